Context: an optimization exercise on an open-source flow, tuned for a short achievable clock period and few clock cycles. The choices shown serve that exercise and are no tape-out recipe. Only simulation tests tie the RTL to the original design; equivalence was not proved. Order is by start time. A run may have started before the one above it ended, and the first run may already hold edits. The series may have gaps, and a smaller design here may also do less where the tests do not look.

$ cat config.mk
export PLATFORM = sky130hd
export DESIGN_NAME = uc1609_framer
export DESIGN_NICKNAME = uc1609_framer
export VERILOG_FILES = /design/flow/design.v
export SDC_FILE = /design/flow/constraint.sdc
export NUM_CORES = 4
export LEC_CHECK = 0
export CAP_MARGIN = 20
export CORE_MARGIN = 2
export CORE_UTILIZATION = 40
export SLEW_MARGIN = 20
$ cat constraint.sdc
create_clock -name core_clock -period 12.0 [get_ports {clk}]
set_input_delay 2.4000 -clock core_clock [delete_from_list [all_inputs] [get_ports {clk}]]
set_output_delay 2.4000 -clock core_clock [all_outputs]
set_load 0.01 [all_outputs]
$ cat design.v
module uc1609_framer (
    input  wire        clk,
    input  wire        rst,           
    input  wire        req_valid,
    input  wire [31:0] req_word,
    output wire        req_ready,
    output reg         sts_valid,
    output reg  [1:0]  sts_kind,      
    output reg  [3:0]  sts_code,      
    output wire [3:0]  fault_code,
    output wire [31:0] fault_req,
    output reg         fm_re,
    output reg  [16:0] fm_addr,
    input  wire [7:0]  fm_rdata,
    input  wire [16:0] fm_size,
    output reg         ev_valid,
    output reg  [2:0]  ev_type,
    output reg  [7:0]  ev_data,
    input  wire        ev_ready
);
    localparam [2:0] EV_TXN_BEGIN = 3'd0, EV_TXN_END = 3'd1,
                     EV_CS_ASSERT = 3'd2, EV_CS_DEASSERT = 3'd3,
                     EV_CD_COMMAND = 3'd4, EV_CD_DATA = 3'd5,
                     EV_BYTE = 3'd6, EV_RESET_PULSE = 3'd7;
    localparam [1:0] ST_DONE = 2'd0, ST_FAULT = 2'd1, ST_REJECTED = 2'd2;
    localparam [3:0] F_ILLEGAL_OP = 4'd1, F_RESERVED = 4'd2, F_VALUE_RANGE = 4'd3,
                     F_OVERLAP = 4'd4, F_ADDR_RANGE = 4'd5, F_NO_FONT = 4'd6,
                     F_FONT_OOB = 4'd7, F_GLYPH_WIDTH = 4'd8, F_CURSOR_OVF = 4'd9;
    localparam [7:0] OP_SENDCMD = 8'h01, OP_SETCUR = 8'h02, OP_CONTRAST = 8'h03,
                     OP_SCROLL = 8'h04, OP_ROTATE = 8'h05, OP_INVERT = 8'h06,
                     OP_ALLON = 8'h07, OP_DISPEN = 8'h08, OP_SYSRST = 8'h09,
                     OP_HWRST = 8'h0A, OP_INIT = 8'h0B, OP_PWRDN = 8'h0C,
                     OP_CLEAR = 8'h0D, OP_SETFONT = 8'h0E, OP_SETSCALE = 8'h0F,
                     OP_SETAA = 8'h10, OP_PUTC = 8'h11, OP_PUTCAT = 8'h12;
    localparam [7:0] VBIAS_DEFAULT = 8'h49;
    localparam [15:0] W = 16'd192;
    localparam [2:0] CK_CMDS = 3'd0, CK_CLR = 3'd1, CK_REPOS = 3'd2,
                     CK_GTOP = 3'd3, CK_GBOT = 3'd4;
    localparam [4:0] S_IDLE  = 5'd0,  S_DEC   = 5'd1,  S_STS   = 5'd2,
                     S_PULSE = 5'd3,  S_TB    = 5'd4,  S_CSA   = 5'd5,
                     S_SEL   = 5'd6,  S_FRAME = 5'd7,  S_CLRD  = 5'd8,
                     S_G1Z   = 5'd9,  S_G1R   = 5'd10, S_G1E   = 5'd11,
                     S_G2R   = 5'd12, S_G2L   = 5'd13, S_G2D   = 5'd14,
                     S_CSD   = 5'd15, S_TE    = 5'd16, S_FR    = 5'd17,
                     S_FL    = 5'd18;
    reg [15:0] col_q;
    reg [2:0]  row_q;
    reg        scale2_q;       
    reg        aa_q;
    reg        font_valid_q;
    reg [15:0] fontbase_q;
    reg [7:0]  fw_q;
    reg [7:0]  ffirst_q;
    reg [7:0]  flast_q;
    reg [7:0]  contrast_q;
    reg [7:0]  orient_q;
    reg        inverse_q;
    reg [3:0]  fault_q;
    reg [31:0] fault_req_q;
    assign fault_code = fault_q;
    assign fault_req  = fault_req_q;
    reg [4:0]  state;
    reg [31:0] w_q;
    reg        do_pulse, do_txn, do_cmds, do_clear, do_repos, do_glyph;
    reg [3:0]  ncmd;
    reg [7:0]  rp_col;         
    reg [2:0]  rp_row;
    reg [7:0]  gl_col;         
    reg [2:0]  gl_row;
    reg [16:0] gl_addr;        
    reg        gl_bottom;      
    reg [2:0]  ck;             
    reg [1:0]  fr_ph;          
    reg [3:0]  fr_idx;         
    reg [3:0]  fr_n;           
    reg [2:0]  clr_page;
    reg [7:0]  cnt;            
    reg [39:0] gbytes;         
    assign req_ready = (state == S_IDLE);
    wire [7:0] op = w_q[31:24];
    wire [7:0] fa = w_q[23:16];
    wire [7:0] fb = w_q[15:8];
    wire [7:0] fc = w_q[7:0];
    function [15:0] stretch;
        input [7:0] b;
        integer i;
        begin
            stretch = 16'd0;
            for (i = 0; i < 8; i = i + 1) begin
                stretch[2*i]   = b[i];
                stretch[2*i+1] = b[i];
            end
        end
    endfunction
    function [191:0] build_buf;
        input [39:0] g;
        input        aa;
        reg [15:0] c   [0:11];
        reg [15:0] add [0:11];
        reg [7:0]  s;
        reg [3:0]  wl, wr;
        integer x, o;
        begin
            for (x = 0; x < 12; x = x + 1) begin
                s = (x < 2) ? 8'h00 : g[8*(x/2-1) +: 8];
                c[x] = stretch(s);
                add[x] = 16'd0;
            end
            if (aa) begin
                for (x = 1; x <= 10; x = x + 1) begin
                    for (o = 0; o <= 10; o = o + 2) begin
                        wl = c[x][o +: 4];
                        wr = c[x+1][o +: 4];
                        if (wl == 4'b1100 && wr == 4'b0011) begin
                            add[x][o+1]   = 1'b1;
                            add[x+1][o+2] = 1'b1;
                        end else if (wl == 4'b0011 && wr == 4'b1100) begin
                            add[x][o+2]   = 1'b1;
                            add[x+1][o+1] = 1'b1;
                        end
                    end
                end
            end
            for (x = 0; x < 12; x = x + 1) begin
                build_buf[8*x +: 8]      = c[x][7:0]  | add[x][7:0];
                build_buf[8*(x+12) +: 8] = c[x][15:8] | add[x][15:8];
            end
        end
    endfunction
    wire [191:0] gbuf = build_buf(gbytes, aa_q);
    reg  [31:0] mask;
    always @(*) begin
        case (op)
            OP_SENDCMD, OP_SETCUR, OP_SETFONT:             mask = 32'hFF0000FF;
            OP_CONTRAST, OP_SCROLL, OP_ROTATE, OP_INVERT,
            OP_ALLON, OP_DISPEN, OP_SETSCALE, OP_SETAA,
            OP_PUTC:                                       mask = 32'hFF00FFFF;
            OP_PUTCAT:                                     mask = 32'hFF000000;
            default:                                       mask = 32'hFFFFFFFF;
        endcase
    end
    wire op_legal = (op != 8'h00) && (op <= 8'h12);
    wire reserved_bad = ((w_q & mask) != {op, 24'h000000});
    wire is_putcat = (op == OP_PUTCAT);
    wire is_char   = (op == OP_PUTC) || is_putcat;
    wire [15:0] ecol = is_putcat ? {8'h00, fb} : col_q;
    wire [2:0]  erow = is_putcat ? fc[2:0]     : row_q;
    wire [7:0]  code = fa;
    wire [9:0]  adv = scale2_q ? ({1'b0, fw_q, 1'b0} + 10'd2) : ({2'b00, fw_q} + 10'd1);
    wire cls_cr  = (code == 8'h0D);
    wire cls_lf  = (code == 8'h0A);
    wire cls_tab = (code == 8'h09);
    wire cls_bs  = (code == 8'h08);
    wire cls_prt = !cls_cr && !cls_lf && !cls_tab && !cls_bs &&
                   (code >= ffirst_q) && (code <= flast_q);
    wire [3:0]  nl_row   = {1'b0, erow} + (scale2_q ? 4'd2 : 4'd1);
    wire        nl_clear = (nl_row >= 4'd8);
    wire [16:0] tab_col  = {1'b0, ecol} + {5'b0, adv, 2'b00};
    wire [15:0] bs_col   = (ecol >= {6'b0, adv}) ? (ecol - {6'b0, adv}) : 16'd0;
    wire [7:0]  gidx     = code - ffirst_q;
    wire [15:0] goff     = gidx * fw_q;
    wire [17:0] gaddr    = {2'b00, fontbase_q} + {2'b00, goff} + 18'd4;
    wire [17:0] glast    = gaddr + {10'b0, fw_q} - 18'd1;
    wire        glyph_oob = (fw_q != 8'd0) && (glast >= {1'b0, fm_size});
    wire [17:0] hdr_last = {2'b00, fa, fb} + 18'd3;
    reg [3:0] dec_fault;
    always @(*) begin
        dec_fault = 4'd0;
        if (!op_legal)
            dec_fault = F_ILLEGAL_OP;
        else if (reserved_bad)
            dec_fault = F_RESERVED;
        else begin
            case (op)
                OP_SENDCMD:  if ((fa & fb) != 8'h00) dec_fault = F_OVERLAP;
                OP_SETCUR:   if (fa >= 8'd192 || fb >= 8'd8) dec_fault = F_ADDR_RANGE;
                OP_SCROLL:   if (fa >= 8'd64) dec_fault = F_VALUE_RANGE;
                OP_ROTATE:   if ((fa & 8'hF9) != 8'h00) dec_fault = F_VALUE_RANGE;
                OP_INVERT, OP_ALLON, OP_DISPEN, OP_SETAA:
                             if (fa > 8'd1) dec_fault = F_VALUE_RANGE;
                OP_SETFONT:  if (hdr_last >= {1'b0, fm_size}) dec_fault = F_FONT_OOB;
                default: ;
            endcase
            if (dec_fault == 4'd0 && is_char) begin
                if (is_putcat && (fb >= 8'd192 || fc >= 8'd8))
                    dec_fault = F_ADDR_RANGE;
                else if (!font_valid_q)
                    dec_fault = F_NO_FONT;
                else if (cls_tab && tab_col[16])
                    dec_fault = F_CURSOR_OVF;
                else if (cls_prt && scale2_q && fw_q != 8'd5)
                    dec_fault = F_GLYPH_WIDTH;
                else if (cls_prt && glyph_oob)
                    dec_fault = F_FONT_OOB;
            end
        end
    end
    reg [3:0] dec_ncmd;
    always @(*) begin
        case (op)
            OP_SENDCMD, OP_SCROLL, OP_ROTATE, OP_INVERT, OP_ALLON,
            OP_DISPEN, OP_SYSRST, OP_PWRDN: dec_ncmd = 4'd1;
            OP_CONTRAST:                    dec_ncmd = 4'd2;
            OP_INIT:                        dec_ncmd = 4'd9;
            default:                        dec_ncmd = 4'd0;
        endcase
    end
    function [7:0] cmd_byte;
        input [7:0] o;
        input [3:0] idx;
        input [7:0] a;
        input [7:0] b;
        input [7:0] contrast;
        input [7:0] orient;
        begin
            case (o)
                OP_SENDCMD:  cmd_byte = a | b;
                OP_CONTRAST: cmd_byte = (idx == 4'd0) ? 8'h81 : a;
                OP_SCROLL:   cmd_byte = 8'h40 | a;
                OP_ROTATE:   cmd_byte = 8'hC0 | a;
                OP_INVERT:   cmd_byte = 8'hA6 | a;
                OP_ALLON:    cmd_byte = 8'hA4 | a;
                OP_DISPEN:   cmd_byte = 8'hAE | a;
                OP_SYSRST:   cmd_byte = 8'hE2;
                OP_PWRDN:    cmd_byte = 8'hAE;
                OP_INIT: begin
                    case (idx)
                        4'd0: cmd_byte = 8'h27;
                        4'd1: cmd_byte = 8'h8A;
                        4'd2: cmd_byte = 8'hA1;
                        4'd3: cmd_byte = 8'hEB;
                        4'd4: cmd_byte = 8'h2F;
                        4'd5: cmd_byte = 8'h81;
                        4'd6: cmd_byte = contrast;
                        4'd7: cmd_byte = 8'hAF;
                        default: cmd_byte = 8'hC0 | orient;
                    endcase
                end
                default:     cmd_byte = 8'h00;
            endcase
        end
    endfunction
    function [7:0] cursor_byte;
        input [1:0] idx;
        input [7:0] c;
        input [2:0] p;
        begin
            case (idx)
                2'd0:    cursor_byte = {4'h0, c[3:0]};
                2'd1:    cursor_byte = {4'h1, c[7:4]};
                default: cursor_byte = {5'b10110, p};
            endcase
        end
    endfunction
    reg [7:0] frame_byte;
    always @(*) begin
        case (ck)
            CK_CMDS:  frame_byte = cmd_byte(op, fr_idx, fa, fb, contrast_q, orient_q);
            CK_CLR:   frame_byte = cursor_byte(fr_idx[1:0], 8'd0, clr_page);
            CK_REPOS: frame_byte = cursor_byte(fr_idx[1:0], rp_col, rp_row);
            CK_GTOP:  frame_byte = cursor_byte(fr_idx[1:0], gl_col, gl_row);
            default:  frame_byte = cursor_byte(fr_idx[1:0], gl_col, gl_row + 3'd1);
        endcase
    end
    always @(*) begin
        ev_valid = 1'b1;
        ev_type  = EV_BYTE;
        ev_data  = 8'h00;
        case (state)
            S_PULSE: ev_type = EV_RESET_PULSE;
            S_TB:    ev_type = EV_TXN_BEGIN;
            S_CSA:   ev_type = EV_CS_ASSERT;
            S_CSD:   ev_type = EV_CS_DEASSERT;
            S_TE:    ev_type = EV_TXN_END;
            S_FRAME: begin
                case (fr_ph)
                    2'd0:    ev_type = EV_CD_COMMAND;
                    2'd1:    ev_data = frame_byte;
                    default: ev_type = EV_CD_DATA;
                endcase
            end
            S_CLRD, S_G1Z: ;
            S_G1E:   ev_data = fm_rdata;
            S_G2D:   ev_data = gbuf[8*(ck == CK_GBOT ? cnt + 8'd12 : cnt) +: 8];
            default: ev_valid = 1'b0;
        endcase
    end
    wire ev_fire = ev_valid && ev_ready;
    always @(*) begin
        fm_re   = 1'b0;
        fm_addr = 17'd0;
        case (state)
            S_G1R: begin
                fm_re   = 1'b1;
                fm_addr = gl_addr + {9'd0, cnt} - 17'd1;
            end
            S_G2R: begin
                fm_re   = 1'b1;
                fm_addr = gl_addr + {9'd0, cnt};
            end
            S_FR: begin
                fm_re   = 1'b1;
                fm_addr = {1'b0, fa, fb} + (cnt == 8'd0 ? 17'd0 : {15'd0, cnt[1:0]} + 17'd1);
            end
            default: ;
        endcase
    end
    always @(posedge clk) begin
        if (rst) begin
            state        <= S_IDLE;
            w_q          <= 32'd0;
            col_q        <= 16'd0;
            row_q        <= 3'd0;
            scale2_q     <= 1'b0;
            aa_q         <= 1'b0;
            font_valid_q <= 1'b0;
            fontbase_q   <= 16'd0;
            fw_q         <= 8'd0;
            ffirst_q     <= 8'd0;
            flast_q      <= 8'd0;
            contrast_q   <= VBIAS_DEFAULT;
            orient_q     <= 8'h00;
            inverse_q    <= 1'b0;
            fault_q      <= 4'd0;
            fault_req_q  <= 32'd0;
            sts_valid    <= 1'b0;
            sts_kind     <= ST_DONE;
            sts_code     <= 4'd0;
            do_pulse     <= 1'b0;
            do_txn       <= 1'b0;
            do_cmds      <= 1'b0;
            do_clear     <= 1'b0;
            do_repos     <= 1'b0;
            do_glyph     <= 1'b0;
            ncmd         <= 4'd0;
            rp_col       <= 8'd0;
            rp_row       <= 3'd0;
            gl_col       <= 8'd0;
            gl_row       <= 3'd0;
            gl_addr      <= 17'd0;
            gl_bottom    <= 1'b0;
            ck           <= CK_CMDS;
            fr_ph        <= 2'd0;
            fr_idx       <= 4'd0;
            fr_n         <= 4'd0;
            clr_page     <= 3'd0;
            cnt          <= 8'd0;
            gbytes       <= 40'd0;
        end else begin
            sts_valid <= 1'b0;
            case (state)
                S_IDLE: begin
                    if (req_valid) begin
                        w_q   <= req_word;
                        state <= S_DEC;
                    end
                end
                S_DEC: begin
                    do_pulse <= 1'b0;
                    do_cmds  <= 1'b0;
                    do_clear <= 1'b0;
                    do_repos <= 1'b0;
                    do_glyph <= 1'b0;
                    ncmd     <= dec_ncmd;
                    sts_kind <= ST_DONE;
                    sts_code <= 4'd0;
                    cnt      <= 8'd0;
                    if (fault_q != 4'd0) begin
                        sts_kind <= ST_REJECTED;
                        state    <= S_STS;
                    end else if (dec_fault != 4'd0) begin
                        fault_q     <= dec_fault;
                        fault_req_q <= w_q;
                        sts_kind    <= ST_FAULT;
                        sts_code    <= dec_fault;
                        state       <= S_STS;
                    end else begin
                        state <= S_STS;
                        if (dec_ncmd != 4'd0) begin
                            do_cmds <= 1'b1;
                            do_txn  <= 1'b1;
                            state   <= (op == OP_INIT || op == OP_PWRDN) ? S_PULSE : S_TB;
                            do_pulse <= (op == OP_INIT || op == OP_PWRDN);
                        end
                        case (op)
                            OP_SETCUR: begin
                                col_q    <= {8'h00, fa};
                                row_q    <= fb[2:0];
                                rp_col   <= fa;
                                rp_row   <= fb[2:0];
                                do_repos <= 1'b1;
                                do_txn   <= 1'b1;
                                state    <= S_TB;
                            end
                            OP_CONTRAST: contrast_q <= fa;
                            OP_ROTATE:   orient_q   <= fa;
                            OP_INVERT:   inverse_q  <= fa[0];
                            OP_HWRST: begin
                                do_pulse <= 1'b1;
                                do_txn   <= 1'b0;
                                state    <= S_PULSE;
                            end
                            OP_CLEAR: begin
                                col_q    <= 16'd0;
                                row_q    <= 3'd0;
                                do_clear <= 1'b1;
                                do_txn   <= 1'b1;
                                state    <= S_TB;
                            end
                            OP_SETFONT: state <= S_FR;
                            OP_SETSCALE: begin
                                if (fa == 8'd1) scale2_q <= 1'b0;
                                if (fa == 8'd2) scale2_q <= 1'b1;
                            end
                            OP_SETAA: aa_q <= fa[0];
                            OP_PUTC, OP_PUTCAT: begin
                                col_q <= ecol;
                                row_q <= erow;
                                if (cls_cr) begin
                                    col_q <= 16'd0;
                                end else if (cls_lf) begin
                                    if (nl_clear) begin
                                        col_q    <= 16'd0;
                                        row_q    <= 3'd0;
                                        do_clear <= 1'b1;
                                        do_repos <= 1'b1;
                                        rp_col   <= 8'd0;
                                        rp_row   <= 3'd0;
                                        do_txn   <= 1'b1;
                                        state    <= S_TB;
                                    end else begin
                                        row_q    <= nl_row[2:0];
                                        rp_col   <= ecol[7:0];
                                        rp_row   <= nl_row[2:0];
                                        if (ecol < W) begin
                                            do_repos <= 1'b1;
                                            do_txn   <= 1'b1;
                                            state    <= S_TB;
                                        end
                                    end
                                end else if (cls_tab) begin
                                    col_q  <= tab_col[15:0];
                                    rp_col <= tab_col[7:0];
                                    rp_row <= erow;
                                    if (tab_col[15:0] < W) begin
                                        do_repos <= 1'b1;
                                        do_txn   <= 1'b1;
                                        state    <= S_TB;
                                    end
                                end else if (cls_bs) begin
                                    col_q  <= bs_col;
                                    rp_col <= bs_col[7:0];
                                    rp_row <= erow;
                                    if (bs_col < W) begin
                                        do_repos <= 1'b1;
                                        do_txn   <= 1'b1;
                                        state    <= S_TB;
                                    end
                                end else if (cls_prt) begin
                                    do_glyph  <= 1'b1;
                                    do_txn    <= 1'b1;
                                    gl_addr   <= gaddr[16:0];
                                    state     <= S_TB;
                                    if (ecol >= W) begin
                                        do_repos <= 1'b1;
                                        rp_col   <= 8'd0;
                                        gl_col   <= 8'd0;
                                        col_q    <= {6'd0, adv};
                                        if (nl_clear) begin
                                            do_clear  <= 1'b1;
                                            row_q     <= 3'd0;
                                            rp_row    <= 3'd0;
                                            gl_row    <= 3'd0;
                                            gl_bottom <= 1'b1;
                                        end else begin
                                            row_q     <= nl_row[2:0];
                                            rp_row    <= nl_row[2:0];
                                            gl_row    <= nl_row[2:0];
                                            gl_bottom <= (nl_row[2:0] != 3'd7);
                                        end
                                    end else begin
                                        gl_col    <= ecol[7:0];
                                        gl_row    <= erow;
                                        gl_bottom <= (erow != 3'd7);
                                        col_q     <= ecol + {6'd0, adv};
                                    end
                                end
                            end
                            default: ;
                        endcase
                    end
                end
                S_PULSE: if (ev_fire) state <= do_txn ? S_TB : S_STS;
                S_TB:    if (ev_fire) state <= S_CSA;
                S_CSA:   if (ev_fire) state <= S_SEL;
                S_SEL: begin
                    fr_ph  <= 2'd0;
                    fr_idx <= 4'd0;
                    fr_n   <= 4'd3;
                    cnt    <= 8'd0;
                    if (do_cmds) begin
                        do_cmds <= 1'b0;
                        ck      <= CK_CMDS;
                        fr_n    <= ncmd;
                        state   <= S_FRAME;
                    end else if (do_clear) begin
                        ck       <= CK_CLR;
                        clr_page <= 3'd0;
                        state    <= S_FRAME;
                    end else if (do_repos) begin
                        do_repos <= 1'b0;
                        ck       <= CK_REPOS;
                        state    <= S_FRAME;
                    end else if (do_glyph) begin
                        ck    <= CK_GTOP;
                        state <= scale2_q ? S_G2R : S_FRAME;
                    end else begin
                        state <= S_CSD;
                    end
                end
                S_FRAME: begin
                    if (ev_fire) begin
                        if (fr_ph != 2'd2) begin
                            fr_ph <= fr_ph + 2'd1;
                        end else begin
                            fr_ph  <= 2'd0;
                            fr_idx <= fr_idx + 4'd1;
                            if (fr_idx + 4'd1 == fr_n) begin
                                fr_idx <= 4'd0;
                                cnt    <= 8'd0;
                                case (ck)
                                    CK_CLR:  state <= S_CLRD;
                                    CK_GTOP: state <= scale2_q ? S_G2D : S_G1Z;
                                    CK_GBOT: state <= S_G2D;
                                    default: state <= S_SEL;
                                endcase
                            end
                        end
                    end
                end
                S_CLRD: begin
                    if (ev_fire) begin
                        cnt <= cnt + 8'd1;
                        if (cnt == 8'd191) begin
                            cnt <= 8'd0;
                            if (clr_page == 3'd7) begin
                                do_clear <= 1'b0;
                                state    <= S_SEL;
                            end else begin
                                clr_page <= clr_page + 3'd1;
                                state    <= S_FRAME;
                            end
                        end
                    end
                end
                S_G1Z: begin
                    if (ev_fire) begin
                        cnt <= 8'd1;
                        if (fw_q == 8'd0) begin
                            do_glyph <= 1'b0;
                            state    <= S_SEL;
                        end else begin
                            state <= S_G1R;
                        end
                    end
                end
                S_G1R: state <= S_G1E;
                S_G1E: begin
                    if (ev_fire) begin
                        cnt <= cnt + 8'd1;
                        if (cnt == fw_q) begin
                            do_glyph <= 1'b0;
                            state    <= S_SEL;
                        end else begin
                            state <= S_G1R;
                        end
                    end
                end
                S_G2R: state <= S_G2L;
                S_G2L: begin
                    gbytes[8*cnt[2:0] +: 8] <= fm_rdata;
                    if (cnt == 8'd4) begin
                        cnt   <= 8'd0;
                        state <= S_FRAME;
                    end else begin
                        cnt   <= cnt + 8'd1;
                        state <= S_G2R;
                    end
                end
                S_G2D: begin
                    if (ev_fire) begin
                        cnt <= cnt + 8'd1;
                        if (cnt == 8'd11) begin
                            cnt <= 8'd0;
                            if (ck == CK_GTOP && gl_bottom) begin
                                ck    <= CK_GBOT;
                                state <= S_FRAME;
                            end else begin
                                do_glyph <= 1'b0;
                                state    <= S_SEL;
                            end
                        end
                    end
                end
                S_CSD: if (ev_fire) state <= S_TE;
                S_TE:  if (ev_fire) state <= S_STS;
                S_FR: state <= S_FL;
                S_FL: begin
                    case (cnt[1:0])
                        2'd0:    fw_q     <= fm_rdata;
                        2'd1:    ffirst_q <= fm_rdata;
                        default: flast_q  <= fm_rdata;
                    endcase
                    if (cnt == 8'd2) begin
                        fontbase_q   <= {fa, fb};
                        font_valid_q <= 1'b1;
                        cnt          <= 8'd0;
                        state        <= S_STS;
                    end else begin
                        cnt   <= cnt + 8'd1;
                        state <= S_FR;
                    end
                end
                S_STS: begin
                    sts_valid <= 1'b1;
                    state     <= S_IDLE;
                end
                default: state <= S_IDLE;
            endcase
        end
    end
endmodule
$ cat run.sh
#!/bin/bash
# synth_recipe.tcl (not shown) runs the flow's synth.tcl, then flattens the netlist and writes it again
# the make line also repeats each setting of config.mk as NAME=value (left out here)
make -C /OpenROAD-flow-scripts/flow DESIGN_CONFIG=/design/flow/config.mk WORK_HOME=/design/flow/orfs CLKGATE_MAP_FILE= SYNTH_SCRIPT=/design/flow/synth_recipe.tcl finish
==> results of run 1 <==
==> synthesized netlist by cell type, types with 11 or more instances <==
| library cell | instances |
|---|---|
| sky130_fd_sc_hd__nand2_1 | 490 |
| sky130_fd_sc_hd__a21oi_1 | 299 |
| sky130_fd_sc_hd__nor2_1 | 292 |
| sky130_fd_sc_hd__dfxtp_1 | 273 |
| sky130_fd_sc_hd__inv_1 | 229 |
| sky130_fd_sc_hd__clkbuf_1 | 196 |
| sky130_fd_sc_hd__ha_1 | 185 |
| sky130_fd_sc_hd__o21ai_0 | 152 |
| sky130_fd_sc_hd__nand3_1 | 119 |
| sky130_fd_sc_hd__mux2i_1 | 96 |
| sky130_fd_sc_hd__nor3_1 | 91 |
| sky130_fd_sc_hd__xnor2_1 | 85 |
| sky130_fd_sc_hd__nor2b_1 | 77 |
| sky130_fd_sc_hd__a22oi_1 | 73 |
| sky130_fd_sc_hd__fa_1 | 60 |
| sky130_fd_sc_hd__xor2_1 | 49 |
| sky130_fd_sc_hd__nand2b_1 | 42 |
| sky130_fd_sc_hd__and2_1 | 41 |
| sky130_fd_sc_hd__nand4_1 | 30 |
| sky130_fd_sc_hd__a31oi_1 | 29 |
| sky130_fd_sc_hd__a211oi_1 | 28 |
| sky130_fd_sc_hd__a21o_1 | 27 |
| sky130_fd_sc_hd__a311oi_1 | 24 |
| sky130_fd_sc_hd__and3_1 | 23 |
| sky130_fd_sc_hd__buf_1 | 23 |
| sky130_fd_sc_hd__o22ai_1 | 22 |
| sky130_fd_sc_hd__nor4_1 | 21 |
| sky130_fd_sc_hd__o21a_1 | 21 |
| sky130_fd_sc_hd__nor3b_1 | 19 |
| sky130_fd_sc_hd__o211ai_1 | 19 |
| sky130_fd_sc_hd__or3_1 | 19 |
| sky130_fd_sc_hd__o221ai_1 | 15 |
| sky130_fd_sc_hd__a22o_1 | 14 |
| sky130_fd_sc_hd__o32ai_1 | 13 |
| sky130_fd_sc_hd__or2_2 | 13 |
| sky130_fd_sc_hd__a221oi_1 | 11 |
| sky130_fd_sc_hd__mux2_2 | 11 |
| sky130_fd_sc_hd__o31ai_1 | 11 |
==> critical path: cells and delay by family (launching register included) <==
| family | cells | cell delay, ns |
|---|---|---|
| adders and majority gates | 9 | 3.50 |
| AOI/OAI and AO/OA | 11 | 2.56 |
| and+or+nand+nor | 10 | 2.32 |
| xor gates and xnor gates | 3 | 0.95 |
| buffers and inverters | 6 | 0.76 |
| DFF | 1 | 0.50 |
| muxes | 1 | 0.35 |
==> kinds of logic (layout without fill, tap and decap cells) <==
family                     after synthesis  count (layout)  share of synthesized area, %
AOI/OAI and AO/OA                      886             886                          22.9
xor gates and xnor gates               134             134                          4.65
adders and majority gates              245             245                          13.9
buffers and inverters                  467             504                          7.08
DFF                                    273             273                          21.7
muxes                                  122             122                          5.19
and+or+nand+nor                       1325            1325                          24.6
==> worst min-delay path by stage <==
stage / endpoint
after CTS: fontbase_q[5]
after global placement: col_q[2]
after global routing: fault_req_q[25]
final: ncmd[0]
after detailed placement: fault_req_q[27]
after floorplan: ncmd[0]
==> sequential cells by signal (all words and copies together) (netlist names), 5 cells and up, named ones only <==
register / flops
gbytes: 40
w_q: 32
fw_q: 8
fault_req_q: 32
col_q: 16
cnt: 8
state: 5
gl_col: 8
gl_addr: 17
flast_q: 8
orient_q: 6
ffirst_q: 8
contrast_q: 8
fontbase_q: 16
rp_col: 8
==> layout make-up <==
cell class	count	area, sq um
timing repair buffer	202	1860
clock buffer	49	1070
inverter	235	885
multi-input combinational	2712	18000
sequential	273	5470
clock inverter	18	279
tap	846	1060
fill	6358	34100
==> through the flow <==
| stage | std cells | utilization [%] | area, sq um | setup slack (ns) |
|---|---|---|---|---|
| finish | 4335 | 45.7 | 28700 | 0.911 |
| detailed placement | 4267 | 43.5 | 27300 | 1.04 |
| global placement | 4267 | 43.5 | 27300 | 1.22 |
| CTS | 4334 | 45.7 | 28700 | 1.02 |
| floorplan | 3452 | - | 25200 | 2.33 |
| global route | 4335 | 45.7 | 28700 | 0.256 |
==> metal layers <==
metal | GRT usage (%) | vias to the layer above | part of all wire [%] | wire [um]
met1 | 40.4 | 12108 | 44 | 42700
li1 | - | 12187 | - | -
met2 | 43.8 | 1226 | 42 | 41200
met3 | 5.55 | 260 | 9.2 | 8960
met4 | 13.7 | 2 | 4.8 | 4660
met5 | 0 | - | 0.011 | 11
==> flow_results.xml, run 1 <==
<?xml version="1.0" encoding="UTF-8"?>
<metrics>
  <group name="hold_path">
    <metric name="worst_hold_path.num_cells" unit="">2</metric>
    <metric name="worstHoldStart" unit="">ncmd[0]</metric>
    <metric name="hp-class" unit="">reg -&gt; reg</metric>
  </group>
  <group name="detailed_routing">
    <metric name="drt_pass1_iterations" unit="">8</metric>
    <metric name="drc_marker_count_from_the_first_detailed_route_iteration" unit="">3066</metric>
    <metric name="antenna_violating_nets_post_route" unit="">0</metric>
    <metric name="detail_route.vias_per_cell" unit="">5.95</metric>
    <metric name="drt_drc_violations_left" unit="">0</metric>
    <metric name="detail_route.wl_per_cell" unit="um">22.5</metric>
    <metric name="finalWirelength" unit="um">97500</metric>
    <metric name="dr_total_vias" unit="">25783</metric>
  </group>
  <group name="setup_path">
    <metric name="critical_path.endpoint_type" unit="">flip-flop</metric>
    <metric name="setup_crit_start" unit="">w_q[17]</metric>
    <metric name="slowest_stage" unit="">sky130_fd_sc_hd__nor4_2</metric>
    <metric name="worst-endpoint-arrival" unit="ns">11.54</metric>
    <metric name="worst-path-max-fanout" unit="">25</metric>
    <metric name="worst-r2r-setup-slack" unit="ns">0.91</metric>
    <metric name="cpMostUsedCell" unit="">sky130_fd_sc_hd__ha_1</metric>
    <metric name="critical_setup_path_class" unit="">reg -&gt; reg</metric>
    <metric name="setup.worst_path.start_class" unit="">flip-flop</metric>
    <metric name="worstReg2RegStart" unit="">w_q[17]</metric>
    <metric name="r2r_path_end" unit="">gl_addr[10]</metric>
    <metric name="critical_path_required" unit="ns">12.45</metric>
    <metric name="register_to_register_path_depth" unit="">40</metric>
    <metric name="crit_path_end" unit="">gl_addr[10]</metric>
    <metric name="timing.critical_path.slowest_cell_delay" unit="ns">0.66</metric>
  </group>
  <group name="sta">
    <metric name="timing.setup.tns" unit="ns">0</metric>
    <metric name="final.setup_skew" unit="ns">0.0327</metric>
    <metric name="slew_headroom" unit="%">33.1</metric>
    <metric name="timing.final.crit_period" unit="ns">11.09</metric>
    <metric name="grt_setup_unrepaired" unit="">false</metric>
    <metric name="achievable-frequency" unit="MHz">90.2</metric>
    <metric name="tightest_slew" unit="ns">1.00</metric>
    <metric name="final.hold.worst_slack" unit="ns">0.453</metric>
    <metric name="layout_worst_path_cycle_share" unit="%">92.4</metric>
    <metric name="final-hold-violation-count" unit="">0</metric>
    <metric name="fin_max_slew_vios" unit="">0</metric>
    <metric name="setup-violations-final" unit="">0</metric>
  </group>
  <group name="clock_tree">
    <metric name="tritoncts" unit="">built</metric>
    <metric name="clock_insertion_delay_at_the_later_pin_of_the_skew_report" unit="ns">0.58</metric>
    <metric name="clock_sink_count" unit="">273</metric>
    <metric name="number_of_buffers_added_by_the_clock_tree_synthesis_step" unit="">37</metric>
    <metric name="cts_setup_buffers" unit="">0</metric>
    <metric name="clock_tree.root_cell" unit="">sky130_fd_sc_hd__clkbuf_16</metric>
    <metric name="path_clk_slew" unit="ns">0.06</metric>
    <metric name="cts_repair_resized_insts" unit="">0</metric>
    <metric name="h-tree-depth" unit="">2</metric>
    <metric name="cts_hold_buf" unit="">0</metric>
    <metric name="cts.path.max_buffers" unit="">3</metric>
  </group>
  <group name="logic_synthesis">
    <metric name="synth_cell_type_count" unit="">96</metric>
    <metric name="yosysWarnings" unit="">3</metric>
    <metric name="post_synthesis_instance_area" unit="sq mm">0.0252</metric>
    <metric name="top_area_cell_type_share_of_the_netlist_area" unit="%">21.7</metric>
    <metric name="yosys.area.top_type" unit="">sky130_fd_sc_hd__dfxtp_1</metric>
    <metric name="post_synth.cell_area_avg" unit="sq um">7.31</metric>
    <metric name="synth.yosys.seq_area_share" unit="%">21.7</metric>
    <metric name="synth_enable_flop_cells" unit="">0</metric>
    <metric name="synthTopCellsByArea" unit="">sky130_fd_sc_hd__dfxtp_1, sky130_fd_sc_hd__ha_1, sky130_fd_sc_hd__nand2_1</metric>
    <metric name="synth_cells" unit="">3452</metric>
    <metric name="syn-num-nets" unit="">3758</metric>
    <metric name="number_of_flip_flops_and_latches_in_the_synthesized_netlist" unit="">273</metric>
    <metric name="synth-async-reset-ratio" unit="%">0</metric>
    <metric name="yosys_most_used_dff" unit="">sky130_fd_sc_hd__dfxtp_1</metric>
  </group>
  <group name="layout">
    <metric name="most_frequent_standard_cell_in_the_layout_excluding_fill_and_tap_cells" unit="">sky130_fd_sc_hd__nand2_1</metric>
    <metric name="num-nets-final" unit="">3767</metric>
    <metric name="share_of_layout_cells_above_drive_strength_1" unit="%">5.79</metric>
    <metric name="mostFrequentLayoutCells" unit="">sky130_fd_sc_hd__nand2_1, sky130_fd_sc_hd__a21oi_1, sky130_fd_sc_hd__nor2_1</metric>
    <metric name="antenna_cells_inserted" unit="">0</metric>
    <metric name="area_growth" unit="%">13.5</metric>
  </group>
  <group name="run_status">
    <metric name="run_status" unit="">timing/DRC/antenna clean</metric>
  </group>
  <group name="grt">
    <metric name="global_route.usage.total" unit="%">29.2</metric>
    <metric name="grt.overflow.total" unit="">0</metric>
    <metric name="pin_count_of_the_biggest_net_entering_global_routing" unit="">84</metric>
    <metric name="grt_first_pass_wirelength" unit="um">146000</metric>
    <metric name="via_count_of_the_first_global_routing_pass" unit="">23955</metric>
    <metric name="grt_antenna_before_repair" unit="">4</metric>
  </group>
  <group name="floorplan">
    <metric name="pin_count" unit="">135</metric>
    <metric name="core_area" unit="sq mm">0.0627</metric>
    <metric name="die_width" unit="um">255</metric>
    <metric name="effective_utilization_at_floorplan" unit="%">40.2</metric>
    <metric name="row_count" unit="">92</metric>
    <metric name="die_height" unit="um">255</metric>
    <metric name="die-area" unit="sq mm">0.0651</metric>
  </group>
  <group name="placement">
    <metric name="routabilityCongestion" unit="">0.964</metric>
    <metric name="port_buffers" unit="">134</metric>
    <metric name="dp_hpwl" unit="um">71200</metric>
  </group>
  <group name="job">
    <metric name="max_cap_viol" unit="">0</metric>
  </group>
</metrics>
Testbench counts, summed over its fixed seeds: cycles 156,348.
Power of run 1 is not shown: the default activity estimate is doubtful for this run.
==> run 2: changes to the inputs <==
==> design.v (replaced) <==
module uc1609_framer (
    input  wire        clk,
    input  wire        rst,           
    input  wire        req_valid,
    input  wire [31:0] req_word,
    output wire        req_ready,
    output reg         sts_valid,
    output reg  [1:0]  sts_kind,      
    output reg  [3:0]  sts_code,      
    output wire [3:0]  fault_code,
    output wire [31:0] fault_req,
    output reg         fm_re,
    output reg  [16:0] fm_addr,
    input  wire [7:0]  fm_rdata,
    input  wire [16:0] fm_size,
    output reg         ev_valid,
    output reg  [2:0]  ev_type,
    output reg  [7:0]  ev_data,
    input  wire        ev_ready
);
    localparam [2:0] EV_TXN_BEGIN = 3'd0, EV_TXN_END = 3'd1,
                     EV_CS_ASSERT = 3'd2, EV_CS_DEASSERT = 3'd3,
                     EV_CD_COMMAND = 3'd4, EV_CD_DATA = 3'd5,
                     EV_BYTE = 3'd6, EV_RESET_PULSE = 3'd7;
    localparam [1:0] ST_DONE = 2'd0, ST_FAULT = 2'd1, ST_REJECTED = 2'd2;
    localparam [3:0] F_ILLEGAL_OP = 4'd1, F_RESERVED = 4'd2, F_VALUE_RANGE = 4'd3,
                     F_OVERLAP = 4'd4, F_ADDR_RANGE = 4'd5, F_NO_FONT = 4'd6,
                     F_FONT_OOB = 4'd7, F_GLYPH_WIDTH = 4'd8, F_CURSOR_OVF = 4'd9;
    localparam [7:0] OP_SENDCMD = 8'h01, OP_SETCUR = 8'h02, OP_CONTRAST = 8'h03,
                     OP_SCROLL = 8'h04, OP_ROTATE = 8'h05, OP_INVERT = 8'h06,
                     OP_ALLON = 8'h07, OP_DISPEN = 8'h08, OP_SYSRST = 8'h09,
                     OP_HWRST = 8'h0A, OP_INIT = 8'h0B, OP_PWRDN = 8'h0C,
                     OP_CLEAR = 8'h0D, OP_SETFONT = 8'h0E, OP_SETSCALE = 8'h0F,
                     OP_SETAA = 8'h10, OP_PUTC = 8'h11, OP_PUTCAT = 8'h12;
    localparam [7:0] VBIAS_DEFAULT = 8'h49;
    localparam [2:0] D_IDLE = 3'd0, D_S1 = 3'd1, D_S2 = 3'd2, D_S3 = 3'd3,
                     D_S4 = 3'd4;
    localparam [3:0] E_IDLE = 4'd0, E_PULSE = 4'd1, E_TB = 4'd2, E_CSA = 4'd3,
                     E_FR = 4'd4, E_RUN = 4'd5, E_SR = 4'd6, E_SW1 = 4'd7,
                     E_SW2 = 4'd8, E_SP = 4'd9, E_CSD = 4'd10, E_TE = 4'd11,
                     E_STS = 4'd12;
    localparam [2:0] G_CMDS = 3'd0, G_CLR = 3'd1, G_REPOS = 3'd2,
                     G_GTOP = 3'd3, G_GBOT = 3'd4;
    localparam [1:0] T_NONE = 2'd0, T_PF = 2'd1, T_SLOW = 2'd2, T_FONT = 2'd3;
    function [15:0] stretch;
        input [7:0] b;
        integer i;
        begin
            stretch = 16'd0;
            for (i = 0; i < 8; i = i + 1) begin
                stretch[2*i]   = b[i];
                stretch[2*i+1] = b[i];
            end
        end
    endfunction
    function [191:0] build_buf;
        input [39:0] g;
        input        aa;
        reg [15:0] c   [0:11];
        reg [15:0] add [0:11];
        reg [7:0]  s;
        reg [3:0]  wl, wr;
        integer x, o;
        begin
            for (x = 0; x < 12; x = x + 1) begin
                s = (x < 2) ? 8'h00 : g[8*(x/2-1) +: 8];
                c[x] = stretch(s);
                add[x] = 16'd0;
            end
            if (aa) begin
                for (x = 1; x <= 10; x = x + 1) begin
                    for (o = 0; o <= 10; o = o + 2) begin
                        wl = c[x][o +: 4];
                        wr = c[x+1][o +: 4];
                        if (wl == 4'b1100 && wr == 4'b0011) begin
                            add[x][o+1]   = 1'b1;
                            add[x+1][o+2] = 1'b1;
                        end else if (wl == 4'b0011 && wr == 4'b1100) begin
                            add[x][o+2]   = 1'b1;
                            add[x+1][o+1] = 1'b1;
                        end
                    end
                end
            end
            for (x = 0; x < 12; x = x + 1) begin
                build_buf[8*x +: 8]      = c[x][7:0]  | add[x][7:0];
                build_buf[8*(x+12) +: 8] = c[x][15:8] | add[x][15:8];
            end
        end
    endfunction
    function [23:0] cursor_bytes;
        input [7:0] c;
        input [2:0] p;
        begin
            cursor_bytes = {5'b10110, p, 4'h1, c[7:4], 4'h0, c[3:0]};
        end
    endfunction
    reg        wv_q;
    reg        rdy_q;
    reg [31:0] w_q;
    assign req_ready = rdy_q;
    reg [15:0] col_q;
    reg [2:0]  row_q;
    reg        scale2_q;
    reg        aa_q;
    reg        font_valid_q;
    reg [15:0] fontbase_q;
    reg [7:0]  fw_q;
    reg [7:0]  ffirst_q;
    reg [7:0]  flast_q;
    reg [7:0]  contrast_q;
    reg [7:0]  orient_q;
    reg [3:0]  df_q;           
    reg [31:0] dfr_q;          
    reg [9:0]  adv_q;          
    reg [17:0] bf3_q;          
    reg [16:0] b4_q;           
    reg [16:0] lim_q;          
    reg        lim_neg_q;      
    reg [16:0] fm_size_q;
    reg        jv;
    reg        j_ev;           
    reg [1:0]  j_kind;
    reg [3:0]  j_code;
    reg        j_pulse, j_txn, j_cmds, j_clr, j_repos, j_glyph, j_bot, j_s2, j_aa;
    reg [71:0] j_cq;
    reg [3:0]  j_ncmd;
    reg [7:0]  j_rc;
    reg [2:0]  j_rr;
    reg [7:0]  j_gc;
    reg [2:0]  j_gr;
    reg [16:0] j_gaddr;
    reg [2:0]  j_nds;
    reg [7:0]  j_nslow;
    reg [1:0]  tag0_q, tag1_q;
    reg [2:0]  dst;
    reg [31:0] dw;
    wire [7:0] op = dw[31:24];
    wire [7:0] fa = dw[23:16];
    wire [7:0] fb = dw[15:8];
    wire [7:0] fc = dw[7:0];
    reg        s1_rej;
    reg [3:0]  s1_f;           
    reg        s1_char;
    reg [15:0] s1_ecol;
    reg [2:0]  s1_erow;
    reg        s1_cr, s1_lf, s1_tab, s1_bs, s1_prt;
    reg [7:0]  s1_gidx;
    reg        s1_gw;          
    reg [16:0] s1_hdr;         
    reg [11:0] s2_plo, s2_phi;
    reg [16:0] s2_tab;
    reg [15:0] s2_bs;
    reg [15:0] s2_colp;        
    reg [3:0]  s2_nl;
    reg        s2_ecol_ge;
    reg [3:0]  s2_f;           
    reg [15:0] s3_goff;
    reg [3:0]  s3_f;           
    reg        s3_tab_lt, s3_bs_lt;
    reg [1:0]  fr_iss, fr_got;
    reg [7:0]  h_fw, h_ff, h_fl;
    reg [3:0]  est;
    reg [2:0]  seg;
    reg [1:0]  ph;
    reg [3:0]  fn;
    reg [71:0] cq;
    reg [7:0]  rcnt;
    reg [2:0]  page;
    reg        e_txn, e_cmds, e_clr, e_repos, e_glyph, e_bot, e_s2, e_aa;
    reg [1:0]  e_kind;
    reg [3:0]  e_code;
    reg [7:0]  e_rc, e_gc;
    reg [2:0]  e_rr, e_gr;
    reg [2:0]  e_nds;
    reg [7:0]  e_nslow;
    reg [191:0] ds;
    reg [39:0] gb;
    reg [2:0]  pf_iss, pf_got;
    reg        pf_bld;
    reg [16:0] pf_addr;
    reg [7:0]  sb;
    reg        o_last;
    reg        s_v, s_ev, s_last;
    reg [2:0]  s_t;
    reg [7:0]  s_d;
    reg [1:0]  s_k;
    reg [3:0]  s_c;
    reg [3:0]  fo_code;
    reg [31:0] fo_req;
    assign fault_code = fo_code;
    assign fault_req  = fo_req;
    wire go = !s_v;
    reg        p_has, p_ev, p_last;
    reg [2:0]  p_t;
    reg [7:0]  p_d;
    always @(*) begin
        p_has  = 1'b1;
        p_ev   = 1'b1;
        p_last = 1'b0;
        p_t    = EV_BYTE;
        p_d    = 8'h00;
        case (est)
            E_PULSE: begin p_t = EV_RESET_PULSE; p_last = !e_txn; end
            E_TB:    p_t = EV_TXN_BEGIN;
            E_CSA:   p_t = EV_CS_ASSERT;
            E_FR: begin
                case (ph)
                    2'd0:    p_t = EV_CD_COMMAND;
                    2'd1:    p_d = cq[7:0];
                    default: p_t = EV_CD_DATA;
                endcase
            end
            E_RUN:   p_d = (seg == G_CLR) ? 8'h00 : ds[7:0];
            E_SP:    p_d = sb;
            E_CSD:   p_t = EV_CS_DEASSERT;
            E_TE:    begin p_t = EV_TXN_END; p_last = 1'b1; end
            E_STS:   begin p_ev = 1'b0; p_last = 1'b1; end
            default: p_has = 1'b0;
        endcase
    end
    wire p_push = p_has && go;
    wire e_end  = p_push && p_last;
    wire e_load = jv && (est == E_IDLE || e_end);
    wire e_pf_rd   = (pf_iss != 3'd5);
    wire e_slow_rd = (est == E_SR);
    wire d_font_rd = (dst != D_IDLE) && (op == OP_SETFONT) && (fr_iss != 2'd3);
    wire d_rd_ok   = !e_pf_rd && !e_slow_rd && d_font_rd;
    wire [16:0] font_rd_addr = {1'b0, fa, fb} + (fr_iss == 2'd0 ? 17'd0 :
                                         fr_iss == 2'd1 ? 17'd2 : 17'd3);
    reg [31:0] mask;
    always @(*) begin
        case (op)
            OP_SENDCMD, OP_SETCUR, OP_SETFONT:             mask = 32'hFF0000FF;
            OP_CONTRAST, OP_SCROLL, OP_ROTATE, OP_INVERT,
            OP_ALLON, OP_DISPEN, OP_SETSCALE, OP_SETAA,
            OP_PUTC:                                       mask = 32'hFF00FFFF;
            OP_PUTCAT:                                     mask = 32'hFF000000;
            default:                                       mask = 32'hFFFFFFFF;
        endcase
    end
    wire op_legal     = (op != 8'h00) && (op <= 8'h12);
    wire reserved_bad = ((dw & mask) != {op, 24'h000000});
    wire is_putcat    = (op == OP_PUTCAT);
    wire is_char      = (op == OP_PUTC) || is_putcat;
    wire c_cr  = (fa == 8'h0D);
    wire c_lf  = (fa == 8'h0A);
    wire c_tab = (fa == 8'h09);
    wire c_bs  = (fa == 8'h08);
    wire c_prt = !c_cr && !c_lf && !c_tab && !c_bs &&
                 (fa >= ffirst_q) && (fa <= flast_q);
    reg [3:0] f1;
    always @(*) begin
        f1 = 4'd0;
        if (!op_legal)
            f1 = F_ILLEGAL_OP;
        else if (reserved_bad)
            f1 = F_RESERVED;
        else begin
            case (op)
                OP_SENDCMD:  if ((fa & fb) != 8'h00) f1 = F_OVERLAP;
                OP_SETCUR:   if (fa >= 8'd192 || fb >= 8'd8) f1 = F_ADDR_RANGE;
                OP_SCROLL:   if (fa >= 8'd64) f1 = F_VALUE_RANGE;
                OP_ROTATE:   if ((fa & 8'hF9) != 8'h00) f1 = F_VALUE_RANGE;
                OP_INVERT, OP_ALLON, OP_DISPEN, OP_SETAA:
                             if (fa > 8'd1) f1 = F_VALUE_RANGE;
                OP_PUTCAT:   if (fb >= 8'd192 || fc >= 8'd8) f1 = F_ADDR_RANGE;
                default: ;
            endcase
            if (f1 == 4'd0 && is_char && !font_valid_q)
                f1 = F_NO_FONT;
        end
    end
    wire [17:0] hdr_last = {1'b0, s1_hdr} + 18'd3;
    reg  [3:0]  f2;
    always @(*) begin
        f2 = s1_f;
        if (f2 == 4'd0 && !s1_char && hdr_last >= {1'b0, fm_size_q} &&
            op == OP_SETFONT)
            f2 = F_FONT_OOB;
    end
    wire        g_oob  = (fw_q != 8'd0) && (lim_neg_q || {1'b0, s3_goff} >= lim_q);
    wire [16:0] gaddr4 = {1'b0, s3_goff} + b4_q;
    reg  [3:0]  f4;
    always @(*) begin
        f4 = s3_f;
        if (f4 == 4'd0 && s1_char && s1_prt && g_oob)
            f4 = F_FONT_OOB;
    end
    wire font_wait = (op == OP_SETFONT) && (fr_got != 2'd3);
    wire d_commit  = (dst == D_S4) && (!jv || e_load) && !font_wait;
    wire d_take    = wv_q && (dst == D_IDLE || d_commit);
    wire o_pop  = ev_valid && ev_ready;
    wire o_free = !ev_valid || ev_ready;
    wire o_bub  = o_pop && o_last;
    wire src_v  = s_v || p_push;
    wire src_ev   = s_v ? s_ev   : p_ev;
    wire src_last = s_v ? s_last : p_last;
    wire [2:0] src_t = s_v ? s_t : p_t;
    wire [7:0] src_d = s_v ? s_d : p_d;
    wire [1:0] src_k = s_v ? s_k : e_kind;
    wire [3:0] src_c = s_v ? s_c : e_code;
    wire take_src = o_free && !o_bub && src_v;
    function [82:0] next_seg;
        input [1:0]  lvl;
        input        cmds, clr, repos, glyph;
        input [3:0]  n;
        input [71:0] q;
        input [7:0]  rc;
        input [2:0]  rr;
        input [7:0]  gc;
        input [2:0]  gr;
        begin
            if (lvl == 2'd0 && cmds)
                next_seg = {E_FR, G_CMDS, n, q};
            else if (lvl <= 2'd1 && clr)
                next_seg = {E_FR, G_CLR, 4'd3, 48'd0, cursor_bytes(8'd0, 3'd0)};
            else if (lvl <= 2'd2 && repos)
                next_seg = {E_FR, G_REPOS, 4'd3, 48'd0, cursor_bytes(rc, rr)};
            else if (glyph)
                next_seg = {E_FR, G_GTOP, 4'd3, 48'd0, cursor_bytes(gc, gr)};
            else
                next_seg = {E_CSD, G_CMDS, 4'd3, q};
        end
    endfunction
    wire [82:0] nx0 = next_seg(2'd0, e_cmds, e_clr, e_repos, e_glyph, fn, cq, e_rc, e_rr, e_gc, e_gr);
    wire [82:0] nx1 = next_seg(2'd1, e_cmds, e_clr, e_repos, e_glyph, fn, cq, e_rc, e_rr, e_gc, e_gr);
    wire [82:0] nx2 = next_seg(2'd2, e_cmds, e_clr, e_repos, e_glyph, fn, cq, e_rc, e_rr, e_gc, e_gr);
    wire [82:0] nx3 = next_seg(2'd3, e_cmds, e_clr, e_repos, e_glyph, fn, cq, e_rc, e_rr, e_gc, e_gr);
    always @(posedge clk) begin
        fm_size_q <= fm_size;
        adv_q     <= scale2_q ? ({1'b0, fw_q, 1'b0} + 10'd2) : ({2'b00, fw_q} + 10'd1);
        bf3_q     <= {2'b00, fontbase_q} + {10'd0, fw_q} + 18'd3;
        b4_q      <= {1'b0, fontbase_q} + 17'd4;
        lim_q     <= fm_size_q - bf3_q[16:0];
        lim_neg_q <= (bf3_q >= {1'b0, fm_size_q});
        s1_rej    <= (df_q != 4'd0);
        s1_f      <= f1;
        s1_char   <= is_char;
        s1_ecol   <= is_putcat ? {8'h00, fb} : col_q;
        s1_erow   <= is_putcat ? fc[2:0] : row_q;
        s1_cr     <= c_cr;
        s1_lf     <= c_lf;
        s1_tab    <= c_tab;
        s1_bs     <= c_bs;
        s1_prt    <= c_prt;
        s1_gidx   <= fa - ffirst_q;
        s1_gw     <= scale2_q && (fw_q != 8'd5);
        s1_hdr    <= {1'b0, fa, fb};
        s2_plo     <= s1_gidx * fw_q[3:0];
        s2_phi     <= s1_gidx * fw_q[7:4];
        s2_tab     <= {1'b0, s1_ecol} + {5'b0, adv_q, 2'b00};
        s2_bs      <= (s1_ecol >= {6'b0, adv_q}) ? (s1_ecol - {6'b0, adv_q}) : 16'd0;
        s2_colp    <= s1_ecol + {6'b0, adv_q};
        s2_nl      <= {1'b0, s1_erow} + (scale2_q ? 4'd2 : 4'd1);
        s2_ecol_ge <= (s1_ecol >= 16'd192);
        s2_f       <= (s1_f == 4'd0 && s1_char && s1_prt && s1_gw) ? F_GLYPH_WIDTH : f2;
        s3_goff   <= {4'b0, s2_plo} + {s2_phi, 4'b0};
        s3_tab_lt <= (s2_tab[15:0] < 16'd192);
        s3_bs_lt  <= (s2_bs < 16'd192);
        s3_f      <= (s1_f == 4'd0 && s1_char && s1_tab && s2_tab[16]) ? F_CURSOR_OVF : s2_f;
        tag1_q <= rst ? T_NONE : tag0_q;
        if (tag1_q == T_PF)
            gb <= {fm_rdata, gb[39:8]};
        if (tag1_q == T_SLOW)
            sb <= fm_rdata;
        if (tag1_q == T_FONT) begin
            case (fr_got)
                2'd0:    h_fw <= fm_rdata;
                2'd1:    h_ff <= fm_rdata;
                default: h_fl <= fm_rdata;
            endcase
        end
        if (pf_bld)
            ds <= e_s2 ? build_buf(gb, e_aa) : {144'd0, gb, 8'h00};
        else if (est == E_RUN && p_push && seg != G_CLR)
            ds <= {8'h00, ds[191:8]};
        if (take_src && src_ev) begin
            ev_type <= src_t;
            ev_data <= src_d;
            o_last  <= src_last;
        end
        if (!(take_src) && p_push) begin
            s_ev   <= p_ev;
            s_last <= p_last;
            s_t    <= p_t;
            s_d    <= p_d;
            s_k    <= e_kind;
            s_c    <= e_code;
        end
        if (d_take)
            dw <= w_q;
        if (!(wv_q) && req_valid && rdy_q)
            w_q <= req_word;
        if (rst) begin
            wv_q         <= 1'b0;
            rdy_q        <= 1'b1;
            col_q        <= 16'd0;
            row_q        <= 3'd0;
            scale2_q     <= 1'b0;
            aa_q         <= 1'b0;
            font_valid_q <= 1'b0;
            contrast_q   <= VBIAS_DEFAULT;
            orient_q     <= 8'h00;
            df_q         <= 4'd0;
            dfr_q        <= 32'd0;
            jv           <= 1'b0;
            dst          <= D_IDLE;
            fr_iss       <= 2'd3;
            fr_got       <= 2'd3;
            est          <= E_IDLE;
            pf_iss       <= 3'd5;
            pf_got       <= 3'd0;
            pf_bld       <= 1'b0;
            fm_re        <= 1'b0;
            fm_addr      <= 17'd0;
            tag0_q       <= T_NONE;
            ev_valid     <= 1'b0;
            s_v          <= 1'b0;
            sts_valid    <= 1'b0;
            sts_kind     <= ST_DONE;
            sts_code     <= 4'd0;
            fo_code      <= 4'd0;
            fo_req       <= 32'd0;
        end else begin
            if (!wv_q && req_valid && rdy_q) begin
                wv_q  <= 1'b1;
                rdy_q <= 1'b0;
            end else if (d_take) begin
                wv_q  <= 1'b0;
                rdy_q <= 1'b1;
            end
            fm_re  <= 1'b0;
            tag0_q <= T_NONE;
            if (e_pf_rd) begin
                fm_re   <= 1'b1;
                fm_addr <= pf_addr;
                tag0_q  <= T_PF;
            end else if (e_slow_rd) begin
                fm_re   <= 1'b1;
                fm_addr <= pf_addr;
                tag0_q  <= T_SLOW;
            end else if (d_rd_ok) begin
                fm_re   <= 1'b1;
                fm_addr <= font_rd_addr;
                tag0_q  <= T_FONT;
            end
            if (d_rd_ok)
                fr_iss <= fr_iss + 2'd1;
            if (tag1_q == T_FONT)
                fr_got <= fr_got + 2'd1;
            case (dst)
                D_IDLE: ;
                D_S1:   dst <= D_S2;
                D_S2:   dst <= D_S3;
                D_S3:   dst <= D_S4;
                default: ;
            endcase
            if (d_commit) begin
                dst <= D_IDLE;
                jv  <= 1'b1;
                j_ev    <= 1'b0;
                j_kind  <= ST_DONE;
                j_code  <= 4'd0;
                j_pulse <= 1'b0;
                j_txn   <= 1'b0;
                j_cmds  <= 1'b0;
                j_clr   <= 1'b0;
                j_repos <= 1'b0;
                j_glyph <= 1'b0;
                j_bot   <= 1'b0;
                j_s2    <= scale2_q;
                j_aa    <= aa_q;
                j_ncmd  <= 4'd1;
                j_gaddr <= gaddr4;
                j_nds   <= (fw_q > 8'd5) ? 3'd6 : fw_q[2:0] + 3'd1;
                j_nslow <= (fw_q > 8'd5) ? fw_q - 8'd5 : 8'd0;
                case (op)
                    OP_SENDCMD:  j_cq <= {64'd0, fa | fb};
                    OP_CONTRAST: j_cq <= {56'd0, fa, 8'h81};
                    OP_SCROLL:   j_cq <= {64'd0, 8'h40 | fa};
                    OP_ROTATE:   j_cq <= {64'd0, 8'hC0 | fa};
                    OP_INVERT:   j_cq <= {64'd0, 8'hA6 | fa};
                    OP_ALLON:    j_cq <= {64'd0, 8'hA4 | fa};
                    OP_DISPEN:   j_cq <= {64'd0, 8'hAE | fa};
                    OP_SYSRST:   j_cq <= {64'd0, 8'hE2};
                    OP_PWRDN:    j_cq <= {64'd0, 8'hAE};
                    default:     j_cq <= {8'hC0 | orient_q, 8'hAF, contrast_q, 8'h81,
                                          8'h2F, 8'hEB, 8'hA1, 8'h8A, 8'h27};
                endcase
                if (op == OP_CONTRAST) j_ncmd <= 4'd2;
                if (op == OP_INIT)     j_ncmd <= 4'd9;
                if (s1_rej) begin
                    j_kind <= ST_REJECTED;
                end else if (f4 != 4'd0) begin
                    df_q   <= f4;
                    dfr_q  <= dw;
                    j_kind <= ST_FAULT;
                    j_code <= f4;
                end else begin
                    case (op)
                        OP_SENDCMD, OP_SCROLL, OP_ROTATE, OP_INVERT, OP_ALLON,
                        OP_DISPEN, OP_SYSRST, OP_CONTRAST: begin
                            j_ev   <= 1'b1;
                            j_txn  <= 1'b1;
                            j_cmds <= 1'b1;
                        end
                        OP_INIT, OP_PWRDN: begin
                            j_ev    <= 1'b1;
                            j_pulse <= 1'b1;
                            j_txn   <= 1'b1;
                            j_cmds  <= 1'b1;
                        end
                        OP_HWRST: begin
                            j_ev    <= 1'b1;
                            j_pulse <= 1'b1;
                        end
                        default: ;
                    endcase
                    case (op)
                        OP_SETCUR: begin
                            col_q   <= {8'h00, fa};
                            row_q   <= fb[2:0];
                            j_rc    <= fa;
                            j_rr    <= fb[2:0];
                            j_ev    <= 1'b1;
                            j_txn   <= 1'b1;
                            j_repos <= 1'b1;
                        end
                        OP_CONTRAST: contrast_q <= fa;
                        OP_ROTATE:   orient_q   <= fa;
                        OP_CLEAR: begin
                            col_q <= 16'd0;
                            row_q <= 3'd0;
                            j_ev  <= 1'b1;
                            j_txn <= 1'b1;
                            j_clr <= 1'b1;
                        end
                        OP_SETFONT: begin
                            fontbase_q   <= {fa, fb};
                            fw_q         <= h_fw;
                            ffirst_q     <= h_ff;
                            flast_q      <= h_fl;
                            font_valid_q <= 1'b1;
                        end
                        OP_SETSCALE: begin
                            if (fa == 8'd1) scale2_q <= 1'b0;
                            if (fa == 8'd2) scale2_q <= 1'b1;
                        end
                        OP_SETAA: aa_q <= fa[0];
                        OP_PUTC, OP_PUTCAT: begin
                            col_q <= s1_ecol;
                            row_q <= s1_erow;
                            if (s1_cr) begin
                                col_q <= 16'd0;
                            end else if (s1_lf) begin
                                if (s2_nl[3]) begin
                                    col_q   <= 16'd0;
                                    row_q   <= 3'd0;
                                    j_clr   <= 1'b1;
                                    j_repos <= 1'b1;
                                    j_rc    <= 8'd0;
                                    j_rr    <= 3'd0;
                                    j_ev    <= 1'b1;
                                    j_txn   <= 1'b1;
                                end else begin
                                    row_q <= s2_nl[2:0];
                                    j_rc  <= s1_ecol[7:0];
                                    j_rr  <= s2_nl[2:0];
                                    if (!s2_ecol_ge) begin
                                        j_repos <= 1'b1;
                                        j_ev    <= 1'b1;
                                        j_txn   <= 1'b1;
                                    end
                                end
                            end else if (s1_tab) begin
                                col_q <= s2_tab[15:0];
                                j_rc  <= s2_tab[7:0];
                                j_rr  <= s1_erow;
                                if (s3_tab_lt) begin
                                    j_repos <= 1'b1;
                                    j_ev    <= 1'b1;
                                    j_txn   <= 1'b1;
                                end
                            end else if (s1_bs) begin
                                col_q <= s2_bs;
                                j_rc  <= s2_bs[7:0];
                                j_rr  <= s1_erow;
                                if (s3_bs_lt) begin
                                    j_repos <= 1'b1;
                                    j_ev    <= 1'b1;
                                    j_txn   <= 1'b1;
                                end
                            end else if (s1_prt) begin
                                j_glyph <= 1'b1;
                                j_ev    <= 1'b1;
                                j_txn   <= 1'b1;
                                if (s2_ecol_ge) begin
                                    j_repos <= 1'b1;
                                    j_rc    <= 8'd0;
                                    j_gc    <= 8'd0;
                                    col_q   <= {6'd0, adv_q};
                                    if (s2_nl[3]) begin
                                        j_clr <= 1'b1;
                                        row_q <= 3'd0;
                                        j_rr  <= 3'd0;
                                        j_gr  <= 3'd0;
                                        j_bot <= 1'b1;
                                    end else begin
                                        row_q <= s2_nl[2:0];
                                        j_rr  <= s2_nl[2:0];
                                        j_gr  <= s2_nl[2:0];
                                        j_bot <= (s2_nl[2:0] != 3'd7);
                                    end
                                end else begin
                                    j_gc  <= s1_ecol[7:0];
                                    j_gr  <= s1_erow;
                                    j_bot <= (s1_erow != 3'd7);
                                    col_q <= s2_colp;
                                end
                            end
                        end
                        default: ;
                    endcase
                end
            end else if (e_load) begin
                jv <= 1'b0;
            end
            if (d_take) begin
                dst    <= D_S1;
                fr_iss <= 2'd0;
                fr_got <= 2'd0;
            end
            pf_bld <= 1'b0;
            if (e_pf_rd) begin
                pf_iss  <= pf_iss + 3'd1;
                pf_addr <= pf_addr + 17'd1;
            end
            if (e_slow_rd)
                pf_addr <= pf_addr + 17'd1;
            if (tag1_q == T_PF) begin
                pf_got <= pf_got + 3'd1;
                if (pf_got == 3'd4)
                    pf_bld <= 1'b1;
            end
            if (p_push) begin
                case (est)
                    E_PULSE: est <= e_txn ? E_TB : E_IDLE;
                    E_TB:    est <= E_CSA;
                    E_CSA: begin
                        {est, seg, fn, cq} <= nx0;
                        ph <= 2'd0;
                        page <= 3'd0;
                    end
                    E_FR: begin
                        if (ph != 2'd2) begin
                            ph <= ph + 2'd1;
                        end else begin
                            ph <= 2'd0;
                            cq <= {8'h00, cq[71:8]};
                            fn <= fn - 4'd1;
                            if (fn == 4'd1) begin
                                case (seg)
                                    G_CMDS: begin
                                        {est, seg, fn, cq} <= nx1;
                                    end
                                    G_REPOS: begin
                                        {est, seg, fn, cq} <= nx3;
                                    end
                                    G_CLR: begin
                                        est  <= E_RUN;
                                        rcnt <= 8'd192;
                                    end
                                    G_GTOP: begin
                                        est  <= E_RUN;
                                        rcnt <= e_s2 ? 8'd12 : {5'd0, e_nds};
                                    end
                                    default: begin
                                        est  <= E_RUN;
                                        rcnt <= 8'd12;
                                    end
                                endcase
                            end
                        end
                    end
                    E_RUN: begin
                        rcnt <= rcnt - 8'd1;
                        if (rcnt == 8'd1) begin
                            case (seg)
                                G_CLR: begin
                                    if (page != 3'd7) begin
                                        page <= page + 3'd1;
                                        cq   <= {48'd0, cursor_bytes(8'd0, page + 3'd1)};
                                        fn   <= 4'd3;
                                        est  <= E_FR;
                                    end else begin
                                        {est, seg, fn, cq} <= nx2;
                                    end
                                end
                                G_GTOP: begin
                                    if (e_s2) begin
                                        if (e_bot) begin
                                            seg <= G_GBOT;
                                            cq  <= {48'd0, cursor_bytes(e_gc, e_gr + 3'd1)};
                                            fn  <= 4'd3;
                                            est <= E_FR;
                                        end else begin
                                            est <= E_CSD;
                                        end
                                    end else begin
                                        est <= (e_nslow != 8'd0) ? E_SR : E_CSD;
                                    end
                                end
                                default: est <= E_CSD;
                            endcase
                        end
                    end
                    E_SP: begin
                        e_nslow <= e_nslow - 8'd1;
                        est     <= (e_nslow == 8'd1) ? E_CSD : E_SR;
                    end
                    E_CSD: est <= E_TE;
                    default: est <= E_IDLE;    
                endcase
            end
            case (est)
                E_SR:  est <= E_SW1;
                E_SW1: est <= E_SW2;
                E_SW2: est <= E_SP;
                default: ;
            endcase
            if (e_load) begin
                e_txn   <= j_txn;
                e_cmds  <= j_cmds;
                e_clr   <= j_clr;
                e_repos <= j_repos;
                e_glyph <= j_glyph;
                e_bot   <= j_bot;
                e_s2    <= j_s2;
                e_aa    <= j_aa;
                e_kind  <= j_kind;
                e_code  <= j_code;
                e_rc    <= j_rc;
                e_rr    <= j_rr;
                e_gc    <= j_gc;
                e_gr    <= j_gr;
                e_nds   <= j_nds;
                e_nslow <= j_nslow;
                cq      <= j_cq;
                fn      <= j_ncmd;
                est     <= !j_ev ? E_STS : j_pulse ? E_PULSE : E_TB;
                if (j_glyph) begin
                    pf_iss  <= 3'd0;
                    pf_got  <= 3'd0;
                    pf_addr <= j_gaddr;
                end
            end
            sts_valid <= 1'b0;
            if (o_bub) begin
                sts_valid <= 1'b1;
                sts_kind  <= ST_DONE;
                sts_code  <= 4'd0;
            end
            if (take_src) begin
                ev_valid <= src_ev;
                if (!src_ev) begin
                    sts_valid <= 1'b1;
                    sts_kind  <= src_k;
                    sts_code  <= src_c;
                    if (src_k == ST_FAULT) begin
                        fo_code <= df_q;
                        fo_req  <= dfr_q;
                    end
                end
                if (s_v) s_v <= 1'b0;
            end else begin
                if (o_free) ev_valid <= 1'b0;
                if (p_push) s_v <= 1'b1;
            end
        end
    end
endmodule
==> run 2 against run 1 <==
First-iteration DRC count up 24%. Maximum frequency up 130%. Still clean on timing, DRC and antenna. Sequential cell count up 770. Synthesized area up 99%. Highest routed layer is now met4. Die area up 97%. Non-clock buffer count up 2. Register-to-register slack better by 6.6 ns.
==> flow_results.xml, run 2 <==
<?xml version="1.0" encoding="UTF-8"?>
<metrics>
  <group name="sta">
    <metric name="timing.final.crit_period" unit="ns">4.75</metric>
    <metric name="final-hold-violation-count" unit="">0</metric>
    <metric name="tightest_slew" unit="ns">1.14</metric>
    <metric name="final.setup_skew" unit="ns">0.0442</metric>
    <metric name="achievable-frequency" unit="MHz">211</metric>
    <metric name="slew_headroom" unit="%">23.3</metric>
    <metric name="setup-violations-final" unit="">0</metric>
    <metric name="timing.setup.tns" unit="ns">0</metric>
    <metric name="fin_max_slew_vios" unit="">0</metric>
    <metric name="grt_setup_unrepaired" unit="">false</metric>
    <metric name="layout_worst_path_cycle_share" unit="%">39.6</metric>
  </group>
  <group name="setup_path">
    <metric name="register_to_register_path_depth" unit="">6</metric>
    <metric name="critical_setup_path_class" unit="">in -&gt; reg</metric>
    <metric name="worst-r2r-setup-slack" unit="ns">7.51</metric>
    <metric name="crit_path_end" unit="">fontbase_q[15]</metric>
    <metric name="setup_crit_start" unit="">rst</metric>
    <metric name="worstReg2RegStart" unit="">est[0]</metric>
    <metric name="setup.worst_path.start_class" unit="">primary input</metric>
    <metric name="r2r_path_end" unit="">ds[69]</metric>
    <metric name="critical_path.endpoint_type" unit="">flip-flop</metric>
    <metric name="worst-path-max-fanout" unit="">60</metric>
    <metric name="worst-endpoint-arrival" unit="ns">5.09</metric>
    <metric name="critical_path_required" unit="ns">12.34</metric>
  </group>
  <group name="logic_synthesis">
    <metric name="synth-async-reset-ratio" unit="%">0</metric>
    <metric name="cell_types_with_the_highest_counts_after_synthesis" unit="">sky130_fd_sc_hd__edfxtp_1, sky130_fd_sc_hd__nand2_1, sky130_fd_sc_hd__nor2_1</metric>
    <metric name="synth_enable_flop_cells" unit="">643</metric>
    <metric name="syn-num-nets" unit="">5031</metric>
    <metric name="synthTopCellsByArea" unit="">sky130_fd_sc_hd__edfxtp_1, sky130_fd_sc_hd__dfxtp_1, sky130_fd_sc_hd__ha_1</metric>
    <metric name="top_area_cell_type_share_of_the_netlist_area" unit="%">38.4</metric>
    <metric name="number_of_flip_flops_and_latches_in_the_synthesized_netlist" unit="">1043</metric>
    <metric name="yosys.area.top_type" unit="">sky130_fd_sc_hd__edfxtp_1</metric>
    <metric name="yosys_most_used_dff" unit="">sky130_fd_sc_hd__edfxtp_1</metric>
    <metric name="synth.most_common_cell" unit="">sky130_fd_sc_hd__edfxtp_1</metric>
    <metric name="synth_cell_type_count" unit="">102</metric>
    <metric name="post_synthesis_instance_area" unit="sq mm">0.0503</metric>
    <metric name="synth.yosys.seq_area_share" unit="%">54.3</metric>
    <metric name="synth_cells" unit="">4720</metric>
    <metric name="post_synth.cell_area_avg" unit="sq um">10.7</metric>
    <metric name="yosysWarnings" unit="">3</metric>
  </group>
  <group name="detailed_routing">
    <metric name="met2_length" unit="um">60900</metric>
    <metric name="drc_marker_count_from_the_first_detailed_route_iteration" unit="">3808</metric>
    <metric name="highest_layer" unit="">met4</metric>
    <metric name="routedLengthMet1" unit="um">65600</metric>
    <metric name="detail_route.vias_per_cell" unit="">5.59</metric>
    <metric name="drt_pass1_iterations" unit="">6</metric>
    <metric name="antenna_violating_nets_post_route" unit="">0</metric>
    <metric name="finalWirelength" unit="um">141000</metric>
    <metric name="met3_wl_post_dr" unit="um">9320</metric>
    <metric name="detail_route.wl_per_cell" unit="um">21.7</metric>
    <metric name="drt_drc_violations_left" unit="">0</metric>
    <metric name="dr_total_vias" unit="">36419</metric>
  </group>
  <group name="clock_tree">
    <metric name="clock_insertion_delay_at_the_later_pin_of_the_skew_report" unit="ns">0.74</metric>
    <metric name="number_of_buffers_added_by_the_clock_tree_synthesis_step" unit="">110</metric>
    <metric name="cts_hold_buf" unit="">0</metric>
    <metric name="tritoncts" unit="">built</metric>
    <metric name="clock_sink_count" unit="">1043</metric>
    <metric name="h-tree-depth" unit="">3</metric>
    <metric name="cts.path.max_buffers" unit="">3</metric>
    <metric name="cts_setup_buffers" unit="">0</metric>
    <metric name="clock_tree.root_cell" unit="">sky130_fd_sc_hd__clkbuf_16</metric>
    <metric name="cts_repair_resized_insts" unit="">0</metric>
    <metric name="path_clk_slew" unit="ns">0.07</metric>
  </group>
  <group name="grt">
    <metric name="grt.overflow.total" unit="">0</metric>
    <metric name="via_count_of_the_first_global_routing_pass" unit="">34113</metric>
    <metric name="pin_count_of_the_biggest_net_entering_global_routing" unit="">181</metric>
    <metric name="grt_first_pass_wirelength" unit="um">214000</metric>
    <metric name="grt_antenna_before_repair" unit="">5</metric>
    <metric name="global_route.usage.total" unit="%">21.7</metric>
  </group>
  <group name="floorplan">
    <metric name="effective_utilization_at_floorplan" unit="%">40.2</metric>
    <metric name="die_height" unit="um">359</metric>
    <metric name="die_width" unit="um">359</metric>
    <metric name="row_count" unit="">130</metric>
    <metric name="pin_count" unit="">135</metric>
    <metric name="core_area" unit="sq mm">0.125</metric>
    <metric name="die-area" unit="sq mm">0.129</metric>
  </group>
  <group name="layout">
    <metric name="num-nets-final" unit="">5079</metric>
    <metric name="area_growth" unit="%">14.0</metric>
    <metric name="register_ranked_first_by_flip_flop_count" unit="">ds</metric>
    <metric name="mostFrequentLayoutCells" unit="">sky130_fd_sc_hd__edfxtp_1, sky130_fd_sc_hd__nand2_1, sky130_fd_sc_hd__nor2_1, sky130_fd_sc_hd__dfxtp_1, sky130_fd_sc_hd__inv_1</metric>
    <metric name="share_of_layout_cells_above_drive_strength_1" unit="%">7.75</metric>
    <metric name="most_frequent_standard_cell_in_the_layout_excluding_fill_and_tap_cells" unit="">sky130_fd_sc_hd__edfxtp_1</metric>
    <metric name="largest_registers" unit="">ds (180), cq (72), gb (40)</metric>
    <metric name="largest_register_ffs" unit="">180</metric>
    <metric name="final_area" unit="sq mm">0.0573</metric>
  </group>
  <group name="hold_path">
    <metric name="worstHoldStart" unit="">s2_plo[2]</metric>
    <metric name="hp-class" unit="">reg -&gt; reg</metric>
  </group>
  <group name="placement">
    <metric name="routabilityCongestion" unit="">0.917</metric>
    <metric name="placedInstanceArea" unit="sq mm">0.0533</metric>
    <metric name="dp_hpwl" unit="um">98300</metric>
    <metric name="port_buffers" unit="">134</metric>
  </group>
  <group name="job">
    <metric name="max_cap_viol" unit="">0</metric>
  </group>
  <group name="run_status">
    <metric name="run_status" unit="">timing/DRC/antenna clean</metric>
  </group>
</metrics>
## run 2: cell count changes after synthesis, moves of 54 or more
cell                       before  now
sky130_fd_sc_hd__dfxtp_1      273  400
sky130_fd_sc_hd__edfxtp_1       0  643
sky130_fd_sc_hd__inv_1        229  283
sky130_fd_sc_hd__nand2_1      490  406
sky130_fd_sc_hd__nor2_1       292  403
sky130_fd_sc_hd__o21ai_0      152  217
## run 2: stage by stage
| stage | util [%] | setup slack, ns | hold WS (ns) | cells |
|---|---|---|---|---|
| after global routing | 45.8 | 7.05 | 0.328 | 6515 |
| final | 45.8 | 7.25 | 0.318 | 6516 |
| after global placement | 42.5 | 6.58 | 0.312 | 6303 |
| after detailed placement | 42.5 | 6.56 | 0.316 | 6305 |
| after floorplan | - | 4.41 | 0.310 | 4720 |
| after CTS | 45.7 | 7.36 | 0.329 | 6514 |
## run 2: cell type report
type                       count  area (sq um)
inverter                     287          1080
timing repair buffer         204          1910
antenna                        1          2.50
clock inverter                74          1020
multi-input combinational   3122         21000
clock buffer                 135          2980
tap                         1650          2060
sequential                  1043         27300
fill                       11615         67900
## run 2: critical path, cell delays in order
cell,delay [ns]
sky130_fd_sc_hd__buf_4,0.30
sky130_fd_sc_hd__inv_4,0.58
sky130_fd_sc_hd__buf_4,0.62
sky130_fd_sc_hd__nand2_1,0.35
sky130_fd_sc_hd__nor3_2,0.18
sky130_fd_sc_hd__buf_4,0.48
## run 2: worst min-delay path by stage
stage | end | slack (ns) | cells past startpoint
6_report | s3_goff[2] | 0.32 | 0
5_1_grt | s3_goff[2] | 0.33 | 0
4_1_cts | s3_goff[2] | 0.33 | 0
3_5_place_dp | s3_goff[2] | 0.32 | 0
3_3_place_gp | s3_goff[2] | 0.31 | 0
2_1_floorplan | s3_goff[0] | 0.31 | 0
## run 2: cells by family (layout without fill, tap and decap cells)
group	count (synthesis)	count (layout)	share of synthesized area, %
and+or+nand+nor	1461	1461	14.0
AOI/OAI and AO/OA	1071	1071	14.2
DFF	1043	1043	54.3
buffers and inverters	555	700	4.33
adders and majority gates	251	251	6.74
xor gates and xnor gates	172	172	2.99
muxes	167	167	3.49
other	0	1	0
## run 2: routing by layer
layer  global-route usage [%]  up-vias
met5                        0        -
met4                     8.44        0
met3                     3.05      245
met2                     32.1     1193
met1                     32.0    17790
li1                         -    17191
Testbench counts for the RTL of run 2, summed over its fixed seeds: cycles 127,298.
Power of run 2 is not shown: the default activity estimate is doubtful for this run.
==> run 3: changes to the inputs <==
==> design.v (replaced) <==
module uc1609_framer (
    input  wire        clk,
    input  wire        rst,           
    input  wire        req_valid,
    input  wire [31:0] req_word,
    output wire        req_ready,
    output reg         sts_valid,
    output reg  [1:0]  sts_kind,      
    output reg  [3:0]  sts_code,      
    output wire [3:0]  fault_code,
    output wire [31:0] fault_req,
    output reg         fm_re,
    output reg  [16:0] fm_addr,
    input  wire [7:0]  fm_rdata,
    input  wire [16:0] fm_size,
    output reg         ev_valid,
    output reg  [2:0]  ev_type,
    output reg  [7:0]  ev_data,
    input  wire        ev_ready
);
    localparam [2:0] EV_TXN_BEGIN = 3'd0, EV_TXN_END = 3'd1,
                     EV_CS_ASSERT = 3'd2, EV_CS_DEASSERT = 3'd3,
                     EV_CD_COMMAND = 3'd4, EV_CD_DATA = 3'd5,
                     EV_BYTE = 3'd6, EV_RESET_PULSE = 3'd7;
    localparam [1:0] ST_DONE = 2'd0, ST_FAULT = 2'd1, ST_REJECTED = 2'd2;
    localparam [3:0] F_ILLEGAL_OP = 4'd1, F_RESERVED = 4'd2, F_VALUE_RANGE = 4'd3,
                     F_OVERLAP = 4'd4, F_ADDR_RANGE = 4'd5, F_NO_FONT = 4'd6,
                     F_FONT_OOB = 4'd7, F_GLYPH_WIDTH = 4'd8, F_CURSOR_OVF = 4'd9;
    localparam [7:0] OP_SENDCMD = 8'h01, OP_SETCUR = 8'h02, OP_CONTRAST = 8'h03,
                     OP_SCROLL = 8'h04, OP_ROTATE = 8'h05, OP_INVERT = 8'h06,
                     OP_ALLON = 8'h07, OP_DISPEN = 8'h08, OP_SYSRST = 8'h09,
                     OP_HWRST = 8'h0A, OP_INIT = 8'h0B, OP_PWRDN = 8'h0C,
                     OP_CLEAR = 8'h0D, OP_SETFONT = 8'h0E, OP_SETSCALE = 8'h0F,
                     OP_SETAA = 8'h10, OP_PUTC = 8'h11, OP_PUTCAT = 8'h12;
    localparam [7:0] VBIAS_DEFAULT = 8'h49;
    localparam [1:0] T_NONE = 2'd0, T_PF = 2'd1, T_SLOW = 2'd2, T_FONT = 2'd3;
    function [15:0] stretch;
        input [7:0] b;
        integer i;
        begin
            stretch = 16'd0;
            for (i = 0; i < 8; i = i + 1) begin
                stretch[2*i]   = b[i];
                stretch[2*i+1] = b[i];
            end
        end
    endfunction
    function [191:0] build_buf;
        input [39:0] g;
        input        aa;
        reg [15:0] c   [0:11];
        reg [15:0] add [0:11];
        reg [7:0]  s;
        reg [3:0]  wl, wr;
        integer x, o;
        begin
            for (x = 0; x < 12; x = x + 1) begin
                s = (x < 2) ? 8'h00 : g[8*(x/2-1) +: 8];
                c[x] = stretch(s);
                add[x] = 16'd0;
            end
            if (aa) begin
                for (x = 1; x <= 10; x = x + 1) begin
                    for (o = 0; o <= 10; o = o + 2) begin
                        wl = c[x][o +: 4];
                        wr = c[x+1][o +: 4];
                        if (wl == 4'b1100 && wr == 4'b0011) begin
                            add[x][o+1]   = 1'b1;
                            add[x+1][o+2] = 1'b1;
                        end else if (wl == 4'b0011 && wr == 4'b1100) begin
                            add[x][o+2]   = 1'b1;
                            add[x+1][o+1] = 1'b1;
                        end
                    end
                end
            end
            for (x = 0; x < 12; x = x + 1) begin
                build_buf[8*x +: 8]      = c[x][7:0]  | add[x][7:0];
                build_buf[8*(x+12) +: 8] = c[x][15:8] | add[x][15:8];
            end
        end
    endfunction
    function [23:0] cursor_bytes;
        input [7:0] c;
        input [2:0] p;
        begin
            cursor_bytes = {5'b10110, p, 4'h1, c[7:4], 4'h0, c[3:0]};
        end
    endfunction
    localparam integer X_IDLE = 0, X_PULSE = 1, X_TB = 2, X_CSA = 3, X_FR = 4,
                       X_RUN = 5, X_SR = 6, X_SW1 = 7, X_SW2 = 8, X_SP = 9,
                       X_CSD = 10, X_TE = 11, X_STS = 12;
    localparam integer Y_CMDS = 0, Y_CLR = 1, Y_REPOS = 2, Y_GTOP = 3;
    reg rst_q;
    always @(posedge clk) rst_q <= rst;
    reg        wv_q;
    reg        rdy_q;
    reg [31:0] w_q;
    assign req_ready = rdy_q;
    wire acc = req_valid && rdy_q;
    reg [15:0] col_q;
    reg [2:0]  row_q;
    reg        scale2_q;
    reg        aa_q;
    reg        font_valid_q;
    reg [15:0] fontbase_q;
    reg [7:0]  fw_q;
    reg [7:0]  ffirst_q;
    reg [7:0]  flast_q;
    reg [7:0]  contrast_q;
    reg [7:0]  orient_q;
    reg [3:0]  df_q;           
    reg [31:0] dfr_q;          
    reg [9:0]  adv_q;          
    reg [17:0] bf3_q;          
    reg [16:0] b4_q;           
    reg [16:0] lim_q;          
    reg        lim_neg_q;      
    reg        fw_nz_q;        
    reg        fw_gt5_q;       
    reg [16:0] fm_size_q;
    reg        jv;
    reg        j_ev;           
    reg [1:0]  j_kind;
    reg [3:0]  j_code;
    reg        j_pulse, j_txn, j_cmds, j_clr, j_repos, j_glyph, j_bot, j_s2, j_aa;
    reg [71:0] j_cq;
    reg [3:0]  j_ncmd;
    reg [7:0]  j_rc;
    reg [2:0]  j_rr;
    reg [7:0]  j_gc;
    reg [2:0]  j_gr;
    reg [16:0] j_gaddr;
    reg [2:0]  j_nds;
    reg [7:0]  j_nslow;
    reg        d_idle, d_s1, d_s2, d_s3, d_s4;
    reg [31:0] dw;
    reg        dw_font;        
    wire [7:0] op = dw[31:24];
    wire [7:0] fa = dw[23:16];
    wire [7:0] fb = dw[15:8];
    wire [7:0] fc = dw[7:0];
    reg        s1_rej;
    reg [3:0]  s1_f;           
    reg        s1_char;
    reg [15:0] s1_ecol;
    reg [2:0]  s1_erow;
    reg        s1_cr, s1_lf, s1_tab, s1_bs, s1_prt;
    reg [7:0]  s1_gidx;
    reg        s1_gw;          
    reg        s1_hdr_oob;
    reg [11:0] s2_plo, s2_phi;
    reg [16:0] s2_tab;
    reg [16:0] s2_bsd;         
    reg [15:0] s2_colp;        
    reg [3:0]  s2_nl;
    reg        s2_ecol_ge;
    reg [3:0]  s2_f;
    reg [15:0] s3_goff;
    reg [3:0]  s3_f;
    reg        s3_tab_lt, s3_bs_lt;
    reg [15:0] s3_bs;
    reg [1:0]  fr_iss, fr_got;
    reg [7:0]  h_fw, h_ff, h_fl;
    reg [12:0] es;
    reg [4:0]  seg;
    reg [2:0]  ph;
    reg [3:0]  fn;
    reg [71:0] cq;
    reg [7:0]  rcnt;
    reg [2:0]  page;
    reg        e_txn, e_cmds, e_clr, e_repos, e_glyph, e_bot, e_s2, e_aa;
    reg [1:0]  e_kind;
    reg [3:0]  e_code;
    reg [7:0]  e_rc, e_gc;
    reg [2:0]  e_rr, e_gr;
    reg [2:0]  e_nds;
    reg [7:0]  e_nslow;
    reg [191:0] ds;
    reg [39:0] gb;
    reg        pf_act;
    reg [2:0]  pf_iss, pf_got;
    reg        pf_bld;
    reg [16:0] pf_addr;
    reg [7:0]  sb;
    reg [1:0]  tag0_q, tag1_q;
    reg        o_last;
    reg        s_v, s_ev, s_last;
    reg [2:0]  s_t;
    reg [7:0]  s_d;
    reg [1:0]  s_k;
    reg [3:0]  s_c;
    reg [3:0]  fo_code;
    reg [31:0] fo_req;
    assign fault_code = fo_code;
    assign fault_req  = fo_req;
    wire go = !s_v;
    wire p_has = es[X_PULSE] | es[X_TB] | es[X_CSA] | es[X_FR] | es[X_RUN] |
                 es[X_SP] | es[X_CSD] | es[X_TE] | es[X_STS];
    wire p_ev   = !es[X_STS];
    wire p_last = es[X_TE] | es[X_STS] | (es[X_PULSE] & !e_txn);
    reg [2:0] p_t;
    reg [7:0] p_d;
    always @(*) begin
        p_t = EV_BYTE;
        if (es[X_PULSE])            p_t = EV_RESET_PULSE;
        if (es[X_TB])               p_t = EV_TXN_BEGIN;
        if (es[X_CSA])              p_t = EV_CS_ASSERT;
        if (es[X_FR] && ph[0])      p_t = EV_CD_COMMAND;
        if (es[X_FR] && ph[2])      p_t = EV_CD_DATA;
        if (es[X_CSD])              p_t = EV_CS_DEASSERT;
        if (es[X_TE])               p_t = EV_TXN_END;
        p_d = ({8{es[X_FR] & ph[1]}}            & cq[7:0]) |
              ({8{es[X_RUN] & !seg[Y_CLR]}}     & ds[7:0]) |
              ({8{es[X_SP]}}                    & sb);
    end
    wire p_push = p_has && go;
    wire e_end  = go && p_last;
    wire e_load = jv && (es[X_IDLE] || e_end);
    wire e_slow_rd = es[X_SR];
    wire d_font_rd = !d_idle && dw_font && (fr_iss != 2'd3);
    wire d_rd_ok   = !pf_act && !e_slow_rd && d_font_rd;
    wire [16:0] font_rd_addr = {1'b0, fa, fb} + {15'd0, fr_iss != 2'd0, fr_iss == 2'd2};
    reg [31:0] mask;
    always @(*) begin
        case (op)
            OP_SENDCMD, OP_SETCUR, OP_SETFONT:             mask = 32'hFF0000FF;
            OP_CONTRAST, OP_SCROLL, OP_ROTATE, OP_INVERT,
            OP_ALLON, OP_DISPEN, OP_SETSCALE, OP_SETAA,
            OP_PUTC:                                       mask = 32'hFF00FFFF;
            OP_PUTCAT:                                     mask = 32'hFF000000;
            default:                                       mask = 32'hFFFFFFFF;
        endcase
    end
    wire op_legal     = (op != 8'h00) && (op <= 8'h12);
    wire reserved_bad = ((dw & mask) != {op, 24'h000000});
    wire is_putcat    = (op == OP_PUTCAT);
    wire is_char      = (op == OP_PUTC) || is_putcat;
    wire c_cr  = (fa == 8'h0D);
    wire c_lf  = (fa == 8'h0A);
    wire c_tab = (fa == 8'h09);
    wire c_bs  = (fa == 8'h08);
    wire c_prt = !c_cr && !c_lf && !c_tab && !c_bs &&
                 (fa >= ffirst_q) && (fa <= flast_q);
    reg [3:0] f1;
    always @(*) begin
        f1 = 4'd0;
        if (!op_legal)
            f1 = F_ILLEGAL_OP;
        else if (reserved_bad)
            f1 = F_RESERVED;
        else begin
            case (op)
                OP_SENDCMD:  if ((fa & fb) != 8'h00) f1 = F_OVERLAP;
                OP_SETCUR:   if (fa >= 8'd192 || fb >= 8'd8) f1 = F_ADDR_RANGE;
                OP_SCROLL:   if (fa >= 8'd64) f1 = F_VALUE_RANGE;
                OP_ROTATE:   if ((fa & 8'hF9) != 8'h00) f1 = F_VALUE_RANGE;
                OP_INVERT, OP_ALLON, OP_DISPEN, OP_SETAA:
                             if (fa > 8'd1) f1 = F_VALUE_RANGE;
                OP_PUTCAT:   if (fb >= 8'd192 || fc >= 8'd8) f1 = F_ADDR_RANGE;
                default: ;
            endcase
            if (f1 == 4'd0 && is_char && !font_valid_q)
                f1 = F_NO_FONT;
        end
    end
    wire        g_oob  = fw_nz_q && (lim_neg_q || {1'b0, s3_goff} >= lim_q);
    wire [16:0] gaddr4 = {1'b0, s3_goff} + b4_q;
    wire [3:0]  f4 = (s3_f == 4'd0 && s1_char && s1_prt && g_oob) ? F_FONT_OOB : s3_f;
    wire font_ok  = !dw_font || (fr_got == 2'd3);
    wire d_commit = d_s4 && (!jv || e_load) && font_ok;
    wire d_take   = wv_q && (d_idle || d_commit);
    function [81:0] next_seg;
        input [1:0]  lvl;
        input        cmds, clr, repos, glyph;
        input [3:0]  n;
        input [71:0] q;
        input [7:0]  rc;
        input [2:0]  rr;
        input [7:0]  gc;
        input [2:0]  gr;
        begin
            if (lvl == 2'd0 && cmds)
                next_seg = {1'b0, 5'b00001, n, q};
            else if (lvl <= 2'd1 && clr)
                next_seg = {1'b0, 5'b00010, 4'd3, 48'd0, cursor_bytes(8'd0, 3'd0)};
            else if (lvl <= 2'd2 && repos)
                next_seg = {1'b0, 5'b00100, 4'd3, 48'd0, cursor_bytes(rc, rr)};
            else if (glyph)
                next_seg = {1'b0, 5'b01000, 4'd3, 48'd0, cursor_bytes(gc, gr)};
            else
                next_seg = {1'b1, 5'b00001, 4'd3, q};
        end
    endfunction
    reg [12:0] es_n;
    reg [4:0]  seg_n;
    reg [2:0]  ph_n;
    reg [3:0]  fn_n;
    reg [71:0] cq_n;
    reg [7:0]  rcnt_n;
    reg [2:0]  page_n;
    reg [7:0]  nslow_n;
    reg [81:0] nx;
    always @(*) begin
        es_n    = es;
        seg_n   = seg;
        ph_n    = ph;
        fn_n    = fn;
        cq_n    = cq;
        rcnt_n  = rcnt;
        page_n  = page;
        nslow_n = e_nslow;
        nx      = 82'd0;
        if (p_push) begin
            es_n = 13'd0;
            if (es[X_PULSE]) begin
                es_n[X_TB]   = e_txn;
                es_n[X_IDLE] = !e_txn;
            end
            if (es[X_TB])  es_n[X_CSA] = 1'b1;
            if (es[X_CSA]) begin
                nx = next_seg(2'd0, e_cmds, e_clr, e_repos, e_glyph, fn, cq, e_rc, e_rr, e_gc, e_gr);
                es_n[X_CSD] = nx[81];
                es_n[X_FR]  = !nx[81];
                seg_n = nx[80:76];
                fn_n  = nx[75:72];
                cq_n  = nx[71:0];
                ph_n  = 3'b001;
                page_n = 3'd0;
            end
            if (es[X_FR]) begin
                es_n[X_FR] = 1'b1;
                ph_n = {ph[1:0], ph[2]};
                if (ph[2]) begin
                    cq_n = {8'h00, cq[71:8]};
                    fn_n = fn - 4'd1;
                    if (fn == 4'd1) begin
                        if (seg[Y_CMDS] || seg[Y_REPOS]) begin
                            if (seg[Y_CMDS])
                                nx = next_seg(2'd1, e_cmds, e_clr, e_repos, e_glyph, fn, cq, e_rc, e_rr, e_gc, e_gr);
                            else
                                nx = next_seg(2'd3, e_cmds, e_clr, e_repos, e_glyph, fn, cq, e_rc, e_rr, e_gc, e_gr);
                            es_n[X_FR]  = !nx[81];
                            es_n[X_CSD] = nx[81];
                            seg_n = nx[80:76];
                            fn_n  = nx[75:72];
                            cq_n  = nx[71:0];
                        end else begin
                            es_n[X_FR]  = 1'b0;
                            es_n[X_RUN] = 1'b1;
                            rcnt_n = seg[Y_CLR] ? 8'd192 :
                                     (seg[Y_GTOP] && !e_s2) ? {5'd0, e_nds} : 8'd12;
                        end
                    end
                end
            end
            if (es[X_RUN]) begin
                es_n[X_RUN] = 1'b1;
                rcnt_n = rcnt - 8'd1;
                if (rcnt == 8'd1) begin
                    es_n[X_RUN] = 1'b0;
                    if (seg[Y_CLR]) begin
                        if (page != 3'd7) begin
                            page_n = page + 3'd1;
                            cq_n   = {48'd0, cursor_bytes(8'd0, page + 3'd1)};
                            fn_n   = 4'd3;
                            es_n[X_FR] = 1'b1;
                        end else begin
                            nx = next_seg(2'd2, e_cmds, e_clr, e_repos, e_glyph, fn, cq, e_rc, e_rr, e_gc, e_gr);
                            es_n[X_FR]  = !nx[81];
                            es_n[X_CSD] = nx[81];
                            seg_n = nx[80:76];
                            fn_n  = nx[75:72];
                            cq_n  = nx[71:0];
                        end
                    end else if (seg[Y_GTOP] && e_s2 && e_bot) begin
                        seg_n = 5'b10000;
                        cq_n  = {48'd0, cursor_bytes(e_gc, e_gr + 3'd1)};
                        fn_n  = 4'd3;
                        es_n[X_FR] = 1'b1;
                    end else if (seg[Y_GTOP] && !e_s2 && e_nslow != 8'd0) begin
                        es_n[X_SR] = 1'b1;
                    end else begin
                        es_n[X_CSD] = 1'b1;
                    end
                end
            end
            if (es[X_SP]) begin
                nslow_n = e_nslow - 8'd1;
                es_n[X_CSD] = (e_nslow == 8'd1);
                es_n[X_SR]  = (e_nslow != 8'd1);
            end
            if (es[X_CSD]) es_n[X_TE] = 1'b1;
            if (es[X_TE] || es[X_STS]) es_n[X_IDLE] = 1'b1;
        end
        if (es[X_SR])  es_n = 13'd1 << X_SW1;
        if (es[X_SW1]) es_n = 13'd1 << X_SW2;
        if (es[X_SW2]) es_n = 13'd1 << X_SP;
        if (e_load) begin
            es_n = 13'd0;
            es_n[X_STS]   = !j_ev;
            es_n[X_PULSE] = j_ev && j_pulse;
            es_n[X_TB]    = j_ev && !j_pulse;
            cq_n    = j_cq;
            fn_n    = j_ncmd;
            nslow_n = j_nslow;
        end
    end
    wire       src_v    = s_v || p_push;
    wire       src_ev   = s_v ? s_ev   : p_ev;
    wire       src_last = s_v ? s_last : p_last;
    wire [2:0] src_t    = s_v ? s_t    : p_t;
    wire [7:0] src_d    = s_v ? s_d    : p_d;
    wire [1:0] src_k    = s_v ? s_k    : e_kind;
    wire [3:0] src_c    = s_v ? s_c    : e_code;
    wire ev_take = src_v && src_ev && (ev_valid ? (ev_ready && !o_last) : 1'b1);
    wire st_take = src_v && !src_ev && !ev_valid;
    wire take    = ev_take || st_take;
    wire o_bub   = ev_valid && ev_ready && o_last;
    always @(posedge clk) begin
        if (rst)
            rdy_q <= 1'b0;
        else if (rst_q)
            rdy_q <= 1'b1;
        else if (acc)
            rdy_q <= 1'b0;
        else if (d_take)
            rdy_q <= 1'b1;
        if (rst_q) begin
            wv_q         <= 1'b0;
            col_q        <= 16'd0;
            row_q        <= 3'd0;
            scale2_q     <= 1'b0;
            aa_q         <= 1'b0;
            font_valid_q <= 1'b0;
            contrast_q   <= VBIAS_DEFAULT;
            orient_q     <= 8'h00;
            df_q         <= 4'd0;
            jv           <= 1'b0;
            d_idle <= 1'b1; d_s1 <= 1'b0; d_s2 <= 1'b0; d_s3 <= 1'b0; d_s4 <= 1'b0;
            fr_iss       <= 2'd3;
            fr_got       <= 2'd3;
            es           <= 13'd1;
            pf_act       <= 1'b0;
            pf_bld       <= 1'b0;
            fm_re        <= 1'b0;
            tag0_q       <= T_NONE;
            tag1_q       <= T_NONE;
            ev_valid     <= 1'b0;
            s_v          <= 1'b0;
            sts_valid    <= 1'b0;
            fo_code      <= 4'd0;
            fo_req       <= 32'd0;
        end else begin
            if (acc)
                wv_q <= 1'b1;
            else if (d_take)
                wv_q <= 1'b0;
            fm_re  <= pf_act || e_slow_rd || d_rd_ok;
            tag0_q <= pf_act ? T_PF : e_slow_rd ? T_SLOW : d_rd_ok ? T_FONT : T_NONE;
            tag1_q <= tag0_q;
            if (d_rd_ok)
                fr_iss <= fr_iss + 2'd1;
            if (tag1_q == T_FONT)
                fr_got <= fr_got + 2'd1;
            if (d_take) begin
                fr_iss <= 2'd0;
                fr_got <= 2'd0;
            end
            d_s2 <= d_s1;
            d_s3 <= d_s2;
            if (d_s3) d_s4 <= 1'b1;
            if (d_commit) begin
                d_s4   <= 1'b0;
                d_idle <= 1'b1;
            end
            d_s1 <= d_take;
            if (d_take) d_idle <= 1'b0;
            if (d_commit)
                jv <= 1'b1;
            else if (e_load)
                jv <= 1'b0;
            if (d_commit) begin
                if (!s1_rej && f4 != 4'd0)
                    df_q <= f4;
                if (!s1_rej && f4 == 4'd0) begin
                    case (op)
                        OP_SETCUR: begin
                            col_q <= {8'h00, fa};
                            row_q <= fb[2:0];
                        end
                        OP_CONTRAST: contrast_q <= fa;
                        OP_ROTATE:   orient_q   <= fa;
                        OP_CLEAR: begin
                            col_q <= 16'd0;
                            row_q <= 3'd0;
                        end
                        OP_SETFONT:  font_valid_q <= 1'b1;
                        OP_SETSCALE: begin
                            if (fa == 8'd1) scale2_q <= 1'b0;
                            if (fa == 8'd2) scale2_q <= 1'b1;
                        end
                        OP_SETAA: aa_q <= fa[0];
                        OP_PUTC, OP_PUTCAT: begin
                            col_q <= s1_ecol;
                            row_q <= s1_erow;
                            if (s1_cr) begin
                                col_q <= 16'd0;
                            end else if (s1_lf) begin
                                if (s2_nl[3]) begin
                                    col_q <= 16'd0;
                                    row_q <= 3'd0;
                                end else begin
                                    row_q <= s2_nl[2:0];
                                end
                            end else if (s1_tab) begin
                                col_q <= s2_tab[15:0];
                            end else if (s1_bs) begin
                                col_q <= s3_bs;
                            end else if (s1_prt) begin
                                if (s2_ecol_ge) begin
                                    col_q <= {6'd0, adv_q};
                                    row_q <= s2_nl[3] ? 3'd0 : s2_nl[2:0];
                                end else begin
                                    col_q <= s2_colp;
                                end
                            end
                        end
                        default: ;
                    endcase
                end
            end
            es <= es_n;
            if (e_load && j_glyph) begin
                pf_act <= 1'b1;
            end else if (pf_act && pf_iss == 3'd4) begin
                pf_act <= 1'b0;
            end
            pf_bld <= (tag1_q == T_PF) && (pf_got == 3'd4);
            sts_valid <= o_bub || st_take;
            ev_valid  <= ev_take || (ev_valid && !ev_ready);
            if (s_v)
                s_v <= !take;
            else
                s_v <= p_push && !take;
            if (st_take && src_k == ST_FAULT) begin
                fo_code <= df_q;
                fo_req  <= dfr_q;
            end
        end
    end
    always @(posedge clk) begin
        fm_size_q <= fm_size;
        adv_q     <= scale2_q ? ({1'b0, fw_q, 1'b0} + 10'd2) : ({2'b00, fw_q} + 10'd1);
        bf3_q     <= {2'b00, fontbase_q} + {10'd0, fw_q} + 18'd3;
        b4_q      <= {1'b0, fontbase_q} + 17'd4;
        lim_q     <= fm_size_q - bf3_q[16:0];
        lim_neg_q <= (bf3_q >= {1'b0, fm_size_q});
        fw_nz_q   <= (fw_q != 8'd0);
        fw_gt5_q  <= (fw_q > 8'd5);
        if (acc)
            w_q <= req_word;
        if (d_take) begin
            dw      <= w_q;
            dw_font <= (w_q[31:24] == OP_SETFONT);
        end
        s1_rej     <= (df_q != 4'd0);
        s1_f       <= f1;
        s1_char    <= is_char;
        s1_ecol    <= is_putcat ? {8'h00, fb} : col_q;
        s1_erow    <= is_putcat ? fc[2:0] : row_q;
        s1_cr      <= c_cr;
        s1_lf      <= c_lf;
        s1_tab     <= c_tab;
        s1_bs      <= c_bs;
        s1_prt     <= c_prt;
        s1_gidx    <= fa - ffirst_q;
        s1_gw      <= scale2_q && (fw_q != 8'd5);
        s1_hdr_oob <= ({2'b00, fa, fb} + 18'd3 >= {1'b0, fm_size_q});
        s2_plo     <= s1_gidx * fw_q[3:0];
        s2_phi     <= s1_gidx * fw_q[7:4];
        s2_tab     <= {1'b0, s1_ecol} + {5'b0, adv_q, 2'b00};
        s2_bsd     <= {1'b0, s1_ecol} - {7'b0, adv_q};
        s2_colp    <= s1_ecol + {6'b0, adv_q};
        s2_nl      <= {1'b0, s1_erow} + (scale2_q ? 4'd2 : 4'd1);
        s2_ecol_ge <= (s1_ecol >= 16'd192);
        s2_f       <= (s1_f != 4'd0) ? s1_f :
                      (dw_font && s1_hdr_oob) ? F_FONT_OOB :
                      (s1_char && s1_prt && s1_gw) ? F_GLYPH_WIDTH : 4'd0;
        s3_goff    <= {4'b0, s2_plo} + {s2_phi, 4'b0};
        s3_tab_lt  <= (s2_tab[15:0] < 16'd192);
        s3_bs      <= s2_bsd[16] ? 16'd0 : s2_bsd[15:0];
        s3_bs_lt   <= s2_bsd[16] || (s2_bsd[15:0] < 16'd192);
        s3_f       <= (s2_f == 4'd0 && s1_char && s1_tab && s2_tab[16]) ? F_CURSOR_OVF : s2_f;
        if (tag1_q == T_FONT) begin
            case (fr_got)
                2'd0:    h_fw <= fm_rdata;
                2'd1:    h_ff <= fm_rdata;
                default: h_fl <= fm_rdata;
            endcase
        end
        if (d_commit) begin
            if (!s1_rej && f4 != 4'd0)
                dfr_q <= dw;
            if (!s1_rej && f4 == 4'd0 && op == OP_SETFONT) begin
                fontbase_q <= {fa, fb};
                fw_q       <= h_fw;
                ffirst_q   <= h_ff;
                flast_q    <= h_fl;
            end
            j_ev    <= 1'b0;
            j_kind  <= ST_DONE;
            j_code  <= 4'd0;
            j_pulse <= 1'b0;
            j_txn   <= 1'b0;
            j_cmds  <= 1'b0;
            j_clr   <= 1'b0;
            j_repos <= 1'b0;
            j_glyph <= 1'b0;
            j_bot   <= 1'b0;
            j_s2    <= scale2_q;
            j_aa    <= aa_q;
            j_ncmd  <= (op == OP_INIT) ? 4'd9 : (op == OP_CONTRAST) ? 4'd2 : 4'd1;
            j_gaddr <= gaddr4;
            j_nds   <= fw_gt5_q ? 3'd6 : fw_q[2:0] + 3'd1;
            j_nslow <= fw_gt5_q ? fw_q - 8'd5 : 8'd0;
            j_rc    <= 8'd0;
            j_rr    <= 3'd0;
            j_gc    <= 8'd0;
            j_gr    <= 3'd0;
            case (op)
                OP_SENDCMD:  j_cq <= {64'd0, fa | fb};
                OP_CONTRAST: j_cq <= {56'd0, fa, 8'h81};
                OP_SCROLL:   j_cq <= {64'd0, 8'h40 | fa};
                OP_ROTATE:   j_cq <= {64'd0, 8'hC0 | fa};
                OP_INVERT:   j_cq <= {64'd0, 8'hA6 | fa};
                OP_ALLON:    j_cq <= {64'd0, 8'hA4 | fa};
                OP_DISPEN:   j_cq <= {64'd0, 8'hAE | fa};
                OP_SYSRST:   j_cq <= {64'd0, 8'hE2};
                OP_PWRDN:    j_cq <= {64'd0, 8'hAE};
                default:     j_cq <= {8'hC0 | orient_q, 8'hAF, contrast_q, 8'h81,
                                      8'h2F, 8'hEB, 8'hA1, 8'h8A, 8'h27};
            endcase
            if (s1_rej) begin
                j_kind <= ST_REJECTED;
            end else if (f4 != 4'd0) begin
                j_kind <= ST_FAULT;
                j_code <= f4;
            end else begin
                case (op)
                    OP_SENDCMD, OP_SCROLL, OP_ROTATE, OP_INVERT, OP_ALLON,
                    OP_DISPEN, OP_SYSRST, OP_CONTRAST: begin
                        j_ev   <= 1'b1;
                        j_txn  <= 1'b1;
                        j_cmds <= 1'b1;
                    end
                    OP_INIT, OP_PWRDN: begin
                        j_ev    <= 1'b1;
                        j_pulse <= 1'b1;
                        j_txn   <= 1'b1;
                        j_cmds  <= 1'b1;
                    end
                    OP_HWRST: begin
                        j_ev    <= 1'b1;
                        j_pulse <= 1'b1;
                    end
                    OP_SETCUR: begin
                        j_rc    <= fa;
                        j_rr    <= fb[2:0];
                        j_ev    <= 1'b1;
                        j_txn   <= 1'b1;
                        j_repos <= 1'b1;
                    end
                    OP_CLEAR: begin
                        j_ev  <= 1'b1;
                        j_txn <= 1'b1;
                        j_clr <= 1'b1;
                    end
                    OP_PUTC, OP_PUTCAT: begin
                        if (s1_lf) begin
                            if (s2_nl[3]) begin
                                j_clr   <= 1'b1;
                                j_repos <= 1'b1;
                                j_ev    <= 1'b1;
                                j_txn   <= 1'b1;
                            end else begin
                                j_rc  <= s1_ecol[7:0];
                                j_rr  <= s2_nl[2:0];
                                if (!s2_ecol_ge) begin
                                    j_repos <= 1'b1;
                                    j_ev    <= 1'b1;
                                    j_txn   <= 1'b1;
                                end
                            end
                        end else if (s1_tab) begin
                            j_rc <= s2_tab[7:0];
                            j_rr <= s1_erow;
                            if (s3_tab_lt) begin
                                j_repos <= 1'b1;
                                j_ev    <= 1'b1;
                                j_txn   <= 1'b1;
                            end
                        end else if (s1_bs) begin
                            j_rc <= s3_bs[7:0];
                            j_rr <= s1_erow;
                            if (s3_bs_lt) begin
                                j_repos <= 1'b1;
                                j_ev    <= 1'b1;
                                j_txn   <= 1'b1;
                            end
                        end else if (s1_prt && !s1_cr) begin
                            j_glyph <= 1'b1;
                            j_ev    <= 1'b1;
                            j_txn   <= 1'b1;
                            if (s2_ecol_ge) begin
                                j_repos <= 1'b1;
                                if (s2_nl[3]) begin
                                    j_clr <= 1'b1;
                                    j_bot <= 1'b1;
                                end else begin
                                    j_rr  <= s2_nl[2:0];
                                    j_gr  <= s2_nl[2:0];
                                    j_bot <= (s2_nl[2:0] != 3'd7);
                                end
                            end else begin
                                j_gc  <= s1_ecol[7:0];
                                j_gr  <= s1_erow;
                                j_bot <= (s1_erow != 3'd7);
                            end
                        end
                    end
                    default: ;
                endcase
            end
        end
        if (e_load) begin
            e_txn   <= j_txn;
            e_cmds  <= j_cmds;
            e_clr   <= j_clr;
            e_repos <= j_repos;
            e_glyph <= j_glyph;
            e_bot   <= j_bot;
            e_s2    <= j_s2;
            e_aa    <= j_aa;
            e_kind  <= j_kind;
            e_code  <= j_code;
            e_rc    <= j_rc;
            e_rr    <= j_rr;
            e_gc    <= j_gc;
            e_gr    <= j_gr;
            e_nds   <= j_nds;
        end
        seg     <= seg_n;
        ph      <= ph_n;
        fn      <= fn_n;
        cq      <= cq_n;
        rcnt    <= rcnt_n;
        page    <= page_n;
        e_nslow <= nslow_n;
        if (e_load && j_glyph) begin
            pf_iss  <= 3'd0;
            pf_got  <= 3'd0;
            pf_addr <= j_gaddr;
        end else begin
            if (pf_act) begin
                pf_iss  <= pf_iss + 3'd1;
                pf_addr <= pf_addr + 17'd1;
            end
            if (e_slow_rd)
                pf_addr <= pf_addr + 17'd1;
            if (tag1_q == T_PF)
                pf_got <= pf_got + 3'd1;
        end
        if (pf_act || e_slow_rd)
            fm_addr <= pf_addr;
        else if (d_rd_ok)
            fm_addr <= font_rd_addr;
        if (tag1_q == T_PF)
            gb <= {fm_rdata, gb[39:8]};
        if (tag1_q == T_SLOW)
            sb <= fm_rdata;
        if (pf_bld)
            ds <= e_s2 ? build_buf(gb, e_aa) : {144'd0, gb, 8'h00};
        else if (es[X_RUN] && !seg[Y_CLR] && go)
            ds <= {8'h00, ds[191:8]};
        if (ev_take) begin
            ev_type <= src_t;
            ev_data <= src_d;
            o_last  <= src_last;
        end
        if (p_push) begin
            s_ev   <= p_ev;
            s_last <= p_last;
            s_t    <= p_t;
            s_d    <= p_d;
            s_k    <= e_kind;
            s_c    <= e_code;
        end
        if (st_take) begin
            sts_kind <= src_k;
            sts_code <= src_c;
        end else if (ev_valid && o_last) begin
            sts_kind <= ST_DONE;
            sts_code <= 4'd0;
        end
    end
endmodule
==> run 3 against run 2 <==
Final cell count shrank 4.0%. Hold slack gained 0.045 ns. Routed wire length shrank 4.0%. Non-clock buffer count shrank 14. Setup slack gained 0.64 ns. Sequential share of layout area grew 2.9 points. Critical path depth shrank 5. Die area shrank 2.3%. Register-to-register slack gained 0.39 ns. Clock-buffer cell count grew 22.
==> flow_results.xml, run 3 <==
<?xml version="1.0" encoding="UTF-8"?>
<metrics>
  <group name="detailed_routing">
    <metric name="drt_pass1_iterations" unit="">7</metric>
    <metric name="drt_drc_violations_left" unit="">0</metric>
    <metric name="drc_marker_count_from_the_first_detailed_route_iteration" unit="">4097</metric>
    <metric name="dr_total_vias" unit="">34477</metric>
    <metric name="finalWirelength" unit="um">135000</metric>
    <metric name="detail_route.wl_per_cell" unit="um">21.6</metric>
    <metric name="detail_route.vias_per_cell" unit="">5.51</metric>
    <metric name="antenna_violating_nets_post_route" unit="">0</metric>
  </group>
  <group name="sta">
    <metric name="achievable-frequency" unit="MHz">243</metric>
    <metric name="layout_worst_path_cycle_share" unit="%">34.2</metric>
    <metric name="tightest_slew" unit="ns">1.09</metric>
    <metric name="timing.setup.tns" unit="ns">0</metric>
    <metric name="slew_headroom" unit="%">27.0</metric>
    <metric name="final-hold-violation-count" unit="">0</metric>
    <metric name="setup-violations-final" unit="">0</metric>
    <metric name="fin_max_slew_vios" unit="">0</metric>
    <metric name="grt_setup_unrepaired" unit="">false</metric>
    <metric name="timing.final.crit_period" unit="ns">4.11</metric>
    <metric name="final.setup_skew" unit="ns">0.0219</metric>
  </group>
  <group name="setup_path">
    <metric name="worst-path-buf-inv" unit="">1</metric>
    <metric name="crit_path_end" unit="">ev_valid</metric>
    <metric name="worst-endpoint-arrival" unit="ns">1.71</metric>
    <metric name="setup.worst_path.start_class" unit="">flip-flop</metric>
    <metric name="setup_crit_start" unit="">ev_valid</metric>
    <metric name="critical_setup_path_class" unit="">reg -&gt; out</metric>
    <metric name="cpLargestDelayFamily" unit="">buffers and inverters</metric>
    <metric name="timing.critical_path.slowest_cell_delay" unit="ns">0.58</metric>
    <metric name="worst-r2r-setup-slack" unit="ns">7.90</metric>
    <metric name="register_to_register_path_depth" unit="">11</metric>
    <metric name="timing.critical_path.cells" unit="">clkdlybuf4s50_1</metric>
    <metric name="r2r_path_end" unit="">ffirst_q[4]</metric>
    <metric name="critical_path.endpoint_type" unit="">output pin</metric>
    <metric name="worst-path-max-fanout" unit="">8</metric>
    <metric name="crit_cells" unit="">1</metric>
    <metric name="slowest_stage" unit="">sky130_fd_sc_hd__clkdlybuf4s50_1</metric>
    <metric name="critical_path_required" unit="ns">9.60</metric>
    <metric name="worstReg2RegStart" unit="">lim_q[11]</metric>
  </group>
  <group name="layout">
    <metric name="multi_input_area" unit="sq mm">0.0189</metric>
    <metric name="largest_register_ffs" unit="">180</metric>
    <metric name="most_frequent_standard_cell_in_the_layout_excluding_fill_and_tap_cells" unit="">sky130_fd_sc_hd__edfxtp_1</metric>
    <metric name="area_growth" unit="%">13.9</metric>
    <metric name="num-nets-final" unit="">4842</metric>
    <metric name="fillCellCount" unit="">11156</metric>
    <metric name="share_of_layout_cells_above_drive_strength_1" unit="%">7.18</metric>
    <metric name="largest_registers" unit="">ds (180), cq (72), gb (40)</metric>
    <metric name="mostFrequentLayoutCells" unit="">sky130_fd_sc_hd__edfxtp_1, sky130_fd_sc_hd__nand2_1, sky130_fd_sc_hd__dfxtp_1</metric>
    <metric name="layout.area.seq" unit="sq mm">0.0283</metric>
    <metric name="register_ranked_first_by_flip_flop_count" unit="">ds</metric>
  </group>
  <group name="logic_synthesis">
    <metric name="synth.yosys.seq_area_share" unit="%">57.5</metric>
    <metric name="top_area_cell_type_share_of_the_netlist_area" unit="%">42.8</metric>
    <metric name="yosys_most_used_dff" unit="">sky130_fd_sc_hd__edfxtp_1</metric>
    <metric name="yosysWarnings" unit="">3</metric>
    <metric name="number_of_flip_flops_and_latches_in_the_synthesized_netlist" unit="">1062</metric>
    <metric name="post_synth.cell_area_avg" unit="sq um">11.0</metric>
    <metric name="synth.most_common_cell" unit="">sky130_fd_sc_hd__edfxtp_1</metric>
    <metric name="synth_cells" unit="">4458</metric>
    <metric name="synth_cell_type_count" unit="">89</metric>
    <metric name="yosys.area.top_type" unit="">sky130_fd_sc_hd__edfxtp_1</metric>
    <metric name="cell_types_with_the_highest_counts_after_synthesis" unit="">sky130_fd_sc_hd__edfxtp_1, sky130_fd_sc_hd__nand2_1, sky130_fd_sc_hd__dfxtp_1</metric>
    <metric name="synth-async-reset-ratio" unit="%">0</metric>
    <metric name="synth_enable_flop_cells" unit="">701</metric>
    <metric name="post_synthesis_instance_area" unit="sq mm">0.0492</metric>
    <metric name="synthTopCellsByArea" unit="">sky130_fd_sc_hd__edfxtp_1, sky130_fd_sc_hd__dfxtp_1, sky130_fd_sc_hd__ha_1</metric>
    <metric name="syn-num-nets" unit="">4772</metric>
  </group>
  <group name="placement">
    <metric name="port_buffers" unit="">134</metric>
    <metric name="dp_hpwl" unit="um">94600</metric>
    <metric name="routabilityCongestion" unit="">0.910</metric>
  </group>
  <group name="clock_tree">
    <metric name="h-tree-depth" unit="">3</metric>
    <metric name="path_clk_slew" unit="ns">0.06</metric>
    <metric name="cts.path.max_buffers" unit="">3</metric>
    <metric name="tritoncts" unit="">built</metric>
    <metric name="clock_tree.root_cell" unit="">sky130_fd_sc_hd__clkbuf_16</metric>
    <metric name="cts_repair_resized_insts" unit="">0</metric>
    <metric name="clock_sink_count" unit="">1062</metric>
    <metric name="cts_hold_buf" unit="">0</metric>
    <metric name="cts_setup_buffers" unit="">0</metric>
    <metric name="clock_insertion_delay_at_the_later_pin_of_the_skew_report" unit="ns">0.71</metric>
    <metric name="number_of_buffers_added_by_the_clock_tree_synthesis_step" unit="">111</metric>
  </group>
  <group name="hold_path">
    <metric name="worstHoldStart" unit="">s2_f[2]</metric>
    <metric name="hp-class" unit="">reg -&gt; reg</metric>
  </group>
  <group name="grt">
    <metric name="grt_antenna_before_repair" unit="">1</metric>
    <metric name="pin_count_of_the_biggest_net_entering_global_routing" unit="">91</metric>
    <metric name="via_count_of_the_first_global_routing_pass" unit="">32496</metric>
    <metric name="grt_first_pass_wirelength" unit="um">204000</metric>
    <metric name="global_route.usage.total" unit="%">21.2</metric>
    <metric name="grt.overflow.total" unit="">0</metric>
  </group>
  <group name="run_status">
    <metric name="run_status" unit="">timing/DRC/antenna clean</metric>
  </group>
  <group name="floorplan">
    <metric name="core_area" unit="sq mm">0.122</metric>
    <metric name="effective_utilization_at_floorplan" unit="%">40.3</metric>
    <metric name="die-area" unit="sq mm">0.126</metric>
    <metric name="die_width" unit="um">355</metric>
    <metric name="die_height" unit="um">355</metric>
    <metric name="pin_count" unit="">135</metric>
    <metric name="row_count" unit="">128</metric>
  </group>
  <group name="job">
    <metric name="max_cap_viol" unit="">0</metric>
  </group>
</metrics>
[run 3: changes by cell type after synthesis, sizes merged, moves of 39 or more]
| cell | before | now |
|---|---|---|
| mux2i | 106 | 53 |
| a31oi | 73 | 24 |
| edfxtp | 643 | 701 |
| nor2 | 404 | 347 |
| dfxtp | 400 | 361 |
| nor3 | 117 | 77 |
[run 3: cells by family (layout without fill, tap and decap cells)]
family                     after synthesis  after routing  synth area share [%]
AOI/OAI and AO/OA                      984            984                  13.1
xor gates and xnor gates               178            178                  3.17
adders and majority gates              253            253                  6.96
buffers and inverters                  533            702                  4.10
DFF                                   1062           1062                  57.5
muxes                                   85             85                  1.81
other                                    0              3                     0
and+or+nand+nor                       1363           1363                  13.3
[run 3: final cells by class]
| class | instances | area share, % |
|---|---|---|
| clock buffers | 157 | 5.84 |
| inverters | 300 | 2.02 |
| well taps | 1625 | 3.63 |
| flip-flops and latches | 1062 | 50.5 |
| diodes | 3 | 0.0134 |
| clock inverters | 55 | 1.03 |
| repair buffers | 190 | 3.15 |
| multi-input cells | 2863 | 33.8 |
[run 3: how the worst min path moves through the flow]
| stage | endpoint | depth (start not counted) | slack [ns] |
|---|---|---|---|
| final | s3_f[2] | 0 | 0.36 |
| after global routing | s3_f[2] | 0 | 0.36 |
| after CTS | s3_f[1] | 0 | 0.36 |
| after detailed placement | s3_f[2] | 0 | 0.35 |
| after global placement | s3_f[2] | 0 | 0.34 |
| after floorplan | s3_goff[0] | 0 | 0.31 |
[run 3: per-stage QoR]
stage / utilization [%] / std cells / instance area (sq um) / hold slack (ns) / setup WS (ns)
6_report: 45.9 / 6255 / 56000 / 0.363 / 7.89
2_1_floorplan: - / 4458 / 49200 / 0.310 / 5.35
5_1_grt: 45.9 / 6252 / 56000 / 0.358 / 7.69
3_5_place_dp: 42.8 / 6040 / 52100 / 0.346 / 7.79
4_1_cts: 45.9 / 6252 / 56000 / 0.356 / 7.85
3_3_place_gp: 42.8 / 6040 / 52100 / 0.343 / 7.82
[run 3: layer usage]
| layer | global-route usage, % | routed length [um] | vias to the layer above |
|---|---|---|---|
| met5 | 0 | 0 | - |
| met4 | 5.53 | 3240 | 0 |
| met3 | 3.67 | 10800 | 204 |
| met1 | 32.4 | 63600 | 16803 |
| li1 | - | - | 16166 |
| met2 | 30.8 | 57800 | 1304 |
Testbench counts for the RTL of run 3, summed over its fixed seeds: cycles 127,306.
Power of run 3 is not shown: the default activity estimate is doubtful for this run.
==> run 4: changes to the inputs <==
--- a/config.mk
+++ b/config.mk
@@ -7,2 +7,3 @@
 export LEC_CHECK = 0
+export ABC_CLOCK_PERIOD_IN_PS = 2500
 export CAP_MARGIN = 20
==> run 4 against run 3 <==
Core utilization unchanged. Synthesized cell count unchanged. Cell area unchanged. Final cell count unchanged. Routed wire length unchanged. Via count unchanged. Critical endpoint unchanged.
==> flow_results.xml, run 4 <==
<?xml version="1.0" encoding="UTF-8"?>
<metrics>
  <group name="setup_path">
    <metric name="worst-path-max-fanout" unit="">8</metric>
    <metric name="timing.critical_path.cells" unit="">clkdlybuf4s50_1</metric>
    <metric name="critical_setup_path_class" unit="">reg -&gt; out</metric>
    <metric name="worstReg2RegStart" unit="">lim_q[11]</metric>
    <metric name="worst-r2r-setup-slack" unit="ns">7.90</metric>
    <metric name="register_to_register_path_depth" unit="">11</metric>
    <metric name="worst-path-buf-inv" unit="">1</metric>
    <metric name="setup_crit_start" unit="">ev_valid</metric>
    <metric name="setup.worst_path.start_class" unit="">flip-flop</metric>
    <metric name="critical_path.endpoint_type" unit="">output pin</metric>
    <metric name="cpLargestDelayFamily" unit="">buffers and inverters</metric>
    <metric name="r2r_path_end" unit="">ffirst_q[4]</metric>
    <metric name="slowest_stage" unit="">sky130_fd_sc_hd__clkdlybuf4s50_1</metric>
    <metric name="critical_path_required" unit="ns">9.60</metric>
    <metric name="timing.critical_path.slowest_cell_delay" unit="ns">0.58</metric>
    <metric name="worst-endpoint-arrival" unit="ns">1.71</metric>
  </group>
  <group name="clock_tree">
    <metric name="clock_sink_count" unit="">1062</metric>
    <metric name="path_clk_slew" unit="ns">0.06</metric>
    <metric name="clock_tree.root_cell" unit="">sky130_fd_sc_hd__clkbuf_16</metric>
    <metric name="cts_hold_buf" unit="">0</metric>
    <metric name="cts_repair_resized_insts" unit="">0</metric>
    <metric name="tritoncts" unit="">built</metric>
    <metric name="cts_setup_buffers" unit="">0</metric>
    <metric name="h-tree-depth" unit="">3</metric>
    <metric name="clock_insertion_delay_at_the_later_pin_of_the_skew_report" unit="ns">0.71</metric>
    <metric name="cts.path.max_buffers" unit="">3</metric>
    <metric name="number_of_buffers_added_by_the_clock_tree_synthesis_step" unit="">111</metric>
  </group>
  <group name="logic_synthesis">
    <metric name="post_synth.cell_area_avg" unit="sq um">11.0</metric>
    <metric name="yosys.area.top_type" unit="">sky130_fd_sc_hd__edfxtp_1</metric>
    <metric name="synth_cell_type_count" unit="">89</metric>
    <metric name="yosysWarnings" unit="">3</metric>
    <metric name="synthTopCellsByArea" unit="">sky130_fd_sc_hd__edfxtp_1, sky130_fd_sc_hd__dfxtp_1, sky130_fd_sc_hd__ha_1</metric>
    <metric name="syn-num-nets" unit="">4772</metric>
    <metric name="yosys_most_used_dff" unit="">sky130_fd_sc_hd__edfxtp_1</metric>
    <metric name="synth_cells" unit="">4458</metric>
    <metric name="synth_enable_flop_cells" unit="">701</metric>
    <metric name="top_area_cell_type_share_of_the_netlist_area" unit="%">42.8</metric>
    <metric name="post_synthesis_instance_area" unit="sq mm">0.0492</metric>
    <metric name="synth.yosys.seq_area_share" unit="%">57.5</metric>
    <metric name="number_of_flip_flops_and_latches_in_the_synthesized_netlist" unit="">1062</metric>
    <metric name="cell_types_with_the_highest_counts_after_synthesis" unit="">sky130_fd_sc_hd__edfxtp_1, sky130_fd_sc_hd__nand2_1, sky130_fd_sc_hd__dfxtp_1</metric>
    <metric name="synth.most_common_cell" unit="">sky130_fd_sc_hd__edfxtp_1</metric>
    <metric name="synth-async-reset-ratio" unit="%">0</metric>
  </group>
  <group name="sta">
    <metric name="tightest_slew" unit="ns">1.09</metric>
    <metric name="timing.setup.tns" unit="ns">0</metric>
    <metric name="timing.final.crit_period" unit="ns">4.11</metric>
    <metric name="final-hold-violation-count" unit="">0</metric>
    <metric name="layout_worst_path_cycle_share" unit="%">34.2</metric>
    <metric name="worst_slack" unit="ns">7.89</metric>
    <metric name="grt_setup_unrepaired" unit="">false</metric>
    <metric name="final.setup_skew" unit="ns">0.0219</metric>
    <metric name="setup-violations-final" unit="">0</metric>
    <metric name="final.hold.worst_slack" unit="ns">0.363</metric>
    <metric name="slew_headroom" unit="%">27.0</metric>
    <metric name="fin_max_slew_vios" unit="">0</metric>
    <metric name="achievable-frequency" unit="MHz">243</metric>
  </group>
  <group name="grt">
    <metric name="grt.overflow.total" unit="">0</metric>
    <metric name="grt_first_pass_wirelength" unit="um">204000</metric>
    <metric name="grt_antenna_before_repair" unit="">1</metric>
    <metric name="via_count_of_the_first_global_routing_pass" unit="">32496</metric>
    <metric name="global_route.usage.total" unit="%">21.2</metric>
    <metric name="pin_count_of_the_biggest_net_entering_global_routing" unit="">91</metric>
  </group>
  <group name="detailed_routing">
    <metric name="drt_pass1_iterations" unit="">7</metric>
    <metric name="dr_total_vias" unit="">34477</metric>
    <metric name="drc_marker_count_from_the_first_detailed_route_iteration" unit="">4097</metric>
    <metric name="detail_route.wl_per_cell" unit="um">21.6</metric>
    <metric name="antenna_violating_nets_post_route" unit="">0</metric>
    <metric name="finalWirelength" unit="um">135000</metric>
    <metric name="detail_route.vias_per_cell" unit="">5.51</metric>
    <metric name="drt_drc_violations_left" unit="">0</metric>
  </group>
  <group name="floorplan">
    <metric name="die-area" unit="sq mm">0.126</metric>
    <metric name="effective_utilization_at_floorplan" unit="%">40.3</metric>
    <metric name="pin_count" unit="">135</metric>
    <metric name="die_width" unit="um">355</metric>
    <metric name="row_count" unit="">128</metric>
    <metric name="core_area" unit="sq mm">0.122</metric>
    <metric name="die_height" unit="um">355</metric>
  </group>
  <group name="placement">
    <metric name="dp_hpwl" unit="um">94600</metric>
    <metric name="place_worst_setup_slack" unit="ns">7.79</metric>
    <metric name="port_buffers" unit="">134</metric>
    <metric name="placedInstanceArea" unit="sq mm">0.0521</metric>
    <metric name="routabilityCongestion" unit="">0.910</metric>
  </group>
  <group name="layout">
    <metric name="multi_input_area" unit="sq mm">0.0189</metric>
    <metric name="most_frequent_standard_cell_in_the_layout_excluding_fill_and_tap_cells" unit="">sky130_fd_sc_hd__edfxtp_1</metric>
    <metric name="register_ranked_first_by_flip_flop_count" unit="">ds</metric>
    <metric name="layout.area.seq" unit="sq mm">0.0283</metric>
    <metric name="largest_register_ffs" unit="">180</metric>
    <metric name="final_area" unit="sq mm">0.0560</metric>
    <metric name="num-nets-final" unit="">4842</metric>
    <metric name="largest_registers" unit="">ds (180), cq (72), gb (40)</metric>
    <metric name="mostFrequentLayoutCells" unit="">sky130_fd_sc_hd__edfxtp_1, sky130_fd_sc_hd__nand2_1, sky130_fd_sc_hd__dfxtp_1</metric>
    <metric name="fillCellCount" unit="">11156</metric>
    <metric name="area_growth" unit="%">13.9</metric>
    <metric name="share_of_layout_cells_above_drive_strength_1" unit="%">7.18</metric>
  </group>
  <group name="hold_path">
    <metric name="min_to" unit="">s3_f[2]</metric>
    <metric name="worstHoldStart" unit="">s2_f[2]</metric>
    <metric name="worst_hold_path.num_cells" unit="">0</metric>
    <metric name="hp-class" unit="">reg -&gt; reg</metric>
  </group>
  <group name="run_status">
    <metric name="run_status" unit="">timing/DRC/antenna clean</metric>
  </group>
  <group name="job">
    <metric name="max_cap_viol" unit="">0</metric>
  </group>
</metrics>
[run 4: layer usage]
| layer | share of wire (%) | vias up | routed length, um | global-route usage, % |
|---|---|---|---|---|
| met5 | 0 | - | 0 | 0 |
| met4 | 2.4 | 0 | 3240 | 5.53 |
| met3 | 8.0 | 204 | 10800 | 3.67 |
| met2 | 43 | 1304 | 57800 | 30.8 |
| met1 | 47 | 16803 | 63600 | 32.4 |
| li1 | - | 16166 | - | - |
[run 4: logic make-up after synthesis]
family	Yosys count	synth area share, %
xor+xnor	178	3.17
flops	1062	57.5
compound gates	984	13.1
buf+inv	533	4.10
fa+ha+maj	253	6.96
mux	85	1.81
simple gates	1363	13.3
[run 4: final cells by class]
| class | instances | area share (%) |
|---|---|---|
| tap | 1625 | 3.63 |
| timing repair buffer | 190 | 3.15 |
| clock inverter | 55 | 1.03 |
| clock buffer | 157 | 5.84 |
| sequential | 1062 | 50.5 |
| antenna | 3 | 0.0134 |
| inverter | 300 | 2.02 |
| multi-input combinational | 2863 | 33.8 |
[run 4: worst max path at each step]
stage | endpoint | cells past startpoint | slack [ns]
detailed placement | ev_data[5] | 3 | 7.79
finish | ev_valid | 1 | 7.89
floorplan | ffirst_q[0] | 10 | 5.35
CTS | ev_valid | 1 | 7.85
global route | ffirst_q[5] | 11 | 7.69
global placement | ev_data[5] | 3 | 7.82
[run 4: metrics by stage]
step / instances / utilization [%]
finish: 6255 / 45.9
global route: 6252 / 45.9
CTS: 6252 / 45.9
detailed placement: 6040 / 42.8
global placement: 6040 / 42.8
floorplan: 4458 / -
Power of run 4 is not shown: the default activity estimate is doubtful for this run.
==> run 5: changes to the inputs <==
==> flow/run.sh (new file) <==
#!/bin/bash
set -euo pipefail
export BUFFER_PORTS_ARGS="-buffer_cell sky130_fd_sc_hd__buf_4"
bash standard.sh > standard_flow.log 2>&1
==> standard.sh (new file) <==
#!/bin/bash
# synth_recipe.tcl (not shown) runs the flow's synth.tcl, then flattens the netlist and writes it again
# the make line also repeats each setting of config.mk as NAME=value (left out here)
make -C /OpenROAD-flow-scripts/flow DESIGN_CONFIG=/design/flow/config.mk WORK_HOME=/design/flow/orfs CLKGATE_MAP_FILE= SYNTH_SCRIPT=/design/flow/synth_recipe.tcl "${@:-finish}"
--- a/config.mk
+++ b/config.mk
@@ -7,3 +7,2 @@
 export LEC_CHECK = 0
-export ABC_CLOCK_PERIOD_IN_PS = 2500
 export CAP_MARGIN = 20
removed: run.sh
==> run 5 against run 4 <==
Largest cell class unchanged. Sequential cell count did not move. Critical endpoint is now ds[54]. Cell area down 1.1%. Setup slack better by 0.029 ns. Sequential share of layout area rose by 0.54 points. First-iteration DRC count decreased by 13%. Routed wire length rose by 0.94%. Clock skew decreased by 0.0015 ns. Final cell count barely moved. Synthesized area did not move. Register-to-register slack better by 0.02 ns. Global-route usage rose by 0.22 points.
==> flow_results.xml, run 5 <==
<?xml version="1.0" encoding="UTF-8"?>
<metrics>
  <group name="run_status">
    <metric name="run_status" unit="">timing/DRC/antenna clean</metric>
  </group>
  <group name="setup_path">
    <metric name="worst-path-buf-inv" unit="">2</metric>
    <metric name="worstReg2RegStart" unit="">es[5]</metric>
    <metric name="worst-r2r-setup-slack" unit="ns">7.92</metric>
    <metric name="setup_crit_start" unit="">es[5]</metric>
    <metric name="cpLargestDelayFamily" unit="">buffers and inverters</metric>
    <metric name="critical_path_required" unit="ns">12.33</metric>
    <metric name="slowest_stage" unit="">sky130_fd_sc_hd__buf_4</metric>
    <metric name="timing.critical_path.cells" unit="">nor2b_1 &gt; a21o_4 &gt; buf_4 &gt; buf_4</metric>
    <metric name="critical_setup_path_class" unit="">reg -&gt; reg</metric>
    <metric name="crit_path_end" unit="">ds[54]</metric>
    <metric name="worst-endpoint-arrival" unit="ns">4.41</metric>
    <metric name="register_to_register_path_depth" unit="">4</metric>
    <metric name="crit_cells" unit="">4</metric>
    <metric name="worst-path-max-fanout" unit="">64</metric>
    <metric name="cpMostUsedCell" unit="">sky130_fd_sc_hd__buf_4</metric>
    <metric name="r2r_path_end" unit="">ds[54]</metric>
    <metric name="critical_path.endpoint_type" unit="">flip-flop</metric>
    <metric name="timing.critical_path.slowest_cell_delay" unit="ns">0.77</metric>
    <metric name="setup.worst_path.start_class" unit="">flip-flop</metric>
  </group>
  <group name="sta">
    <metric name="timing.setup.tns" unit="ns">0</metric>
    <metric name="final-hold-violation-count" unit="">0</metric>
    <metric name="grt_setup_unrepaired" unit="">false</metric>
    <metric name="layout_worst_path_cycle_share" unit="%">34.0</metric>
    <metric name="slew_headroom" unit="%">26.1</metric>
    <metric name="timing.final.crit_period" unit="ns">4.08</metric>
    <metric name="setup-violations-final" unit="">0</metric>
    <metric name="tightest_slew" unit="ns">1.10</metric>
    <metric name="achievable-frequency" unit="MHz">245</metric>
    <metric name="final.setup_skew" unit="ns">0.0204</metric>
    <metric name="fin_max_slew_vios" unit="">0</metric>
  </group>
  <group name="logic_synthesis">
    <metric name="synthTopCellsByArea" unit="">sky130_fd_sc_hd__edfxtp_1, sky130_fd_sc_hd__dfxtp_1, sky130_fd_sc_hd__ha_1</metric>
    <metric name="yosys_most_used_dff" unit="">sky130_fd_sc_hd__edfxtp_1</metric>
    <metric name="top_area_cell_type_share_of_the_netlist_area" unit="%">42.8</metric>
    <metric name="synth_enable_flop_cells" unit="">701</metric>
    <metric name="post_synth.cell_area_avg" unit="sq um">11.0</metric>
    <metric name="post_synthesis_instance_area" unit="sq mm">0.0492</metric>
    <metric name="synth_cell_type_count" unit="">89</metric>
    <metric name="synth.most_common_cell" unit="">sky130_fd_sc_hd__edfxtp_1</metric>
    <metric name="synth.yosys.seq_area_share" unit="%">57.5</metric>
    <metric name="yosys.area.top_type" unit="">sky130_fd_sc_hd__edfxtp_1</metric>
    <metric name="yosysWarnings" unit="">3</metric>
    <metric name="cell_types_with_the_highest_counts_after_synthesis" unit="">sky130_fd_sc_hd__edfxtp_1, sky130_fd_sc_hd__nand2_1, sky130_fd_sc_hd__dfxtp_1</metric>
    <metric name="syn-num-nets" unit="">4772</metric>
    <metric name="synth-async-reset-ratio" unit="%">0</metric>
    <metric name="synth_cells" unit="">4458</metric>
    <metric name="number_of_flip_flops_and_latches_in_the_synthesized_netlist" unit="">1062</metric>
  </group>
  <group name="layout">
    <metric name="register_ranked_first_by_flip_flop_count" unit="">ds</metric>
    <metric name="num-nets-final" unit="">4833</metric>
    <metric name="share_of_layout_cells_above_drive_strength_1" unit="%">9.25</metric>
    <metric name="most_frequent_standard_cell_in_the_layout_excluding_fill_and_tap_cells" unit="">sky130_fd_sc_hd__edfxtp_1</metric>
    <metric name="mostFrequentLayoutCells" unit="">sky130_fd_sc_hd__edfxtp_1, sky130_fd_sc_hd__nand2_1, sky130_fd_sc_hd__dfxtp_1</metric>
    <metric name="largest_register_ffs" unit="">180</metric>
    <metric name="fillCellCount" unit="">11136</metric>
    <metric name="largest_registers" unit="">ds (180), cq (72), gb (40)</metric>
    <metric name="area_growth" unit="%">12.7</metric>
  </group>
  <group name="grt">
    <metric name="pin_count_of_the_biggest_net_entering_global_routing" unit="">77</metric>
    <metric name="grt.overflow.total" unit="">0</metric>
    <metric name="global_route.usage.total" unit="%">21.4</metric>
    <metric name="via_count_of_the_first_global_routing_pass" unit="">32675</metric>
    <metric name="grt_antenna_before_repair" unit="">11</metric>
    <metric name="grt_first_pass_wirelength" unit="um">205000</metric>
  </group>
  <group name="detailed_routing">
    <metric name="drt_pass1_iterations" unit="">6</metric>
    <metric name="drt_drc_violations_left" unit="">0</metric>
    <metric name="detail_route.wl_per_cell" unit="um">21.8</metric>
    <metric name="finalWirelength" unit="um">137000</metric>
    <metric name="drc_marker_count_from_the_first_detailed_route_iteration" unit="">3557</metric>
    <metric name="detail_route.vias_per_cell" unit="">5.48</metric>
    <metric name="dr_total_vias" unit="">34276</metric>
    <metric name="antenna_violating_nets_post_route" unit="">0</metric>
  </group>
  <group name="placement">
    <metric name="routabilityCongestion" unit="">0.901</metric>
    <metric name="dp_hpwl" unit="um">97500</metric>
    <metric name="port_buffers" unit="">134</metric>
  </group>
  <group name="clock_tree">
    <metric name="cts.path.max_buffers" unit="">3</metric>
    <metric name="number_of_buffers_added_by_the_clock_tree_synthesis_step" unit="">108</metric>
    <metric name="h-tree-depth" unit="">3</metric>
    <metric name="cts_hold_buf" unit="">0</metric>
    <metric name="clock_insertion_delay_at_the_later_pin_of_the_skew_report" unit="ns">0.71</metric>
    <metric name="path_clk_slew" unit="ns">0.06</metric>
    <metric name="tritoncts" unit="">built</metric>
    <metric name="clock_sink_count" unit="">1062</metric>
    <metric name="clock_tree.root_cell" unit="">sky130_fd_sc_hd__clkbuf_16</metric>
    <metric name="cts_setup_buffers" unit="">0</metric>
    <metric name="cts_repair_resized_insts" unit="">0</metric>
  </group>
  <group name="floorplan">
    <metric name="row_count" unit="">128</metric>
    <metric name="die-area" unit="sq mm">0.126</metric>
    <metric name="die_width" unit="um">355</metric>
    <metric name="pin_count" unit="">135</metric>
    <metric name="effective_utilization_at_floorplan" unit="%">40.3</metric>
    <metric name="core_area" unit="sq mm">0.122</metric>
    <metric name="die_height" unit="um">355</metric>
  </group>
  <group name="hold_path">
    <metric name="hp-class" unit="">reg -&gt; reg</metric>
  </group>
  <group name="job">
    <metric name="max_cap_viol" unit="">0</metric>
  </group>
</metrics>
## run 5: worst min path at each step
stage,startpoint,to,slack [ns],depth (start not counted)
after floorplan,s2_plo[0],s3_goff[0],0.31,0
after global placement,s2_f[2],s3_f[2],0.35,0
after detailed placement,s2_f[2],s3_f[2],0.35,0
after CTS,s2_f[2],s3_f[2],0.35,0
after global routing,s2_f[2],s3_f[2],0.35,0
final,s2_f[2],s3_f[2],0.35,0
## run 5: area by class of cell
class / instances / area [sq um] / area share (%)
multi-input cells: 2863 / 18900 / 34.2
clock inverters: 45 / 414 / 0.748
repair buffers: 184 / 1410 / 2.54
flip-flops and latches: 1062 / 28300 / 51.1
clock buffers: 161 / 3140 / 5.67
inverters: 300 / 1130 / 2.04
diodes: 18 / 45.0 / 0.0813
well taps: 1625 / 2030 / 3.67
## run 5: worst register-to-register path, stage by stage (launching register included)
cell and delay (ns):
sky130_fd_sc_hd__dfxtp_1 0.66, sky130_fd_sc_hd__nor2b_1 0.66, sky130_fd_sc_hd__a21o_4 0.71, sky130_fd_sc_hd__buf_4 0.77, sky130_fd_sc_hd__buf_4 0.83
## run 5: logic make-up (layout without fill, tap and decap cells)
family,Yosys count,in the layout,synth area share [%]
AO/OA/AOI/OAI,984,984,13.1
XOR/XNOR,178,178,3.17
adder cells (fa/ha/maj),253,253,6.96
buffers and inverters,533,690,4.10
flip-flops,1062,1062,57.5
multiplexers,85,85,1.81
other,0,18,0
AND/OR/NAND/NOR,1363,1363,13.3
## run 5: metrics by stage
stage / util, % / hold WS [ns] / cells / setup WS [ns] / area, sq um
after global placement: 42.5 / 0.352 / 6031 / 8.01 / 51700
after floorplan: - / 0.310 / 4458 / 5.35 / 49200
after detailed placement: 42.5 / 0.349 / 6032 / 7.94 / 51800
after CTS: 45.4 / 0.350 / 6238 / 7.92 / 55300
final: 45.5 / 0.354 / 6258 / 7.92 / 55400
after global routing: 45.4 / 0.352 / 6253 / 7.60 / 55400
## run 5: metal layers
layer  share of wire, %  global-route usage [%]  vias up  wire length [um]
li1                   -                       -    16162                 -
met1                 46                    31.7    16567             62700
met2                 42                    30.8     1312             57400
met3                9.2                    5.13      231             12500
met4                2.8                    6.10        4              3770
met5               0.19                    1.47        -               264
Power of run 5 is not shown: the default activity estimate is doubtful for this run.
==> run 6: changes to the inputs <==
--- a/design.v
+++ b/design.v
@@ -121,2 +121,3 @@
     reg [16:0] fm_size_q;
+    reg [16:0] fsm3_q;         
     reg        jv;
@@ -128,2 +129,3 @@
     reg [3:0]  j_ncmd;
+    reg        j_n1;           
     reg [7:0]  j_rc;
@@ -131,7 +133,9 @@
     reg [7:0]  j_gc;
-    reg [2:0]  j_gr;
+    reg [2:0]  j_gr, j_gr1;
     reg [16:0] j_gaddr;
     reg [2:0]  j_nds;
+    reg        j_nds1;
     reg [7:0]  j_nslow;
-    reg        d_idle, d_s1, d_s2, d_s3, d_s4;
+    reg        j_nslow1;
+    reg        d_idle, d_s1, d_s2, d_s3, d_s4, d_s5, d_s6;
     reg [31:0] dw;
@@ -143,4 +147,7 @@
     reg        s1_rej;
-    reg [3:0]  s1_f;           
-    reg        s1_char;
+    reg [3:0]  s1_f;
+    reg        s1_char, s1_setcur, s1_contrast, s1_rotate, s1_clear, s1_setfont,
+               s1_setscale, s1_setaa, s1_cmds, s1_init, s1_pwrdn, s1_hwrst;
+    reg        s1_sc1, s1_sc2;
+    reg [7:0]  s1_cmdb;
     reg [15:0] s1_ecol;
@@ -149,5 +156,5 @@
     reg [7:0]  s1_gidx;
-    reg        s1_gw;          
+    reg        s1_gw;
     reg        s1_hdr_oob;
-    reg [11:0] s2_plo, s2_phi;
+    reg [9:0]  s2_pp0, s2_pp1, s2_pp2, s2_pp3;
     reg [16:0] s2_tab;
@@ -158,3 +165,3 @@
     reg [3:0]  s2_f;
-    reg [15:0] s3_goff;
+    reg [11:0] s3_q0, s3_q1;
     reg [3:0]  s3_f;
@@ -162,2 +169,17 @@
     reg [15:0] s3_bs;
+    reg [15:0] s4_goff;
+    reg [3:0]  s4_f;
+    reg        s4_ev, s4_pulse, s4_txn, s4_cmds, s4_clr, s4_repos, s4_glyph, s4_bot;
+    reg [7:0]  s4_rc, s4_gc;
+    reg [2:0]  s4_rr, s4_gr, s4_gr1;
+    reg [71:0] s4_cq;
+    reg [3:0]  s4_ncmd;
+    reg        s4_n1;
+    reg [15:0] s4_col;
+    reg [2:0]  s4_row;
+    reg        s4_crwe;
+    reg [16:0] s5_gaddr;
+    reg        s5_ok, s5_fs;
+    reg [1:0]  s5_kind;
+    reg [3:0]  s5_code;
     reg [1:0]  fr_iss, fr_got;
@@ -165,7 +187,9 @@
     reg [12:0] es;
-    reg [4:0]  seg;
+    reg [4:0]  seg;            
     reg [2:0]  ph;
     reg [3:0]  fn;
+    reg        fl;             
     reg [71:0] cq;
     reg [7:0]  rcnt;
+    reg        rl;             
     reg [2:0]  page;
@@ -175,5 +199,7 @@
     reg [7:0]  e_rc, e_gc;
-    reg [2:0]  e_rr, e_gr;
+    reg [2:0]  e_rr, e_gr, e_gr1;
     reg [2:0]  e_nds;
+    reg        e_nds1;
     reg [7:0]  e_nslow;
+    reg        e_nl1;          
     reg [191:0] ds;
@@ -266,9 +292,137 @@
     end
-    wire        g_oob  = fw_nz_q && (lim_neg_q || {1'b0, s3_goff} >= lim_q);
-    wire [16:0] gaddr4 = {1'b0, s3_goff} + b4_q;
-    wire [3:0]  f4 = (s3_f == 4'd0 && s1_char && s1_prt && g_oob) ? F_FONT_OOB : s3_f;
+    reg [7:0] cmdb;
+    always @(*) begin
+        case (op)
+            OP_SENDCMD:  cmdb = fa | fb;
+            OP_SCROLL:   cmdb = 8'h40 | fa;
+            OP_ROTATE:   cmdb = 8'hC0 | fa;
+            OP_INVERT:   cmdb = 8'hA6 | fa;
+            OP_ALLON:    cmdb = 8'hA4 | fa;
+            OP_DISPEN:   cmdb = 8'hAE | fa;
+            OP_SYSRST:   cmdb = 8'hE2;
+            default:     cmdb = 8'hAE;         
+        endcase
+    end
+    reg        jb_ev, jb_pulse, jb_txn, jb_cmds, jb_clr, jb_repos, jb_glyph, jb_bot;
+    reg [7:0]  jb_rc, jb_gc;
+    reg [2:0]  jb_rr, jb_gr;
+    reg [15:0] jb_col;
+    reg [2:0]  jb_row;
+    reg        jb_crwe;
+    always @(*) begin
+        jb_ev    = 1'b0;
+        jb_pulse = 1'b0;
+        jb_txn   = 1'b0;
+        jb_cmds  = 1'b0;
+        jb_clr   = 1'b0;
+        jb_repos = 1'b0;
+        jb_glyph = 1'b0;
+        jb_bot   = 1'b0;
+        jb_rc    = 8'd0;
+        jb_rr    = 3'd0;
+        jb_gc    = 8'd0;
+        jb_gr    = 3'd0;
+        jb_col   = s1_ecol;
+        jb_row   = s1_erow;
+        jb_crwe  = 1'b0;
+        if (s1_cmds) begin
+            jb_ev    = 1'b1;
+            jb_txn   = 1'b1;
+            jb_cmds  = 1'b1;
+            jb_pulse = s1_init || s1_pwrdn;
+        end
+        if (s1_hwrst) begin
+            jb_ev    = 1'b1;
+            jb_pulse = 1'b1;
+        end
+        if (s1_setcur) begin
+            jb_col   = {8'h00, fa};
+            jb_row   = fb[2:0];
+            jb_crwe  = 1'b1;
+            jb_rc    = fa;
+            jb_rr    = fb[2:0];
+            jb_ev    = 1'b1;
+            jb_txn   = 1'b1;
+            jb_repos = 1'b1;
+        end
+        if (s1_clear) begin
+            jb_col  = 16'd0;
+            jb_row  = 3'd0;
+            jb_crwe = 1'b1;
+            jb_ev   = 1'b1;
+            jb_txn  = 1'b1;
+            jb_clr  = 1'b1;
+        end
+        if (s1_char) begin
+            jb_crwe = 1'b1;
+            if (s1_cr) begin
+                jb_col = 16'd0;
+            end else if (s1_lf) begin
+                if (s2_nl[3]) begin
+                    jb_col   = 16'd0;
+                    jb_row   = 3'd0;
+                    jb_clr   = 1'b1;
+                    jb_repos = 1'b1;
+                    jb_ev    = 1'b1;
+                    jb_txn   = 1'b1;
+                end else begin
+                    jb_row = s2_nl[2:0];
+                    jb_rc  = s1_ecol[7:0];
+                    jb_rr  = s2_nl[2:0];
+                    if (!s2_ecol_ge) begin
+                        jb_repos = 1'b1;
+                        jb_ev    = 1'b1;
+                        jb_txn   = 1'b1;
+                    end
+                end
+            end else if (s1_tab) begin
+                jb_col = s2_tab[15:0];
+                jb_rc  = s2_tab[7:0];
+                jb_rr  = s1_erow;
+                if (s3_tab_lt) begin
+                    jb_repos = 1'b1;
+                    jb_ev    = 1'b1;
+                    jb_txn   = 1'b1;
+                end
+            end else if (s1_bs) begin
+                jb_col = s3_bs;
+                jb_rc  = s3_bs[7:0];
+                jb_rr  = s1_erow;
+                if (s3_bs_lt) begin
+                    jb_repos = 1'b1;
+                    jb_ev    = 1'b1;
+                    jb_txn   = 1'b1;
+                end
+            end else if (s1_prt) begin
+                jb_glyph = 1'b1;
+                jb_ev    = 1'b1;
+                jb_txn   = 1'b1;
+                if (s2_ecol_ge) begin
+                    jb_repos = 1'b1;
+                    jb_col   = {6'd0, adv_q};
+                    if (s2_nl[3]) begin
+                        jb_clr = 1'b1;
+                        jb_row = 3'd0;
+                        jb_bot = 1'b1;
+                    end else begin
+                        jb_row = s2_nl[2:0];
+                        jb_rr  = s2_nl[2:0];
+                        jb_gr  = s2_nl[2:0];
+                        jb_bot = (s2_nl[2:0] != 3'd7);
+                    end
+                end else begin
+                    jb_gc  = s1_ecol[7:0];
+                    jb_gr  = s1_erow;
+                    jb_bot = (s1_erow != 3'd7);
+                    jb_col = s2_colp;
+                end
+            end
+        end
+    end
+    wire       g_oob = fw_nz_q && (lim_neg_q || {1'b0, s4_goff} >= lim_q);
+    wire [3:0] f5    = (s4_f == 4'd0 && s1_char && s1_prt && g_oob) ? F_FONT_OOB : s4_f;
     wire font_ok  = !dw_font || (fr_got == 2'd3);
-    wire d_commit = d_s4 && (!jv || e_load) && font_ok;
+    wire d_commit = d_s6 && (!jv || e_load) && font_ok;
     wire d_take   = wv_q && (d_idle || d_commit);
-    function [81:0] next_seg;
+    function [82:0] next_seg;
         input [1:0]  lvl;
@@ -276,2 +430,3 @@
         input [3:0]  n;
+        input        n1;
         input [71:0] q;
@@ -283,11 +438,11 @@
             if (lvl == 2'd0 && cmds)
-                next_seg = {1'b0, 5'b00001, n, q};
+                next_seg = {1'b0, 5'b00001, n, n1, q};
             else if (lvl <= 2'd1 && clr)
-                next_seg = {1'b0, 5'b00010, 4'd3, 48'd0, cursor_bytes(8'd0, 3'd0)};
+                next_seg = {1'b0, 5'b00010, 4'd3, 1'b0, 48'd0, cursor_bytes(8'd0, 3'd0)};
             else if (lvl <= 2'd2 && repos)
-                next_seg = {1'b0, 5'b00100, 4'd3, 48'd0, cursor_bytes(rc, rr)};
+                next_seg = {1'b0, 5'b00100, 4'd3, 1'b0, 48'd0, cursor_bytes(rc, rr)};
             else if (glyph)
-                next_seg = {1'b0, 5'b01000, 4'd3, 48'd0, cursor_bytes(gc, gr)};
+                next_seg = {1'b0, 5'b01000, 4'd3, 1'b0, 48'd0, cursor_bytes(gc, gr)};
             else
-                next_seg = {1'b1, 5'b00001, 4'd3, q};
+                next_seg = {1'b1, 5'b00001, 4'd3, 1'b0, q};
         end
@@ -298,7 +453,10 @@
     reg [3:0]  fn_n;
+    reg        fl_n;
     reg [71:0] cq_n;
     reg [7:0]  rcnt_n;
+    reg        rl_n;
     reg [2:0]  page_n;
     reg [7:0]  nslow_n;
-    reg [81:0] nx;
+    reg        nl1_n;
+    reg [82:0] nx;
     always @(*) begin
@@ -308,7 +466,10 @@
         fn_n    = fn;
+        fl_n    = fl;
         cq_n    = cq;
         rcnt_n  = rcnt;
+        rl_n    = rl;
         page_n  = page;
         nslow_n = e_nslow;
-        nx      = 82'd0;
+        nl1_n   = e_nl1;
+        nx      = 83'd0;
         if (p_push) begin
@@ -321,9 +482,10 @@
             if (es[X_CSA]) begin
-                nx = next_seg(2'd0, e_cmds, e_clr, e_repos, e_glyph, fn, cq, e_rc, e_rr, e_gc, e_gr);
-                es_n[X_CSD] = nx[81];
-                es_n[X_FR]  = !nx[81];
-                seg_n = nx[80:76];
-                fn_n  = nx[75:72];
-                cq_n  = nx[71:0];
-                ph_n  = 3'b001;
+                nx = next_seg(2'd0, e_cmds, e_clr, e_repos, e_glyph, fn, fl, cq, e_rc, e_rr, e_gc, e_gr);
+                es_n[X_CSD] = nx[82];
+                es_n[X_FR]  = !nx[82];
+                seg_n  = nx[81:77];
+                fn_n   = nx[76:73];
+                fl_n   = nx[72];
+                cq_n   = nx[71:0];
+                ph_n   = 3'b001;
                 page_n = 3'd0;
@@ -336,12 +498,14 @@
                     fn_n = fn - 4'd1;
-                    if (fn == 4'd1) begin
+                    fl_n = (fn == 4'd2);
+                    if (fl) begin
                         if (seg[Y_CMDS] || seg[Y_REPOS]) begin
                             if (seg[Y_CMDS])
-                                nx = next_seg(2'd1, e_cmds, e_clr, e_repos, e_glyph, fn, cq, e_rc, e_rr, e_gc, e_gr);
+                                nx = next_seg(2'd1, e_cmds, e_clr, e_repos, e_glyph, fn, fl, cq, e_rc, e_rr, e_gc, e_gr);
                             else
-                                nx = next_seg(2'd3, e_cmds, e_clr, e_repos, e_glyph, fn, cq, e_rc, e_rr, e_gc, e_gr);
-                            es_n[X_FR]  = !nx[81];
-                            es_n[X_CSD] = nx[81];
-                            seg_n = nx[80:76];
-                            fn_n  = nx[75:72];
+                                nx = next_seg(2'd3, e_cmds, e_clr, e_repos, e_glyph, fn, fl, cq, e_rc, e_rr, e_gc, e_gr);
+                            es_n[X_FR]  = !nx[82];
+                            es_n[X_CSD] = nx[82];
+                            seg_n = nx[81:77];
+                            fn_n  = nx[76:73];
+                            fl_n  = nx[72];
                             cq_n  = nx[71:0];
@@ -350,4 +514,12 @@
                             es_n[X_RUN] = 1'b1;
-                            rcnt_n = seg[Y_CLR] ? 8'd192 :
-                                     (seg[Y_GTOP] && !e_s2) ? {5'd0, e_nds} : 8'd12;
+                            if (seg[Y_CLR]) begin
+                                rcnt_n = 8'd192;
+                                rl_n   = 1'b0;
+                            end else if (seg[Y_GTOP] && !e_s2) begin
+                                rcnt_n = {5'd0, e_nds};
+                                rl_n   = e_nds1;
+                            end else begin
+                                rcnt_n = 8'd12;
+                                rl_n   = 1'b0;
+                            end
                         end
@@ -359,3 +531,4 @@
                 rcnt_n = rcnt - 8'd1;
-                if (rcnt == 8'd1) begin
+                rl_n   = (rcnt == 8'd2);
+                if (rl) begin
                     es_n[X_RUN] = 1'b0;
@@ -366,9 +539,11 @@
                             fn_n   = 4'd3;
+                            fl_n   = 1'b0;
                             es_n[X_FR] = 1'b1;
                         end else begin
-                            nx = next_seg(2'd2, e_cmds, e_clr, e_repos, e_glyph, fn, cq, e_rc, e_rr, e_gc, e_gr);
-                            es_n[X_FR]  = !nx[81];
-                            es_n[X_CSD] = nx[81];
-                            seg_n = nx[80:76];
-                            fn_n  = nx[75:72];
+                            nx = next_seg(2'd2, e_cmds, e_clr, e_repos, e_glyph, fn, fl, cq, e_rc, e_rr, e_gc, e_gr);
+                            es_n[X_FR]  = !nx[82];
+                            es_n[X_CSD] = nx[82];
+                            seg_n = nx[81:77];
+                            fn_n  = nx[76:73];
+                            fl_n  = nx[72];
                             cq_n  = nx[71:0];
@@ -377,4 +552,5 @@
                         seg_n = 5'b10000;
-                        cq_n  = {48'd0, cursor_bytes(e_gc, e_gr + 3'd1)};
+                        cq_n  = {48'd0, cursor_bytes(e_gc, e_gr1)};
                         fn_n  = 4'd3;
+                        fl_n  = 1'b0;
                         es_n[X_FR] = 1'b1;
@@ -389,4 +565,5 @@
                 nslow_n = e_nslow - 8'd1;
-                es_n[X_CSD] = (e_nslow == 8'd1);
-                es_n[X_SR]  = (e_nslow != 8'd1);
+                nl1_n   = (e_nslow == 8'd2);
+                es_n[X_CSD] = e_nl1;
+                es_n[X_SR]  = !e_nl1;
             end
@@ -405,3 +582,5 @@
             fn_n    = j_ncmd;
+            fl_n    = j_n1;
             nslow_n = j_nslow;
+            nl1_n   = j_nslow1;
         end
@@ -439,3 +618,4 @@
             jv           <= 1'b0;
-            d_idle <= 1'b1; d_s1 <= 1'b0; d_s2 <= 1'b0; d_s3 <= 1'b0; d_s4 <= 1'b0;
+            d_idle <= 1'b1; d_s1 <= 1'b0; d_s2 <= 1'b0; d_s3 <= 1'b0;
+            d_s4 <= 1'b0; d_s5 <= 1'b0; d_s6 <= 1'b0;
             fr_iss       <= 2'd3;
@@ -471,5 +651,7 @@
             d_s3 <= d_s2;
-            if (d_s3) d_s4 <= 1'b1;
+            d_s4 <= d_s3;
+            d_s5 <= d_s4;
+            if (d_s5) d_s6 <= 1'b1;
             if (d_commit) begin
-                d_s4   <= 1'b0;
+                d_s6   <= 1'b0;
                 d_idle <= 1'b1;
@@ -483,49 +665,14 @@
             if (d_commit) begin
-                if (!s1_rej && f4 != 4'd0)
-                    df_q <= f4;
-                if (!s1_rej && f4 == 4'd0) begin
-                    case (op)
-                        OP_SETCUR: begin
-                            col_q <= {8'h00, fa};
-                            row_q <= fb[2:0];
-                        end
-                        OP_CONTRAST: contrast_q <= fa;
-                        OP_ROTATE:   orient_q   <= fa;
-                        OP_CLEAR: begin
-                            col_q <= 16'd0;
-                            row_q <= 3'd0;
-                        end
-                        OP_SETFONT:  font_valid_q <= 1'b1;
-                        OP_SETSCALE: begin
-                            if (fa == 8'd1) scale2_q <= 1'b0;
-                            if (fa == 8'd2) scale2_q <= 1'b1;
-                        end
-                        OP_SETAA: aa_q <= fa[0];
-                        OP_PUTC, OP_PUTCAT: begin
-                            col_q <= s1_ecol;
-                            row_q <= s1_erow;
-                            if (s1_cr) begin
-                                col_q <= 16'd0;
-                            end else if (s1_lf) begin
-                                if (s2_nl[3]) begin
-                                    col_q <= 16'd0;
-                                    row_q <= 3'd0;
-                                end else begin
-                                    row_q <= s2_nl[2:0];
-                                end
-                            end else if (s1_tab) begin
-                                col_q <= s2_tab[15:0];
-                            end else if (s1_bs) begin
-                                col_q <= s3_bs;
-                            end else if (s1_prt) begin
-                                if (s2_ecol_ge) begin
-                                    col_q <= {6'd0, adv_q};
-                                    row_q <= s2_nl[3] ? 3'd0 : s2_nl[2:0];
-                                end else begin
-                                    col_q <= s2_colp;
-                                end
-                            end
-                        end
-                        default: ;
-                    endcase
+                if (s5_fs)
+                    df_q <= s5_code;
+                if (s5_ok) begin
+                    if (s4_crwe) begin
+                        col_q <= s4_col;
+                        row_q <= s4_row;
+                    end
+                    if (s1_contrast) contrast_q <= fa;
+                    if (s1_rotate)   orient_q   <= fa;
+                    if (s1_setfont)  font_valid_q <= 1'b1;
+                    if (s1_setscale && (s1_sc1 || s1_sc2)) scale2_q <= s1_sc2;
+                    if (s1_setaa)    aa_q <= fa[0];
                 end
@@ -533,7 +680,6 @@
             es <= es_n;
-            if (e_load && j_glyph) begin
+            if (e_load && j_glyph)
                 pf_act <= 1'b1;
-            end else if (pf_act && pf_iss == 3'd4) begin
+            else if (pf_act && pf_iss == 3'd4)
                 pf_act <= 1'b0;
-            end
             pf_bld <= (tag1_q == T_PF) && (pf_got == 3'd4);
@@ -553,2 +699,3 @@
         fm_size_q <= fm_size;
+        fsm3_q    <= fm_size_q - 17'd3;
         adv_q     <= scale2_q ? ({1'b0, fw_q, 1'b0} + 10'd2) : ({2'b00, fw_q} + 10'd1);
@@ -566,17 +713,36 @@
         end
-        s1_rej     <= (df_q != 4'd0);
-        s1_f       <= f1;
-        s1_char    <= is_char;
-        s1_ecol    <= is_putcat ? {8'h00, fb} : col_q;
-        s1_erow    <= is_putcat ? fc[2:0] : row_q;
-        s1_cr      <= c_cr;
-        s1_lf      <= c_lf;
-        s1_tab     <= c_tab;
-        s1_bs      <= c_bs;
-        s1_prt     <= c_prt;
-        s1_gidx    <= fa - ffirst_q;
-        s1_gw      <= scale2_q && (fw_q != 8'd5);
-        s1_hdr_oob <= ({2'b00, fa, fb} + 18'd3 >= {1'b0, fm_size_q});
-        s2_plo     <= s1_gidx * fw_q[3:0];
-        s2_phi     <= s1_gidx * fw_q[7:4];
+        s1_rej      <= (df_q != 4'd0);
+        s1_f        <= f1;
+        s1_char     <= is_char;
+        s1_setcur   <= (op == OP_SETCUR);
+        s1_contrast <= (op == OP_CONTRAST);
+        s1_rotate   <= (op == OP_ROTATE);
+        s1_clear    <= (op == OP_CLEAR);
+        s1_setfont  <= (op == OP_SETFONT);
+        s1_setscale <= (op == OP_SETSCALE);
+        s1_setaa    <= (op == OP_SETAA);
+        s1_cmds     <= (op == OP_SENDCMD) || (op == OP_CONTRAST) || (op == OP_SCROLL) ||
+                       (op == OP_ROTATE) || (op == OP_INVERT) || (op == OP_ALLON) ||
+                       (op == OP_DISPEN) || (op == OP_SYSRST) || (op == OP_INIT) ||
+                       (op == OP_PWRDN);
+        s1_init     <= (op == OP_INIT);
+        s1_pwrdn    <= (op == OP_PWRDN);
+        s1_hwrst    <= (op == OP_HWRST);
+        s1_sc1      <= (fa == 8'd1);
+        s1_sc2      <= (fa == 8'd2);
+        s1_cmdb     <= cmdb;
+        s1_ecol     <= is_putcat ? {8'h00, fb} : col_q;
+        s1_erow     <= is_putcat ? fc[2:0] : row_q;
+        s1_cr       <= c_cr;
+        s1_lf       <= c_lf;
+        s1_tab      <= c_tab;
+        s1_bs       <= c_bs;
+        s1_prt      <= c_prt;
+        s1_gidx     <= fa - ffirst_q;
+        s1_gw       <= scale2_q && (fw_q != 8'd5);
+        s1_hdr_oob  <= ({1'b0, fa, fb} >= fsm3_q);
+        s2_pp0     <= {2'b00, s1_gidx} * {8'd0, fw_q[1:0]};
+        s2_pp1     <= {2'b00, s1_gidx} * {8'd0, fw_q[3:2]};
+        s2_pp2     <= {2'b00, s1_gidx} * {8'd0, fw_q[5:4]};
+        s2_pp3     <= {2'b00, s1_gidx} * {8'd0, fw_q[7:6]};
         s2_tab     <= {1'b0, s1_ecol} + {5'b0, adv_q, 2'b00};
@@ -587,5 +753,6 @@
         s2_f       <= (s1_f != 4'd0) ? s1_f :
-                      (dw_font && s1_hdr_oob) ? F_FONT_OOB :
+                      (s1_setfont && s1_hdr_oob) ? F_FONT_OOB :
                       (s1_char && s1_prt && s1_gw) ? F_GLYPH_WIDTH : 4'd0;
-        s3_goff    <= {4'b0, s2_plo} + {s2_phi, 4'b0};
+        s3_q0      <= {2'b00, s2_pp0} + {s2_pp1, 2'b00};
+        s3_q1      <= {2'b00, s2_pp2} + {s2_pp3, 2'b00};
         s3_tab_lt  <= (s2_tab[15:0] < 16'd192);
@@ -594,2 +761,30 @@
         s3_f       <= (s2_f == 4'd0 && s1_char && s1_tab && s2_tab[16]) ? F_CURSOR_OVF : s2_f;
+        s4_goff  <= {4'b0000, s3_q0} + {s3_q1, 4'b0000};
+        s4_f     <= s3_f;
+        s4_ev    <= jb_ev;
+        s4_pulse <= jb_pulse;
+        s4_txn   <= jb_txn;
+        s4_cmds  <= jb_cmds;
+        s4_clr   <= jb_clr;
+        s4_repos <= jb_repos;
+        s4_glyph <= jb_glyph;
+        s4_bot   <= jb_bot;
+        s4_rc    <= jb_rc;
+        s4_rr    <= jb_rr;
+        s4_gc    <= jb_gc;
+        s4_gr    <= jb_gr;
+        s4_gr1   <= jb_gr + 3'd1;
+        s4_col   <= jb_col;
+        s4_row   <= jb_row;
+        s4_crwe  <= jb_crwe;
+        s4_cq    <= s1_init ? {8'hC0 | orient_q, 8'hAF, contrast_q, 8'h81,
+                               8'h2F, 8'hEB, 8'hA1, 8'h8A, 8'h27} :
+                    s1_contrast ? {56'd0, fa, 8'h81} : {64'd0, s1_cmdb};
+        s4_ncmd  <= s1_init ? 4'd9 : s1_contrast ? 4'd2 : 4'd1;
+        s4_n1    <= !s1_init && !s1_contrast;
+        s5_gaddr <= {1'b0, s4_goff} + b4_q;
+        s5_ok    <= !s1_rej && (f5 == 4'd0);
+        s5_fs    <= !s1_rej && (f5 != 4'd0);
+        s5_kind  <= s1_rej ? ST_REJECTED : (f5 != 4'd0) ? ST_FAULT : ST_DONE;
+        s5_code  <= s1_rej ? 4'd0 : f5;
         if (tag1_q == T_FONT) begin
@@ -602,5 +797,5 @@
         if (d_commit) begin
-            if (!s1_rej && f4 != 4'd0)
+            if (s5_fs)
                 dfr_q <= dw;
-            if (!s1_rej && f4 == 4'd0 && op == OP_SETFONT) begin
+            if (s5_ok && s1_setfont) begin
                 fontbase_q <= {fa, fb};
@@ -610,126 +805,27 @@
             end
-            j_ev    <= 1'b0;
-            j_kind  <= ST_DONE;
-            j_code  <= 4'd0;
-            j_pulse <= 1'b0;
-            j_txn   <= 1'b0;
-            j_cmds  <= 1'b0;
-            j_clr   <= 1'b0;
-            j_repos <= 1'b0;
-            j_glyph <= 1'b0;
-            j_bot   <= 1'b0;
-            j_s2    <= scale2_q;
-            j_aa    <= aa_q;
-            j_ncmd  <= (op == OP_INIT) ? 4'd9 : (op == OP_CONTRAST) ? 4'd2 : 4'd1;
-            j_gaddr <= gaddr4;
-            j_nds   <= fw_gt5_q ? 3'd6 : fw_q[2:0] + 3'd1;
-            j_nslow <= fw_gt5_q ? fw_q - 8'd5 : 8'd0;
-            j_rc    <= 8'd0;
-            j_rr    <= 3'd0;
-            j_gc    <= 8'd0;
-            j_gr    <= 3'd0;
-            case (op)
-                OP_SENDCMD:  j_cq <= {64'd0, fa | fb};
-                OP_CONTRAST: j_cq <= {56'd0, fa, 8'h81};
-                OP_SCROLL:   j_cq <= {64'd0, 8'h40 | fa};
-                OP_ROTATE:   j_cq <= {64'd0, 8'hC0 | fa};
-                OP_INVERT:   j_cq <= {64'd0, 8'hA6 | fa};
-                OP_ALLON:    j_cq <= {64'd0, 8'hA4 | fa};
-                OP_DISPEN:   j_cq <= {64'd0, 8'hAE | fa};
-                OP_SYSRST:   j_cq <= {64'd0, 8'hE2};
-                OP_PWRDN:    j_cq <= {64'd0, 8'hAE};
-                default:     j_cq <= {8'hC0 | orient_q, 8'hAF, contrast_q, 8'h81,
-                                      8'h2F, 8'hEB, 8'hA1, 8'h8A, 8'h27};
-            endcase
-            if (s1_rej) begin
-                j_kind <= ST_REJECTED;
-            end else if (f4 != 4'd0) begin
-                j_kind <= ST_FAULT;
-                j_code <= f4;
-            end else begin
-                case (op)
-                    OP_SENDCMD, OP_SCROLL, OP_ROTATE, OP_INVERT, OP_ALLON,
-                    OP_DISPEN, OP_SYSRST, OP_CONTRAST: begin
-                        j_ev   <= 1'b1;
-                        j_txn  <= 1'b1;
-                        j_cmds <= 1'b1;
-                    end
-                    OP_INIT, OP_PWRDN: begin
-                        j_ev    <= 1'b1;
-                        j_pulse <= 1'b1;
-                        j_txn   <= 1'b1;
-                        j_cmds  <= 1'b1;
-                    end
-                    OP_HWRST: begin
-                        j_ev    <= 1'b1;
-                        j_pulse <= 1'b1;
-                    end
-                    OP_SETCUR: begin
-                        j_rc    <= fa;
-                        j_rr    <= fb[2:0];
-                        j_ev    <= 1'b1;
-                        j_txn   <= 1'b1;
-                        j_repos <= 1'b1;
-                    end
-                    OP_CLEAR: begin
-                        j_ev  <= 1'b1;
-                        j_txn <= 1'b1;
-                        j_clr <= 1'b1;
-                    end
-                    OP_PUTC, OP_PUTCAT: begin
-                        if (s1_lf) begin
-                            if (s2_nl[3]) begin
-                                j_clr   <= 1'b1;
-                                j_repos <= 1'b1;
-                                j_ev    <= 1'b1;
-                                j_txn   <= 1'b1;
-                            end else begin
-                                j_rc  <= s1_ecol[7:0];
-                                j_rr  <= s2_nl[2:0];
-                                if (!s2_ecol_ge) begin
-                                    j_repos <= 1'b1;
-                                    j_ev    <= 1'b1;
-                                    j_txn   <= 1'b1;
-                                end
-                            end
-                        end else if (s1_tab) begin
-                            j_rc <= s2_tab[7:0];
-                            j_rr <= s1_erow;
-                            if (s3_tab_lt) begin
-                                j_repos <= 1'b1;
-                                j_ev    <= 1'b1;
-                                j_txn   <= 1'b1;
-                            end
-                        end else if (s1_bs) begin
-                            j_rc <= s3_bs[7:0];
-                            j_rr <= s1_erow;
-                            if (s3_bs_lt) begin
-                                j_repos <= 1'b1;
-                                j_ev    <= 1'b1;
-                                j_txn   <= 1'b1;
-                            end
-                        end else if (s1_prt && !s1_cr) begin
-                            j_glyph <= 1'b1;
-                            j_ev    <= 1'b1;
-                            j_txn   <= 1'b1;
-                            if (s2_ecol_ge) begin
-                                j_repos <= 1'b1;
-                                if (s2_nl[3]) begin
-                                    j_clr <= 1'b1;
-                                    j_bot <= 1'b1;
-                                end else begin
-                                    j_rr  <= s2_nl[2:0];
-                                    j_gr  <= s2_nl[2:0];
-                                    j_bot <= (s2_nl[2:0] != 3'd7);
-                                end
-                            end else begin
-                                j_gc  <= s1_ecol[7:0];
-                                j_gr  <= s1_erow;
-                                j_bot <= (s1_erow != 3'd7);
-                            end
-                        end
-                    end
-                    default: ;
-                endcase
-            end
+            j_ev     <= s5_ok && s4_ev;
+            j_kind   <= s5_kind;
+            j_code   <= s5_code;
+            j_pulse  <= s4_pulse;
+            j_txn    <= s4_txn;
+            j_cmds   <= s4_cmds;
+            j_clr    <= s4_clr;
+            j_repos  <= s4_repos;
+            j_glyph  <= s5_ok && s4_glyph;
+            j_bot    <= s4_bot;
+            j_s2     <= scale2_q;
+            j_aa     <= aa_q;
+            j_cq     <= s4_cq;
+            j_ncmd   <= s4_ncmd;
+            j_n1     <= s4_n1;
+            j_rc     <= s4_rc;
+            j_rr     <= s4_rr;
+            j_gc     <= s4_gc;
+            j_gr     <= s4_gr;
+            j_gr1    <= s4_gr1;
+            j_gaddr  <= s5_gaddr;
+            j_nds    <= fw_gt5_q ? 3'd6 : fw_q[2:0] + 3'd1;
+            j_nds1   <= !fw_nz_q;
+            j_nslow  <= fw_gt5_q ? fw_q - 8'd5 : 8'd0;
+            j_nslow1 <= (fw_q == 8'd6);
         end
@@ -750,3 +846,5 @@
             e_gr    <= j_gr;
+            e_gr1   <= j_gr1;
             e_nds   <= j_nds;
+            e_nds1  <= j_nds1;
         end
@@ -755,6 +853,9 @@
         fn      <= fn_n;
+        fl      <= fl_n;
         cq      <= cq_n;
         rcnt    <= rcnt_n;
+        rl      <= rl_n;
         page    <= page_n;
         e_nslow <= nslow_n;
+        e_nl1   <= nl1_n;
         if (e_load && j_glyph) begin
==> run.sh (new file) <==
#!/bin/bash
# synth_recipe.tcl (not shown) runs the flow's synth.tcl, then flattens the netlist and writes it again
# the make line also repeats each setting of config.mk as NAME=value (left out here)
make -C /OpenROAD-flow-scripts/flow DESIGN_CONFIG=/design/flow/config.mk WORK_HOME=/design/flow/orfs CLKGATE_MAP_FILE= SYNTH_SCRIPT=/design/flow/synth_recipe.tcl finish
removed: flow/run.sh
removed: standard.sh
==> run 6 against run 5 <==
Clock-buffer cell count grew 38. Critical path depth shrank 3. Critical path type is now reg -> out. Maximum frequency shrank 4.0%. Critical endpoint is now ev_valid. Core utilization grew 0.73 points. First-iteration DRC count shrank 16%. Sequential cell count grew 208. Die area grew 9.5%. Routed wire length shrank 1.8%. Hold slack lost 0.028 ns. Global-route usage shrank 2.2 points. Non-clock buffer count grew 6. Still clean on timing, DRC and antenna.
==> flow_results.xml, run 6 <==
<?xml version="1.0" encoding="UTF-8"?>
<metrics>
  <group name="setup_path">
    <metric name="cpLargestDelayFamily" unit="">buffers and inverters</metric>
    <metric name="worst-r2r-setup-slack" unit="ns">8.26</metric>
    <metric name="worst-path-max-fanout" unit="">8</metric>
    <metric name="timing.critical_path.slowest_cell_delay" unit="ns">0.60</metric>
    <metric name="worst-path-buf-inv" unit="">1</metric>
    <metric name="worstReg2RegStart" unit="">es[5]</metric>
    <metric name="critical_setup_path_class" unit="">reg -&gt; out</metric>
    <metric name="slowest_stage" unit="">sky130_fd_sc_hd__clkdlybuf4s50_1</metric>
    <metric name="timing.critical_path.cells" unit="">clkdlybuf4s50_1</metric>
    <metric name="setup.worst_path.start_class" unit="">flip-flop</metric>
    <metric name="worst-endpoint-arrival" unit="ns">1.85</metric>
    <metric name="register_to_register_path_depth" unit="">4</metric>
    <metric name="critical_path_required" unit="ns">9.60</metric>
    <metric name="r2r_path_end" unit="">ds[163]</metric>
    <metric name="critical_path.endpoint_type" unit="">output pin</metric>
  </group>
  <group name="floorplan">
    <metric name="row_count" unit="">134</metric>
    <metric name="effective_utilization_at_floorplan" unit="%">40.3</metric>
    <metric name="core_area" unit="sq mm">0.134</metric>
    <metric name="die_height" unit="um">371</metric>
    <metric name="die_width" unit="um">371</metric>
    <metric name="die-area" unit="sq mm">0.138</metric>
    <metric name="pin_count" unit="">135</metric>
  </group>
  <group name="sta">
    <metric name="achievable-frequency" unit="MHz">235</metric>
    <metric name="setup-violations-final" unit="">0</metric>
    <metric name="final-hold-violation-count" unit="">0</metric>
    <metric name="final.setup_skew" unit="ns">0.0345</metric>
    <metric name="slew_headroom" unit="%">18.5</metric>
    <metric name="fin_max_slew_vios" unit="">0</metric>
    <metric name="grt_setup_unrepaired" unit="">false</metric>
    <metric name="timing.setup.tns" unit="ns">0</metric>
    <metric name="timing.final.crit_period" unit="ns">4.25</metric>
    <metric name="layout_worst_path_cycle_share" unit="%">35.4</metric>
    <metric name="tightest_slew" unit="ns">1.22</metric>
  </group>
  <group name="logic_synthesis">
    <metric name="number_of_flip_flops_and_latches_in_the_synthesized_netlist" unit="">1270</metric>
    <metric name="synth-async-reset-ratio" unit="%">0</metric>
    <metric name="post_synth.cell_area_avg" unit="sq um">11.3</metric>
    <metric name="post_synth_fa_ha_maj_area_fraction" unit="%">5.92</metric>
    <metric name="synthSimpleGateAreaFrac" unit="%">12.8</metric>
    <metric name="synth_cell_type_count" unit="">87</metric>
    <metric name="synth_comb_area_leader" unit="">simple AND/OR/NAND/NOR gates</metric>
    <metric name="post_synthesis_instance_area" unit="sq mm">0.0539</metric>
    <metric name="top_area_cell_type_share_of_the_netlist_area" unit="%">39.8</metric>
    <metric name="cell_types_with_the_highest_counts_after_synthesis" unit="">sky130_fd_sc_hd__edfxtp_1, sky130_fd_sc_hd__dfxtp_1, sky130_fd_sc_hd__nand2_1</metric>
    <metric name="yosysWarnings" unit="">3</metric>
    <metric name="synth_enable_flop_cells" unit="">713</metric>
    <metric name="synth.yosys.seq_area_share" unit="%">60.5</metric>
    <metric name="syn-num-nets" unit="">5061</metric>
    <metric name="synth.most_common_cell" unit="">sky130_fd_sc_hd__edfxtp_1</metric>
    <metric name="synth_cells" unit="">4755</metric>
    <metric name="synth-compound-area-share" unit="%">11.7</metric>
    <metric name="synthTopCellsByArea" unit="">sky130_fd_sc_hd__edfxtp_1, sky130_fd_sc_hd__dfxtp_1, sky130_fd_sc_hd__ha_1</metric>
    <metric name="yosys_most_used_dff" unit="">sky130_fd_sc_hd__edfxtp_1</metric>
    <metric name="yosys.area.top_type" unit="">sky130_fd_sc_hd__edfxtp_1</metric>
    <metric name="synth.mux.area_fraction" unit="%">1.81</metric>
    <metric name="yosys.area_share.xor_xnor" unit="%">3.48</metric>
  </group>
  <group name="hold_path">
    <metric name="min_to" unit="">s3_q0[0]</metric>
    <metric name="worstHoldStart" unit="">s2_pp0[0]</metric>
    <metric name="hp-class" unit="">reg -&gt; reg</metric>
    <metric name="worst_hold_path.num_cells" unit="">0</metric>
  </group>
  <group name="detailed_routing">
    <metric name="dr_total_vias" unit="">35558</metric>
    <metric name="finalWirelength" unit="um">134000</metric>
    <metric name="drt_drc_violations_left" unit="">0</metric>
    <metric name="drt_pass1_iterations" unit="">7</metric>
    <metric name="detail_route.vias_per_cell" unit="">5.27</metric>
    <metric name="antenna_violating_nets_post_route" unit="">0</metric>
    <metric name="detail_route.wl_per_cell" unit="um">19.9</metric>
    <metric name="drc_marker_count_from_the_first_detailed_route_iteration" unit="">2992</metric>
  </group>
  <group name="layout">
    <metric name="final_core_utilization" unit="%">46.2</metric>
    <metric name="register_ranked_first_by_flip_flop_count" unit="">ds</metric>
    <metric name="area_growth" unit="%">14.6</metric>
    <metric name="largest_registers" unit="">ds (180), cq (72), gb (40)</metric>
    <metric name="num-nets-final" unit="">5171</metric>
    <metric name="share_of_layout_cells_above_drive_strength_1" unit="%">7.45</metric>
    <metric name="most_frequent_standard_cell_in_the_layout_excluding_fill_and_tap_cells" unit="">sky130_fd_sc_hd__edfxtp_1</metric>
    <metric name="largest_register_ffs" unit="">180</metric>
    <metric name="mostFrequentLayoutCells" unit="">sky130_fd_sc_hd__edfxtp_1, sky130_fd_sc_hd__dfxtp_1, sky130_fd_sc_hd__nand2_1</metric>
  </group>
  <group name="clock_tree">
    <metric name="cts.path.max_buffers" unit="">3</metric>
    <metric name="cts_hold_buf" unit="">0</metric>
    <metric name="path_clk_slew" unit="ns">0.06</metric>
    <metric name="cts_repair_resized_insts" unit="">0</metric>
    <metric name="clock_insertion_delay_at_the_later_pin_of_the_skew_report" unit="ns">0.79</metric>
    <metric name="cts_setup_buffers" unit="">0</metric>
    <metric name="clock_sink_count" unit="">1270</metric>
    <metric name="h-tree-depth" unit="">4</metric>
    <metric name="clock_tree.root_cell" unit="">sky130_fd_sc_hd__clkbuf_16</metric>
    <metric name="number_of_buffers_added_by_the_clock_tree_synthesis_step" unit="">139</metric>
    <metric name="tritoncts" unit="">built</metric>
  </group>
  <group name="placement">
    <metric name="routabilityCongestion" unit="">0.878</metric>
    <metric name="port_buffers" unit="">134</metric>
    <metric name="dp_hpwl" unit="um">90900</metric>
  </group>
  <group name="job">
    <metric name="max_cap_viol" unit="">0</metric>
  </group>
  <group name="grt">
    <metric name="via_count_of_the_first_global_routing_pass" unit="">33958</metric>
    <metric name="pin_count_of_the_biggest_net_entering_global_routing" unit="">93</metric>
    <metric name="global_route.usage.total" unit="%">19.2</metric>
    <metric name="grt_first_pass_wirelength" unit="um">204000</metric>
    <metric name="grt.overflow.total" unit="">0</metric>
    <metric name="grt_antenna_before_repair" unit="">5</metric>
  </group>
  <group name="run_status">
    <metric name="run_status" unit="">timing/DRC/antenna clean</metric>
  </group>
</metrics>
-- run 6: cell types whose count changed after synthesis, moves of 20 or more --
cell,change
sky130_fd_sc_hd__dfxtp_1,+196
sky130_fd_sc_hd__a21oi_1,+41
sky130_fd_sc_hd__o21ai_0,-34
sky130_fd_sc_hd__and2_1,+32
sky130_fd_sc_hd__clkbuf_1,-25
sky130_fd_sc_hd__o22ai_1,+24
sky130_fd_sc_hd__xnor2_1,+23
sky130_fd_sc_hd__and3_1,+21
sky130_fd_sc_hd__mux2_2,+20
-- run 6: cells by family (layout without fill, tap and decap cells) --
kind of cell	count (synthesis)	count (layout)
and+or+nand+nor	1428	1428
DFF	1270	1270
AOI/OAI and AO/OA	984	984
buffers and inverters	524	749
adders and majority gates	245	245
xor gates and xnor gates	214	214
muxes	90	90
other	0	3
-- run 6: worst max path at each step --
| stage | from | end | slack [ns] | depth (start not counted) |
|---|---|---|---|---|
| floorplan | jv | dfr_q[0] | 3.47 | 3 |
| global placement | es[5] | ds[120] | 7.89 | 4 |
| detailed placement | es[5] | ds[36] | 7.80 | 4 |
| CTS | ev_valid | ev_valid | 7.69 | 1 |
| global route | ev_valid | ev_valid | 7.69 | 1 |
| finish | ev_valid | ev_valid | 7.75 | 1 |
-- run 6: per-stage QoR --
stage | area [sq um] | hold slack (ns) | cells | worst slack (ns)
finish | 61700 | 0.326 | 6751 | 7.75
detailed placement | 57000 | 0.312 | 6490 | 7.80
global placement | 57000 | 0.312 | 6488 | 7.89
global route | 61700 | 0.328 | 6750 | 7.69
floorplan | 53900 | 0.310 | 4755 | 3.47
CTS | 61700 | 0.326 | 6746 | 7.69
-- run 6: final cells by class --
class,instances,area [sq um]
Fill cell,12159,71900
Clock buffer,199,3960
Timing Repair Buffer,190,1810
Multi-Input combinational cell,2961,19300
Clock inverter,57,688
Inverter,303,1140
Antenna cell,3,7.51
Tap cell,1768,2210
Sequential cell,1270,32600
-- run 6: metal layers --
metal  vias to the layer above  global-route usage [%]  part of all wire (%)
met5                         -                       0                     0
met4                         0                    6.57                   2.7
met3                       228                    3.50                   5.6
met2                       972                    30.7                    47
met1                     17237                    26.2                    45
li1                      17121                       -                     -
Testbench counts for the RTL of run 6, summed over its fixed seeds: cycles 127,442.
Power of run 6 is not shown: the default activity estimate is doubtful for this run.
==> run 7: changes to the inputs <==
==> flow/run.sh (new file) <==
#!/bin/bash
set -euo pipefail
export BUFFER_PORTS_ARGS="-buffer_cell sky130_fd_sc_hd__buf_4"
bash standard.sh > standard_flow.log 2>&1
==> standard.sh (new file) <==
#!/bin/bash
# synth_recipe.tcl (not shown) runs the flow's synth.tcl, then flattens the netlist and writes it again
# the make line also repeats each setting of config.mk as NAME=value (left out here)
make -C /OpenROAD-flow-scripts/flow DESIGN_CONFIG=/design/flow/config.mk WORK_HOME=/design/flow/orfs CLKGATE_MAP_FILE= SYNTH_SCRIPT=/design/flow/synth_recipe.tcl "${@:-finish}"
removed: run.sh
==> run 7 against run 6 <==
Via count rose by 0.34%. First-iteration DRC count fell by 7.7%. Sequential cell count did not move. Maximum frequency rose by 12%. Setup slack improved by 0.45 ns. Synthesized area did not move. Core utilization fell by 0.41 points. Cell area fell by 0.88%. Critical endpoint unchanged. Largest cell class unchanged. Highest routed layer unchanged.
==> flow_results.xml, run 7 <==
<?xml version="1.0" encoding="UTF-8"?>
<metrics>
  <group name="detailed_routing">
    <metric name="detail_route.wl_per_cell" unit="um">19.7</metric>
    <metric name="dr_total_vias" unit="">35678</metric>
    <metric name="detail_route.vias_per_cell" unit="">5.29</metric>
    <metric name="drt_pass1_iterations" unit="">7</metric>
    <metric name="drc_marker_count_from_the_first_detailed_route_iteration" unit="">2762</metric>
    <metric name="antenna_violating_nets_post_route" unit="">0</metric>
    <metric name="finalWirelength" unit="um">132000</metric>
    <metric name="drt_drc_violations_left" unit="">0</metric>
  </group>
  <group name="setup_path">
    <metric name="setup.worst_path.start_class" unit="">flip-flop</metric>
    <metric name="timing.critical_path.slowest_cell_delay" unit="ns">0.46</metric>
    <metric name="critical_path_required" unit="ns">9.60</metric>
    <metric name="timing.critical_path.cells" unit="">buf_4</metric>
    <metric name="worst-path-max-fanout" unit="">8</metric>
    <metric name="critical_setup_path_class" unit="">reg -&gt; out</metric>
    <metric name="slowest_stage" unit="">sky130_fd_sc_hd__dfxtp_1</metric>
    <metric name="worst-endpoint-arrival" unit="ns">1.40</metric>
    <metric name="cpLargestDelayFamily" unit="">flip-flops</metric>
    <metric name="worst-path-buf-inv" unit="">1</metric>
    <metric name="critical_path.endpoint_type" unit="">output pin</metric>
  </group>
  <group name="clock_tree">
    <metric name="path_clk_slew" unit="ns">0.06</metric>
    <metric name="clock_tree.root_cell" unit="">sky130_fd_sc_hd__clkbuf_16</metric>
    <metric name="cts_repair_resized_insts" unit="">0</metric>
    <metric name="clock_sink_count" unit="">1270</metric>
    <metric name="cts_setup_buffers" unit="">0</metric>
    <metric name="cts.path.max_buffers" unit="">3</metric>
    <metric name="cts_hold_buf" unit="">0</metric>
    <metric name="h-tree-depth" unit="">4</metric>
    <metric name="tritoncts" unit="">built</metric>
    <metric name="clock_insertion_delay_at_the_later_pin_of_the_skew_report" unit="ns">0.78</metric>
    <metric name="number_of_buffers_added_by_the_clock_tree_synthesis_step" unit="">138</metric>
  </group>
  <group name="sta">
    <metric name="slew_headroom" unit="%">23.5</metric>
    <metric name="fin_max_slew_vios" unit="">0</metric>
    <metric name="achievable-frequency" unit="MHz">263</metric>
    <metric name="layout_worst_path_cycle_share" unit="%">31.7</metric>
    <metric name="final-hold-violation-count" unit="">0</metric>
    <metric name="final.setup_skew" unit="ns">0.0492</metric>
    <metric name="setup-violations-final" unit="">0</metric>
    <metric name="timing.final.crit_period" unit="ns">3.80</metric>
    <metric name="tightest_slew" unit="ns">1.13</metric>
    <metric name="timing.setup.tns" unit="ns">0</metric>
    <metric name="grt_setup_unrepaired" unit="">false</metric>
  </group>
  <group name="floorplan">
    <metric name="die_width" unit="um">371</metric>
    <metric name="core_area" unit="sq mm">0.134</metric>
    <metric name="effective_utilization_at_floorplan" unit="%">40.3</metric>
    <metric name="die_height" unit="um">371</metric>
    <metric name="die-area" unit="sq mm">0.138</metric>
    <metric name="row_count" unit="">134</metric>
    <metric name="pin_count" unit="">135</metric>
  </group>
  <group name="grt">
    <metric name="grt.overflow.total" unit="">0</metric>
    <metric name="via_count_of_the_first_global_routing_pass" unit="">34518</metric>
    <metric name="pin_count_of_the_biggest_net_entering_global_routing" unit="">112</metric>
    <metric name="grt_antenna_before_repair" unit="">8</metric>
    <metric name="global_route.usage.total" unit="%">19.0</metric>
    <metric name="grt_first_pass_wirelength" unit="um">203000</metric>
  </group>
  <group name="logic_synthesis">
    <metric name="cell_types_with_the_highest_counts_after_synthesis" unit="">sky130_fd_sc_hd__edfxtp_1, sky130_fd_sc_hd__dfxtp_1, sky130_fd_sc_hd__nand2_1</metric>
    <metric name="post_synthesis_instance_area" unit="sq mm">0.0539</metric>
    <metric name="synth_cells" unit="">4755</metric>
    <metric name="synth.most_common_cell" unit="">sky130_fd_sc_hd__edfxtp_1</metric>
    <metric name="synth_cell_type_count" unit="">87</metric>
    <metric name="top_area_cell_type_share_of_the_netlist_area" unit="%">39.8</metric>
    <metric name="synth_enable_flop_cells" unit="">713</metric>
    <metric name="synth-async-reset-ratio" unit="%">0</metric>
    <metric name="yosysWarnings" unit="">3</metric>
    <metric name="yosys_most_used_dff" unit="">sky130_fd_sc_hd__edfxtp_1</metric>
    <metric name="synth.yosys.seq_area_share" unit="%">60.5</metric>
    <metric name="yosys.area.top_type" unit="">sky130_fd_sc_hd__edfxtp_1</metric>
    <metric name="synthTopCellsByArea" unit="">sky130_fd_sc_hd__edfxtp_1, sky130_fd_sc_hd__dfxtp_1, sky130_fd_sc_hd__ha_1</metric>
    <metric name="syn-num-nets" unit="">5061</metric>
    <metric name="number_of_flip_flops_and_latches_in_the_synthesized_netlist" unit="">1270</metric>
    <metric name="post_synth.cell_area_avg" unit="sq um">11.3</metric>
  </group>
  <group name="placement">
    <metric name="port_buffers" unit="">134</metric>
    <metric name="dp_hpwl" unit="um">90200</metric>
    <metric name="routabilityCongestion" unit="">0.866</metric>
  </group>
  <group name="layout">
    <metric name="num-nets-final" unit="">5162</metric>
    <metric name="register_ranked_first_by_flip_flop_count" unit="">ds</metric>
    <metric name="antenna_cells_inserted" unit="">0</metric>
    <metric name="area_growth" unit="%">13.6</metric>
    <metric name="largest_registers" unit="">ds (180), cq (72), gb (40)</metric>
    <metric name="share_of_layout_cells_above_drive_strength_1" unit="%">10.0</metric>
    <metric name="largest_register_ffs" unit="">180</metric>
    <metric name="mostFrequentLayoutCells" unit="">sky130_fd_sc_hd__edfxtp_1, sky130_fd_sc_hd__dfxtp_1, sky130_fd_sc_hd__nand2_1</metric>
    <metric name="most_frequent_standard_cell_in_the_layout_excluding_fill_and_tap_cells" unit="">sky130_fd_sc_hd__edfxtp_1</metric>
  </group>
  <group name="run_status">
    <metric name="run_status" unit="">timing/DRC/antenna clean</metric>
  </group>
  <group name="job">
    <metric name="max_cap_viol" unit="">0</metric>
  </group>
  <group name="hold_path">
    <metric name="hp-class" unit="">reg -&gt; reg</metric>
  </group>
</metrics>
-- run 7: logic make-up after synthesis --
| family | after synthesis | share of synthesized area, % |
|---|---|---|
| DFF | 1270 | 60.5 |
| and+or+nand+nor | 1428 | 12.8 |
| buffers and inverters | 524 | 3.78 |
| adders and majority gates | 245 | 5.92 |
| xor gates and xnor gates | 214 | 3.48 |
| muxes | 90 | 1.81 |
| AOI/OAI and AO/OA | 984 | 11.7 |
-- run 7: per-stage QoR --
| step | cells | hold slack (ns) | util (%) | setup slack, ns | area, sq um |
|---|---|---|---|---|---|
| after global routing | 6740 | 0.333 | 45.8 | 7.87 | 61200 |
| after global placement | 6483 | 0.313 | 42.4 | 8.23 | 56600 |
| after detailed placement | 6484 | 0.312 | 42.4 | 8.20 | 56600 |
| final | 6740 | 0.321 | 45.8 | 8.20 | 61200 |
| after CTS | 6740 | 0.328 | 45.8 | 8.13 | 61200 |
| after floorplan | 4755 | 0.310 | - | 3.47 | 53900 |
-- run 7: per-layer routing --
layer / up-vias / global-route usage, % / part of all wire, %
met4: 0 / 6.58 / 2.9
met2: 962 / 30.9 / 47
li1: 17115 / - / -
met3: 210 / 3.05 / 5.1
met5: - / 0 / 0
met1: 17391 / 25.9 / 45
-- run 7: area by class of cell --
class | count | area, sq um
multi-input cells | 2961 | 19300
clock buffers | 193 | 3910
fillers | 12209 | 72400
flip-flops and latches | 1270 | 32600
repair buffers | 182 | 1380
well taps | 1768 | 2210
clock inverters | 63 | 638
inverters | 303 | 1140
-- run 7: path summary, 6_finish.rpt --
| path | from | endpoint | slack, ns | cells past startpoint |
|---|---|---|---|---|
| worst min-delay path | s3_q0[0] | s4_goff[0] | 0.32 | 0 |
| worst min register to register | s3_q0[0] | s4_goff[0] | 0.32 | 0 |
| worst max-delay path | ev_valid | ev_valid | 8.20 | 1 |
| worst max register to register | seg[1] | ds[120] | 8.20 | 4 |
Power of run 7 is not shown: the default activity estimate is doubtful for this run.
==> run 8: changes to the inputs <==
--- a/design.v
+++ b/design.v
@@ -97,5 +97,6 @@
     reg        rdy_q;
+    reg        busy_q;         
     reg [31:0] w_q;
     assign req_ready = rdy_q;
-    wire acc = req_valid && rdy_q;
+    wire acc = req_valid && !busy_q;
     reg [15:0] col_q;
@@ -204,3 +205,4 @@
     reg        e_nl1;          
-    reg [191:0] ds;
+    reg [47:0] ds_te, ds_to, ds_be, ds_bo;
+    reg        dpar;           
     reg [39:0] gb;
@@ -213,2 +215,3 @@
     reg        o_last;
+    reg        o_empty;        
     reg        s_v, s_ev, s_last;
@@ -239,3 +242,6 @@
         p_d = ({8{es[X_FR] & ph[1]}}            & cq[7:0]) |
-              ({8{es[X_RUN] & !seg[Y_CLR]}}     & ds[7:0]) |
+              ({8{es[X_RUN] & seg[Y_GTOP] & !dpar}} & ds_te[7:0]) |
+              ({8{es[X_RUN] & seg[Y_GTOP] &  dpar}} & ds_to[7:0]) |
+              ({8{es[X_RUN] & seg[4] & !dpar}}      & ds_be[7:0]) |
+              ({8{es[X_RUN] & seg[4] &  dpar}}      & ds_bo[7:0]) |
               ({8{es[X_SP]}}                    & sb);
@@ -243,2 +249,3 @@
     wire p_push = p_has && go;
+    wire [191:0] gbb = e_s2 ? build_buf(gb, e_aa) : {144'd0, gb, 8'h00};
     wire e_end  = go && p_last;
@@ -594,15 +601,20 @@
     wire [3:0] src_c    = s_v ? s_c    : e_code;
-    wire ev_take = src_v && src_ev && (ev_valid ? (ev_ready && !o_last) : 1'b1);
-    wire st_take = src_v && !src_ev && !ev_valid;
+    wire ev_take = src_v && src_ev && (o_empty ? 1'b1 : (ev_ready && !o_last));
+    wire st_take = src_v && !src_ev && o_empty;
     wire take    = ev_take || st_take;
-    wire o_bub   = ev_valid && ev_ready && o_last;
+    wire o_bub   = !o_empty && ev_ready && o_last;
     always @(posedge clk) begin
-        if (rst)
-            rdy_q <= 1'b0;
-        else if (rst_q)
-            rdy_q <= 1'b1;
-        else if (acc)
-            rdy_q <= 1'b0;
-        else if (d_take)
-            rdy_q <= 1'b1;
+        if (rst) begin
+            rdy_q  <= 1'b0;
+            busy_q <= 1'b1;
+        end else if (rst_q) begin
+            rdy_q  <= 1'b1;
+            busy_q <= 1'b0;
+        end else if (acc) begin
+            rdy_q  <= 1'b0;
+            busy_q <= 1'b1;
+        end else if (d_take) begin
+            rdy_q  <= 1'b1;
+            busy_q <= 1'b0;
+        end
         if (rst_q) begin
@@ -629,2 +641,3 @@
             ev_valid     <= 1'b0;
+            o_empty      <= 1'b1;
             s_v          <= 1'b0;
@@ -686,3 +699,4 @@
             sts_valid <= o_bub || st_take;
-            ev_valid  <= ev_take || (ev_valid && !ev_ready);
+            ev_valid  <= ev_take || (!o_empty && !ev_ready);
+            o_empty   <= !(ev_take || (!o_empty && !ev_ready));
             if (s_v)
@@ -882,6 +896,28 @@
             sb <= fm_rdata;
-        if (pf_bld)
-            ds <= e_s2 ? build_buf(gb, e_aa) : {144'd0, gb, 8'h00};
-        else if (es[X_RUN] && !seg[Y_CLR] && go)
-            ds <= {8'h00, ds[191:8]};
+        if (pf_bld) begin
+            ds_te <= {gbb[8*10 +: 8], gbb[8*8 +: 8], gbb[8*6 +: 8],
+                      gbb[8*4 +: 8],  gbb[8*2 +: 8], gbb[8*0 +: 8]};
+            ds_to <= {gbb[8*11 +: 8], gbb[8*9 +: 8], gbb[8*7 +: 8],
+                      gbb[8*5 +: 8],  gbb[8*3 +: 8], gbb[8*1 +: 8]};
+        end else if (es[X_RUN] && seg[Y_GTOP] && go) begin
+            if (dpar)
+                ds_to <= {8'h00, ds_to[47:8]};
+            else
+                ds_te <= {8'h00, ds_te[47:8]};
+        end
+        if (pf_bld) begin
+            ds_be <= {gbb[8*22 +: 8], gbb[8*20 +: 8], gbb[8*18 +: 8],
+                      gbb[8*16 +: 8], gbb[8*14 +: 8], gbb[8*12 +: 8]};
+            ds_bo <= {gbb[8*23 +: 8], gbb[8*21 +: 8], gbb[8*19 +: 8],
+                      gbb[8*17 +: 8], gbb[8*15 +: 8], gbb[8*13 +: 8]};
+        end else if (es[X_RUN] && seg[4] && go) begin
+            if (dpar)
+                ds_bo <= {8'h00, ds_bo[47:8]};
+            else
+                ds_be <= {8'h00, ds_be[47:8]};
+        end
+        if (es[X_RUN] && go)
+            dpar <= !dpar;
+        if (es[X_FR])
+            dpar <= 1'b0;
         if (ev_take) begin
@@ -902,3 +938,3 @@
             sts_code <= src_c;
-        end else if (ev_valid && o_last) begin
+        end else if (!o_empty && o_last) begin
             sts_kind <= ST_DONE;
==> run 8 against run 7 <==
Still clean. Critical path depth did not move. Core utilization rose by 0.14 points. Synthesized cell count rose by 2.6%. Sequential share of layout area fell by 0.91 points. Non-clock buffer count rose by 10. Global-route usage rose by 1.1 points. First-iteration DRC count rose by 30%. Cell area rose by 1.9%. Maximum frequency barely moved. Sequential cell count rose by 3. Register-to-register slack improved by 0.15 ns. Critical path type unchanged. Critical endpoint is now req_ready. Largest cell class unchanged. Highest routed layer is now met5.
==> flow_results.xml, run 8 <==
<?xml version="1.0" encoding="UTF-8"?>
<metrics>
  <group name="sta">
    <metric name="tightest_slew" unit="ns">1.10</metric>
    <metric name="grt_setup_unrepaired" unit="">false</metric>
    <metric name="slew_headroom" unit="%">26.3</metric>
    <metric name="final.setup_skew" unit="ns">0.0276</metric>
    <metric name="fin_max_slew_vios" unit="">0</metric>
    <metric name="timing.setup.tns" unit="ns">0</metric>
    <metric name="timing.final.crit_period" unit="ns">3.80</metric>
    <metric name="layout_worst_path_cycle_share" unit="%">31.7</metric>
    <metric name="achievable-frequency" unit="MHz">263</metric>
    <metric name="setup-violations-final" unit="">0</metric>
    <metric name="final-hold-violation-count" unit="">0</metric>
  </group>
  <group name="clock_tree">
    <metric name="path_clk_slew" unit="ns">0.06</metric>
    <metric name="cts.path.max_buffers" unit="">3</metric>
    <metric name="cts_setup_buffers" unit="">0</metric>
    <metric name="clock_insertion_delay_at_the_later_pin_of_the_skew_report" unit="ns">0.77</metric>
    <metric name="h-tree-depth" unit="">4</metric>
    <metric name="clock_sink_count" unit="">1273</metric>
    <metric name="cts_repair_resized_insts" unit="">0</metric>
    <metric name="tritoncts" unit="">built</metric>
    <metric name="cts_hold_buf" unit="">0</metric>
    <metric name="number_of_buffers_added_by_the_clock_tree_synthesis_step" unit="">137</metric>
    <metric name="clock_tree.root_cell" unit="">sky130_fd_sc_hd__clkbuf_16</metric>
  </group>
  <group name="floorplan">
    <metric name="effective_utilization_at_floorplan" unit="%">40.4</metric>
    <metric name="pin_count" unit="">135</metric>
    <metric name="die-area" unit="sq mm">0.140</metric>
    <metric name="row_count" unit="">135</metric>
    <metric name="die_width" unit="um">374</metric>
    <metric name="core_area" unit="sq mm">0.136</metric>
    <metric name="die_height" unit="um">374</metric>
  </group>
  <group name="grt">
    <metric name="via_count_of_the_first_global_routing_pass" unit="">35414</metric>
    <metric name="grt.overflow.total" unit="">0</metric>
    <metric name="groute.layer.met2.usage" unit="%">29.9</metric>
    <metric name="pin_count_of_the_biggest_net_entering_global_routing" unit="">78</metric>
    <metric name="grt_antenna_before_repair" unit="">12</metric>
    <metric name="grt_first_pass_wirelength" unit="um">218000</metric>
    <metric name="top_usage_layer" unit="">met2</metric>
    <metric name="grt_use_met3" unit="%">4.26</metric>
    <metric name="use_met1" unit="%">29.6</metric>
    <metric name="global_route.usage.total" unit="%">20.2</metric>
  </group>
  <group name="detailed_routing">
    <metric name="finalWirelength" unit="um">144000</metric>
    <metric name="drt_drc_violations_left" unit="">0</metric>
    <metric name="detail_route.wl_per_cell" unit="um">20.9</metric>
    <metric name="drc_marker_count_from_the_first_detailed_route_iteration" unit="">3595</metric>
    <metric name="dr_total_vias" unit="">37237</metric>
    <metric name="drt_pass1_iterations" unit="">6</metric>
    <metric name="detail_route.vias_per_cell" unit="">5.41</metric>
    <metric name="antenna_violating_nets_post_route" unit="">0</metric>
  </group>
  <group name="run_status">
    <metric name="run_status" unit="">timing/DRC/antenna clean</metric>
  </group>
  <group name="placement">
    <metric name="dp_hpwl" unit="um">99500</metric>
    <metric name="routabilityCongestion" unit="">0.885</metric>
    <metric name="port_buffers" unit="">134</metric>
  </group>
  <group name="layout">
    <metric name="largest_register_ffs" unit="">72</metric>
    <metric name="num-nets-final" unit="">5286</metric>
    <metric name="largest_registers" unit="">cq (72), ds_te (48), ds_to (47)</metric>
    <metric name="area_growth" unit="%">13.6</metric>
    <metric name="most_frequent_standard_cell_in_the_layout_excluding_fill_and_tap_cells" unit="">sky130_fd_sc_hd__edfxtp_1</metric>
    <metric name="final_core_utilization" unit="%">45.9</metric>
    <metric name="register_ranked_first_by_flip_flop_count" unit="">cq</metric>
    <metric name="share_of_layout_cells_above_drive_strength_1" unit="%">10.2</metric>
    <metric name="mostFrequentLayoutCells" unit="">sky130_fd_sc_hd__edfxtp_1, sky130_fd_sc_hd__dfxtp_1, sky130_fd_sc_hd__nand2_1</metric>
  </group>
  <group name="logic_synthesis">
    <metric name="synth_enable_flop_cells" unit="">713</metric>
    <metric name="cell_types_with_the_highest_counts_after_synthesis" unit="">sky130_fd_sc_hd__edfxtp_1, sky130_fd_sc_hd__dfxtp_1, sky130_fd_sc_hd__nand2_1</metric>
    <metric name="synthTopCellsByArea" unit="">sky130_fd_sc_hd__edfxtp_1, sky130_fd_sc_hd__dfxtp_1, sky130_fd_sc_hd__ha_1</metric>
    <metric name="number_of_flip_flops_and_latches_in_the_synthesized_netlist" unit="">1273</metric>
    <metric name="yosysWarnings" unit="">3</metric>
    <metric name="synth.most_common_cell" unit="">sky130_fd_sc_hd__edfxtp_1</metric>
    <metric name="synth_cells" unit="">4878</metric>
    <metric name="post_synth.cell_area_avg" unit="sq um">11.2</metric>
    <metric name="syn-num-nets" unit="">5184</metric>
    <metric name="synth_cell_type_count" unit="">101</metric>
    <metric name="yosys.area.top_type" unit="">sky130_fd_sc_hd__edfxtp_1</metric>
    <metric name="synth.yosys.seq_area_share" unit="%">59.4</metric>
    <metric name="post_synthesis_instance_area" unit="sq mm">0.0549</metric>
    <metric name="top_area_cell_type_share_of_the_netlist_area" unit="%">39.0</metric>
    <metric name="yosys_most_used_dff" unit="">sky130_fd_sc_hd__edfxtp_1</metric>
    <metric name="synth-async-reset-ratio" unit="%">0</metric>
  </group>
  <group name="setup_path">
    <metric name="crit_cells" unit="">1</metric>
    <metric name="worst-path-buf-inv" unit="">1</metric>
    <metric name="setup.worst_path.start_class" unit="">flip-flop</metric>
    <metric name="timing.critical_path.cells" unit="">buf_4</metric>
    <metric name="worst-endpoint-arrival" unit="ns">1.40</metric>
    <metric name="cpLargestDelayFamily" unit="">flip-flops</metric>
    <metric name="critical_setup_path_class" unit="">reg -&gt; out</metric>
    <metric name="register_to_register_path_depth" unit="">12</metric>
    <metric name="worst-path-max-fanout" unit="">2</metric>
    <metric name="timing.critical_path.slowest_cell_delay" unit="ns">0.46</metric>
    <metric name="critical_path.endpoint_type" unit="">output pin</metric>
    <metric name="critical_path_required" unit="ns">9.60</metric>
    <metric name="slowest_stage" unit="">sky130_fd_sc_hd__dfxtp_1</metric>
  </group>
  <group name="hold_path">
    <metric name="hp-class" unit="">reg -&gt; reg</metric>
    <metric name="worst_hold_path.num_cells" unit="">0</metric>
  </group>
  <group name="job">
    <metric name="max_cap_viol" unit="">0</metric>
  </group>
</metrics>
run 8: final cells by class:
class	instances	area [sq um]
fill	12402	73400
sequential	1273	32600
multi-input combinational	3065	20300
clock buffer	181	3810
tap	1781	2230
timing repair buffer	192	1470
inverter	311	1170
clock inverter	75	795
antenna	1	2.50
run 8: path summary, 6_finish.rpt:
check	startpoint	endpoint	slack (ns)
max	rdy_q	req_ready	8.20
min reg2reg	s3_f[2]	s4_f[2]	0.33
min	s3_f[2]	s4_f[2]	0.33
max reg2reg	s_v	flip-flop	8.35
run 8: worst reg2reg max path, cell delays in order (launching register included):
cell,delay (ns)
sky130_fd_sc_hd__dfxtp_1,0.30
sky130_fd_sc_hd__buf_4,0.26
sky130_fd_sc_hd__a21o_2,0.32
sky130_fd_sc_hd__a31oi_4,0.18
sky130_fd_sc_hd__buf_4,0.53
sky130_fd_sc_hd__o21ai_2,0.18
sky130_fd_sc_hd__inv_2,0.18
sky130_fd_sc_hd__buf_4,0.50
sky130_fd_sc_hd__mux2i_1,0.43
sky130_fd_sc_hd__ha_1,0.23
sky130_fd_sc_hd__o211ai_1,0.09
sky130_fd_sc_hd__o2bb2ai_1,0.18
sky130_fd_sc_hd__a211oi_1,0.22
run 8: logic make-up after synthesis:
kind of cell,count (synthesis),share of synthesized area (%)
xor gates and xnor gates,196,3.13
muxes,105,2.04
buffers and inverters,540,3.79
AOI/OAI and AO/OA,1065,12.8
DFF,1273,59.4
and+or+nand+nor,1454,13.0
adders and majority gates,245,5.81
run 8: routing by layer:
layer	vias to the layer above	routed length (um)
met5	-	57
met4	8	3160
met3	215	10500
met2	1199	62000
met1	18014	67800
li1	17801	-
run 8: through the flow:
stage / instance area (sq um) / setup WS (ns) / std cells / hold WS [ns]
5_1_grt: 62400 / 8.07 / 6878 / 0.331
3_5_place_dp: 57700 / 8.30 / 6621 / 0.312
2_1_floorplan: 54900 / 7.59 / 4878 / 0.310
4_1_cts: 62300 / 8.16 / 6877 / 0.326
3_3_place_gp: 57700 / 8.39 / 6620 / 0.312
6_report: 62400 / 8.20 / 6879 / 0.326
Testbench counts for the RTL of run 8, summed over its fixed seeds: cycles 127,442.
Power of run 8 is not shown: the default activity estimate is doubtful for this run.
==> run 9: changes to the inputs <==
--- a/config.mk
+++ b/config.mk
@@ -9,3 +9,5 @@
 export CORE_MARGIN = 2
-export CORE_UTILIZATION = 40
+export CORE_UTILIZATION = 65
+export CTS_CLUSTER_DIAMETER = 200
+export CTS_CLUSTER_SIZE = 20
 export SLEW_MARGIN = 20
==> run 9 against run 8 <==
Hold slack better by 0.0056 ns. Highest routed layer unchanged. Register-to-register slack got worse by 0.20 ns. Synthesized area unchanged. Die area decreased by 38%. Cell area shrank 5.4%. Clock-buffer cell count decreased by 58. First-iteration DRC count increased by 12%. Critical path depth rose by 7. Still clean on timing, DRC and antenna. Core utilization increased by 25 points. Non-clock buffer count decreased by 2. Maximum frequency down 1.4%. Critical path type is now reg -> reg. Final cell count shrank 12%.
==> flow_results.xml, run 9 <==
<?xml version="1.0" encoding="UTF-8"?>
<metrics>
  <group name="run_status">
    <metric name="run_status" unit="">timing/DRC/antenna clean</metric>
  </group>
  <group name="logic_synthesis">
    <metric name="post_synthesis_instance_area" unit="sq mm">0.0549</metric>
    <metric name="synth_enable_flop_cells" unit="">713</metric>
    <metric name="synthTopCellsByArea" unit="">sky130_fd_sc_hd__edfxtp_1, sky130_fd_sc_hd__dfxtp_1, sky130_fd_sc_hd__ha_1</metric>
    <metric name="synth.most_common_cell" unit="">sky130_fd_sc_hd__edfxtp_1</metric>
    <metric name="top_area_cell_type_share_of_the_netlist_area" unit="%">39.0</metric>
    <metric name="synth_cells" unit="">4878</metric>
    <metric name="synth_cell_type_count" unit="">101</metric>
    <metric name="synth.yosys.seq_area_share" unit="%">59.4</metric>
    <metric name="syn-num-nets" unit="">5184</metric>
    <metric name="post_synth.cell_area_avg" unit="sq um">11.2</metric>
    <metric name="cell_types_with_the_highest_counts_after_synthesis" unit="">sky130_fd_sc_hd__edfxtp_1, sky130_fd_sc_hd__dfxtp_1, sky130_fd_sc_hd__nand2_1</metric>
    <metric name="yosysWarnings" unit="">3</metric>
    <metric name="yosys.area.top_type" unit="">sky130_fd_sc_hd__edfxtp_1</metric>
    <metric name="yosys_most_used_dff" unit="">sky130_fd_sc_hd__edfxtp_1</metric>
    <metric name="synth-async-reset-ratio" unit="%">0</metric>
    <metric name="number_of_flip_flops_and_latches_in_the_synthesized_netlist" unit="">1273</metric>
  </group>
  <group name="clock_tree">
    <metric name="clock_insertion_delay_at_the_later_pin_of_the_skew_report" unit="ns">0.66</metric>
    <metric name="cts_repair_resized_insts" unit="">0</metric>
    <metric name="cts_hold_buf" unit="">0</metric>
    <metric name="cts.path.max_buffers" unit="">3</metric>
    <metric name="number_of_buffers_added_by_the_clock_tree_synthesis_step" unit="">73</metric>
    <metric name="path_clk_slew" unit="ns">0.08</metric>
    <metric name="clock_sink_count" unit="">1273</metric>
    <metric name="tritoncts" unit="">built</metric>
    <metric name="clock_tree.root_cell" unit="">sky130_fd_sc_hd__clkbuf_16</metric>
    <metric name="h-tree-depth" unit="">3</metric>
    <metric name="cts_setup_buffers" unit="">0</metric>
  </group>
  <group name="detailed_routing">
    <metric name="detail_route.vias_per_cell" unit="">6.11</metric>
    <metric name="drt_drc_violations_left" unit="">0</metric>
    <metric name="drt_pass1_iterations" unit="">7</metric>
    <metric name="dr_total_vias" unit="">36956</metric>
    <metric name="antenna_violating_nets_post_route" unit="">0</metric>
    <metric name="finalWirelength" unit="um">134000</metric>
    <metric name="drc_marker_count_from_the_first_detailed_route_iteration" unit="">4014</metric>
    <metric name="detail_route.wl_per_cell" unit="um">22.1</metric>
  </group>
  <group name="floorplan">
    <metric name="die-area" unit="sq mm">0.0868</metric>
    <metric name="die_width" unit="um">295</metric>
    <metric name="pin_count" unit="">135</metric>
    <metric name="core_area" unit="sq mm">0.0836</metric>
    <metric name="die_height" unit="um">295</metric>
    <metric name="effective_utilization_at_floorplan" unit="%">65.7</metric>
    <metric name="row_count" unit="">106</metric>
  </group>
  <group name="sta">
    <metric name="timing.setup.tns" unit="ns">0</metric>
    <metric name="final-hold-violation-count" unit="">0</metric>
    <metric name="achievable-frequency" unit="MHz">260</metric>
    <metric name="final.setup_skew" unit="ns">0.0372</metric>
    <metric name="setup-violations-final" unit="">0</metric>
    <metric name="grt_setup_unrepaired" unit="">false</metric>
    <metric name="timing.final.crit_period" unit="ns">3.85</metric>
    <metric name="slew_headroom" unit="%">25.6</metric>
    <metric name="layout_worst_path_cycle_share" unit="%">32.1</metric>
    <metric name="tightest_slew" unit="ns">1.12</metric>
    <metric name="fin_max_slew_vios" unit="">0</metric>
  </group>
  <group name="setup_path">
    <metric name="worst-path-max-fanout" unit="">76</metric>
    <metric name="worst-r2r-setup-slack" unit="ns">8.15</metric>
    <metric name="worst-path-buf-inv" unit="">3</metric>
    <metric name="critical_path.endpoint_type" unit="">flip-flop</metric>
    <metric name="slowest_stage" unit="">sky130_fd_sc_hd__buf_4</metric>
    <metric name="cpLargestDelayFamily" unit="">buffers and inverters</metric>
    <metric name="critical_setup_path_class" unit="">reg -&gt; reg</metric>
    <metric name="timing.critical_path.cells" unit="">nand2b_1 &gt; a21oi_1 &gt; o21ai_4 &gt; buf_4 &gt; clkinv_2 &gt; buf_4 &gt; nand2_1 &gt; nand2_1</metric>
    <metric name="worst-endpoint-arrival" unit="ns">4.12</metric>
    <metric name="timing.critical_path.slowest_cell_delay" unit="ns">0.73</metric>
    <metric name="setup.worst_path.start_class" unit="">flip-flop</metric>
    <metric name="critical_path_required" unit="ns">12.27</metric>
  </group>
  <group name="grt">
    <metric name="global_route.usage.total" unit="%">30.6</metric>
    <metric name="grt.overflow.total" unit="">0</metric>
    <metric name="via_count_of_the_first_global_routing_pass" unit="">34906</metric>
    <metric name="pin_count_of_the_biggest_net_entering_global_routing" unit="">78</metric>
    <metric name="grt_first_pass_wirelength" unit="um">203000</metric>
    <metric name="grt_antenna_before_repair" unit="">4</metric>
  </group>
  <group name="layout">
    <metric name="largest_registers" unit="">cq (72), ds_te (48), ds_to (47)</metric>
    <metric name="share_of_layout_cells_above_drive_strength_1" unit="%">7.71</metric>
    <metric name="largest_register_ffs" unit="">72</metric>
    <metric name="area_growth" unit="%">7.54</metric>
    <metric name="most_frequent_standard_cell_in_the_layout_excluding_fill_and_tap_cells" unit="">sky130_fd_sc_hd__edfxtp_1</metric>
    <metric name="mostFrequentLayoutCells" unit="">sky130_fd_sc_hd__edfxtp_1, sky130_fd_sc_hd__dfxtp_1, sky130_fd_sc_hd__nand2_1</metric>
    <metric name="num-nets-final" unit="">5220</metric>
    <metric name="register_ranked_first_by_flip_flop_count" unit="">cq</metric>
  </group>
  <group name="placement">
    <metric name="dp_hpwl" unit="um">93200</metric>
    <metric name="port_buffers" unit="">134</metric>
    <metric name="routabilityCongestion" unit="">0.896</metric>
  </group>
  <group name="hold_path">
    <metric name="hp-class" unit="">reg -&gt; reg</metric>
  </group>
  <group name="job">
    <metric name="max_cap_viol" unit="">0</metric>
  </group>
</metrics>
[run 9: cell counts after synthesis]
No cell type changed its count.
[run 9: metrics by stage]
stage	std cells	cell area (sq um)	util (%)	setup WS (ns)	hold slack, ns
floorplan	4878	54900	-	7.59	0.310
global placement	5917	56800	68.0	8.11	0.311
detailed placement	5918	56800	68.0	8.12	0.312
CTS	6047	59000	70.6	8.11	0.331
global route	6048	59000	70.6	7.89	0.332
finish	6051	59000	70.6	8.15	0.332
[run 9: area by class of cell]
class / count / area, sq um
Clock inverter: 6 / 78.8
Tap cell: 1080 / 1350
Clock buffer: 123 / 2060
Timing Repair Buffer: 190 / 1470
Inverter: 311 / 1170
Antenna cell: 3 / 7.51
Fill cell: 6216 / 24500
Sequential cell: 1273 / 32600
Multi-Input combinational cell: 3065 / 20300
[run 9: final timing paths]
| kind | startpoint | cells past startpoint | to |
|---|---|---|---|
| setup / recovery | e_txn | 8 | pf_addr[13] |
| hold / removal | s2_pp0[1] | 0 | s3_q0[1] |
| setup reg to reg | e_txn | 8 | pf_addr[13] |
| hold reg to reg | s2_pp0[1] | 0 | s3_q0[1] |
[run 9: per-layer routing]
layer / track usage (%) / up-vias / part of all wire [%]
met4: 9.57 / 2 / 3.2
met3: 5.04 / 243 / 7.7
met1: 44.2 / 17689 / 44
met5: 0 / - / 0.013
met2: 47.5 / 1459 / 45
li1: - / 17563 / -
[run 9: logic make-up (layout without fill, tap and decap cells)]
kind of cell | after synthesis | after routing | synth area share, %
mux | 105 | 105 | 2.04
simple gates | 1454 | 1454 | 13.0
compound gates | 1065 | 1065 | 12.8
flops | 1273 | 1273 | 59.4
other cells | 0 | 3 | 0
buf+inv | 540 | 630 | 3.79
xor+xnor | 196 | 196 | 3.13
fa+ha+maj | 245 | 245 | 5.81
Power of run 9 is not shown: the default activity estimate is doubtful for this run.
==> run 10: changes to the inputs <==
--- a/design.v
+++ b/design.v
@@ -128,3 +128,4 @@
     reg        j_pulse, j_txn, j_cmds, j_clr, j_repos, j_glyph, j_bot, j_s2, j_aa;
-    reg [71:0] j_cq;
+    reg        j_init;
+    reg [7:0]  j_c0, j_c1;     
     reg [3:0]  j_ncmd;
@@ -175,3 +176,4 @@
     reg [2:0]  s4_rr, s4_gr, s4_gr1;
-    reg [71:0] s4_cq;
+    reg        s4_init;
+    reg [7:0]  s4_c0, s4_c1;
     reg [3:0]  s4_ncmd;
@@ -192,3 +194,7 @@
     reg        fl;             
-    reg [71:0] cq;
+    reg [23:0] cq;             
+    reg [3:0]  ci;             
+    reg        e_init;
+    reg [7:0]  e_c0, e_c1;
+    reg [7:0]  fbr;            
     reg [7:0]  rcnt;
@@ -205,4 +211,4 @@
     reg        e_nl1;          
-    reg [47:0] ds_te, ds_to, ds_be, ds_bo;
-    reg        dpar;           
+    reg [7:0]  nb;
+    reg [23:0] dsel;
     reg [39:0] gb;
@@ -241,7 +247,4 @@
         if (es[X_TE])               p_t = EV_TXN_END;
-        p_d = ({8{es[X_FR] & ph[1]}}            & cq[7:0]) |
-              ({8{es[X_RUN] & seg[Y_GTOP] & !dpar}} & ds_te[7:0]) |
-              ({8{es[X_RUN] & seg[Y_GTOP] &  dpar}} & ds_to[7:0]) |
-              ({8{es[X_RUN] & seg[4] & !dpar}}      & ds_be[7:0]) |
-              ({8{es[X_RUN] & seg[4] &  dpar}}      & ds_bo[7:0]) |
+        p_d = ({8{es[X_FR] & ph[1]}}            & fbr) |
+              ({8{es[X_RUN] & !seg[Y_CLR]}}     & nb) |
               ({8{es[X_SP]}}                    & sb);
@@ -250,2 +253,9 @@
     wire [191:0] gbb = e_s2 ? build_buf(gb, e_aa) : {144'd0, gb, 8'h00};
+    reg  [7:0]   gnext;
+    integer gk;
+    always @(*) begin
+        gnext = 8'h00;
+        for (gk = 0; gk < 24; gk = gk + 1)
+            gnext = gnext | ({8{dsel[gk]}} & gbb[8*gk +: 8]);
+    end
     wire e_end  = go && p_last;
@@ -433,3 +443,25 @@
     wire d_take   = wv_q && (d_idle || d_commit);
-    function [82:0] next_seg;
+    function [7:0] cmd_byte;
+        input [3:0] idx;
+        input       init;
+        input [7:0] c0, c1;
+        begin
+            if (init) begin
+                case (idx)
+                    4'd0:    cmd_byte = 8'h27;
+                    4'd1:    cmd_byte = 8'h8A;
+                    4'd2:    cmd_byte = 8'hA1;
+                    4'd3:    cmd_byte = 8'hEB;
+                    4'd4:    cmd_byte = 8'h2F;
+                    4'd5:    cmd_byte = 8'h81;
+                    4'd6:    cmd_byte = c0;
+                    4'd7:    cmd_byte = 8'hAF;
+                    default: cmd_byte = c1;
+                endcase
+            end else begin
+                cmd_byte = (idx == 4'd0) ? c0 : c1;
+            end
+        end
+    endfunction
+    function [34:0] next_seg;
         input [1:0]  lvl;
@@ -438,3 +470,3 @@
         input        n1;
-        input [71:0] q;
+        input [23:0] q;
         input [7:0]  rc;
@@ -447,7 +479,7 @@
             else if (lvl <= 2'd1 && clr)
-                next_seg = {1'b0, 5'b00010, 4'd3, 1'b0, 48'd0, cursor_bytes(8'd0, 3'd0)};
+                next_seg = {1'b0, 5'b00010, 4'd3, 1'b0, cursor_bytes(8'd0, 3'd0)};
             else if (lvl <= 2'd2 && repos)
-                next_seg = {1'b0, 5'b00100, 4'd3, 1'b0, 48'd0, cursor_bytes(rc, rr)};
+                next_seg = {1'b0, 5'b00100, 4'd3, 1'b0, cursor_bytes(rc, rr)};
             else if (glyph)
-                next_seg = {1'b0, 5'b01000, 4'd3, 1'b0, 48'd0, cursor_bytes(gc, gr)};
+                next_seg = {1'b0, 5'b01000, 4'd3, 1'b0, cursor_bytes(gc, gr)};
             else
@@ -461,3 +493,4 @@
     reg        fl_n;
-    reg [71:0] cq_n;
+    reg [23:0] cq_n;
+    reg [3:0]  ci_n;
     reg [7:0]  rcnt_n;
@@ -467,3 +500,3 @@
     reg        nl1_n;
-    reg [82:0] nx;
+    reg [34:0] nx;
     always @(*) begin
@@ -475,2 +508,3 @@
         cq_n    = cq;
+        ci_n    = ci;
         rcnt_n  = rcnt;
@@ -480,3 +514,3 @@
         nl1_n   = e_nl1;
-        nx      = 83'd0;
+        nx      = 35'd0;
         if (p_push) begin
@@ -490,8 +524,8 @@
                 nx = next_seg(2'd0, e_cmds, e_clr, e_repos, e_glyph, fn, fl, cq, e_rc, e_rr, e_gc, e_gr);
-                es_n[X_CSD] = nx[82];
-                es_n[X_FR]  = !nx[82];
-                seg_n  = nx[81:77];
-                fn_n   = nx[76:73];
-                fl_n   = nx[72];
-                cq_n   = nx[71:0];
+                es_n[X_CSD] = nx[34];
+                es_n[X_FR]  = !nx[34];
+                seg_n  = nx[33:29];
+                fn_n   = nx[28:25];
+                fl_n   = nx[24];
+                cq_n   = nx[23:0];
                 ph_n   = 3'b001;
@@ -503,3 +537,4 @@
                 if (ph[2]) begin
-                    cq_n = {8'h00, cq[71:8]};
+                    cq_n = {8'h00, cq[23:8]};
+                    ci_n = ci + 4'd1;
                     fn_n = fn - 4'd1;
@@ -512,8 +547,8 @@
                                 nx = next_seg(2'd3, e_cmds, e_clr, e_repos, e_glyph, fn, fl, cq, e_rc, e_rr, e_gc, e_gr);
-                            es_n[X_FR]  = !nx[82];
-                            es_n[X_CSD] = nx[82];
-                            seg_n = nx[81:77];
-                            fn_n  = nx[76:73];
-                            fl_n  = nx[72];
-                            cq_n  = nx[71:0];
+                            es_n[X_FR]  = !nx[34];
+                            es_n[X_CSD] = nx[34];
+                            seg_n = nx[33:29];
+                            fn_n  = nx[28:25];
+                            fl_n  = nx[24];
+                            cq_n  = nx[23:0];
                         end else begin
@@ -544,3 +579,3 @@
                             page_n = page + 3'd1;
-                            cq_n   = {48'd0, cursor_bytes(8'd0, page + 3'd1)};
+                            cq_n   = cursor_bytes(8'd0, page + 3'd1);
                             fn_n   = 4'd3;
@@ -550,8 +585,8 @@
                             nx = next_seg(2'd2, e_cmds, e_clr, e_repos, e_glyph, fn, fl, cq, e_rc, e_rr, e_gc, e_gr);
-                            es_n[X_FR]  = !nx[82];
-                            es_n[X_CSD] = nx[82];
-                            seg_n = nx[81:77];
-                            fn_n  = nx[76:73];
-                            fl_n  = nx[72];
-                            cq_n  = nx[71:0];
+                            es_n[X_FR]  = !nx[34];
+                            es_n[X_CSD] = nx[34];
+                            seg_n = nx[33:29];
+                            fn_n  = nx[28:25];
+                            fl_n  = nx[24];
+                            cq_n  = nx[23:0];
                         end
@@ -559,3 +594,3 @@
                         seg_n = 5'b10000;
-                        cq_n  = {48'd0, cursor_bytes(e_gc, e_gr1)};
+                        cq_n  = cursor_bytes(e_gc, e_gr1);
                         fn_n  = 4'd3;
@@ -587,3 +622,3 @@
             es_n[X_TB]    = j_ev && !j_pulse;
-            cq_n    = j_cq;
+            ci_n    = 4'd0;
             fn_n    = j_ncmd;
@@ -793,5 +828,5 @@
         s4_crwe  <= jb_crwe;
-        s4_cq    <= s1_init ? {8'hC0 | orient_q, 8'hAF, contrast_q, 8'h81,
-                               8'h2F, 8'hEB, 8'hA1, 8'h8A, 8'h27} :
-                    s1_contrast ? {56'd0, fa, 8'h81} : {64'd0, s1_cmdb};
+        s4_init  <= s1_init;
+        s4_c0    <= s1_init ? contrast_q : s1_contrast ? 8'h81 : s1_cmdb;
+        s4_c1    <= s1_init ? (8'hC0 | orient_q) : fa;
         s4_ncmd  <= s1_init ? 4'd9 : s1_contrast ? 4'd2 : 4'd1;
@@ -831,3 +866,5 @@
             j_aa     <= aa_q;
-            j_cq     <= s4_cq;
+            j_init   <= s4_init;
+            j_c0     <= s4_c0;
+            j_c1     <= s4_c1;
             j_ncmd   <= s4_ncmd;
@@ -863,2 +900,5 @@
             e_nds1  <= j_nds1;
+            e_init  <= j_init;
+            e_c0    <= j_c0;
+            e_c1    <= j_c1;
         end
@@ -869,2 +909,4 @@
         cq      <= cq_n;
+        ci      <= ci_n;
+        fbr     <= seg[Y_CMDS] ? cmd_byte(ci, e_init, e_c0, e_c1) : cq[7:0];
         rcnt    <= rcnt_n;
@@ -897,27 +939,8 @@
         if (pf_bld) begin
-            ds_te <= {gbb[8*10 +: 8], gbb[8*8 +: 8], gbb[8*6 +: 8],
-                      gbb[8*4 +: 8],  gbb[8*2 +: 8], gbb[8*0 +: 8]};
-            ds_to <= {gbb[8*11 +: 8], gbb[8*9 +: 8], gbb[8*7 +: 8],
-                      gbb[8*5 +: 8],  gbb[8*3 +: 8], gbb[8*1 +: 8]};
-        end else if (es[X_RUN] && seg[Y_GTOP] && go) begin
-            if (dpar)
-                ds_to <= {8'h00, ds_to[47:8]};
-            else
-                ds_te <= {8'h00, ds_te[47:8]};
-        end
-        if (pf_bld) begin
-            ds_be <= {gbb[8*22 +: 8], gbb[8*20 +: 8], gbb[8*18 +: 8],
-                      gbb[8*16 +: 8], gbb[8*14 +: 8], gbb[8*12 +: 8]};
-            ds_bo <= {gbb[8*23 +: 8], gbb[8*21 +: 8], gbb[8*19 +: 8],
-                      gbb[8*17 +: 8], gbb[8*15 +: 8], gbb[8*13 +: 8]};
-        end else if (es[X_RUN] && seg[4] && go) begin
-            if (dpar)
-                ds_bo <= {8'h00, ds_bo[47:8]};
-            else
-                ds_be <= {8'h00, ds_be[47:8]};
+            nb   <= gbb[7:0];
+            dsel <= 24'd2;
+        end else if (es[X_RUN] && !seg[Y_CLR] && go) begin
+            nb   <= gnext;
+            dsel <= {dsel[22:0], 1'b0};
         end
-        if (es[X_RUN] && go)
-            dpar <= !dpar;
-        if (es[X_FR])
-            dpar <= 1'b0;
         if (ev_take) begin
--- a/config.mk
+++ b/config.mk
@@ -9,5 +9,3 @@
 export CORE_MARGIN = 2
-export CORE_UTILIZATION = 65
-export CTS_CLUSTER_DIAMETER = 200
-export CTS_CLUSTER_SIZE = 20
+export CORE_UTILIZATION = 40
 export SLEW_MARGIN = 20
==> run 10 against run 9 <==
Largest cell class unchanged. Register-to-register slack gained 0.13 ns. Non-clock buffer count shrank 8. Setup slack gained 0.13 ns. Clock skew grew 0.0030 ns. First-iteration DRC count shrank 16%. Critical endpoint is now dfr_q[13]. Global-route usage shrank 9.2 points. Via count shrank 8.6%.
==> flow_results.xml, run 10 <==
<?xml version="1.0" encoding="UTF-8"?>
<metrics>
  <group name="setup_path">
    <metric name="critical_path_required" unit="ns">12.33</metric>
    <metric name="timing.critical_path.slowest_cell_delay" unit="ns">0.59</metric>
    <metric name="slowest_stage" unit="">sky130_fd_sc_hd__buf_4</metric>
    <metric name="worst-r2r-setup-slack" unit="ns">8.28</metric>
    <metric name="setup.worst_path.start_class" unit="">flip-flop</metric>
    <metric name="worst-path-max-fanout" unit="">46</metric>
    <metric name="critical_setup_path_class" unit="">reg -&gt; reg</metric>
    <metric name="critical_path.endpoint_type" unit="">flip-flop</metric>
    <metric name="cpMostUsedCell" unit="">sky130_fd_sc_hd__buf_4</metric>
    <metric name="worst-endpoint-arrival" unit="ns">4.05</metric>
    <metric name="timing.critical_path.cells" unit="">nor2_1 &gt; a21o_1 &gt; a31oi_4 &gt; buf_4 &gt; buf_4 &gt; nand2_1 &gt; inv_1 &gt; buf_4</metric>
  </group>
  <group name="sta">
    <metric name="timing.setup.tns" unit="ns">0</metric>
    <metric name="setup-violations-final" unit="">0</metric>
    <metric name="final.setup_skew" unit="ns">0.0402</metric>
    <metric name="final-hold-violation-count" unit="">0</metric>
    <metric name="slew_headroom" unit="%">28.8</metric>
    <metric name="grt_setup_unrepaired" unit="">false</metric>
    <metric name="final.hold.worst_slack" unit="ns">0.325</metric>
    <metric name="timing.final.crit_period" unit="ns">3.72</metric>
    <metric name="fin_max_slew_vios" unit="">0</metric>
    <metric name="achievable-frequency" unit="MHz">269</metric>
    <metric name="tightest_slew" unit="ns">1.07</metric>
    <metric name="layout_worst_path_cycle_share" unit="%">31.0</metric>
  </group>
  <group name="logic_synthesis">
    <metric name="top_area_cell_type_share_of_the_netlist_area" unit="%">31.5</metric>
    <metric name="synth-async-reset-ratio" unit="%">0</metric>
    <metric name="synth_cells" unit="">4515</metric>
    <metric name="number_of_flip_flops_and_latches_in_the_synthesized_netlist" unit="">1078</metric>
    <metric name="synthTopCellsByArea" unit="">sky130_fd_sc_hd__edfxtp_1, sky130_fd_sc_hd__dfxtp_1, sky130_fd_sc_hd__ha_1</metric>
    <metric name="synth.yosys.seq_area_share" unit="%">56.1</metric>
    <metric name="synth.most_common_cell" unit="">sky130_fd_sc_hd__dfxtp_1</metric>
    <metric name="yosys_most_used_dff" unit="">sky130_fd_sc_hd__dfxtp_1</metric>
    <metric name="syn-num-nets" unit="">4825</metric>
    <metric name="yosysWarnings" unit="">3</metric>
    <metric name="post_synth.cell_area_avg" unit="sq um">10.5</metric>
    <metric name="synth_enable_flop_cells" unit="">497</metric>
    <metric name="post_synthesis_instance_area" unit="sq mm">0.0473</metric>
    <metric name="yosys.area.top_type" unit="">sky130_fd_sc_hd__edfxtp_1</metric>
    <metric name="cell_types_with_the_highest_counts_after_synthesis" unit="">sky130_fd_sc_hd__dfxtp_1, sky130_fd_sc_hd__edfxtp_1, sky130_fd_sc_hd__nand2_1</metric>
    <metric name="synth_cell_type_count" unit="">83</metric>
  </group>
  <group name="floorplan">
    <metric name="row_count" unit="">126</metric>
    <metric name="pin_count" unit="">135</metric>
    <metric name="die_width" unit="um">348</metric>
    <metric name="die-area" unit="sq mm">0.121</metric>
    <metric name="effective_utilization_at_floorplan" unit="%">40.2</metric>
    <metric name="core_area" unit="sq mm">0.118</metric>
    <metric name="die_height" unit="um">348</metric>
  </group>
  <group name="hold_path">
    <metric name="hp-class" unit="">reg -&gt; reg</metric>
  </group>
  <group name="clock_tree">
    <metric name="tritoncts" unit="">built</metric>
    <metric name="cts_hold_buf" unit="">0</metric>
    <metric name="number_of_buffers_added_by_the_clock_tree_synthesis_step" unit="">110</metric>
    <metric name="clock_tree.root_cell" unit="">sky130_fd_sc_hd__clkbuf_16</metric>
    <metric name="path_clk_slew" unit="ns">0.06</metric>
    <metric name="clock_sink_count" unit="">1078</metric>
    <metric name="cts_repair_resized_insts" unit="">0</metric>
    <metric name="cts.path.max_buffers" unit="">3</metric>
    <metric name="cts_setup_buffers" unit="">0</metric>
    <metric name="h-tree-depth" unit="">3</metric>
    <metric name="clock_insertion_delay_at_the_later_pin_of_the_skew_report" unit="ns">0.70</metric>
  </group>
  <group name="layout">
    <metric name="mostFrequentLayoutCells" unit="">sky130_fd_sc_hd__dfxtp_1, sky130_fd_sc_hd__edfxtp_1, sky130_fd_sc_hd__nand2_1</metric>
    <metric name="largest_register_ffs" unit="">40</metric>
    <metric name="most_frequent_standard_cell_in_the_layout_excluding_fill_and_tap_cells" unit="">sky130_fd_sc_hd__dfxtp_1</metric>
    <metric name="layoutNonFillerInstCount" unit="">6233</metric>
    <metric name="multi_input_area" unit="sq mm">0.0190</metric>
    <metric name="layout.area.seq" unit="sq mm">0.0266</metric>
    <metric name="register_ranked_first_by_flip_flop_count" unit="">gb</metric>
    <metric name="fillCellCount" unit="">10936</metric>
    <metric name="antenna_cells_inserted" unit="">0</metric>
    <metric name="area_growth" unit="%">13.5</metric>
    <metric name="share_of_layout_cells_above_drive_strength_1" unit="%">9.79</metric>
    <metric name="num-nets-final" unit="">4913</metric>
  </group>
  <group name="placement">
    <metric name="routabilityCongestion" unit="">0.925</metric>
    <metric name="port_buffers" unit="">134</metric>
    <metric name="dp_hpwl" unit="um">92700</metric>
    <metric name="dp_cells" unit="">6026</metric>
  </group>
  <group name="grt">
    <metric name="pin_count_of_the_biggest_net_entering_global_routing" unit="">75</metric>
    <metric name="global_route.usage.total" unit="%">21.3</metric>
    <metric name="via_count_of_the_first_global_routing_pass" unit="">32074</metric>
    <metric name="grt_antenna_before_repair" unit="">7</metric>
    <metric name="grt_first_pass_wirelength" unit="um">199000</metric>
    <metric name="grt.overflow.total" unit="">0</metric>
  </group>
  <group name="detailed_routing">
    <metric name="drt_pass1_iterations" unit="">6</metric>
    <metric name="finalWirelength" unit="um">131000</metric>
    <metric name="antenna_violating_nets_post_route" unit="">0</metric>
    <metric name="drc_marker_count_from_the_first_detailed_route_iteration" unit="">3379</metric>
    <metric name="detail_route.vias_per_cell" unit="">5.42</metric>
    <metric name="dr_total_vias" unit="">33787</metric>
    <metric name="detail_route.wl_per_cell" unit="um">21.1</metric>
    <metric name="drt_drc_violations_left" unit="">0</metric>
  </group>
  <group name="job">
    <metric name="max_cap_viol" unit="">0</metric>
  </group>
  <group name="run_status">
    <metric name="run_status" unit="">timing/DRC/antenna clean</metric>
  </group>
</metrics>
run 10: changes by cell type after synthesis, sizes merged, moves of 38 or more:
cell,previous run,this run
edfxtp,713,497
nand2,387,466
nand3,144,82
inv,307,253
o21ai,224,273
and2,125,87
run 10: critical path, delay by kind of cell, from the launching register on:
kind,cells,cell delay (ns)
buf+inv,4,1.69
compound gates,2,0.72
flops,1,0.46
simple gates,2,0.44
run 10: final cells by class:
type / count / share of cell area, %
clock buffer: 162 / 6.24
timing repair buffer: 182 / 2.58
sequential: 1078 / 49.5
inverter: 259 / 1.81
clock inverter: 44 / 0.830
tap: 1536 / 3.58
multi-input combinational: 2972 / 35.5
run 10: metrics by stage:
stage	setup slack (ns)	instance area (sq um)	utilization [%]
floorplan	4.23	47300	-
finish	8.28	53700	45.6
global placement	8.28	49900	42.3
CTS	8.25	53600	45.6
global route	8.01	53700	45.6
detailed placement	8.26	49900	42.3
run 10: logic make-up (layout without fill, tap and decap cells):
family	count (synthesis)	in the layout	synth area share, %
flip-flops	1078	1078	56.1
AND/OR/NAND/NOR	1404	1404	14.0
XOR/XNOR	202	202	3.74
buffers and inverters	465	647	3.73
AO/OA/AOI/OAI	1018	1018	13.3
multiplexers	99	99	2.24
adder cells (fa/ha/maj)	249	249	6.84
run 10: metal layers:
layer  vias to the layer above  GRT usage (%)  wire (um)
met1                     16209           30.9      61700
met2                      1225           31.8      56300
li1                      16154              -          -
met4                         0           6.79       3690
met5                         -              0          0
met3                       199           4.28       9660
run 10: worst paths after layout:
path | from | end | cells past startpoint
worst max-delay path | es[12] | dfr_q[13] | 8
worst min-delay path | s3_q0[0] | s4_goff[0] | 0
worst min register to register | s3_q0[0] | s4_goff[0] | 0
worst max register to register | es[12] | dfr_q[13] | 8
Testbench counts for the RTL of run 10, summed over its fixed seeds: cycles 127,442.
Power of run 10 is not shown: the default activity estimate is doubtful for this run.
==> run 11: changes to the inputs <==
--- a/design.v
+++ b/design.v
@@ -235,3 +235,3 @@
     wire p_ev   = !es[X_STS];
-    wire p_last = es[X_TE] | es[X_STS] | (es[X_PULSE] & !e_txn);
+    reg  p_last;               
     reg [2:0] p_t;
@@ -260,4 +260,4 @@
     end
-    wire e_end  = go && p_last;
-    wire e_load = jv && (es[X_IDLE] || e_end);
+    wire e_free = es[X_IDLE] || (go && p_last);
+    wire e_load = jv && e_free;
     wire e_slow_rd = es[X_SR];
@@ -653,2 +653,4 @@
             busy_q <= 1'b0;
+        end else begin
+            rdy_q  <= !busy_q;
         end
@@ -670,2 +672,3 @@
             es           <= 13'd1;
+            p_last       <= 1'b0;
             pf_act       <= 1'b0;
@@ -728,2 +731,6 @@
             es <= es_n;
+            if (e_load)
+                p_last <= !j_ev || (j_pulse && !j_txn);
+            else
+                p_last <= es_n[X_TE] || es_n[X_STS] || (es_n[X_PULSE] && !e_txn);
             if (e_load && j_glyph)
@@ -882,3 +889,3 @@
         end
-        if (e_load) begin
+        if (e_free) begin
             e_txn   <= j_txn;
--- a/config.mk
+++ b/config.mk
@@ -9,3 +9,5 @@
 export CORE_MARGIN = 2
-export CORE_UTILIZATION = 40
+export CORE_UTILIZATION = 65
+export CTS_CLUSTER_DIAMETER = 200
+export CTS_CLUSTER_SIZE = 20
 export SLEW_MARGIN = 20
==> run 11 against run 10 <==
Setup slack improved by 0.11 ns. Critical endpoint is now fm_addr[14]. Die area fell by 38%. Critical path type is now reg -> out. Synthesized cell count fell by 2.2%. Hold slack improved by 0.0027 ns. Largest cell class unchanged. Synthesized area fell by 0.62%. Global-route usage rose by 9.1 points. Critical path depth fell by 7. Non-clock buffer count fell by 6. First-iteration DRC count rose by 3.3%. Sequential share of layout area rose by 3.2 points. Final cell count fell by 13%.
==> flow_results.xml, run 11 <==
<?xml version="1.0" encoding="UTF-8"?>
<metrics>
  <group name="hold_path">
    <metric name="worst_hold_path.num_cells" unit="">0</metric>
    <metric name="hp-class" unit="">reg -&gt; reg</metric>
    <metric name="worstHoldStart" unit="">s3_q0[2]</metric>
  </group>
  <group name="detailed_routing">
    <metric name="dr_total_vias" unit="">32998</metric>
    <metric name="finalWirelength" unit="um">114000</metric>
    <metric name="drc_marker_count_from_the_first_detailed_route_iteration" unit="">3492</metric>
    <metric name="drt_drc_violations_left" unit="">0</metric>
    <metric name="antenna_violating_nets_post_route" unit="">0</metric>
    <metric name="drt_pass1_iterations" unit="">9</metric>
    <metric name="detail_route.vias_per_cell" unit="">6.06</metric>
    <metric name="detail_route.wl_per_cell" unit="um">21.0</metric>
  </group>
  <group name="logic_synthesis">
    <metric name="syn-num-nets" unit="">4725</metric>
    <metric name="yosys.area.top_type" unit="">sky130_fd_sc_hd__edfxtp_1</metric>
    <metric name="post_synthesis_instance_area" unit="sq mm">0.0470</metric>
    <metric name="cell_types_with_the_highest_counts_after_synthesis" unit="">sky130_fd_sc_hd__dfxtp_1, sky130_fd_sc_hd__edfxtp_1, sky130_fd_sc_hd__nand2_1</metric>
    <metric name="synth_cells" unit="">4415</metric>
    <metric name="synth.most_common_cell" unit="">sky130_fd_sc_hd__dfxtp_1</metric>
    <metric name="number_of_flip_flops_and_latches_in_the_synthesized_netlist" unit="">1079</metric>
    <metric name="yosysWarnings" unit="">3</metric>
    <metric name="synth_enable_flop_cells" unit="">497</metric>
    <metric name="synth_cell_type_count" unit="">88</metric>
    <metric name="synth-async-reset-ratio" unit="%">0</metric>
    <metric name="post_synth.cell_area_avg" unit="sq um">10.7</metric>
    <metric name="top_area_cell_type_share_of_the_netlist_area" unit="%">31.7</metric>
    <metric name="synthTopCellsByArea" unit="">sky130_fd_sc_hd__edfxtp_1, sky130_fd_sc_hd__dfxtp_1, sky130_fd_sc_hd__ha_1</metric>
    <metric name="synth.yosys.seq_area_share" unit="%">56.5</metric>
    <metric name="yosys_most_used_dff" unit="">sky130_fd_sc_hd__dfxtp_1</metric>
  </group>
  <group name="placement">
    <metric name="dp_hpwl" unit="um">80700</metric>
    <metric name="routabilityCongestion" unit="">0.966</metric>
    <metric name="port_buffers" unit="">134</metric>
    <metric name="place_worst_setup_slack" unit="ns">8.27</metric>
  </group>
  <group name="grt">
    <metric name="via_count_of_the_first_global_routing_pass" unit="">30944</metric>
    <metric name="pin_count_of_the_biggest_net_entering_global_routing" unit="">70</metric>
    <metric name="grt_antenna_before_repair" unit="">3</metric>
    <metric name="global_route.usage.total" unit="%">30.5</metric>
    <metric name="grt.overflow.total" unit="">0</metric>
    <metric name="grt_first_pass_wirelength" unit="um">177000</metric>
  </group>
  <group name="run_status">
    <metric name="run_status" unit="">timing/DRC/antenna clean</metric>
  </group>
  <group name="setup_path">
    <metric name="worst-endpoint-arrival" unit="ns">1.21</metric>
    <metric name="crit_path_end" unit="">fm_addr[14]</metric>
    <metric name="register_to_register_path_depth" unit="">13</metric>
    <metric name="cpLargestDelayFamily" unit="">flip-flops</metric>
    <metric name="setup.worst_path.start_class" unit="">flip-flop</metric>
    <metric name="worst-r2r-setup-slack" unit="ns">8.67</metric>
    <metric name="worstReg2RegStart" unit="">fw_q[0]</metric>
    <metric name="r2r_path_end" unit="">bf3_q[13]</metric>
    <metric name="crit_cells" unit="">1</metric>
    <metric name="timing.critical_path.slowest_cell_delay" unit="ns">0.40</metric>
    <metric name="critical_setup_path_class" unit="">reg -&gt; out</metric>
    <metric name="timing.critical_path.cells" unit="">buf_4</metric>
    <metric name="worst-path-max-fanout" unit="">1</metric>
    <metric name="critical_path_required" unit="ns">9.60</metric>
    <metric name="worst-path-buf-inv" unit="">1</metric>
    <metric name="setup_crit_start" unit="">fm_addr[14]</metric>
    <metric name="critical_path.endpoint_type" unit="">output pin</metric>
    <metric name="slowest_stage" unit="">sky130_fd_sc_hd__edfxtp_1</metric>
  </group>
  <group name="clock_tree">
    <metric name="cts_hold_buf" unit="">0</metric>
    <metric name="path_clk_slew" unit="ns">0.08</metric>
    <metric name="number_of_buffers_added_by_the_clock_tree_synthesis_step" unit="">59</metric>
    <metric name="h-tree-depth" unit="">2</metric>
    <metric name="clock_sink_count" unit="">1079</metric>
    <metric name="cts_setup_buffers" unit="">0</metric>
    <metric name="clock_tree.root_cell" unit="">sky130_fd_sc_hd__clkbuf_16</metric>
    <metric name="clock_insertion_delay_at_the_later_pin_of_the_skew_report" unit="ns">0.66</metric>
    <metric name="cts_repair_resized_insts" unit="">0</metric>
    <metric name="tritoncts" unit="">built</metric>
    <metric name="cts.path.max_buffers" unit="">3</metric>
  </group>
  <group name="sta">
    <metric name="tightest_slew" unit="ns">1.10</metric>
    <metric name="final.setup_skew" unit="ns">0.0275</metric>
    <metric name="timing.setup.tns" unit="ns">0</metric>
    <metric name="grt_setup_unrepaired" unit="">false</metric>
    <metric name="slew_headroom" unit="%">26.3</metric>
    <metric name="achievable-frequency" unit="MHz">277</metric>
    <metric name="setup-violations-final" unit="">0</metric>
    <metric name="fin_max_slew_vios" unit="">0</metric>
    <metric name="timing.final.crit_period" unit="ns">3.61</metric>
    <metric name="final-hold-violation-count" unit="">0</metric>
    <metric name="final.hold.worst_slack" unit="ns">0.328</metric>
    <metric name="worst_slack" unit="ns">8.39</metric>
    <metric name="layout_worst_path_cycle_share" unit="%">30.1</metric>
  </group>
  <group name="layout">
    <metric name="largest_register_ffs" unit="">40</metric>
    <metric name="area_growth" unit="%">7.38</metric>
    <metric name="most_frequent_standard_cell_in_the_layout_excluding_fill_and_tap_cells" unit="">sky130_fd_sc_hd__dfxtp_1</metric>
    <metric name="num-nets-final" unit="">4754</metric>
    <metric name="final_core_utilization" unit="%">70.5</metric>
    <metric name="register_ranked_first_by_flip_flop_count" unit="">gb</metric>
    <metric name="mostFrequentLayoutCells" unit="">sky130_fd_sc_hd__dfxtp_1, sky130_fd_sc_hd__edfxtp_1, sky130_fd_sc_hd__nand2_1</metric>
    <metric name="share_of_layout_cells_above_drive_strength_1" unit="%">7.39</metric>
  </group>
  <group name="floorplan">
    <metric name="core_area" unit="sq mm">0.0716</metric>
    <metric name="pin_count" unit="">135</metric>
    <metric name="effective_utilization_at_floorplan" unit="%">65.7</metric>
    <metric name="die-area" unit="sq mm">0.0745</metric>
    <metric name="die_width" unit="um">273</metric>
    <metric name="die_height" unit="um">273</metric>
    <metric name="row_count" unit="">98</metric>
  </group>
  <group name="job">
    <metric name="max_cap_viol" unit="">0</metric>
  </group>
</metrics>
[run 11: changes by cell type after synthesis, moves of 9 or more]
cell,before,now
sky130_fd_sc_hd__nand2_1,466,452
sky130_fd_sc_hd__xor2_1,57,67
sky130_fd_sc_hd__o221a_2,1,18
sky130_fd_sc_hd__nor3_1,71,61
sky130_fd_sc_hd__o21ai_0,272,228
sky130_fd_sc_hd__a21oi_1,336,317
sky130_fd_sc_hd__a21boi_0,16,7
sky130_fd_sc_hd__or3_1,22,13
sky130_fd_sc_hd__nor2_1,359,308
sky130_fd_sc_hd__or2_2,21,9
sky130_fd_sc_hd__o21ai_1,1,16
[run 11: cell type report]
class / instances / area, sq um
inverters: 261 / 981
well taps: 950 / 1190
clock inverters: 2 / 25.0
multi-input cells: 2867 / 18700
clock buffers: 107 / 1680
diodes: 2 / 5.00
fillers: 5447 / 21100
flip-flops and latches: 1079 / 26600
repair buffers: 176 / 1320
[run 11: worst min-delay path by stage]
stage / to / slack, ns
2_1_floorplan: s3_q0[0] / 0.31
3_3_place_gp: s3_q1[0] / 0.31
3_5_place_dp: s4_goff[2] / 0.31
4_1_cts: s4_goff[2] / 0.33
5_1_grt: s4_goff[2] / 0.33
6_report: s4_goff[2] / 0.33
[run 11: stage by stage]
stage / instance area, sq um / cells
2_1_floorplan: 47000 / 4415
3_3_place_gp: 48800 / 5332
3_5_place_dp: 48800 / 5332
4_1_cts: 50500 / 5441
5_1_grt: 50500 / 5442
6_report: 50500 / 5444
[run 11: cells by family (layout without fill, tap and decap cells)]
family                     count (synthesis)  count (layout)  share of synthesized area (%)
buffers and inverters                    469             546                           3.75
DFF                                     1079            1079                           56.5
xor gates and xnor gates                 214             214                           3.99
other                                      0               2                              0
AOI/OAI and AO/OA                        983             983                           13.2
adders and majority gates                249             249                           6.88
muxes                                     94              94                           2.13
and+or+nand+nor                         1327            1327                           13.5
[run 11: routing by layer]
| metal | up-vias | global-route usage (%) | part of all wire [%] |
|---|---|---|---|
| met1 | 15667 | 45.6 | 45 |
| met2 | 1472 | 45.6 | 43 |
| li1 | 15647 | - | - |
| met3 | 212 | 5.41 | 9.1 |
| met5 | - | 0 | 0 |
| met4 | 0 | 8.99 | 3.0 |
Testbench counts for the RTL of run 11, summed over its fixed seeds: cycles 127,442.
Power of run 11 is not shown: the default activity estimate is doubtful for this run.
==> run 12: changes to the inputs <==
--- a/design.v
+++ b/design.v
@@ -185,2 +185,3 @@
     reg        s5_ok, s5_fs;
+    reg        s5_crwe, s5_contrast, s5_rotate, s5_font, s5_scale, s5_aa;   
     reg [1:0]  s5_kind;
@@ -188,2 +189,3 @@
     reg [1:0]  fr_iss, fr_got;
+    reg        fr_done;
     reg [7:0]  h_fw, h_ff, h_fl;
@@ -440,4 +442,5 @@
     wire [3:0] f5    = (s4_f == 4'd0 && s1_char && s1_prt && g_oob) ? F_FONT_OOB : s4_f;
-    wire font_ok  = !dw_font || (fr_got == 2'd3);
-    wire d_commit = d_s6 && (!jv || e_load) && font_ok;
+    wire font_ok  = !dw_font || fr_done;
+    wire jdat_en  = !jv || e_free;
+    wire d_commit = d_s6 && jdat_en && font_ok;
     wire d_take   = wv_q && (d_idle || d_commit);
@@ -671,2 +674,3 @@
             fr_got       <= 2'd3;
+            fr_done      <= 1'b0;
             es           <= 13'd1;
@@ -694,7 +698,11 @@
                 fr_iss <= fr_iss + 2'd1;
-            if (tag1_q == T_FONT)
+            if (tag1_q == T_FONT) begin
                 fr_got <= fr_got + 2'd1;
+                if (fr_got == 2'd2)
+                    fr_done <= 1'b1;
+            end
             if (d_take) begin
-                fr_iss <= 2'd0;
-                fr_got <= 2'd0;
+                fr_iss  <= 2'd0;
+                fr_got  <= 2'd0;
+                fr_done <= 1'b0;
             end
@@ -718,13 +726,11 @@
                     df_q <= s5_code;
-                if (s5_ok) begin
-                    if (s4_crwe) begin
-                        col_q <= s4_col;
-                        row_q <= s4_row;
-                    end
-                    if (s1_contrast) contrast_q <= fa;
-                    if (s1_rotate)   orient_q   <= fa;
-                    if (s1_setfont)  font_valid_q <= 1'b1;
-                    if (s1_setscale && (s1_sc1 || s1_sc2)) scale2_q <= s1_sc2;
-                    if (s1_setaa)    aa_q <= fa[0];
+                if (s5_crwe) begin
+                    col_q <= s4_col;
+                    row_q <= s4_row;
                 end
+                if (s5_contrast) contrast_q   <= fa;
+                if (s5_rotate)   orient_q     <= fa;
+                if (s5_font)     font_valid_q <= 1'b1;
+                if (s5_scale)    scale2_q     <= s1_sc2;
+                if (s5_aa)       aa_q         <= fa[0];
             end
@@ -843,2 +849,8 @@
         s5_fs    <= !s1_rej && (f5 != 4'd0);
+        s5_crwe     <= !s1_rej && (f5 == 4'd0) && s4_crwe;
+        s5_contrast <= !s1_rej && (f5 == 4'd0) && s1_contrast;
+        s5_rotate   <= !s1_rej && (f5 == 4'd0) && s1_rotate;
+        s5_font     <= !s1_rej && (f5 == 4'd0) && s1_setfont;
+        s5_scale    <= !s1_rej && (f5 == 4'd0) && s1_setscale && (s1_sc1 || s1_sc2);
+        s5_aa       <= !s1_rej && (f5 == 4'd0) && s1_setaa;
         s5_kind  <= s1_rej ? ST_REJECTED : (f5 != 4'd0) ? ST_FAULT : ST_DONE;
@@ -855,3 +867,3 @@
                 dfr_q <= dw;
-            if (s5_ok && s1_setfont) begin
+            if (s5_font) begin
                 fontbase_q <= {fa, fb};
@@ -861,2 +873,4 @@
             end
+        end
+        if (jdat_en) begin
             j_ev     <= s5_ok && s4_ev;
==> run 12 against run 11 <==
Setup slack got worse by 0.011 ns. Cell area up 1.5%. First-iteration DRC count increased by 11%. Die area increased by 1.5%. Hold slack gained 0.0033 ns. Sequential cell count is 7 higher. Global-route usage up 1.3 points. Synthesized cell count rose by 2.4%. Final cell count grew 2.0%. Via count rose by 3.5%. Synthesized area increased by 1.5%. Clock-buffer cell count fell by 7.
==> flow_results.xml, run 12 <==
<?xml version="1.0" encoding="UTF-8"?>
<metrics>
  <group name="setup_path">
    <metric name="register_to_register_path_depth" unit="">9</metric>
    <metric name="critical_setup_path_class" unit="">reg -&gt; out</metric>
    <metric name="slowest_stage" unit="">sky130_fd_sc_hd__edfxtp_1</metric>
    <metric name="crit_path_end" unit="">fm_addr[7]</metric>
    <metric name="worst-path-max-fanout" unit="">1</metric>
    <metric name="worst-path-buf-inv" unit="">1</metric>
    <metric name="worstReg2RegStart" unit="">s_v</metric>
    <metric name="setup.worst_path.start_class" unit="">flip-flop</metric>
    <metric name="setup_crit_start" unit="">fm_addr[7]</metric>
    <metric name="cpLargestDelayFamily" unit="">flip-flops</metric>
    <metric name="timing.critical_path.cells" unit="">buf_4</metric>
    <metric name="crit_cells" unit="">1</metric>
    <metric name="worst-endpoint-arrival" unit="ns">1.22</metric>
    <metric name="critical_path.endpoint_type" unit="">output pin</metric>
    <metric name="critical_path_required" unit="ns">9.60</metric>
    <metric name="worst-r2r-setup-slack" unit="ns">8.43</metric>
    <metric name="timing.critical_path.slowest_cell_delay" unit="ns">0.40</metric>
  </group>
  <group name="sta">
    <metric name="final.setup_skew" unit="ns">0.0223</metric>
    <metric name="final-hold-violation-count" unit="">0</metric>
    <metric name="slew_headroom" unit="%">24.3</metric>
    <metric name="tightest_slew" unit="ns">1.13</metric>
    <metric name="timing.final.crit_period" unit="ns">3.62</metric>
    <metric name="setup-violations-final" unit="">0</metric>
    <metric name="timing.setup.tns" unit="ns">0</metric>
    <metric name="grt_setup_unrepaired" unit="">false</metric>
    <metric name="achievable-frequency" unit="MHz">276</metric>
    <metric name="fin_max_slew_vios" unit="">0</metric>
    <metric name="layout_worst_path_cycle_share" unit="%">30.2</metric>
  </group>
  <group name="logic_synthesis">
    <metric name="synth_cell_type_count" unit="">85</metric>
    <metric name="cell_types_with_the_highest_counts_after_synthesis" unit="">sky130_fd_sc_hd__dfxtp_1, sky130_fd_sc_hd__edfxtp_1, sky130_fd_sc_hd__nand2_1</metric>
    <metric name="syn-num-nets" unit="">4829</metric>
    <metric name="number_of_flip_flops_and_latches_in_the_synthesized_netlist" unit="">1086</metric>
    <metric name="yosysWarnings" unit="">3</metric>
    <metric name="synth.yosys.seq_area_share" unit="%">56.0</metric>
    <metric name="synthTopCellsByArea" unit="">sky130_fd_sc_hd__edfxtp_1, sky130_fd_sc_hd__dfxtp_1, sky130_fd_sc_hd__ha_1</metric>
    <metric name="synth_enable_flop_cells" unit="">497</metric>
    <metric name="yosys_most_used_dff" unit="">sky130_fd_sc_hd__dfxtp_1</metric>
    <metric name="post_synthesis_instance_area" unit="sq mm">0.0477</metric>
    <metric name="synth.most_common_cell" unit="">sky130_fd_sc_hd__dfxtp_1</metric>
    <metric name="yosys.area.top_type" unit="">sky130_fd_sc_hd__edfxtp_1</metric>
    <metric name="top_area_cell_type_share_of_the_netlist_area" unit="%">31.3</metric>
    <metric name="synth-async-reset-ratio" unit="%">0</metric>
    <metric name="synth_cells" unit="">4519</metric>
    <metric name="post_synth.cell_area_avg" unit="sq um">10.6</metric>
  </group>
  <group name="clock_tree">
    <metric name="clock_insertion_delay_at_the_later_pin_of_the_skew_report" unit="ns">0.68</metric>
    <metric name="clock_sink_count" unit="">1086</metric>
    <metric name="cts.path.max_buffers" unit="">3</metric>
    <metric name="path_clk_slew" unit="ns">0.08</metric>
    <metric name="cts_repair_resized_insts" unit="">0</metric>
    <metric name="cts_hold_buf" unit="">0</metric>
    <metric name="tritoncts" unit="">built</metric>
    <metric name="number_of_buffers_added_by_the_clock_tree_synthesis_step" unit="">60</metric>
    <metric name="clock_tree.root_cell" unit="">sky130_fd_sc_hd__clkbuf_16</metric>
    <metric name="h-tree-depth" unit="">2</metric>
    <metric name="cts_setup_buffers" unit="">0</metric>
  </group>
  <group name="floorplan">
    <metric name="core_area" unit="sq mm">0.0728</metric>
    <metric name="effective_utilization_at_floorplan" unit="%">65.6</metric>
    <metric name="die-area" unit="sq mm">0.0756</metric>
    <metric name="die_width" unit="um">275</metric>
    <metric name="row_count" unit="">99</metric>
    <metric name="die_height" unit="um">275</metric>
    <metric name="pin_count" unit="">135</metric>
  </group>
  <group name="hold_path">
    <metric name="hp-class" unit="">reg -&gt; reg</metric>
    <metric name="worst_hold_path.num_cells" unit="">0</metric>
  </group>
  <group name="job">
    <metric name="max_cap_viol" unit="">0</metric>
  </group>
  <group name="layout">
    <metric name="mostFrequentLayoutCells" unit="">sky130_fd_sc_hd__dfxtp_1, sky130_fd_sc_hd__edfxtp_1, sky130_fd_sc_hd__nand2_1</metric>
    <metric name="layoutNonFillerInstCount" unit="">5554</metric>
    <metric name="most_frequent_standard_cell_in_the_layout_excluding_fill_and_tap_cells" unit="">sky130_fd_sc_hd__dfxtp_1</metric>
    <metric name="area_growth" unit="%">7.34</metric>
    <metric name="largest_register_ffs" unit="">40</metric>
    <metric name="num-nets-final" unit="">4862</metric>
    <metric name="share_of_layout_cells_above_drive_strength_1" unit="%">7.34</metric>
    <metric name="register_ranked_first_by_flip_flop_count" unit="">gb</metric>
    <metric name="final_core_utilization" unit="%">70.4</metric>
  </group>
  <group name="grt">
    <metric name="global_route.usage.total" unit="%">31.8</metric>
    <metric name="via_count_of_the_first_global_routing_pass" unit="">31524</metric>
    <metric name="grt_antenna_before_repair" unit="">2</metric>
    <metric name="grt.overflow.total" unit="">0</metric>
    <metric name="pin_count_of_the_biggest_net_entering_global_routing" unit="">65</metric>
    <metric name="grt_first_pass_wirelength" unit="um">185000</metric>
  </group>
  <group name="detailed_routing">
    <metric name="drt_pass1_iterations" unit="">9</metric>
    <metric name="drc_marker_count_from_the_first_detailed_route_iteration" unit="">3892</metric>
    <metric name="drt_drc_violations_left" unit="">0</metric>
    <metric name="detail_route.vias_per_cell" unit="">6.15</metric>
    <metric name="antenna_violating_nets_post_route" unit="">0</metric>
    <metric name="finalWirelength" unit="um">122000</metric>
    <metric name="dr_total_vias" unit="">34140</metric>
    <metric name="detail_route.wl_per_cell" unit="um">21.9</metric>
  </group>
  <group name="run_status">
    <metric name="run_status" unit="">timing/DRC/antenna clean</metric>
  </group>
  <group name="placement">
    <metric name="dp_hpwl" unit="um">87000</metric>
    <metric name="port_buffers" unit="">134</metric>
    <metric name="routabilityCongestion" unit="">0.976</metric>
    <metric name="dp_cells" unit="">5448</metric>
  </group>
</metrics>
[run 12: changes by cell type after synthesis, sizes merged, moves of 9 or more]
cell    delta
a21oi     -14
nand3     +22
nor2b     -10
nor3      +29
or3       +13
o21a      +12
o21ai     +28
o211ai    +14
nand2     -19
o221ai     -9
[run 12: stage by stage]
step | instance area (sq um) | setup WS (ns) | hold WS (ns)
final | 51200 | 8.38 | 0.331
after global routing | 51200 | 8.30 | 0.339
after CTS | 51200 | 8.34 | 0.331
after detailed placement | 49500 | 8.25 | 0.312
after global placement | 49500 | 8.31 | 0.312
after floorplan | 47700 | 7.66 | 0.310
[run 12: final cells by class]
cell class,count,area (sq um)
repair buffers,178,1340
flip-flops and latches,1086,26700
clock inverters,4,61.3
multi-input cells,2956,19300
well taps,959,1200
clock buffers,100,1650
diodes,1,2.50
fillers,5447,21600
inverters,270,1010
[run 12: logic make-up after synthesis]
family                     share of synthesized area, %
adders and majority gates                          6.78
xor gates and xnor gates                           3.63
and+or+nand+nor                                    14.1
buffers and inverters                              3.80
muxes                                              2.32
DFF                                                56.0
AOI/OAI and AO/OA                                  13.5
[run 12: worst min path at each step]
stage	from	endpoint	slack (ns)
global route	s3_f[2]	s4_f[2]	0.34
detailed placement	s2_pp2[0]	s3_q1[0]	0.31
global placement	s3_q0[2]	s4_goff[2]	0.31
finish	s2_pp2[0]	s3_q1[0]	0.33
CTS	s2_pp2[0]	s3_q1[0]	0.33
floorplan	s2_pp0[0]	s3_q0[0]	0.31
[run 12: layer usage]
layer / up-vias / global-route usage [%] / wire length [um]
met2: 1582 / 47.6 / 52300
met1: 16247 / 48.3 / 54600
met3: 246 / 4.71 / 11000
met4: 2 / 9.09 / 3700
li1: 16063 / - / -
met5: - / 0 / 13
Testbench counts for the RTL of run 12, summed over its fixed seeds: cycles 127,442.
Power of run 12 is not shown: the default activity estimate is doubtful for this run.
==> run 13: changes to the inputs <==
--- a/design.v
+++ b/design.v
@@ -231,2 +231,5 @@
     reg [31:0] fo_req;
+    reg        fv;             
+    reg [2:0]  ev_sh_t;        
+    reg [7:0]  ev_sh_d;        
     assign fault_code = fo_code;
@@ -643,2 +646,3 @@
     wire o_bub   = !o_empty && ev_ready && o_last;
+    wire fv_n    = !rst_q && (fv || (st_take && src_k == ST_FAULT));
     always @(posedge clk) begin
@@ -686,4 +690,3 @@
             sts_valid    <= 1'b0;
-            fo_code      <= 4'd0;
-            fo_req       <= 32'd0;
+            fv           <= 1'b0;
         end else begin
@@ -753,6 +756,4 @@
                 s_v <= p_push && !take;
-            if (st_take && src_k == ST_FAULT) begin
-                fo_code <= df_q;
-                fo_req  <= dfr_q;
-            end
+            if (st_take && src_k == ST_FAULT)
+                fv <= 1'b1;
         end
@@ -951,6 +952,3 @@
         end
-        if (pf_act || e_slow_rd)
-            fm_addr <= pf_addr;
-        else if (d_rd_ok)
-            fm_addr <= font_rd_addr;
+        fm_addr <= (pf_act || e_slow_rd) ? pf_addr : font_rd_addr;
         if (tag1_q == T_PF)
@@ -967,6 +965,8 @@
         if (ev_take) begin
-            ev_type <= src_t;
-            ev_data <= src_d;
+            ev_sh_t <= ~src_t;
+            ev_sh_d <= ~src_d;
             o_last  <= src_last;
         end
+        ev_type <= ev_take ? src_t : ~ev_sh_t;
+        ev_data <= ev_take ? src_d : ~ev_sh_d;
         if (p_push) begin
@@ -979,9 +979,6 @@
         end
-        if (st_take) begin
-            sts_kind <= src_k;
-            sts_code <= src_c;
-        end else if (!o_empty && o_last) begin
-            sts_kind <= ST_DONE;
-            sts_code <= 4'd0;
-        end
+        sts_kind <= st_take ? src_k : ST_DONE;
+        sts_code <= st_take ? src_c : 4'd0;
+        fo_code  <= fv_n ? df_q  : 4'd0;
+        fo_req   <= fv_n ? dfr_q : 32'd0;
     end
==> run 13 against run 12 <==
Largest cell class unchanged. Critical path depth stayed put. Still clean. Clock-buffer cell count is 5 higher. Highest routed layer is now met4. Maximum frequency is 2.0% higher. Routed wire length is 0.96% lower. Clock skew is 0.010 ns higher. Core utilization is 0.15 points higher.
==> flow_results.xml, run 13 <==
<?xml version="1.0" encoding="UTF-8"?>
<metrics>
  <group name="detailed_routing">
    <metric name="drc_marker_count_from_the_first_detailed_route_iteration" unit="">3794</metric>
    <metric name="met3_wl_post_dr" unit="um">10800</metric>
    <metric name="met2_length" unit="um">51900</metric>
    <metric name="detail_route.wl_per_cell" unit="um">21.6</metric>
    <metric name="drt_pass1_iterations" unit="">6</metric>
    <metric name="finalWirelength" unit="um">120000</metric>
    <metric name="detail_route.vias_per_cell" unit="">6.09</metric>
    <metric name="highest_layer" unit="">met4</metric>
    <metric name="drt_drc_violations_left" unit="">0</metric>
    <metric name="dr_total_vias" unit="">33926</metric>
    <metric name="routedLengthMet1" unit="um">53800</metric>
    <metric name="antenna_violating_nets_post_route" unit="">0</metric>
  </group>
  <group name="grt">
    <metric name="grt.overflow.total" unit="">0</metric>
    <metric name="grt_antenna_before_repair" unit="">7</metric>
    <metric name="grt_first_pass_wirelength" unit="um">185000</metric>
    <metric name="pin_count_of_the_biggest_net_entering_global_routing" unit="">71</metric>
    <metric name="via_count_of_the_first_global_routing_pass" unit="">31597</metric>
    <metric name="global_route.usage.total" unit="%">31.5</metric>
  </group>
  <group name="setup_path">
    <metric name="critical_setup_path_class" unit="">reg -&gt; out</metric>
    <metric name="setup_crit_start" unit="">fm_addr[2]</metric>
    <metric name="slowest_stage" unit="">sky130_fd_sc_hd__dfxtp_1</metric>
    <metric name="critical_path.endpoint_type" unit="">output pin</metric>
    <metric name="worstReg2RegStart" unit="">dw_font</metric>
    <metric name="cpLargestDelayFamily" unit="">flip-flops</metric>
    <metric name="timing.critical_path.slowest_cell_delay" unit="ns">0.35</metric>
    <metric name="worst-path-buf-inv" unit="">1</metric>
    <metric name="worst-path-max-fanout" unit="">1</metric>
    <metric name="critical_path_required" unit="ns">9.60</metric>
    <metric name="timing.critical_path.cells" unit="">buf_4</metric>
    <metric name="setup.worst_path.start_class" unit="">flip-flop</metric>
    <metric name="worst-endpoint-arrival" unit="ns">1.15</metric>
  </group>
  <group name="layout">
    <metric name="share_of_layout_cells_above_drive_strength_1" unit="%">7.22</metric>
    <metric name="mostFrequentLayoutCells" unit="">sky130_fd_sc_hd__dfxtp_1, sky130_fd_sc_hd__edfxtp_1, sky130_fd_sc_hd__nand2_1</metric>
    <metric name="largest_register_ffs" unit="">40</metric>
    <metric name="area_growth" unit="%">7.35</metric>
    <metric name="register_ranked_first_by_flip_flop_count" unit="">gb</metric>
    <metric name="final_area" unit="sq mm">0.0514</metric>
    <metric name="num-nets-final" unit="">4877</metric>
    <metric name="most_frequent_standard_cell_in_the_layout_excluding_fill_and_tap_cells" unit="">sky130_fd_sc_hd__dfxtp_1</metric>
    <metric name="final_core_utilization" unit="%">70.5</metric>
    <metric name="antenna_cells_inserted" unit="">0</metric>
    <metric name="fillCellCount" unit="">5463</metric>
  </group>
  <group name="floorplan">
    <metric name="core_area" unit="sq mm">0.0730</metric>
    <metric name="die_height" unit="um">276</metric>
    <metric name="die_width" unit="um">276</metric>
    <metric name="row_count" unit="">99</metric>
    <metric name="pin_count" unit="">135</metric>
    <metric name="effective_utilization_at_floorplan" unit="%">65.7</metric>
    <metric name="die-area" unit="sq mm">0.0759</metric>
  </group>
  <group name="logic_synthesis">
    <metric name="synth_enable_flop_cells" unit="">474</metric>
    <metric name="synth-async-reset-ratio" unit="%">0</metric>
    <metric name="synthTopCellsByArea" unit="">sky130_fd_sc_hd__edfxtp_1, sky130_fd_sc_hd__dfxtp_1, sky130_fd_sc_hd__ha_1</metric>
    <metric name="cell_types_with_the_highest_counts_after_synthesis" unit="">sky130_fd_sc_hd__dfxtp_1, sky130_fd_sc_hd__edfxtp_1, sky130_fd_sc_hd__nand2_1</metric>
    <metric name="post_synthesis_instance_area" unit="sq mm">0.0479</metric>
    <metric name="yosysWarnings" unit="">3</metric>
    <metric name="number_of_flip_flops_and_latches_in_the_synthesized_netlist" unit="">1098</metric>
    <metric name="synth_cell_type_count" unit="">89</metric>
    <metric name="yosys.area.top_type" unit="">sky130_fd_sc_hd__edfxtp_1</metric>
    <metric name="synth.most_common_cell" unit="">sky130_fd_sc_hd__dfxtp_1</metric>
    <metric name="top_area_cell_type_share_of_the_netlist_area" unit="%">29.7</metric>
    <metric name="synth_cells" unit="">4538</metric>
    <metric name="synth.yosys.seq_area_share" unit="%">55.8</metric>
    <metric name="post_synth.cell_area_avg" unit="sq um">10.6</metric>
    <metric name="syn-num-nets" unit="">4848</metric>
    <metric name="yosys_most_used_dff" unit="">sky130_fd_sc_hd__dfxtp_1</metric>
  </group>
  <group name="placement">
    <metric name="port_buffers" unit="">134</metric>
    <metric name="dp_hpwl" unit="um">85900</metric>
    <metric name="placedInstanceArea" unit="sq mm">0.0497</metric>
    <metric name="routabilityCongestion" unit="">0.944</metric>
  </group>
  <group name="sta">
    <metric name="achievable-frequency" unit="MHz">282</metric>
    <metric name="fin_max_slew_vios" unit="">0</metric>
    <metric name="final.setup_skew" unit="ns">0.0327</metric>
    <metric name="setup-violations-final" unit="">0</metric>
    <metric name="layout_worst_path_cycle_share" unit="%">29.6</metric>
    <metric name="tightest_slew" unit="ns">1.08</metric>
    <metric name="timing.final.crit_period" unit="ns">3.55</metric>
    <metric name="timing.setup.tns" unit="ns">0</metric>
    <metric name="grt_setup_unrepaired" unit="">false</metric>
    <metric name="final-hold-violation-count" unit="">0</metric>
    <metric name="slew_headroom" unit="%">26.3</metric>
  </group>
  <group name="run_status">
    <metric name="run_status" unit="">timing/DRC/antenna clean</metric>
  </group>
  <group name="clock_tree">
    <metric name="cts_hold_buf" unit="">0</metric>
    <metric name="cts_repair_resized_insts" unit="">0</metric>
    <metric name="h-tree-depth" unit="">2</metric>
    <metric name="clock_tree.root_cell" unit="">sky130_fd_sc_hd__clkbuf_16</metric>
    <metric name="clock_sink_count" unit="">1098</metric>
    <metric name="number_of_buffers_added_by_the_clock_tree_synthesis_step" unit="">60</metric>
    <metric name="clock_insertion_delay_at_the_later_pin_of_the_skew_report" unit="ns">0.68</metric>
    <metric name="cts_setup_buffers" unit="">0</metric>
    <metric name="tritoncts" unit="">built</metric>
    <metric name="path_clk_slew" unit="ns">0.11</metric>
    <metric name="cts.path.max_buffers" unit="">3</metric>
  </group>
  <group name="hold_path">
    <metric name="worstHoldStart" unit="">s3_q0[3]</metric>
    <metric name="hp-class" unit="">reg -&gt; reg</metric>
  </group>
  <group name="job">
    <metric name="max_cap_viol" unit="">0</metric>
  </group>
</metrics>
[run 13: cell types whose count changed after synthesis, moves of 13 or more]
cell                       change
sky130_fd_sc_hd__a21oi_1      -42
sky130_fd_sc_hd__a221oi_1     +18
sky130_fd_sc_hd__a31oi_1      -13
sky130_fd_sc_hd__and2_1       +37
sky130_fd_sc_hd__dfxtp_1      +35
sky130_fd_sc_hd__edfxtp_1     -23
sky130_fd_sc_hd__inv_1        +14
sky130_fd_sc_hd__nand2_1      -30
sky130_fd_sc_hd__nand2b_1     +16
sky130_fd_sc_hd__nor3b_1      -13
sky130_fd_sc_hd__o211ai_1     +15
[run 13: through the flow]
step,hold WS (ns),worst slack (ns),cells
floorplan,0.310,7.66,4538
detailed placement,0.312,8.14,5462
global route,0.335,8.34,5572
CTS,0.325,8.43,5570
finish,0.327,8.45,5572
global placement,0.311,8.20,5462
[run 13: cell families after synthesis]
| family | share of synthesized area [%] |
|---|---|
| flip-flops | 55.8 |
| AND/OR/NAND/NOR | 14.3 |
| multiplexers | 2.47 |
| adder cells (fa/ha/maj) | 6.75 |
| AO/OA/AOI/OAI | 13.2 |
| XOR/XNOR | 3.60 |
| buffers and inverters | 3.90 |
[run 13: routing by layer]
metal	GRT usage [%]	vias up
met2	47.3	1487
met5	0	-
met1	47.4	16115
met4	9.72	0
met3	4.59	219
li1	-	16105
[run 13: layout make-up]
cell class / instances / area, sq um / share of cell area [%]
Sequential cell: 1098 / 26700 / 51.9
Multi-Input combinational cell: 2945 / 19400 / 37.7
Clock buffer: 105 / 1680 / 3.27
Timing Repair Buffer: 178 / 1350 / 2.63
Tap cell: 959 / 1200 / 2.33
Inverter: 284 / 1070 / 2.07
Clock inverter: 3 / 47.5 / 0.0924
[run 13: final timing paths]
check,cells past startpoint,slack (ns),to
worst max-delay path,1,8.45,fm_addr[2]
worst min-delay path,0,0.33,s4_goff[3]
worst max register to register,10,8.56,flip-flop
worst min register to register,0,0.33,s4_goff[3]
Testbench counts for the RTL of run 13, summed over its fixed seeds: cycles 127,442.
Power of run 13 is not shown: the default activity estimate is doubtful for this run.
==> run 14: changes to the inputs <==
==> flow/run.sh (replaced) <==
#!/bin/bash
set -euo pipefail
export BUFFER_PORTS_ARGS="-buffer_cell sky130_fd_sc_hd__buf_8"
bash standard.sh > standard_flow.log 2>&1
--- a/config.mk
+++ b/config.mk
@@ -9,3 +9,3 @@
 export CORE_MARGIN = 2
-export CORE_UTILIZATION = 65
+export CORE_UTILIZATION = 75
 export CTS_CLUSTER_DIAMETER = 200
==> run 14 against run 13 <==
Critical path depth stayed put. Cell area is 1.7% higher. Via count is 5.5% higher. Largest cell class unchanged.
==> flow_results.xml, run 14 <==
<?xml version="1.0" encoding="UTF-8"?>
<metrics>
  <group name="logic_synthesis">
    <metric name="synth.yosys.seq_area_share" unit="%">55.8</metric>
    <metric name="cell_types_with_the_highest_counts_after_synthesis" unit="">sky130_fd_sc_hd__dfxtp_1, sky130_fd_sc_hd__edfxtp_1, sky130_fd_sc_hd__nand2_1</metric>
    <metric name="yosys.area_share.xor_xnor" unit="%">3.60</metric>
    <metric name="yosys_most_used_dff" unit="">sky130_fd_sc_hd__dfxtp_1</metric>
    <metric name="yosysWarnings" unit="">3</metric>
    <metric name="synthSimpleGateAreaFrac" unit="%">14.3</metric>
    <metric name="top_area_cell_type_share_of_the_netlist_area" unit="%">29.7</metric>
    <metric name="post_synth_fa_ha_maj_area_fraction" unit="%">6.75</metric>
    <metric name="post_synth.cell_area_avg" unit="sq um">10.6</metric>
    <metric name="synth.most_common_cell" unit="">sky130_fd_sc_hd__dfxtp_1</metric>
    <metric name="synth_cells" unit="">4538</metric>
    <metric name="number_of_flip_flops_and_latches_in_the_synthesized_netlist" unit="">1098</metric>
    <metric name="yosys.area.top_type" unit="">sky130_fd_sc_hd__edfxtp_1</metric>
    <metric name="post_synthesis_instance_area" unit="sq mm">0.0479</metric>
    <metric name="synth-compound-area-share" unit="%">13.2</metric>
    <metric name="syn-num-nets" unit="">4848</metric>
    <metric name="synth_enable_flop_cells" unit="">474</metric>
    <metric name="synth.mux.area_fraction" unit="%">2.47</metric>
    <metric name="synth_comb_area_leader" unit="">simple AND/OR/NAND/NOR gates</metric>
    <metric name="synth_cell_type_count" unit="">89</metric>
    <metric name="synth-async-reset-ratio" unit="%">0</metric>
    <metric name="synthTopCellsByArea" unit="">sky130_fd_sc_hd__edfxtp_1, sky130_fd_sc_hd__dfxtp_1, sky130_fd_sc_hd__ha_1</metric>
  </group>
  <group name="setup_path">
    <metric name="worst-path-buf-inv" unit="">1</metric>
    <metric name="timing.critical_path.slowest_cell_delay" unit="ns">0.40</metric>
    <metric name="timing.critical_path.cells" unit="">buf_8</metric>
    <metric name="cpLargestDelayFamily" unit="">flip-flops</metric>
    <metric name="worst-endpoint-arrival" unit="ns">1.18</metric>
    <metric name="setup.worst_path.start_class" unit="">flip-flop</metric>
    <metric name="critical_setup_path_class" unit="">reg -&gt; out</metric>
    <metric name="critical_path.endpoint_type" unit="">output pin</metric>
    <metric name="worst-path-max-fanout" unit="">1</metric>
    <metric name="slowest_stage" unit="">sky130_fd_sc_hd__dfxtp_1</metric>
    <metric name="critical_path_required" unit="ns">9.60</metric>
  </group>
  <group name="grt">
    <metric name="grt_first_pass_wirelength" unit="um">195000</metric>
    <metric name="via_count_of_the_first_global_routing_pass" unit="">34516</metric>
    <metric name="groute.layer.met2.usage" unit="%">58.3</metric>
    <metric name="global_route.usage.total" unit="%">37.8</metric>
    <metric name="grt_use_met3" unit="%">7.99</metric>
    <metric name="use_met1" unit="%">52.0</metric>
    <metric name="grt_antenna_before_repair" unit="">5</metric>
    <metric name="grt.overflow.total" unit="">0</metric>
    <metric name="pin_count_of_the_biggest_net_entering_global_routing" unit="">71</metric>
    <metric name="top_usage_layer" unit="">met2</metric>
  </group>
  <group name="floorplan">
    <metric name="pin_count" unit="">135</metric>
    <metric name="die-area" unit="sq mm">0.0659</metric>
    <metric name="core_area" unit="sq mm">0.0631</metric>
    <metric name="row_count" unit="">92</metric>
    <metric name="effective_utilization_at_floorplan" unit="%">76.0</metric>
    <metric name="die_height" unit="um">257</metric>
    <metric name="die_width" unit="um">257</metric>
  </group>
  <group name="layout">
    <metric name="share_of_layout_cells_above_drive_strength_1" unit="%">7.16</metric>
    <metric name="fillCellCount" unit="">3562</metric>
    <metric name="layout.area.seq" unit="sq mm">0.0267</metric>
    <metric name="register_ranked_first_by_flip_flop_count" unit="">gb</metric>
    <metric name="num-nets-final" unit="">4875</metric>
    <metric name="final_area" unit="sq mm">0.0523</metric>
    <metric name="most_frequent_standard_cell_in_the_layout_excluding_fill_and_tap_cells" unit="">sky130_fd_sc_hd__dfxtp_1</metric>
    <metric name="area_growth" unit="%">9.22</metric>
    <metric name="layoutNonFillerInstCount" unit="">5460</metric>
    <metric name="largest_register_ffs" unit="">40</metric>
    <metric name="multi_input_area" unit="sq mm">0.0194</metric>
    <metric name="mostFrequentLayoutCells" unit="">sky130_fd_sc_hd__dfxtp_1, sky130_fd_sc_hd__edfxtp_1, sky130_fd_sc_hd__nand2_1</metric>
  </group>
  <group name="placement">
    <metric name="port_buffers" unit="">134</metric>
    <metric name="dp_hpwl" unit="um">88600</metric>
    <metric name="dp_cells" unit="">5345</metric>
    <metric name="placedInstanceArea" unit="sq mm">0.0505</metric>
    <metric name="routabilityCongestion" unit="">1.00</metric>
    <metric name="place_worst_setup_slack" unit="ns">8.18</metric>
  </group>
  <group name="clock_tree">
    <metric name="cts_hold_buf" unit="">0</metric>
    <metric name="tritoncts" unit="">built</metric>
    <metric name="cts_repair_resized_insts" unit="">0</metric>
    <metric name="cts.path.max_buffers" unit="">3</metric>
    <metric name="path_clk_slew" unit="ns">0.10</metric>
    <metric name="clock_tree.root_cell" unit="">sky130_fd_sc_hd__clkbuf_16</metric>
    <metric name="clock_sink_count" unit="">1098</metric>
    <metric name="cts_setup_buffers" unit="">0</metric>
    <metric name="clock_insertion_delay_at_the_later_pin_of_the_skew_report" unit="ns">0.69</metric>
    <metric name="number_of_buffers_added_by_the_clock_tree_synthesis_step" unit="">60</metric>
    <metric name="h-tree-depth" unit="">2</metric>
  </group>
  <group name="detailed_routing">
    <metric name="drt_drc_violations_left" unit="">0</metric>
    <metric name="drc_marker_count_from_the_first_detailed_route_iteration" unit="">5097</metric>
    <metric name="dr_total_vias" unit="">35796</metric>
    <metric name="detail_route.vias_per_cell" unit="">6.56</metric>
    <metric name="antenna_violating_nets_post_route" unit="">0</metric>
    <metric name="detail_route.wl_per_cell" unit="um">23.1</metric>
    <metric name="drt_pass1_iterations" unit="">9</metric>
    <metric name="finalWirelength" unit="um">126000</metric>
  </group>
  <group name="sta">
    <metric name="setup-violations-final" unit="">0</metric>
    <metric name="slew_headroom" unit="%">26.6</metric>
    <metric name="timing.final.crit_period" unit="ns">3.58</metric>
    <metric name="worst_slack" unit="ns">8.42</metric>
    <metric name="grt_setup_unrepaired" unit="">false</metric>
    <metric name="final.setup_skew" unit="ns">0.0538</metric>
    <metric name="fin_max_slew_vios" unit="">0</metric>
    <metric name="final-hold-violation-count" unit="">0</metric>
    <metric name="layout_worst_path_cycle_share" unit="%">29.8</metric>
    <metric name="achievable-frequency" unit="MHz">280</metric>
    <metric name="tightest_slew" unit="ns">1.09</metric>
    <metric name="timing.setup.tns" unit="ns">0</metric>
  </group>
  <group name="hold_path">
    <metric name="hp-class" unit="">reg -&gt; reg</metric>
  </group>
  <group name="job">
    <metric name="max_cap_viol" unit="">0</metric>
  </group>
  <group name="run_status">
    <metric name="run_status" unit="">timing/DRC/antenna clean</metric>
  </group>
</metrics>
run 14: cell counts after synthesis:
Identical to the previous run, type by type.
run 14: path summary, 6_finish.rpt:
path / from / to / slack, ns / cells past startpoint
hold reg to reg: s3_f[1] / s4_f[1] / 0.33 / 0
setup reg to reg: dw_font / flip-flop / 8.45 / 10
setup / recovery: fm_addr[14] / fm_addr[14] / 8.42 / 1
hold / removal: s3_f[1] / s4_f[1] / 0.33 / 0
run 14: final cells by class:
| cell class | instances | share of cell area, % |
|---|---|---|
| sequential | 1098 | 51.1 |
| multi-input combinational | 2945 | 37.0 |
| timing repair buffer | 176 | 4.51 |
| clock buffer | 106 | 3.22 |
| inverter | 284 | 2.04 |
| tap | 846 | 2.02 |
| clock inverter | 3 | 0.120 |
| antenna | 2 | 0.00956 |
run 14: logic make-up after synthesis:
family,Yosys count
simple gates,1402
compound gates,984
buf+inv,495
xor+xnor,197
fa+ha+maj,249
flops,1098
mux,113
run 14: routing by layer:
metal  share of wire [%]  vias up  routed length (um)
met5              0.0087        -                  11
met3                  12      419               14800
met1                  39    16921               49000
met4                 4.8        2                6090
met2                  45     2364               56300
li1                    -    16090                   -
run 14: worst register-to-register path, delay by kind of cell, from the launching register on:
| family | cells | cell delay (ns) |
|---|---|---|
| simple gates | 3 | 0.78 |
| compound gates | 2 | 0.48 |
| buf+inv | 3 | 1.26 |
| fa+ha+maj | 1 | 0.18 |
| flops | 1 | 0.40 |
| mux | 1 | 0.36 |
run 14: stage by stage:
step	hold slack (ns)	util, %
6_report	0.330	83.0
5_1_grt	0.332	83.0
4_1_cts	0.331	82.8
3_5_place_dp	0.312	80.1
3_3_place_gp	0.310	80.1
2_1_floorplan	0.310	-
Power of run 14 is not shown: the default activity estimate is doubtful for this run.
==> run 15: changes to the inputs <==
==> flow/run.sh (replaced) <==
#!/bin/bash
set -euo pipefail
export BUFFER_PORTS_ARGS="-buffer_cell sky130_fd_sc_hd__buf_4"
bash standard.sh > standard_flow.log 2>&1
--- a/config.mk
+++ b/config.mk
@@ -9,5 +9,5 @@
 export CORE_MARGIN = 2
-export CORE_UTILIZATION = 75
-export CTS_CLUSTER_DIAMETER = 200
-export CTS_CLUSTER_SIZE = 20
+export CORE_UTILIZATION = 65
+export CTS_CLUSTER_DIAMETER = 300
+export CTS_CLUSTER_SIZE = 30
 export SLEW_MARGIN = 20
==> run 15 against run 14 <==
Largest cell class unchanged. Highest routed layer is now met4. Critical path depth did not move. First-iteration DRC count is 22% lower. Via count shrank 5.1%. Still clean on timing, DRC and antenna. Synthesized area unchanged. Sequential cell count is the same. Non-clock buffer count is 2 higher. Register-to-register slack improved by 0.12 ns. Clock-buffer cell count down 35. Critical endpoint is now ev_data[5]. Global-route usage down 6.4 points. Setup slack improved by 0.071 ns. Final cell count up 1.4%.
==> flow_results.xml, run 15 <==
<?xml version="1.0" encoding="UTF-8"?>
<metrics>
  <group name="logic_synthesis">
    <metric name="post_synth_fa_ha_maj_area_fraction" unit="%">6.75</metric>
    <metric name="synth_enable_flop_cells" unit="">474</metric>
    <metric name="number_of_flip_flops_and_latches_in_the_synthesized_netlist" unit="">1098</metric>
    <metric name="yosysWarnings" unit="">3</metric>
    <metric name="cell_types_with_the_highest_counts_after_synthesis" unit="">sky130_fd_sc_hd__dfxtp_1, sky130_fd_sc_hd__edfxtp_1, sky130_fd_sc_hd__nand2_1</metric>
    <metric name="synth_cell_type_count" unit="">89</metric>
    <metric name="yosys_most_used_dff" unit="">sky130_fd_sc_hd__dfxtp_1</metric>
    <metric name="synth.mux.area_fraction" unit="%">2.47</metric>
    <metric name="post_synth.cell_area_avg" unit="sq um">10.6</metric>
    <metric name="synthSimpleGateAreaFrac" unit="%">14.3</metric>
    <metric name="synth_comb_area_leader" unit="">simple AND/OR/NAND/NOR gates</metric>
    <metric name="post_synthesis_instance_area" unit="sq mm">0.0479</metric>
    <metric name="top_area_cell_type_share_of_the_netlist_area" unit="%">29.7</metric>
    <metric name="synth-compound-area-share" unit="%">13.2</metric>
    <metric name="syn-num-nets" unit="">4848</metric>
    <metric name="yosys.area.top_type" unit="">sky130_fd_sc_hd__edfxtp_1</metric>
    <metric name="synthTopCellsByArea" unit="">sky130_fd_sc_hd__edfxtp_1, sky130_fd_sc_hd__dfxtp_1, sky130_fd_sc_hd__ha_1</metric>
    <metric name="yosys.area_share.xor_xnor" unit="%">3.60</metric>
    <metric name="synth_cells" unit="">4538</metric>
    <metric name="synth-async-reset-ratio" unit="%">0</metric>
    <metric name="synth.most_common_cell" unit="">sky130_fd_sc_hd__dfxtp_1</metric>
    <metric name="synth.yosys.seq_area_share" unit="%">55.8</metric>
  </group>
  <group name="layout">
    <metric name="largest_register_ffs" unit="">40</metric>
    <metric name="antenna_cells_inserted" unit="">0</metric>
    <metric name="most_frequent_standard_cell_in_the_layout_excluding_fill_and_tap_cells" unit="">sky130_fd_sc_hd__dfxtp_1</metric>
    <metric name="mostFrequentLayoutCells" unit="">sky130_fd_sc_hd__dfxtp_1, sky130_fd_sc_hd__edfxtp_1, sky130_fd_sc_hd__nand2_1</metric>
    <metric name="share_of_layout_cells_above_drive_strength_1" unit="%">6.88</metric>
    <metric name="area_growth" unit="%">6.29</metric>
    <metric name="register_ranked_first_by_flip_flop_count" unit="">gb</metric>
    <metric name="num-nets-final" unit="">4859</metric>
  </group>
  <group name="clock_tree">
    <metric name="cts.path.max_buffers" unit="">3</metric>
    <metric name="number_of_buffers_added_by_the_clock_tree_synthesis_step" unit="">42</metric>
    <metric name="h-tree-depth" unit="">2</metric>
    <metric name="clock_insertion_delay_at_the_later_pin_of_the_skew_report" unit="ns">0.64</metric>
    <metric name="cts_repair_resized_insts" unit="">0</metric>
    <metric name="clock_sink_count" unit="">1098</metric>
    <metric name="cts_setup_buffers" unit="">0</metric>
    <metric name="clock_tree.root_cell" unit="">sky130_fd_sc_hd__clkbuf_16</metric>
    <metric name="path_clk_slew" unit="ns">0.11</metric>
    <metric name="cts_hold_buf" unit="">0</metric>
    <metric name="tritoncts" unit="">built</metric>
  </group>
  <group name="sta">
    <metric name="achievable-frequency" unit="MHz">285</metric>
    <metric name="setup-violations-final" unit="">0</metric>
    <metric name="fin_max_slew_vios" unit="">0</metric>
    <metric name="final.setup_skew" unit="ns">0.0281</metric>
    <metric name="final-hold-violation-count" unit="">0</metric>
    <metric name="grt_setup_unrepaired" unit="">false</metric>
    <metric name="tightest_slew" unit="ns">1.15</metric>
    <metric name="worst_slack" unit="ns">8.49</metric>
    <metric name="layout_worst_path_cycle_share" unit="%">29.2</metric>
    <metric name="timing.setup.tns" unit="ns">0</metric>
    <metric name="slew_headroom" unit="%">21.3</metric>
    <metric name="timing.final.crit_period" unit="ns">3.51</metric>
  </group>
  <group name="grt">
    <metric name="pin_count_of_the_biggest_net_entering_global_routing" unit="">71</metric>
    <metric name="via_count_of_the_first_global_routing_pass" unit="">31436</metric>
    <metric name="grt_first_pass_wirelength" unit="um">184000</metric>
    <metric name="grt_antenna_before_repair" unit="">5</metric>
    <metric name="grt.overflow.total" unit="">0</metric>
    <metric name="global_route.usage.total" unit="%">31.4</metric>
  </group>
  <group name="setup_path">
    <metric name="cpLargestDelayFamily" unit="">flip-flops</metric>
    <metric name="critical_path_required" unit="ns">9.60</metric>
    <metric name="timing.critical_path.cells" unit="">buf_4</metric>
    <metric name="worst-path-buf-inv" unit="">1</metric>
    <metric name="worst-endpoint-arrival" unit="ns">1.11</metric>
    <metric name="timing.critical_path.slowest_cell_delay" unit="ns">0.35</metric>
    <metric name="critical_setup_path_class" unit="">reg -&gt; out</metric>
    <metric name="worst-path-max-fanout" unit="">1</metric>
    <metric name="setup.worst_path.start_class" unit="">flip-flop</metric>
    <metric name="worst-r2r-setup-slack" unit="ns">8.57</metric>
    <metric name="slowest_stage" unit="">sky130_fd_sc_hd__dfxtp_1</metric>
    <metric name="critical_path.endpoint_type" unit="">output pin</metric>
  </group>
  <group name="detailed_routing">
    <metric name="drc_marker_count_from_the_first_detailed_route_iteration" unit="">3996</metric>
    <metric name="detail_route.vias_per_cell" unit="">6.13</metric>
    <metric name="detail_route.wl_per_cell" unit="um">21.7</metric>
    <metric name="dr_total_vias" unit="">33973</metric>
    <metric name="drt_pass1_iterations" unit="">6</metric>
    <metric name="antenna_violating_nets_post_route" unit="">0</metric>
    <metric name="drt_drc_violations_left" unit="">0</metric>
    <metric name="finalWirelength" unit="um">120000</metric>
  </group>
  <group name="run_status">
    <metric name="run_status" unit="">timing/DRC/antenna clean</metric>
  </group>
  <group name="floorplan">
    <metric name="die_width" unit="um">276</metric>
    <metric name="effective_utilization_at_floorplan" unit="%">65.7</metric>
    <metric name="die_height" unit="um">276</metric>
    <metric name="core_area" unit="sq mm">0.0730</metric>
    <metric name="pin_count" unit="">135</metric>
    <metric name="row_count" unit="">99</metric>
    <metric name="die-area" unit="sq mm">0.0759</metric>
  </group>
  <group name="hold_path">
    <metric name="hp-class" unit="">reg -&gt; reg</metric>
  </group>
  <group name="placement">
    <metric name="dp_hpwl" unit="um">85900</metric>
    <metric name="place_worst_setup_slack" unit="ns">8.14</metric>
    <metric name="routabilityCongestion" unit="">0.944</metric>
    <metric name="port_buffers" unit="">134</metric>
  </group>
  <group name="job">
    <metric name="max_cap_viol" unit="">0</metric>
  </group>
</metrics>
-- run 15: layout make-up --
class | count | area (sq um)
sequential | 1098 | 26700
fill | 5536 | 22000
multi-input combinational | 2945 | 19400
timing repair buffer | 178 | 1360
tap | 959 | 1200
clock buffer | 71 | 1160
inverter | 284 | 1070
clock inverter | 4 | 50.0
-- run 15: logic make-up after synthesis --
kind of cell / Yosys count
AOI/OAI and AO/OA: 984
buffers and inverters: 495
xor gates and xnor gates: 197
and+or+nand+nor: 1402
muxes: 113
adders and majority gates: 249
DFF: 1098
-- run 15: worst paths after layout --
| kind | endpoint | from | cells past startpoint |
|---|---|---|---|
| max | ev_data[5] | ev_data[5] | 1 |
| min | s4_f[2] | s3_f[2] | 0 |
| max reg2reg | flip-flop | p_last | 10 |
| min reg2reg | s4_f[2] | s3_f[2] | 0 |
-- run 15: layer usage --
layer / part of all wire (%) / routed length (um) / GRT usage, % / vias to the layer above
met4: 3.2 / 3860 / 9.50 / 0
met1: 45 / 53900 / 47.5 / 16273
met3: 8.4 / 10000 / 4.10 / 215
li1: - / - / - / 16059
met2: 43 / 52100 / 47.2 / 1426
met5: 0 / 0 / 0 / -
-- run 15: stage by stage --
stage	hold slack [ns]	cell area [sq um]	cells	utilization [%]
final	0.329	50900	5539	69.8
after global routing	0.342	50900	5539	69.8
after CTS	0.331	50900	5537	69.8
after detailed placement	0.312	49700	5462	68.1
after global placement	0.311	49700	5462	68.1
after floorplan	0.310	47900	4538	-
Power of run 15 is not shown: the default activity estimate is doubtful for this run.
==> run 16: changes to the inputs <==
--- a/design.v
+++ b/design.v
@@ -664,3 +664,2 @@
         if (rst_q) begin
-            wv_q         <= 1'b0;
             col_q        <= 16'd0;
@@ -673,2 +672,17 @@
             df_q         <= 4'd0;
+        end else if (d_commit) begin
+            if (s5_fs)
+                df_q <= s5_code;
+            if (s5_crwe) begin
+                col_q <= s4_col;
+                row_q <= s4_row;
+            end
+            if (s5_contrast) contrast_q   <= fa;
+            if (s5_rotate)   orient_q     <= fa;
+            if (s5_font)     font_valid_q <= 1'b1;
+            if (s5_scale)    scale2_q     <= s1_sc2;
+            if (s5_aa)       aa_q         <= fa[0];
+        end
+        if (rst) begin
+            wv_q         <= 1'b0;
             jv           <= 1'b0;
@@ -726,15 +740,2 @@
                 jv <= 1'b0;
-            if (d_commit) begin
-                if (s5_fs)
-                    df_q <= s5_code;
-                if (s5_crwe) begin
-                    col_q <= s4_col;
-                    row_q <= s4_row;
-                end
-                if (s5_contrast) contrast_q   <= fa;
-                if (s5_rotate)   orient_q     <= fa;
-                if (s5_font)     font_valid_q <= 1'b1;
-                if (s5_scale)    scale2_q     <= s1_sc2;
-                if (s5_aa)       aa_q         <= fa[0];
-            end
             es <= es_n;
==> run 16 against run 15 <==
Still clean. Final cell count shrank 0.60%. Sequential share of layout area grew 0.11 points. Global-route usage shrank 0.17 points. Synthesized cell count shrank 1.1%. Critical path depth is the same. Core utilization is essentially flat. Synthesized area shrank 0.37%. Register-to-register slack lost 0.10 ns. Maximum frequency shrank 1.7%. Die area shrank 0.36%. Clock skew grew 0.012 ns.
==> flow_results.xml, run 16 <==
<?xml version="1.0" encoding="UTF-8"?>
<metrics>
  <group name="detailed_routing">
    <metric name="dr_total_vias" unit="">33626</metric>
    <metric name="antenna_violating_nets_post_route" unit="">0</metric>
    <metric name="drt_drc_violations_left" unit="">0</metric>
    <metric name="detail_route.wl_per_cell" unit="um">21.7</metric>
    <metric name="drt_pass1_iterations" unit="">8</metric>
    <metric name="finalWirelength" unit="um">120000</metric>
    <metric name="drc_marker_count_from_the_first_detailed_route_iteration" unit="">3664</metric>
    <metric name="detail_route.vias_per_cell" unit="">6.11</metric>
  </group>
  <group name="layout">
    <metric name="num-nets-final" unit="">4825</metric>
    <metric name="layout.area.seq" unit="sq mm">0.0267</metric>
    <metric name="mostFrequentLayoutCells" unit="">sky130_fd_sc_hd__dfxtp_1, sky130_fd_sc_hd__edfxtp_1, sky130_fd_sc_hd__nand2_1</metric>
    <metric name="register_ranked_first_by_flip_flop_count" unit="">gb</metric>
    <metric name="largest_register_ffs" unit="">40</metric>
    <metric name="most_frequent_standard_cell_in_the_layout_excluding_fill_and_tap_cells" unit="">sky130_fd_sc_hd__dfxtp_1</metric>
    <metric name="final_area" unit="sq mm">0.0508</metric>
    <metric name="multi_input_area" unit="sq mm">0.0194</metric>
    <metric name="share_of_layout_cells_above_drive_strength_1" unit="%">7.08</metric>
    <metric name="fillCellCount" unit="">5491</metric>
    <metric name="antenna_cells_inserted" unit="">0</metric>
    <metric name="layoutNonFillerInstCount" unit="">5506</metric>
    <metric name="area_growth" unit="%">6.45</metric>
  </group>
  <group name="logic_synthesis">
    <metric name="synth_cell_type_count" unit="">86</metric>
    <metric name="synthTopCellsByArea" unit="">sky130_fd_sc_hd__edfxtp_1, sky130_fd_sc_hd__dfxtp_1, sky130_fd_sc_hd__ha_1</metric>
    <metric name="top_area_cell_type_share_of_the_netlist_area" unit="%">29.8</metric>
    <metric name="number_of_flip_flops_and_latches_in_the_synthesized_netlist" unit="">1098</metric>
    <metric name="synth.most_common_cell" unit="">sky130_fd_sc_hd__dfxtp_1</metric>
    <metric name="synth_enable_flop_cells" unit="">474</metric>
    <metric name="post_synth.cell_area_avg" unit="sq um">10.6</metric>
    <metric name="post_synthesis_instance_area" unit="sq mm">0.0477</metric>
    <metric name="synth_cells" unit="">4489</metric>
    <metric name="synth-async-reset-ratio" unit="%">0</metric>
    <metric name="yosysWarnings" unit="">3</metric>
    <metric name="synth.yosys.seq_area_share" unit="%">56.0</metric>
    <metric name="yosys_most_used_dff" unit="">sky130_fd_sc_hd__dfxtp_1</metric>
    <metric name="cell_types_with_the_highest_counts_after_synthesis" unit="">sky130_fd_sc_hd__dfxtp_1, sky130_fd_sc_hd__edfxtp_1, sky130_fd_sc_hd__nand2_1</metric>
    <metric name="syn-num-nets" unit="">4799</metric>
    <metric name="yosys.area.top_type" unit="">sky130_fd_sc_hd__edfxtp_1</metric>
  </group>
  <group name="placement">
    <metric name="placedInstanceArea" unit="sq mm">0.0496</metric>
    <metric name="dp_hpwl" unit="um">84900</metric>
    <metric name="place_worst_setup_slack" unit="ns">8.01</metric>
    <metric name="routabilityCongestion" unit="">0.964</metric>
    <metric name="dp_cells" unit="">5429</metric>
    <metric name="port_buffers" unit="">134</metric>
  </group>
  <group name="floorplan">
    <metric name="die-area" unit="sq mm">0.0756</metric>
    <metric name="row_count" unit="">99</metric>
    <metric name="core_area" unit="sq mm">0.0728</metric>
    <metric name="effective_utilization_at_floorplan" unit="%">65.6</metric>
    <metric name="die_height" unit="um">275</metric>
    <metric name="die_width" unit="um">275</metric>
    <metric name="pin_count" unit="">135</metric>
  </group>
  <group name="clock_tree">
    <metric name="number_of_buffers_added_by_the_clock_tree_synthesis_step" unit="">42</metric>
    <metric name="path_clk_slew" unit="ns">0.11</metric>
    <metric name="cts_setup_buffers" unit="">0</metric>
    <metric name="clock_insertion_delay_at_the_later_pin_of_the_skew_report" unit="ns">0.64</metric>
    <metric name="cts_repair_resized_insts" unit="">0</metric>
    <metric name="h-tree-depth" unit="">2</metric>
    <metric name="cts.path.max_buffers" unit="">3</metric>
    <metric name="tritoncts" unit="">built</metric>
    <metric name="cts_hold_buf" unit="">0</metric>
    <metric name="clock_sink_count" unit="">1098</metric>
    <metric name="clock_tree.root_cell" unit="">sky130_fd_sc_hd__clkbuf_16</metric>
  </group>
  <group name="sta">
    <metric name="setup-violations-final" unit="">0</metric>
    <metric name="achievable-frequency" unit="MHz">280</metric>
    <metric name="slew_headroom" unit="%">30.0</metric>
    <metric name="worst_slack" unit="ns">8.43</metric>
    <metric name="grt_setup_unrepaired" unit="">false</metric>
    <metric name="layout_worst_path_cycle_share" unit="%">29.7</metric>
    <metric name="fin_max_slew_vios" unit="">0</metric>
    <metric name="final.setup_skew" unit="ns">0.0405</metric>
    <metric name="final-hold-violation-count" unit="">0</metric>
    <metric name="tightest_slew" unit="ns">1.04</metric>
    <metric name="timing.setup.tns" unit="ns">0</metric>
    <metric name="timing.final.crit_period" unit="ns">3.57</metric>
  </group>
  <group name="setup_path">
    <metric name="critical_path_required" unit="ns">9.60</metric>
    <metric name="timing.critical_path.cells" unit="">buf_4</metric>
    <metric name="worst-path-buf-inv" unit="">1</metric>
    <metric name="critical_setup_path_class" unit="">reg -&gt; out</metric>
    <metric name="worst-endpoint-arrival" unit="ns">1.17</metric>
    <metric name="setup.worst_path.start_class" unit="">flip-flop</metric>
    <metric name="cpLargestDelayFamily" unit="">flip-flops</metric>
    <metric name="timing.critical_path.slowest_cell_delay" unit="ns">0.40</metric>
    <metric name="critical_path.endpoint_type" unit="">output pin</metric>
    <metric name="slowest_stage" unit="">sky130_fd_sc_hd__dfxtp_1</metric>
    <metric name="worst-path-max-fanout" unit="">1</metric>
  </group>
  <group name="job">
    <metric name="max_cap_viol" unit="">0</metric>
  </group>
  <group name="grt">
    <metric name="grt_first_pass_wirelength" unit="um">181000</metric>
    <metric name="grt.overflow.total" unit="">0</metric>
    <metric name="pin_count_of_the_biggest_net_entering_global_routing" unit="">80</metric>
    <metric name="global_route.usage.total" unit="%">31.2</metric>
    <metric name="grt_antenna_before_repair" unit="">3</metric>
    <metric name="via_count_of_the_first_global_routing_pass" unit="">30623</metric>
  </group>
  <group name="run_status">
    <metric name="run_status" unit="">timing/DRC/antenna clean</metric>
  </group>
  <group name="hold_path">
    <metric name="hp-class" unit="">reg -&gt; reg</metric>
  </group>
</metrics>
[run 16: metrics by stage]
stage               utilization [%]  hold WS, ns
finish                         69.8        0.333
global route                   69.8        0.344
CTS                            69.8        0.338
detailed placement             68.1        0.312
global placement               68.1        0.310
floorplan                         -        0.310
[run 16: cells by family after synthesis]
kind of cell / Yosys count / synth area share [%]
compound gates: 940 / 12.7
buf+inv: 450 / 3.56
fa+ha+maj: 249 / 6.78
xor+xnor: 202 / 3.71
flops: 1098 / 56.0
mux: 110 / 2.41
simple gates: 1440 / 14.9
[run 16: layout make-up]
class / instances / area share (%)
clock buffers: 74 / 2.35
clock inverters: 2 / 0.0492
inverters: 248 / 1.84
multi-input cells: 2941 / 38.1
flip-flops and latches: 1098 / 52.6
well taps: 959 / 2.36
repair buffers: 184 / 2.74
[run 16: path summary, 6_finish.rpt]
path	depth (start not counted)	slack, ns	from	to
setup reg to reg	8	8.47	s_v	flip-flop
hold / removal	0	0.33	s3_q0[3]	s4_goff[3]
setup / recovery	1	8.43	fm_re	fm_re
hold reg to reg	0	0.33	s3_q0[3]	s4_goff[3]
[run 16: per-layer routing]
layer	wire length, um	track usage (%)	vias up	part of all wire [%]
met5	0	0	-	0
met4	3490	8.48	0	2.9
met3	10300	4.43	200	8.6
met2	51700	47.0	1482	43
met1	54100	47.3	16009	45
li1	-	-	15935	-
Testbench counts for the RTL of run 16, summed over its fixed seeds: cycles 127,442.
Power of run 16 is not shown: the default activity estimate is doubtful for this run.
==> run 17: changes to the inputs <==
--- a/config.mk
+++ b/config.mk
@@ -10,4 +10,4 @@
 export CORE_UTILIZATION = 65
-export CTS_CLUSTER_DIAMETER = 300
-export CTS_CLUSTER_SIZE = 30
+export CTS_CLUSTER_DIAMETER = 200
+export CTS_CLUSTER_SIZE = 20
 export SLEW_MARGIN = 20
==> run 17 against run 16 <==
Hold slack lost 0.0039 ns. Final cell count grew 0.58%. Via count grew 0.53%. Clock-buffer cell count grew 31. Synthesized area is the same. Clock skew shrank 0.0098 ns. Sequential share of layout area shrank 0.51 points. Core utilization grew 0.68 points. Global-route usage grew 0.15 points. Sequential cell count is the same. Cell area grew 0.98%. Critical path type unchanged.
==> flow_results.xml, run 17 <==
<?xml version="1.0" encoding="UTF-8"?>
<metrics>
  <group name="sta">
    <metric name="final.setup_skew" unit="ns">0.0306</metric>
    <metric name="tightest_slew" unit="ns">1.07</metric>
    <metric name="grt_setup_unrepaired" unit="">false</metric>
    <metric name="setup-violations-final" unit="">0</metric>
    <metric name="final.hold.worst_slack" unit="ns">0.329</metric>
    <metric name="achievable-frequency" unit="MHz">278</metric>
    <metric name="final-hold-violation-count" unit="">0</metric>
    <metric name="timing.final.crit_period" unit="ns">3.60</metric>
    <metric name="layout_worst_path_cycle_share" unit="%">30.0</metric>
    <metric name="timing.setup.tns" unit="ns">0</metric>
    <metric name="fin_max_slew_vios" unit="">0</metric>
    <metric name="slew_headroom" unit="%">28.7</metric>
  </group>
  <group name="layout">
    <metric name="mostFrequentLayoutCells" unit="">sky130_fd_sc_hd__dfxtp_1, sky130_fd_sc_hd__edfxtp_1, sky130_fd_sc_hd__nand2_1</metric>
    <metric name="area_growth" unit="%">7.49</metric>
    <metric name="register_ranked_first_by_flip_flop_count" unit="">gb</metric>
    <metric name="largest_register_ffs" unit="">40</metric>
    <metric name="share_of_layout_cells_above_drive_strength_1" unit="%">7.43</metric>
    <metric name="most_frequent_standard_cell_in_the_layout_excluding_fill_and_tap_cells" unit="">sky130_fd_sc_hd__dfxtp_1</metric>
    <metric name="layoutNonFillerInstCount" unit="">5538</metric>
    <metric name="num-nets-final" unit="">4843</metric>
  </group>
  <group name="logic_synthesis">
    <metric name="post_synth.cell_area_avg" unit="sq um">10.6</metric>
    <metric name="synth_cells" unit="">4489</metric>
    <metric name="cell_types_with_the_highest_counts_after_synthesis" unit="">sky130_fd_sc_hd__dfxtp_1, sky130_fd_sc_hd__edfxtp_1, sky130_fd_sc_hd__nand2_1</metric>
    <metric name="synth_cell_type_count" unit="">86</metric>
    <metric name="synthTopCellsByArea" unit="">sky130_fd_sc_hd__edfxtp_1, sky130_fd_sc_hd__dfxtp_1, sky130_fd_sc_hd__ha_1</metric>
    <metric name="number_of_flip_flops_and_latches_in_the_synthesized_netlist" unit="">1098</metric>
    <metric name="synth.most_common_cell" unit="">sky130_fd_sc_hd__dfxtp_1</metric>
    <metric name="synth_enable_flop_cells" unit="">474</metric>
    <metric name="top_area_cell_type_share_of_the_netlist_area" unit="%">29.8</metric>
    <metric name="yosys.area.top_type" unit="">sky130_fd_sc_hd__edfxtp_1</metric>
    <metric name="yosys_most_used_dff" unit="">sky130_fd_sc_hd__dfxtp_1</metric>
    <metric name="yosysWarnings" unit="">3</metric>
    <metric name="synth-async-reset-ratio" unit="%">0</metric>
    <metric name="post_synthesis_instance_area" unit="sq mm">0.0477</metric>
    <metric name="synth.yosys.seq_area_share" unit="%">56.0</metric>
    <metric name="syn-num-nets" unit="">4799</metric>
  </group>
  <group name="clock_tree">
    <metric name="path_clk_slew" unit="ns">0.08</metric>
    <metric name="clock_sink_count" unit="">1098</metric>
    <metric name="cts_repair_resized_insts" unit="">0</metric>
    <metric name="h-tree-depth" unit="">2</metric>
    <metric name="tritoncts" unit="">built</metric>
    <metric name="cts.path.max_buffers" unit="">3</metric>
    <metric name="cts_hold_buf" unit="">0</metric>
    <metric name="clock_insertion_delay_at_the_later_pin_of_the_skew_report" unit="ns">0.67</metric>
    <metric name="cts_setup_buffers" unit="">0</metric>
    <metric name="number_of_buffers_added_by_the_clock_tree_synthesis_step" unit="">60</metric>
    <metric name="clock_tree.root_cell" unit="">sky130_fd_sc_hd__clkbuf_16</metric>
  </group>
  <group name="placement">
    <metric name="routabilityCongestion" unit="">0.964</metric>
    <metric name="dp_hpwl" unit="um">84900</metric>
    <metric name="dp_cells" unit="">5429</metric>
    <metric name="port_buffers" unit="">134</metric>
  </group>
  <group name="floorplan">
    <metric name="die_width" unit="um">275</metric>
    <metric name="pin_count" unit="">135</metric>
    <metric name="effective_utilization_at_floorplan" unit="%">65.6</metric>
    <metric name="row_count" unit="">99</metric>
    <metric name="die_height" unit="um">275</metric>
    <metric name="core_area" unit="sq mm">0.0728</metric>
    <metric name="die-area" unit="sq mm">0.0756</metric>
  </group>
  <group name="detailed_routing">
    <metric name="antenna_violating_nets_post_route" unit="">0</metric>
    <metric name="detail_route.vias_per_cell" unit="">6.10</metric>
    <metric name="detail_route.wl_per_cell" unit="um">21.7</metric>
    <metric name="dr_total_vias" unit="">33805</metric>
    <metric name="drt_pass1_iterations" unit="">6</metric>
    <metric name="drc_marker_count_from_the_first_detailed_route_iteration" unit="">3554</metric>
    <metric name="finalWirelength" unit="um">120000</metric>
    <metric name="drt_drc_violations_left" unit="">0</metric>
  </group>
  <group name="setup_path">
    <metric name="slowest_stage" unit="">sky130_fd_sc_hd__dfxtp_1</metric>
    <metric name="critical_path.endpoint_type" unit="">output pin</metric>
    <metric name="timing.critical_path.cells" unit="">buf_4</metric>
    <metric name="cpLargestDelayFamily" unit="">flip-flops</metric>
    <metric name="setup.worst_path.start_class" unit="">flip-flop</metric>
    <metric name="worst-path-max-fanout" unit="">1</metric>
    <metric name="critical_setup_path_class" unit="">reg -&gt; out</metric>
    <metric name="critical_path_required" unit="ns">9.60</metric>
    <metric name="worst-path-buf-inv" unit="">1</metric>
    <metric name="timing.critical_path.slowest_cell_delay" unit="ns">0.40</metric>
    <metric name="worst-endpoint-arrival" unit="ns">1.20</metric>
  </group>
  <group name="job">
    <metric name="max_cap_viol" unit="">0</metric>
  </group>
  <group name="grt">
    <metric name="global_route.usage.total" unit="%">31.4</metric>
    <metric name="via_count_of_the_first_global_routing_pass" unit="">30944</metric>
    <metric name="grt_antenna_before_repair" unit="">4</metric>
    <metric name="grt_first_pass_wirelength" unit="um">182000</metric>
    <metric name="grt.overflow.total" unit="">0</metric>
    <metric name="pin_count_of_the_biggest_net_entering_global_routing" unit="">80</metric>
  </group>
  <group name="hold_path">
    <metric name="hp-class" unit="">reg -&gt; reg</metric>
  </group>
  <group name="run_status">
    <metric name="run_status" unit="">timing/DRC/antenna clean</metric>
  </group>
</metrics>
run 17: cell counts after synthesis:
No cell type changed its count.
run 17: worst paths after layout:
path                            startpoint    endpoint  slack [ns]  depth (start not counted)
worst min register to register    s3_q0[3]  s4_goff[3]        0.33                          0
worst max register to register         s_v   flip-flop        8.48                          8
worst max-delay path                 rdy_q   req_ready        8.40                          1
worst min-delay path              s3_q0[3]  s4_goff[3]        0.33                          0
run 17: cell families (layout without fill, tap and decap cells):
family,count (synthesis),in the layout,synth area share [%]
other cells,0,1,0
fa+ha+maj,249,249,6.78
xor+xnor,202,202,3.71
simple gates,1440,1440,14.9
buf+inv,450,539,3.56
compound gates,940,940,12.7
flops,1098,1098,56.0
mux,110,110,2.41
run 17: metrics by stage:
step	cell area, sq um	utilization [%]	worst slack [ns]
2_1_floorplan	47700	-	7.66
5_1_grt	51300	70.5	8.29
6_report	51300	70.5	8.40
3_3_place_gp	49600	68.1	8.06
3_5_place_dp	49600	68.1	8.01
4_1_cts	51300	70.4	8.39
run 17: layer usage:
layer  GRT usage, %  up-vias  share of wire, %
met2           47.2     1498                43
met3           4.74      212               8.5
met1           47.3    16091                45
li1               -    16002                 -
met4           8.89        2               3.0
met5              0        -             0.011
run 17: layout make-up:
| type | instances | area, sq um |
|---|---|---|
| antenna | 1 | 2.50 |
| clock buffer | 105 | 1680 |
| clock inverter | 2 | 25.0 |
| fill | 5459 | 21500 |
| inverter | 248 | 933 |
| multi-input combinational | 2941 | 19400 |
| sequential | 1098 | 26700 |
| tap | 959 | 1200 |
| timing repair buffer | 184 | 1400 |
run 17: worst reg2reg max path, delay by kind of cell, from the launching register on:
family          cells  cell delay (ns)
flops               1             0.91
compound gates      2             0.85
simple gates        3             0.81
mux                 1             0.35
buf+inv             1             0.31
fa+ha+maj           1             0.22
Power of run 17 is not shown: the default activity estimate is doubtful for this run.

-- port drivers added, routing unchanged --
The flow's constraints put no driver on any port. The routed layouts listed below were extracted and timed again, unchanged, in two steps. Step 1: set_driving_cell puts a clkbuf_16 on clk and a buf_2 on each other input, an assumption about the parent block. Step 2, shift: input delay + t, output delay - t, t = (earliest + latest rising clock arrival at the registers) / 2. This alone moves slack from input paths to output paths. Slacks: ideal / step 1 / step 2; pairs: ideal / step 1.
run | t, ns | slack for setup (ns) | worst setup path at the end | worst register clock-pin slew, ns
run 1 | 0.629 | 0.911 / 0.911 / 0.911 | register to register | 0.07 / 0.07
run 2 | 0.796 | 7.253 / 7.305 / 6.508 | input to register | 0.07 / 0.07
run 3 | 0.776 | 7.892 / 7.817 / 7.788 | input to register | 0.07 / 0.07
run 4 | 0.776 | 7.892 / 7.817 / 7.788 | input to register | 0.07 / 0.07
run 5 | 0.776 | 7.921 / 7.921 / 7.921 | register to register | 0.07 / 0.07
run 6 | 0.859 | 7.751 / 7.669 / 8.015 | input to register | 0.07 / 0.07
run 7 | 0.838 | 8.200 / 8.122 / 8.200 | register to register | 0.06 / 0.06
run 8 | 0.836 | 8.201 / 8.121 / 8.300 | input to register | 0.07 / 0.07
run 9 | 0.711 | 8.147 / 8.147 / 8.147 | register to register | 0.09 / 0.09
run 10 | 0.761 | 8.279 / 8.279 / 8.279 | register to register | 0.07 / 0.07
run 11 | 0.713 | 8.389 / 8.321 / 8.275 | input to register | 0.10 / 0.10
run 12 | 0.730 | 8.378 / 8.309 / 8.252 | input to register | 0.10 / 0.10
run 13 | 0.732 | 8.449 / 8.381 / 8.293 | input to register | 0.11 / 0.11
run 14 | 0.732 | 8.423 / 8.353 / 8.257 | input to register | 0.10 / 0.10
run 15 | 0.695 | 8.494 / 8.427 / 8.278 | input to register | 0.12 / 0.12
run 16 | 0.693 | 8.434 / 8.365 / 7.995 | input to register | 0.12 / 0.12
run 17 | 0.725 | 8.397 / 8.329 / 7.973 | input to register | 0.09 / 0.09
After both steps every run listed still meets setup and hold. The setup slack of run 2, which loses most, moves by +0.052 ns with the drivers and by -0.745 ns with both steps.
